This is an optimization exercise on Yosys and OpenROAD, whose aim is a short achievable clock period and few clock cycles, not a production implementation.
At most, simulation tests tie the RTL to the original design; equivalence was not proved.
The runs stand in the order in which they began. Some may have run side by side, so a run need not build on the results above it, and the first need not be the original design.
Not every run is shown, and edits may drop behaviour that the tests do not exercise.
Function not checked in runs 1, 8 to 11, 14 to 16, 18 to 20, 25 and 30: the RTL went through the layout flow alone.

[flow/design.v]
module intc_timer (
    input  wire        clk,
    input  wire        rst,
    input  wire        cmd_valid,
    output wire        cmd_ready,
    input  wire [2:0]  cmd_op,
    input  wire [23:0] cmd_arg,
    input  wire [7:0]  cmd_data,
    output reg         rsp_valid,
    output reg  [7:0]  rsp_data,
    output wire [2:0]  pend,
    output reg  [1:0]  irq_line,
    output reg  [15:0] irq_vector
);
    localparam [2:0] OP_POWER    = 3'd0;
    localparam [2:0] OP_STEP     = 3'd1;
    localparam [2:0] OP_READ     = 3'd2;
    localparam [2:0] OP_WRITE    = 3'd3;
    localparam [2:0] OP_LINE     = 3'd4;
    localparam [2:0] OP_BOUNDARY = 3'd5;
    localparam [9:0] QUANTUM_M1  = 10'd1023;    
    localparam [15:0] VEC_TIQ  = 16'hFFFA;
    localparam [15:0] VEC_IRQ1 = 16'hFFF8;
    localparam [15:0] VEC_IRQ2 = 16'hFFF6;
    reg  [2:0] dis;         
    reg  [2:0] pend_r;
    reg  [2:1] irq_in;
    reg        tenable;
    reg  [7:0] treload;
    reg  [7:0] tvalue;
    reg  [9:0] tcount;      
    reg        tline;
    reg        busy;
    reg [23:0] remain;
    assign cmd_ready = !busy;
    assign pend      = pend_r;
    wire       accept   = cmd_valid && cmd_ready;
    wire [2:0] reg_sel  = cmd_arg[2:0];
    wire [2:0] asserted = {irq_in[2], irq_in[1], tline};
    reg [7:0] rd_data;
    always @(*) begin
        case (reg_sel)
            3'd0:    rd_data = {5'b0, dis};
            3'd1:    rd_data = {5'b0, asserted};
            3'd2:    rd_data = treload;
            3'd3:    rd_data = {7'b0, tenable};
            3'd4:    rd_data = tvalue;
            default: rd_data = 8'hFF;
        endcase
    end
    always @(*) begin
        if (pend_r[0]) begin
            irq_line   = 2'd0;
            irq_vector = VEC_TIQ;
        end else if (pend_r[1]) begin
            irq_line   = 2'd1;
            irq_vector = VEC_IRQ1;
        end else if (pend_r[2]) begin
            irq_line   = 2'd2;
            irq_vector = VEC_IRQ2;
        end else begin
            irq_line   = 2'd3;
            irq_vector = 16'h0000;
        end
    end
    wire [24:0] to_next = {15'b0, tcount} + 25'd1;
    always @(posedge clk) begin
        if (rst) begin
            dis       <= 3'b0;
            pend_r    <= 3'b0;
            irq_in    <= 2'b0;
            tenable   <= 1'b0;
            treload   <= 8'b0;
            tvalue    <= 8'b0;
            tcount    <= 10'b0;
            tline     <= 1'b0;
            busy      <= 1'b0;
            remain    <= 24'b0;
            rsp_valid <= 1'b0;
            rsp_data  <= 8'b0;
        end else begin
            rsp_valid <= 1'b0;
            rsp_data  <= 8'b0;
            if (busy) begin
                if ({1'b0, remain} < to_next) begin
                    tcount    <= tcount - remain[9:0];
                    busy      <= 1'b0;
                    rsp_valid <= 1'b1;
                end else begin
                    remain <= remain - to_next[23:0];
                    tcount <= QUANTUM_M1;
                    if (tvalue == 8'd0) begin
                        tvalue <= treload;
                        tline  <= 1'b1;
                    end else begin
                        tvalue <= tvalue - 8'd1;
                    end
                end
            end else if (accept) begin
                rsp_valid <= 1'b1;
                case (cmd_op)
                    OP_POWER: begin
                        dis     <= 3'b0;
                        pend_r  <= 3'b0;
                        irq_in  <= 2'b0;
                        tenable <= 1'b0;
                        treload <= 8'b0;
                        tvalue  <= 8'b0;
                        tcount  <= 10'b0;
                        tline   <= 1'b0;
                    end
                    OP_STEP: begin
                        if (tenable && cmd_arg != 24'd0) begin
                            busy      <= 1'b1;
                            remain    <= cmd_arg;
                            rsp_valid <= 1'b0;
                        end
                    end
                    OP_READ: begin
                        rsp_data <= rd_data;
                    end
                    OP_WRITE: begin
                        case (reg_sel)
                            3'd0: dis <= cmd_data[2:0];
                            3'd1: tline <= 1'b0;
                            3'd2: treload <= cmd_data;
                            3'd3: begin
                                if (cmd_data[0] && !tenable) begin
                                    tcount <= QUANTUM_M1;
                                    tvalue <= treload;
                                end
                                tenable <= cmd_data[0];
                            end
                            default: ;
                        endcase
                    end
                    OP_LINE: begin
                        if (cmd_data[1:0] == 2'd1) irq_in[1] <= cmd_arg[0];
                        if (cmd_data[1:0] == 2'd2) irq_in[2] <= cmd_arg[0];
                    end
                    OP_BOUNDARY: begin
                        pend_r <= asserted & ~dis & ~{3{cmd_arg[0]}};
                    end
                    default: ;
                endcase
            end
        end
    end
endmodule
[flow/run.sh]
#!/bin/bash
# synth_recipe.tcl (not shown) runs the flow's synth.tcl, then flattens the netlist and writes it again
# the make line also repeats each setting of config.mk as NAME=value (left out here)
make -C /OpenROAD-flow-scripts/flow DESIGN_CONFIG=/design/flow/config.mk WORK_HOME=/design/flow/orfs CLKGATE_MAP_FILE= SYNTH_SCRIPT=/design/flow/synth_recipe.tcl finish
[flow/config.mk]
export PLATFORM = sky130hd
export DESIGN_NAME = intc_timer
export DESIGN_NICKNAME = intc_timer
export VERILOG_FILES = /design/flow/design.v
export SDC_FILE = /design/flow/constraint.sdc
export NUM_CORES = 4
export LEC_CHECK = 0
export CAP_MARGIN = 20
export CORE_MARGIN = 2
export CORE_UTILIZATION = 40
export SLEW_MARGIN = 20
[flow/constraint.sdc]
create_clock -name core_clock -period 6.0 [get_ports {clk}]
set_input_delay 1.2000 -clock core_clock [delete_from_list [all_inputs] [get_ports {clk}]]
set_output_delay 1.2000 -clock core_clock [all_outputs]
set_load 0.01 [all_outputs]
==> metrics.md, run 1 <==
| Metric | Value |
|---|---|
| Number of inserted diodes | `0` |
| Layout Nets | `~770` |
| Main combinational cell family by area after synthesis | `compound AO/OA/AOI/OAI gates` |
| Area Growth Syn to Fin | `18.8%` |
| Synthesized area | `between 5000 and 6000 um2` |
| Final ANT Viol Nets | `0` |
| CP startpoint kind | `input port` |
| Post-CTS setup buffer count | `0` |
| Top-level I/O count | `69` |
| DR vias | `~5000` |
| Run status | `finished clean` |
| Post-synthesis adder-cell area fraction | `roughly 6.4%` |
| Worst skew pair latency | `around 0.33 ns` |
| CP required | `~6.2 ns` |
| Crit. End Element | `flip-flop` |
| Commonest non-fill, non-tap cell in the layout | `dfxtp_1` |
| Maximum fanout along the worst path | `25` |
| Slew Viols, Final | `0` |
| Final setup viols | `0` |
| Clk root buf | `clkbuf_16` |
| Post-synthesis mux area share | `3.54%` |
| DR pass1 iterations | `5` |
| Fraction of the yosys area taken by sequential cells | `between 20 and 30%` |
| Hold WC Path Type | `reg -> reg` |
| Syn avg cell area | `around 7.5 um2` |
| Unrepaired setup endpoints after global routing | `no` |
| Cell variety after synth | `between 60 and 70` |
| Core area | `between 10000 and 15000 um2` |
| CP max stage cell | `clkdlybuf4s50_1` |
| EDFF count, synth | `0` |
| Clock sinks | `70` |
| Largest net degree at the start of global routing | `56` |
| Die ar. | `approximately 14000 um2` |
| Hold Buf Count CTS | `0` |
| Max Freq | `~270 MHz` |
| DRC viols | `0` |
| Top FF cell, synth | `dfxtp_1` |
| Final Wtd Congestion | `around 0.9` |
| Starting Density | `between 40 and 50%` |
| Layout Skew | `approximately 0.0047 ns` |
| CP Cell Sequence | `clkdlybuf4s50_1 -> or3_1 -> o41ai_1 -> a21oi_1 -> buf_4 -> nand2_1 -> o221ai_1` |
| Register bit total from synthesis | `70` |
| CP Data Arrival Time | `a little under 4 ns` |
| Vias per cell | `5.79` |
| Post-synthesis cell count | `675` |
| R2R setup slack | `2.51 ns` |
| Post-detail-place hpwl | `approximately 11000 um` |
| Final min period | `3.68 ns` |
| Critical path start-end classification | `in -> reg` |
| Simple-gate share of the synthesized area | `between 20% and 30%` |
| CTS resizes | `0` |
| Initial antenna violation count | `0` |
| CTS tree | `built` |
| Vias in the first global route | `4972` |
| Complex-gate fraction of the synthesized area | `a little over a quarter` |
| Syn. warnings | `1` |
| Max stage delay on crit path | `between 0.8 and 0.9 ns` |
| Sink of the worst hold path | `remain[0]$_SDFFE_PP0P_` |
| Worst-case hold slack | `just under 0.5 ns` |
| Most frequent cells in the layout | `dfxtp_1 (69), clkdlybuf4s50_1 (66), a21oi_1 (61), nand2_1 (54), nor2_1 (51)` |
| PortBufs | `67` |
| Die width | `about 120 um` |
| Rows | `41` |
| Iter 0 DRT Violations | `~360` |
| FF-to-FF Start | `tcount[1]$_SDFFE_PP0P_` |
| XOR/XNOR share of the synthesized area | `3.95%` |
| Tcrit/Tclk final | `roughly three fifths` |
| Slew of the pin with the lowest slew margin | `roughly 1.0 ns` |
| Htree depth | `3` |
| DRT Wirelength | `between 10000 and 15000 um` |
| First-pass GRT wire length | `24400 um` |
| Layout cell share with drive strength beyond 1 | `about 4.3%` |
| MaxCap Viol Count | `0` |
| Hold Crit Depth | `2` |
| Endpoints failing hold | `0` |
| Gr ovfl total | `0` |
| Gr usage total | `approximately 22%` |
| Setup TNS | `0 ns` |
| R2R cell count | `10` |
| HP Start | `remain[0]$_SDFFE_PP0P_` |
| Ys async rst share | `0%` |
| Die height | `117 um` |
| Inserted Clock Buffers | `9` |
| Reg-to-Reg End | `remain[15]$_SDFFE_PP0P_` |
| Clock-pin slew on the worst setup and hold paths | `0.06 ns` |
| Avg WL per Cell | `16.7 um` |
| Slew HR | `between 30% and 40%` |
| Clock buffer depth | `2` |
-- area by class of cell --
| class | count | area, um2 |
|---|---|---|
| fill | 1300 | 6460 |
| timing repair buffer | 72 | 703 |
| sequential | 70 | 1400 |
| tap | 172 | 215 |
| multi-input combinational | 522 | 3320 |
| clock inverter | 7 | 51.3 |
| clock buffer | 9 | 225 |
| inverter | 36 | 135 |
-- state kept, by name, summed over array words and instances, names as in the netlist --
| name | flops |
|---|---|
| rsp_valid | 1 |
| remain | 24 |
| rsp_data | 8 |
| tvalue | 8 |
| irq_in | 2 |
| busy | 1 |
| tline | 1 |
| treload | 8 |
| pend_r | 3 |
| tcount | 10 |
| dis | 3 |
| tenable | 1 |
-- synth_stat cells (4+ instances only) --
cell type / number / area share [%]
nand3_1: 36 / 3.5
o211ai_1: 8 / 1.2
a211o_1: 6 / 1.0
nor4_1: 13 / 1.6
nor2_1: 51 / 3.8
and3_1: 7 / 0.86
o21ai_0: 38 / 3.7
dfxtp_1: 70 / 27
clkbuf_1: 25 / 1.8
buf_4: 13 / 1.9
inv_1: 34 / 2.5
a21oi_1: 61 / 6.0
buf_2: 5 / 0.49
o31ai_1: 8 / 1.2
or3_1: 7 / 0.86
a211oi_1: 13 / 1.9
or4_1: 4 / 0.59
xnor2_1: 13 / 2.2
xor2_1: 10 / 1.7
nor2b_1: 17 / 2.1
nand2_1: 54 / 4.0
a21o_1: 11 / 1.6
nand2b_1: 11 / 1.4
and2_1: 6 / 0.74
mux2i_1: 18 / 3.5
nor3_1: 20 / 2.0
a21boi_0: 4 / 0.59
o21a_1: 5 / 0.74
ha_1: 23 / 5.6
a31oi_1: 16 / 2.0
nor3b_1: 4 / 0.59
-- kinds of logic (layout without fill, tap and decap cells) --
| group | Yosys count | count (layout) |
|---|---|---|
| buffers and inverters | 83 | 124 |
| AND/OR/NAND/NOR | 249 | 249 |
| AO/OA/AOI/OAI | 206 | 206 |
| other | 1 | 1 |
| flip-flops | 70 | 70 |
| XOR/XNOR | 23 | 23 |
| multiplexers | 18 | 18 |
| adder cells (fa/ha/maj) | 25 | 25 |
-- metrics by stage --
| step | instances | util (%) | area (um2) | worst slack (ns) |
|---|---|---|---|---|
| after floorplan | 675 | - | 5100 | 3.12 |
| after global placement | 872 | 46.2 | 5780 | 2.13 |
| after detailed placement | 872 | 46.2 | 5780 | 2.03 |
| after CTS | 888 | 48.4 | 6050 | 2.37 |
| after global routing | 888 | 48.4 | 6050 | 2.11 |
| final | 888 | 48.4 | 6050 | 2.32 |
-- critical path: cells and delay by family --
kind	cells	cell delay (ns)
AO/OA/AOI/OAI	3	0.81
buffers and inverters	2	1.11
AND/OR/NAND/NOR	2	0.76
-- worst max-delay path by stage --
| stage | start | to | slack [ns] | depth (start not counted) |
|---|---|---|---|---|
| after CTS | cmd_arg[0] | remain[21]$_SDFFE_PP0P_ | 2.37 | 7 |
| after global routing | cmd_arg[0] | tvalue[7]$_SDFFE_PP0P_ | 2.11 | 7 |
| after global placement | cmd_arg[0] | tvalue[3]$_SDFFE_PP0P_ | 2.13 | 7 |
| final | cmd_arg[0] | remain[21]$_SDFFE_PP0P_ | 2.32 | 7 |
| after detailed placement | cmd_arg[0] | remain[21]$_SDFFE_PP0P_ | 2.03 | 7 |
| after floorplan | cmd_op[0] | remain[22]$_SDFFE_PP0P_ | 3.12 | 8 |
-- metal layers --
metal	vias up	part of all wire, %	GRT usage [%]
met3	21	5.3	4.43
met4	0	1.7	7.53
li1	2528	-	-
met5	-	0	0
met1	2441	45	28.2
met2	148	49	38.7
Power of run 1 is not shown: the default activity estimate is doubtful for this run.
==> inputs of run 2 (changes only) <==
==> flow/design.v (replaced) <==
module intc_timer (
    input  wire        clk,
    input  wire        rst,
    input  wire        cmd_valid,
    output wire        cmd_ready,
    input  wire [2:0]  cmd_op,
    input  wire [23:0] cmd_arg,
    input  wire [7:0]  cmd_data,
    output reg         rsp_valid,
    output reg  [7:0]  rsp_data,
    output wire [2:0]  pend,
    output reg  [1:0]  irq_line,
    output reg  [15:0] irq_vector
);
    localparam [2:0] OP_POWER    = 3'd0;
    localparam [2:0] OP_STEP     = 3'd1;
    localparam [2:0] OP_READ     = 3'd2;
    localparam [2:0] OP_WRITE    = 3'd3;
    localparam [2:0] OP_LINE     = 3'd4;
    localparam [2:0] OP_BOUNDARY = 3'd5;
    localparam [15:0] VEC_TIQ  = 16'hFFFA;
    localparam [15:0] VEC_IRQ1 = 16'hFFF8;
    localparam [15:0] VEC_IRQ2 = 16'hFFF6;
    function [7:0] dstep;
        input [7:0] r;
        input       q;
        input [8:0] m;
        reg   [9:0] t;
        begin
            t = {1'b0, r, q} - {1'b0, m};
            dstep = t[9] ? {r[6:0], q} : t[7:0];
        end
    endfunction
    function [7:0] rstep;
        input [7:0] r;
        input [8:0] m;
        input [2:0] s;
        reg  [16:0] ms;
        begin
            ms = {8'b0, m} << s;
            rstep = ({9'b0, r} >= ms) ? r - ms[7:0] : r;
        end
    endfunction
    wire stall;
    assign cmd_ready = !stall;
    reg        s0_v;
    reg [2:0]  s0_op;
    reg [23:0] s0_arg;
    reg [7:0]  s0_data;
    always @(posedge clk) begin
        if (rst)
            s0_v <= 1'b0;
        else if (!stall)
            s0_v <= cmd_valid;
        if (!stall) begin
            s0_op   <= cmd_op;
            s0_arg  <= cmd_arg;
            s0_data <= cmd_data;
        end
    end
    reg  [2:0] f_dis;
    reg  [2:1] f_irq;
    reg        f_ten;
    reg  [7:0] f_rel;
    reg  [8:0] f_m;         
    wire [2:0] s0_sel = s0_arg[2:0];
    wire s0_power = s0_op == OP_POWER;
    wire s0_step  = s0_op == OP_STEP;
    wire s0_read  = s0_op == OP_READ;
    wire s0_write = s0_op == OP_WRITE;
    wire s0_line  = s0_op == OP_LINE;
    wire s0_bound = s0_op == OP_BOUNDARY;
    reg [7:0] s0_rdf;       
    always @(*) begin
        case (s0_sel)
            3'd0:    s0_rdf = {5'b0, f_dis};
            3'd1:    s0_rdf = {5'b0, f_irq[2], f_irq[1], 1'b0};
            3'd2:    s0_rdf = f_rel;
            3'd3:    s0_rdf = {7'b0, f_ten};
            3'd4:    s0_rdf = 8'h00;
            default: s0_rdf = 8'hFF;
        endcase
        if (!s0_read) s0_rdf = 8'h00;
    end
    always @(posedge clk) begin
        if (rst) begin
            f_dis <= 3'b0;
            f_irq <= 2'b0;
            f_ten <= 1'b0;
            f_rel <= 8'b0;
            f_m   <= 9'd1;
        end else if (s0_v && !stall) begin
            if (s0_power) begin
                f_dis <= 3'b0;
                f_irq <= 2'b0;
                f_ten <= 1'b0;
                f_rel <= 8'b0;
                f_m   <= 9'd1;
            end
            if (s0_write) begin
                case (s0_sel)
                    3'd0: f_dis <= s0_data[2:0];
                    3'd2: begin
                        f_rel <= s0_data;
                        f_m   <= {1'b0, s0_data} + 9'd1;
                    end
                    3'd3: f_ten <= s0_data[0];
                    default: ;
                endcase
            end
            if (s0_line) begin
                if (s0_data[1:0] == 2'd1) f_irq[1] <= s0_arg[0];
                if (s0_data[1:0] == 2'd2) f_irq[2] <= s0_arg[0];
            end
        end
    end
    localparam F_STEP  = 0;     
    localparam F_POWER = 1;
    localparam F_TLOAD = 2;     
    localparam F_WIST  = 3;     
    localparam F_BOUND = 4;
    localparam F_RD4   = 5;     
    localparam F_RD1   = 6;     
    localparam F_NV    = 7;     
    localparam F_HINZ  = 8;     
    localparam F_RDF   = 9;     
    localparam F_PM    = 17;    
    localparam F_REL   = 20;    
    localparam F_M     = 28;    
    localparam F_NLO   = 37;    
    localparam F_NH8   = 47;    
    localparam PW      = 55;
    wire s0_tload = s0_write && s0_sel == 3'd3 && s0_data[0] && !f_ten;
    wire s0_rd4   = s0_read && s0_sel == 3'd4;
    wire [PW-1:0] s0_pkt;
    assign s0_pkt[F_STEP]  = s0_step && f_ten;
    assign s0_pkt[F_POWER] = s0_power;
    assign s0_pkt[F_TLOAD] = s0_tload;
    assign s0_pkt[F_WIST]  = s0_write && s0_sel == 3'd1;
    assign s0_pkt[F_BOUND] = s0_bound;
    assign s0_pkt[F_RD4]   = s0_rd4;
    assign s0_pkt[F_RD1]   = s0_read && s0_sel == 3'd1;
    assign s0_pkt[F_NV]    = (s0_step && f_ten) || s0_power || s0_tload || s0_rd4;
    assign s0_pkt[F_HINZ]  = s0_arg[23:18] != 6'd0;
    assign s0_pkt[F_RDF +: 8] = s0_rdf;
    assign s0_pkt[F_PM  +: 3] = {f_irq[2], f_irq[1], 1'b1} & ~f_dis & ~{3{s0_arg[0]}};
    assign s0_pkt[F_REL +: 8] = f_rel;
    assign s0_pkt[F_M   +: 9] = f_m;
    assign s0_pkt[F_NLO +: 10] = s0_arg[9:0];
    assign s0_pkt[F_NH8 +: 8] = s0_arg[17:10];
    wire [13:0] s0_nhi = s0_arg[23:10];
    wire [7:0]  r1 = dstep(dstep(dstep(8'd0, s0_nhi[13], f_m), s0_nhi[12], f_m),
                           s0_nhi[11], f_m);
    reg          p1_v, p2_v, p3_v, p4_v, p5_v;
    reg [PW-1:0] p1_pkt, p2_pkt, p3_pkt, p4_pkt, p5_pkt;
    reg [10:0]   p1_nhi;
    reg [7:0]    p2_nhi;
    reg [4:0]    p3_nhi;
    reg [1:0]    p4_nhi;
    reg [7:0]    p1_r, p2_r, p3_r, p4_r;
    reg [7:0]    p5_a;      
    reg [8:0]    p5_c;      
    reg [9:0]    p5_e;      
    wire [8:0] p1_m = p1_pkt[F_M +: 9];
    wire [8:0] p2_m = p2_pkt[F_M +: 9];
    wire [8:0] p3_m = p3_pkt[F_M +: 9];
    wire [8:0] p4_m = p4_pkt[F_M +: 9];
    wire [7:0] r2 = dstep(dstep(dstep(p1_r, p1_nhi[10], p1_m), p1_nhi[9], p1_m),
                          p1_nhi[8], p1_m);
    wire [7:0] r3 = dstep(dstep(dstep(p2_r, p2_nhi[7], p2_m), p2_nhi[6], p2_m),
                          p2_nhi[5], p2_m);
    wire [7:0] r4 = dstep(dstep(dstep(p3_r, p3_nhi[4], p3_m), p3_nhi[3], p3_m),
                          p3_nhi[2], p3_m);
    wire [7:0] r5 = dstep(dstep(p4_r, p4_nhi[1], p4_m), p4_nhi[0], p4_m);
    always @(posedge clk) begin
        if (rst) begin
            p1_v <= 1'b0;
            p2_v <= 1'b0;
            p3_v <= 1'b0;
            p4_v <= 1'b0;
            p5_v <= 1'b0;
        end else if (!stall) begin
            p1_v <= s0_v;
            p2_v <= p1_v;
            p3_v <= p2_v;
            p4_v <= p3_v;
            p5_v <= p4_v;
        end
        if (!stall) begin
            p1_pkt <= s0_pkt;
            p2_pkt <= p1_pkt;
            p3_pkt <= p2_pkt;
            p4_pkt <= p3_pkt;
            p5_pkt <= p4_pkt;
            p1_nhi <= s0_nhi[10:0];
            p2_nhi <= p1_nhi[7:0];
            p3_nhi <= p2_nhi[4:0];
            p4_nhi <= p3_nhi[1:0];
            p1_r   <= r1;
            p2_r   <= r2;
            p3_r   <= r3;
            p4_r   <= r4;
            p5_a   <= r5;
            p5_c   <= p4_m - {1'b0, r5};
            p5_e   <= {1'b0, p4_m} + {2'b0, r5};
        end
    end
    wire       x_step  = p5_pkt[F_STEP];
    wire       x_power = p5_pkt[F_POWER];
    wire       x_tload = p5_pkt[F_TLOAD];
    wire       x_wist  = p5_pkt[F_WIST];
    wire       x_bound = p5_pkt[F_BOUND];
    wire       x_rd4   = p5_pkt[F_RD4];
    wire       x_rd1   = p5_pkt[F_RD1];
    wire       x_nv    = p5_pkt[F_NV];
    wire       x_hinz  = p5_pkt[F_HINZ];
    wire [7:0] x_rdf   = p5_pkt[F_RDF +: 8];
    wire [2:0] x_pm    = p5_pkt[F_PM +: 3];
    wire [7:0] x_rel   = p5_pkt[F_REL +: 8];
    wire [8:0] x_m     = p5_pkt[F_M +: 9];
    wire [9:0] x_nlo   = p5_pkt[F_NLO +: 10];
    wire [7:0] x_nh8   = p5_pkt[F_NH8 +: 8];
    reg  [9:0] tcount;
    reg  [7:0] tvalue;
    reg        tline;
    reg  [2:0] pend_r;
    assign pend = pend_r;
    reg        dv_busy;
    reg  [1:0] dv_cnt;
    reg  [7:0] dv_r;
    reg  [8:0] dv_m;
    assign stall = dv_busy && p5_v && x_nv;
    wire   go    = p5_v && !stall;
    wire [10:0] tsub = {1'b0, tcount} - {1'b0, x_nlo};
    wire        bw   = tsub[10];
    wire [8:0] d0 = {1'b0, tvalue} - {1'b0, x_nh8};
    wire [8:0] d1 = {1'b0, tvalue} + {1'b1, ~x_nh8};
    wire [8:0] z0 = {1'b0, tvalue} - {1'b0, p5_a};
    wire [8:0] z1 = {1'b0, tvalue} + {1'b1, ~p5_a};
    wire [8:0] zm0 = {1'b0, tvalue} + p5_c;
    wire [8:0] zm1 = {1'b0, tvalue} + p5_c - 9'd1;
    wire [10:0] zz0 = {3'b0, tvalue} - {1'b0, p5_e};
    wire [10:0] zz1 = {3'b0, tvalue} + {1'b1, ~p5_e};
    wire [8:0]  d  = bw ? d1  : d0;
    wire [8:0]  z  = bw ? z1  : z0;
    wire [8:0]  zm = bw ? zm1 : zm0;
    wire [10:0] zz = bw ? zz1 : zz0;
    wire        expire = x_hinz || d[8];
    wire [7:0] dv_n = (dv_cnt == 2'd0) ? rstep(rstep(rstep(dv_r, dv_m, 3'd7), dv_m, 3'd6), dv_m, 3'd5) :
                      (dv_cnt == 2'd1) ? rstep(rstep(rstep(dv_r, dv_m, 3'd4), dv_m, 3'd3), dv_m, 3'd2) :
                                         rstep(rstep(dv_r, dv_m, 3'd1), dv_m, 3'd0);
    wire [2:0] pend_n = !go ? pend_r :
                        x_power ? 3'b0 :
                        x_bound ? {x_pm[2:1], x_pm[0] & tline} : pend_r;
    always @(posedge clk) begin
        if (rst) begin
            tcount    <= 10'd0;
            tvalue    <= 8'd0;
            tline     <= 1'b0;
            pend_r    <= 3'b0;
            dv_busy   <= 1'b0;
            dv_cnt    <= 2'd0;
            rsp_valid <= 1'b0;
        end else begin
            rsp_valid <= go;
            pend_r    <= pend_n;
            if (dv_busy) begin
                dv_r   <= dv_n;
                dv_cnt <= dv_cnt + 2'd1;
                if (dv_cnt == 2'd2) begin
                    dv_busy <= 1'b0;
                    tvalue  <= dv_n;
                end
            end
            if (go) begin
                if (x_power) begin
                    tcount <= 10'd0;
                    tvalue <= 8'd0;
                    tline  <= 1'b0;
                end
                if (x_tload) begin
                    tcount <= 10'd1023;
                    tvalue <= x_rel;
                end
                if (x_wist)
                    tline <= 1'b0;
                if (x_step) begin
                    tcount <= tsub[9:0];
                    if (!expire) begin
                        tvalue <= d[7:0];
                    end else begin
                        tline <= 1'b1;
                        if (z[8])
                            tvalue <= zm[7:0];
                        else if (zz[10])
                            tvalue <= z[7:0];
                        else begin
                            dv_busy <= 1'b1;
                            dv_cnt  <= 2'd0;
                            dv_r    <= zz[7:0];
                            dv_m    <= x_m;
                        end
                    end
                end
            end
        end
    end
    always @(posedge clk) begin
        rsp_data <= x_rd4 ? tvalue : (x_rdf | {7'b0, x_rd1 & tline});
        if (pend_n[0]) begin
            irq_line   <= 2'd0;
            irq_vector <= VEC_TIQ;
        end else if (pend_n[1]) begin
            irq_line   <= 2'd1;
            irq_vector <= VEC_IRQ1;
        end else if (pend_n[2]) begin
            irq_line   <= 2'd2;
            irq_vector <= VEC_IRQ2;
        end else begin
            irq_line   <= 2'd3;
            irq_vector <= 16'h0000;
        end
    end
endmodule
==> run 2 against run 1 <==
Critical path depth grew 26. Sequential share of layout area increased by 19 points. Worst hold slack lost 0.087 ns. Cell count rose to 3.9 times the previous value. First-iteration DRC count rose to 3.1 times the previous value. Global-route usage shrank 4.2 points. Clock skew is 0.019 ns higher. Die area increased to 4.9 times the previous value. Area after synthesis rose to 5.1 times the previous value. Design area rose to 5.1 times the previous value. Register-to-register slack got worse by 2.3 ns. Synthesized cell count grew to 3.5 times the previous value. Highest routed layer unchanged.
==> metrics.md, run 2 <==
| Metric | Value |
|---|---|
| Run status | `finished clean` |
| Iter 0 DRT Violations | `approximately 1100` |
| Rows | `93` |
| Layout Skew | `around 0.024 ns` |
| DRC viols | `0` |
| Layout cell share with drive strength beyond 1 | `14.0%` |
| DR pass1 iterations | `7` |
| Vias in the first global route | `~18000` |
| Die width | `258 um` |
| Area share of the largest cell type after synthesis | `44.9%` |
| Gr usage total | `between 10% and 20%` |
| PortBufs | `67` |
| FF+latch area | `approximately 13000 um2` |
| Maximum fanout along the worst path | `3` |
| CP startpoint kind | `flip-flop` |
| CP required | `6.35 ns` |
| Commonest non-fill, non-tap cell in the layout | `edfxtp_1` |
| Unrepaired setup endpoints after global routing | `yes` |
| Initial antenna violation count | `1` |
| Tcrit/Tclk final | `96.6%` |
| CP max stage cell | `edfxtp_1` |
| # fillers | `slightly below 6000` |
| Max Freq | `around 170 MHz` |
| Clock-pin slew on the worst setup and hold paths | `about 0.060 ns` |
| Largest net degree at the start of global routing | `just over 80` |
| Final setup viols | `0` |
| Final min period | `between 5 and 6 ns` |
| Layout Nets | `2865` |
| Post-detail-place hpwl | `roughly 47000 um` |
| Hold Buf Count CTS | `0` |
| Number of inserted diodes | `0` |
| Area of the multi-input gates | `12300 um2` |
| Cell variety after synth | `83` |
| Slew Viols, Final | `0` |
| EDFF count, synth | `about 390` |
| Most frequent cells in the layout | `edfxtp_1 (387), ha_1 (221), inv_1 (196), nor2_1 (165), buf_4 (160)` |
| Top-level I/O count | `slightly below 70` |
| Syn avg cell area | `approximately 11 um2` |
| DRT Wirelength | `slightly above 60000 um` |
| Register bit total from synthesis | `456` |
| Post-synth top area cell | `edfxtp_1` |
| Core area | `between 60000 and 70000 um2` |
| Area Growth Syn to Fin | `18.4%` |
| Post-synthesis cell count | `between 2000 and 2500` |
| Slew HR | `between 30% and 40%` |
| Endpoints failing hold | `0` |
| Crit. End Element | `flip-flop` |
| Slew of the pin with the lowest slew margin | `roughly 1 ns` |
| Die height | `roughly 260 um` |
| Top FF cell, synth | `edfxtp_1` |
| Die ar. | `roughly 67000 um2` |
| Syn. warnings | `1` |
| Final ANT Viol Nets | `0` |
| Ys async rst share | `0%` |
| MaxCap Viol Count | `0` |
| Count leader, synth | `edfxtp_1` |
| Synth area leaders | `edfxtp_1 (45%), ha_1 (11%), dfxtp_1 (5.3%)` |
| Inserted Clock Buffers | `48` |
| Clock buffer depth | `3` |
| Gr ovfl total | `0` |
| Final Wtd Congestion | `0.873` |
| Commonest cells post-synth | `edfxtp_1 (387), ha_1 (222), inv_1 (197)` |
| Starting Density | `40.3%` |
| Htree depth | `2` |
| CP Data Arrival Time | `around 6.1 ns` |
| Vias per cell | `around 5.3` |
| Synthesized area | `roughly 26000 um2` |
| Worst-case hold slack | `0.402 ns` |
| CTS tree | `built` |
| Worst skew pair latency | `about 0.6 ns` |
| Clk root buf | `clkbuf_16` |
| Final core utilization | `about 48%` |
| DR vias | `18400` |
| Critical path start-end classification | `reg -> reg` |
| Clock sinks | `456` |
| Avg WL per Cell | `17.9 um` |
| Max stage delay on crit path | `roughly 0.39 ns` |
| Setup TNS | `0 ns` |
| First-pass GRT wire length | `approximately 98000 um` |
| Hold WC Path Type | `reg -> reg` |
| Fraction of the yosys area taken by sequential cells | `about 50%` |
==> run 2: cell types whose count changed in the layout (fill, tap and decap cells not counted), sizes merged, moves of 37 or more <==
cell    delta
edfxtp   +387
ha       +199
o21ai    +114
nor2     +119
a21oi     +98
xor2      +37
inv      +171
clkbuf    +46
nand2    +103
xnor2     +79
buf      +156
==> run 2: per-stage QoR <==
| stage | worst slack [ns] | std cells | instance area [um2] |
|---|---|---|---|
| 3_3_place_gp | -0.0558 | 3368 | 28500 |
| 3_5_place_dp | -0.196 | 3368 | 28500 |
| 2_1_floorplan | 0.00602 | 2349 | 25900 |
| 5_1_grt | -0.140 | 3474 | 30600 |
| 4_1_cts | 0.00611 | 3461 | 30200 |
| 6_report | 0.206 | 3474 | 30600 |
==> run 2: critical path: cells and delay by family, from the launching register on <==
| kind | cells | cell delay, ns |
|---|---|---|
| mux | 1 | 0.29 |
| fa+ha+maj | 3 | 0.68 |
| simple gates | 6 | 0.81 |
| flops | 1 | 0.39 |
| buf+inv | 5 | 0.52 |
| compound gates | 18 | 2.82 |
==> run 2: path summary, 6_finish.rpt <==
kind,from,end,slack [ns],depth (start not counted)
setup reg to reg,p2_pkt[29]$_DFFE_PN_,p3_r[7]$_DFFE_PN_,0.21,33
setup / recovery,p2_pkt[29]$_DFFE_PN_,p3_r[7]$_DFFE_PN_,0.21,33
hold / removal,p5_pkt[35]$_DFFE_PN_,dv_m[7]$_DFFE_PP_,0.40,0
hold reg to reg,p5_pkt[35]$_DFFE_PN_,dv_m[7]$_DFFE_PP_,0.40,0
==> run 2: kinds of logic after synthesis <==
| family | synth area share (%) |
|---|---|
| mux | 2.62 |
| buf+inv | 3.81 |
| other cells | 0.0145 |
| flops | 50.3 |
| xor+xnor | 4.71 |
| compound gates | 15.0 |
| simple gates | 10.8 |
| fa+ha+maj | 12.8 |
==> run 2: cell type report <==
type	count	area share, %
flip-flops and latches	456	42.5
multi-input cells	1643	40.0
repair buffers	228	6.13
clock buffers	55	4.07
well taps	855	3.49
inverters	202	2.48
clock inverters	35	1.30
==> run 2: per-layer routing <==
layer	part of all wire (%)	vias to the layer above	track usage [%]
met5	0	-	0
met4	3.3	0	7.24
met3	4.1	122	2.42
met2	46	413	29.6
met1	47	8754	25.1
li1	-	9099	-
==> run 2: timing repair <==
| action | CTS | global route |
|---|---|---|
| pin swaps | 6 | 38 |
| setup endpoints to repair | 27 | 51 |
| gates cloned | 0 | 0 |
| gates resized for setup | 20 | 91 |
| hold endpoints to repair | 0 | 0 |
| setup buffers | 3 | 14 |
Testbench counts for the RTL of run 2, summed over its fixed seeds: cycles 4,868.
Power of run 2 is not shown: the default activity estimate is doubtful for this run.
==> inputs of run 3 (changes only) <==
--- a/flow/config.mk
+++ b/flow/config.mk
@@ -7,2 +7,3 @@
 export LEC_CHECK = 0
+export ABC_CLOCK_PERIOD_IN_PS = 1500
 export CAP_MARGIN = 20
@@ -10,2 +11,4 @@
 export CORE_UTILIZATION = 40
+export SETUP_SLACK_MARGIN = 3.6
 export SLEW_MARGIN = 20
+export TNS_END_PERCENT = 100
==> run 3 against run 2 <==
Sequential share of layout area shrank 4.9 points. Register-to-register slack gained 0.21 ns. Flip-flop and latch count is the same. Design area grew 13%. Die area is the same. Area after synthesis is the same. Utilization grew 6.3 points. Via count grew 8.0%. Critical endpoint is now p3_r[4]$_DFFE_PN_. Global-route usage grew 1.1 points.
==> metrics.md, run 3 <==
| Metric | Value |
|---|---|
| Main combinational cell family by area after synthesis | `compound AO/OA/AOI/OAI gates` |
| Synthesized area | `approximately 26000 um2` |
| DR vias | `between 15000 and 20000` |
| Post-detail-place hpwl | `approximately 45000 um` |
| EDFF count, synth | `roughly 390` |
| First-pass GRT wire length | `approximately 100000 um` |
| Rows | `just over 90` |
| Layout Skew | `0.0427 ns` |
| Cell mode on critical path | `o21ai_2` |
| Vias in the first global route | `roughly 20000` |
| Commonest non-fill, non-tap cell in the layout | `edfxtp_1` |
| Tcrit/Tclk final | `around 93%` |
| CTS tree | `built` |
| CP bufs+invs | `2` |
| Max stage delay on crit path | `between 0.4 and 0.5 ns` |
| Initial antenna violation count | `1` |
| Crit. End Element | `flip-flop` |
| Layout cell share with drive strength beyond 1 | `between 30% and 40%` |
| Top-level I/O count | `between 60 and 70` |
| Die ar. | `about 67000 um2` |
| Setup TNS | `0 ns` |
| CP startpoint kind | `flip-flop` |
| Register bit total from synthesis | `between 400 and 500` |
| CP Data Arrival Time | `just under 6 ns` |
| R2R setup slack | `slightly above 0.4 ns` |
| Die height | `258 um` |
| Area share of the largest cell type after synthesis | `between 40% and 50%` |
| Area of the multi-input gates | `roughly 14000 um2` |
| Post-synth top area cell | `edfxtp_1` |
| CP max stage cell | `edfxtp_1` |
| Run status | `finished clean` |
| Delay-heaviest family, CP | `compound AO/OA/AOI/OAI gates` |
| Most frequent cells in the layout | `edfxtp_1 (387), buf_4 (303), ha_1 (181), inv_1 (174), nor2_1 (145)` |
| Endpoints failing hold | `0` |
| Final min period | `5.58 ns` |
| Iter 0 DRT Violations | `roughly 1300` |
| R2R cell count | `30` |
| Final setup viols | `0` |
| Commonest cells post-synth | `edfxtp_1 (387), ha_1 (222), inv_1 (197)` |
| Clock-pin slew on the worst setup and hold paths | `0.07 ns` |
| Post-synthesis cell count | `roughly 2300` |
| Sink of the worst hold path | `p2_pkt[37]$_DFFE_PN_` |
| Cell variety after synth | `83` |
| Inserted Clock Buffers | `47` |
| Area Growth Syn to Fin | `34.0%` |
| Clock sinks | `456` |
| DRC viols | `0` |
| Slew Viols, Final | `0` |
| Vias per cell | `~5.4` |
| FF-to-FF Start | `p2_r[0]$_DFFE_PN_` |
| Final Wtd Congestion | `0.902` |
| Unrepaired setup endpoints after global routing | `yes` |
| Reg-to-Reg End | `p3_r[4]$_DFFE_PN_` |
| Starting Density | `between 40% and 50%` |
| Critical path start-end classification | `reg -> reg` |
| Clk root buf | `clkbuf_16` |
| Die width | `~260 um` |
| Syn. warnings | `1` |
| Fraction of the yosys area taken by sequential cells | `between 50% and 60%` |
| Top FF cell, synth | `edfxtp_1` |
| PortBufs | `67` |
| Hold Buf Count CTS | `0` |
| CP required | `6.33 ns` |
| Simple-gate share of the synthesized area | `roughly 11%` |
| XOR/XNOR share of the synthesized area | `under 10%` |
| Maximum fanout along the worst path | `5` |
| Slew HR | `46.3%` |
| Complex-gate fraction of the synthesized area | `between 10% and 20%` |
| DRT Wirelength | `67900 um` |
| Htree depth | `2` |
| Post-synthesis adder-cell area fraction | `between 10% and 20%` |
| MaxCap Viol Count | `0` |
| Max Freq | `179 MHz` |
| Hold WC Path Type | `reg -> reg` |
| Number of inserted diodes | `0` |
| Post-synthesis mux area share | `under 10%` |
| Gr usage total | `between 15 and 20%` |
| Hold Crit Depth | `0` |
| Core area | `~64000 um2` |
| Count leader, synth | `edfxtp_1` |
| Gr ovfl total | `0` |
| Largest net degree at the start of global routing | `154` |
| Final ANT Viol Nets | `0` |
| Synth area leaders | `edfxtp_1 (45%), ha_1 (11%), dfxtp_1 (5.3%)` |
| Ys async rst share | `0%` |
| # fillers | `~5400` |
| Avg WL per Cell | `~18 um` |
| Slew of the pin with the lowest slew margin | `approximately 0.8 ns` |
| DR pass1 iterations | `5` |
| Worst skew pair latency | `between 0.6 and 0.7 ns` |
| Syn avg cell area | `11.0 um2` |
| Clock buffer depth | `3` |
| Layout Nets | `3075` |
| HP Start | `p1_pkt[37]$_DFFE_PN_` |
| FF+latch area | `approximately 13000 um2` |
## run 3: cell type report
cell class	instances	area share (%)
timing repair buffer	436	10.9
sequential	456	37.6
clock buffer	56	3.64
clock inverter	31	0.979
multi-input combinational	1646	41.6
tap	855	3.09
inverter	202	2.23
## run 3: how the worst max path moves through the flow
stage | slack, ns | end | depth (start not counted) | from
4_1_cts | 0.55 | p4_r[7]$_DFFE_PN_ | 31 | p3_pkt[29]$_DFFE_PN_
2_1_floorplan | 0.43 | p2_r[7]$_DFFE_PN_ | 30 | p1_pkt[29]$_DFFE_PN_
6_report | 0.42 | p3_r[4]$_DFFE_PN_ | 30 | p2_r[0]$_DFFE_PN_
3_3_place_gp | 0.23 | p3_r[7]$_DFFE_PN_ | 29 | p2_r[0]$_DFFE_PN_
5_1_grt | 0.12 | p3_r[6]$_DFFE_PN_ | 30 | p2_r[0]$_DFFE_PN_
3_5_place_dp | 0.01 | p3_r[6]$_DFFE_PN_ | 29 | p2_r[0]$_DFFE_PN_
## run 3: what timing repair did
action                     in CTS  in global routing
pin swaps                     189                139
setup endpoints to repair     373                343
cloned                          3                  1
setup buffers                 221                 79
hold endpoints to repair        0                  0
resized for setup             305                261
## run 3: layer usage
layer / GRT usage (%) / routed length, um / vias to the layer above / part of all wire, %
met2: 33.6 / 33400 / 500 / 49
met1: 25.2 / 29600 / 9669 / 44
met3: 2.88 / 2980 / 139 / 4.4
met4: 6.10 / 1850 / 0 / 2.7
met5: 0 / 0 / - / 0
li1: - / - / 9542 / -
## run 3: worst reg2reg max path: cells and delay by family (launching register included)
family                     cells  cell delay (ns)
adders and majority gates      3             0.91
AOI/OAI and AO/OA             20             3.22
DFF                            1             0.46
and+or+nand+nor                5             0.51
buffers and inverters          2             0.20
## run 3: logic make-up after synthesis
kind of cell	Yosys count
compound gates	602
xor+xnor	139
fa+ha+maj	248
buf+inv	250
flops	456
mux	63
other cells	1
simple gates	587
## run 3: through the flow
stage / util [%] / setup slack, ns / hold WS, ns / area (um2) / cells
2_1_floorplan: - / 0.429 / 0.400 / 26600 / 2349
3_3_place_gp: 44.4 / 0.230 / 0.400 / 28500 / 3291
3_5_place_dp: 44.4 / 0.0101 / 0.405 / 28500 / 3291
4_1_cts: 51.6 / 0.550 / 0.416 / 33100 / 3602
5_1_grt: 53.9 / 0.121 / 0.421 / 34600 / 3682
6_report: 53.9 / 0.416 / 0.411 / 34600 / 3682
Power of run 3 is not shown: the default activity estimate is doubtful for this run.
==> inputs of run 4 (changes only) <==
==> flow/design.v (replaced) <==
module intc_timer (
    input  wire        clk,
    input  wire        rst,
    input  wire        cmd_valid,
    output reg         cmd_ready,
    input  wire [2:0]  cmd_op,
    input  wire [23:0] cmd_arg,
    input  wire [7:0]  cmd_data,
    output reg         rsp_valid,
    output reg  [7:0]  rsp_data,
    output wire [2:0]  pend,
    output reg  [1:0]  irq_line,
    output reg  [15:0] irq_vector
);
    localparam [2:0] OP_POWER    = 3'd0;
    localparam [2:0] OP_STEP     = 3'd1;
    localparam [2:0] OP_READ     = 3'd2;
    localparam [2:0] OP_WRITE    = 3'd3;
    localparam [2:0] OP_LINE     = 3'd4;
    localparam [2:0] OP_BOUNDARY = 3'd5;
    localparam [15:0] VEC_TIQ  = 16'hFFFA;
    localparam [15:0] VEC_IRQ1 = 16'hFFF8;
    localparam [15:0] VEC_IRQ2 = 16'hFFF6;
    localparam [2:0] HOLD = 3'd4;    
    function [7:0] dstep;
        input [7:0] r;
        input       q;
        input [8:0] m;
        reg   [9:0] t;
        begin
            t = {1'b0, r, q} - {1'b0, m};
            dstep = t[9] ? {r[6:0], q} : t[7:0];
        end
    endfunction
    function [7:0] rstep;
        input [7:0] r;
        input [8:0] m;
        input [2:0] s;
        reg  [16:0] ms;
        begin
            ms = {8'b0, m} << s;
            rstep = ({9'b0, r} >= ms) ? r - ms[7:0] : r;
        end
    endfunction
    reg        s0_v;
    reg [2:0]  s0_op;
    reg [23:0] s0_arg;
    reg [7:0]  s0_data;
    reg [2:0]  bc;          
    wire s0_nv;                        
    wire s0_adv = s0_v && (bc == 3'd0 || !s0_nv);     
    wire s0_acc = cmd_valid && cmd_ready;
    wire s0_flag;                      
    wire s0_v_n = s0_acc || (s0_v && !s0_adv);
    function nvc;
        input [2:0]  op;
        input [2:0]  sel;
        input        d0;
        begin
            nvc = op == OP_STEP || op == OP_POWER ||
                  (op == OP_WRITE && sel == 3'd3 && d0) ||
                  (op == OP_READ && sel == 3'd4);
        end
    endfunction
    wire s0_nv_n = s0_acc ? nvc(cmd_op, cmd_arg[2:0], cmd_data[0]) :
                            nvc(s0_op, s0_arg[2:0], s0_data[0]);
    wire [2:0] bc_n = (s0_adv && s0_flag) ? HOLD :
                     (bc != 3'd0) ? bc - 3'd1 : 3'd0;
    always @(posedge clk) begin
        if (rst) begin
            s0_v      <= 1'b0;
            bc        <= 3'd0;
            cmd_ready <= 1'b1;
        end else begin
            s0_v      <= s0_v_n;
            bc        <= bc_n;
            cmd_ready <= !s0_v_n || bc_n == 3'd0 || !s0_nv_n;
        end
        if (s0_acc) begin
            s0_op   <= cmd_op;
            s0_arg  <= cmd_arg;
            s0_data <= cmd_data;
        end
    end
    reg  [2:0] f_dis;
    reg  [2:1] f_irq;
    reg        f_ten;
    reg  [7:0] f_rel;
    reg  [8:0] f_m;         
    wire [2:0] s0_sel = s0_arg[2:0];
    wire s0_power = s0_op == OP_POWER;
    wire s0_step  = s0_op == OP_STEP;
    wire s0_read  = s0_op == OP_READ;
    wire s0_write = s0_op == OP_WRITE;
    wire s0_line  = s0_op == OP_LINE;
    wire s0_bound = s0_op == OP_BOUNDARY;
    reg [7:0] s0_rdf;       
    always @(*) begin
        case (s0_sel)
            3'd0:    s0_rdf = {5'b0, f_dis};
            3'd1:    s0_rdf = {5'b0, f_irq[2], f_irq[1], 1'b0};
            3'd2:    s0_rdf = f_rel;
            3'd3:    s0_rdf = {7'b0, f_ten};
            3'd4:    s0_rdf = 8'h00;
            default: s0_rdf = 8'hFF;
        endcase
    end
    always @(posedge clk) begin
        if (rst) begin
            f_dis <= 3'b0;
            f_irq <= 2'b0;
            f_ten <= 1'b0;
            f_rel <= 8'b0;
            f_m   <= 9'd1;
        end else if (s0_adv) begin
            if (s0_power) begin
                f_dis <= 3'b0;
                f_irq <= 2'b0;
                f_ten <= 1'b0;
                f_rel <= 8'b0;
                f_m   <= 9'd1;
            end
            if (s0_write) begin
                case (s0_sel)
                    3'd0: f_dis <= s0_data[2:0];
                    3'd2: begin
                        f_rel <= s0_data;
                        f_m   <= {1'b0, s0_data} + 9'd1;
                    end
                    3'd3: f_ten <= s0_data[0];
                    default: ;
                endcase
            end
            if (s0_line) begin
                if (s0_data[1:0] == 2'd1) f_irq[1] <= s0_arg[0];
                if (s0_data[1:0] == 2'd2) f_irq[2] <= s0_arg[0];
            end
        end
    end
    localparam F_STEP  = 0;     
    localparam F_POWER = 1;
    localparam F_TLOAD = 2;     
    localparam F_WIST  = 3;     
    localparam F_BOUND = 4;
    localparam F_RD4   = 5;     
    localparam F_RD1   = 6;     
    localparam F_WREL  = 7;     
    localparam F_HINZ  = 8;     
    localparam F_RD    = 9;     
    localparam F_LOW   = 10;    
    localparam F_M     = 11;    
    localparam F_A     = 20;    
    localparam F_B     = 30;    
    localparam PW      = 38;
    wire s0_wrel  = s0_write && s0_sel == 3'd2;
    wire s0_tload = s0_write && s0_sel == 3'd3 && s0_data[0] && !f_ten;
    assign s0_nv = (s0_step && f_ten) || s0_power || s0_tload ||
                   (s0_read && s0_sel == 3'd4);
    wire [PW-1:0] s0_pkt;
    assign s0_pkt[F_STEP]  = s0_step && f_ten;
    assign s0_pkt[F_POWER] = s0_power;
    assign s0_pkt[F_TLOAD] = s0_write && s0_sel == 3'd3 && s0_data[0] && !f_ten;
    assign s0_pkt[F_WIST]  = s0_write && s0_sel == 3'd1;
    assign s0_pkt[F_BOUND] = s0_bound;
    assign s0_pkt[F_RD4]   = s0_read && s0_sel == 3'd4;
    assign s0_pkt[F_RD1]   = s0_read && s0_sel == 3'd1;
    assign s0_pkt[F_WREL]  = s0_wrel;
    assign s0_pkt[F_HINZ]  = s0_arg[23:18] != 6'd0;
    assign s0_pkt[F_RD]    = s0_read;
    assign s0_pkt[F_LOW]   = s0_wrel && s0_data < f_rel;
    assign s0_pkt[F_M +: 9] = f_m;
    assign s0_pkt[F_A +: 10] = s0_bound ?
        {7'b0, {f_irq[2], f_irq[1], 1'b1} & ~f_dis & ~{3{s0_arg[0]}}} :
        s0_arg[9:0];
    assign s0_pkt[F_B +: 8] = s0_step ? s0_arg[17:10] :
                              s0_read ? s0_rdf :
                              s0_wrel ? s0_data : f_rel;
    wire [13:0] s0_nhi = s0_arg[23:10];
    reg          p1_v;
    reg [PW-1:0] p1_pkt;
    wire [7:0]   r1 = dstep(dstep(dstep(8'd0, s0_nhi[13], f_m), s0_nhi[12], f_m), s0_nhi[11], f_m);
    reg  [7:0]   p1_r;
    reg  [10:0]   p1_n;
    always @(posedge clk) begin
        if (rst)
            p1_v <= 1'b0;
        else
            p1_v <= s0_adv;
        p1_pkt <= s0_pkt;
        p1_r   <= r1;
        p1_n   <= s0_nhi[10:0];
    end
    wire [8:0] p1_m = p1_pkt[F_M +: 9];
    reg          p2_v;
    reg [PW-1:0] p2_pkt;
    wire [7:0]   r2 = dstep(dstep(p1_r, p1_n[10], p1_m), p1_n[9], p1_m);
    reg  [7:0]   p2_r;
    reg  [8:0]   p2_n;
    always @(posedge clk) begin
        if (rst)
            p2_v <= 1'b0;
        else
            p2_v <= p1_v;
        p2_pkt <= p1_pkt;
        p2_r   <= r2;
        p2_n   <= p1_n[8:0];
    end
    wire [8:0] p2_m = p2_pkt[F_M +: 9];
    reg          p3_v;
    reg [PW-1:0] p3_pkt;
    wire [7:0]   r3 = dstep(p2_r, p2_n[8], p2_m);
    reg  [7:0]   p3_r;
    reg  [7:0]   p3_n;
    always @(posedge clk) begin
        if (rst)
            p3_v <= 1'b0;
        else
            p3_v <= p2_v;
        p3_pkt <= p2_pkt;
        p3_r   <= r3;
        p3_n   <= p2_n[7:0];
    end
    wire [8:0] p3_m = p3_pkt[F_M +: 9];
    reg          p4_v;
    reg [PW-1:0] p4_pkt;
    wire [7:0]   r4 = dstep(p3_r, p3_n[7], p3_m);
    reg  [7:0]   p4_r;
    reg  [6:0]   p4_n;
    always @(posedge clk) begin
        if (rst)
            p4_v <= 1'b0;
        else
            p4_v <= p3_v;
        p4_pkt <= p3_pkt;
        p4_r   <= r4;
        p4_n   <= p3_n[6:0];
    end
    wire [8:0] p4_m = p4_pkt[F_M +: 9];
    reg          p5_v;
    reg [PW-1:0] p5_pkt;
    wire [7:0]   r5 = dstep(p4_r, p4_n[6], p4_m);
    reg  [7:0]   p5_r;
    reg  [5:0]   p5_n;
    always @(posedge clk) begin
        if (rst)
            p5_v <= 1'b0;
        else
            p5_v <= p4_v;
        p5_pkt <= p4_pkt;
        p5_r   <= r5;
        p5_n   <= p4_n[5:0];
    end
    wire [8:0] p5_m = p5_pkt[F_M +: 9];
    reg          p6_v;
    reg [PW-1:0] p6_pkt;
    wire [7:0]   r6 = dstep(p5_r, p5_n[5], p5_m);
    reg  [7:0]   p6_r;
    reg  [4:0]   p6_n;
    always @(posedge clk) begin
        if (rst)
            p6_v <= 1'b0;
        else
            p6_v <= p5_v;
        p6_pkt <= p5_pkt;
        p6_r   <= r6;
        p6_n   <= p5_n[4:0];
    end
    wire [8:0] p6_m = p6_pkt[F_M +: 9];
    reg          p7_v;
    reg [PW-1:0] p7_pkt;
    wire [7:0]   r7 = dstep(p6_r, p6_n[4], p6_m);
    reg  [7:0]   p7_r;
    reg  [3:0]   p7_n;
    always @(posedge clk) begin
        if (rst)
            p7_v <= 1'b0;
        else
            p7_v <= p6_v;
        p7_pkt <= p6_pkt;
        p7_r   <= r7;
        p7_n   <= p6_n[3:0];
    end
    wire [8:0] p7_m = p7_pkt[F_M +: 9];
    reg          p8_v;
    reg [PW-1:0] p8_pkt;
    wire [7:0]   r8 = dstep(p7_r, p7_n[3], p7_m);
    reg  [7:0]   p8_r;
    reg  [2:0]   p8_n;
    always @(posedge clk) begin
        if (rst)
            p8_v <= 1'b0;
        else
            p8_v <= p7_v;
        p8_pkt <= p7_pkt;
        p8_r   <= r8;
        p8_n   <= p7_n[2:0];
    end
    wire [8:0] p8_m = p8_pkt[F_M +: 9];
    reg          p9_v;
    reg [PW-1:0] p9_pkt;
    wire [7:0]   r9 = dstep(p8_r, p8_n[2], p8_m);
    reg  [7:0]   p9_r;
    reg  [1:0]   p9_n;
    always @(posedge clk) begin
        if (rst)
            p9_v <= 1'b0;
        else
            p9_v <= p8_v;
        p9_pkt <= p8_pkt;
        p9_r   <= r9;
        p9_n   <= p8_n[1:0];
    end
    wire [8:0] p9_m = p9_pkt[F_M +: 9];
    reg          p10_v;
    reg [PW-1:0] p10_pkt;
    wire [7:0]   r10 = dstep(p9_r, p9_n[1], p9_m);
    reg  [7:0]   p10_r;
    reg  [0:0]   p10_n;
    always @(posedge clk) begin
        if (rst)
            p10_v <= 1'b0;
        else
            p10_v <= p9_v;
        p10_pkt <= p9_pkt;
        p10_r   <= r10;
        p10_n   <= p9_n[0:0];
    end
    wire [8:0] p10_m = p10_pkt[F_M +: 9];
    reg          p11_v;
    reg [PW-1:0] p11_pkt;
    wire [7:0]   r11a = p10_r;
    wire [8:0]   x11  = {r11a, p10_n[0]};
    wire [9:0]   t11  = {1'b0, x11} - {1'b0, p10_m};
    wire         k11  = !t11[9];       
    wire [9:0]   c11k = {p10_m, 1'b0} - {1'b0, x11};    
    wire [9:0]   c11n = {1'b0, p10_m} - {1'b0, x11};
    wire [9:0]   e11n = {1'b0, p10_m} + {1'b0, x11};
    reg  [7:0]   p11_a;    
    reg  [8:0]   p11_c;    
    reg  [9:0]   p11_e;    
    always @(posedge clk) begin
        if (rst)
            p11_v <= 1'b0;
        else
            p11_v <= p10_v;
        p11_pkt <= p10_pkt;
        p11_a   <= k11 ? t11[7:0] : x11[7:0];
        p11_c   <= k11 ? c11k[8:0] : c11n[8:0];
        p11_e   <= k11 ? {1'b0, x11} : e11n;
    end
    wire [8:0] p11_m = p11_pkt[F_M +: 9];
    wire       go      = p11_v;
    wire       x_step  = p11_pkt[F_STEP];
    wire       x_power = p11_pkt[F_POWER];
    wire       x_tload = p11_pkt[F_TLOAD];
    wire       x_wist  = p11_pkt[F_WIST];
    wire       x_bound = p11_pkt[F_BOUND];
    wire       x_rd4   = p11_pkt[F_RD4];
    wire       x_rd1   = p11_pkt[F_RD1];
    wire       x_wrel  = p11_pkt[F_WREL];
    wire       x_hinz  = p11_pkt[F_HINZ];
    wire       x_rd    = p11_pkt[F_RD];
    wire [8:0] x_m     = p11_pkt[F_M +: 9];
    wire [9:0] x_nlo   = p11_pkt[F_A +: 10];
    wire [2:0] x_pm    = p11_pkt[F_A +: 3];
    wire [7:0] x_b     = p11_pkt[F_B +: 8];
    wire [7:0] x_a     = p11_a;
    wire [8:0] x_c     = p11_c;
    wire [9:0] x_e     = p11_e;
    reg  [9:0] tcount;
    reg  [7:0] tvalue;
    reg        tline;
    reg  [2:0] pend_r;
    reg  [7:0] r_rel;       
    assign pend = pend_r;
    reg              dv_busy;
    reg  [2:0] dv_cnt;
    reg  [7:0]       dv_r;
    reg  [8:0]       dv_m;
    wire [10:0] tsub = {1'b0, tcount} - {1'b0, x_nlo};
    wire        bw   = tsub[10];
    wire [8:0] d0 = {1'b0, tvalue} - {1'b0, x_b};
    wire [8:0] d1 = {1'b0, tvalue} + {1'b1, ~x_b};
    wire [8:0] z0 = {1'b0, tvalue} - {1'b0, x_a};
    wire [8:0] z1 = {1'b0, tvalue} + {1'b1, ~x_a};
    wire [8:0] zm0 = {1'b0, tvalue} + x_c;
    wire [8:0] zm1 = {1'b0, tvalue} + x_c - 9'd1;
    wire [10:0] zz0 = {3'b0, tvalue} - {1'b0, x_e};
    wire [10:0] zz1 = {3'b0, tvalue} + {1'b1, ~x_e};
    wire [8:0]  d  = bw ? d1  : d0;
    wire [8:0]  z  = bw ? z1  : z0;
    wire [8:0]  zm = bw ? zm1 : zm0;
    wire [10:0] zz = bw ? zz1 : zz0;
    wire        expire = x_hinz || d[8];
    reg [7:0] dv_n;
    always @(*) begin
        case (dv_cnt)
            3'd0: dv_n = rstep(rstep(dv_r, dv_m, 3'd7), dv_m, 3'd6);
            3'd1: dv_n = rstep(rstep(dv_r, dv_m, 3'd5), dv_m, 3'd4);
            3'd2: dv_n = rstep(rstep(dv_r, dv_m, 3'd3), dv_m, 3'd2);
            3'd3: dv_n = rstep(rstep(dv_r, dv_m, 3'd1), dv_m, 3'd0);
            default: dv_n = dv_r;
        endcase
    end
    wire trans = dv_busy || tvalue > r_rel || (p1_v && p1_pkt[F_LOW]) || (p2_v && p2_pkt[F_LOW]) || (p3_v && p3_pkt[F_LOW]) || (p4_v && p4_pkt[F_LOW]) || (p5_v && p5_pkt[F_LOW]) || (p6_v && p6_pkt[F_LOW]) || (p7_v && p7_pkt[F_LOW]) || (p8_v && p8_pkt[F_LOW]) || (p9_v && p9_pkt[F_LOW]) || (p10_v && p10_pkt[F_LOW]) || (p11_v && p11_pkt[F_LOW]);
    assign s0_flag = s0_step && f_ten && s0_nhi >= {5'b0, f_m} && trans;
    wire [2:0] pend_n = !go ? pend_r :
                        x_power ? 3'b0 :
                        x_bound ? {x_pm[2:1], x_pm[0] & tline} : pend_r;
    always @(posedge clk) begin
        if (rst) begin
            tcount    <= 10'd0;
            tvalue    <= 8'd0;
            tline     <= 1'b0;
            pend_r    <= 3'b0;
            r_rel     <= 8'd0;
            dv_busy   <= 1'b0;
            dv_cnt    <= 3'd0;
            rsp_valid <= 1'b0;
        end else begin
            rsp_valid <= go;
            pend_r    <= pend_n;
            if (dv_busy) begin
                dv_r   <= dv_n;
                dv_cnt <= dv_cnt + 3'd1;
                if (dv_cnt == 3'd3) begin
                    dv_busy <= 1'b0;
                    tvalue  <= dv_n;
                end
            end
            if (go) begin
                if (x_power) begin
                    tcount <= 10'd0;
                    tvalue <= 8'd0;
                    tline  <= 1'b0;
                    r_rel  <= 8'd0;
                end
                if (x_wrel)
                    r_rel <= x_b;
                if (x_tload) begin
                    tcount <= 10'd1023;
                    tvalue <= x_b;
                end
                if (x_wist)
                    tline <= 1'b0;
                if (x_step) begin
                    tcount <= tsub[9:0];
                    if (!expire) begin
                        tvalue <= d[7:0];
                    end else begin
                        tline <= 1'b1;
                        if (z[8])
                            tvalue <= zm[7:0];
                        else if (zz[10])
                            tvalue <= z[7:0];
                        else begin
                            dv_busy <= 1'b1;
                            dv_cnt  <= 3'd0;
                            dv_r    <= zz[7:0];
                            dv_m    <= x_m;
                        end
                    end
                end
            end
        end
    end
    always @(posedge clk) begin
        rsp_data <= !x_rd ? 8'h00 : x_rd4 ? tvalue : {x_b[7:1], x_b[0] | (x_rd1 & tline)};
        if (pend_n[0]) begin
            irq_line   <= 2'd0;
            irq_vector <= VEC_TIQ;
        end else if (pend_n[1]) begin
            irq_line   <= 2'd1;
            irq_vector <= VEC_IRQ1;
        end else if (pend_n[2]) begin
            irq_line   <= 2'd2;
            irq_vector <= VEC_IRQ2;
        end else begin
            irq_line   <= 2'd3;
            irq_vector <= 16'h0000;
        end
    end
endmodule
--- a/flow/config.mk
+++ b/flow/config.mk
@@ -7,7 +7,8 @@
 export LEC_CHECK = 0
-export ABC_CLOCK_PERIOD_IN_PS = 1500
+export ABC_CLOCK_PERIOD_IN_PS = 1000
 export CAP_MARGIN = 20
 export CORE_MARGIN = 2
-export CORE_UTILIZATION = 40
-export SETUP_SLACK_MARGIN = 3.6
+export CORE_UTILIZATION = 55
+export PLACE_DENSITY = 0.7
+export SETUP_SLACK_MARGIN = 4.0
 export SLEW_MARGIN = 20
==> run 4 against run 3 <==
Register-to-register slack improved by 0.87 ns. Worst hold slack worse by 0.095 ns. Critical path type unchanged. Still clean on timing, DRC and antenna. Design area up 10%. Critical endpoint is now p1_r[4]$_DFF_P_.
==> metrics.md, run 4 <==
| Metric | Value |
|---|---|
| Critical path start-end classification | `reg -> reg` |
| Die height | `between 200 and 250 um` |
| DP Worst Slack | `a little over 0.6 ns` |
| Slew of the pin with the lowest slew margin | `approximately 0.95 ns` |
| Clk root buf | `clkbuf_16` |
| First-pass GRT wire length | `about 110000 um` |
| DRT Wirelength | `~70000 um` |
| CTS tree | `built` |
| EDFF count, synth | `52` |
| CP startpoint kind | `flip-flop` |
| Crit. End Element | `flip-flop` |
| Rows | `84` |
| Min setup slack post-route | `~1.3 ns` |
| Register bit total from synthesis | `about 700` |
| Global-route met2 utilization | `between 40 and 50%` |
| Vias in the first global route | `21300` |
| Cell variety after synth | `86` |
| Area of the multi-input gates | `roughly 15000 um2` |
| XOR/XNOR share of the synthesized area | `approximately 4.6%` |
| Simple-gate share of the synthesized area | `slightly above 10%` |
| Final setup viols | `0` |
| Met3 usage | `around 3.5%` |
| Gr usage total | `between 20 and 25%` |
| FF+latch area | `about 15000 um2` |
| Syn avg cell area | `approximately 11 um2` |
| CP required | `between 6 and 7 ns` |
| CP max stage cell | `dfxtp_4` |
| Clock buffer depth | `3` |
| Setup TNS | `0 ns` |
| Die width | `~230 um` |
| Slew HR | `a little over a third` |
| Most frequent cells in the layout | `dfxtp_1 (615), inv_1 (228), buf_4 (220), ha_1 (204), nor2_1 (180)` |
| Post-synthesis cell count | `2732` |
| Inserted Clock Buffers | `between 70 and 80` |
| Final Wtd Congestion | `roughly 0.9` |
| Clock sinks | `between 700 and 800` |
| Worst skew pair latency | `0.62 ns` |
| PortBufs | `67` |
| Cell mode on critical path | `o21ai_2` |
| DR vias | `20800` |
| Clock-pin slew on the worst setup and hold paths | `0.06 ns` |
| DR pass1 iterations | `6` |
| Post-synthesis adder-cell area fraction | `approximately 13%` |
| Most used routing layer | `met2` |
| Hold WC Path Type | `reg -> reg` |
| MaxCap Viol Count | `0` |
| Syn. warnings | `1` |
| Post-synthesis mux area share | `~4.6%` |
| Commonest non-fill, non-tap cell in the layout | `dfxtp_1` |
| Run status | `finished clean` |
| Met1 Use GR | `a little under 30%` |
| Core area | `52300 um2` |
| CP Data Arrival Time | `about 5.2 ns` |
| Complex-gate fraction of the synthesized area | `about an eighth` |
| Final ANT Viol Nets | `0` |
| Commonest cells post-synth | `dfxtp_1 (668), inv_1 (259), ha_1 (250)` |
| Synth area leaders | `dfxtp_1 (46%), ha_1 (11%), edfxtp_1 (5.4%)` |
| Number of inserted diodes | `0` |
| Layout Skew | `~0.033 ns` |
| Main combinational cell family by area after synthesis | `adder cells` |
| Layout Nets | `between 3000 and 4000` |
| # fillers | `~3600` |
| Initial antenna violation count | `1` |
| Ys async rst share | `0%` |
| Layout cell share with drive strength beyond 1 | `a little under a third` |
| Final min period | `about 4.7 ns` |
| Fraction of the yosys area taken by sequential cells | `51.6%` |
| Largest net degree at the start of global routing | `49` |
| Unrepaired setup endpoints after global routing | `yes` |
| Tcrit/Tclk final | `around four fifths` |
| Top FF cell, synth | `dfxtp_1` |
| Slew Viols, Final | `0` |
| Die ar. | `between 50000 and 60000 um2` |
| Htree depth | `3` |
| Gr ovfl total | `0` |
| Maximum fanout along the worst path | `8` |
| Max stage delay on crit path | `~0.36 ns` |
| Top-level I/O count | `69` |
| Avg WL per Cell | `17.5 um` |
| Count leader, synth | `dfxtp_1` |
| Post-synth top area cell | `dfxtp_1` |
| Vias per cell | `5.35` |
| Starting Density | `55.3%` |
| Area share of the largest cell type after synthesis | `between 40% and 50%` |
| Max Freq | `approximately 210 MHz` |
| Endpoints failing hold | `0` |
| Area Growth Syn to Fin | `32.1%` |
| DRC viols | `0` |
| Synthesized area | `28900 um2` |
| Post-detail-place hpwl | `between 40000 and 50000 um` |
| Iter 0 DRT Violations | `1092` |
[run 4: changes by cell type in the layout (fill, tap and decap cells not counted), sizes merged, moves of 31 or more]
cell / delta
dfxtp: +599
edfxtp: -335
inv: +58
mux2: +49
nor2: +35
clkbuf: +33
buf: -32
a21oi: -31
[run 4: worst max-delay path, delay by kind of cell, from the launching register on]
kind / cells / cell delay (ns)
AO/OA/AOI/OAI: 12 / 1.95
buffers and inverters: 3 / 0.28
adder cells (fa/ha/maj): 2 / 0.39
multiplexers: 2 / 0.64
flip-flops: 1 / 0.36
AND/OR/NAND/NOR: 6 / 0.94
[run 4: cells by family (layout without fill, tap and decap cells)]
group,after synthesis,in the layout
compound gates,545,551
mux,123,123
buf+inv,321,773
simple gates,596,599
fa+ha+maj,276,276
flops,720,720
other cells,1,4
xor+xnor,150,150
[run 4: layout make-up]
cell class,count,share of cell area [%]
Multi-Input combinational cell,1703,39.8
Sequential cell,720,39.3
Timing Repair Buffer,383,9.34
Clock buffer,101,5.53
Inverter,260,2.65
Tap cell,688,2.25
Clock inverter,27,1.11
Timing Repair inverter,2,0.0393
[run 4: per-stage QoR]
step / hold slack [ns] / instances / cell area [um2] / utilization (%)
final: 0.316 / 3884 / 38200 / 73.0
after global routing: 0.325 / 3884 / 38200 / 73.0
after CTS: 0.317 / 3828 / 37000 / 70.6
after detailed placement: 0.312 / 3437 / 31200 / 59.7
after global placement: 0.310 / 3437 / 31200 / 59.7
after floorplan: 0.310 / 2735 / 30100 / -
[run 4: final timing paths]
path | to | depth (start not counted) | slack (ns) | from
max reg2reg | p1_r[4]$_DFF_P_ | 25 | 1.28 | f_m[7]$_SDFFE_PP0P_
max | p1_r[4]$_DFF_P_ | 25 | 1.28 | f_m[7]$_SDFFE_PP0P_
min | p11_pkt[7]$_DFF_P_ | 0 | 0.32 | p10_pkt[7]$_DFF_P_
min reg2reg | p11_pkt[7]$_DFF_P_ | 0 | 0.32 | p10_pkt[7]$_DFF_P_
[run 4: repair_timing]
| item | 4_1_cts | 5_1_grt |
|---|---|---|
| pin swaps | 154 | 148 |
| hold endpoints to repair | 0 | 0 |
| gates cloned | 13 | 0 |
| hold buffers | 0 | 0 |
| gates resized for setup | 403 | 196 |
| setup buffers | 250 | 56 |
| endpoints found under the setup margin | 245 | 220 |
[run 4: layer usage]
metal | part of all wire, % | routed length [um]
met3 | 4.0 | 2740
met1 | 42 | 28300
met2 | 51 | 34700
met5 | 0 | 0
met4 | 3.5 | 2370
Testbench counts for the RTL of run 4, summed over its fixed seeds: cycles 5,034.
Power of run 4 is not shown: the default activity estimate is doubtful for this run.
==> inputs of run 5 (changes only) <==
--- a/flow/config.mk
+++ b/flow/config.mk
@@ -10,4 +10,3 @@
 export CORE_MARGIN = 2
-export CORE_UTILIZATION = 55
-export PLACE_DENSITY = 0.7
+export CORE_UTILIZATION = 40
 export SETUP_SLACK_MARGIN = 4.0
==> run 5 against run 4 <==
Fmax increased by 2.1%. Critical path depth increased by 6. Synthesized cell count unchanged. Register-to-register slack improved by 0.098 ns. Highest routed layer unchanged. Flip-flop and latch count unchanged.
==> metrics.md, run 5 <==
| Metric | Value |
|---|---|
| Vias per cell | `4.98` |
| Register bit total from synthesis | `a little over 700` |
| Avg WL per Cell | `about 16 um` |
| DP Worst Slack | `0.689 ns` |
| Endpoints failing hold | `0` |
| Starting Density | `about 40%` |
| First-pass GRT wire length | `about 110000 um` |
| Layout cell share with drive strength beyond 1 | `30.3%` |
| CP startpoint kind | `flip-flop` |
| Htree depth | `3` |
| Largest net degree at the start of global routing | `46` |
| Setup TNS | `0 ns` |
| Inserted Clock Buffers | `71` |
| Hold Buf Count CTS | `0` |
| Iter 0 DRT Violations | `around 900` |
| Final setup viols | `0` |
| Post-synth top area cell | `dfxtp_1` |
| DRT Wirelength | `roughly 67000 um` |
| Max Freq | `around 220 MHz` |
| Clock buffer depth | `3` |
| Layout Skew | `between 0.02 and 0.03 ns` |
| Gr usage total | `~17%` |
| MaxCap Viol Count | `0` |
| Final ANT Viol Nets | `0` |
| Worst skew pair latency | `approximately 0.64 ns` |
| CTS tree | `built` |
| DR vias | `between 20000 and 25000` |
| CP required | `between 6 and 7 ns` |
| Crit. End Element | `flip-flop` |
| Post-synthesis cell count | `2732` |
| Initial antenna violation count | `1` |
| Rows | `98` |
| CP Data Arrival Time | `about 5 ns` |
| Unrepaired setup endpoints after global routing | `yes` |
| Clock sinks | `720` |
| Top FF cell, synth | `dfxtp_1` |
| Slew HR | `a little over a third` |
| Clock-pin slew on the worst setup and hold paths | `about 0.060 ns` |
| Ys async rst share | `0%` |
| Run status | `finished clean` |
| Area Growth Syn to Fin | `32.8%` |
| Slew Viols, Final | `0` |
| Die ar. | `roughly 75000 um2` |
| # fillers | `6149` |
| Cell mode on critical path | `buf_4` |
| Syn avg cell area | `10.6 um2` |
| DRC viols | `0` |
| Min setup slack post-route | `between 1 and 1.5 ns` |
| Die width | `~270 um` |
| Post-route design area | `38400 um2` |
| Layout Nets | `~3400` |
| Most frequent cells in the layout | `dfxtp_1 (618), inv_1 (231), buf_4 (216), ha_1 (210), nor2_1 (178)` |
| EDFF count, synth | `between 50 and 60` |
| Gr ovfl total | `0` |
| Critical path start-end classification | `reg -> reg` |
| Count leader, synth | `dfxtp_1` |
| CP max stage cell | `dfxtp_4` |
| Hold WC Path Type | `reg -> reg` |
| Clk root buf | `clkbuf_16` |
| Commonest cells post-synth | `dfxtp_1 (668), inv_1 (259), ha_1 (250)` |
| Max stage delay on crit path | `0.36 ns` |
| R2R setup slack | `about 1.4 ns` |
| PortBufs | `67` |
| Fraction of the yosys area taken by sequential cells | `between 50% and 60%` |
| Synth area leaders | `dfxtp_1 (46%), ha_1 (11%), edfxtp_1 (5.4%)` |
| Final Wtd Congestion | `0.859` |
| Placed Area | `roughly 32000 um2` |
| Tcrit/Tclk final | `about 77%` |
| Vias in the first global route | `~21000` |
| Final min period | `roughly 4.6 ns` |
| Maximum fanout along the worst path | `6` |
| Core area | `between 70000 and 80000 um2` |
| Cell variety after synth | `between 80 and 90` |
| Slew of the pin with the lowest slew margin | `0.950 ns` |
| DR pass1 iterations | `5` |
| Area share of the largest cell type after synthesis | `between 40% and 50%` |
| Syn. warnings | `1` |
| Synthesized area | `~29000 um2` |
| Post-detail-place hpwl | `44100 um` |
| Commonest non-fill, non-tap cell in the layout | `dfxtp_1` |
| Die height | `between 200 and 300 um` |
| Top-level I/O count | `69` |
## run 5: changes by cell type in the layout (fill, tap and decap cells not counted), moves of 5 or more
cell	change
o21ai_1	-5
clkbuf_8	-6
buf_6	-7
ha_1	+6
nand2_1	-5
o21ai_2	+7
## run 5: metrics by stage
step | std cells | hold slack, ns | utilization [%]
after floorplan | 2735 | 0.310 | -
after global placement | 3703 | 0.310 | 44.1
after detailed placement | 3703 | 0.312 | 44.1
after CTS | 4073 | 0.310 | 51.8
after global routing | 4137 | 0.309 | 53.7
final | 4137 | 0.307 | 53.7
## run 5: cell type report
| type | count | area, um2 | area share (%) |
|---|---|---|---|
| Antenna cell | 1 | 2.50 | 0.00651 |
| Clock buffer | 94 | 2010 | 5.22 |
| Sequential cell | 720 | 15000 | 39.1 |
| Multi-Input combinational cell | 1701 | 15300 | 39.8 |
| Timing Repair inverter | 2 | 15.0 | 0.0391 |
| Inverter | 260 | 1010 | 2.62 |
| Clock inverter | 37 | 417 | 1.08 |
| Timing Repair Buffer | 372 | 3460 | 9.01 |
| Tap cell | 950 | 1190 | 3.09 |
## run 5: final timing paths
path / startpoint / to / cells past startpoint
max: f_m[5]$_SDFFE_PP0P_ / p1_r[3]$_DFF_P_ / 31
min: p9_pkt[0]$_DFF_P_ / p10_pkt[0]$_DFF_P_ / 0
max reg2reg: f_m[5]$_SDFFE_PP0P_ / p1_r[3]$_DFF_P_ / 31
min reg2reg: p9_pkt[0]$_DFF_P_ / p10_pkt[0]$_DFF_P_ / 0
## run 5: cells by family (layout without fill, tap and decap cells)
logic type | after synthesis | after routing | share of synthesized area (%)
DFF | 720 | 720 | 51.6
buffers and inverters | 321 | 765 | 4.36
AOI/OAI and AO/OA | 545 | 551 | 12.1
other | 1 | 5 | 0.0130
and+or+nand+nor | 596 | 597 | 10.1
xor gates and xnor gates | 150 | 150 | 4.57
adders and majority gates | 276 | 276 | 12.6
muxes | 123 | 123 | 4.63
## run 5: timing repair
item                       CTS  global route
setup buffers              228            62
gates resized for setup    415           203
cloned                      11             1
hold endpoints to repair     0             0
setup endpoints to repair  244           211
pin swaps                  152           165
## run 5: worst max-delay path: cells and delay by family, from the launching register on
family	cells	cell delay [ns]
buffers and inverters	12	1.12
adder cells (fa/ha/maj)	2	0.46
AND/OR/NAND/NOR	8	0.95
multiplexers	2	0.58
AO/OA/AOI/OAI	7	1.06
flip-flops	1	0.36
## run 5: metal layers
metal	vias up	part of all wire (%)	global-route usage (%)
met1	9782	41	20.3
met2	479	51	31.6
met5	-	0	0
li1	10200	-	-
met3	167	4.9	3.01
met4	0	3.5	7.62
Power of run 5 is not shown: the default activity estimate is doubtful for this run.
==> inputs of run 6 (changes only) <==
==> flow/design.v (replaced) <==
module intc_timer (
    input  wire        clk,
    input  wire        rst,
    input  wire        cmd_valid,
    output reg         cmd_ready,
    input  wire [2:0]  cmd_op,
    input  wire [23:0] cmd_arg,
    input  wire [7:0]  cmd_data,
    output reg         rsp_valid,
    output reg  [7:0]  rsp_data,
    output wire [2:0]  pend,
    output reg  [1:0]  irq_line,
    output reg  [15:0] irq_vector
);
    localparam [2:0] OP_POWER    = 3'd0;
    localparam [2:0] OP_STEP     = 3'd1;
    localparam [2:0] OP_READ     = 3'd2;
    localparam [2:0] OP_WRITE    = 3'd3;
    localparam [2:0] OP_LINE     = 3'd4;
    localparam [2:0] OP_BOUNDARY = 3'd5;
    localparam [15:0] VEC_TIQ  = 16'hFFFA;
    localparam [15:0] VEC_IRQ1 = 16'hFFF8;
    localparam [15:0] VEC_IRQ2 = 16'hFFF6;
    localparam [2:0] HOLD = 3'd4;      
    function nvc;
        input [2:0]  op;
        input [2:0]  sel;
        input        d0;
        begin
            nvc = op == OP_STEP || op == OP_POWER ||
                  (op == OP_WRITE && sel == 3'd3 && d0) ||
                  (op == OP_READ && sel == 3'd4);
        end
    endfunction
    reg        s0_v;
    reg [2:0]  s0_op;
    reg [23:0] s0_arg;
    reg [7:0]  s0_data;
    reg [2:0]  bc;          
    wire s0_nv;                        
    wire s0_flag;                      
    wire s0_adv = s0_v && (bc == 3'd0 || !s0_nv);     
    wire s0_acc = cmd_valid && cmd_ready;
    wire s0_v_n = s0_acc || (s0_v && !s0_adv);
    wire s0_nv_n = s0_acc ? nvc(cmd_op, cmd_arg[2:0], cmd_data[0]) :
                            nvc(s0_op, s0_arg[2:0], s0_data[0]);
    wire [2:0] bc_n = (s0_adv && s0_flag) ? HOLD :
                      (bc != 3'd0) ? bc - 3'd1 : 3'd0;
    always @(posedge clk) begin
        if (rst) begin
            s0_v      <= 1'b0;
            bc        <= 3'd0;
            cmd_ready <= 1'b1;
        end else begin
            s0_v      <= s0_v_n;
            bc        <= bc_n;
            cmd_ready <= !s0_v_n || bc_n == 3'd0 || !s0_nv_n;
        end
        if (s0_acc) begin
            s0_op   <= cmd_op;
            s0_arg  <= cmd_arg;
            s0_data <= cmd_data;
        end
    end
    reg  [2:0] f_dis;
    reg  [2:1] f_irq;
    reg        f_ten;
    reg  [7:0] f_rel;
    reg  [8:0] f_m;         
    reg  [9:0] f_m3;        
    wire [2:0] s0_sel = s0_arg[2:0];
    wire s0_power = s0_op == OP_POWER;
    wire s0_step  = s0_op == OP_STEP;
    wire s0_read  = s0_op == OP_READ;
    wire s0_write = s0_op == OP_WRITE;
    wire s0_line  = s0_op == OP_LINE;
    wire s0_bound = s0_op == OP_BOUNDARY;
    wire s0_wrel  = s0_write && s0_sel == 3'd2;
    wire s0_tload = s0_write && s0_sel == 3'd3 && s0_data[0] && !f_ten;
    assign s0_nv = (s0_step && f_ten) || s0_power || s0_tload ||
                   (s0_read && s0_sel == 3'd4);
    reg [7:0] s0_rdf;       
    always @(*) begin
        case (s0_sel)
            3'd0:    s0_rdf = {5'b0, f_dis};
            3'd1:    s0_rdf = {5'b0, f_irq[2], f_irq[1], 1'b0};
            3'd2:    s0_rdf = f_rel;
            3'd3:    s0_rdf = {7'b0, f_ten};
            3'd4:    s0_rdf = 8'h00;
            default: s0_rdf = 8'hFF;
        endcase
    end
    wire [8:0] s0_m1 = {1'b0, s0_data} + 9'd1;
    always @(posedge clk) begin
        if (rst) begin
            f_dis <= 3'b0;
            f_irq <= 2'b0;
            f_ten <= 1'b0;
            f_rel <= 8'b0;
            f_m   <= 9'd1;
            f_m3  <= 10'd3;
        end else if (s0_adv) begin
            if (s0_power) begin
                f_dis <= 3'b0;
                f_irq <= 2'b0;
                f_ten <= 1'b0;
                f_rel <= 8'b0;
                f_m   <= 9'd1;
                f_m3  <= 10'd3;
            end
            if (s0_write) begin
                case (s0_sel)
                    3'd0: f_dis <= s0_data[2:0];
                    3'd2: begin
                        f_rel <= s0_data;
                        f_m   <= s0_m1;
                        f_m3  <= {s0_m1, 1'b0} + {1'b0, s0_m1};
                    end
                    3'd3: f_ten <= s0_data[0];
                    default: ;
                endcase
            end
            if (s0_line) begin
                if (s0_data[1:0] == 2'd1) f_irq[1] <= s0_arg[0];
                if (s0_data[1:0] == 2'd2) f_irq[2] <= s0_arg[0];
            end
        end
    end
    localparam F_STEP  = 0;     
    localparam F_POWER = 1;
    localparam F_TLOAD = 2;     
    localparam F_WIST  = 3;     
    localparam F_BOUND = 4;
    localparam F_RD4   = 5;     
    localparam F_RD1   = 6;     
    localparam F_WREL  = 7;     
    localparam F_HINZ  = 8;     
    localparam F_RD    = 9;     
    localparam F_LOW   = 10;    
    localparam F_M     = 11;    
    localparam F_M3    = 20;    
    localparam F_A     = 30;    
    localparam F_B     = 40;    
    localparam PW      = 48;
    wire [PW-1:0] s0_pkt;
    assign s0_pkt[F_STEP]  = s0_step && f_ten;
    assign s0_pkt[F_POWER] = s0_power;
    assign s0_pkt[F_TLOAD] = s0_tload;
    assign s0_pkt[F_WIST]  = s0_write && s0_sel == 3'd1;
    assign s0_pkt[F_BOUND] = s0_bound;
    assign s0_pkt[F_RD4]   = s0_read && s0_sel == 3'd4;
    assign s0_pkt[F_RD1]   = s0_read && s0_sel == 3'd1;
    assign s0_pkt[F_WREL]  = s0_wrel;
    assign s0_pkt[F_HINZ]  = s0_arg[23:18] != 6'd0;
    assign s0_pkt[F_RD]    = s0_read;
    assign s0_pkt[F_LOW]   = s0_wrel && s0_data < f_rel;
    assign s0_pkt[F_M  +: 9]  = f_m;
    assign s0_pkt[F_M3 +: 10] = f_m3;
    assign s0_pkt[F_A +: 10] = s0_bound ?
        {7'b0, {f_irq[2], f_irq[1], 1'b1} & ~f_dis & ~{3{s0_arg[0]}}} :
        s0_arg[9:0];
    assign s0_pkt[F_B +: 8] = s0_step ? s0_arg[17:10] :
                              s0_read ? s0_rdf :
                              s0_wrel ? s0_data : f_rel;
    wire [13:0] s0_nhi = s0_arg[23:10];
    wire [10:0] q1_0_x = {1'b0, 8'd0, s0_nhi[13:12]};
    wire [10:0] q1_0_d1_p = q1_0_x ^ ~({2'b0, f_m});
    wire [10:0] q1_0_d1_gg0 = q1_0_x & ~({2'b0, f_m});
    wire [10:0] q1_0_d1_pp0 = q1_0_d1_p;
    wire [10:0] q1_0_d1_gg1 = q1_0_d1_gg0 | (q1_0_d1_pp0 & {q1_0_d1_gg0[9:0], 1'b0});
    wire [10:0] q1_0_d1_pp1 = q1_0_d1_pp0 & {q1_0_d1_pp0[9:0], {1{1'b1}}};
    wire [10:0] q1_0_d1_gg2 = q1_0_d1_gg1 | (q1_0_d1_pp1 & {q1_0_d1_gg1[8:0], 2'b0});
    wire [10:0] q1_0_d1_pp2 = q1_0_d1_pp1 & {q1_0_d1_pp1[8:0], {2{1'b1}}};
    wire [10:0] q1_0_d1_gg3 = q1_0_d1_gg2 | (q1_0_d1_pp2 & {q1_0_d1_gg2[6:0], 4'b0});
    wire [10:0] q1_0_d1_pp3 = q1_0_d1_pp2 & {q1_0_d1_pp2[6:0], {4{1'b1}}};
    wire [10:0] q1_0_d1_gg4 = q1_0_d1_gg3 | (q1_0_d1_pp3 & {q1_0_d1_gg3[2:0], 8'b0});
    wire [10:0] q1_0_d1_pp4 = q1_0_d1_pp3 & {q1_0_d1_pp3[2:0], {8{1'b1}}};
    wire [10:0] q1_0_d1_s0 = q1_0_d1_p ^ {q1_0_d1_gg4[9:0], 1'b0};
    wire [10:0] q1_0_d1_s1 = q1_0_d1_p ^ {q1_0_d1_gg4[9:0] | q1_0_d1_pp4[9:0], 1'b1};
    wire q1_0_d1_c0 = q1_0_d1_gg4[10];
    wire q1_0_d1_c1 = q1_0_d1_gg4[10] | q1_0_d1_pp4[10];
    wire [10:0] q1_0_d2_p = q1_0_x ^ ~({1'b0, f_m, 1'b0});
    wire [10:0] q1_0_d2_gg0 = q1_0_x & ~({1'b0, f_m, 1'b0});
    wire [10:0] q1_0_d2_pp0 = q1_0_d2_p;
    wire [10:0] q1_0_d2_gg1 = q1_0_d2_gg0 | (q1_0_d2_pp0 & {q1_0_d2_gg0[9:0], 1'b0});
    wire [10:0] q1_0_d2_pp1 = q1_0_d2_pp0 & {q1_0_d2_pp0[9:0], {1{1'b1}}};
    wire [10:0] q1_0_d2_gg2 = q1_0_d2_gg1 | (q1_0_d2_pp1 & {q1_0_d2_gg1[8:0], 2'b0});
    wire [10:0] q1_0_d2_pp2 = q1_0_d2_pp1 & {q1_0_d2_pp1[8:0], {2{1'b1}}};
    wire [10:0] q1_0_d2_gg3 = q1_0_d2_gg2 | (q1_0_d2_pp2 & {q1_0_d2_gg2[6:0], 4'b0});
    wire [10:0] q1_0_d2_pp3 = q1_0_d2_pp2 & {q1_0_d2_pp2[6:0], {4{1'b1}}};
    wire [10:0] q1_0_d2_gg4 = q1_0_d2_gg3 | (q1_0_d2_pp3 & {q1_0_d2_gg3[2:0], 8'b0});
    wire [10:0] q1_0_d2_pp4 = q1_0_d2_pp3 & {q1_0_d2_pp3[2:0], {8{1'b1}}};
    wire [10:0] q1_0_d2_s0 = q1_0_d2_p ^ {q1_0_d2_gg4[9:0], 1'b0};
    wire [10:0] q1_0_d2_s1 = q1_0_d2_p ^ {q1_0_d2_gg4[9:0] | q1_0_d2_pp4[9:0], 1'b1};
    wire q1_0_d2_c0 = q1_0_d2_gg4[10];
    wire q1_0_d2_c1 = q1_0_d2_gg4[10] | q1_0_d2_pp4[10];
    wire [10:0] q1_0_d3_p = q1_0_x ^ ~({1'b0, f_m3});
    wire [10:0] q1_0_d3_gg0 = q1_0_x & ~({1'b0, f_m3});
    wire [10:0] q1_0_d3_pp0 = q1_0_d3_p;
    wire [10:0] q1_0_d3_gg1 = q1_0_d3_gg0 | (q1_0_d3_pp0 & {q1_0_d3_gg0[9:0], 1'b0});
    wire [10:0] q1_0_d3_pp1 = q1_0_d3_pp0 & {q1_0_d3_pp0[9:0], {1{1'b1}}};
    wire [10:0] q1_0_d3_gg2 = q1_0_d3_gg1 | (q1_0_d3_pp1 & {q1_0_d3_gg1[8:0], 2'b0});
    wire [10:0] q1_0_d3_pp2 = q1_0_d3_pp1 & {q1_0_d3_pp1[8:0], {2{1'b1}}};
    wire [10:0] q1_0_d3_gg3 = q1_0_d3_gg2 | (q1_0_d3_pp2 & {q1_0_d3_gg2[6:0], 4'b0});
    wire [10:0] q1_0_d3_pp3 = q1_0_d3_pp2 & {q1_0_d3_pp2[6:0], {4{1'b1}}};
    wire [10:0] q1_0_d3_gg4 = q1_0_d3_gg3 | (q1_0_d3_pp3 & {q1_0_d3_gg3[2:0], 8'b0});
    wire [10:0] q1_0_d3_pp4 = q1_0_d3_pp3 & {q1_0_d3_pp3[2:0], {8{1'b1}}};
    wire [10:0] q1_0_d3_s0 = q1_0_d3_p ^ {q1_0_d3_gg4[9:0], 1'b0};
    wire [10:0] q1_0_d3_s1 = q1_0_d3_p ^ {q1_0_d3_gg4[9:0] | q1_0_d3_pp4[9:0], 1'b1};
    wire q1_0_d3_c0 = q1_0_d3_gg4[10];
    wire q1_0_d3_c1 = q1_0_d3_gg4[10] | q1_0_d3_pp4[10];
    wire [1:0] q1_0_j = q1_0_d3_c1 ? 2'd3 : q1_0_d2_c1 ? 2'd2 : q1_0_d1_c1 ? 2'd1 : 2'd0;
    reg [7:0] q1_0_r;
    always @(*) case (q1_0_j)
        2'd0: q1_0_r = q1_0_x[7:0];
        2'd1: q1_0_r = q1_0_d1_s1[7:0];
        2'd2: q1_0_r = q1_0_d2_s1[7:0];
        2'd3: q1_0_r = q1_0_d3_s1[7:0];
    endcase
    wire [10:0] q1_1_x = {1'b0, q1_0_r, s0_nhi[11:10]};
    wire [10:0] q1_1_d1_p = q1_1_x ^ ~({2'b0, f_m});
    wire [10:0] q1_1_d1_gg0 = q1_1_x & ~({2'b0, f_m});
    wire [10:0] q1_1_d1_pp0 = q1_1_d1_p;
    wire [10:0] q1_1_d1_gg1 = q1_1_d1_gg0 | (q1_1_d1_pp0 & {q1_1_d1_gg0[9:0], 1'b0});
    wire [10:0] q1_1_d1_pp1 = q1_1_d1_pp0 & {q1_1_d1_pp0[9:0], {1{1'b1}}};
    wire [10:0] q1_1_d1_gg2 = q1_1_d1_gg1 | (q1_1_d1_pp1 & {q1_1_d1_gg1[8:0], 2'b0});
    wire [10:0] q1_1_d1_pp2 = q1_1_d1_pp1 & {q1_1_d1_pp1[8:0], {2{1'b1}}};
    wire [10:0] q1_1_d1_gg3 = q1_1_d1_gg2 | (q1_1_d1_pp2 & {q1_1_d1_gg2[6:0], 4'b0});
    wire [10:0] q1_1_d1_pp3 = q1_1_d1_pp2 & {q1_1_d1_pp2[6:0], {4{1'b1}}};
    wire [10:0] q1_1_d1_gg4 = q1_1_d1_gg3 | (q1_1_d1_pp3 & {q1_1_d1_gg3[2:0], 8'b0});
    wire [10:0] q1_1_d1_pp4 = q1_1_d1_pp3 & {q1_1_d1_pp3[2:0], {8{1'b1}}};
    wire [10:0] q1_1_d1_s0 = q1_1_d1_p ^ {q1_1_d1_gg4[9:0], 1'b0};
    wire [10:0] q1_1_d1_s1 = q1_1_d1_p ^ {q1_1_d1_gg4[9:0] | q1_1_d1_pp4[9:0], 1'b1};
    wire q1_1_d1_c0 = q1_1_d1_gg4[10];
    wire q1_1_d1_c1 = q1_1_d1_gg4[10] | q1_1_d1_pp4[10];
    wire [10:0] q1_1_d2_p = q1_1_x ^ ~({1'b0, f_m, 1'b0});
    wire [10:0] q1_1_d2_gg0 = q1_1_x & ~({1'b0, f_m, 1'b0});
    wire [10:0] q1_1_d2_pp0 = q1_1_d2_p;
    wire [10:0] q1_1_d2_gg1 = q1_1_d2_gg0 | (q1_1_d2_pp0 & {q1_1_d2_gg0[9:0], 1'b0});
    wire [10:0] q1_1_d2_pp1 = q1_1_d2_pp0 & {q1_1_d2_pp0[9:0], {1{1'b1}}};
    wire [10:0] q1_1_d2_gg2 = q1_1_d2_gg1 | (q1_1_d2_pp1 & {q1_1_d2_gg1[8:0], 2'b0});
    wire [10:0] q1_1_d2_pp2 = q1_1_d2_pp1 & {q1_1_d2_pp1[8:0], {2{1'b1}}};
    wire [10:0] q1_1_d2_gg3 = q1_1_d2_gg2 | (q1_1_d2_pp2 & {q1_1_d2_gg2[6:0], 4'b0});
    wire [10:0] q1_1_d2_pp3 = q1_1_d2_pp2 & {q1_1_d2_pp2[6:0], {4{1'b1}}};
    wire [10:0] q1_1_d2_gg4 = q1_1_d2_gg3 | (q1_1_d2_pp3 & {q1_1_d2_gg3[2:0], 8'b0});
    wire [10:0] q1_1_d2_pp4 = q1_1_d2_pp3 & {q1_1_d2_pp3[2:0], {8{1'b1}}};
    wire [10:0] q1_1_d2_s0 = q1_1_d2_p ^ {q1_1_d2_gg4[9:0], 1'b0};
    wire [10:0] q1_1_d2_s1 = q1_1_d2_p ^ {q1_1_d2_gg4[9:0] | q1_1_d2_pp4[9:0], 1'b1};
    wire q1_1_d2_c0 = q1_1_d2_gg4[10];
    wire q1_1_d2_c1 = q1_1_d2_gg4[10] | q1_1_d2_pp4[10];
    wire [10:0] q1_1_d3_p = q1_1_x ^ ~({1'b0, f_m3});
    wire [10:0] q1_1_d3_gg0 = q1_1_x & ~({1'b0, f_m3});
    wire [10:0] q1_1_d3_pp0 = q1_1_d3_p;
    wire [10:0] q1_1_d3_gg1 = q1_1_d3_gg0 | (q1_1_d3_pp0 & {q1_1_d3_gg0[9:0], 1'b0});
    wire [10:0] q1_1_d3_pp1 = q1_1_d3_pp0 & {q1_1_d3_pp0[9:0], {1{1'b1}}};
    wire [10:0] q1_1_d3_gg2 = q1_1_d3_gg1 | (q1_1_d3_pp1 & {q1_1_d3_gg1[8:0], 2'b0});
    wire [10:0] q1_1_d3_pp2 = q1_1_d3_pp1 & {q1_1_d3_pp1[8:0], {2{1'b1}}};
    wire [10:0] q1_1_d3_gg3 = q1_1_d3_gg2 | (q1_1_d3_pp2 & {q1_1_d3_gg2[6:0], 4'b0});
    wire [10:0] q1_1_d3_pp3 = q1_1_d3_pp2 & {q1_1_d3_pp2[6:0], {4{1'b1}}};
    wire [10:0] q1_1_d3_gg4 = q1_1_d3_gg3 | (q1_1_d3_pp3 & {q1_1_d3_gg3[2:0], 8'b0});
    wire [10:0] q1_1_d3_pp4 = q1_1_d3_pp3 & {q1_1_d3_pp3[2:0], {8{1'b1}}};
    wire [10:0] q1_1_d3_s0 = q1_1_d3_p ^ {q1_1_d3_gg4[9:0], 1'b0};
    wire [10:0] q1_1_d3_s1 = q1_1_d3_p ^ {q1_1_d3_gg4[9:0] | q1_1_d3_pp4[9:0], 1'b1};
    wire q1_1_d3_c0 = q1_1_d3_gg4[10];
    wire q1_1_d3_c1 = q1_1_d3_gg4[10] | q1_1_d3_pp4[10];
    wire [1:0] q1_1_j = q1_1_d3_c1 ? 2'd3 : q1_1_d2_c1 ? 2'd2 : q1_1_d1_c1 ? 2'd1 : 2'd0;
    reg [7:0] q1_1_r;
    always @(*) case (q1_1_j)
        2'd0: q1_1_r = q1_1_x[7:0];
        2'd1: q1_1_r = q1_1_d1_s1[7:0];
        2'd2: q1_1_r = q1_1_d2_s1[7:0];
        2'd3: q1_1_r = q1_1_d3_s1[7:0];
    endcase
    reg          p1_v;
    reg [PW-1:0] p1_pkt;
    reg  [7:0]   p1_r;
    reg  [9:0]  p1_n;
    always @(posedge clk) begin
        if (rst)
            p1_v <= 1'b0;
        else
            p1_v <= s0_adv;
        p1_pkt <= s0_pkt;
        p1_r   <= q1_1_r;
        p1_n   <= s0_nhi[9:0];
    end
    wire [8:0] p1_m  = p1_pkt[F_M +: 9];
    wire [9:0] p1_m3 = p1_pkt[F_M3 +: 10];
    wire [10:0] q2_0_x = {1'b0, p1_r, p1_n[9:8]};
    wire [10:0] q2_0_d1_p = q2_0_x ^ ~({2'b0, p1_m});
    wire [10:0] q2_0_d1_gg0 = q2_0_x & ~({2'b0, p1_m});
    wire [10:0] q2_0_d1_pp0 = q2_0_d1_p;
    wire [10:0] q2_0_d1_gg1 = q2_0_d1_gg0 | (q2_0_d1_pp0 & {q2_0_d1_gg0[9:0], 1'b0});
    wire [10:0] q2_0_d1_pp1 = q2_0_d1_pp0 & {q2_0_d1_pp0[9:0], {1{1'b1}}};
    wire [10:0] q2_0_d1_gg2 = q2_0_d1_gg1 | (q2_0_d1_pp1 & {q2_0_d1_gg1[8:0], 2'b0});
    wire [10:0] q2_0_d1_pp2 = q2_0_d1_pp1 & {q2_0_d1_pp1[8:0], {2{1'b1}}};
    wire [10:0] q2_0_d1_gg3 = q2_0_d1_gg2 | (q2_0_d1_pp2 & {q2_0_d1_gg2[6:0], 4'b0});
    wire [10:0] q2_0_d1_pp3 = q2_0_d1_pp2 & {q2_0_d1_pp2[6:0], {4{1'b1}}};
    wire [10:0] q2_0_d1_gg4 = q2_0_d1_gg3 | (q2_0_d1_pp3 & {q2_0_d1_gg3[2:0], 8'b0});
    wire [10:0] q2_0_d1_pp4 = q2_0_d1_pp3 & {q2_0_d1_pp3[2:0], {8{1'b1}}};
    wire [10:0] q2_0_d1_s0 = q2_0_d1_p ^ {q2_0_d1_gg4[9:0], 1'b0};
    wire [10:0] q2_0_d1_s1 = q2_0_d1_p ^ {q2_0_d1_gg4[9:0] | q2_0_d1_pp4[9:0], 1'b1};
    wire q2_0_d1_c0 = q2_0_d1_gg4[10];
    wire q2_0_d1_c1 = q2_0_d1_gg4[10] | q2_0_d1_pp4[10];
    wire [10:0] q2_0_d2_p = q2_0_x ^ ~({1'b0, p1_m, 1'b0});
    wire [10:0] q2_0_d2_gg0 = q2_0_x & ~({1'b0, p1_m, 1'b0});
    wire [10:0] q2_0_d2_pp0 = q2_0_d2_p;
    wire [10:0] q2_0_d2_gg1 = q2_0_d2_gg0 | (q2_0_d2_pp0 & {q2_0_d2_gg0[9:0], 1'b0});
    wire [10:0] q2_0_d2_pp1 = q2_0_d2_pp0 & {q2_0_d2_pp0[9:0], {1{1'b1}}};
    wire [10:0] q2_0_d2_gg2 = q2_0_d2_gg1 | (q2_0_d2_pp1 & {q2_0_d2_gg1[8:0], 2'b0});
    wire [10:0] q2_0_d2_pp2 = q2_0_d2_pp1 & {q2_0_d2_pp1[8:0], {2{1'b1}}};
    wire [10:0] q2_0_d2_gg3 = q2_0_d2_gg2 | (q2_0_d2_pp2 & {q2_0_d2_gg2[6:0], 4'b0});
    wire [10:0] q2_0_d2_pp3 = q2_0_d2_pp2 & {q2_0_d2_pp2[6:0], {4{1'b1}}};
    wire [10:0] q2_0_d2_gg4 = q2_0_d2_gg3 | (q2_0_d2_pp3 & {q2_0_d2_gg3[2:0], 8'b0});
    wire [10:0] q2_0_d2_pp4 = q2_0_d2_pp3 & {q2_0_d2_pp3[2:0], {8{1'b1}}};
    wire [10:0] q2_0_d2_s0 = q2_0_d2_p ^ {q2_0_d2_gg4[9:0], 1'b0};
    wire [10:0] q2_0_d2_s1 = q2_0_d2_p ^ {q2_0_d2_gg4[9:0] | q2_0_d2_pp4[9:0], 1'b1};
    wire q2_0_d2_c0 = q2_0_d2_gg4[10];
    wire q2_0_d2_c1 = q2_0_d2_gg4[10] | q2_0_d2_pp4[10];
    wire [10:0] q2_0_d3_p = q2_0_x ^ ~({1'b0, p1_m3});
    wire [10:0] q2_0_d3_gg0 = q2_0_x & ~({1'b0, p1_m3});
    wire [10:0] q2_0_d3_pp0 = q2_0_d3_p;
    wire [10:0] q2_0_d3_gg1 = q2_0_d3_gg0 | (q2_0_d3_pp0 & {q2_0_d3_gg0[9:0], 1'b0});
    wire [10:0] q2_0_d3_pp1 = q2_0_d3_pp0 & {q2_0_d3_pp0[9:0], {1{1'b1}}};
    wire [10:0] q2_0_d3_gg2 = q2_0_d3_gg1 | (q2_0_d3_pp1 & {q2_0_d3_gg1[8:0], 2'b0});
    wire [10:0] q2_0_d3_pp2 = q2_0_d3_pp1 & {q2_0_d3_pp1[8:0], {2{1'b1}}};
    wire [10:0] q2_0_d3_gg3 = q2_0_d3_gg2 | (q2_0_d3_pp2 & {q2_0_d3_gg2[6:0], 4'b0});
    wire [10:0] q2_0_d3_pp3 = q2_0_d3_pp2 & {q2_0_d3_pp2[6:0], {4{1'b1}}};
    wire [10:0] q2_0_d3_gg4 = q2_0_d3_gg3 | (q2_0_d3_pp3 & {q2_0_d3_gg3[2:0], 8'b0});
    wire [10:0] q2_0_d3_pp4 = q2_0_d3_pp3 & {q2_0_d3_pp3[2:0], {8{1'b1}}};
    wire [10:0] q2_0_d3_s0 = q2_0_d3_p ^ {q2_0_d3_gg4[9:0], 1'b0};
    wire [10:0] q2_0_d3_s1 = q2_0_d3_p ^ {q2_0_d3_gg4[9:0] | q2_0_d3_pp4[9:0], 1'b1};
    wire q2_0_d3_c0 = q2_0_d3_gg4[10];
    wire q2_0_d3_c1 = q2_0_d3_gg4[10] | q2_0_d3_pp4[10];
    wire [1:0] q2_0_j = q2_0_d3_c1 ? 2'd3 : q2_0_d2_c1 ? 2'd2 : q2_0_d1_c1 ? 2'd1 : 2'd0;
    reg [7:0] q2_0_r;
    always @(*) case (q2_0_j)
        2'd0: q2_0_r = q2_0_x[7:0];
        2'd1: q2_0_r = q2_0_d1_s1[7:0];
        2'd2: q2_0_r = q2_0_d2_s1[7:0];
        2'd3: q2_0_r = q2_0_d3_s1[7:0];
    endcase
    reg          p2_v;
    reg [PW-1:0] p2_pkt;
    reg  [7:0]   p2_r;
    reg  [7:0]  p2_n;
    always @(posedge clk) begin
        if (rst)
            p2_v <= 1'b0;
        else
            p2_v <= p1_v;
        p2_pkt <= p1_pkt;
        p2_r   <= q2_0_r;
        p2_n   <= p1_n[7:0];
    end
    wire [8:0] p2_m  = p2_pkt[F_M +: 9];
    wire [9:0] p2_m3 = p2_pkt[F_M3 +: 10];
    wire [10:0] q3_0_x = {1'b0, p2_r, p2_n[7:6]};
    wire [10:0] q3_0_d1_p = q3_0_x ^ ~({2'b0, p2_m});
    wire [10:0] q3_0_d1_gg0 = q3_0_x & ~({2'b0, p2_m});
    wire [10:0] q3_0_d1_pp0 = q3_0_d1_p;
    wire [10:0] q3_0_d1_gg1 = q3_0_d1_gg0 | (q3_0_d1_pp0 & {q3_0_d1_gg0[9:0], 1'b0});
    wire [10:0] q3_0_d1_pp1 = q3_0_d1_pp0 & {q3_0_d1_pp0[9:0], {1{1'b1}}};
    wire [10:0] q3_0_d1_gg2 = q3_0_d1_gg1 | (q3_0_d1_pp1 & {q3_0_d1_gg1[8:0], 2'b0});
    wire [10:0] q3_0_d1_pp2 = q3_0_d1_pp1 & {q3_0_d1_pp1[8:0], {2{1'b1}}};
    wire [10:0] q3_0_d1_gg3 = q3_0_d1_gg2 | (q3_0_d1_pp2 & {q3_0_d1_gg2[6:0], 4'b0});
    wire [10:0] q3_0_d1_pp3 = q3_0_d1_pp2 & {q3_0_d1_pp2[6:0], {4{1'b1}}};
    wire [10:0] q3_0_d1_gg4 = q3_0_d1_gg3 | (q3_0_d1_pp3 & {q3_0_d1_gg3[2:0], 8'b0});
    wire [10:0] q3_0_d1_pp4 = q3_0_d1_pp3 & {q3_0_d1_pp3[2:0], {8{1'b1}}};
    wire [10:0] q3_0_d1_s0 = q3_0_d1_p ^ {q3_0_d1_gg4[9:0], 1'b0};
    wire [10:0] q3_0_d1_s1 = q3_0_d1_p ^ {q3_0_d1_gg4[9:0] | q3_0_d1_pp4[9:0], 1'b1};
    wire q3_0_d1_c0 = q3_0_d1_gg4[10];
    wire q3_0_d1_c1 = q3_0_d1_gg4[10] | q3_0_d1_pp4[10];
    wire [10:0] q3_0_d2_p = q3_0_x ^ ~({1'b0, p2_m, 1'b0});
    wire [10:0] q3_0_d2_gg0 = q3_0_x & ~({1'b0, p2_m, 1'b0});
    wire [10:0] q3_0_d2_pp0 = q3_0_d2_p;
    wire [10:0] q3_0_d2_gg1 = q3_0_d2_gg0 | (q3_0_d2_pp0 & {q3_0_d2_gg0[9:0], 1'b0});
    wire [10:0] q3_0_d2_pp1 = q3_0_d2_pp0 & {q3_0_d2_pp0[9:0], {1{1'b1}}};
    wire [10:0] q3_0_d2_gg2 = q3_0_d2_gg1 | (q3_0_d2_pp1 & {q3_0_d2_gg1[8:0], 2'b0});
    wire [10:0] q3_0_d2_pp2 = q3_0_d2_pp1 & {q3_0_d2_pp1[8:0], {2{1'b1}}};
    wire [10:0] q3_0_d2_gg3 = q3_0_d2_gg2 | (q3_0_d2_pp2 & {q3_0_d2_gg2[6:0], 4'b0});
    wire [10:0] q3_0_d2_pp3 = q3_0_d2_pp2 & {q3_0_d2_pp2[6:0], {4{1'b1}}};
    wire [10:0] q3_0_d2_gg4 = q3_0_d2_gg3 | (q3_0_d2_pp3 & {q3_0_d2_gg3[2:0], 8'b0});
    wire [10:0] q3_0_d2_pp4 = q3_0_d2_pp3 & {q3_0_d2_pp3[2:0], {8{1'b1}}};
    wire [10:0] q3_0_d2_s0 = q3_0_d2_p ^ {q3_0_d2_gg4[9:0], 1'b0};
    wire [10:0] q3_0_d2_s1 = q3_0_d2_p ^ {q3_0_d2_gg4[9:0] | q3_0_d2_pp4[9:0], 1'b1};
    wire q3_0_d2_c0 = q3_0_d2_gg4[10];
    wire q3_0_d2_c1 = q3_0_d2_gg4[10] | q3_0_d2_pp4[10];
    wire [10:0] q3_0_d3_p = q3_0_x ^ ~({1'b0, p2_m3});
    wire [10:0] q3_0_d3_gg0 = q3_0_x & ~({1'b0, p2_m3});
    wire [10:0] q3_0_d3_pp0 = q3_0_d3_p;
    wire [10:0] q3_0_d3_gg1 = q3_0_d3_gg0 | (q3_0_d3_pp0 & {q3_0_d3_gg0[9:0], 1'b0});
    wire [10:0] q3_0_d3_pp1 = q3_0_d3_pp0 & {q3_0_d3_pp0[9:0], {1{1'b1}}};
    wire [10:0] q3_0_d3_gg2 = q3_0_d3_gg1 | (q3_0_d3_pp1 & {q3_0_d3_gg1[8:0], 2'b0});
    wire [10:0] q3_0_d3_pp2 = q3_0_d3_pp1 & {q3_0_d3_pp1[8:0], {2{1'b1}}};
    wire [10:0] q3_0_d3_gg3 = q3_0_d3_gg2 | (q3_0_d3_pp2 & {q3_0_d3_gg2[6:0], 4'b0});
    wire [10:0] q3_0_d3_pp3 = q3_0_d3_pp2 & {q3_0_d3_pp2[6:0], {4{1'b1}}};
    wire [10:0] q3_0_d3_gg4 = q3_0_d3_gg3 | (q3_0_d3_pp3 & {q3_0_d3_gg3[2:0], 8'b0});
    wire [10:0] q3_0_d3_pp4 = q3_0_d3_pp3 & {q3_0_d3_pp3[2:0], {8{1'b1}}};
    wire [10:0] q3_0_d3_s0 = q3_0_d3_p ^ {q3_0_d3_gg4[9:0], 1'b0};
    wire [10:0] q3_0_d3_s1 = q3_0_d3_p ^ {q3_0_d3_gg4[9:0] | q3_0_d3_pp4[9:0], 1'b1};
    wire q3_0_d3_c0 = q3_0_d3_gg4[10];
    wire q3_0_d3_c1 = q3_0_d3_gg4[10] | q3_0_d3_pp4[10];
    wire [1:0] q3_0_j = q3_0_d3_c1 ? 2'd3 : q3_0_d2_c1 ? 2'd2 : q3_0_d1_c1 ? 2'd1 : 2'd0;
    reg [7:0] q3_0_r;
    always @(*) case (q3_0_j)
        2'd0: q3_0_r = q3_0_x[7:0];
        2'd1: q3_0_r = q3_0_d1_s1[7:0];
        2'd2: q3_0_r = q3_0_d2_s1[7:0];
        2'd3: q3_0_r = q3_0_d3_s1[7:0];
    endcase
    reg          p3_v;
    reg [PW-1:0] p3_pkt;
    reg  [7:0]   p3_r;
    reg  [5:0]  p3_n;
    always @(posedge clk) begin
        if (rst)
            p3_v <= 1'b0;
        else
            p3_v <= p2_v;
        p3_pkt <= p2_pkt;
        p3_r   <= q3_0_r;
        p3_n   <= p2_n[5:0];
    end
    wire [8:0] p3_m  = p3_pkt[F_M +: 9];
    wire [9:0] p3_m3 = p3_pkt[F_M3 +: 10];
    wire [10:0] q4_0_x = {1'b0, p3_r, p3_n[5:4]};
    wire [10:0] q4_0_d1_p = q4_0_x ^ ~({2'b0, p3_m});
    wire [10:0] q4_0_d1_gg0 = q4_0_x & ~({2'b0, p3_m});
    wire [10:0] q4_0_d1_pp0 = q4_0_d1_p;
    wire [10:0] q4_0_d1_gg1 = q4_0_d1_gg0 | (q4_0_d1_pp0 & {q4_0_d1_gg0[9:0], 1'b0});
    wire [10:0] q4_0_d1_pp1 = q4_0_d1_pp0 & {q4_0_d1_pp0[9:0], {1{1'b1}}};
    wire [10:0] q4_0_d1_gg2 = q4_0_d1_gg1 | (q4_0_d1_pp1 & {q4_0_d1_gg1[8:0], 2'b0});
    wire [10:0] q4_0_d1_pp2 = q4_0_d1_pp1 & {q4_0_d1_pp1[8:0], {2{1'b1}}};
    wire [10:0] q4_0_d1_gg3 = q4_0_d1_gg2 | (q4_0_d1_pp2 & {q4_0_d1_gg2[6:0], 4'b0});
    wire [10:0] q4_0_d1_pp3 = q4_0_d1_pp2 & {q4_0_d1_pp2[6:0], {4{1'b1}}};
    wire [10:0] q4_0_d1_gg4 = q4_0_d1_gg3 | (q4_0_d1_pp3 & {q4_0_d1_gg3[2:0], 8'b0});
    wire [10:0] q4_0_d1_pp4 = q4_0_d1_pp3 & {q4_0_d1_pp3[2:0], {8{1'b1}}};
    wire [10:0] q4_0_d1_s0 = q4_0_d1_p ^ {q4_0_d1_gg4[9:0], 1'b0};
    wire [10:0] q4_0_d1_s1 = q4_0_d1_p ^ {q4_0_d1_gg4[9:0] | q4_0_d1_pp4[9:0], 1'b1};
    wire q4_0_d1_c0 = q4_0_d1_gg4[10];
    wire q4_0_d1_c1 = q4_0_d1_gg4[10] | q4_0_d1_pp4[10];
    wire [10:0] q4_0_d2_p = q4_0_x ^ ~({1'b0, p3_m, 1'b0});
    wire [10:0] q4_0_d2_gg0 = q4_0_x & ~({1'b0, p3_m, 1'b0});
    wire [10:0] q4_0_d2_pp0 = q4_0_d2_p;
    wire [10:0] q4_0_d2_gg1 = q4_0_d2_gg0 | (q4_0_d2_pp0 & {q4_0_d2_gg0[9:0], 1'b0});
    wire [10:0] q4_0_d2_pp1 = q4_0_d2_pp0 & {q4_0_d2_pp0[9:0], {1{1'b1}}};
    wire [10:0] q4_0_d2_gg2 = q4_0_d2_gg1 | (q4_0_d2_pp1 & {q4_0_d2_gg1[8:0], 2'b0});
    wire [10:0] q4_0_d2_pp2 = q4_0_d2_pp1 & {q4_0_d2_pp1[8:0], {2{1'b1}}};
    wire [10:0] q4_0_d2_gg3 = q4_0_d2_gg2 | (q4_0_d2_pp2 & {q4_0_d2_gg2[6:0], 4'b0});
    wire [10:0] q4_0_d2_pp3 = q4_0_d2_pp2 & {q4_0_d2_pp2[6:0], {4{1'b1}}};
    wire [10:0] q4_0_d2_gg4 = q4_0_d2_gg3 | (q4_0_d2_pp3 & {q4_0_d2_gg3[2:0], 8'b0});
    wire [10:0] q4_0_d2_pp4 = q4_0_d2_pp3 & {q4_0_d2_pp3[2:0], {8{1'b1}}};
    wire [10:0] q4_0_d2_s0 = q4_0_d2_p ^ {q4_0_d2_gg4[9:0], 1'b0};
    wire [10:0] q4_0_d2_s1 = q4_0_d2_p ^ {q4_0_d2_gg4[9:0] | q4_0_d2_pp4[9:0], 1'b1};
    wire q4_0_d2_c0 = q4_0_d2_gg4[10];
    wire q4_0_d2_c1 = q4_0_d2_gg4[10] | q4_0_d2_pp4[10];
    wire [10:0] q4_0_d3_p = q4_0_x ^ ~({1'b0, p3_m3});
    wire [10:0] q4_0_d3_gg0 = q4_0_x & ~({1'b0, p3_m3});
    wire [10:0] q4_0_d3_pp0 = q4_0_d3_p;
    wire [10:0] q4_0_d3_gg1 = q4_0_d3_gg0 | (q4_0_d3_pp0 & {q4_0_d3_gg0[9:0], 1'b0});
    wire [10:0] q4_0_d3_pp1 = q4_0_d3_pp0 & {q4_0_d3_pp0[9:0], {1{1'b1}}};
    wire [10:0] q4_0_d3_gg2 = q4_0_d3_gg1 | (q4_0_d3_pp1 & {q4_0_d3_gg1[8:0], 2'b0});
    wire [10:0] q4_0_d3_pp2 = q4_0_d3_pp1 & {q4_0_d3_pp1[8:0], {2{1'b1}}};
    wire [10:0] q4_0_d3_gg3 = q4_0_d3_gg2 | (q4_0_d3_pp2 & {q4_0_d3_gg2[6:0], 4'b0});
    wire [10:0] q4_0_d3_pp3 = q4_0_d3_pp2 & {q4_0_d3_pp2[6:0], {4{1'b1}}};
    wire [10:0] q4_0_d3_gg4 = q4_0_d3_gg3 | (q4_0_d3_pp3 & {q4_0_d3_gg3[2:0], 8'b0});
    wire [10:0] q4_0_d3_pp4 = q4_0_d3_pp3 & {q4_0_d3_pp3[2:0], {8{1'b1}}};
    wire [10:0] q4_0_d3_s0 = q4_0_d3_p ^ {q4_0_d3_gg4[9:0], 1'b0};
    wire [10:0] q4_0_d3_s1 = q4_0_d3_p ^ {q4_0_d3_gg4[9:0] | q4_0_d3_pp4[9:0], 1'b1};
    wire q4_0_d3_c0 = q4_0_d3_gg4[10];
    wire q4_0_d3_c1 = q4_0_d3_gg4[10] | q4_0_d3_pp4[10];
    wire [1:0] q4_0_j = q4_0_d3_c1 ? 2'd3 : q4_0_d2_c1 ? 2'd2 : q4_0_d1_c1 ? 2'd1 : 2'd0;
    reg [7:0] q4_0_r;
    always @(*) case (q4_0_j)
        2'd0: q4_0_r = q4_0_x[7:0];
        2'd1: q4_0_r = q4_0_d1_s1[7:0];
        2'd2: q4_0_r = q4_0_d2_s1[7:0];
        2'd3: q4_0_r = q4_0_d3_s1[7:0];
    endcase
    reg          p4_v;
    reg [PW-1:0] p4_pkt;
    reg  [7:0]   p4_r;
    reg  [3:0]  p4_n;
    always @(posedge clk) begin
        if (rst)
            p4_v <= 1'b0;
        else
            p4_v <= p3_v;
        p4_pkt <= p3_pkt;
        p4_r   <= q4_0_r;
        p4_n   <= p3_n[3:0];
    end
    wire [8:0] p4_m  = p4_pkt[F_M +: 9];
    wire [9:0] p4_m3 = p4_pkt[F_M3 +: 10];
    wire [10:0] q5_0_x = {1'b0, p4_r, p4_n[3:2]};
    wire [10:0] q5_0_d1_p = q5_0_x ^ ~({2'b0, p4_m});
    wire [10:0] q5_0_d1_gg0 = q5_0_x & ~({2'b0, p4_m});
    wire [10:0] q5_0_d1_pp0 = q5_0_d1_p;
    wire [10:0] q5_0_d1_gg1 = q5_0_d1_gg0 | (q5_0_d1_pp0 & {q5_0_d1_gg0[9:0], 1'b0});
    wire [10:0] q5_0_d1_pp1 = q5_0_d1_pp0 & {q5_0_d1_pp0[9:0], {1{1'b1}}};
    wire [10:0] q5_0_d1_gg2 = q5_0_d1_gg1 | (q5_0_d1_pp1 & {q5_0_d1_gg1[8:0], 2'b0});
    wire [10:0] q5_0_d1_pp2 = q5_0_d1_pp1 & {q5_0_d1_pp1[8:0], {2{1'b1}}};
    wire [10:0] q5_0_d1_gg3 = q5_0_d1_gg2 | (q5_0_d1_pp2 & {q5_0_d1_gg2[6:0], 4'b0});
    wire [10:0] q5_0_d1_pp3 = q5_0_d1_pp2 & {q5_0_d1_pp2[6:0], {4{1'b1}}};
    wire [10:0] q5_0_d1_gg4 = q5_0_d1_gg3 | (q5_0_d1_pp3 & {q5_0_d1_gg3[2:0], 8'b0});
    wire [10:0] q5_0_d1_pp4 = q5_0_d1_pp3 & {q5_0_d1_pp3[2:0], {8{1'b1}}};
    wire [10:0] q5_0_d1_s0 = q5_0_d1_p ^ {q5_0_d1_gg4[9:0], 1'b0};
    wire [10:0] q5_0_d1_s1 = q5_0_d1_p ^ {q5_0_d1_gg4[9:0] | q5_0_d1_pp4[9:0], 1'b1};
    wire q5_0_d1_c0 = q5_0_d1_gg4[10];
    wire q5_0_d1_c1 = q5_0_d1_gg4[10] | q5_0_d1_pp4[10];
    wire [10:0] q5_0_d2_p = q5_0_x ^ ~({1'b0, p4_m, 1'b0});
    wire [10:0] q5_0_d2_gg0 = q5_0_x & ~({1'b0, p4_m, 1'b0});
    wire [10:0] q5_0_d2_pp0 = q5_0_d2_p;
    wire [10:0] q5_0_d2_gg1 = q5_0_d2_gg0 | (q5_0_d2_pp0 & {q5_0_d2_gg0[9:0], 1'b0});
    wire [10:0] q5_0_d2_pp1 = q5_0_d2_pp0 & {q5_0_d2_pp0[9:0], {1{1'b1}}};
    wire [10:0] q5_0_d2_gg2 = q5_0_d2_gg1 | (q5_0_d2_pp1 & {q5_0_d2_gg1[8:0], 2'b0});
    wire [10:0] q5_0_d2_pp2 = q5_0_d2_pp1 & {q5_0_d2_pp1[8:0], {2{1'b1}}};
    wire [10:0] q5_0_d2_gg3 = q5_0_d2_gg2 | (q5_0_d2_pp2 & {q5_0_d2_gg2[6:0], 4'b0});
    wire [10:0] q5_0_d2_pp3 = q5_0_d2_pp2 & {q5_0_d2_pp2[6:0], {4{1'b1}}};
    wire [10:0] q5_0_d2_gg4 = q5_0_d2_gg3 | (q5_0_d2_pp3 & {q5_0_d2_gg3[2:0], 8'b0});
    wire [10:0] q5_0_d2_pp4 = q5_0_d2_pp3 & {q5_0_d2_pp3[2:0], {8{1'b1}}};
    wire [10:0] q5_0_d2_s0 = q5_0_d2_p ^ {q5_0_d2_gg4[9:0], 1'b0};
    wire [10:0] q5_0_d2_s1 = q5_0_d2_p ^ {q5_0_d2_gg4[9:0] | q5_0_d2_pp4[9:0], 1'b1};
    wire q5_0_d2_c0 = q5_0_d2_gg4[10];
    wire q5_0_d2_c1 = q5_0_d2_gg4[10] | q5_0_d2_pp4[10];
    wire [10:0] q5_0_d3_p = q5_0_x ^ ~({1'b0, p4_m3});
    wire [10:0] q5_0_d3_gg0 = q5_0_x & ~({1'b0, p4_m3});
    wire [10:0] q5_0_d3_pp0 = q5_0_d3_p;
    wire [10:0] q5_0_d3_gg1 = q5_0_d3_gg0 | (q5_0_d3_pp0 & {q5_0_d3_gg0[9:0], 1'b0});
    wire [10:0] q5_0_d3_pp1 = q5_0_d3_pp0 & {q5_0_d3_pp0[9:0], {1{1'b1}}};
    wire [10:0] q5_0_d3_gg2 = q5_0_d3_gg1 | (q5_0_d3_pp1 & {q5_0_d3_gg1[8:0], 2'b0});
    wire [10:0] q5_0_d3_pp2 = q5_0_d3_pp1 & {q5_0_d3_pp1[8:0], {2{1'b1}}};
    wire [10:0] q5_0_d3_gg3 = q5_0_d3_gg2 | (q5_0_d3_pp2 & {q5_0_d3_gg2[6:0], 4'b0});
    wire [10:0] q5_0_d3_pp3 = q5_0_d3_pp2 & {q5_0_d3_pp2[6:0], {4{1'b1}}};
    wire [10:0] q5_0_d3_gg4 = q5_0_d3_gg3 | (q5_0_d3_pp3 & {q5_0_d3_gg3[2:0], 8'b0});
    wire [10:0] q5_0_d3_pp4 = q5_0_d3_pp3 & {q5_0_d3_pp3[2:0], {8{1'b1}}};
    wire [10:0] q5_0_d3_s0 = q5_0_d3_p ^ {q5_0_d3_gg4[9:0], 1'b0};
    wire [10:0] q5_0_d3_s1 = q5_0_d3_p ^ {q5_0_d3_gg4[9:0] | q5_0_d3_pp4[9:0], 1'b1};
    wire q5_0_d3_c0 = q5_0_d3_gg4[10];
    wire q5_0_d3_c1 = q5_0_d3_gg4[10] | q5_0_d3_pp4[10];
    wire [1:0] q5_0_j = q5_0_d3_c1 ? 2'd3 : q5_0_d2_c1 ? 2'd2 : q5_0_d1_c1 ? 2'd1 : 2'd0;
    reg [7:0] q5_0_r;
    always @(*) case (q5_0_j)
        2'd0: q5_0_r = q5_0_x[7:0];
        2'd1: q5_0_r = q5_0_d1_s1[7:0];
        2'd2: q5_0_r = q5_0_d2_s1[7:0];
        2'd3: q5_0_r = q5_0_d3_s1[7:0];
    endcase
    reg          p5_v;
    reg [PW-1:0] p5_pkt;
    reg  [7:0]   p5_r;
    reg  [1:0]  p5_n;
    always @(posedge clk) begin
        if (rst)
            p5_v <= 1'b0;
        else
            p5_v <= p4_v;
        p5_pkt <= p4_pkt;
        p5_r   <= q5_0_r;
        p5_n   <= p4_n[1:0];
    end
    wire [8:0] p5_m  = p5_pkt[F_M +: 9];
    wire [9:0] p5_m3 = p5_pkt[F_M3 +: 10];
    wire [10:0] q6_0_x = {1'b0, p5_r, p5_n[1:0]};
    wire [10:0] q6_0_d1_p = q6_0_x ^ ~({2'b0, p5_m});
    wire [10:0] q6_0_d1_gg0 = q6_0_x & ~({2'b0, p5_m});
    wire [10:0] q6_0_d1_pp0 = q6_0_d1_p;
    wire [10:0] q6_0_d1_gg1 = q6_0_d1_gg0 | (q6_0_d1_pp0 & {q6_0_d1_gg0[9:0], 1'b0});
    wire [10:0] q6_0_d1_pp1 = q6_0_d1_pp0 & {q6_0_d1_pp0[9:0], {1{1'b1}}};
    wire [10:0] q6_0_d1_gg2 = q6_0_d1_gg1 | (q6_0_d1_pp1 & {q6_0_d1_gg1[8:0], 2'b0});
    wire [10:0] q6_0_d1_pp2 = q6_0_d1_pp1 & {q6_0_d1_pp1[8:0], {2{1'b1}}};
    wire [10:0] q6_0_d1_gg3 = q6_0_d1_gg2 | (q6_0_d1_pp2 & {q6_0_d1_gg2[6:0], 4'b0});
    wire [10:0] q6_0_d1_pp3 = q6_0_d1_pp2 & {q6_0_d1_pp2[6:0], {4{1'b1}}};
    wire [10:0] q6_0_d1_gg4 = q6_0_d1_gg3 | (q6_0_d1_pp3 & {q6_0_d1_gg3[2:0], 8'b0});
    wire [10:0] q6_0_d1_pp4 = q6_0_d1_pp3 & {q6_0_d1_pp3[2:0], {8{1'b1}}};
    wire [10:0] q6_0_d1_s0 = q6_0_d1_p ^ {q6_0_d1_gg4[9:0], 1'b0};
    wire [10:0] q6_0_d1_s1 = q6_0_d1_p ^ {q6_0_d1_gg4[9:0] | q6_0_d1_pp4[9:0], 1'b1};
    wire q6_0_d1_c0 = q6_0_d1_gg4[10];
    wire q6_0_d1_c1 = q6_0_d1_gg4[10] | q6_0_d1_pp4[10];
    wire [10:0] q6_0_d2_p = q6_0_x ^ ~({1'b0, p5_m, 1'b0});
    wire [10:0] q6_0_d2_gg0 = q6_0_x & ~({1'b0, p5_m, 1'b0});
    wire [10:0] q6_0_d2_pp0 = q6_0_d2_p;
    wire [10:0] q6_0_d2_gg1 = q6_0_d2_gg0 | (q6_0_d2_pp0 & {q6_0_d2_gg0[9:0], 1'b0});
    wire [10:0] q6_0_d2_pp1 = q6_0_d2_pp0 & {q6_0_d2_pp0[9:0], {1{1'b1}}};
    wire [10:0] q6_0_d2_gg2 = q6_0_d2_gg1 | (q6_0_d2_pp1 & {q6_0_d2_gg1[8:0], 2'b0});
    wire [10:0] q6_0_d2_pp2 = q6_0_d2_pp1 & {q6_0_d2_pp1[8:0], {2{1'b1}}};
    wire [10:0] q6_0_d2_gg3 = q6_0_d2_gg2 | (q6_0_d2_pp2 & {q6_0_d2_gg2[6:0], 4'b0});
    wire [10:0] q6_0_d2_pp3 = q6_0_d2_pp2 & {q6_0_d2_pp2[6:0], {4{1'b1}}};
    wire [10:0] q6_0_d2_gg4 = q6_0_d2_gg3 | (q6_0_d2_pp3 & {q6_0_d2_gg3[2:0], 8'b0});
    wire [10:0] q6_0_d2_pp4 = q6_0_d2_pp3 & {q6_0_d2_pp3[2:0], {8{1'b1}}};
    wire [10:0] q6_0_d2_s0 = q6_0_d2_p ^ {q6_0_d2_gg4[9:0], 1'b0};
    wire [10:0] q6_0_d2_s1 = q6_0_d2_p ^ {q6_0_d2_gg4[9:0] | q6_0_d2_pp4[9:0], 1'b1};
    wire q6_0_d2_c0 = q6_0_d2_gg4[10];
    wire q6_0_d2_c1 = q6_0_d2_gg4[10] | q6_0_d2_pp4[10];
    wire [10:0] q6_0_d3_p = q6_0_x ^ ~({1'b0, p5_m3});
    wire [10:0] q6_0_d3_gg0 = q6_0_x & ~({1'b0, p5_m3});
    wire [10:0] q6_0_d3_pp0 = q6_0_d3_p;
    wire [10:0] q6_0_d3_gg1 = q6_0_d3_gg0 | (q6_0_d3_pp0 & {q6_0_d3_gg0[9:0], 1'b0});
    wire [10:0] q6_0_d3_pp1 = q6_0_d3_pp0 & {q6_0_d3_pp0[9:0], {1{1'b1}}};
    wire [10:0] q6_0_d3_gg2 = q6_0_d3_gg1 | (q6_0_d3_pp1 & {q6_0_d3_gg1[8:0], 2'b0});
    wire [10:0] q6_0_d3_pp2 = q6_0_d3_pp1 & {q6_0_d3_pp1[8:0], {2{1'b1}}};
    wire [10:0] q6_0_d3_gg3 = q6_0_d3_gg2 | (q6_0_d3_pp2 & {q6_0_d3_gg2[6:0], 4'b0});
    wire [10:0] q6_0_d3_pp3 = q6_0_d3_pp2 & {q6_0_d3_pp2[6:0], {4{1'b1}}};
    wire [10:0] q6_0_d3_gg4 = q6_0_d3_gg3 | (q6_0_d3_pp3 & {q6_0_d3_gg3[2:0], 8'b0});
    wire [10:0] q6_0_d3_pp4 = q6_0_d3_pp3 & {q6_0_d3_pp3[2:0], {8{1'b1}}};
    wire [10:0] q6_0_d3_s0 = q6_0_d3_p ^ {q6_0_d3_gg4[9:0], 1'b0};
    wire [10:0] q6_0_d3_s1 = q6_0_d3_p ^ {q6_0_d3_gg4[9:0] | q6_0_d3_pp4[9:0], 1'b1};
    wire q6_0_d3_c0 = q6_0_d3_gg4[10];
    wire q6_0_d3_c1 = q6_0_d3_gg4[10] | q6_0_d3_pp4[10];
    wire [10:0] q6_0_d4_p = q6_0_x ^ ~({p5_m, 2'b0});
    wire [10:0] q6_0_d4_gg0 = q6_0_x & ~({p5_m, 2'b0});
    wire [10:0] q6_0_d4_pp0 = q6_0_d4_p;
    wire [10:0] q6_0_d4_gg1 = q6_0_d4_gg0 | (q6_0_d4_pp0 & {q6_0_d4_gg0[9:0], 1'b0});
    wire [10:0] q6_0_d4_pp1 = q6_0_d4_pp0 & {q6_0_d4_pp0[9:0], {1{1'b1}}};
    wire [10:0] q6_0_d4_gg2 = q6_0_d4_gg1 | (q6_0_d4_pp1 & {q6_0_d4_gg1[8:0], 2'b0});
    wire [10:0] q6_0_d4_pp2 = q6_0_d4_pp1 & {q6_0_d4_pp1[8:0], {2{1'b1}}};
    wire [10:0] q6_0_d4_gg3 = q6_0_d4_gg2 | (q6_0_d4_pp2 & {q6_0_d4_gg2[6:0], 4'b0});
    wire [10:0] q6_0_d4_pp3 = q6_0_d4_pp2 & {q6_0_d4_pp2[6:0], {4{1'b1}}};
    wire [10:0] q6_0_d4_gg4 = q6_0_d4_gg3 | (q6_0_d4_pp3 & {q6_0_d4_gg3[2:0], 8'b0});
    wire [10:0] q6_0_d4_pp4 = q6_0_d4_pp3 & {q6_0_d4_pp3[2:0], {8{1'b1}}};
    wire [10:0] q6_0_d4_s0 = q6_0_d4_p ^ {q6_0_d4_gg4[9:0], 1'b0};
    wire [10:0] q6_0_d4_s1 = q6_0_d4_p ^ {q6_0_d4_gg4[9:0] | q6_0_d4_pp4[9:0], 1'b1};
    wire q6_0_d4_c0 = q6_0_d4_gg4[10];
    wire q6_0_d4_c1 = q6_0_d4_gg4[10] | q6_0_d4_pp4[10];
    wire [1:0] q6_0_j = q6_0_d3_c1 ? 2'd3 : q6_0_d2_c1 ? 2'd2 : q6_0_d1_c1 ? 2'd1 : 2'd0;
    reg [7:0] q6_0_r;
    always @(*) case (q6_0_j)
        2'd0: q6_0_r = q6_0_x[7:0];
        2'd1: q6_0_r = q6_0_d1_s1[7:0];
        2'd2: q6_0_r = q6_0_d2_s1[7:0];
        2'd3: q6_0_r = q6_0_d3_s1[7:0];
    endcase
    wire [10:0] q6_0_dm_p = q6_0_x ^ {2'b0, p5_m};
    wire [10:0] q6_0_dm_gg0 = q6_0_x & {2'b0, p5_m};
    wire [10:0] q6_0_dm_pp0 = q6_0_dm_p;
    wire [10:0] q6_0_dm_gg1 = q6_0_dm_gg0 | (q6_0_dm_pp0 & {q6_0_dm_gg0[9:0], 1'b0});
    wire [10:0] q6_0_dm_pp1 = q6_0_dm_pp0 & {q6_0_dm_pp0[9:0], {1{1'b1}}};
    wire [10:0] q6_0_dm_gg2 = q6_0_dm_gg1 | (q6_0_dm_pp1 & {q6_0_dm_gg1[8:0], 2'b0});
    wire [10:0] q6_0_dm_pp2 = q6_0_dm_pp1 & {q6_0_dm_pp1[8:0], {2{1'b1}}};
    wire [10:0] q6_0_dm_gg3 = q6_0_dm_gg2 | (q6_0_dm_pp2 & {q6_0_dm_gg2[6:0], 4'b0});
    wire [10:0] q6_0_dm_pp3 = q6_0_dm_pp2 & {q6_0_dm_pp2[6:0], {4{1'b1}}};
    wire [10:0] q6_0_dm_gg4 = q6_0_dm_gg3 | (q6_0_dm_pp3 & {q6_0_dm_gg3[2:0], 8'b0});
    wire [10:0] q6_0_dm_pp4 = q6_0_dm_pp3 & {q6_0_dm_pp3[2:0], {8{1'b1}}};
    wire [10:0] q6_0_dm_s0 = q6_0_dm_p ^ {q6_0_dm_gg4[9:0], 1'b0};
    wire [10:0] q6_0_dm_s1 = q6_0_dm_p ^ {q6_0_dm_gg4[9:0] | q6_0_dm_pp4[9:0], 1'b1};
    wire q6_0_dm_c0 = q6_0_dm_gg4[10];
    wire q6_0_dm_c1 = q6_0_dm_gg4[10] | q6_0_dm_pp4[10];
    reg [10:0] q6_0_am, q6_0_ap;
    always @(*) case (q6_0_j)
        2'd0: begin q6_0_am = q6_0_d1_s1; q6_0_ap = q6_0_dm_s0; end
        2'd1: begin q6_0_am = q6_0_d2_s1; q6_0_ap = q6_0_x; end
        2'd2: begin q6_0_am = q6_0_d3_s1; q6_0_ap = q6_0_d1_s1; end
        2'd3: begin q6_0_am = q6_0_d4_s1; q6_0_ap = q6_0_d2_s1; end
    endcase
    reg          p6_v;
    reg [PW-1:0] p6_pkt;
    reg  [7:0]   p6_a;     
    reg  [10:0]  p6_am;    
    reg  [10:0]  p6_ap;    
    always @(posedge clk) begin
        if (rst)
            p6_v <= 1'b0;
        else
            p6_v <= p5_v;
        p6_pkt <= p5_pkt;
        p6_a   <= q6_0_r;
        p6_am  <= q6_0_am;
        p6_ap  <= q6_0_ap;
    end
    wire [8:0] p6_m  = p6_pkt[F_M +: 9];
    wire [9:0] p6_m3 = p6_pkt[F_M3 +: 10];
    wire       go      = p6_v;
    wire       x_step  = p6_pkt[F_STEP];
    wire       x_power = p6_pkt[F_POWER];
    wire       x_tload = p6_pkt[F_TLOAD];
    wire       x_wist  = p6_pkt[F_WIST];
    wire       x_bound = p6_pkt[F_BOUND];
    wire       x_rd4   = p6_pkt[F_RD4];
    wire       x_rd1   = p6_pkt[F_RD1];
    wire       x_wrel  = p6_pkt[F_WREL];
    wire       x_hinz  = p6_pkt[F_HINZ];
    wire       x_rd    = p6_pkt[F_RD];
    wire [8:0] x_m     = p6_pkt[F_M +: 9];
    wire [9:0] x_m3    = p6_pkt[F_M3 +: 10];
    wire [9:0] x_nlo   = p6_pkt[F_A +: 10];
    wire [2:0] x_pm    = p6_pkt[F_A +: 3];
    wire [7:0] x_b     = p6_pkt[F_B +: 8];
    reg  [9:0] tcount;
    reg  [7:0] tvalue;
    reg        tline;
    reg  [2:0] pend_r;
    reg  [7:0] r_rel;       
    assign pend = pend_r;
    reg         dv_busy;
    reg  [1:0]  dv_cnt;
    reg  [7:0]  dv_r;
    reg  [15:0] dv_s1, dv_s2, dv_s3;
    wire [10:0] tv11 = {3'b0, tvalue};
    wire [9:0] tsub_p = tcount ^ ~(x_nlo);
    wire [9:0] tsub_gg0 = tcount & ~(x_nlo);
    wire [9:0] tsub_pp0 = tsub_p;
    wire [9:0] tsub_gg1 = tsub_gg0 | (tsub_pp0 & {tsub_gg0[8:0], 1'b0});
    wire [9:0] tsub_pp1 = tsub_pp0 & {tsub_pp0[8:0], {1{1'b1}}};
    wire [9:0] tsub_gg2 = tsub_gg1 | (tsub_pp1 & {tsub_gg1[7:0], 2'b0});
    wire [9:0] tsub_pp2 = tsub_pp1 & {tsub_pp1[7:0], {2{1'b1}}};
    wire [9:0] tsub_gg3 = tsub_gg2 | (tsub_pp2 & {tsub_gg2[5:0], 4'b0});
    wire [9:0] tsub_pp3 = tsub_pp2 & {tsub_pp2[5:0], {4{1'b1}}};
    wire [9:0] tsub_gg4 = tsub_gg3 | (tsub_pp3 & {tsub_gg3[1:0], 8'b0});
    wire [9:0] tsub_pp4 = tsub_pp3 & {tsub_pp3[1:0], {8{1'b1}}};
    wire [9:0] tsub_s0 = tsub_p ^ {tsub_gg4[8:0], 1'b0};
    wire [9:0] tsub_s1 = tsub_p ^ {tsub_gg4[8:0] | tsub_pp4[8:0], 1'b1};
    wire tsub_c0 = tsub_gg4[9];
    wire tsub_c1 = tsub_gg4[9] | tsub_pp4[9];
    wire        bw = !tsub_c1;
    wire [10:0] cd_p = tv11 ^ ~({3'b0, x_b});
    wire [10:0] cd_gg0 = tv11 & ~({3'b0, x_b});
    wire [10:0] cd_pp0 = cd_p;
    wire [10:0] cd_gg1 = cd_gg0 | (cd_pp0 & {cd_gg0[9:0], 1'b0});
    wire [10:0] cd_pp1 = cd_pp0 & {cd_pp0[9:0], {1{1'b1}}};
    wire [10:0] cd_gg2 = cd_gg1 | (cd_pp1 & {cd_gg1[8:0], 2'b0});
    wire [10:0] cd_pp2 = cd_pp1 & {cd_pp1[8:0], {2{1'b1}}};
    wire [10:0] cd_gg3 = cd_gg2 | (cd_pp2 & {cd_gg2[6:0], 4'b0});
    wire [10:0] cd_pp3 = cd_pp2 & {cd_pp2[6:0], {4{1'b1}}};
    wire [10:0] cd_gg4 = cd_gg3 | (cd_pp3 & {cd_gg3[2:0], 8'b0});
    wire [10:0] cd_pp4 = cd_pp3 & {cd_pp3[2:0], {8{1'b1}}};
    wire [10:0] cd_s0 = cd_p ^ {cd_gg4[9:0], 1'b0};
    wire [10:0] cd_s1 = cd_p ^ {cd_gg4[9:0] | cd_pp4[9:0], 1'b1};
    wire cd_c0 = cd_gg4[10];
    wire cd_c1 = cd_gg4[10] | cd_pp4[10];
    wire [10:0] cd_b0 = cd_s1;
    wire [10:0] cd_b1 = cd_s0;
    wire [10:0] cz_p = tv11 ^ ~({3'b0, p6_a});
    wire [10:0] cz_gg0 = tv11 & ~({3'b0, p6_a});
    wire [10:0] cz_pp0 = cz_p;
    wire [10:0] cz_gg1 = cz_gg0 | (cz_pp0 & {cz_gg0[9:0], 1'b0});
    wire [10:0] cz_pp1 = cz_pp0 & {cz_pp0[9:0], {1{1'b1}}};
    wire [10:0] cz_gg2 = cz_gg1 | (cz_pp1 & {cz_gg1[8:0], 2'b0});
    wire [10:0] cz_pp2 = cz_pp1 & {cz_pp1[8:0], {2{1'b1}}};
    wire [10:0] cz_gg3 = cz_gg2 | (cz_pp2 & {cz_gg2[6:0], 4'b0});
    wire [10:0] cz_pp3 = cz_pp2 & {cz_pp2[6:0], {4{1'b1}}};
    wire [10:0] cz_gg4 = cz_gg3 | (cz_pp3 & {cz_gg3[2:0], 8'b0});
    wire [10:0] cz_pp4 = cz_pp3 & {cz_pp3[2:0], {8{1'b1}}};
    wire [10:0] cz_s0 = cz_p ^ {cz_gg4[9:0], 1'b0};
    wire [10:0] cz_s1 = cz_p ^ {cz_gg4[9:0] | cz_pp4[9:0], 1'b1};
    wire cz_c0 = cz_gg4[10];
    wire cz_c1 = cz_gg4[10] | cz_pp4[10];
    wire [10:0] cz_b0 = cz_s1;
    wire [10:0] cz_b1 = cz_s0;
    wire [10:0] czm_p = tv11 ^ ~(p6_am);
    wire [10:0] czm_gg0 = tv11 & ~(p6_am);
    wire [10:0] czm_pp0 = czm_p;
    wire [10:0] czm_gg1 = czm_gg0 | (czm_pp0 & {czm_gg0[9:0], 1'b0});
    wire [10:0] czm_pp1 = czm_pp0 & {czm_pp0[9:0], {1{1'b1}}};
    wire [10:0] czm_gg2 = czm_gg1 | (czm_pp1 & {czm_gg1[8:0], 2'b0});
    wire [10:0] czm_pp2 = czm_pp1 & {czm_pp1[8:0], {2{1'b1}}};
    wire [10:0] czm_gg3 = czm_gg2 | (czm_pp2 & {czm_gg2[6:0], 4'b0});
    wire [10:0] czm_pp3 = czm_pp2 & {czm_pp2[6:0], {4{1'b1}}};
    wire [10:0] czm_gg4 = czm_gg3 | (czm_pp3 & {czm_gg3[2:0], 8'b0});
    wire [10:0] czm_pp4 = czm_pp3 & {czm_pp3[2:0], {8{1'b1}}};
    wire [10:0] czm_s0 = czm_p ^ {czm_gg4[9:0], 1'b0};
    wire [10:0] czm_s1 = czm_p ^ {czm_gg4[9:0] | czm_pp4[9:0], 1'b1};
    wire czm_c0 = czm_gg4[10];
    wire czm_c1 = czm_gg4[10] | czm_pp4[10];
    wire [10:0] czm_b0 = czm_s1;
    wire [10:0] czm_b1 = czm_s0;
    wire [10:0] czz_p = tv11 ^ ~(p6_ap);
    wire [10:0] czz_gg0 = tv11 & ~(p6_ap);
    wire [10:0] czz_pp0 = czz_p;
    wire [10:0] czz_gg1 = czz_gg0 | (czz_pp0 & {czz_gg0[9:0], 1'b0});
    wire [10:0] czz_pp1 = czz_pp0 & {czz_pp0[9:0], {1{1'b1}}};
    wire [10:0] czz_gg2 = czz_gg1 | (czz_pp1 & {czz_gg1[8:0], 2'b0});
    wire [10:0] czz_pp2 = czz_pp1 & {czz_pp1[8:0], {2{1'b1}}};
    wire [10:0] czz_gg3 = czz_gg2 | (czz_pp2 & {czz_gg2[6:0], 4'b0});
    wire [10:0] czz_pp3 = czz_pp2 & {czz_pp2[6:0], {4{1'b1}}};
    wire [10:0] czz_gg4 = czz_gg3 | (czz_pp3 & {czz_gg3[2:0], 8'b0});
    wire [10:0] czz_pp4 = czz_pp3 & {czz_pp3[2:0], {8{1'b1}}};
    wire [10:0] czz_s0 = czz_p ^ {czz_gg4[9:0], 1'b0};
    wire [10:0] czz_s1 = czz_p ^ {czz_gg4[9:0] | czz_pp4[9:0], 1'b1};
    wire czz_c0 = czz_gg4[10];
    wire czz_c1 = czz_gg4[10] | czz_pp4[10];
    wire [10:0] czz_b0 = czz_s1;
    wire [10:0] czz_b1 = czz_s0;
    wire ex_b0 = x_hinz || cd_b0[10];
    wire ex_b1 = x_hinz || cd_b1[10];
    wire [7:0] nv_b0 = !ex_b0 ? cd_b0[7:0] : cz_b0[10] ? czm_b0[7:0] : cz_b0[7:0];
    wire [7:0] nv_b1 = !ex_b1 ? cd_b1[7:0] : cz_b1[10] ? czm_b1[7:0] : cz_b1[7:0];
    wire       dv_b0 = ex_b0 && !cz_b0[10] && !czz_b0[10];
    wire       dv_b1 = ex_b1 && !cz_b1[10] && !czz_b1[10];
    wire [7:0] step_tv = bw ? nv_b1 : nv_b0;
    wire       expire  = bw ? ex_b1 : ex_b0;
    wire       dv_go   = bw ? dv_b1 : dv_b0;
    wire [7:0] dv_z    = bw ? cz_b1[7:0] : cz_b0[7:0];
    wire [8:0] dvs1_p = {1'b0, dv_r} ^ ~({1'b0, dv_s1[7:0]});
    wire [8:0] dvs1_gg0 = {1'b0, dv_r} & ~({1'b0, dv_s1[7:0]});
    wire [8:0] dvs1_pp0 = dvs1_p;
    wire [8:0] dvs1_gg1 = dvs1_gg0 | (dvs1_pp0 & {dvs1_gg0[7:0], 1'b0});
    wire [8:0] dvs1_pp1 = dvs1_pp0 & {dvs1_pp0[7:0], {1{1'b1}}};
    wire [8:0] dvs1_gg2 = dvs1_gg1 | (dvs1_pp1 & {dvs1_gg1[6:0], 2'b0});
    wire [8:0] dvs1_pp2 = dvs1_pp1 & {dvs1_pp1[6:0], {2{1'b1}}};
    wire [8:0] dvs1_gg3 = dvs1_gg2 | (dvs1_pp2 & {dvs1_gg2[4:0], 4'b0});
    wire [8:0] dvs1_pp3 = dvs1_pp2 & {dvs1_pp2[4:0], {4{1'b1}}};
    wire [8:0] dvs1_gg4 = dvs1_gg3 | (dvs1_pp3 & {dvs1_gg3[0:0], 8'b0});
    wire [8:0] dvs1_pp4 = dvs1_pp3 & {dvs1_pp3[0:0], {8{1'b1}}};
    wire [8:0] dvs1_s0 = dvs1_p ^ {dvs1_gg4[7:0], 1'b0};
    wire [8:0] dvs1_s1 = dvs1_p ^ {dvs1_gg4[7:0] | dvs1_pp4[7:0], 1'b1};
    wire dvs1_c0 = dvs1_gg4[8];
    wire dvs1_c1 = dvs1_gg4[8] | dvs1_pp4[8];
    wire dv_ge1 = dv_s1[15:8] == 8'd0 && dvs1_c1;
    wire [7:0] dv_d1 = dvs1_s1[7:0];
    wire [8:0] dvs2_p = {1'b0, dv_r} ^ ~({1'b0, dv_s2[7:0]});
    wire [8:0] dvs2_gg0 = {1'b0, dv_r} & ~({1'b0, dv_s2[7:0]});
    wire [8:0] dvs2_pp0 = dvs2_p;
    wire [8:0] dvs2_gg1 = dvs2_gg0 | (dvs2_pp0 & {dvs2_gg0[7:0], 1'b0});
    wire [8:0] dvs2_pp1 = dvs2_pp0 & {dvs2_pp0[7:0], {1{1'b1}}};
    wire [8:0] dvs2_gg2 = dvs2_gg1 | (dvs2_pp1 & {dvs2_gg1[6:0], 2'b0});
    wire [8:0] dvs2_pp2 = dvs2_pp1 & {dvs2_pp1[6:0], {2{1'b1}}};
    wire [8:0] dvs2_gg3 = dvs2_gg2 | (dvs2_pp2 & {dvs2_gg2[4:0], 4'b0});
    wire [8:0] dvs2_pp3 = dvs2_pp2 & {dvs2_pp2[4:0], {4{1'b1}}};
    wire [8:0] dvs2_gg4 = dvs2_gg3 | (dvs2_pp3 & {dvs2_gg3[0:0], 8'b0});
    wire [8:0] dvs2_pp4 = dvs2_pp3 & {dvs2_pp3[0:0], {8{1'b1}}};
    wire [8:0] dvs2_s0 = dvs2_p ^ {dvs2_gg4[7:0], 1'b0};
    wire [8:0] dvs2_s1 = dvs2_p ^ {dvs2_gg4[7:0] | dvs2_pp4[7:0], 1'b1};
    wire dvs2_c0 = dvs2_gg4[8];
    wire dvs2_c1 = dvs2_gg4[8] | dvs2_pp4[8];
    wire dv_ge2 = dv_s2[15:8] == 8'd0 && dvs2_c1;
    wire [7:0] dv_d2 = dvs2_s1[7:0];
    wire [8:0] dvs3_p = {1'b0, dv_r} ^ ~({1'b0, dv_s3[7:0]});
    wire [8:0] dvs3_gg0 = {1'b0, dv_r} & ~({1'b0, dv_s3[7:0]});
    wire [8:0] dvs3_pp0 = dvs3_p;
    wire [8:0] dvs3_gg1 = dvs3_gg0 | (dvs3_pp0 & {dvs3_gg0[7:0], 1'b0});
    wire [8:0] dvs3_pp1 = dvs3_pp0 & {dvs3_pp0[7:0], {1{1'b1}}};
    wire [8:0] dvs3_gg2 = dvs3_gg1 | (dvs3_pp1 & {dvs3_gg1[6:0], 2'b0});
    wire [8:0] dvs3_pp2 = dvs3_pp1 & {dvs3_pp1[6:0], {2{1'b1}}};
    wire [8:0] dvs3_gg3 = dvs3_gg2 | (dvs3_pp2 & {dvs3_gg2[4:0], 4'b0});
    wire [8:0] dvs3_pp3 = dvs3_pp2 & {dvs3_pp2[4:0], {4{1'b1}}};
    wire [8:0] dvs3_gg4 = dvs3_gg3 | (dvs3_pp3 & {dvs3_gg3[0:0], 8'b0});
    wire [8:0] dvs3_pp4 = dvs3_pp3 & {dvs3_pp3[0:0], {8{1'b1}}};
    wire [8:0] dvs3_s0 = dvs3_p ^ {dvs3_gg4[7:0], 1'b0};
    wire [8:0] dvs3_s1 = dvs3_p ^ {dvs3_gg4[7:0] | dvs3_pp4[7:0], 1'b1};
    wire dvs3_c0 = dvs3_gg4[8];
    wire dvs3_c1 = dvs3_gg4[8] | dvs3_pp4[8];
    wire dv_ge3 = dv_s3[15:8] == 8'd0 && dvs3_c1;
    wire [7:0] dv_d3 = dvs3_s1[7:0];
    wire [7:0] dv_n = dv_ge3 ? dv_d3 : dv_ge2 ? dv_d2 : dv_ge1 ? dv_d1 : dv_r;
    wire trans = dv_busy || tvalue > r_rel || (p1_v && p1_pkt[F_LOW]) || (p2_v && p2_pkt[F_LOW]) || (p3_v && p3_pkt[F_LOW]) || (p4_v && p4_pkt[F_LOW]) || (p5_v && p5_pkt[F_LOW]) || (p6_v && p6_pkt[F_LOW]);
    assign s0_flag = s0_step && f_ten && s0_nhi >= {5'b0, f_m} && trans;
    wire [2:0] pend_n = !go ? pend_r :
                        x_power ? 3'b0 :
                        x_bound ? {x_pm[2:1], x_pm[0] & tline} : pend_r;
    always @(posedge clk) begin
        if (rst) begin
            tcount    <= 10'd0;
            tvalue    <= 8'd0;
            tline     <= 1'b0;
            pend_r    <= 3'b0;
            r_rel     <= 8'd0;
            dv_busy   <= 1'b0;
            dv_cnt    <= 2'd0;
            rsp_valid <= 1'b0;
        end else begin
            rsp_valid <= go;
            pend_r    <= pend_n;
            if (dv_busy) begin
                dv_r   <= dv_n;
                dv_s1  <= dv_s1 >> 2;
                dv_s2  <= dv_s2 >> 2;
                dv_s3  <= dv_s3 >> 2;
                dv_cnt <= dv_cnt + 2'd1;
                if (dv_cnt == 2'd3) begin
                    dv_busy <= 1'b0;
                    tvalue  <= dv_n;
                end
            end
            if (go) begin
                if (x_power) begin
                    tcount <= 10'd0;
                    tvalue <= 8'd0;
                    tline  <= 1'b0;
                    r_rel  <= 8'd0;
                end
                if (x_wrel)
                    r_rel <= x_b;
                if (x_tload) begin
                    tcount <= 10'd1023;
                    tvalue <= x_b;
                end
                if (x_wist)
                    tline <= 1'b0;
                if (x_step) begin
                    tcount <= tsub_s1[9:0];
                    tvalue <= step_tv;
                    if (expire)
                        tline <= 1'b1;
                    if (dv_go) begin
                        dv_busy <= 1'b1;
                        dv_cnt  <= 2'd0;
                        dv_r    <= dv_z;
                        dv_s1   <= {1'b0, x_m, 6'b0};
                        dv_s2   <= {x_m, 7'b0};
                        dv_s3   <= {x_m3, 6'b0};
                    end
                end
            end
        end
    end
    always @(posedge clk) begin
        rsp_data <= !x_rd ? 8'h00 : x_rd4 ? tvalue : {x_b[7:1], x_b[0] | (x_rd1 & tline)};
        if (pend_n[0]) begin
            irq_line   <= 2'd0;
            irq_vector <= VEC_TIQ;
        end else if (pend_n[1]) begin
            irq_line   <= 2'd1;
            irq_vector <= VEC_IRQ1;
        end else if (pend_n[2]) begin
            irq_line   <= 2'd2;
            irq_vector <= VEC_IRQ2;
        end else begin
            irq_line   <= 2'd3;
            irq_vector <= 16'h0000;
        end
    end
endmodule
==> run 6 against run 5 <==
Still clean. First-iteration DRC count rose by 60%. Synthesized cell count rose by 8.8%. Routed wire length rose by 25%. Register-to-register slack improved by 1.1 ns. Largest cell class unchanged. Highest routed layer unchanged.
==> metrics.md, run 6 <==
| Metric | Value |
|---|---|
| Iter 0 DRT Violations | `~1500` |
| Layout Skew | `around 0.075 ns` |
| Slew HR | `a little under a fifth` |
| Critical path start-end classification | `reg -> reg` |
| Die height | `~270 um` |
| Inserted Clock Buffers | `60` |
| Area share of the largest cell type after synthesis | `roughly a third` |
| Complex-gate fraction of the synthesized area | `16.1%` |
| Commonest cells post-synth | `dfxtp_1 (477), ha_1 (310), inv_1 (260)` |
| Number of inserted diodes | `0` |
| CP required | `approximately 6.5 ns` |
| Main combinational cell family by area after synthesis | `compound AO/OA/AOI/OAI gates` |
| Syn. warnings | `1` |
| Count leader, synth | `dfxtp_1` |
| FF-to-FF Start | `s0_arg[23]$_DFFE_PP_` |
| Die ar. | `about 74000 um2` |
| Htree depth | `2` |
| Most frequent cells in the layout | `dfxtp_1 (391), buf_4 (248), inv_1 (223), ha_1 (223), nor2_1 (187)` |
| Clock-pin slew on the worst setup and hold paths | `~0.06 ns` |
| Crit path launch | `s0_arg[23]$_DFFE_PP_` |
| Worst skew pair latency | `0.66 ns` |
| Setup crit end | `p1_r[0]$_DFF_P_` |
| Endpoints failing hold | `0` |
| XOR/XNOR share of the synthesized area | `5.04%` |
| Fraction of the yosys area taken by sequential cells | `roughly 43%` |
| MaxCap Viol Count | `0` |
| First-pass GRT wire length | `around 130000 um` |
| DRC viols | `0` |
| CP Data Arrival Time | `approximately 4.1 ns` |
| Final setup viols | `0` |
| DR pass1 iterations | `7` |
| Post-synth top area cell | `dfxtp_1` |
| Top FF cell, synth | `dfxtp_1` |
| Synthesized area | `slightly below 30000 um2` |
| Cell variety after synth | `96` |
| Syn avg cell area | `9.71 um2` |
| Post-detail-place hpwl | `approximately 56000 um` |
| EDFF count, synth | `91` |
| PortBufs | `67` |
| Initial antenna violation count | `0` |
| R2R setup slack | `between 2 and 2.5 ns` |
| Slew Viols, Final | `0` |
| Hold Buf Count CTS | `0` |
| Post-synthesis mux area share | `5.10%` |
| Register bit total from synthesis | `568` |
| Gr ovfl total | `0` |
| Maximum fanout along the worst path | `6` |
| Final Wtd Congestion | `roughly 0.91` |
| Starting Density | `slightly above 40%` |
| Reg-to-Reg End | `p1_r[0]$_DFF_P_` |
| Avg WL per Cell | `between 15 and 20 um` |
| Final ANT Viol Nets | `0` |
| Layout cell share with drive strength beyond 1 | `about 34%` |
| Area Growth Syn to Fin | `37.8%` |
| R2R cell count | `15` |
| Top-level I/O count | `between 60 and 70` |
| Crit. End Element | `flip-flop` |
| Largest net degree at the start of global routing | `between 70 and 80` |
| Vias per cell | `5.35` |
| Clock sinks | `between 500 and 600` |
| Post-synthesis cell count | `~3000` |
| Simple-gate share of the synthesized area | `approximately 12%` |
| Setup TNS | `0 ns` |
| Tcrit/Tclk final | `about three fifths` |
| Gr usage total | `between 20% and 30%` |
| Post-synthesis adder-cell area fraction | `between 10% and 20%` |
| Die width | `273 um` |
| Layout Nets | `3737` |
| Vias in the first global route | `23300` |
| Unrepaired setup endpoints after global routing | `yes` |
| Hold WC Path Type | `reg -> reg` |
| Core area | `a little over 70000 um2` |
| Ys async rst share | `0%` |
| Non-Filler Instances | `~4400` |
| Worst-case hold slack | `0.269 ns` |
| DR vias | `about 23000` |
| Commonest non-fill, non-tap cell in the layout | `dfxtp_1` |
| Dpl cells | `3920` |
| Rows | `98` |
| Synth area leaders | `dfxtp_1 (33%), ha_1 (13%), edfxtp_1 (9.5%)` |
| CP startpoint kind | `flip-flop` |
| Slew of the pin with the lowest slew margin | `approximately 1.2 ns` |
| Clk root buf | `clkbuf_16` |
| Final min period | `about 3.6 ns` |
| DRT Wirelength | `83400 um` |
| Run status | `finished clean` |
| Max Freq | `281 MHz` |
| Clock buffer depth | `3` |
| CTS tree | `built` |
## run 6: final cells by class
class,count,area (um2)
fill,6035,31700
clock inverter,39,532
inverter,261,1020
multi-input combinational,2071,18800
clock buffer,73,1640
timing repair buffer,421,4110
timing repair inverter,1,7.51
tap,950,1190
sequential,568,12500
## run 6: worst min-delay path by stage
stage / startpoint / to / slack (ns) / depth (start not counted)
floorplan: p4_n[0]$_DFF_P_ / p5_n[0]$_DFF_P_ / 0.31 / 0
global placement: p3_pkt[38]$_DFF_P_ / p4_pkt[38]$_DFF_P_ / 0.31 / 0
detailed placement: p3_n[2]$_DFF_P_ / p4_n[2]$_DFF_P_ / 0.31 / 0
CTS: p5_pkt[47]$_DFF_P_ / p6_pkt[47]$_DFF_P_ / 0.27 / 0
global route: p5_pkt[47]$_DFF_P_ / p6_pkt[47]$_DFF_P_ / 0.27 / 0
finish: p5_pkt[47]$_DFF_P_ / p6_pkt[47]$_DFF_P_ / 0.27 / 0
## run 6: cells by family (layout without fill, tap and decap cells)
logic type	count (synthesis)	in the layout
flip-flops	568	568
multiplexers	128	128
adder cells (fa/ha/maj)	315	315
AND/OR/NAND/NOR	740	748
other	1	18
XOR/XNOR	166	166
AO/OA/AOI/OAI	695	696
buffers and inverters	359	795
## run 6: stage by stage
step,cell area [um2],utilization [%],setup WS [ns]
2_1_floorplan,30500,-,2.59
3_3_place_gp,31700,44.3,1.99
3_5_place_dp,31700,44.3,1.95
4_1_cts,37900,53.0,2.51
5_1_grt,39800,55.6,2.37
6_report,39800,55.6,2.44
## run 6: metal layers
metal	part of all wire [%]	track usage, %
met1	44	27.6
met5	0	0
met3	4.0	2.42
met2	49	37.4
met4	2.9	6.77
## run 6: worst max-delay path, stage by stage (launching register included)
cell	delay, ns
edfxtp_1	0.53
ha_4	0.29
o21ai_2	0.21
nor3b_4	0.37
o22ai_2	0.11
a21o_4	0.24
ha_4	0.27
o21a_1	0.13
o211ai_1	0.10
nand2_1	0.14
a41oi_2	0.15
a211o_4	0.44
buf_6	0.16
a21oi_4	0.14
a31o_4	0.10
mux2i_1	0.05
## run 6: repair_timing
action                     CTS  global route
setup buffers              242            87
hold endpoints to repair     0             0
setup endpoints to repair  312           249
pin swaps                  181           171
gates cloned                18             5
resized for setup          560           255
Testbench counts for the RTL of run 6, summed over its fixed seeds: cycles 4,984.
Power of run 6 is not shown: the default activity estimate is doubtful for this run.
==> inputs of run 7 (changes only) <==
--- a/flow/design.v
+++ b/flow/design.v
@@ -23,3 +23,3 @@
     localparam [15:0] VEC_IRQ2 = 16'hFFF6;
-    localparam [2:0] HOLD = 3'd4;      
+    localparam [2:0] HOLD = 3'd5;      
     function nvc;
@@ -143,3 +143,4 @@
     localparam F_B     = 40;    
-    localparam PW      = 48;
+    localparam F_FLAG  = 48;    
+    localparam PW      = 49;
     wire [PW-1:0] s0_pkt;
@@ -156,2 +157,3 @@
     assign s0_pkt[F_LOW]   = s0_wrel && s0_data < f_rel;
+    assign s0_pkt[F_FLAG]  = s0_flag;
     assign s0_pkt[F_M  +: 9]  = f_m;
@@ -219,56 +221,2 @@
     endcase
-    wire [10:0] q1_1_x = {1'b0, q1_0_r, s0_nhi[11:10]};
-    wire [10:0] q1_1_d1_p = q1_1_x ^ ~({2'b0, f_m});
-    wire [10:0] q1_1_d1_gg0 = q1_1_x & ~({2'b0, f_m});
-    wire [10:0] q1_1_d1_pp0 = q1_1_d1_p;
-    wire [10:0] q1_1_d1_gg1 = q1_1_d1_gg0 | (q1_1_d1_pp0 & {q1_1_d1_gg0[9:0], 1'b0});
-    wire [10:0] q1_1_d1_pp1 = q1_1_d1_pp0 & {q1_1_d1_pp0[9:0], {1{1'b1}}};
-    wire [10:0] q1_1_d1_gg2 = q1_1_d1_gg1 | (q1_1_d1_pp1 & {q1_1_d1_gg1[8:0], 2'b0});
-    wire [10:0] q1_1_d1_pp2 = q1_1_d1_pp1 & {q1_1_d1_pp1[8:0], {2{1'b1}}};
-    wire [10:0] q1_1_d1_gg3 = q1_1_d1_gg2 | (q1_1_d1_pp2 & {q1_1_d1_gg2[6:0], 4'b0});
-    wire [10:0] q1_1_d1_pp3 = q1_1_d1_pp2 & {q1_1_d1_pp2[6:0], {4{1'b1}}};
-    wire [10:0] q1_1_d1_gg4 = q1_1_d1_gg3 | (q1_1_d1_pp3 & {q1_1_d1_gg3[2:0], 8'b0});
-    wire [10:0] q1_1_d1_pp4 = q1_1_d1_pp3 & {q1_1_d1_pp3[2:0], {8{1'b1}}};
-    wire [10:0] q1_1_d1_s0 = q1_1_d1_p ^ {q1_1_d1_gg4[9:0], 1'b0};
-    wire [10:0] q1_1_d1_s1 = q1_1_d1_p ^ {q1_1_d1_gg4[9:0] | q1_1_d1_pp4[9:0], 1'b1};
-    wire q1_1_d1_c0 = q1_1_d1_gg4[10];
-    wire q1_1_d1_c1 = q1_1_d1_gg4[10] | q1_1_d1_pp4[10];
-    wire [10:0] q1_1_d2_p = q1_1_x ^ ~({1'b0, f_m, 1'b0});
-    wire [10:0] q1_1_d2_gg0 = q1_1_x & ~({1'b0, f_m, 1'b0});
-    wire [10:0] q1_1_d2_pp0 = q1_1_d2_p;
-    wire [10:0] q1_1_d2_gg1 = q1_1_d2_gg0 | (q1_1_d2_pp0 & {q1_1_d2_gg0[9:0], 1'b0});
-    wire [10:0] q1_1_d2_pp1 = q1_1_d2_pp0 & {q1_1_d2_pp0[9:0], {1{1'b1}}};
-    wire [10:0] q1_1_d2_gg2 = q1_1_d2_gg1 | (q1_1_d2_pp1 & {q1_1_d2_gg1[8:0], 2'b0});
-    wire [10:0] q1_1_d2_pp2 = q1_1_d2_pp1 & {q1_1_d2_pp1[8:0], {2{1'b1}}};
-    wire [10:0] q1_1_d2_gg3 = q1_1_d2_gg2 | (q1_1_d2_pp2 & {q1_1_d2_gg2[6:0], 4'b0});
-    wire [10:0] q1_1_d2_pp3 = q1_1_d2_pp2 & {q1_1_d2_pp2[6:0], {4{1'b1}}};
-    wire [10:0] q1_1_d2_gg4 = q1_1_d2_gg3 | (q1_1_d2_pp3 & {q1_1_d2_gg3[2:0], 8'b0});
-    wire [10:0] q1_1_d2_pp4 = q1_1_d2_pp3 & {q1_1_d2_pp3[2:0], {8{1'b1}}};
-    wire [10:0] q1_1_d2_s0 = q1_1_d2_p ^ {q1_1_d2_gg4[9:0], 1'b0};
-    wire [10:0] q1_1_d2_s1 = q1_1_d2_p ^ {q1_1_d2_gg4[9:0] | q1_1_d2_pp4[9:0], 1'b1};
-    wire q1_1_d2_c0 = q1_1_d2_gg4[10];
-    wire q1_1_d2_c1 = q1_1_d2_gg4[10] | q1_1_d2_pp4[10];
-    wire [10:0] q1_1_d3_p = q1_1_x ^ ~({1'b0, f_m3});
-    wire [10:0] q1_1_d3_gg0 = q1_1_x & ~({1'b0, f_m3});
-    wire [10:0] q1_1_d3_pp0 = q1_1_d3_p;
-    wire [10:0] q1_1_d3_gg1 = q1_1_d3_gg0 | (q1_1_d3_pp0 & {q1_1_d3_gg0[9:0], 1'b0});
-    wire [10:0] q1_1_d3_pp1 = q1_1_d3_pp0 & {q1_1_d3_pp0[9:0], {1{1'b1}}};
-    wire [10:0] q1_1_d3_gg2 = q1_1_d3_gg1 | (q1_1_d3_pp1 & {q1_1_d3_gg1[8:0], 2'b0});
-    wire [10:0] q1_1_d3_pp2 = q1_1_d3_pp1 & {q1_1_d3_pp1[8:0], {2{1'b1}}};
-    wire [10:0] q1_1_d3_gg3 = q1_1_d3_gg2 | (q1_1_d3_pp2 & {q1_1_d3_gg2[6:0], 4'b0});
-    wire [10:0] q1_1_d3_pp3 = q1_1_d3_pp2 & {q1_1_d3_pp2[6:0], {4{1'b1}}};
-    wire [10:0] q1_1_d3_gg4 = q1_1_d3_gg3 | (q1_1_d3_pp3 & {q1_1_d3_gg3[2:0], 8'b0});
-    wire [10:0] q1_1_d3_pp4 = q1_1_d3_pp3 & {q1_1_d3_pp3[2:0], {8{1'b1}}};
-    wire [10:0] q1_1_d3_s0 = q1_1_d3_p ^ {q1_1_d3_gg4[9:0], 1'b0};
-    wire [10:0] q1_1_d3_s1 = q1_1_d3_p ^ {q1_1_d3_gg4[9:0] | q1_1_d3_pp4[9:0], 1'b1};
-    wire q1_1_d3_c0 = q1_1_d3_gg4[10];
-    wire q1_1_d3_c1 = q1_1_d3_gg4[10] | q1_1_d3_pp4[10];
-    wire [1:0] q1_1_j = q1_1_d3_c1 ? 2'd3 : q1_1_d2_c1 ? 2'd2 : q1_1_d1_c1 ? 2'd1 : 2'd0;
-    reg [7:0] q1_1_r;
-    always @(*) case (q1_1_j)
-        2'd0: q1_1_r = q1_1_x[7:0];
-        2'd1: q1_1_r = q1_1_d1_s1[7:0];
-        2'd2: q1_1_r = q1_1_d2_s1[7:0];
-        2'd3: q1_1_r = q1_1_d3_s1[7:0];
-    endcase
     reg          p1_v;
@@ -276,3 +224,3 @@
     reg  [7:0]   p1_r;
-    reg  [9:0]  p1_n;
+    reg  [11:0]  p1_n;
     always @(posedge clk) begin
@@ -283,4 +231,4 @@
         p1_pkt <= s0_pkt;
-        p1_r   <= q1_1_r;
-        p1_n   <= s0_nhi[9:0];
+        p1_r   <= q1_0_r;
+        p1_n   <= s0_nhi[11:0];
     end
@@ -288,3 +236,3 @@
     wire [9:0] p1_m3 = p1_pkt[F_M3 +: 10];
-    wire [10:0] q2_0_x = {1'b0, p1_r, p1_n[9:8]};
+    wire [10:0] q2_0_x = {1'b0, p1_r, p1_n[11:10]};
     wire [10:0] q2_0_d1_p = q2_0_x ^ ~({2'b0, p1_m});
@@ -345,3 +293,3 @@
     reg  [7:0]   p2_r;
-    reg  [7:0]  p2_n;
+    reg  [9:0]  p2_n;
     always @(posedge clk) begin
@@ -353,3 +301,3 @@
         p2_r   <= q2_0_r;
-        p2_n   <= p1_n[7:0];
+        p2_n   <= p1_n[9:0];
     end
@@ -357,3 +305,3 @@
     wire [9:0] p2_m3 = p2_pkt[F_M3 +: 10];
-    wire [10:0] q3_0_x = {1'b0, p2_r, p2_n[7:6]};
+    wire [10:0] q3_0_x = {1'b0, p2_r, p2_n[9:8]};
     wire [10:0] q3_0_d1_p = q3_0_x ^ ~({2'b0, p2_m});
@@ -414,3 +362,3 @@
     reg  [7:0]   p3_r;
-    reg  [5:0]  p3_n;
+    reg  [7:0]  p3_n;
     always @(posedge clk) begin
@@ -422,3 +370,3 @@
         p3_r   <= q3_0_r;
-        p3_n   <= p2_n[5:0];
+        p3_n   <= p2_n[7:0];
     end
@@ -426,3 +374,3 @@
     wire [9:0] p3_m3 = p3_pkt[F_M3 +: 10];
-    wire [10:0] q4_0_x = {1'b0, p3_r, p3_n[5:4]};
+    wire [10:0] q4_0_x = {1'b0, p3_r, p3_n[7:6]};
     wire [10:0] q4_0_d1_p = q4_0_x ^ ~({2'b0, p3_m});
@@ -483,3 +431,3 @@
     reg  [7:0]   p4_r;
-    reg  [3:0]  p4_n;
+    reg  [5:0]  p4_n;
     always @(posedge clk) begin
@@ -491,3 +439,3 @@
         p4_r   <= q4_0_r;
-        p4_n   <= p3_n[3:0];
+        p4_n   <= p3_n[5:0];
     end
@@ -495,3 +443,3 @@
     wire [9:0] p4_m3 = p4_pkt[F_M3 +: 10];
-    wire [10:0] q5_0_x = {1'b0, p4_r, p4_n[3:2]};
+    wire [10:0] q5_0_x = {1'b0, p4_r, p4_n[5:4]};
     wire [10:0] q5_0_d1_p = q5_0_x ^ ~({2'b0, p4_m});
@@ -552,3 +500,3 @@
     reg  [7:0]   p5_r;
-    reg  [1:0]  p5_n;
+    reg  [3:0]  p5_n;
     always @(posedge clk) begin
@@ -560,3 +508,3 @@
         p5_r   <= q5_0_r;
-        p5_n   <= p4_n[1:0];
+        p5_n   <= p4_n[3:0];
     end
@@ -564,3 +512,3 @@
     wire [9:0] p5_m3 = p5_pkt[F_M3 +: 10];
-    wire [10:0] q6_0_x = {1'b0, p5_r, p5_n[1:0]};
+    wire [10:0] q6_0_x = {1'b0, p5_r, p5_n[3:2]};
     wire [10:0] q6_0_d1_p = q6_0_x ^ ~({2'b0, p5_m});
@@ -610,17 +558,2 @@
     wire q6_0_d3_c1 = q6_0_d3_gg4[10] | q6_0_d3_pp4[10];
-    wire [10:0] q6_0_d4_p = q6_0_x ^ ~({p5_m, 2'b0});
-    wire [10:0] q6_0_d4_gg0 = q6_0_x & ~({p5_m, 2'b0});
-    wire [10:0] q6_0_d4_pp0 = q6_0_d4_p;
-    wire [10:0] q6_0_d4_gg1 = q6_0_d4_gg0 | (q6_0_d4_pp0 & {q6_0_d4_gg0[9:0], 1'b0});
-    wire [10:0] q6_0_d4_pp1 = q6_0_d4_pp0 & {q6_0_d4_pp0[9:0], {1{1'b1}}};
-    wire [10:0] q6_0_d4_gg2 = q6_0_d4_gg1 | (q6_0_d4_pp1 & {q6_0_d4_gg1[8:0], 2'b0});
-    wire [10:0] q6_0_d4_pp2 = q6_0_d4_pp1 & {q6_0_d4_pp1[8:0], {2{1'b1}}};
-    wire [10:0] q6_0_d4_gg3 = q6_0_d4_gg2 | (q6_0_d4_pp2 & {q6_0_d4_gg2[6:0], 4'b0});
-    wire [10:0] q6_0_d4_pp3 = q6_0_d4_pp2 & {q6_0_d4_pp2[6:0], {4{1'b1}}};
-    wire [10:0] q6_0_d4_gg4 = q6_0_d4_gg3 | (q6_0_d4_pp3 & {q6_0_d4_gg3[2:0], 8'b0});
-    wire [10:0] q6_0_d4_pp4 = q6_0_d4_pp3 & {q6_0_d4_pp3[2:0], {8{1'b1}}};
-    wire [10:0] q6_0_d4_s0 = q6_0_d4_p ^ {q6_0_d4_gg4[9:0], 1'b0};
-    wire [10:0] q6_0_d4_s1 = q6_0_d4_p ^ {q6_0_d4_gg4[9:0] | q6_0_d4_pp4[9:0], 1'b1};
-    wire q6_0_d4_c0 = q6_0_d4_gg4[10];
-    wire q6_0_d4_c1 = q6_0_d4_gg4[10] | q6_0_d4_pp4[10];
     wire [1:0] q6_0_j = q6_0_d3_c1 ? 2'd3 : q6_0_d2_c1 ? 2'd2 : q6_0_d1_c1 ? 2'd1 : 2'd0;
@@ -633,29 +566,6 @@
     endcase
-    wire [10:0] q6_0_dm_p = q6_0_x ^ {2'b0, p5_m};
-    wire [10:0] q6_0_dm_gg0 = q6_0_x & {2'b0, p5_m};
-    wire [10:0] q6_0_dm_pp0 = q6_0_dm_p;
-    wire [10:0] q6_0_dm_gg1 = q6_0_dm_gg0 | (q6_0_dm_pp0 & {q6_0_dm_gg0[9:0], 1'b0});
-    wire [10:0] q6_0_dm_pp1 = q6_0_dm_pp0 & {q6_0_dm_pp0[9:0], {1{1'b1}}};
-    wire [10:0] q6_0_dm_gg2 = q6_0_dm_gg1 | (q6_0_dm_pp1 & {q6_0_dm_gg1[8:0], 2'b0});
-    wire [10:0] q6_0_dm_pp2 = q6_0_dm_pp1 & {q6_0_dm_pp1[8:0], {2{1'b1}}};
-    wire [10:0] q6_0_dm_gg3 = q6_0_dm_gg2 | (q6_0_dm_pp2 & {q6_0_dm_gg2[6:0], 4'b0});
-    wire [10:0] q6_0_dm_pp3 = q6_0_dm_pp2 & {q6_0_dm_pp2[6:0], {4{1'b1}}};
-    wire [10:0] q6_0_dm_gg4 = q6_0_dm_gg3 | (q6_0_dm_pp3 & {q6_0_dm_gg3[2:0], 8'b0});
-    wire [10:0] q6_0_dm_pp4 = q6_0_dm_pp3 & {q6_0_dm_pp3[2:0], {8{1'b1}}};
-    wire [10:0] q6_0_dm_s0 = q6_0_dm_p ^ {q6_0_dm_gg4[9:0], 1'b0};
-    wire [10:0] q6_0_dm_s1 = q6_0_dm_p ^ {q6_0_dm_gg4[9:0] | q6_0_dm_pp4[9:0], 1'b1};
-    wire q6_0_dm_c0 = q6_0_dm_gg4[10];
-    wire q6_0_dm_c1 = q6_0_dm_gg4[10] | q6_0_dm_pp4[10];
-    reg [10:0] q6_0_am, q6_0_ap;
-    always @(*) case (q6_0_j)
-        2'd0: begin q6_0_am = q6_0_d1_s1; q6_0_ap = q6_0_dm_s0; end
-        2'd1: begin q6_0_am = q6_0_d2_s1; q6_0_ap = q6_0_x; end
-        2'd2: begin q6_0_am = q6_0_d3_s1; q6_0_ap = q6_0_d1_s1; end
-        2'd3: begin q6_0_am = q6_0_d4_s1; q6_0_ap = q6_0_d2_s1; end
-    endcase
     reg          p6_v;
     reg [PW-1:0] p6_pkt;
-    reg  [7:0]   p6_a;     
-    reg  [10:0]  p6_am;    
-    reg  [10:0]  p6_ap;    
+    reg  [7:0]   p6_r;
+    reg  [1:0]  p6_n;
     always @(posedge clk) begin
@@ -666,5 +576,4 @@
         p6_pkt <= p5_pkt;
-        p6_a   <= q6_0_r;
-        p6_am  <= q6_0_am;
-        p6_ap  <= q6_0_ap;
+        p6_r   <= q6_0_r;
+        p6_n   <= p5_n[1:0];
     end
@@ -672,18 +581,126 @@
     wire [9:0] p6_m3 = p6_pkt[F_M3 +: 10];
-    wire       go      = p6_v;
-    wire       x_step  = p6_pkt[F_STEP];
-    wire       x_power = p6_pkt[F_POWER];
-    wire       x_tload = p6_pkt[F_TLOAD];
-    wire       x_wist  = p6_pkt[F_WIST];
-    wire       x_bound = p6_pkt[F_BOUND];
-    wire       x_rd4   = p6_pkt[F_RD4];
-    wire       x_rd1   = p6_pkt[F_RD1];
-    wire       x_wrel  = p6_pkt[F_WREL];
-    wire       x_hinz  = p6_pkt[F_HINZ];
-    wire       x_rd    = p6_pkt[F_RD];
-    wire [8:0] x_m     = p6_pkt[F_M +: 9];
-    wire [9:0] x_m3    = p6_pkt[F_M3 +: 10];
-    wire [9:0] x_nlo   = p6_pkt[F_A +: 10];
-    wire [2:0] x_pm    = p6_pkt[F_A +: 3];
-    wire [7:0] x_b     = p6_pkt[F_B +: 8];
+    wire [10:0] q7_0_x = {1'b0, p6_r, p6_n[1:0]};
+    wire [10:0] q7_0_d1_p = q7_0_x ^ ~({2'b0, p6_m});
+    wire [10:0] q7_0_d1_gg0 = q7_0_x & ~({2'b0, p6_m});
+    wire [10:0] q7_0_d1_pp0 = q7_0_d1_p;
+    wire [10:0] q7_0_d1_gg1 = q7_0_d1_gg0 | (q7_0_d1_pp0 & {q7_0_d1_gg0[9:0], 1'b0});
+    wire [10:0] q7_0_d1_pp1 = q7_0_d1_pp0 & {q7_0_d1_pp0[9:0], {1{1'b1}}};
+    wire [10:0] q7_0_d1_gg2 = q7_0_d1_gg1 | (q7_0_d1_pp1 & {q7_0_d1_gg1[8:0], 2'b0});
+    wire [10:0] q7_0_d1_pp2 = q7_0_d1_pp1 & {q7_0_d1_pp1[8:0], {2{1'b1}}};
+    wire [10:0] q7_0_d1_gg3 = q7_0_d1_gg2 | (q7_0_d1_pp2 & {q7_0_d1_gg2[6:0], 4'b0});
+    wire [10:0] q7_0_d1_pp3 = q7_0_d1_pp2 & {q7_0_d1_pp2[6:0], {4{1'b1}}};
+    wire [10:0] q7_0_d1_gg4 = q7_0_d1_gg3 | (q7_0_d1_pp3 & {q7_0_d1_gg3[2:0], 8'b0});
+    wire [10:0] q7_0_d1_pp4 = q7_0_d1_pp3 & {q7_0_d1_pp3[2:0], {8{1'b1}}};
+    wire [10:0] q7_0_d1_s0 = q7_0_d1_p ^ {q7_0_d1_gg4[9:0], 1'b0};
+    wire [10:0] q7_0_d1_s1 = q7_0_d1_p ^ {q7_0_d1_gg4[9:0] | q7_0_d1_pp4[9:0], 1'b1};
+    wire q7_0_d1_c0 = q7_0_d1_gg4[10];
+    wire q7_0_d1_c1 = q7_0_d1_gg4[10] | q7_0_d1_pp4[10];
+    wire [10:0] q7_0_d2_p = q7_0_x ^ ~({1'b0, p6_m, 1'b0});
+    wire [10:0] q7_0_d2_gg0 = q7_0_x & ~({1'b0, p6_m, 1'b0});
+    wire [10:0] q7_0_d2_pp0 = q7_0_d2_p;
+    wire [10:0] q7_0_d2_gg1 = q7_0_d2_gg0 | (q7_0_d2_pp0 & {q7_0_d2_gg0[9:0], 1'b0});
+    wire [10:0] q7_0_d2_pp1 = q7_0_d2_pp0 & {q7_0_d2_pp0[9:0], {1{1'b1}}};
+    wire [10:0] q7_0_d2_gg2 = q7_0_d2_gg1 | (q7_0_d2_pp1 & {q7_0_d2_gg1[8:0], 2'b0});
+    wire [10:0] q7_0_d2_pp2 = q7_0_d2_pp1 & {q7_0_d2_pp1[8:0], {2{1'b1}}};
+    wire [10:0] q7_0_d2_gg3 = q7_0_d2_gg2 | (q7_0_d2_pp2 & {q7_0_d2_gg2[6:0], 4'b0});
+    wire [10:0] q7_0_d2_pp3 = q7_0_d2_pp2 & {q7_0_d2_pp2[6:0], {4{1'b1}}};
+    wire [10:0] q7_0_d2_gg4 = q7_0_d2_gg3 | (q7_0_d2_pp3 & {q7_0_d2_gg3[2:0], 8'b0});
+    wire [10:0] q7_0_d2_pp4 = q7_0_d2_pp3 & {q7_0_d2_pp3[2:0], {8{1'b1}}};
+    wire [10:0] q7_0_d2_s0 = q7_0_d2_p ^ {q7_0_d2_gg4[9:0], 1'b0};
+    wire [10:0] q7_0_d2_s1 = q7_0_d2_p ^ {q7_0_d2_gg4[9:0] | q7_0_d2_pp4[9:0], 1'b1};
+    wire q7_0_d2_c0 = q7_0_d2_gg4[10];
+    wire q7_0_d2_c1 = q7_0_d2_gg4[10] | q7_0_d2_pp4[10];
+    wire [10:0] q7_0_d3_p = q7_0_x ^ ~({1'b0, p6_m3});
+    wire [10:0] q7_0_d3_gg0 = q7_0_x & ~({1'b0, p6_m3});
+    wire [10:0] q7_0_d3_pp0 = q7_0_d3_p;
+    wire [10:0] q7_0_d3_gg1 = q7_0_d3_gg0 | (q7_0_d3_pp0 & {q7_0_d3_gg0[9:0], 1'b0});
+    wire [10:0] q7_0_d3_pp1 = q7_0_d3_pp0 & {q7_0_d3_pp0[9:0], {1{1'b1}}};
+    wire [10:0] q7_0_d3_gg2 = q7_0_d3_gg1 | (q7_0_d3_pp1 & {q7_0_d3_gg1[8:0], 2'b0});
+    wire [10:0] q7_0_d3_pp2 = q7_0_d3_pp1 & {q7_0_d3_pp1[8:0], {2{1'b1}}};
+    wire [10:0] q7_0_d3_gg3 = q7_0_d3_gg2 | (q7_0_d3_pp2 & {q7_0_d3_gg2[6:0], 4'b0});
+    wire [10:0] q7_0_d3_pp3 = q7_0_d3_pp2 & {q7_0_d3_pp2[6:0], {4{1'b1}}};
+    wire [10:0] q7_0_d3_gg4 = q7_0_d3_gg3 | (q7_0_d3_pp3 & {q7_0_d3_gg3[2:0], 8'b0});
+    wire [10:0] q7_0_d3_pp4 = q7_0_d3_pp3 & {q7_0_d3_pp3[2:0], {8{1'b1}}};
+    wire [10:0] q7_0_d3_s0 = q7_0_d3_p ^ {q7_0_d3_gg4[9:0], 1'b0};
+    wire [10:0] q7_0_d3_s1 = q7_0_d3_p ^ {q7_0_d3_gg4[9:0] | q7_0_d3_pp4[9:0], 1'b1};
+    wire q7_0_d3_c0 = q7_0_d3_gg4[10];
+    wire q7_0_d3_c1 = q7_0_d3_gg4[10] | q7_0_d3_pp4[10];
+    wire [10:0] q7_0_d4_p = q7_0_x ^ ~({p6_m, 2'b0});
+    wire [10:0] q7_0_d4_gg0 = q7_0_x & ~({p6_m, 2'b0});
+    wire [10:0] q7_0_d4_pp0 = q7_0_d4_p;
+    wire [10:0] q7_0_d4_gg1 = q7_0_d4_gg0 | (q7_0_d4_pp0 & {q7_0_d4_gg0[9:0], 1'b0});
+    wire [10:0] q7_0_d4_pp1 = q7_0_d4_pp0 & {q7_0_d4_pp0[9:0], {1{1'b1}}};
+    wire [10:0] q7_0_d4_gg2 = q7_0_d4_gg1 | (q7_0_d4_pp1 & {q7_0_d4_gg1[8:0], 2'b0});
+    wire [10:0] q7_0_d4_pp2 = q7_0_d4_pp1 & {q7_0_d4_pp1[8:0], {2{1'b1}}};
+    wire [10:0] q7_0_d4_gg3 = q7_0_d4_gg2 | (q7_0_d4_pp2 & {q7_0_d4_gg2[6:0], 4'b0});
+    wire [10:0] q7_0_d4_pp3 = q7_0_d4_pp2 & {q7_0_d4_pp2[6:0], {4{1'b1}}};
+    wire [10:0] q7_0_d4_gg4 = q7_0_d4_gg3 | (q7_0_d4_pp3 & {q7_0_d4_gg3[2:0], 8'b0});
+    wire [10:0] q7_0_d4_pp4 = q7_0_d4_pp3 & {q7_0_d4_pp3[2:0], {8{1'b1}}};
+    wire [10:0] q7_0_d4_s0 = q7_0_d4_p ^ {q7_0_d4_gg4[9:0], 1'b0};
+    wire [10:0] q7_0_d4_s1 = q7_0_d4_p ^ {q7_0_d4_gg4[9:0] | q7_0_d4_pp4[9:0], 1'b1};
+    wire q7_0_d4_c0 = q7_0_d4_gg4[10];
+    wire q7_0_d4_c1 = q7_0_d4_gg4[10] | q7_0_d4_pp4[10];
+    wire [1:0] q7_0_j = q7_0_d3_c1 ? 2'd3 : q7_0_d2_c1 ? 2'd2 : q7_0_d1_c1 ? 2'd1 : 2'd0;
+    reg [7:0] q7_0_r;
+    always @(*) case (q7_0_j)
+        2'd0: q7_0_r = q7_0_x[7:0];
+        2'd1: q7_0_r = q7_0_d1_s1[7:0];
+        2'd2: q7_0_r = q7_0_d2_s1[7:0];
+        2'd3: q7_0_r = q7_0_d3_s1[7:0];
+    endcase
+    wire [10:0] q7_0_dm_p = q7_0_x ^ {2'b0, p6_m};
+    wire [10:0] q7_0_dm_gg0 = q7_0_x & {2'b0, p6_m};
+    wire [10:0] q7_0_dm_pp0 = q7_0_dm_p;
+    wire [10:0] q7_0_dm_gg1 = q7_0_dm_gg0 | (q7_0_dm_pp0 & {q7_0_dm_gg0[9:0], 1'b0});
+    wire [10:0] q7_0_dm_pp1 = q7_0_dm_pp0 & {q7_0_dm_pp0[9:0], {1{1'b1}}};
+    wire [10:0] q7_0_dm_gg2 = q7_0_dm_gg1 | (q7_0_dm_pp1 & {q7_0_dm_gg1[8:0], 2'b0});
+    wire [10:0] q7_0_dm_pp2 = q7_0_dm_pp1 & {q7_0_dm_pp1[8:0], {2{1'b1}}};
+    wire [10:0] q7_0_dm_gg3 = q7_0_dm_gg2 | (q7_0_dm_pp2 & {q7_0_dm_gg2[6:0], 4'b0});
+    wire [10:0] q7_0_dm_pp3 = q7_0_dm_pp2 & {q7_0_dm_pp2[6:0], {4{1'b1}}};
+    wire [10:0] q7_0_dm_gg4 = q7_0_dm_gg3 | (q7_0_dm_pp3 & {q7_0_dm_gg3[2:0], 8'b0});
+    wire [10:0] q7_0_dm_pp4 = q7_0_dm_pp3 & {q7_0_dm_pp3[2:0], {8{1'b1}}};
+    wire [10:0] q7_0_dm_s0 = q7_0_dm_p ^ {q7_0_dm_gg4[9:0], 1'b0};
+    wire [10:0] q7_0_dm_s1 = q7_0_dm_p ^ {q7_0_dm_gg4[9:0] | q7_0_dm_pp4[9:0], 1'b1};
+    wire q7_0_dm_c0 = q7_0_dm_gg4[10];
+    wire q7_0_dm_c1 = q7_0_dm_gg4[10] | q7_0_dm_pp4[10];
+    reg [10:0] q7_0_am, q7_0_ap;
+    always @(*) case (q7_0_j)
+        2'd0: begin q7_0_am = q7_0_d1_s1; q7_0_ap = q7_0_dm_s0; end
+        2'd1: begin q7_0_am = q7_0_d2_s1; q7_0_ap = q7_0_x; end
+        2'd2: begin q7_0_am = q7_0_d3_s1; q7_0_ap = q7_0_d1_s1; end
+        2'd3: begin q7_0_am = q7_0_d4_s1; q7_0_ap = q7_0_d2_s1; end
+    endcase
+    reg          p7_v;
+    reg [PW-1:0] p7_pkt;
+    reg  [7:0]   p7_a;     
+    reg  [10:0]  p7_am;    
+    reg  [10:0]  p7_ap;    
+    always @(posedge clk) begin
+        if (rst)
+            p7_v <= 1'b0;
+        else
+            p7_v <= p6_v;
+        p7_pkt <= p6_pkt;
+        p7_a   <= q7_0_r;
+        p7_am  <= q7_0_am;
+        p7_ap  <= q7_0_ap;
+    end
+    wire [8:0] p7_m  = p7_pkt[F_M +: 9];
+    wire [9:0] p7_m3 = p7_pkt[F_M3 +: 10];
+    wire       go      = p7_v;
+    wire       x_step  = p7_pkt[F_STEP];
+    wire       x_power = p7_pkt[F_POWER];
+    wire       x_tload = p7_pkt[F_TLOAD];
+    wire       x_wist  = p7_pkt[F_WIST];
+    wire       x_bound = p7_pkt[F_BOUND];
+    wire       x_rd4   = p7_pkt[F_RD4];
+    wire       x_rd1   = p7_pkt[F_RD1];
+    wire       x_wrel  = p7_pkt[F_WREL];
+    wire       x_hinz  = p7_pkt[F_HINZ];
+    wire       x_rd    = p7_pkt[F_RD];
+    wire [8:0] x_m     = p7_pkt[F_M +: 9];
+    wire [9:0] x_m3    = p7_pkt[F_M3 +: 10];
+    wire [9:0] x_nlo   = p7_pkt[F_A +: 10];
+    wire [2:0] x_pm    = p7_pkt[F_A +: 3];
+    wire [7:0] x_b     = p7_pkt[F_B +: 8];
     reg  [9:0] tcount;
@@ -715,21 +732,4 @@
     wire        bw = !tsub_c1;
-    wire [10:0] cd_p = tv11 ^ ~({3'b0, x_b});
-    wire [10:0] cd_gg0 = tv11 & ~({3'b0, x_b});
-    wire [10:0] cd_pp0 = cd_p;
-    wire [10:0] cd_gg1 = cd_gg0 | (cd_pp0 & {cd_gg0[9:0], 1'b0});
-    wire [10:0] cd_pp1 = cd_pp0 & {cd_pp0[9:0], {1{1'b1}}};
-    wire [10:0] cd_gg2 = cd_gg1 | (cd_pp1 & {cd_gg1[8:0], 2'b0});
-    wire [10:0] cd_pp2 = cd_pp1 & {cd_pp1[8:0], {2{1'b1}}};
-    wire [10:0] cd_gg3 = cd_gg2 | (cd_pp2 & {cd_gg2[6:0], 4'b0});
-    wire [10:0] cd_pp3 = cd_pp2 & {cd_pp2[6:0], {4{1'b1}}};
-    wire [10:0] cd_gg4 = cd_gg3 | (cd_pp3 & {cd_gg3[2:0], 8'b0});
-    wire [10:0] cd_pp4 = cd_pp3 & {cd_pp3[2:0], {8{1'b1}}};
-    wire [10:0] cd_s0 = cd_p ^ {cd_gg4[9:0], 1'b0};
-    wire [10:0] cd_s1 = cd_p ^ {cd_gg4[9:0] | cd_pp4[9:0], 1'b1};
-    wire cd_c0 = cd_gg4[10];
-    wire cd_c1 = cd_gg4[10] | cd_pp4[10];
-    wire [10:0] cd_b0 = cd_s1;
-    wire [10:0] cd_b1 = cd_s0;
-    wire [10:0] cz_p = tv11 ^ ~({3'b0, p6_a});
-    wire [10:0] cz_gg0 = tv11 & ~({3'b0, p6_a});
+    wire [10:0] cz_p = tv11 ^ ~({3'b0, p7_a});
+    wire [10:0] cz_gg0 = tv11 & ~({3'b0, p7_a});
     wire [10:0] cz_pp0 = cz_p;
@@ -749,4 +749,4 @@
     wire [10:0] cz_b1 = cz_s0;
-    wire [10:0] czm_p = tv11 ^ ~(p6_am);
-    wire [10:0] czm_gg0 = tv11 & ~(p6_am);
+    wire [10:0] czm_p = tv11 ^ ~(p7_am);
+    wire [10:0] czm_gg0 = tv11 & ~(p7_am);
     wire [10:0] czm_pp0 = czm_p;
@@ -766,29 +766,75 @@
     wire [10:0] czm_b1 = czm_s0;
-    wire [10:0] czz_p = tv11 ^ ~(p6_ap);
-    wire [10:0] czz_gg0 = tv11 & ~(p6_ap);
-    wire [10:0] czz_pp0 = czz_p;
-    wire [10:0] czz_gg1 = czz_gg0 | (czz_pp0 & {czz_gg0[9:0], 1'b0});
-    wire [10:0] czz_pp1 = czz_pp0 & {czz_pp0[9:0], {1{1'b1}}};
-    wire [10:0] czz_gg2 = czz_gg1 | (czz_pp1 & {czz_gg1[8:0], 2'b0});
-    wire [10:0] czz_pp2 = czz_pp1 & {czz_pp1[8:0], {2{1'b1}}};
-    wire [10:0] czz_gg3 = czz_gg2 | (czz_pp2 & {czz_gg2[6:0], 4'b0});
-    wire [10:0] czz_pp3 = czz_pp2 & {czz_pp2[6:0], {4{1'b1}}};
-    wire [10:0] czz_gg4 = czz_gg3 | (czz_pp3 & {czz_gg3[2:0], 8'b0});
-    wire [10:0] czz_pp4 = czz_pp3 & {czz_pp3[2:0], {8{1'b1}}};
-    wire [10:0] czz_s0 = czz_p ^ {czz_gg4[9:0], 1'b0};
-    wire [10:0] czz_s1 = czz_p ^ {czz_gg4[9:0] | czz_pp4[9:0], 1'b1};
-    wire czz_c0 = czz_gg4[10];
-    wire czz_c1 = czz_gg4[10] | czz_pp4[10];
-    wire [10:0] czz_b0 = czz_s1;
-    wire [10:0] czz_b1 = czz_s0;
-    wire ex_b0 = x_hinz || cd_b0[10];
-    wire ex_b1 = x_hinz || cd_b1[10];
-    wire [7:0] nv_b0 = !ex_b0 ? cd_b0[7:0] : cz_b0[10] ? czm_b0[7:0] : cz_b0[7:0];
-    wire [7:0] nv_b1 = !ex_b1 ? cd_b1[7:0] : cz_b1[10] ? czm_b1[7:0] : cz_b1[7:0];
-    wire       dv_b0 = ex_b0 && !cz_b0[10] && !czz_b0[10];
-    wire       dv_b1 = ex_b1 && !cz_b1[10] && !czz_b1[10];
-    wire [7:0] step_tv = bw ? nv_b1 : nv_b0;
-    wire       expire  = bw ? ex_b1 : ex_b0;
-    wire       dv_go   = bw ? dv_b1 : dv_b0;
-    wire [7:0] dv_z    = bw ? cz_b1[7:0] : cz_b0[7:0];
+    wire [7:0] cd_p = tvalue ^ ~x_b;
+    wire [7:0] cd_gg0 = tvalue & ~x_b;
+    wire [7:0] cd_pp0 = cd_p;
+    wire [7:0] cd_gg1 = cd_gg0 | (cd_pp0 & {cd_gg0[6:0], 1'b0});
+    wire [7:0] cd_pp1 = cd_pp0 & {cd_pp0[6:0], {1{1'b1}}};
+    wire [7:0] cd_gg2 = cd_gg1 | (cd_pp1 & {cd_gg1[5:0], 2'b0});
+    wire [7:0] cd_pp2 = cd_pp1 & {cd_pp1[5:0], {2{1'b1}}};
+    wire [7:0] cd_gg3 = cd_gg2 | (cd_pp2 & {cd_gg2[3:0], 4'b0});
+    wire [7:0] cd_pp3 = cd_pp2 & {cd_pp2[3:0], {4{1'b1}}};
+    wire [7:0] cd_s0 = cd_p ^ {cd_gg3[6:0], 1'b0};
+    wire [7:0] cd_s1 = cd_p ^ {cd_gg3[6:0] | cd_pp3[6:0], 1'b1};
+    wire cd_c0 = cd_gg3[7];
+    wire cd_c1 = cd_gg3[7] | cd_pp3[7];
+    wire expire = x_hinz || (bw ? !cd_c0 : !cd_c1);
+    wire [7:0] fv_b0 = cz_b0[10] ? czm_b0[7:0] : cz_b0[7:0];
+    wire [7:0] fv_b1 = cz_b1[10] ? czm_b1[7:0] : cz_b1[7:0];
+    wire [7:0] step_tv = bw ? fv_b1 : fv_b0;
+    reg         sl_go;
+    reg  [7:0]  sl_v, sl_nh8, sl_a;
+    reg  [8:0]  sl_m;
+    reg  [9:0]  sl_m3;
+    reg  [10:0] sl_am;
+    reg         sl_b, sl_hinz;
+    wire [10:0] sv11 = {3'b0, sl_v};
+    wire [10:0] sd_p = sv11 ^ ~({3'b0, sl_nh8});
+    wire [10:0] sd_gg0 = sv11 & ~({3'b0, sl_nh8});
+    wire [10:0] sd_pp0 = sd_p;
+    wire [10:0] sd_gg1 = sd_gg0 | (sd_pp0 & {sd_gg0[9:0], 1'b0});
+    wire [10:0] sd_pp1 = sd_pp0 & {sd_pp0[9:0], {1{1'b1}}};
+    wire [10:0] sd_gg2 = sd_gg1 | (sd_pp1 & {sd_gg1[8:0], 2'b0});
+    wire [10:0] sd_pp2 = sd_pp1 & {sd_pp1[8:0], {2{1'b1}}};
+    wire [10:0] sd_gg3 = sd_gg2 | (sd_pp2 & {sd_gg2[6:0], 4'b0});
+    wire [10:0] sd_pp3 = sd_pp2 & {sd_pp2[6:0], {4{1'b1}}};
+    wire [10:0] sd_gg4 = sd_gg3 | (sd_pp3 & {sd_gg3[2:0], 8'b0});
+    wire [10:0] sd_pp4 = sd_pp3 & {sd_pp3[2:0], {8{1'b1}}};
+    wire [10:0] sd_s0 = sd_p ^ {sd_gg4[9:0], 1'b0};
+    wire [10:0] sd_s1 = sd_p ^ {sd_gg4[9:0] | sd_pp4[9:0], 1'b1};
+    wire sd_c0 = sd_gg4[10];
+    wire sd_c1 = sd_gg4[10] | sd_pp4[10];
+    wire [10:0] sd_v = sl_b ? sd_s0 : sd_s1;
+    wire [10:0] sz_p = sv11 ^ ~({3'b0, sl_a});
+    wire [10:0] sz_gg0 = sv11 & ~({3'b0, sl_a});
+    wire [10:0] sz_pp0 = sz_p;
+    wire [10:0] sz_gg1 = sz_gg0 | (sz_pp0 & {sz_gg0[9:0], 1'b0});
+    wire [10:0] sz_pp1 = sz_pp0 & {sz_pp0[9:0], {1{1'b1}}};
+    wire [10:0] sz_gg2 = sz_gg1 | (sz_pp1 & {sz_gg1[8:0], 2'b0});
+    wire [10:0] sz_pp2 = sz_pp1 & {sz_pp1[8:0], {2{1'b1}}};
+    wire [10:0] sz_gg3 = sz_gg2 | (sz_pp2 & {sz_gg2[6:0], 4'b0});
+    wire [10:0] sz_pp3 = sz_pp2 & {sz_pp2[6:0], {4{1'b1}}};
+    wire [10:0] sz_gg4 = sz_gg3 | (sz_pp3 & {sz_gg3[2:0], 8'b0});
+    wire [10:0] sz_pp4 = sz_pp3 & {sz_pp3[2:0], {8{1'b1}}};
+    wire [10:0] sz_s0 = sz_p ^ {sz_gg4[9:0], 1'b0};
+    wire [10:0] sz_s1 = sz_p ^ {sz_gg4[9:0] | sz_pp4[9:0], 1'b1};
+    wire sz_c0 = sz_gg4[10];
+    wire sz_c1 = sz_gg4[10] | sz_pp4[10];
+    wire [10:0] sz_v = sl_b ? sz_s0 : sz_s1;
+    wire [10:0] szm_p = sv11 ^ ~(sl_am);
+    wire [10:0] szm_gg0 = sv11 & ~(sl_am);
+    wire [10:0] szm_pp0 = szm_p;
+    wire [10:0] szm_gg1 = szm_gg0 | (szm_pp0 & {szm_gg0[9:0], 1'b0});
+    wire [10:0] szm_pp1 = szm_pp0 & {szm_pp0[9:0], {1{1'b1}}};
+    wire [10:0] szm_gg2 = szm_gg1 | (szm_pp1 & {szm_gg1[8:0], 2'b0});
+    wire [10:0] szm_pp2 = szm_pp1 & {szm_pp1[8:0], {2{1'b1}}};
+    wire [10:0] szm_gg3 = szm_gg2 | (szm_pp2 & {szm_gg2[6:0], 4'b0});
+    wire [10:0] szm_pp3 = szm_pp2 & {szm_pp2[6:0], {4{1'b1}}};
+    wire [10:0] szm_gg4 = szm_gg3 | (szm_pp3 & {szm_gg3[2:0], 8'b0});
+    wire [10:0] szm_pp4 = szm_pp3 & {szm_pp3[2:0], {8{1'b1}}};
+    wire [10:0] szm_s0 = szm_p ^ {szm_gg4[9:0], 1'b0};
+    wire [10:0] szm_s1 = szm_p ^ {szm_gg4[9:0] | szm_pp4[9:0], 1'b1};
+    wire szm_c0 = szm_gg4[10];
+    wire szm_c1 = szm_gg4[10] | szm_pp4[10];
+    wire [10:0] szm_v = sl_b ? szm_s0 : szm_s1;
+    wire        sl_exp = sl_hinz || sd_v[10];
     wire [8:0] dvs1_p = {1'b0, dv_r} ^ ~({1'b0, dv_s1[7:0]});
@@ -845,4 +891,5 @@
     wire [7:0] dv_n = dv_ge3 ? dv_d3 : dv_ge2 ? dv_d2 : dv_ge1 ? dv_d1 : dv_r;
-    wire trans = dv_busy || tvalue > r_rel || (p1_v && p1_pkt[F_LOW]) || (p2_v && p2_pkt[F_LOW]) || (p3_v && p3_pkt[F_LOW]) || (p4_v && p4_pkt[F_LOW]) || (p5_v && p5_pkt[F_LOW]) || (p6_v && p6_pkt[F_LOW]);
+    wire trans = sl_go || dv_busy || tvalue > r_rel || (p1_v && p1_pkt[F_LOW]) || (p2_v && p2_pkt[F_LOW]) || (p3_v && p3_pkt[F_LOW]) || (p4_v && p4_pkt[F_LOW]) || (p5_v && p5_pkt[F_LOW]) || (p6_v && p6_pkt[F_LOW]) || (p7_v && p7_pkt[F_LOW]);
     assign s0_flag = s0_step && f_ten && s0_nhi >= {5'b0, f_m} && trans;
+    wire x_flag = p7_pkt[F_FLAG];
     wire [2:0] pend_n = !go ? pend_r :
@@ -851,2 +898,25 @@
     always @(posedge clk) begin
+        if (!sl_go) begin
+            sl_v    <= tvalue;
+            sl_nh8  <= x_b;
+            sl_a    <= p7_a;
+            sl_am   <= p7_am;
+            sl_m    <= x_m;
+            sl_m3   <= x_m3;
+            sl_b    <= bw;
+            sl_hinz <= x_hinz;
+        end
+        if (!dv_busy) begin
+            dv_r  <= sz_v[7:0];
+            dv_s1 <= {1'b0, sl_m, 6'b0};
+            dv_s2 <= {sl_m, 7'b0};
+            dv_s3 <= {sl_m3, 6'b0};
+        end else begin
+            dv_r  <= dv_n;
+            dv_s1 <= dv_s1 >> 2;
+            dv_s2 <= dv_s2 >> 2;
+            dv_s3 <= dv_s3 >> 2;
+        end
+    end
+    always @(posedge clk) begin
         if (rst) begin
@@ -857,2 +927,3 @@
             r_rel     <= 8'd0;
+            sl_go     <= 1'b0;
             dv_busy   <= 1'b0;
@@ -863,7 +934,14 @@
             pend_r    <= pend_n;
+            sl_go     <= go && x_step && x_flag;
+            if (sl_go) begin
+                if (!sl_exp)
+                    tvalue <= sd_v[7:0];
+                else if (sz_v[10])
+                    tvalue <= szm_v[7:0];
+                else begin
+                    dv_busy <= 1'b1;
+                    dv_cnt  <= 2'd0;
+                end
+            end
             if (dv_busy) begin
-                dv_r   <= dv_n;
-                dv_s1  <= dv_s1 >> 2;
-                dv_s2  <= dv_s2 >> 2;
-                dv_s3  <= dv_s3 >> 2;
                 dv_cnt <= dv_cnt + 2'd1;
@@ -894,10 +972,2 @@
                         tline <= 1'b1;
-                    if (dv_go) begin
-                        dv_busy <= 1'b1;
-                        dv_cnt  <= 2'd0;
-                        dv_r    <= dv_z;
-                        dv_s1   <= {1'b0, x_m, 6'b0};
-                        dv_s2   <= {x_m, 7'b0};
-                        dv_s3   <= {x_m3, 6'b0};
-                    end
                 end
==> run 7 against run 6 <==
Global-route usage fell by 2.1 points. Via count shrank 4.7%. Non-clock buffer count shrank 83. Design area rose by 0.69%. Highest routed layer unchanged. Clock skew decreased by 0.032 ns. Worst hold slack improved by 0.049 ns.
==> metrics.md, run 7 <==
| Metric | Value |
|---|---|
| Run status | `finished clean` |
| Layout cell share with drive strength beyond 1 | `32.6%` |
| Syn avg cell area | `10.2 um2` |
| Final ANT Viol Nets | `0` |
| Slew Viols, Final | `0` |
| Post-detail-place hpwl | `51800 um` |
| Final setup viols | `0` |
| Fraction of the yosys area taken by sequential cells | `between 40% and 50%` |
| Avg WL per Cell | `roughly 18 um` |
| Global-route met2 utilization | `about a third` |
| Slew of the pin with the lowest slew margin | `between 0.9 and 1 ns` |
| Worst skew pair latency | `~0.63 ns` |
| DR pass1 iterations | `6` |
| Area of the multi-input gates | `around 18000 um2` |
| Clk root buf | `clkbuf_16` |
| Die width | `277 um` |
| Met3 usage | `about 2.5%` |
| Post-synth top area cell | `dfxtp_1` |
| Cell variety after synth | `a little over 80` |
| Unrepaired setup endpoints after global routing | `yes` |
| Most used routing layer | `met2` |
| Sink of the worst hold path | `p3_pkt[8]$_DFF_P_` |
| DRT Wirelength | `approximately 76000 um` |
| Slew HR | `39.5%` |
| Final min period | `approximately 2.8 ns` |
| Setup TNS | `0 ns` |
| CTS tree | `built` |
| CP required | `roughly 6.5 ns` |
| Reg-to-Reg End | `tvalue[7]$_SDFF_PP0_` |
| Register bit total from synthesis | `about 670` |
| Hold WC Path Type | `reg -> reg` |
| Layout Nets | `roughly 3600` |
| # fillers | `between 6000 and 7000` |
| Starting Density | `40.6%` |
| Most frequent cells in the layout | `dfxtp_1 (484), ha_1 (232), inv_1 (228), buf_4 (190), nor2_1 (164)` |
| Gr usage total | `between 10% and 20%` |
| DR vias | `22300` |
| Ys async rst share | `0%` |
| Die ar. | `approximately 76000 um2` |
| Critical path start-end classification | `reg -> reg` |
| Synth area leaders | `dfxtp_1 (39%), ha_1 (13%), edfxtp_1 (8.9%)` |
| Top-level I/O count | `69` |
| Clock buffer depth | `3` |
| CP startpoint kind | `flip-flop` |
| MaxCap Viol Count | `0` |
| Gr ovfl total | `0` |
| Count leader, synth | `dfxtp_1` |
| Commonest non-fill, non-tap cell in the layout | `dfxtp_1` |
| Syn. warnings | `1` |
| Clock sinks | `671` |
| Final Wtd Congestion | `0.874` |
| Hold Crit Depth | `0` |
| Tcrit/Tclk final | `between 40 and 50%` |
| Area share of the largest cell type after synthesis | `between 30% and 40%` |
| Number of inserted diodes | `0` |
| Maximum fanout along the worst path | `6` |
| Core area | `between 70000 and 80000 um2` |
| Crit. End Element | `flip-flop` |
| DRC viols | `0` |
| Clock-pin slew on the worst setup and hold paths | `~0.060 ns` |
| Top FF cell, synth | `dfxtp_1` |
| FF-to-FF Start | `sl_v[0]$_DFFE_PN_` |
| Inserted Clock Buffers | `between 70 and 80` |
| Vias per cell | `between 5 and 6` |
| Layout Skew | `0.0431 ns` |
| Htree depth | `3` |
| Rows | `99` |
| Post-synthesis cell count | `2912` |
| Largest net degree at the start of global routing | `57` |
| Endpoints failing hold | `0` |
| CP Data Arrival Time | `about 3.3 ns` |
| EDFF count, synth | `between 80 and 90` |
| Iter 0 DRT Violations | `1271` |
| Max Freq | `between 300 and 400 MHz` |
| R2R cell count | `10` |
| Vias in the first global route | `~23000` |
| FF+latch area | `about 14000 um2` |
| First-pass GRT wire length | `120000 um` |
| PortBufs | `between 60 and 70` |
| HP Start | `p2_pkt[8]$_DFF_P_` |
| Synthesized area | `slightly below 30000 um2` |
| Initial antenna violation count | `0` |
| R2R setup slack | `between 3 and 4 ns` |
| Commonest cells post-synth | `dfxtp_1 (583), ha_1 (319), inv_1 (271)` |
| Die height | `between 200 and 300 um` |
| Met1 Use GR | `23.8%` |
| Area Growth Syn to Fin | `34.8%` |
[run 7: changes by cell type in the layout (fill, tap and decap cells not counted), moves of 12 or more]
cell      delta
dfxtp_1     +93
buf_4       -58
a21oi_1     -25
nor2_1      -23
mux2i_1     -22
o21ai_2     -17
dfxtp_2     +16
o211ai_1    +14
buf_12      -13
conb_1      -12
mux2_4      -12
[run 7: repair_timing]
item | 4_1_cts | 5_1_grt
gates resized for setup | 498 | 195
pin swaps | 162 | 153
hold buffers | 0 | 0
setup endpoints to repair | 189 | 183
gates cloned | 16 | 2
setup buffers | 181 | 81
[run 7: worst max-delay path by stage]
stage / from / end / slack, ns / depth (start not counted)
floorplan: p2_pkt[12]$_DFF_P_ / p3_r[3]$_DFF_P_ / 3.41 / 10
global placement: dv_r[0]$_DFF_P_ / tvalue[7]$_SDFF_PP0_ / 2.63 / 10
detailed placement: dv_s2[5]$_SDFF_PN0_ / tvalue[7]$_SDFF_PP0_ / 2.65 / 10
CTS: sl_v[1]$_DFFE_PN_ / tvalue[7]$_SDFF_PP0_ / 3.18 / 9
global route: sl_v[0]$_DFFE_PN_ / tvalue[7]$_SDFF_PP0_ / 3.14 / 10
finish: sl_v[0]$_DFFE_PN_ / tvalue[7]$_SDFF_PP0_ / 3.23 / 10
[run 7: cells by family (layout without fill, tap and decap cells)]
kind of cell | count (synthesis) | after routing | synth area share (%)
other | 1 | 6 | 0.0126
adder cells (fa/ha/maj) | 322 | 322 | 13.6
XOR/XNOR | 160 | 160 | 4.72
flip-flops | 671 | 671 | 48.2
buffers and inverters | 343 | 747 | 4.55
AND/OR/NAND/NOR | 707 | 712 | 11.6
AO/OA/AOI/OAI | 611 | 619 | 13.8
multiplexers | 97 | 97 | 3.46
[run 7: final cells by class]
cell class	instances	share of cell area, %
multi-input combinational	1916	43.8
sequential	671	36.2
timing repair buffer	338	7.89
clock buffer	90	5.05
tap	959	3.00
inverter	272	2.66
clock inverter	46	1.37
timing repair inverter	1	0.0188
[run 7: layer usage]
metal | vias up | share of wire [%]
met5 | - | 0
met4 | 0 | 3.0
met3 | 158 | 3.9
met2 | 472 | 50
met1 | 10800 | 43
li1 | 11000 | -
[run 7: per-stage QoR]
stage	setup slack (ns)	cell area (um2)	utilization [%]	std cells	hold slack (ns)
3_5_place_dp	2.65	32800	44.8	3877	0.312
2_1_floorplan	3.41	31400	-	2917	0.309
6_report	3.23	40000	54.7	4293	0.318
5_1_grt	3.14	40000	54.7	4293	0.327
4_1_cts	3.18	38500	52.6	4210	0.319
3_3_place_gp	2.63	32800	44.8	3877	0.310
[run 7: critical path, stage by stage (launching register included)]
cell and delay [ns]:
edfxtp_1 0.45, inv_2 0.12, buf_4 0.12, ha_4 0.19, nor2b_4 0.13, o31ai_4 0.28
a21oi_4 0.11, a211o_4 0.42, nor2b_4 0.18, a31oi_1 0.09, or4_1 0.54
Testbench counts for the RTL of run 7, summed over its fixed seeds: cycles 5,042.
Power of run 7 is not shown: the default activity estimate is doubtful for this run.
==> inputs of run 8 (changes only) <==
--- a/flow/design.v
+++ b/flow/design.v
@@ -23,3 +23,3 @@
     localparam [15:0] VEC_IRQ2 = 16'hFFF6;
-    localparam [2:0] HOLD = 3'd5;      
+    localparam [2:0] HOLD = 3'd6;      
     function nvc;
@@ -783,3 +783,4 @@
     wire [7:0] step_tv = bw ? fv_b1 : fv_b0;
-    reg         sl_go;
+    reg         sl_go, sl2_go, sl2_div;
+    reg  [7:0]  sl2_res;
     reg  [7:0]  sl_v, sl_nh8, sl_a;
@@ -839,2 +840,3 @@
     wire        sl_exp = sl_hinz || sd_v[10];
+    wire [7:0]  sl_res = !sl_exp ? sd_v[7:0] : sz_v[10] ? szm_v[7:0] : sz_v[7:0];
     wire [8:0] dvs1_p = {1'b0, dv_r} ^ ~({1'b0, dv_s1[7:0]});
@@ -891,3 +893,3 @@
     wire [7:0] dv_n = dv_ge3 ? dv_d3 : dv_ge2 ? dv_d2 : dv_ge1 ? dv_d1 : dv_r;
-    wire trans = sl_go || dv_busy || tvalue > r_rel || (p1_v && p1_pkt[F_LOW]) || (p2_v && p2_pkt[F_LOW]) || (p3_v && p3_pkt[F_LOW]) || (p4_v && p4_pkt[F_LOW]) || (p5_v && p5_pkt[F_LOW]) || (p6_v && p6_pkt[F_LOW]) || (p7_v && p7_pkt[F_LOW]);
+    wire trans = sl_go || sl2_go || dv_busy || tvalue > r_rel || (p1_v && p1_pkt[F_LOW]) || (p2_v && p2_pkt[F_LOW]) || (p3_v && p3_pkt[F_LOW]) || (p4_v && p4_pkt[F_LOW]) || (p5_v && p5_pkt[F_LOW]) || (p6_v && p6_pkt[F_LOW]) || (p7_v && p7_pkt[F_LOW]);
     assign s0_flag = s0_step && f_ten && s0_nhi >= {5'b0, f_m} && trans;
@@ -898,3 +900,5 @@
     always @(posedge clk) begin
-        if (!sl_go) begin
+        sl2_res <= sl_res;
+        sl2_div <= sl_exp && !sz_v[10];
+        if (!sl_go && !sl2_go) begin
             sl_v    <= tvalue;
@@ -909,3 +913,3 @@
         if (!dv_busy) begin
-            dv_r  <= sz_v[7:0];
+            dv_r  <= sl2_res;
             dv_s1 <= {1'b0, sl_m, 6'b0};
@@ -928,2 +932,3 @@
             sl_go     <= 1'b0;
+            sl2_go    <= 1'b0;
             dv_busy   <= 1'b0;
@@ -935,7 +940,6 @@
             sl_go     <= go && x_step && x_flag;
-            if (sl_go) begin
-                if (!sl_exp)
-                    tvalue <= sd_v[7:0];
-                else if (sz_v[10])
-                    tvalue <= szm_v[7:0];
+            sl2_go    <= sl_go;
+            if (sl2_go) begin
+                if (!sl2_div)
+                    tvalue <= sl2_res;
                 else begin
==> run 8 against run 7 <==
Global-route usage hardly changed. Design area is 2.5% higher. Critical path depth is 1 lower. Highest routed layer unchanged. Die area up 1.4%. Sequential share of layout area fell by 0.31 points. Count of clock-buffer cells in the layout grew 9. Register-to-register slack better by 0.08 ns.
==> metrics.md, run 8 <==
| Metric | Value |
|---|---|
| HP Start | `p4_pkt[43]$_DFF_P_` |
| Vias in the first global route | `23500` |
| Slew HR | `between 30% and 40%` |
| Inserted Clock Buffers | `72` |
| Commonest cells post-synth | `dfxtp_1 (593), ha_1 (318), inv_1 (279)` |
| Area Growth Syn to Fin | `36.3%` |
| FF-to-FF Start | `sl_a[0]$_DFFE_PP_` |
| Clock-pin slew on the worst setup and hold paths | `0.06 ns` |
| Critical path start-end classification | `reg -> reg` |
| Final min period | `roughly 2.7 ns` |
| Fraction of the yosys area taken by sequential cells | `between 40% and 50%` |
| CP Data Arrival Time | `3.24 ns` |
| Starting Density | `about 40%` |
| DRT Wirelength | `between 70000 and 80000 um` |
| Gr ovfl total | `0` |
| Layout cell share with drive strength beyond 1 | `between 30% and 40%` |
| Die width | `278 um` |
| Final core utilization | `about 55%` |
| Clock buffer depth | `3` |
| Maximum fanout along the worst path | `2` |
| Slew of the pin with the lowest slew margin | `1.03 ns` |
| DRC viols | `0` |
| Count leader, synth | `dfxtp_1` |
| Top-level I/O count | `slightly below 70` |
| Core area | `around 74000 um2` |
| CP startpoint kind | `flip-flop` |
| CTS tree | `built` |
| Post-synth top area cell | `dfxtp_1` |
| Crit. End Element | `flip-flop` |
| Most frequent cells in the layout | `dfxtp_1 (484), inv_1 (231), buf_4 (213), nor2_1 (212), ha_1 (208)` |
| Reg-to-Reg End | `sl2_res[0]$_DFF_P_` |
| Die height | `278 um` |
| Hold Crit Depth | `0` |
| Worst skew pair latency | `~0.63 ns` |
| Unrepaired setup endpoints after global routing | `yes` |
| Final setup viols | `0` |
| Max stage delay on crit path | `~0.44 ns` |
| Synth area leaders | `dfxtp_1 (39%), ha_1 (13%), edfxtp_1 (8.8%)` |
| Endpoints failing hold | `0` |
| MaxCap Viol Count | `0` |
| CP Cell Sequence | `ha_4 -> nor2b_4 -> o21a_1 -> o21a_1 -> o41a_1 -> a211oi_4 -> mux2_4 -> mux2i_2 -> xor2_1` |
| Max Freq | `between 300 and 400 MHz` |
| Final ANT Viol Nets | `0` |
| Synthesized area | `roughly 30000 um2` |
| Top FF cell, synth | `dfxtp_1` |
| Hold Buf Count CTS | `0` |
| Cell mode on critical path | `o21a_1` |
| Post-synthesis cell count | `approximately 3000` |
| Avg WL per Cell | `about 18 um` |
| Cell variety after synth | `95` |
| Tcrit/Tclk final | `~45%` |
| Clock sinks | `681` |
| Ys async rst share | `0%` |
| Iter 0 DRT Violations | `roughly 1200` |
| Syn avg cell area | `approximately 10 um2` |
| Final Wtd Congestion | `between 0.9 and 1` |
| Run status | `finished clean` |
| Clk root buf | `clkbuf_16` |
| Setup TNS | `0 ns` |
| Layout Nets | `~3700` |
| Gr usage total | `about 19%` |
| DR vias | `around 23000` |
| Register bit total from synthesis | `around 680` |
| Vias per cell | `5.22` |
| # fillers | `6107` |
| R2R cell count | `9` |
| Largest net degree at the start of global routing | `54` |
| CP required | `roughly 6.6 ns` |
| DR pass1 iterations | `7` |
| Commonest non-fill, non-tap cell in the layout | `dfxtp_1` |
| EDFF count, synth | `88` |
| Sink of the worst hold path | `p5_pkt[43]$_DFF_P_` |
| Hold WC Path Type | `reg -> reg` |
| Htree depth | `3` |
| PortBufs | `67` |
| Area share of the largest cell type after synthesis | `roughly 39%` |
| Post-detail-place hpwl | `about 52000 um` |
| Initial antenna violation count | `0` |
| Layout Skew | `approximately 0.044 ns` |
| Number of inserted diodes | `0` |
| First-pass GRT wire length | `between 100000 and 150000 um` |
| Slew Viols, Final | `0` |
| Rows | `100` |
| Syn. warnings | `1` |
| R2R setup slack | `3.31 ns` |
| CP max stage cell | `edfxtp_1` |
| Die ar. | `77500 um2` |
run 8: changes by cell type after synthesis, sizes merged, moves of 8 or more:
cell	delta
xnor2	+13
nor2	+38
nand3	-15
xor2	-12
o221ai	-12
buf	+10
o21ai	+11
o21a	+11
dfxtp	+10
a22oi	+8
inv	+8
nand2	+10
mux2	-20
or3	-12
run 8: timing repair:
action | 4_1_cts | 5_1_grt
gates resized for setup | 578 | 220
setup endpoints to repair | 204 | 204
setup buffers | 220 | 76
cloned | 14 | 1
pin swaps | 180 | 183
run 8: logic make-up (layout without fill, tap and decap cells):
logic type	Yosys count	after routing	share of synthesized area (%)
mux	72	72	2.50
simple gates	718	719	11.4
compound gates	661	667	15.1
flops	681	681	48.2
buf+inv	358	791	4.68
other cells	1	7	0.0125
fa+ha+maj	321	321	13.4
xor+xnor	161	161	4.68
run 8: layer usage:
layer  global-route usage, %  part of all wire, %
met3                    2.85                  3.9
met1                    24.2                   43
met4                    8.29                  4.1
met2                    33.1                   49
met5                       0                    0
run 8: final cells by class:
type | instances | area, um2 | share of cell area (%)
Sequential cell | 681 | 14700 | 35.9
Timing Repair inverter | 1 | 7.51 | 0.0183
Clock inverter | 35 | 484 | 1.18
Tap cell | 969 | 1210 | 2.95
Clock buffer | 99 | 2100 | 5.10
Multi-Input combinational cell | 1947 | 17900 | 43.5
Timing Repair Buffer | 377 | 3570 | 8.69
Inverter | 279 | 1090 | 2.66
run 8: worst max path at each step:
stage                         endpoint               from  slack (ns)  cells past startpoint
floorplan           sl2_res[0]$_DFF_P_  sl_v[0]$_DFFE_PP_        3.43                     10
global placement    sl2_res[0]$_DFF_P_  sl_v[0]$_DFFE_PP_        2.77                     10
detailed placement  sl2_res[0]$_DFF_P_  sl_v[0]$_DFFE_PP_        2.76                     10
CTS                 sl2_res[0]$_DFF_P_  sl_v[0]$_DFFE_PP_        3.25                     10
global route        sl2_res[0]$_DFF_P_  sl_v[0]$_DFFE_PP_        3.26                     10
finish              sl2_res[0]$_DFF_P_  sl_a[0]$_DFFE_PP_        3.31                      9
run 8: through the flow:
step	hold WS (ns)	std cells	area (um2)	setup WS (ns)
finish	0.305	4388	41100	3.31
global route	0.321	4388	41100	3.26
CTS	0.306	4311	39400	3.25
detailed placement	0.312	3943	33000	2.76
global placement	0.310	3943	33000	2.77
floorplan	0.310	2979	31500	3.43
run 8: critical path, delay by kind of cell, from the launching register on:
kind	cells	cell delay (ns)
AOI/OAI and AO/OA	4	1.14
muxes	2	0.50
DFF	1	0.44
adders and majority gates	1	0.27
xor gates and xnor gates	1	0.15
and+or+nand+nor	1	0.12
Power of run 8 is not shown: the default activity estimate is doubtful for this run.
==> inputs of run 9 (changes only) <==
--- a/flow/config.mk
+++ b/flow/config.mk
@@ -7,3 +7,3 @@
 export LEC_CHECK = 0
-export ABC_CLOCK_PERIOD_IN_PS = 1000
+export ABC_CLOCK_PERIOD_IN_PS = 2200
 export CAP_MARGIN = 20
@@ -11,3 +11,3 @@
 export CORE_UTILIZATION = 40
-export SETUP_SLACK_MARGIN = 4.0
+export SETUP_SLACK_MARGIN = 3.6
 export SLEW_MARGIN = 20
==> run 9 against run 8 <==
Still clean on timing, DRC and antenna. Count of clock-buffer cells in the layout is 1 higher. Setup slack gained 0.077 ns. Area after synthesis did not move. Flip-flop and latch count did not move. Non-clock buffer count is 91 lower. Critical path type unchanged. Largest cell class unchanged.
==> metrics.md, run 9 <==
| Metric | Value |
|---|---|
| Largest net degree at the start of global routing | `75` |
| Endpoints failing hold | `0` |
| DP Worst Slack | `2.75 ns` |
| Number of inserted diodes | `0` |
| Iter 0 DRT Violations | `between 1000 and 1500` |
| CP Cell Sequence | `inv_2 -> ha_4 -> nor2b_1 -> o21a_1 -> o21a_1 -> o41a_1 -> a211oi_4 -> mux2_4 -> mux2i_1 -> xor2_1` |
| Clock-pin slew on the worst setup and hold paths | `0.06 ns` |
| Min setup slack post-route | `roughly 3.4 ns` |
| Clock buffer depth | `3` |
| DR pass1 iterations | `5` |
| Slew HR | `a little over a third` |
| Clk root buf | `clkbuf_16` |
| Setup TNS | `0 ns` |
| Run status | `finished clean` |
| Top FF cell, synth | `dfxtp_1` |
| Hold WC Path Type | `reg -> reg` |
| Initial antenna violation count | `0` |
| Ys async rst share | `0%` |
| EDFF count, synth | `88` |
| Layout Skew | `0.0287 ns` |
| Post-synth top area cell | `dfxtp_1` |
| Final Wtd Congestion | `0.879` |
| Final setup viols | `0` |
| Vias per cell | `between 5 and 6` |
| Synthesized area | `roughly 30000 um2` |
| Worst skew pair latency | `roughly 0.64 ns` |
| DRC viols | `0` |
| Layout Nets | `3626` |
| First-pass GRT wire length | `115000 um` |
| CP required | `around 6.6 ns` |
| Max stage delay on crit path | `~0.40 ns` |
| Vias in the first global route | `22300` |
| Tcrit/Tclk final | `about 43%` |
| Die height | `between 200 and 300 um` |
| PortBufs | `between 60 and 70` |
| Inserted Clock Buffers | `slightly above 70` |
| Fraction of the yosys area taken by sequential cells | `approximately half` |
| Synth area leaders | `dfxtp_1 (39%), ha_1 (13%), edfxtp_1 (8.8%)` |
| Starting Density | `between 40 and 50%` |
| Maximum fanout along the worst path | `3` |
| Clock sinks | `just under 700` |
| Top-level I/O count | `between 60 and 70` |
| MaxCap Viol Count | `0` |
| Commonest cells post-synth | `dfxtp_1 (593), ha_1 (318), inv_1 (279)` |
| Register bit total from synthesis | `approximately 680` |
| Final core utilization | `between 50% and 60%` |
| Hold Buf Count CTS | `0` |
| Slew of the pin with the lowest slew margin | `between 0.9 and 1 ns` |
| Most frequent cells in the layout | `dfxtp_1 (508), inv_1 (249), ha_1 (242), nor2_1 (229), buf_4 (163)` |
| Layout cell share with drive strength beyond 1 | `about a quarter` |
| DRT Wirelength | `between 70000 and 80000 um` |
| Area Growth Syn to Fin | `28.7%` |
| CP max stage cell | `edfxtp_1` |
| CTS tree | `built` |
| Core area | `around 74000 um2` |
| Die width | `about 280 um` |
| Rows | `100` |
| Post-synthesis cell count | `between 2000 and 3000` |
| Final ANT Viol Nets | `0` |
| Post-route design area | `between 30000 and 40000 um2` |
| Syn. warnings | `1` |
| Area share of the largest cell type after synthesis | `between 30% and 40%` |
| DR vias | `22200` |
| Gr ovfl total | `0` |
| Post-detail-place hpwl | `between 50000 and 60000 um` |
| Unrepaired setup endpoints after global routing | `yes` |
| CP Data Arrival Time | `3.17 ns` |
| Cell mode on critical path | `o21a_1` |
| Count leader, synth | `dfxtp_1` |
| Max Freq | `383 MHz` |
| Htree depth | `3` |
| Gr usage total | `approximately 18%` |
| Commonest non-fill, non-tap cell in the layout | `dfxtp_1` |
| Placed Area | `~32000 um2` |
| Syn avg cell area | `between 10 and 15 um2` |
| Crit. End Element | `flip-flop` |
| Slew Viols, Final | `0` |
| CP startpoint kind | `flip-flop` |
| Final min period | `between 2 and 3 ns` |
| Cell variety after synth | `95` |
| Critical path start-end classification | `reg -> reg` |
| # fillers | `around 6400` |
| Die ar. | `77500 um2` |
| Avg WL per Cell | `17.2 um` |
## run 9: cell counts after synthesis
Identical to the previous run, type by type.
## run 9: kinds of logic after synthesis
| family | count (synthesis) | synth area share [%] |
|---|---|---|
| AND/OR/NAND/NOR | 718 | 11.4 |
| flip-flops | 681 | 48.2 |
| AO/OA/AOI/OAI | 661 | 15.1 |
| buffers and inverters | 358 | 4.68 |
| adder cells (fa/ha/maj) | 321 | 13.4 |
| XOR/XNOR | 161 | 4.68 |
| multiplexers | 72 | 2.50 |
| other | 1 | 0.0125 |
## run 9: final cells by class
class	count	area, um2	area share, %
Multi-Input combinational cell	1947	16700	43.2
Sequential cell	681	14700	37.8
Timing Repair Buffer	286	2590	6.68
Clock buffer	100	2050	5.29
Tap cell	969	1210	3.13
Inverter	279	1060	2.74
Clock inverter	34	448	1.16
## run 9: routing by layer
layer / wire length (um) / global-route usage, % / vias to the layer above
met5: 0 / 0 / -
met4: 2020 / 5.47 / 0
met3: 2950 / 2.85 / 140
met2: 36900 / 32.4 / 443
met1: 32200 / 22.5 / 10600
li1: - / - / 11000
## run 9: final timing paths
check	from	end	slack, ns	cells after the start
setup / recovery	sl_v[0]$_DFFE_PP_	sl2_res[0]$_DFF_P_	3.39	10
hold / removal	p6_pkt[47]$_DFF_P_	p7_pkt[47]$_DFF_P_	0.32	0
setup reg to reg	sl_v[0]$_DFFE_PP_	sl2_res[0]$_DFF_P_	3.39	10
hold reg to reg	p6_pkt[47]$_DFF_P_	p7_pkt[47]$_DFF_P_	0.32	0
## run 9: repair_timing
action	4_1_cts	5_1_grt
gates cloned	6	6
pin swaps	115	188
setup buffers	132	70
endpoints found under the setup margin	146	134
resized for setup	417	269
## run 9: stage by stage
step	hold slack, ns	cells
after CTS	0.318	4220
after floorplan	0.310	2979
after detailed placement	0.312	3948
after global routing	0.328	4296
final	0.321	4296
after global placement	0.309	3947
## run 9: critical path, delay by kind of cell, from the launching register on
| family | cells | cell delay, ns |
|---|---|---|
| AOI/OAI and AO/OA | 4 | 1.10 |
| xor gates and xnor gates | 1 | 0.15 |
| adders and majority gates | 1 | 0.21 |
| buffers and inverters | 1 | 0.10 |
| DFF | 1 | 0.40 |
| muxes | 2 | 0.49 |
| and+or+nand+nor | 1 | 0.12 |
Power of run 9 is not shown: the default activity estimate is doubtful for this run.
==> inputs of run 10 (changes only) <==
--- a/flow/design.v
+++ b/flow/design.v
@@ -38,2 +38,4 @@
     reg [7:0]  s0_data;
+    reg [8:0]  s0_m1;       
+    reg [9:0]  s0_m3;       
     reg [2:0]  bc;          
@@ -62,2 +64,4 @@
             s0_data <= cmd_data;
+            s0_m1   <= {1'b0, cmd_data} + 9'd1;
+            s0_m3   <= {1'b0, cmd_data, 1'b0} + {2'b0, cmd_data} + 10'd3;
         end
@@ -92,3 +96,2 @@
     end
-    wire [8:0] s0_m1 = {1'b0, s0_data} + 9'd1;
     always @(posedge clk) begin
@@ -116,3 +119,3 @@
                         f_m   <= s0_m1;
-                        f_m3  <= {s0_m1, 1'b0} + {1'b0, s0_m1};
+                        f_m3  <= s0_m3;
                     end
@@ -732,36 +735,34 @@
     wire        bw = !tsub_c1;
-    wire [10:0] cz_p = tv11 ^ ~({3'b0, p7_a});
-    wire [10:0] cz_gg0 = tv11 & ~({3'b0, p7_a});
-    wire [10:0] cz_pp0 = cz_p;
-    wire [10:0] cz_gg1 = cz_gg0 | (cz_pp0 & {cz_gg0[9:0], 1'b0});
-    wire [10:0] cz_pp1 = cz_pp0 & {cz_pp0[9:0], {1{1'b1}}};
-    wire [10:0] cz_gg2 = cz_gg1 | (cz_pp1 & {cz_gg1[8:0], 2'b0});
-    wire [10:0] cz_pp2 = cz_pp1 & {cz_pp1[8:0], {2{1'b1}}};
-    wire [10:0] cz_gg3 = cz_gg2 | (cz_pp2 & {cz_gg2[6:0], 4'b0});
-    wire [10:0] cz_pp3 = cz_pp2 & {cz_pp2[6:0], {4{1'b1}}};
-    wire [10:0] cz_gg4 = cz_gg3 | (cz_pp3 & {cz_gg3[2:0], 8'b0});
-    wire [10:0] cz_pp4 = cz_pp3 & {cz_pp3[2:0], {8{1'b1}}};
-    wire [10:0] cz_s0 = cz_p ^ {cz_gg4[9:0], 1'b0};
-    wire [10:0] cz_s1 = cz_p ^ {cz_gg4[9:0] | cz_pp4[9:0], 1'b1};
-    wire cz_c0 = cz_gg4[10];
-    wire cz_c1 = cz_gg4[10] | cz_pp4[10];
-    wire [10:0] cz_b0 = cz_s1;
-    wire [10:0] cz_b1 = cz_s0;
-    wire [10:0] czm_p = tv11 ^ ~(p7_am);
-    wire [10:0] czm_gg0 = tv11 & ~(p7_am);
-    wire [10:0] czm_pp0 = czm_p;
-    wire [10:0] czm_gg1 = czm_gg0 | (czm_pp0 & {czm_gg0[9:0], 1'b0});
-    wire [10:0] czm_pp1 = czm_pp0 & {czm_pp0[9:0], {1{1'b1}}};
-    wire [10:0] czm_gg2 = czm_gg1 | (czm_pp1 & {czm_gg1[8:0], 2'b0});
-    wire [10:0] czm_pp2 = czm_pp1 & {czm_pp1[8:0], {2{1'b1}}};
-    wire [10:0] czm_gg3 = czm_gg2 | (czm_pp2 & {czm_gg2[6:0], 4'b0});
-    wire [10:0] czm_pp3 = czm_pp2 & {czm_pp2[6:0], {4{1'b1}}};
-    wire [10:0] czm_gg4 = czm_gg3 | (czm_pp3 & {czm_gg3[2:0], 8'b0});
-    wire [10:0] czm_pp4 = czm_pp3 & {czm_pp3[2:0], {8{1'b1}}};
-    wire [10:0] czm_s0 = czm_p ^ {czm_gg4[9:0], 1'b0};
-    wire [10:0] czm_s1 = czm_p ^ {czm_gg4[9:0] | czm_pp4[9:0], 1'b1};
-    wire czm_c0 = czm_gg4[10];
-    wire czm_c1 = czm_gg4[10] | czm_pp4[10];
-    wire [10:0] czm_b0 = czm_s1;
-    wire [10:0] czm_b1 = czm_s0;
+    wire [7:0] cz_p = tvalue ^ ~p7_a;
+    wire [7:0] cz_gg0 = tvalue & ~p7_a;
+    wire [7:0] cz_pp0 = cz_p;
+    wire [7:0] cz_gg1 = cz_gg0 | (cz_pp0 & {cz_gg0[6:0], 1'b0});
+    wire [7:0] cz_pp1 = cz_pp0 & {cz_pp0[6:0], {1{1'b1}}};
+    wire [7:0] cz_gg2 = cz_gg1 | (cz_pp1 & {cz_gg1[5:0], 2'b0});
+    wire [7:0] cz_pp2 = cz_pp1 & {cz_pp1[5:0], {2{1'b1}}};
+    wire [7:0] cz_gg3 = cz_gg2 | (cz_pp2 & {cz_gg2[3:0], 4'b0});
+    wire [7:0] cz_pp3 = cz_pp2 & {cz_pp2[3:0], {4{1'b1}}};
+    wire [7:0] cz_s0 = cz_p ^ {cz_gg3[6:0], 1'b0};
+    wire [7:0] cz_s1 = cz_p ^ {cz_gg3[6:0] | cz_pp3[6:0], 1'b1};
+    wire cz_c0 = cz_gg3[7];
+    wire cz_c1 = cz_gg3[7] | cz_pp3[7];
+    wire [7:0] cz_b0 = cz_s1;
+    wire [7:0] cz_b1 = cz_s0;
+    wire       czn_b0 = !cz_c1;    
+    wire       czn_b1 = !cz_c0;
+    wire [7:0] czm_p = tvalue ^ ~p7_am[7:0];
+    wire [7:0] czm_gg0 = tvalue & ~p7_am[7:0];
+    wire [7:0] czm_pp0 = czm_p;
+    wire [7:0] czm_gg1 = czm_gg0 | (czm_pp0 & {czm_gg0[6:0], 1'b0});
+    wire [7:0] czm_pp1 = czm_pp0 & {czm_pp0[6:0], {1{1'b1}}};
+    wire [7:0] czm_gg2 = czm_gg1 | (czm_pp1 & {czm_gg1[5:0], 2'b0});
+    wire [7:0] czm_pp2 = czm_pp1 & {czm_pp1[5:0], {2{1'b1}}};
+    wire [7:0] czm_gg3 = czm_gg2 | (czm_pp2 & {czm_gg2[3:0], 4'b0});
+    wire [7:0] czm_pp3 = czm_pp2 & {czm_pp2[3:0], {4{1'b1}}};
+    wire [7:0] czm_s0 = czm_p ^ {czm_gg3[6:0], 1'b0};
+    wire [7:0] czm_s1 = czm_p ^ {czm_gg3[6:0] | czm_pp3[6:0], 1'b1};
+    wire czm_c0 = czm_gg3[7];
+    wire czm_c1 = czm_gg3[7] | czm_pp3[7];
+    wire [7:0] czm_b0 = czm_s1;
+    wire [7:0] czm_b1 = czm_s0;
     wire [7:0] cd_p = tvalue ^ ~x_b;
@@ -780,4 +781,4 @@
     wire expire = x_hinz || (bw ? !cd_c0 : !cd_c1);
-    wire [7:0] fv_b0 = cz_b0[10] ? czm_b0[7:0] : cz_b0[7:0];
-    wire [7:0] fv_b1 = cz_b1[10] ? czm_b1[7:0] : cz_b1[7:0];
+    wire [7:0] fv_b0 = czn_b0 ? czm_b0 : cz_b0;
+    wire [7:0] fv_b1 = czn_b1 ? czm_b1 : cz_b1;
     wire [7:0] step_tv = bw ? fv_b1 : fv_b0;
@@ -841,51 +842,45 @@
     wire [7:0]  sl_res = !sl_exp ? sd_v[7:0] : sz_v[10] ? szm_v[7:0] : sz_v[7:0];
-    wire [8:0] dvs1_p = {1'b0, dv_r} ^ ~({1'b0, dv_s1[7:0]});
-    wire [8:0] dvs1_gg0 = {1'b0, dv_r} & ~({1'b0, dv_s1[7:0]});
-    wire [8:0] dvs1_pp0 = dvs1_p;
-    wire [8:0] dvs1_gg1 = dvs1_gg0 | (dvs1_pp0 & {dvs1_gg0[7:0], 1'b0});
-    wire [8:0] dvs1_pp1 = dvs1_pp0 & {dvs1_pp0[7:0], {1{1'b1}}};
-    wire [8:0] dvs1_gg2 = dvs1_gg1 | (dvs1_pp1 & {dvs1_gg1[6:0], 2'b0});
-    wire [8:0] dvs1_pp2 = dvs1_pp1 & {dvs1_pp1[6:0], {2{1'b1}}};
-    wire [8:0] dvs1_gg3 = dvs1_gg2 | (dvs1_pp2 & {dvs1_gg2[4:0], 4'b0});
-    wire [8:0] dvs1_pp3 = dvs1_pp2 & {dvs1_pp2[4:0], {4{1'b1}}};
-    wire [8:0] dvs1_gg4 = dvs1_gg3 | (dvs1_pp3 & {dvs1_gg3[0:0], 8'b0});
-    wire [8:0] dvs1_pp4 = dvs1_pp3 & {dvs1_pp3[0:0], {8{1'b1}}};
-    wire [8:0] dvs1_s0 = dvs1_p ^ {dvs1_gg4[7:0], 1'b0};
-    wire [8:0] dvs1_s1 = dvs1_p ^ {dvs1_gg4[7:0] | dvs1_pp4[7:0], 1'b1};
-    wire dvs1_c0 = dvs1_gg4[8];
-    wire dvs1_c1 = dvs1_gg4[8] | dvs1_pp4[8];
+    wire [7:0] dvs1_p = dv_r ^ ~(dv_s1[7:0]);
+    wire [7:0] dvs1_gg0 = dv_r & ~(dv_s1[7:0]);
+    wire [7:0] dvs1_pp0 = dvs1_p;
+    wire [7:0] dvs1_gg1 = dvs1_gg0 | (dvs1_pp0 & {dvs1_gg0[6:0], 1'b0});
+    wire [7:0] dvs1_pp1 = dvs1_pp0 & {dvs1_pp0[6:0], {1{1'b1}}};
+    wire [7:0] dvs1_gg2 = dvs1_gg1 | (dvs1_pp1 & {dvs1_gg1[5:0], 2'b0});
+    wire [7:0] dvs1_pp2 = dvs1_pp1 & {dvs1_pp1[5:0], {2{1'b1}}};
+    wire [7:0] dvs1_gg3 = dvs1_gg2 | (dvs1_pp2 & {dvs1_gg2[3:0], 4'b0});
+    wire [7:0] dvs1_pp3 = dvs1_pp2 & {dvs1_pp2[3:0], {4{1'b1}}};
+    wire [7:0] dvs1_s0 = dvs1_p ^ {dvs1_gg3[6:0], 1'b0};
+    wire [7:0] dvs1_s1 = dvs1_p ^ {dvs1_gg3[6:0] | dvs1_pp3[6:0], 1'b1};
+    wire dvs1_c0 = dvs1_gg3[7];
+    wire dvs1_c1 = dvs1_gg3[7] | dvs1_pp3[7];
     wire dv_ge1 = dv_s1[15:8] == 8'd0 && dvs1_c1;
     wire [7:0] dv_d1 = dvs1_s1[7:0];
-    wire [8:0] dvs2_p = {1'b0, dv_r} ^ ~({1'b0, dv_s2[7:0]});
-    wire [8:0] dvs2_gg0 = {1'b0, dv_r} & ~({1'b0, dv_s2[7:0]});
-    wire [8:0] dvs2_pp0 = dvs2_p;
-    wire [8:0] dvs2_gg1 = dvs2_gg0 | (dvs2_pp0 & {dvs2_gg0[7:0], 1'b0});
-    wire [8:0] dvs2_pp1 = dvs2_pp0 & {dvs2_pp0[7:0], {1{1'b1}}};
-    wire [8:0] dvs2_gg2 = dvs2_gg1 | (dvs2_pp1 & {dvs2_gg1[6:0], 2'b0});
-    wire [8:0] dvs2_pp2 = dvs2_pp1 & {dvs2_pp1[6:0], {2{1'b1}}};
-    wire [8:0] dvs2_gg3 = dvs2_gg2 | (dvs2_pp2 & {dvs2_gg2[4:0], 4'b0});
-    wire [8:0] dvs2_pp3 = dvs2_pp2 & {dvs2_pp2[4:0], {4{1'b1}}};
-    wire [8:0] dvs2_gg4 = dvs2_gg3 | (dvs2_pp3 & {dvs2_gg3[0:0], 8'b0});
-    wire [8:0] dvs2_pp4 = dvs2_pp3 & {dvs2_pp3[0:0], {8{1'b1}}};
-    wire [8:0] dvs2_s0 = dvs2_p ^ {dvs2_gg4[7:0], 1'b0};
-    wire [8:0] dvs2_s1 = dvs2_p ^ {dvs2_gg4[7:0] | dvs2_pp4[7:0], 1'b1};
-    wire dvs2_c0 = dvs2_gg4[8];
-    wire dvs2_c1 = dvs2_gg4[8] | dvs2_pp4[8];
+    wire [7:0] dvs2_p = dv_r ^ ~(dv_s2[7:0]);
+    wire [7:0] dvs2_gg0 = dv_r & ~(dv_s2[7:0]);
+    wire [7:0] dvs2_pp0 = dvs2_p;
+    wire [7:0] dvs2_gg1 = dvs2_gg0 | (dvs2_pp0 & {dvs2_gg0[6:0], 1'b0});
+    wire [7:0] dvs2_pp1 = dvs2_pp0 & {dvs2_pp0[6:0], {1{1'b1}}};
+    wire [7:0] dvs2_gg2 = dvs2_gg1 | (dvs2_pp1 & {dvs2_gg1[5:0], 2'b0});
+    wire [7:0] dvs2_pp2 = dvs2_pp1 & {dvs2_pp1[5:0], {2{1'b1}}};
+    wire [7:0] dvs2_gg3 = dvs2_gg2 | (dvs2_pp2 & {dvs2_gg2[3:0], 4'b0});
+    wire [7:0] dvs2_pp3 = dvs2_pp2 & {dvs2_pp2[3:0], {4{1'b1}}};
+    wire [7:0] dvs2_s0 = dvs2_p ^ {dvs2_gg3[6:0], 1'b0};
+    wire [7:0] dvs2_s1 = dvs2_p ^ {dvs2_gg3[6:0] | dvs2_pp3[6:0], 1'b1};
+    wire dvs2_c0 = dvs2_gg3[7];
+    wire dvs2_c1 = dvs2_gg3[7] | dvs2_pp3[7];
     wire dv_ge2 = dv_s2[15:8] == 8'd0 && dvs2_c1;
     wire [7:0] dv_d2 = dvs2_s1[7:0];
-    wire [8:0] dvs3_p = {1'b0, dv_r} ^ ~({1'b0, dv_s3[7:0]});
-    wire [8:0] dvs3_gg0 = {1'b0, dv_r} & ~({1'b0, dv_s3[7:0]});
-    wire [8:0] dvs3_pp0 = dvs3_p;
-    wire [8:0] dvs3_gg1 = dvs3_gg0 | (dvs3_pp0 & {dvs3_gg0[7:0], 1'b0});
-    wire [8:0] dvs3_pp1 = dvs3_pp0 & {dvs3_pp0[7:0], {1{1'b1}}};
-    wire [8:0] dvs3_gg2 = dvs3_gg1 | (dvs3_pp1 & {dvs3_gg1[6:0], 2'b0});
-    wire [8:0] dvs3_pp2 = dvs3_pp1 & {dvs3_pp1[6:0], {2{1'b1}}};
-    wire [8:0] dvs3_gg3 = dvs3_gg2 | (dvs3_pp2 & {dvs3_gg2[4:0], 4'b0});
-    wire [8:0] dvs3_pp3 = dvs3_pp2 & {dvs3_pp2[4:0], {4{1'b1}}};
-    wire [8:0] dvs3_gg4 = dvs3_gg3 | (dvs3_pp3 & {dvs3_gg3[0:0], 8'b0});
-    wire [8:0] dvs3_pp4 = dvs3_pp3 & {dvs3_pp3[0:0], {8{1'b1}}};
-    wire [8:0] dvs3_s0 = dvs3_p ^ {dvs3_gg4[7:0], 1'b0};
-    wire [8:0] dvs3_s1 = dvs3_p ^ {dvs3_gg4[7:0] | dvs3_pp4[7:0], 1'b1};
-    wire dvs3_c0 = dvs3_gg4[8];
-    wire dvs3_c1 = dvs3_gg4[8] | dvs3_pp4[8];
+    wire [7:0] dvs3_p = dv_r ^ ~(dv_s3[7:0]);
+    wire [7:0] dvs3_gg0 = dv_r & ~(dv_s3[7:0]);
+    wire [7:0] dvs3_pp0 = dvs3_p;
+    wire [7:0] dvs3_gg1 = dvs3_gg0 | (dvs3_pp0 & {dvs3_gg0[6:0], 1'b0});
+    wire [7:0] dvs3_pp1 = dvs3_pp0 & {dvs3_pp0[6:0], {1{1'b1}}};
+    wire [7:0] dvs3_gg2 = dvs3_gg1 | (dvs3_pp1 & {dvs3_gg1[5:0], 2'b0});
+    wire [7:0] dvs3_pp2 = dvs3_pp1 & {dvs3_pp1[5:0], {2{1'b1}}};
+    wire [7:0] dvs3_gg3 = dvs3_gg2 | (dvs3_pp2 & {dvs3_gg2[3:0], 4'b0});
+    wire [7:0] dvs3_pp3 = dvs3_pp2 & {dvs3_pp2[3:0], {4{1'b1}}};
+    wire [7:0] dvs3_s0 = dvs3_p ^ {dvs3_gg3[6:0], 1'b0};
+    wire [7:0] dvs3_s1 = dvs3_p ^ {dvs3_gg3[6:0] | dvs3_pp3[6:0], 1'b1};
+    wire dvs3_c0 = dvs3_gg3[7];
+    wire dvs3_c1 = dvs3_gg3[7] | dvs3_pp3[7];
     wire dv_ge3 = dv_s3[15:8] == 8'd0 && dvs3_c1;
==> run 10 against run 9 <==
Synthesized cell count increased by 0.87%. First-iteration DRC count decreased by 0.65%. Die area is 1.7% higher. Highest routed layer unchanged.
==> metrics.md, run 10 <==
| Metric | Value |
|---|---|
| Run status | `finished clean` |
| CP required | `between 6 and 7 ns` |
| CP startpoint kind | `flip-flop` |
| Synthesized area | `between 30000 and 40000 um2` |
| Final core utilization | `51.9%` |
| First-pass GRT wire length | `roughly 110000 um` |
| PortBufs | `67` |
| Final setup viols | `0` |
| Cell variety after synth | `90` |
| Synth area leaders | `dfxtp_1 (39%), ha_1 (13%), edfxtp_1 (10%)` |
| Endpoints failing hold | `0` |
| DR vias | `21900` |
| Most frequent cells in the layout | `dfxtp_1 (508), ha_1 (251), inv_1 (247), nor2_1 (222), buf_4 (178)` |
| Final Wtd Congestion | `about 0.87` |
| CP Cell Sequence | `inv_4 -> ha_4 -> o211ai_1 -> a21oi_2 -> or3_4 -> a21oi_4 -> mux2_4 -> a2111oi_4 -> a211o_1 -> mux2_4` |
| Final ANT Viol Nets | `0` |
| Vias in the first global route | `21100` |
| Clk root buf | `clkbuf_16` |
| Placed Area | `between 30000 and 40000 um2` |
| Count leader, synth | `dfxtp_1` |
| Hold WC Path Type | `reg -> reg` |
| Commonest cells post-synth | `dfxtp_1 (593), ha_1 (324), inv_1 (277)` |
| Final min period | `2.65 ns` |
| Top-level I/O count | `69` |
| Area share of the largest cell type after synthesis | `between 30 and 40%` |
| Die height | `approximately 280 um` |
| MaxCap Viol Count | `0` |
| Vias per cell | `a little over 5` |
| Layout cell share with drive strength beyond 1 | `approximately a quarter` |
| Post-synth top area cell | `dfxtp_1` |
| Post-synthesis cell count | `between 2000 and 3000` |
| Syn avg cell area | `about 10 um2` |
| Tcrit/Tclk final | `between 40% and 50%` |
| Maximum fanout along the worst path | `4` |
| Gr usage total | `~17%` |
| Largest net degree at the start of global routing | `55` |
| Initial antenna violation count | `0` |
| CTS tree | `built` |
| Dpl cells | `about 4000` |
| Syn. warnings | `1` |
| Layout Skew | `between 0.02 and 0.025 ns` |
| Htree depth | `3` |
| Number of inserted diodes | `0` |
| CP Data Arrival Time | `roughly 3.2 ns` |
| Gr ovfl total | `0` |
| Worst skew pair latency | `slightly above 0.6 ns` |
| Commonest non-fill, non-tap cell in the layout | `dfxtp_1` |
| Top FF cell, synth | `dfxtp_1` |
| Register bit total from synthesis | `approximately 700` |
| DRC viols | `0` |
| EDFF count, synth | `106` |
| Crit. End Element | `flip-flop` |
| Non-Filler Instances | `about 4300` |
| Hold Buf Count CTS | `0` |
| CP bufs+invs | `1` |
| Delay-heaviest family, CP | `compound AO/OA/AOI/OAI gates` |
| Slew of the pin with the lowest slew margin | `roughly 0.86 ns` |
| Critical path start-end classification | `reg -> reg` |
| Cell mode on critical path | `mux2_4` |
| DRT Wirelength | `70300 um` |
| Slew Viols, Final | `0` |
| Die width | `between 200 and 300 um` |
| Iter 0 DRT Violations | `1227` |
| Die ar. | `around 79000 um2` |
| Clock-pin slew on the worst setup and hold paths | `around 0.060 ns` |
| Max Freq | `roughly 380 MHz` |
| Post-detail-place hpwl | `slightly below 50000 um` |
| Core area | `around 76000 um2` |
| Clock sinks | `about 700` |
| Area Growth Syn to Fin | `28.4%` |
| Clock buffer depth | `3` |
| Avg WL per Cell | `about 16 um` |
| CP max stage cell | `or3_4` |
| Ys async rst share | `0%` |
| DR pass1 iterations | `5` |
| Layout Nets | `between 3000 and 4000` |
| R2R setup slack | `3.35 ns` |
| Rows | `a little over 100` |
| Post-route design area | `slightly below 40000 um2` |
| Max stage delay on crit path | `~0.42 ns` |
| Setup TNS | `0 ns` |
| Unrepaired setup endpoints after global routing | `yes` |
| Starting Density | `between 40 and 50%` |
| Fraction of the yosys area taken by sequential cells | `around half` |
| Inserted Clock Buffers | `73` |
| Slew HR | `42.4%` |
[run 10: cell count changes after synthesis, sizes merged, moves of 9 or more]
cell / previous run / this run
edfxtp: 88 / 106
a21oi: 148 / 164
xnor2: 113 / 97
xor2: 48 / 59
a22oi: 52 / 38
a31oi: 23 / 13
mux2i: 46 / 60
o211ai: 34 / 25
nand2: 143 / 162
o21ai: 138 / 121
[run 10: metrics by stage]
| stage | setup WS (ns) | hold slack (ns) |
|---|---|---|
| 2_1_floorplan | 3.17 | 0.310 |
| 3_3_place_gp | 2.41 | 0.310 |
| 3_5_place_dp | 2.40 | 0.312 |
| 4_1_cts | 3.34 | 0.308 |
| 5_1_grt | 3.21 | 0.308 |
| 6_report | 3.35 | 0.306 |
[run 10: worst paths after layout]
check,startpoint,endpoint,depth (start not counted)
min,p2_pkt[43]$_DFF_P_,p3_pkt[43]$_DFF_P_,0
max,dv_r[0]$_DFF_P_,dv_r[7]$_DFF_P_,10
max reg2reg,dv_r[0]$_DFF_P_,dv_r[7]$_DFF_P_,10
min reg2reg,p2_pkt[43]$_DFF_P_,p3_pkt[43]$_DFF_P_,0
[run 10: logic make-up (layout without fill, tap and decap cells)]
family                   Yosys count  count (layout)  share of synthesized area, %
adder cells (fa/ha/maj)          326             326                          13.4
buffers and inverters            355             709                          4.53
flip-flops                       699             699                          49.1
XOR/XNOR                         156             156                          4.46
multiplexers                      91              91                          3.10
AO/OA/AOI/OAI                    629             631                          13.8
AND/OR/NAND/NOR                  742             745                          11.6
other                              1               7                        0.0122
[run 10: final cells by class]
cell class,count,area (um2)
Inverter,277,1070
Sequential cell,699,15200
Clock buffer,97,2080
Clock inverter,35,487
Fill cell,6645,36500
Tap cell,978,1220
Timing Repair Buffer,300,2680
Multi-Input combinational cell,1956,16600
[run 10: worst register-to-register path, stage by stage, from the launching register on]
cell and delay, ns:
dfxtp_4 0.38, inv_4 0.05, ha_4 0.21, o211ai_1 0.28, a21oi_2 0.12, or3_4 0.42, a21oi_4 0.14, mux2_4 0.33
a2111oi_4 0.29, a211o_1 0.24, mux2_4 0.17
[run 10: timing repair]
action,4_1_cts,5_1_grt
hold endpoints to repair,0,0
pin swaps,129,154
gates resized for setup,444,277
setup buffers,124,95
gates cloned,5,5
setup endpoints to repair,152,141
[run 10: layer usage]
metal  track usage [%]  vias to the layer above  routed length [um]
li1                  -                    11100                   -
met1              22.7                    10300               32400
met2              29.3                      348               33500
met3              2.68                      125                2450
met4              5.05                        0                1960
met5                 0                        -                   0
Power of run 10 is not shown: the default activity estimate is doubtful for this run.
==> inputs of run 11 (changes only) <==
--- a/flow/config.mk
+++ b/flow/config.mk
@@ -7,3 +7,3 @@
 export LEC_CHECK = 0
-export ABC_CLOCK_PERIOD_IN_PS = 2200
+export ABC_CLOCK_PERIOD_IN_PS = 3000
 export CAP_MARGIN = 20
==> run 11 against run 10 <==
Largest cell class unchanged. Still clean on timing, DRC and antenna. Synthesized cell count did not move. Setup slack did not move. Non-clock buffer count did not move.
==> metrics.md, run 11 <==
| Metric | Value |
|---|---|
| Clk root buf | `clkbuf_16` |
| Vias in the first global route | `about 21000` |
| Gr usage total | `17.3%` |
| Ys async rst share | `0%` |
| R2R cell count | `10` |
| Most frequent cells in the layout | `dfxtp_1 (508), ha_1 (251), inv_1 (247), nor2_1 (222), buf_4 (178)` |
| Post-synth top area cell | `dfxtp_1` |
| CP required | `between 6 and 7 ns` |
| PortBufs | `67` |
| Number of inserted diodes | `0` |
| DR vias | `~22000` |
| Syn avg cell area | `between 10 and 15 um2` |
| CP startpoint kind | `flip-flop` |
| Post-detail-place hpwl | `between 40000 and 50000 um` |
| Synth area leaders | `dfxtp_1 (39%), ha_1 (13%), edfxtp_1 (10%)` |
| Count leader, synth | `dfxtp_1` |
| Post-synthesis cell count | `between 2000 and 3000` |
| Min setup slack post-route | `3.35 ns` |
| Vias per cell | `5.04` |
| Critical path start-end classification | `reg -> reg` |
| Slew HR | `between 40% and 50%` |
| R2R setup slack | `3.35 ns` |
| Commonest non-fill, non-tap cell in the layout | `dfxtp_1` |
| Core area | `~76000 um2` |
| Die width | `281 um` |
| Layout cell share with drive strength beyond 1 | `roughly a quarter` |
| HP Start | `p2_pkt[43]$_DFF_P_` |
| Tcrit/Tclk final | `~44%` |
| DP Worst Slack | `approximately 2.4 ns` |
| Starting Density | `roughly 40%` |
| Reg-to-Reg End | `dv_r[7]$_DFF_P_` |
| Top-level I/O count | `69` |
| Initial antenna violation count | `0` |
| Die ar. | `78800 um2` |
| Layout Skew | `0.0239 ns` |
| Final core utilization | `51.9%` |
| Final setup viols | `0` |
| Register bit total from synthesis | `~700` |
| FF-to-FF Start | `dv_r[0]$_DFF_P_` |
| Hold Buf Count CTS | `0` |
| Cell variety after synth | `90` |
| Cell mode on critical path | `mux2_4` |
| DRT Wirelength | `70300 um` |
| Clock buffer depth | `3` |
| Slew Viols, Final | `0` |
| Htree depth | `3` |
| DRC viols | `0` |
| DR pass1 iterations | `5` |
| First-pass GRT wire length | `between 100000 and 150000 um` |
| CTS tree | `built` |
| Area share of the largest cell type after synthesis | `38.8%` |
| Run status | `finished clean` |
| Hold WC Path Type | `reg -> reg` |
| Rows | `between 100 and 150` |
| Endpoints failing hold | `0` |
| Top FF cell, synth | `dfxtp_1` |
| Final Wtd Congestion | `about 0.87` |
| Final min period | `between 2 and 3 ns` |
| Iter 0 DRT Violations | `1227` |
| Clock-pin slew on the worst setup and hold paths | `0.06 ns` |
| CP Data Arrival Time | `roughly 3.2 ns` |
| MaxCap Viol Count | `0` |
| Largest net degree at the start of global routing | `between 50 and 60` |
| CP Cell Sequence | `inv_4 -> ha_4 -> o211ai_1 -> a21oi_2 -> or3_4 -> a21oi_4 -> mux2_4 -> a2111oi_4 -> a211o_1 -> mux2_4` |
| Synthesized area | `just over 30000 um2` |
| Maximum fanout along the worst path | `4` |
| Die height | `around 280 um` |
| Commonest cells post-synth | `dfxtp_1 (593), ha_1 (324), inv_1 (277)` |
| Post-route design area | `39300 um2` |
| Area Growth Syn to Fin | `28.4%` |
| Crit. End Element | `flip-flop` |
| Max stage delay on crit path | `between 0.4 and 0.5 ns` |
| Layout Nets | `around 3700` |
| Max Freq | `377 MHz` |
| Slew of the pin with the lowest slew margin | `0.864 ns` |
| Avg WL per Cell | `between 15 and 20 um` |
| Syn. warnings | `1` |
| Clock sinks | `699` |
| Placed Area | `32600 um2` |
| Fraction of the yosys area taken by sequential cells | `between 40% and 50%` |
| Setup TNS | `0 ns` |
| CP max stage cell | `or3_4` |
| Final ANT Viol Nets | `0` |
| Worst skew pair latency | `0.62 ns` |
| Sink of the worst hold path | `p3_pkt[43]$_DFF_P_` |
| Inserted Clock Buffers | `73` |
| Gr ovfl total | `0` |
| Hold Crit Depth | `0` |
| Unrepaired setup endpoints after global routing | `yes` |
| EDFF count, synth | `approximately 110` |
[run 11: cell families (layout without fill, tap and decap cells)]
logic type	Yosys count	after routing	synth area share [%]
and+or+nand+nor	742	745	11.6
DFF	699	699	49.1
AOI/OAI and AO/OA	629	631	13.8
buffers and inverters	355	709	4.53
adders and majority gates	326	326	13.4
xor gates and xnor gates	156	156	4.46
muxes	91	91	3.10
other	1	7	0.0122
[run 11: through the flow]
stage	cells	hold slack [ns]
after floorplan	3005	0.310
after global placement	3981	0.310
after detailed placement	3981	0.312
after CTS	4242	0.308
after global routing	4342	0.308
final	4342	0.306
[run 11: how the worst max path moves through the flow]
| stage | start | to | slack, ns | depth (start not counted) |
|---|---|---|---|---|
| detailed placement | cmd_data[0] | s0_m3[8]$_DFFE_PP_ | 2.40 | 12 |
| finish | dv_r[0]$_DFF_P_ | dv_r[7]$_DFF_P_ | 3.35 | 10 |
| CTS | dv_r[0]$_DFF_P_ | dv_r[7]$_DFF_P_ | 3.34 | 10 |
| global route | dv_s2[2]$_SDFF_PN0_ | dv_r[7]$_DFF_P_ | 3.21 | 10 |
| global placement | cmd_data[0] | s0_m3[8]$_DFFE_PP_ | 2.41 | 12 |
| floorplan | cmd_data[0] | s0_m3[8]$_DFFE_PP_ | 3.17 | 12 |
[run 11: what timing repair did]
item                                    CTS  global route
hold endpoints to repair                  0             0
pin swaps                               129           154
setup buffers                           124            95
endpoints found under the setup margin  152           141
resized for setup                       444           277
cloned                                    5             5
[run 11: final cells by class]
class                      count  area (um2)
inverter                     277        1070
fill                        6645       36500
clock buffer                  97        2080
clock inverter                35         487
sequential                   699       15200
timing repair buffer         300        2680
multi-input combinational   1956       16600
tap                          978        1220
[run 11: critical path: cells and delay by family, from the launching register on]
| family | cells | cell delay (ns) |
|---|---|---|
| compound gates | 5 | 1.07 |
| flops | 1 | 0.38 |
| buf+inv | 1 | 0.05 |
| mux | 2 | 0.50 |
| fa+ha+maj | 1 | 0.21 |
| simple gates | 1 | 0.42 |
[run 11: routing by layer]
metal,share of wire (%),track usage [%],up-vias
met3,3.5,2.68,125
met5,0,0,-
met2,48,29.3,348
met4,2.8,5.05,0
li1,-,-,11100
met1,46,22.7,10300
Power of run 11 is not shown: the default activity estimate is doubtful for this run.
==> inputs of run 12 (changes only) <==
--- a/flow/design.v
+++ b/flow/design.v
@@ -792,52 +792,49 @@
     wire [10:0] sv11 = {3'b0, sl_v};
-    wire [10:0] sd_p = sv11 ^ ~({3'b0, sl_nh8});
-    wire [10:0] sd_gg0 = sv11 & ~({3'b0, sl_nh8});
-    wire [10:0] sd_pp0 = sd_p;
-    wire [10:0] sd_gg1 = sd_gg0 | (sd_pp0 & {sd_gg0[9:0], 1'b0});
-    wire [10:0] sd_pp1 = sd_pp0 & {sd_pp0[9:0], {1{1'b1}}};
-    wire [10:0] sd_gg2 = sd_gg1 | (sd_pp1 & {sd_gg1[8:0], 2'b0});
-    wire [10:0] sd_pp2 = sd_pp1 & {sd_pp1[8:0], {2{1'b1}}};
-    wire [10:0] sd_gg3 = sd_gg2 | (sd_pp2 & {sd_gg2[6:0], 4'b0});
-    wire [10:0] sd_pp3 = sd_pp2 & {sd_pp2[6:0], {4{1'b1}}};
-    wire [10:0] sd_gg4 = sd_gg3 | (sd_pp3 & {sd_gg3[2:0], 8'b0});
-    wire [10:0] sd_pp4 = sd_pp3 & {sd_pp3[2:0], {8{1'b1}}};
-    wire [10:0] sd_s0 = sd_p ^ {sd_gg4[9:0], 1'b0};
-    wire [10:0] sd_s1 = sd_p ^ {sd_gg4[9:0] | sd_pp4[9:0], 1'b1};
-    wire sd_c0 = sd_gg4[10];
-    wire sd_c1 = sd_gg4[10] | sd_pp4[10];
-    wire [10:0] sd_v = sl_b ? sd_s0 : sd_s1;
-    wire [10:0] sz_p = sv11 ^ ~({3'b0, sl_a});
-    wire [10:0] sz_gg0 = sv11 & ~({3'b0, sl_a});
-    wire [10:0] sz_pp0 = sz_p;
-    wire [10:0] sz_gg1 = sz_gg0 | (sz_pp0 & {sz_gg0[9:0], 1'b0});
-    wire [10:0] sz_pp1 = sz_pp0 & {sz_pp0[9:0], {1{1'b1}}};
-    wire [10:0] sz_gg2 = sz_gg1 | (sz_pp1 & {sz_gg1[8:0], 2'b0});
-    wire [10:0] sz_pp2 = sz_pp1 & {sz_pp1[8:0], {2{1'b1}}};
-    wire [10:0] sz_gg3 = sz_gg2 | (sz_pp2 & {sz_gg2[6:0], 4'b0});
-    wire [10:0] sz_pp3 = sz_pp2 & {sz_pp2[6:0], {4{1'b1}}};
-    wire [10:0] sz_gg4 = sz_gg3 | (sz_pp3 & {sz_gg3[2:0], 8'b0});
-    wire [10:0] sz_pp4 = sz_pp3 & {sz_pp3[2:0], {8{1'b1}}};
-    wire [10:0] sz_s0 = sz_p ^ {sz_gg4[9:0], 1'b0};
-    wire [10:0] sz_s1 = sz_p ^ {sz_gg4[9:0] | sz_pp4[9:0], 1'b1};
-    wire sz_c0 = sz_gg4[10];
-    wire sz_c1 = sz_gg4[10] | sz_pp4[10];
-    wire [10:0] sz_v = sl_b ? sz_s0 : sz_s1;
-    wire [10:0] szm_p = sv11 ^ ~(sl_am);
-    wire [10:0] szm_gg0 = sv11 & ~(sl_am);
-    wire [10:0] szm_pp0 = szm_p;
-    wire [10:0] szm_gg1 = szm_gg0 | (szm_pp0 & {szm_gg0[9:0], 1'b0});
-    wire [10:0] szm_pp1 = szm_pp0 & {szm_pp0[9:0], {1{1'b1}}};
-    wire [10:0] szm_gg2 = szm_gg1 | (szm_pp1 & {szm_gg1[8:0], 2'b0});
-    wire [10:0] szm_pp2 = szm_pp1 & {szm_pp1[8:0], {2{1'b1}}};
-    wire [10:0] szm_gg3 = szm_gg2 | (szm_pp2 & {szm_gg2[6:0], 4'b0});
-    wire [10:0] szm_pp3 = szm_pp2 & {szm_pp2[6:0], {4{1'b1}}};
-    wire [10:0] szm_gg4 = szm_gg3 | (szm_pp3 & {szm_gg3[2:0], 8'b0});
-    wire [10:0] szm_pp4 = szm_pp3 & {szm_pp3[2:0], {8{1'b1}}};
-    wire [10:0] szm_s0 = szm_p ^ {szm_gg4[9:0], 1'b0};
-    wire [10:0] szm_s1 = szm_p ^ {szm_gg4[9:0] | szm_pp4[9:0], 1'b1};
-    wire szm_c0 = szm_gg4[10];
-    wire szm_c1 = szm_gg4[10] | szm_pp4[10];
-    wire [10:0] szm_v = sl_b ? szm_s0 : szm_s1;
-    wire        sl_exp = sl_hinz || sd_v[10];
-    wire [7:0]  sl_res = !sl_exp ? sd_v[7:0] : sz_v[10] ? szm_v[7:0] : sz_v[7:0];
+    wire [7:0] sd_p = sl_v ^ ~sl_nh8;
+    wire [7:0] sd_gg0 = sl_v & ~sl_nh8;
+    wire [7:0] sd_pp0 = sd_p;
+    wire [7:0] sd_gg1 = sd_gg0 | (sd_pp0 & {sd_gg0[6:0], 1'b0});
+    wire [7:0] sd_pp1 = sd_pp0 & {sd_pp0[6:0], {1{1'b1}}};
+    wire [7:0] sd_gg2 = sd_gg1 | (sd_pp1 & {sd_gg1[5:0], 2'b0});
+    wire [7:0] sd_pp2 = sd_pp1 & {sd_pp1[5:0], {2{1'b1}}};
+    wire [7:0] sd_gg3 = sd_gg2 | (sd_pp2 & {sd_gg2[3:0], 4'b0});
+    wire [7:0] sd_pp3 = sd_pp2 & {sd_pp2[3:0], {4{1'b1}}};
+    wire [7:0] sd_s0 = sd_p ^ {sd_gg3[6:0], 1'b0};
+    wire [7:0] sd_s1 = sd_p ^ {sd_gg3[6:0] | sd_pp3[6:0], 1'b1};
+    wire sd_c0 = sd_gg3[7];
+    wire sd_c1 = sd_gg3[7] | sd_pp3[7];
+    wire [7:0] sd_v = sl_b ? sd_s0 : sd_s1;
+    wire       sd_n = sl_b ? !sd_c0 : !sd_c1;    
+    wire [7:0] sz_p = sl_v ^ ~sl_a;
+    wire [7:0] sz_gg0 = sl_v & ~sl_a;
+    wire [7:0] sz_pp0 = sz_p;
+    wire [7:0] sz_gg1 = sz_gg0 | (sz_pp0 & {sz_gg0[6:0], 1'b0});
+    wire [7:0] sz_pp1 = sz_pp0 & {sz_pp0[6:0], {1{1'b1}}};
+    wire [7:0] sz_gg2 = sz_gg1 | (sz_pp1 & {sz_gg1[5:0], 2'b0});
+    wire [7:0] sz_pp2 = sz_pp1 & {sz_pp1[5:0], {2{1'b1}}};
+    wire [7:0] sz_gg3 = sz_gg2 | (sz_pp2 & {sz_gg2[3:0], 4'b0});
+    wire [7:0] sz_pp3 = sz_pp2 & {sz_pp2[3:0], {4{1'b1}}};
+    wire [7:0] sz_s0 = sz_p ^ {sz_gg3[6:0], 1'b0};
+    wire [7:0] sz_s1 = sz_p ^ {sz_gg3[6:0] | sz_pp3[6:0], 1'b1};
+    wire sz_c0 = sz_gg3[7];
+    wire sz_c1 = sz_gg3[7] | sz_pp3[7];
+    wire [7:0] sz_v = sl_b ? sz_s0 : sz_s1;
+    wire       sz_n = sl_b ? !sz_c0 : !sz_c1;    
+    wire [7:0] szm_p = sl_v ^ ~sl_am[7:0];
+    wire [7:0] szm_gg0 = sl_v & ~sl_am[7:0];
+    wire [7:0] szm_pp0 = szm_p;
+    wire [7:0] szm_gg1 = szm_gg0 | (szm_pp0 & {szm_gg0[6:0], 1'b0});
+    wire [7:0] szm_pp1 = szm_pp0 & {szm_pp0[6:0], {1{1'b1}}};
+    wire [7:0] szm_gg2 = szm_gg1 | (szm_pp1 & {szm_gg1[5:0], 2'b0});
+    wire [7:0] szm_pp2 = szm_pp1 & {szm_pp1[5:0], {2{1'b1}}};
+    wire [7:0] szm_gg3 = szm_gg2 | (szm_pp2 & {szm_gg2[3:0], 4'b0});
+    wire [7:0] szm_pp3 = szm_pp2 & {szm_pp2[3:0], {4{1'b1}}};
+    wire [7:0] szm_s0 = szm_p ^ {szm_gg3[6:0], 1'b0};
+    wire [7:0] szm_s1 = szm_p ^ {szm_gg3[6:0] | szm_pp3[6:0], 1'b1};
+    wire szm_c0 = szm_gg3[7];
+    wire szm_c1 = szm_gg3[7] | szm_pp3[7];
+    wire [7:0] szm_v = sl_b ? szm_s0 : szm_s1;
+    wire       szm_n = sl_b ? !szm_c0 : !szm_c1;    
+    wire        sl_exp = sl_hinz || sd_n;
+    wire [7:0]  sl_res = !sl_exp ? sd_v : sz_n ? szm_v : sz_v;
     wire [7:0] dvs1_p = dv_r ^ ~(dv_s1[7:0]);
@@ -896,3 +893,3 @@
         sl2_res <= sl_res;
-        sl2_div <= sl_exp && !sz_v[10];
+        sl2_div <= sl_exp && !sz_n;
         if (!sl_go && !sl2_go) begin
--- a/flow/config.mk
+++ b/flow/config.mk
@@ -7,3 +7,3 @@
 export LEC_CHECK = 0
-export ABC_CLOCK_PERIOD_IN_PS = 3000
+export ABC_CLOCK_PERIOD_IN_PS = 2200
 export CAP_MARGIN = 20
==> run 12 against run 11 <==
Cell count down 0.37%. Worst hold slack better by 0.013 ns. Non-clock buffer count decreased by 53. Largest cell class unchanged. Global-route usage grew 1.2 points. Clock skew rose by 0.018 ns. Highest routed layer unchanged.
==> metrics.md, run 12 <==
| Metric | Value |
|---|---|
| Post-detail-place hpwl | `approximately 52000 um` |
| Final min period | `approximately 2.5 ns` |
| Rows | `between 100 and 150` |
| Die width | `between 200 and 300 um` |
| Max Freq | `between 300 and 400 MHz` |
| Non-Filler Instances | `roughly 4300` |
| Crit path depth | `10` |
| Iter 0 DRT Violations | `approximately 1100` |
| Slew of the pin with the lowest slew margin | `approximately 0.9 ns` |
| DR pass1 iterations | `5` |
| DR vias | `between 20000 and 25000` |
| CP bufs+invs | `1` |
| Post-synth top area cell | `dfxtp_1` |
| Gr ovfl total | `0` |
| Hold WC Path Type | `reg -> reg` |
| CP startpoint kind | `flip-flop` |
| Most frequent cells in the layout | `dfxtp_1 (514), ha_1 (254), inv_1 (237), nor2_1 (211), buf_4 (143)` |
| Commonest cells post-synth | `dfxtp_1 (593), ha_1 (323), inv_1 (272)` |
| Crit. End Element | `flip-flop` |
| Delay-heaviest family, CP | `compound AO/OA/AOI/OAI gates` |
| R2R cell count | `10` |
| Post-synthesis cell count | `2972` |
| Starting Density | `40.5%` |
| Clk root buf | `clkbuf_16` |
| Max layer used | `met4` |
| Tcrit/Tclk final | `a little over two fifths` |
| CTS tree | `built` |
| Simple-gate share of the synthesized area | `between 10% and 20%` |
| Worst skew pair latency | `~0.64 ns` |
| Avg WL per Cell | `~17 um` |
| Reg-to-Reg End | `tvalue[7]$_SDFF_PP0_` |
| EDFF count, synth | `106` |
| Layout cell share with drive strength beyond 1 | `25.1%` |
| Clock sinks | `~700` |
| Post-route design area | `roughly 39000 um2` |
| DRC viols | `0` |
| Maximum fanout along the worst path | `4` |
| Die height | `~280 um` |
| Synthesized area | `30700 um2` |
| Slew Viols, Final | `0` |
| Slew HR | `between 30% and 40%` |
| Inserted Clock Buffers | `74` |
| Largest net degree at the start of global routing | `59` |
| Core area | `roughly 76000 um2` |
| Number of inserted diodes | `0` |
| Vias per cell | `about 5.1` |
| Dpl cells | `about 4000` |
| Layout Nets | `3597` |
| DRT Wirelength | `about 75000 um` |
| MaxCap Viol Count | `0` |
| Crit path launch | `dv_r[0]$_DFF_P_` |
| Synth area leaders | `dfxtp_1 (39%), ha_1 (13%), edfxtp_1 (10%)` |
| Clock buffer depth | `3` |
| Metal-1 WL | `around 33000 um` |
| Critical path start-end classification | `reg -> reg` |
| Fraction of the yosys area taken by sequential cells | `between 40% and 50%` |
| Top-level I/O count | `slightly below 70` |
| Metal3 WL | `approximately 3000 um` |
| Final Wtd Congestion | `0.903` |
| FF-to-FF Start | `dv_r[0]$_DFF_P_` |
| Top FF cell, synth | `dfxtp_1` |
| Area Growth Syn to Fin | `27.3%` |
| Post-synthesis mux area share | `3.57%` |
| R2R setup slack | `3.45 ns` |
| Max stage delay on crit path | `between 0.3 and 0.4 ns` |
| Hold Buf Count CTS | `0` |
| Cell variety after synth | `about 110` |
| Syn. warnings | `1` |
| Die ar. | `79100 um2` |
| Setup TNS | `0 ns` |
| PortBufs | `67` |
| Placed Area | `32600 um2` |
| Post-synthesis adder-cell area fraction | `between 10% and 20%` |
| CP required | `~6.5 ns` |
| Vias in the first global route | `around 22000` |
| Count leader, synth | `dfxtp_1` |
| Clock-pin slew on the worst setup and hold paths | `about 0.060 ns` |
| Area share of the largest cell type after synthesis | `between 30 and 40%` |
| CP Data Arrival Time | `roughly 3.0 ns` |
| Syn avg cell area | `approximately 10 um2` |
| Final ANT Viol Nets | `0` |
| Layout Skew | `between 0.04 and 0.05 ns` |
| XOR/XNOR share of the synthesized area | `roughly 4.3%` |
| Commonest non-fill, non-tap cell in the layout | `dfxtp_1` |
| Initial antenna violation count | `1` |
| CP max stage cell | `dfxtp_4` |
| Endpoints failing hold | `0` |
| Complex-gate fraction of the synthesized area | `14.2%` |
| Unrepaired setup endpoints after global routing | `yes` |
| Register bit total from synthesis | `699` |
| Ys async rst share | `0%` |
| Gr usage total | `between 10% and 20%` |
| WL met2 | `36500 um` |
| CP Cell Sequence | `inv_6 -> ha_1 -> o211ai_1 -> a21oi_2 -> o21ai_0 -> nand2b_1 -> xnor2_2 -> o32ai_4 -> o31ai_4 -> o221ai_2` |
| First-pass GRT wire length | `~120000 um` |
| Final setup viols | `0` |
| Htree depth | `3` |
| Setup crit end | `tvalue[7]$_SDFF_PP0_` |
| Main combinational cell family by area after synthesis | `compound AO/OA/AOI/OAI gates` |
| Run status | `finished clean` |
-- run 12: cell types whose count changed in the layout (fill, tap and decap cells not counted), moves of 10 or more --
| cell | before | now |
|---|---|---|
| a21oi_1 | 127 | 109 |
| a21oi_2 | 28 | 39 |
| inv_1 | 247 | 237 |
| nand3_1 | 32 | 44 |
| buf_4 | 178 | 143 |
| dfxtp_2 | 67 | 55 |
| nor2_1 | 222 | 211 |
| buf_6 | 54 | 36 |
-- run 12: logic make-up after synthesis --
kind of cell               Yosys count
xor gates and xnor gates           152
AOI/OAI and AO/OA                  630
buffers and inverters              349
DFF                                699
muxes                              105
and+or+nand+nor                    711
other                                1
adders and majority gates          325
-- run 12: timing repair --
action / CTS / global route
endpoints found under the setup margin: 166 / 144
setup buffers: 103 / 62
resized for setup: 398 / 284
gates cloned: 8 / 7
pin swaps: 109 / 137
-- run 12: final cells by class --
class | count | area, um2
fillers | 6637 | 36800
multi-input cells | 1939 | 16600
flip-flops and latches | 699 | 15200
repair buffers | 247 | 2200
clock buffers | 94 | 2120
well taps | 1030 | 1290
inverters | 273 | 1070
clock inverters | 44 | 578
-- run 12: worst min path at each step --
stage / slack (ns) / start / cells after the start / endpoint
after global placement: 0.31 / p2_pkt[44]$_DFF_P_ / 0 / p3_pkt[44]$_DFF_P_
after global routing: 0.33 / p2_n[6]$_DFF_P_ / 0 / p3_n[6]$_DFF_P_
final: 0.32 / p2_n[6]$_DFF_P_ / 0 / p3_n[6]$_DFF_P_
after detailed placement: 0.31 / p1_n[2]$_DFF_P_ / 0 / p2_n[2]$_DFF_P_
after CTS: 0.32 / p3_pkt[47]$_DFF_P_ / 0 / p4_pkt[47]$_DFF_P_
after floorplan: 0.31 / p3_n[4]$_DFF_P_ / 0 / p4_n[4]$_DFF_P_
-- run 12: worst register-to-register path, delay by kind of cell, from the launching register on --
kind,cells,cell delay [ns]
AO/OA/AOI/OAI,6,1.32
XOR/XNOR,1,0.20
buffers and inverters,1,0.05
AND/OR/NAND/NOR,1,0.16
flip-flops,1,0.37
adder cells (fa/ha/maj),1,0.33
-- run 12: per-stage QoR --
step                hold WS, ns  worst slack, ns  util (%)
finish                    0.320             3.45      51.5
global placement          0.310             2.37      43.0
floorplan                 0.310             3.18         -
detailed placement        0.312             2.36      43.0
global route              0.325             3.26      51.5
CTS                       0.324             3.39      49.2
-- run 12: per-layer routing --
metal | track usage [%] | up-vias
met3 | 2.78 | 113
met4 | 5.57 | 0
met1 | 23.6 | 10500
met5 | 0 | -
met2 | 31.9 | 428
li1 | - | 11000
Testbench counts for the RTL of run 12, summed over its fixed seeds: cycles 5,072.
Power of run 12 is not shown: the default activity estimate is doubtful for this run.
==> inputs of run 13 (changes only) <==
--- a/flow/config.mk
+++ b/flow/config.mk
@@ -10,3 +10,4 @@
 export CORE_MARGIN = 2
-export CORE_UTILIZATION = 40
+export CORE_UTILIZATION = 65
+export PLACE_DENSITY = 0.75
 export SETUP_SLACK_MARGIN = 3.6
==> run 13 against run 12 <==
Routed wire length is 6.1% higher. Clock skew decreased by 0.0019 ns. Largest cell class unchanged. Critical path type unchanged. Flip-flop and latch count unchanged. First-iteration DRC count rose by 53%.
==> metrics.md, run 13 <==
| Metric | Value |
|---|---|
| Run status | `finished clean` |
| Clock buffer depth | `3` |
| Vias per cell | `5.98` |
| Syn avg cell area | `about 10 um2` |
| Hold Crit Depth | `0` |
| Fraction of the yosys area taken by sequential cells | `between 40% and 50%` |
| Slew Viols, Final | `0` |
| Tcrit/Tclk final | `44.5%` |
| Unrepaired setup endpoints after global routing | `yes` |
| Commonest cells post-synth | `dfxtp_1 (593), ha_1 (323), inv_1 (272)` |
| FF-to-FF Start | `dv_r[0]$_DFF_P_` |
| Sink of the worst hold path | `p2_n[8]$_DFF_P_` |
| Hold WC Path Type | `reg -> reg` |
| Area Growth Syn to Fin | `27.0%` |
| Worst skew pair latency | `0.63 ns` |
| Max stage delay on crit path | `approximately 0.38 ns` |
| Setup TNS | `0 ns` |
| Crit. End Element | `flip-flop` |
| Maximum fanout along the worst path | `4` |
| R2R cell count | `11` |
| Vias in the first global route | `about 23000` |
| Most frequent cells in the layout | `dfxtp_1 (509), ha_1 (249), inv_1 (242), nor2_1 (208), buf_4 (162)` |
| Max Freq | `375 MHz` |
| Rows | `79` |
| Count leader, synth | `dfxtp_1` |
| Layout Nets | `between 3000 and 4000` |
| Layout cell share with drive strength beyond 1 | `about a quarter` |
| Die ar. | `about 49000 um2` |
| Synthesized area | `around 31000 um2` |
| Commonest non-fill, non-tap cell in the layout | `dfxtp_1` |
| Gr ovfl total | `0` |
| Clk root buf | `clkbuf_16` |
| Top FF cell, synth | `dfxtp_1` |
| DR pass1 iterations | `6` |
| Ys async rst share | `0%` |
| Iter 0 DRT Violations | `roughly 1700` |
| Htree depth | `3` |
| Critical path start-end classification | `reg -> reg` |
| Endpoints failing hold | `0` |
| Slew of the pin with the lowest slew margin | `roughly 1.0 ns` |
| Hold Buf Count CTS | `0` |
| DRC viols | `0` |
| Avg WL per Cell | `around 20 um` |
| CP max stage cell | `dfxtp_4` |
| CP bufs+invs | `2` |
| CP Data Arrival Time | `3.18 ns` |
| Starting Density | `between 60% and 70%` |
| R2R setup slack | `3.33 ns` |
| Largest net degree at the start of global routing | `60` |
| Gr usage total | `30.0%` |
| CP required | `~6.5 ns` |
| Register bit total from synthesis | `between 600 and 700` |
| PortBufs | `67` |
| Clock-pin slew on the worst setup and hold paths | `around 0.070 ns` |
| CP Cell Sequence | `inv_4 -> ha_1 -> o211ai_1 -> a21oi_2 -> buf_4 -> o31ai_4 -> a21boi_2 -> o21bai_2 -> a2bb2oi_2 -> nand2_1 -> a31o_1` |
| Final Wtd Congestion | `slightly above 0.9` |
| Final setup viols | `0` |
| Die height | `around 220 um` |
| Layout Skew | `0.0405 ns` |
| MaxCap Viol Count | `0` |
| DRT Wirelength | `around 80000 um` |
| Initial antenna violation count | `0` |
| Post-synthesis cell count | `between 2000 and 3000` |
| First-pass GRT wire length | `approximately 120000 um` |
| Final ANT Viol Nets | `0` |
| Cell variety after synth | `between 100 and 150` |
| Top-level I/O count | `roughly 70` |
| Core area | `46700 um2` |
| Slew HR | `between 30% and 40%` |
| CP startpoint kind | `flip-flop` |
| Area share of the largest cell type after synthesis | `between 30% and 40%` |
| Final min period | `around 2.7 ns` |
| Delay-heaviest family, CP | `compound AO/OA/AOI/OAI gates` |
| Reg-to-Reg End | `tvalue[0]$_SDFF_PP0_` |
| EDFF count, synth | `~110` |
| Syn. warnings | `1` |
| Post-detail-place hpwl | `49000 um` |
| HP Start | `p1_n[8]$_DFF_P_` |
| Number of inserted diodes | `0` |
| CTS tree | `built` |
| Synth area leaders | `dfxtp_1 (39%), ha_1 (13%), edfxtp_1 (10%)` |
| DR vias | `around 23000` |
| Die width | `~220 um` |
| Post-synth top area cell | `dfxtp_1` |
| Clock sinks | `between 600 and 700` |
| Inserted Clock Buffers | `69` |
[run 13: routing by layer]
layer / GRT usage [%] / part of all wire, % / routed length [um]
met3: 4.22 / 5.8 / 4630
met1: 35.0 / 38 / 30300
met2: 55.0 / 52 / 41000
met4: 13.1 / 4.3 / 3450
met5: 0 / 0 / 0
[run 13: cell families after synthesis]
| family | after synthesis | share of synthesized area (%) |
|---|---|---|
| compound gates | 630 | 14.2 |
| xor+xnor | 152 | 4.33 |
| buf+inv | 349 | 4.53 |
| other cells | 1 | 0.0122 |
| simple gates | 711 | 11.1 |
| mux | 105 | 3.57 |
| fa+ha+maj | 325 | 13.3 |
| flops | 699 | 49.0 |
[run 13: final cells by class]
cell class,instances,area (um2)
Timing Repair inverter,1,7.51
Tap cell,607,759
Fill cell,2462,7630
Inverter,273,1060
Clock inverter,38,479
Sequential cell,699,15200
Clock buffer,89,1930
Timing Repair Buffer,284,2570
Multi-Input combinational cell,1939,17000
[run 13: what timing repair did]
| item | CTS | global route |
|---|---|---|
| gates cloned | 7 | 7 |
| pin swaps | 124 | 185 |
| gates resized for setup | 433 | 309 |
| setup buffers | 113 | 92 |
| endpoints found under the setup margin | 210 | 134 |
[run 13: stage by stage]
step | std cells | setup slack [ns] | util (%) | hold WS [ns] | cell area (um2)
after floorplan | 2978 | 3.18 | - | 0.310 | 31000
after global placement | 3584 | 2.43 | 68.8 | 0.309 | 32100
after detailed placement | 3584 | 2.34 | 68.8 | 0.312 | 32100
after CTS | 3831 | 3.35 | 79.0 | 0.321 | 36900
after global routing | 3930 | 3.25 | 83.7 | 0.319 | 39000
final | 3930 | 3.33 | 83.7 | 0.316 | 39000
[run 13: how the worst max path moves through the flow]
stage                                  start                    to  slack (ns)  cells past startpoint
final                        dv_r[0]$_DFF_P_  tvalue[0]$_SDFF_PP0_        3.33                     11
after global routing      p7_pkt[30]$_DFF_P_  tvalue[4]$_SDFF_PP0_        3.25                     11
after CTS                    dv_r[0]$_DFF_P_  tvalue[7]$_SDFF_PP0_        3.35                     10
after detailed placement         cmd_data[0]    s0_m3[8]$_DFFE_PP_        2.34                     12
after global placement           cmd_data[0]    s0_m3[8]$_DFFE_PP_        2.43                     12
after floorplan                  cmd_data[0]    s0_m3[8]$_DFFE_PP_        3.18                     12
[run 13: worst register-to-register path, cell delays in order, from the launching register on]
cell and delay (ns):
dfxtp_4 0.38, inv_4 0.05, ha_1 0.34, o211ai_1 0.31, a21oi_2 0.15, buf_4 0.16, o31ai_4 0.25, a21boi_2 0.12
o21bai_2 0.22, a2bb2oi_2 0.25, nand2_1 0.10, a31o_1 0.24
Power of run 13 is not shown: the default activity estimate is doubtful for this run.
==> inputs of run 14 (changes only) <==
--- a/flow/design.v
+++ b/flow/design.v
@@ -23,3 +23,3 @@
     localparam [15:0] VEC_IRQ2 = 16'hFFF6;
-    localparam [2:0] HOLD = 3'd6;      
+    localparam [2:0] HOLD = 3'd5;      
     function nvc;
@@ -38,2 +38,3 @@
     reg [7:0]  s0_data;
+    reg [8:0]  s0_s;        
     reg [8:0]  s0_m1;       
@@ -43,2 +44,3 @@
     wire s0_flag;                      
+    wire s0_fits;                      
     wire s0_adv = s0_v && (bc == 3'd0 || !s0_nv);     
@@ -64,2 +66,3 @@
             s0_data <= cmd_data;
+            s0_s    <= cmd_arg[23:18] != 6'd0 ? 9'd256 : {1'b0, cmd_arg[17:10]} + 9'd1;
             s0_m1   <= {1'b0, cmd_data} + 9'd1;
@@ -161,4 +164,6 @@
     assign s0_pkt[F_FLAG]  = s0_flag;
-    assign s0_pkt[F_M  +: 9]  = f_m;
-    assign s0_pkt[F_M3 +: 10] = f_m3;
+    wire [8:0] s0_mx  = s0_fits ? 9'd256 : f_m;
+    wire [9:0] s0_m3x = s0_fits ? 10'd768 : f_m3;
+    assign s0_pkt[F_M  +: 9]  = s0_mx;
+    assign s0_pkt[F_M3 +: 10] = s0_m3x;
     assign s0_pkt[F_A +: 10] = s0_bound ?
@@ -171,4 +176,4 @@
     wire [10:0] q1_0_x = {1'b0, 8'd0, s0_nhi[13:12]};
-    wire [10:0] q1_0_d1_p = q1_0_x ^ ~({2'b0, f_m});
-    wire [10:0] q1_0_d1_gg0 = q1_0_x & ~({2'b0, f_m});
+    wire [10:0] q1_0_d1_p = q1_0_x ^ ~({2'b0, s0_mx});
+    wire [10:0] q1_0_d1_gg0 = q1_0_x & ~({2'b0, s0_mx});
     wire [10:0] q1_0_d1_pp0 = q1_0_d1_p;
@@ -186,4 +191,4 @@
     wire q1_0_d1_c1 = q1_0_d1_gg4[10] | q1_0_d1_pp4[10];
-    wire [10:0] q1_0_d2_p = q1_0_x ^ ~({1'b0, f_m, 1'b0});
-    wire [10:0] q1_0_d2_gg0 = q1_0_x & ~({1'b0, f_m, 1'b0});
+    wire [10:0] q1_0_d2_p = q1_0_x ^ ~({1'b0, s0_mx, 1'b0});
+    wire [10:0] q1_0_d2_gg0 = q1_0_x & ~({1'b0, s0_mx, 1'b0});
     wire [10:0] q1_0_d2_pp0 = q1_0_d2_p;
@@ -201,4 +206,4 @@
     wire q1_0_d2_c1 = q1_0_d2_gg4[10] | q1_0_d2_pp4[10];
-    wire [10:0] q1_0_d3_p = q1_0_x ^ ~({1'b0, f_m3});
-    wire [10:0] q1_0_d3_gg0 = q1_0_x & ~({1'b0, f_m3});
+    wire [10:0] q1_0_d3_p = q1_0_x ^ ~({1'b0, s0_m3x});
+    wire [10:0] q1_0_d3_gg0 = q1_0_x & ~({1'b0, s0_m3x});
     wire [10:0] q1_0_d3_pp0 = q1_0_d3_p;
@@ -885,4 +890,32 @@
     wire [7:0] dv_n = dv_ge3 ? dv_d3 : dv_ge2 ? dv_d2 : dv_ge1 ? dv_d1 : dv_r;
-    wire trans = sl_go || sl2_go || dv_busy || tvalue > r_rel || (p1_v && p1_pkt[F_LOW]) || (p2_v && p2_pkt[F_LOW]) || (p3_v && p3_pkt[F_LOW]) || (p4_v && p4_pkt[F_LOW]) || (p5_v && p5_pkt[F_LOW]) || (p6_v && p6_pkt[F_LOW]) || (p7_v && p7_pkt[F_LOW]);
-    assign s0_flag = s0_step && f_ten && s0_nhi >= {5'b0, f_m} && trans;
+    wire trans = sl_go || sl2_go || dv_busy ||
+                 ((tvalue > r_rel || (p1_v && p1_pkt[F_LOW]) || (p2_v && p2_pkt[F_LOW]) || (p3_v && p3_pkt[F_LOW]) || (p4_v && p4_pkt[F_LOW]) || (p5_v && p5_pkt[F_LOW]) || (p6_v && p6_pkt[F_LOW]) || (p7_v && p7_pkt[F_LOW])) &&
+                  ({1'b0, tvalue} >= f_m ||
+                   (p1_v && (p1_pkt[F_STEP] || p1_pkt[F_TLOAD]) && p1_m > f_m) ||
+                 (p2_v && (p2_pkt[F_STEP] || p2_pkt[F_TLOAD]) && p2_m > f_m) ||
+                 (p3_v && (p3_pkt[F_STEP] || p3_pkt[F_TLOAD]) && p3_m > f_m) ||
+                 (p4_v && (p4_pkt[F_STEP] || p4_pkt[F_TLOAD]) && p4_m > f_m) ||
+                 (p5_v && (p5_pkt[F_STEP] || p5_pkt[F_TLOAD]) && p5_m > f_m) ||
+                 (p6_v && (p6_pkt[F_STEP] || p6_pkt[F_TLOAD]) && p6_m > f_m) ||
+                 (p7_v && (p7_pkt[F_STEP] || p7_pkt[F_TLOAD]) && p7_m > f_m)));
+    reg  [11:0] sig;
+    reg  [12:0] mg;
+    reg         stale_p;
+    wire [8:0]  sig_add = (s0_adv && s0_step && f_ten) ? s0_s : 9'd0;
+    wire [8:0]  sig_sub = (go && x_step) ? (x_hinz ? 9'd256 : {1'b0, x_b} + 9'd1) : 9'd0;
+    wire        rs_fly = (p1_v && (p1_pkt[F_TLOAD] || p1_pkt[F_POWER])) || (p2_v && (p2_pkt[F_TLOAD] || p2_pkt[F_POWER])) || (p3_v && (p3_pkt[F_TLOAD] || p3_pkt[F_POWER])) || (p4_v && (p4_pkt[F_TLOAD] || p4_pkt[F_POWER])) || (p5_v && (p5_pkt[F_TLOAD] || p5_pkt[F_POWER])) || (p6_v && (p6_pkt[F_TLOAD] || p6_pkt[F_POWER])) || (p7_v && (p7_pkt[F_TLOAD] || p7_pkt[F_POWER]));
+    wire        bound_ok = !stale_p && !sl_go && !sl2_go && !dv_busy && !rs_fly;
+    wire [15:0] mg_nhi = {{3{mg[12]}}, mg} - {2'b0, s0_nhi} - 16'd1;
+    assign s0_fits = bound_ok && !mg_nhi[15];    
+    assign s0_flag = s0_step && f_ten && s0_nhi >= {5'b0, f_m} && trans && !s0_fits;
+    always @(posedge clk) begin
+        if (rst) begin
+            sig     <= 12'd0;
+            stale_p <= 1'b1;
+        end else begin
+            sig     <= sig + {3'b0, sig_add} - {3'b0, sig_sub};
+            stale_p <= sl_go || sl2_go || dv_busy || (go && (x_tload || x_power));
+        end
+        mg <= {5'b0, tvalue} - {1'b0, sig} - {4'b0, sig_add};
+    end
     wire x_flag = p7_pkt[F_FLAG];
@@ -905,3 +938,3 @@
         if (!dv_busy) begin
-            dv_r  <= sl2_res;
+            dv_r  <= sl_res;
             dv_s1 <= {1'b0, sl_m, 6'b0};
@@ -933,10 +966,8 @@
             sl2_go    <= sl_go;
-            if (sl2_go) begin
-                if (!sl2_div)
-                    tvalue <= sl2_res;
-                else begin
-                    dv_busy <= 1'b1;
-                    dv_cnt  <= 2'd0;
-                end
+            if (sl_go && sl_exp && !sz_n) begin
+                dv_busy <= 1'b1;
+                dv_cnt  <= 2'd0;
             end
+            if (sl2_go && !sl2_div)
+                tvalue <= sl2_res;
             if (dv_busy) begin
--- a/flow/config.mk
+++ b/flow/config.mk
@@ -10,5 +10,5 @@
 export CORE_MARGIN = 2
-export CORE_UTILIZATION = 65
-export PLACE_DENSITY = 0.75
-export SETUP_SLACK_MARGIN = 3.6
+export CORE_UTILIZATION = 50
+export PLACE_DENSITY = 0.65
+export SETUP_SLACK_MARGIN = 3.8
 export SLEW_MARGIN = 20
==> run 14 against run 13 <==
Global-route usage fell by 3.7 points. Largest cell class unchanged. Area after synthesis rose by 14%. Critical path depth rose by 4. Critical path type unchanged. Setup slack got worse by 0.70 ns. Non-clock buffer count rose by 148. Highest routed layer is now met5. Utilization fell by 16 points. Still clean. First-iteration DRC count fell by 9.1%.
==> metrics.md, run 14 <==
| Metric | Value |
|---|---|
| Clock-pin slew on the worst setup and hold paths | `0.07 ns` |
| Placed Area | `approximately 38000 um2` |
| Area Growth Syn to Fin | `34.5%` |
| Clock sinks | `between 700 and 800` |
| Post-synthesis mux area share | `around 3.4%` |
| Top-level I/O count | `69` |
| Most frequent cells in the layout | `dfxtp_1 (493), ha_1 (318), inv_1 (261), buf_4 (248), nor2_1 (246)` |
| Slew HR | `between 20 and 30%` |
| MaxCap Viol Count | `0` |
| Synthesized area | `approximately 35000 um2` |
| Clk root buf | `clkbuf_16` |
| CP max stage cell | `fa_1` |
| EDFF count, synth | `around 120` |
| Final ANT Viol Nets | `0` |
| Ys async rst share | `0%` |
| Slew Viols, Final | `0` |
| Tcrit/Tclk final | `around 56%` |
| Final setup viols | `0` |
| Htree depth | `3` |
| Post-synthesis cell count | `3486` |
| Endpoints failing hold | `0` |
| Layout cell share with drive strength beyond 1 | `around a third` |
| PortBufs | `67` |
| DR vias | `27600` |
| Min setup slack post-route | `2.63 ns` |
| DRC viols | `0` |
| Met3 usage | `~3.3%` |
| DR pass1 iterations | `6` |
| Gr usage total | `a little over a quarter` |
| Commonest cells post-synth | `dfxtp_1 (619), ha_1 (435), inv_1 (328)` |
| First-pass GRT wire length | `153000 um` |
| Delay-heaviest family, CP | `simple AND/OR/NAND/NOR gates` |
| CTS tree | `built` |
| Layout Skew | `between 0.03 and 0.04 ns` |
| Initial antenna violation count | `5` |
| Worst skew pair latency | `roughly 0.65 ns` |
| Critical path start-end classification | `reg -> reg` |
| Most used routing layer | `met2` |
| Commonest non-fill, non-tap cell in the layout | `dfxtp_1` |
| Final core utilization | `67.8%` |
| Setup TNS | `0 ns` |
| Unrepaired setup endpoints after global routing | `yes` |
| Cell variety after synth | `between 90 and 100` |
| Final Wtd Congestion | `0.911` |
| Clock buffer depth | `3` |
| Maximum fanout along the worst path | `5` |
| Register bit total from synthesis | `approximately 730` |
| Crit. End Element | `flip-flop` |
| Largest net degree at the start of global routing | `53` |
| CP required | `~6.6 ns` |
| Avg WL per Cell | `20.1 um` |
| Complex-gate fraction of the synthesized area | `14.5%` |
| Max stage delay on crit path | `roughly 0.56 ns` |
| Core area | `between 60000 and 70000 um2` |
| Count leader, synth | `dfxtp_1` |
| Layout Nets | `~4400` |
| Run status | `finished clean` |
| Fraction of the yosys area taken by sequential cells | `45.0%` |
| Die height | `approximately 270 um` |
| Iter 0 DRT Violations | `around 1500` |
| Starting Density | `between 50 and 60%` |
| Synth area leaders | `dfxtp_1 (35%), ha_1 (15%), edfxtp_1 (9.8%)` |
| Hold Buf Count CTS | `0` |
| Gr ovfl total | `0` |
| Area share of the largest cell type after synthesis | `35.2%` |
| Main combinational cell family by area after synthesis | `adder cells` |
| Syn avg cell area | `roughly 10 um2` |
| Met1 Use GR | `between 30% and 40%` |
| Top FF cell, synth | `dfxtp_1` |
| Die width | `between 200 and 300 um` |
| Post-synth top area cell | `dfxtp_1` |
| Vias per cell | `5.59` |
| Final min period | `roughly 3.4 ns` |
| XOR/XNOR share of the synthesized area | `roughly 4.3%` |
| Simple-gate share of the synthesized area | `about an eighth` |
| Die ar. | `approximately 72000 um2` |
| Max Freq | `between 200 and 300 MHz` |
| CP Data Arrival Time | `between 3 and 4 ns` |
| DRT Wirelength | `a little under 100000 um` |
| Syn. warnings | `1` |
| DP Worst Slack | `between 2 and 2.5 ns` |
| Vias in the first global route | `28300` |
| Slew of the pin with the lowest slew margin | `1.05 ns` |
| Hold WC Path Type | `reg -> reg` |
| CP bufs+invs | `1` |
| CP Cell Sequence | `nor2_4 -> and3_4 -> and3_4 -> buf_6 -> nand2_4 -> fa_1 -> ha_4 -> nor2b_4 -> o21ai_1 -> nand2b_1 -> a21o_1 -> a31o_4 -> a41oi_2 -> nor2b_4 -> xnor2_1` |
| Rows | `97` |
| CP startpoint kind | `flip-flop` |
| Global-route met2 utilization | `46.1%` |
| Post-route design area | `roughly 47000 um2` |
| Inserted Clock Buffers | `between 70 and 80` |
| Post-synthesis adder-cell area fraction | `16.6%` |
| Post-detail-place hpwl | `roughly 67000 um` |
==> run 14: final cells by class <==
type / instances / area [um2]
antenna: 2 / 5.00
tap: 940 / 1180
inverter: 329 / 1340
timing repair buffer: 432 / 4120
timing repair inverter: 1 / 5.00
multi-input combinational: 2357 / 21800
clock inverter: 40 / 512
sequential: 734 / 16100
fill: 5115 / 22500
clock buffer: 107 / 2190
==> run 14: worst paths after layout <==
| check | start | endpoint | slack [ns] | cells past startpoint |
|---|---|---|---|---|
| min reg2reg | p2_n[7]$_DFF_P_ | p3_n[7]$_DFF_P_ | 0.31 | 0 |
| max reg2reg | s0_op[2]$_DFFE_PP_ | mg[10]$_DFF_P_ | 2.63 | 15 |
| min | p2_n[7]$_DFF_P_ | p3_n[7]$_DFF_P_ | 0.31 | 0 |
| max | s0_op[2]$_DFFE_PP_ | mg[10]$_DFF_P_ | 2.63 | 15 |
==> run 14: metal layers <==
layer | vias up | part of all wire (%)
met5 | - | 0.046
met3 | 248 | 4.6
met2 | 708 | 49
li1 | 13300 | -
met1 | 13400 | 42
met4 | 8 | 3.9
==> run 14: cells by family after synthesis <==
family | Yosys count
buffers and inverters | 405
flip-flops | 734
multiplexers | 113
AND/OR/NAND/NOR | 858
adder cells (fa/ha/maj) | 454
XOR/XNOR | 172
other | 1
AO/OA/AOI/OAI | 749
==> run 14: worst register-to-register path, stage by stage, from the launching register on <==
cell,delay (ns)
edfxtp_1,0.44
nor2_4,0.14
and3_4,0.21
and3_4,0.27
buf_6,0.13
nand2_4,0.06
fa_1,0.56
ha_4,0.22
nor2b_4,0.12
o21ai_1,0.11
nand2b_1,0.09
a21o_1,0.22
a31o_4,0.24
a41oi_2,0.19
nor2b_4,0.18
xnor2_1,0.12
==> run 14: stage by stage <==
step / cells / hold slack [ns]
after floorplan: 3492 / 0.310
after global placement: 4437 / 0.310
after detailed placement: 4437 / 0.312
after CTS: 4858 / 0.304
after global routing: 4941 / 0.313
final: 4942 / 0.307
==> run 14: repair_timing <==
item | in CTS | in global routing
setup buffers | 262 | 81
cloned | 12 | 1
endpoints found under the setup margin | 276 | 244
pin swaps | 250 | 170
resized for setup | 774 | 236
Power of run 14 is not shown: the default activity estimate is doubtful for this run.
==> inputs of run 15 (changes only) <==
--- a/flow/config.mk
+++ b/flow/config.mk
@@ -10,5 +10,4 @@
 export CORE_MARGIN = 2
-export CORE_UTILIZATION = 50
-export PLACE_DENSITY = 0.65
-export SETUP_SLACK_MARGIN = 3.8
+export CORE_UTILIZATION = 40
+export SETUP_SLACK_MARGIN = 3.6
 export SLEW_MARGIN = 20
==> run 15 against run 14 <==
Still clean on timing, DRC and antenna. Register-to-register slack better by 0.14 ns. Area after synthesis did not move. Design area down 2.5%. Sequential share of layout area up 0.77 points. Die area up 25%. Count of clock-buffer cells in the layout down 3. Clock skew shrank 0.0053 ns. Setup slack improved by 0.14 ns. Via count is 3.4% lower. First-iteration DRC count rose by 6.1%. Fmax rose by 4.3%. Critical endpoint is now sig[10]$_SDFF_PP0_.
==> metrics.md, run 15 <==
| Metric | Value |
|---|---|
| Run status | `finished clean` |
| Setup crit end | `sig[10]$_SDFF_PP0_` |
| Commonest non-fill, non-tap cell in the layout | `dfxtp_1` |
| CTS tree | `built` |
| Cell variety after synth | `around 90` |
| R2R cell count | `14` |
| Met3 usage | `between 2 and 2.5%` |
| Max stage delay on crit path | `slightly below 0.5 ns` |
| Tcrit/Tclk final | `a little over half` |
| Slew of the pin with the lowest slew margin | `1.11 ns` |
| Crit path launch | `s0_op[2]$_DFFE_PP_` |
| EDFF count, synth | `115` |
| Reg-to-Reg End | `sig[10]$_SDFF_PP0_` |
| R2R setup slack | `approximately 2.8 ns` |
| CP startpoint kind | `flip-flop` |
| Dpl cells | `between 4000 and 5000` |
| FF-to-FF Start | `s0_op[2]$_DFFE_PP_` |
| Htree depth | `3` |
| Top-level I/O count | `69` |
| Core area | `just under 90000 um2` |
| # fillers | `about 7500` |
| Count leader, synth | `dfxtp_1` |
| CP max stage cell | `fa_1` |
| Synthesized area | `approximately 35000 um2` |
| Largest net degree at the start of global routing | `63` |
| Iter 0 DRT Violations | `1618` |
| Initial antenna violation count | `1` |
| Hold WC Path Type | `reg -> reg` |
| Met1 Use GR | `between 20% and 30%` |
| HP Start | `p4_n[0]$_DFF_P_` |
| Number of inserted diodes | `0` |
| Layout Nets | `~4400` |
| Final core utilization | `roughly 53%` |
| Commonest cells post-synth | `dfxtp_1 (619), ha_1 (435), inv_1 (328)` |
| Post-synth top area cell | `dfxtp_1` |
| CP Data Arrival Time | `approximately 3.7 ns` |
| Avg WL per Cell | `between 15 and 20 um` |
| Non-Filler Instances | `5084` |
| Slew Viols, Final | `0` |
| Die width | `around 300 um` |
| Final min period | `approximately 3.2 ns` |
| Fraction of the yosys area taken by sequential cells | `between 40% and 50%` |
| Syn. warnings | `1` |
| Synth area leaders | `dfxtp_1 (35%), ha_1 (15%), edfxtp_1 (9.8%)` |
| Slew HR | `between 20% and 30%` |
| Final setup viols | `0` |
| Gr ovfl total | `0` |
| Vias per cell | `roughly 5.2` |
| MaxCap Viol Count | `0` |
| Layout cell share with drive strength beyond 1 | `approximately 28%` |
| Die height | `approximately 300 um` |
| Setup TNS | `0 ns` |
| Clock buffer depth | `3` |
| DR vias | `between 20000 and 30000` |
| Gr usage total | `19.8%` |
| Most frequent cells in the layout | `dfxtp_1 (521), ha_1 (329), inv_1 (275), nor2_1 (253), buf_4 (206)` |
| Final ANT Viol Nets | `0` |
| Unrepaired setup endpoints after global routing | `yes` |
| DRC viols | `0` |
| Critical path start-end classification | `reg -> reg` |
| Syn avg cell area | `roughly 10 um2` |
| First-pass GRT wire length | `~140000 um` |
| Layout Skew | `a little under 0.03 ns` |
| Starting Density | `40.5%` |
| Most used routing layer | `met2` |
| Register bit total from synthesis | `between 700 and 800` |
| Endpoints failing hold | `0` |
| CP required | `about 6.5 ns` |
| Inserted Clock Buffers | `77` |
| Die ar. | `approximately 90000 um2` |
| Rows | `108` |
| Maximum fanout along the worst path | `4` |
| Post-detail-place hpwl | `63200 um` |
| Ys async rst share | `0%` |
| Max Freq | `310 MHz` |
| Clk root buf | `clkbuf_16` |
| Final Wtd Congestion | `just under 0.9` |
| Vias in the first global route | `~26000` |
| Clock sinks | `between 700 and 800` |
| Global-route met2 utilization | `roughly 34%` |
| Clock-pin slew on the worst setup and hold paths | `around 0.060 ns` |
| CP Cell Sequence | `nor2_2 -> and3_4 -> and3_4 -> nand2_4 -> fa_1 -> fa_2 -> nor2b_4 -> o21ai_2 -> a21oi_2 -> o21ai_2 -> a21oi_2 -> a31oi_2 -> xor2_1 -> nor2_1` |
| Crit. End Element | `flip-flop` |
| Area share of the largest cell type after synthesis | `roughly a third` |
| DR pass1 iterations | `5` |
| DRT Wirelength | `about 90000 um` |
| Hold Buf Count CTS | `0` |
| Area Growth Syn to Fin | `31.1%` |
| PortBufs | `67` |
| Worst skew pair latency | `0.64 ns` |
| Top FF cell, synth | `dfxtp_1` |
| Post-synthesis cell count | `3486` |
[run 15: final cells by class]
cell class / instances / area, um2 / area share (%)
multi-input cells: 2358 / 21200 / 45.9
flip-flops and latches: 734 / 16100 / 34.9
repair buffers: 365 / 3380 / 7.33
clock buffers: 104 / 2190 / 4.76
well taps: 1155 / 1450 / 3.13
inverters: 329 / 1310 / 2.83
clock inverters: 39 / 549 / 1.19
[run 15: worst min path at each step]
stage | end | depth (start not counted) | slack (ns)
final | p5_n[0]$_DFF_P_ | 0 | 0.31
after detailed placement | p2_n[1]$_DFF_P_ | 0 | 0.31
after floorplan | p4_n[4]$_DFF_P_ | 0 | 0.31
after global routing | p2_n[0]$_DFF_P_ | 0 | 0.32
after CTS | p5_n[0]$_DFF_P_ | 0 | 0.31
after global placement | p3_pkt[47]$_DFF_P_ | 0 | 0.31
[run 15: metrics by stage]
stage / setup WS [ns] / instance area, um2 / hold slack [ns]
3_5_place_dp: 2.27 / 37700 / 0.312
4_1_cts: 2.77 / 43800 / 0.313
2_1_floorplan: 2.75 / 35900 / 0.310
6_report: 2.77 / 46100 / 0.312
5_1_grt: 2.63 / 46100 / 0.318
3_3_place_gp: 2.30 / 37700 / 0.310
[run 15: logic make-up after synthesis]
family | after synthesis | synth area share (%)
other | 1 | 0.0107
DFF | 734 | 45.0
buffers and inverters | 405 | 4.48
xor gates and xnor gates | 172 | 4.30
adders and majority gates | 454 | 16.6
and+or+nand+nor | 858 | 11.7
muxes | 113 | 3.40
AOI/OAI and AO/OA | 749 | 14.5
[run 15: per-layer routing]
metal / routed length (um) / vias to the layer above
met5: 0 / -
li1: - / 13100
met4: 2580 / 0
met3: 3490 / 171
met1: 41700 / 12800
met2: 45000 / 539
[run 15: critical path, delay by kind of cell (launching register included)]
family,cells,cell delay [ns]
XOR/XNOR,1,0.17
adder cells (fa/ha/maj),2,0.90
flip-flops,1,0.41
AO/OA/AOI/OAI,5,0.69
AND/OR/NAND/NOR,6,0.94
[run 15: repair_timing]
| item | in CTS | in global routing |
|---|---|---|
| setup buffers | 197 | 83 |
| pin swaps | 151 | 183 |
| gates resized for setup | 521 | 361 |
| endpoints found under the setup margin | 260 | 178 |
| gates cloned | 6 | 3 |
Power of run 15 is not shown: the default activity estimate is doubtful for this run.
==> inputs of run 16 (changes only) <==
--- a/flow/design.v
+++ b/flow/design.v
@@ -150,3 +150,4 @@
     localparam F_FLAG  = 48;    
-    localparam PW      = 49;
+    localparam F_S     = 49;    
+    localparam PW      = 58;
     wire [PW-1:0] s0_pkt;
@@ -164,2 +165,3 @@
     assign s0_pkt[F_FLAG]  = s0_flag;
+    assign s0_pkt[F_S +: 9] = s0_s;
     wire [8:0] s0_mx  = s0_fits ? 9'd256 : f_m;
@@ -176,4 +178,4 @@
     wire [10:0] q1_0_x = {1'b0, 8'd0, s0_nhi[13:12]};
-    wire [10:0] q1_0_d1_p = q1_0_x ^ ~({2'b0, s0_mx});
-    wire [10:0] q1_0_d1_gg0 = q1_0_x & ~({2'b0, s0_mx});
+    wire [10:0] q1_0_d1_p = q1_0_x ^ ~({2'b0, f_m});
+    wire [10:0] q1_0_d1_gg0 = q1_0_x & ~({2'b0, f_m});
     wire [10:0] q1_0_d1_pp0 = q1_0_d1_p;
@@ -191,4 +193,4 @@
     wire q1_0_d1_c1 = q1_0_d1_gg4[10] | q1_0_d1_pp4[10];
-    wire [10:0] q1_0_d2_p = q1_0_x ^ ~({1'b0, s0_mx, 1'b0});
-    wire [10:0] q1_0_d2_gg0 = q1_0_x & ~({1'b0, s0_mx, 1'b0});
+    wire [10:0] q1_0_d2_p = q1_0_x ^ ~({1'b0, f_m, 1'b0});
+    wire [10:0] q1_0_d2_gg0 = q1_0_x & ~({1'b0, f_m, 1'b0});
     wire [10:0] q1_0_d2_pp0 = q1_0_d2_p;
@@ -206,4 +208,4 @@
     wire q1_0_d2_c1 = q1_0_d2_gg4[10] | q1_0_d2_pp4[10];
-    wire [10:0] q1_0_d3_p = q1_0_x ^ ~({1'b0, s0_m3x});
-    wire [10:0] q1_0_d3_gg0 = q1_0_x & ~({1'b0, s0_m3x});
+    wire [10:0] q1_0_d3_p = q1_0_x ^ ~({1'b0, f_m3});
+    wire [10:0] q1_0_d3_gg0 = q1_0_x & ~({1'b0, f_m3});
     wire [10:0] q1_0_d3_pp0 = q1_0_d3_p;
@@ -239,3 +241,3 @@
         p1_pkt <= s0_pkt;
-        p1_r   <= q1_0_r;
+        p1_r   <= s0_fits ? 8'd0 : q1_0_r;    
         p1_n   <= s0_nhi[11:0];
@@ -889,2 +891,65 @@
     wire [7:0] dv_d3 = dvs3_s1[7:0];
+    reg  [11:0] sig;
+    reg  [12:0] mg;
+    reg         stale_p;
+    wire [8:0]  sig_add = (s0_adv && s0_step && f_ten) ? s0_s : 9'd0;
+    wire [8:0]  sig_sub = (go && x_step) ? p7_pkt[F_S +: 9] : 9'd0;
+    wire [11:0] sg_a = sig;
+    wire [11:0] sg_b = {3'b0, sig_add};
+    wire [11:0] sg_c = ~{3'b0, sig_sub};
+    wire [11:0] sg_s = sg_a ^ sg_b ^ sg_c;
+    wire [11:0] sg_m = (sg_a & sg_b) | (sg_a & sg_c) | (sg_b & sg_c);
+    wire [11:0] sg_k = {sg_m[10:0], 1'b0};
+    wire [12:0] mq_a = {5'b0, tvalue};
+    wire [12:0] mq_b = ~{1'b0, sig};
+    wire [12:0] mq_c = ~{4'b0, sig_add};
+    wire [12:0] mq_s = mq_a ^ mq_b ^ mq_c;
+    wire [12:0] mq_m = (mq_a & mq_b) | (mq_a & mq_c) | (mq_b & mq_c);
+    wire [12:0] mq_k = {mq_m[11:0], 1'b1};
+    wire [11:0] sgn_p = sg_s ^ sg_k;
+    wire [11:0] sgn_gg0 = sg_s & sg_k;
+    wire [11:0] sgn_pp0 = sgn_p;
+    wire [11:0] sgn_gg1 = sgn_gg0 | (sgn_pp0 & {sgn_gg0[10:0], 1'b0});
+    wire [11:0] sgn_pp1 = sgn_pp0 & {sgn_pp0[10:0], {1{1'b1}}};
+    wire [11:0] sgn_gg2 = sgn_gg1 | (sgn_pp1 & {sgn_gg1[9:0], 2'b0});
+    wire [11:0] sgn_pp2 = sgn_pp1 & {sgn_pp1[9:0], {2{1'b1}}};
+    wire [11:0] sgn_gg3 = sgn_gg2 | (sgn_pp2 & {sgn_gg2[7:0], 4'b0});
+    wire [11:0] sgn_pp3 = sgn_pp2 & {sgn_pp2[7:0], {4{1'b1}}};
+    wire [11:0] sgn_gg4 = sgn_gg3 | (sgn_pp3 & {sgn_gg3[3:0], 8'b0});
+    wire [11:0] sgn_pp4 = sgn_pp3 & {sgn_pp3[3:0], {8{1'b1}}};
+    wire [11:0] sgn_s0 = sgn_p ^ {sgn_gg4[10:0], 1'b0};
+    wire [11:0] sgn_s1 = sgn_p ^ {sgn_gg4[10:0] | sgn_pp4[10:0], 1'b1};
+    wire sgn_c0 = sgn_gg4[11];
+    wire sgn_c1 = sgn_gg4[11] | sgn_pp4[11];
+    wire [12:0] mgs_p = mq_s ^ mq_k;
+    wire [12:0] mgs_gg0 = mq_s & mq_k;
+    wire [12:0] mgs_pp0 = mgs_p;
+    wire [12:0] mgs_gg1 = mgs_gg0 | (mgs_pp0 & {mgs_gg0[11:0], 1'b0});
+    wire [12:0] mgs_pp1 = mgs_pp0 & {mgs_pp0[11:0], {1{1'b1}}};
+    wire [12:0] mgs_gg2 = mgs_gg1 | (mgs_pp1 & {mgs_gg1[10:0], 2'b0});
+    wire [12:0] mgs_pp2 = mgs_pp1 & {mgs_pp1[10:0], {2{1'b1}}};
+    wire [12:0] mgs_gg3 = mgs_gg2 | (mgs_pp2 & {mgs_gg2[8:0], 4'b0});
+    wire [12:0] mgs_pp3 = mgs_pp2 & {mgs_pp2[8:0], {4{1'b1}}};
+    wire [12:0] mgs_gg4 = mgs_gg3 | (mgs_pp3 & {mgs_gg3[4:0], 8'b0});
+    wire [12:0] mgs_pp4 = mgs_pp3 & {mgs_pp3[4:0], {8{1'b1}}};
+    wire [12:0] mgs_s0 = mgs_p ^ {mgs_gg4[11:0], 1'b0};
+    wire [12:0] mgs_s1 = mgs_p ^ {mgs_gg4[11:0] | mgs_pp4[11:0], 1'b1};
+    wire mgs_c0 = mgs_gg4[12];
+    wire mgs_c1 = mgs_gg4[12] | mgs_pp4[12];
+    wire [15:0] mgn_p = {{3{mg[12]}}, mg} ^ ~{2'b0, s0_nhi};
+    wire [15:0] mgn_gg0 = {{3{mg[12]}}, mg} & ~{2'b0, s0_nhi};
+    wire [15:0] mgn_pp0 = mgn_p;
+    wire [15:0] mgn_gg1 = mgn_gg0 | (mgn_pp0 & {mgn_gg0[14:0], 1'b0});
+    wire [15:0] mgn_pp1 = mgn_pp0 & {mgn_pp0[14:0], {1{1'b1}}};
+    wire [15:0] mgn_gg2 = mgn_gg1 | (mgn_pp1 & {mgn_gg1[13:0], 2'b0});
+    wire [15:0] mgn_pp2 = mgn_pp1 & {mgn_pp1[13:0], {2{1'b1}}};
+    wire [15:0] mgn_gg3 = mgn_gg2 | (mgn_pp2 & {mgn_gg2[11:0], 4'b0});
+    wire [15:0] mgn_pp3 = mgn_pp2 & {mgn_pp2[11:0], {4{1'b1}}};
+    wire [15:0] mgn_gg4 = mgn_gg3 | (mgn_pp3 & {mgn_gg3[7:0], 8'b0});
+    wire [15:0] mgn_pp4 = mgn_pp3 & {mgn_pp3[7:0], {8{1'b1}}};
+    wire [15:0] mgn_s0 = mgn_p ^ {mgn_gg4[14:0], 1'b0};
+    wire [15:0] mgn_s1 = mgn_p ^ {mgn_gg4[14:0] | mgn_pp4[14:0], 1'b1};
+    wire mgn_c0 = mgn_gg4[15];
+    wire mgn_c1 = mgn_gg4[15] | mgn_pp4[15];
+    wire [15:0] mg_nhi = mgn_s0;    
     wire [7:0] dv_n = dv_ge3 ? dv_d3 : dv_ge2 ? dv_d2 : dv_ge1 ? dv_d1 : dv_r;
@@ -900,10 +965,4 @@
                  (p7_v && (p7_pkt[F_STEP] || p7_pkt[F_TLOAD]) && p7_m > f_m)));
-    reg  [11:0] sig;
-    reg  [12:0] mg;
-    reg         stale_p;
-    wire [8:0]  sig_add = (s0_adv && s0_step && f_ten) ? s0_s : 9'd0;
-    wire [8:0]  sig_sub = (go && x_step) ? (x_hinz ? 9'd256 : {1'b0, x_b} + 9'd1) : 9'd0;
     wire        rs_fly = (p1_v && (p1_pkt[F_TLOAD] || p1_pkt[F_POWER])) || (p2_v && (p2_pkt[F_TLOAD] || p2_pkt[F_POWER])) || (p3_v && (p3_pkt[F_TLOAD] || p3_pkt[F_POWER])) || (p4_v && (p4_pkt[F_TLOAD] || p4_pkt[F_POWER])) || (p5_v && (p5_pkt[F_TLOAD] || p5_pkt[F_POWER])) || (p6_v && (p6_pkt[F_TLOAD] || p6_pkt[F_POWER])) || (p7_v && (p7_pkt[F_TLOAD] || p7_pkt[F_POWER]));
     wire        bound_ok = !stale_p && !sl_go && !sl2_go && !dv_busy && !rs_fly;
-    wire [15:0] mg_nhi = {{3{mg[12]}}, mg} - {2'b0, s0_nhi} - 16'd1;
     assign s0_fits = bound_ok && !mg_nhi[15];    
@@ -915,6 +974,6 @@
         end else begin
-            sig     <= sig + {3'b0, sig_add} - {3'b0, sig_sub};
+            sig     <= sgn_s1;
             stale_p <= sl_go || sl2_go || dv_busy || (go && (x_tload || x_power));
         end
-        mg <= {5'b0, tvalue} - {1'b0, sig} - {4'b0, sig_add};
+        mg <= mgs_s1;
     end
==> run 16 against run 15 <==
Global-route usage fell by 0.093 points. Critical path depth is 2 higher. Register-to-register slack lost 0.80 ns.
==> metrics.md, run 16 <==
| Metric | Value |
|---|---|
| Run status | `finished clean` |
| Tcrit/Tclk final | `67.1%` |
| DR vias | `approximately 27000` |
| Final min period | `approximately 4 ns` |
| Commonest cells post-synth | `dfxtp_1 (682), ha_1 (434), inv_1 (335)` |
| PortBufs | `67` |
| Most frequent cells in the layout | `dfxtp_1 (603), ha_1 (357), inv_1 (288), nor2_1 (277), buf_4 (252)` |
| Count leader, synth | `dfxtp_1` |
| Layout Nets | `about 4500` |
| Synthesized area | `~37000 um2` |
| DP Worst Slack | `1.12 ns` |
| Die height | `306 um` |
| First-pass GRT wire length | `approximately 150000 um` |
| Largest net degree at the start of global routing | `54` |
| Unrepaired setup endpoints after global routing | `yes` |
| Avg WL per Cell | `~18 um` |
| CP required | `6.55 ns` |
| Layout Skew | `0.0542 ns` |
| Top FF cell, synth | `dfxtp_1` |
| CP Cell Sequence | `nand4bb_4 -> nor4_4 -> a21oi_2 -> o21ai_2 -> nor2_4 -> nand2_4 -> fa_1 -> ha_4 -> o21a_1 -> o21a_1 -> o21a_1 -> o21a_1 -> o31a_1 -> o41ai_4 -> o21bai_1 -> xor2_1` |
| Final ANT Viol Nets | `0` |
| CP bufs+invs | `0` |
| CP Data Arrival Time | `around 4.6 ns` |
| Cell variety after synth | `101` |
| Clock buffer depth | `3` |
| Initial antenna violation count | `0` |
| Vias per cell | `5.24` |
| Register bit total from synthesis | `797` |
| Critical path start-end classification | `reg -> reg` |
| Layout cell share with drive strength beyond 1 | `a little over a quarter` |
| Clk root buf | `clkbuf_16` |
| Gr usage total | `roughly a fifth` |
| Starting Density | `between 40% and 50%` |
| Min setup slack post-route | `between 1.5 and 2 ns` |
| EDFF count, synth | `roughly 120` |
| Cell mode on critical path | `o21a_1` |
| Crit. End Element | `flip-flop` |
| Slew Viols, Final | `0` |
| Clock-pin slew on the worst setup and hold paths | `approximately 0.07 ns` |
| Top-level I/O count | `between 60 and 70` |
| Die width | `approximately 310 um` |
| Maximum fanout along the worst path | `6` |
| CP max stage cell | `fa_1` |
| Placed Area | `38800 um2` |
| Post-synthesis cell count | `3575` |
| Fraction of the yosys area taken by sequential cells | `46.8%` |
| Core area | `about 90000 um2` |
| DRT Wirelength | `roughly 95000 um` |
| Area Growth Syn to Fin | `28.7%` |
| Worst skew pair latency | `roughly 0.67 ns` |
| Final setup viols | `0` |
| Vias in the first global route | `approximately 27000` |
| Commonest non-fill, non-tap cell in the layout | `dfxtp_1` |
| DR pass1 iterations | `5` |
| DRC viols | `0` |
| Clock sinks | `~800` |
| Synth area leaders | `dfxtp_1 (37%), ha_1 (15%), edfxtp_1 (9.4%)` |
| Slew of the pin with the lowest slew margin | `about 0.83 ns` |
| Delay-heaviest family, CP | `compound AO/OA/AOI/OAI gates` |
| R2R setup slack | `between 1.5 and 2 ns` |
| Worst-case hold slack | `around 0.31 ns` |
| Endpoints failing hold | `0` |
| Syn. warnings | `1` |
| Syn avg cell area | `roughly 10 um2` |
| Die ar. | `approximately 94000 um2` |
| Max Freq | `248 MHz` |
| Setup TNS | `0 ns` |
| CP startpoint kind | `flip-flop` |
| Iter 0 DRT Violations | `1400` |
| Slew HR | `44.1%` |
| Hold WC Path Type | `reg -> reg` |
| Post-synth top area cell | `dfxtp_1` |
| Rows | `110` |
| CTS tree | `built` |
| Max stage delay on crit path | `0.59 ns` |
| Final Wtd Congestion | `slightly below 0.9` |
| MaxCap Viol Count | `0` |
| Gr ovfl total | `0` |
| Post-detail-place hpwl | `approximately 65000 um` |
| Inserted Clock Buffers | `between 80 and 90` |
| Area share of the largest cell type after synthesis | `a little under two fifths` |
| Ys async rst share | `0%` |
| Post-route design area | `approximately 47000 um2` |
| Htree depth | `3` |
-- run 16: kinds of logic (layout without fill, tap and decap cells) --
family / Yosys count / after routing / synth area share (%)
mux: 83 / 83 / 2.43
xor+xnor: 156 / 156 / 3.74
buf+inv: 421 / 883 / 4.49
simple gates: 886 / 887 / 11.6
other cells: 1 / 7 / 0.0103
fa+ha+maj: 454 / 454 / 16.0
compound gates: 777 / 779 / 14.9
flops: 797 / 797 / 46.8
-- run 16: final timing paths --
check,start,end,depth (start not counted)
hold reg to reg,p5_n[0]$_DFF_P_,p6_n[0]$_DFF_P_,0
setup / recovery,s0_op[0]$_DFFE_PP_,mg[11]$_DFF_P_,16
setup reg to reg,s0_op[0]$_DFFE_PP_,mg[11]$_DFF_P_,16
hold / removal,p5_n[0]$_DFF_P_,p6_n[0]$_DFF_P_,0
-- run 16: worst register-to-register path, delay by kind of cell (launching register included) --
kind / cells / cell delay (ns)
AOI/OAI and AO/OA: 9 / 1.87
xor gates and xnor gates: 1 / 0.16
adders and majority gates: 2 / 0.82
DFF: 1 / 0.52
and+or+nand+nor: 4 / 0.54
-- run 16: repair_timing --
action | 4_1_cts | 5_1_grt
pin swaps | 213 | 159
resized for setup | 603 | 219
setup endpoints to repair | 245 | 182
hold buffers | 0 | 0
setup buffers | 223 | 81
gates cloned | 5 | 0
-- run 16: per-stage QoR --
step | utilization (%) | instances
after floorplan | - | 3580
after global placement | 43.0 | 4758
after detailed placement | 43.0 | 4758
after CTS | 50.3 | 5140
after global routing | 52.1 | 5221
final | 52.1 | 5222
-- run 16: area by class of cell --
| type | count | area (um2) |
|---|---|---|
| diodes | 1 | 2.50 |
| clock buffers | 112 | 2370 |
| clock inverters | 42 | 603 |
| fillers | 7943 | 43300 |
| inverters | 338 | 1350 |
| multi-input cells | 2365 | 20600 |
| flip-flops and latches | 797 | 17300 |
| well taps | 1176 | 1470 |
| repair buffers | 390 | 3370 |
| repair inverters | 1 | 5.00 |
-- run 16: layer usage --
layer / GRT usage, % / wire (um) / part of all wire, % / vias to the layer above
li1: - / - / - / 13500
met1: 25.9 / 43100 / 45 / 13200
met4: 5.21 / 2200 / 2.3 / 0
met5: 0 / 0 / 0 / -
met3: 2.60 / 3890 / 4.1 / 138
met2: 33.9 / 45800 / 48 / 558
Power of run 16 is not shown: the default activity estimate is doubtful for this run.
==> inputs of run 17 (changes only) <==
--- a/flow/design.v
+++ b/flow/design.v
@@ -38,3 +38,2 @@
     reg [7:0]  s0_data;
-    reg [8:0]  s0_s;        
     reg [8:0]  s0_m1;       
@@ -44,3 +43,2 @@
     wire s0_flag;                      
-    wire s0_fits;                      
     wire s0_adv = s0_v && (bc == 3'd0 || !s0_nv);     
@@ -66,3 +64,2 @@
             s0_data <= cmd_data;
-            s0_s    <= cmd_arg[23:18] != 6'd0 ? 9'd256 : {1'b0, cmd_arg[17:10]} + 9'd1;
             s0_m1   <= {1'b0, cmd_data} + 9'd1;
@@ -150,4 +147,3 @@
     localparam F_FLAG  = 48;    
-    localparam F_S     = 49;    
-    localparam PW      = 58;
+    localparam PW      = 49;
     wire [PW-1:0] s0_pkt;
@@ -165,7 +161,4 @@
     assign s0_pkt[F_FLAG]  = s0_flag;
-    assign s0_pkt[F_S +: 9] = s0_s;
-    wire [8:0] s0_mx  = s0_fits ? 9'd256 : f_m;
-    wire [9:0] s0_m3x = s0_fits ? 10'd768 : f_m3;
-    assign s0_pkt[F_M  +: 9]  = s0_mx;
-    assign s0_pkt[F_M3 +: 10] = s0_m3x;
+    assign s0_pkt[F_M  +: 9]  = f_m;
+    assign s0_pkt[F_M3 +: 10] = f_m3;
     assign s0_pkt[F_A +: 10] = s0_bound ?
@@ -241,3 +234,3 @@
         p1_pkt <= s0_pkt;
-        p1_r   <= s0_fits ? 8'd0 : q1_0_r;    
+        p1_r   <= q1_0_r;
         p1_n   <= s0_nhi[11:0];
@@ -891,90 +884,5 @@
     wire [7:0] dv_d3 = dvs3_s1[7:0];
-    reg  [11:0] sig;
-    reg  [12:0] mg;
-    reg         stale_p;
-    wire [8:0]  sig_add = (s0_adv && s0_step && f_ten) ? s0_s : 9'd0;
-    wire [8:0]  sig_sub = (go && x_step) ? p7_pkt[F_S +: 9] : 9'd0;
-    wire [11:0] sg_a = sig;
-    wire [11:0] sg_b = {3'b0, sig_add};
-    wire [11:0] sg_c = ~{3'b0, sig_sub};
-    wire [11:0] sg_s = sg_a ^ sg_b ^ sg_c;
-    wire [11:0] sg_m = (sg_a & sg_b) | (sg_a & sg_c) | (sg_b & sg_c);
-    wire [11:0] sg_k = {sg_m[10:0], 1'b0};
-    wire [12:0] mq_a = {5'b0, tvalue};
-    wire [12:0] mq_b = ~{1'b0, sig};
-    wire [12:0] mq_c = ~{4'b0, sig_add};
-    wire [12:0] mq_s = mq_a ^ mq_b ^ mq_c;
-    wire [12:0] mq_m = (mq_a & mq_b) | (mq_a & mq_c) | (mq_b & mq_c);
-    wire [12:0] mq_k = {mq_m[11:0], 1'b1};
-    wire [11:0] sgn_p = sg_s ^ sg_k;
-    wire [11:0] sgn_gg0 = sg_s & sg_k;
-    wire [11:0] sgn_pp0 = sgn_p;
-    wire [11:0] sgn_gg1 = sgn_gg0 | (sgn_pp0 & {sgn_gg0[10:0], 1'b0});
-    wire [11:0] sgn_pp1 = sgn_pp0 & {sgn_pp0[10:0], {1{1'b1}}};
-    wire [11:0] sgn_gg2 = sgn_gg1 | (sgn_pp1 & {sgn_gg1[9:0], 2'b0});
-    wire [11:0] sgn_pp2 = sgn_pp1 & {sgn_pp1[9:0], {2{1'b1}}};
-    wire [11:0] sgn_gg3 = sgn_gg2 | (sgn_pp2 & {sgn_gg2[7:0], 4'b0});
-    wire [11:0] sgn_pp3 = sgn_pp2 & {sgn_pp2[7:0], {4{1'b1}}};
-    wire [11:0] sgn_gg4 = sgn_gg3 | (sgn_pp3 & {sgn_gg3[3:0], 8'b0});
-    wire [11:0] sgn_pp4 = sgn_pp3 & {sgn_pp3[3:0], {8{1'b1}}};
-    wire [11:0] sgn_s0 = sgn_p ^ {sgn_gg4[10:0], 1'b0};
-    wire [11:0] sgn_s1 = sgn_p ^ {sgn_gg4[10:0] | sgn_pp4[10:0], 1'b1};
-    wire sgn_c0 = sgn_gg4[11];
-    wire sgn_c1 = sgn_gg4[11] | sgn_pp4[11];
-    wire [12:0] mgs_p = mq_s ^ mq_k;
-    wire [12:0] mgs_gg0 = mq_s & mq_k;
-    wire [12:0] mgs_pp0 = mgs_p;
-    wire [12:0] mgs_gg1 = mgs_gg0 | (mgs_pp0 & {mgs_gg0[11:0], 1'b0});
-    wire [12:0] mgs_pp1 = mgs_pp0 & {mgs_pp0[11:0], {1{1'b1}}};
-    wire [12:0] mgs_gg2 = mgs_gg1 | (mgs_pp1 & {mgs_gg1[10:0], 2'b0});
-    wire [12:0] mgs_pp2 = mgs_pp1 & {mgs_pp1[10:0], {2{1'b1}}};
-    wire [12:0] mgs_gg3 = mgs_gg2 | (mgs_pp2 & {mgs_gg2[8:0], 4'b0});
-    wire [12:0] mgs_pp3 = mgs_pp2 & {mgs_pp2[8:0], {4{1'b1}}};
-    wire [12:0] mgs_gg4 = mgs_gg3 | (mgs_pp3 & {mgs_gg3[4:0], 8'b0});
-    wire [12:0] mgs_pp4 = mgs_pp3 & {mgs_pp3[4:0], {8{1'b1}}};
-    wire [12:0] mgs_s0 = mgs_p ^ {mgs_gg4[11:0], 1'b0};
-    wire [12:0] mgs_s1 = mgs_p ^ {mgs_gg4[11:0] | mgs_pp4[11:0], 1'b1};
-    wire mgs_c0 = mgs_gg4[12];
-    wire mgs_c1 = mgs_gg4[12] | mgs_pp4[12];
-    wire [15:0] mgn_p = {{3{mg[12]}}, mg} ^ ~{2'b0, s0_nhi};
-    wire [15:0] mgn_gg0 = {{3{mg[12]}}, mg} & ~{2'b0, s0_nhi};
-    wire [15:0] mgn_pp0 = mgn_p;
-    wire [15:0] mgn_gg1 = mgn_gg0 | (mgn_pp0 & {mgn_gg0[14:0], 1'b0});
-    wire [15:0] mgn_pp1 = mgn_pp0 & {mgn_pp0[14:0], {1{1'b1}}};
-    wire [15:0] mgn_gg2 = mgn_gg1 | (mgn_pp1 & {mgn_gg1[13:0], 2'b0});
-    wire [15:0] mgn_pp2 = mgn_pp1 & {mgn_pp1[13:0], {2{1'b1}}};
-    wire [15:0] mgn_gg3 = mgn_gg2 | (mgn_pp2 & {mgn_gg2[11:0], 4'b0});
-    wire [15:0] mgn_pp3 = mgn_pp2 & {mgn_pp2[11:0], {4{1'b1}}};
-    wire [15:0] mgn_gg4 = mgn_gg3 | (mgn_pp3 & {mgn_gg3[7:0], 8'b0});
-    wire [15:0] mgn_pp4 = mgn_pp3 & {mgn_pp3[7:0], {8{1'b1}}};
-    wire [15:0] mgn_s0 = mgn_p ^ {mgn_gg4[14:0], 1'b0};
-    wire [15:0] mgn_s1 = mgn_p ^ {mgn_gg4[14:0] | mgn_pp4[14:0], 1'b1};
-    wire mgn_c0 = mgn_gg4[15];
-    wire mgn_c1 = mgn_gg4[15] | mgn_pp4[15];
-    wire [15:0] mg_nhi = mgn_s0;    
     wire [7:0] dv_n = dv_ge3 ? dv_d3 : dv_ge2 ? dv_d2 : dv_ge1 ? dv_d1 : dv_r;
-    wire trans = sl_go || sl2_go || dv_busy ||
-                 ((tvalue > r_rel || (p1_v && p1_pkt[F_LOW]) || (p2_v && p2_pkt[F_LOW]) || (p3_v && p3_pkt[F_LOW]) || (p4_v && p4_pkt[F_LOW]) || (p5_v && p5_pkt[F_LOW]) || (p6_v && p6_pkt[F_LOW]) || (p7_v && p7_pkt[F_LOW])) &&
-                  ({1'b0, tvalue} >= f_m ||
-                   (p1_v && (p1_pkt[F_STEP] || p1_pkt[F_TLOAD]) && p1_m > f_m) ||
-                 (p2_v && (p2_pkt[F_STEP] || p2_pkt[F_TLOAD]) && p2_m > f_m) ||
-                 (p3_v && (p3_pkt[F_STEP] || p3_pkt[F_TLOAD]) && p3_m > f_m) ||
-                 (p4_v && (p4_pkt[F_STEP] || p4_pkt[F_TLOAD]) && p4_m > f_m) ||
-                 (p5_v && (p5_pkt[F_STEP] || p5_pkt[F_TLOAD]) && p5_m > f_m) ||
-                 (p6_v && (p6_pkt[F_STEP] || p6_pkt[F_TLOAD]) && p6_m > f_m) ||
-                 (p7_v && (p7_pkt[F_STEP] || p7_pkt[F_TLOAD]) && p7_m > f_m)));
-    wire        rs_fly = (p1_v && (p1_pkt[F_TLOAD] || p1_pkt[F_POWER])) || (p2_v && (p2_pkt[F_TLOAD] || p2_pkt[F_POWER])) || (p3_v && (p3_pkt[F_TLOAD] || p3_pkt[F_POWER])) || (p4_v && (p4_pkt[F_TLOAD] || p4_pkt[F_POWER])) || (p5_v && (p5_pkt[F_TLOAD] || p5_pkt[F_POWER])) || (p6_v && (p6_pkt[F_TLOAD] || p6_pkt[F_POWER])) || (p7_v && (p7_pkt[F_TLOAD] || p7_pkt[F_POWER]));
-    wire        bound_ok = !stale_p && !sl_go && !sl2_go && !dv_busy && !rs_fly;
-    assign s0_fits = bound_ok && !mg_nhi[15];    
-    assign s0_flag = s0_step && f_ten && s0_nhi >= {5'b0, f_m} && trans && !s0_fits;
-    always @(posedge clk) begin
-        if (rst) begin
-            sig     <= 12'd0;
-            stale_p <= 1'b1;
-        end else begin
-            sig     <= sgn_s1;
-            stale_p <= sl_go || sl2_go || dv_busy || (go && (x_tload || x_power));
-        end
-        mg <= mgs_s1;
-    end
+    wire trans = sl_go || sl2_go || dv_busy || tvalue > r_rel || (p1_v && p1_pkt[F_LOW]) || (p2_v && p2_pkt[F_LOW]) || (p3_v && p3_pkt[F_LOW]) || (p4_v && p4_pkt[F_LOW]) || (p5_v && p5_pkt[F_LOW]) || (p6_v && p6_pkt[F_LOW]) || (p7_v && p7_pkt[F_LOW]);
+    assign s0_flag = s0_step && f_ten && s0_nhi >= {5'b0, f_m} && trans;
     wire x_flag = p7_pkt[F_FLAG];
==> run 17 against run 16 <==
Still clean. Utilization rose by 0.50 points. Setup slack gained 1.2 ns. Count of clock-buffer cells in the layout down 19. Highest routed layer unchanged. Global-route usage decreased by 2.4 points. Sequential share of layout area increased by 1.4 points. Flip-flop and latch count down 98. Register-to-register slack better by 1.2 ns. Clock skew decreased by 0.018 ns. Synthesized cell count decreased by 17%. Via count shrank 19%. Routed wire length down 25%. Cell count fell by 17%.
==> metrics.md, run 17 <==
| Metric | Value |
|---|---|
| Slew of the pin with the lowest slew margin | `roughly 0.98 ns` |
| Gr ovfl total | `0` |
| Syn. warnings | `1` |
| Initial antenna violation count | `0` |
| Layout Skew | `0.0360 ns` |
| Register bit total from synthesis | `between 600 and 700` |
| Fraction of the yosys area taken by sequential cells | `about half` |
| Slew Viols, Final | `0` |
| Layout cell share with drive strength beyond 1 | `approximately 27%` |
| Worst skew pair latency | `roughly 0.63 ns` |
| Die ar. | `78400 um2` |
| R2R cell count | `12` |
| First-pass GRT wire length | `between 100000 and 150000 um` |
| R2R setup slack | `~3.2 ns` |
| CP Data Arrival Time | `~3.3 ns` |
| Maximum fanout along the worst path | `5` |
| Starting Density | `around 40%` |
| Die width | `~280 um` |
| Final core utilization | `~53%` |
| Clock-pin slew on the worst setup and hold paths | `0.06 ns` |
| Inserted Clock Buffers | `74` |
| Cell variety after synth | `77` |
| Final setup viols | `0` |
| Reg-to-Reg End | `dv_r[3]$_DFF_P_` |
| Hold Crit Depth | `0` |
| Post-synth top area cell | `dfxtp_1` |
| Post-synthesis cell count | `roughly 3000` |
| DR vias | `22100` |
| Hold WC Path Type | `reg -> reg` |
| Count leader, synth | `dfxtp_1` |
| Synth area leaders | `dfxtp_1 (39%), ha_1 (13%), edfxtp_1 (10%)` |
| Clock buffer depth | `3` |
| PortBufs | `between 60 and 70` |
| Area of the multi-input gates | `approximately 17000 um2` |
| HP Start | `p3_pkt[7]$_DFF_P_` |
| Ys async rst share | `0%` |
| Post-detail-place hpwl | `47700 um` |
| Gr usage total | `~17%` |
| Largest net degree at the start of global routing | `55` |
| DRT Wirelength | `approximately 70000 um` |
| CP required | `between 6 and 7 ns` |
| Top FF cell, synth | `dfxtp_1` |
| Final min period | `approximately 2.8 ns` |
| DRC viols | `0` |
| FF-to-FF Start | `sl_v[0]$_DFFE_PP_` |
| Syn avg cell area | `approximately 10 um2` |
| Area share of the largest cell type after synthesis | `between 30% and 40%` |
| CTS tree | `built` |
| Layout Nets | `between 3000 and 4000` |
| CP max stage cell | `edfxtp_1` |
| FF+latch area | `between 15000 and 20000 um2` |
| Critical path start-end classification | `reg -> reg` |
| Vias per cell | `a little over 5` |
| Avg WL per Cell | `16.5 um` |
| Most frequent cells in the layout | `dfxtp_1 (520), ha_1 (239), inv_1 (233), nor2_1 (223), buf_4 (176)` |
| Die height | `roughly 280 um` |
| Final Wtd Congestion | `between 0.8 and 0.9` |
| Crit. End Element | `flip-flop` |
| Htree depth | `3` |
| Clock sinks | `699` |
| Crit path launch | `sl_v[0]$_DFFE_PP_` |
| Core area | `about 76000 um2` |
| Max stage delay on crit path | `slightly above 0.4 ns` |
| Vias in the first global route | `21200` |
| Rows | `around 100` |
| Top-level I/O count | `69` |
| Final ANT Viol Nets | `0` |
| Setup crit end | `dv_r[3]$_DFF_P_` |
| Commonest non-fill, non-tap cell in the layout | `dfxtp_1` |
| Commonest cells post-synth | `dfxtp_1 (593), ha_1 (324), inv_1 (271)` |
| Slew HR | `between 30% and 40%` |
| CP Cell Sequence | `inv_2 -> ha_4 -> nor2b_4 -> o31a_1 -> o41a_1 -> o41a_4 -> buf_4 -> buf_6 -> nand2_1 -> o31a_1 -> a21oi_2 -> mux2_4` |
| # fillers | `6496` |
| Cell mode on critical path | `o31a_1` |
| Unrepaired setup endpoints after global routing | `yes` |
| DR pass1 iterations | `7` |
| Synthesized area | `between 30000 and 40000 um2` |
| Area Growth Syn to Fin | `30.7%` |
| Max Freq | `~360 MHz` |
| MaxCap Viol Count | `0` |
| Number of inserted diodes | `0` |
| CP startpoint kind | `flip-flop` |
| Iter 0 DRT Violations | `between 1000 and 1500` |
| Run status | `finished clean` |
| EDFF count, synth | `106` |
| Endpoints failing hold | `0` |
| Setup TNS | `0 ns` |
| Clk root buf | `clkbuf_16` |
| Tcrit/Tclk final | `approximately 47%` |
-- run 17: cell types whose count changed in the layout (fill, tap and decap cells not counted), moves of 22 or more --
cell and delta:
nor2_1 -54, o21a_1 -22, dfxtp_1 -83, ha_1 -118, buf_4 -76, inv_1 -55
nand2_1 -27
-- run 17: metrics by stage --
step / std cells / hold WS, ns / instance area [um2] / worst slack [ns]
6_report: 4347 / 0.321 / 39800 / 3.20
5_1_grt: 4347 / 0.323 / 39800 / 3.11
4_1_cts: 4241 / 0.313 / 37700 / 3.04
3_5_place_dp: 3972 / 0.312 / 32400 / 2.35
3_3_place_gp: 3972 / 0.310 / 32400 / 2.36
2_1_floorplan: 2991 / 0.310 / 30800 / 3.14
-- run 17: area by class of cell --
class                           count  area share (%)
Clock inverter                     44            1.59
Sequential cell                   699            38.2
Inverter                          272            2.64
Tap cell                          978            3.07
Timing Repair Buffer              315            7.25
Multi-Input combinational cell   1946            42.1
Clock buffer                       93            5.19
-- run 17: timing repair --
action | 4_1_cts | 5_1_grt
setup buffers | 125 | 101
pin swaps | 122 | 185
setup endpoints to repair | 158 | 138
hold buffers | 0 | 0
gates resized for setup | 486 | 308
cloned | 7 | 5
-- run 17: how the worst min path moves through the flow --
stage,endpoint,slack [ns]
after floorplan,p2_n[9]$_DFF_P_,0.31
after global placement,p7_pkt[33]$_DFF_P_,0.31
after detailed placement,p2_pkt[44]$_DFF_P_,0.31
after CTS,p4_pkt[7]$_DFF_P_,0.31
after global routing,p3_pkt[42]$_DFF_P_,0.32
final,p4_pkt[7]$_DFF_P_,0.32
-- run 17: logic make-up after synthesis --
family / count (synthesis) / share of synthesized area [%]
AO/OA/AOI/OAI: 646 / 14.0
XOR/XNOR: 140 / 4.03
adder cells (fa/ha/maj): 326 / 13.4
buffers and inverters: 351 / 4.52
flip-flops: 699 / 49.4
multiplexers: 88 / 3.02
other: 1 / 0.0123
AND/OR/NAND/NOR: 734 / 11.5
-- run 17: worst max-delay path: cells and delay by family (launching register included) --
family | cells | cell delay (ns)
buffers and inverters | 3 | 0.38
AOI/OAI and AO/OA | 5 | 1.26
adders and majority gates | 1 | 0.21
and+or+nand+nor | 2 | 0.17
DFF | 1 | 0.41
muxes | 1 | 0.26
-- run 17: metal layers --
metal / wire [um] / vias up / global-route usage (%)
li1: - / 11100 / -
met1: 32700 / 10400 / 22.7
met2: 34900 / 413 / 29.5
met3: 2700 / 102 / 2.38
met4: 1370 / 0 / 4.84
met5: 0 / - / 0
Testbench counts for the RTL of run 17, summed over its fixed seeds: cycles 5,042.
Power of run 17 is not shown: the default activity estimate is doubtful for this run.
==> inputs of run 18 (changes only) <==
--- a/flow/design.v
+++ b/flow/design.v
@@ -38,2 +38,4 @@
     reg [7:0]  s0_data;
+    reg [8:0]  s0_s;        
+    reg [8:0]  s0_sx;       
     reg [8:0]  s0_m1;       
@@ -43,2 +45,3 @@
     wire s0_flag;                      
+    wire s0_fits;                      
     wire s0_adv = s0_v && (bc == 3'd0 || !s0_nv);     
@@ -64,2 +67,5 @@
             s0_data <= cmd_data;
+            s0_s    <= cmd_arg[23:18] != 6'd0 ? 9'd256 : {1'b0, cmd_arg[17:10]} + 9'd1;
+            s0_sx   <= cmd_op != OP_STEP ? 9'd0 :
+                       cmd_arg[23:18] != 6'd0 ? 9'd256 : {1'b0, cmd_arg[17:10]} + 9'd1;
             s0_m1   <= {1'b0, cmd_data} + 9'd1;
@@ -147,3 +153,4 @@
     localparam F_FLAG  = 48;    
-    localparam PW      = 49;
+    localparam F_S     = 49;    
+    localparam PW      = 58;
     wire [PW-1:0] s0_pkt;
@@ -161,4 +168,7 @@
     assign s0_pkt[F_FLAG]  = s0_flag;
-    assign s0_pkt[F_M  +: 9]  = f_m;
-    assign s0_pkt[F_M3 +: 10] = f_m3;
+    assign s0_pkt[F_S +: 9] = s0_s;
+    wire [8:0] s0_mx  = s0_fits ? 9'd256 : f_m;
+    wire [9:0] s0_m3x = s0_fits ? 10'd768 : f_m3;
+    assign s0_pkt[F_M  +: 9]  = s0_mx;
+    assign s0_pkt[F_M3 +: 10] = s0_m3x;
     assign s0_pkt[F_A +: 10] = s0_bound ?
@@ -234,3 +244,3 @@
         p1_pkt <= s0_pkt;
-        p1_r   <= q1_0_r;
+        p1_r   <= s0_fits ? 8'd0 : q1_0_r;    
         p1_n   <= s0_nhi[11:0];
@@ -884,5 +894,100 @@
     wire [7:0] dv_d3 = dvs3_s1[7:0];
+    reg  [11:0] sig;
+    reg  [12:0] mg;
+    reg         stale_p;
+    wire [8:0]  sig_add = (s0_adv && s0_step && f_ten) ? s0_s : 9'd0;
+    wire [8:0]  sig_sub = (go && x_step) ? p7_pkt[F_S +: 9] : 9'd0;
+    reg  [8:0]  add_r, sub_r;
+    wire [8:0]  s0_c = s0_v ? s0_sx : 9'd0;
+    wire [11:0] sg_a = sig;
+    wire [11:0] sg_b = {3'b0, add_r};
+    wire [11:0] sg_c = ~{3'b0, sub_r};
+    wire [11:0] sg_s = sg_a ^ sg_b ^ sg_c;
+    wire [11:0] sg_m = (sg_a & sg_b) | (sg_a & sg_c) | (sg_b & sg_c);
+    wire [11:0] sg_k = {sg_m[10:0], 1'b0};
+    wire [12:0] mq_a = {5'b0, tvalue};
+    wire [12:0] mq_b = ~{1'b0, sig};
+    wire [12:0] mq_c = ~{4'b0, add_r};
+    wire [12:0] mq_d = ~{4'b0, s0_c};
+    wire [12:0] mq_s1 = mq_a ^ mq_b ^ mq_c;
+    wire [12:0] mq_m1 = (mq_a & mq_b) | (mq_a & mq_c) | (mq_b & mq_c);
+    wire [12:0] mq_k1 = {mq_m1[11:0], 1'b1};
+    wire [12:0] mq_s = mq_s1 ^ mq_k1 ^ mq_d;
+    wire [12:0] mq_m = (mq_s1 & mq_k1) | (mq_s1 & mq_d) | (mq_k1 & mq_d);
+    wire [12:0] mq_k = {mq_m[11:0], 1'b1};
+    wire [11:0] sgn_p = sg_s ^ sg_k;
+    wire [11:0] sgn_gg0 = sg_s & sg_k;
+    wire [11:0] sgn_pp0 = sgn_p;
+    wire [11:0] sgn_gg1 = sgn_gg0 | (sgn_pp0 & {sgn_gg0[10:0], 1'b0});
+    wire [11:0] sgn_pp1 = sgn_pp0 & {sgn_pp0[10:0], {1{1'b1}}};
+    wire [11:0] sgn_gg2 = sgn_gg1 | (sgn_pp1 & {sgn_gg1[9:0], 2'b0});
+    wire [11:0] sgn_pp2 = sgn_pp1 & {sgn_pp1[9:0], {2{1'b1}}};
+    wire [11:0] sgn_gg3 = sgn_gg2 | (sgn_pp2 & {sgn_gg2[7:0], 4'b0});
+    wire [11:0] sgn_pp3 = sgn_pp2 & {sgn_pp2[7:0], {4{1'b1}}};
+    wire [11:0] sgn_gg4 = sgn_gg3 | (sgn_pp3 & {sgn_gg3[3:0], 8'b0});
+    wire [11:0] sgn_pp4 = sgn_pp3 & {sgn_pp3[3:0], {8{1'b1}}};
+    wire [11:0] sgn_s0 = sgn_p ^ {sgn_gg4[10:0], 1'b0};
+    wire [11:0] sgn_s1 = sgn_p ^ {sgn_gg4[10:0] | sgn_pp4[10:0], 1'b1};
+    wire sgn_c0 = sgn_gg4[11];
+    wire sgn_c1 = sgn_gg4[11] | sgn_pp4[11];
+    wire [12:0] mgs_p = mq_s ^ mq_k;
+    wire [12:0] mgs_gg0 = mq_s & mq_k;
+    wire [12:0] mgs_pp0 = mgs_p;
+    wire [12:0] mgs_gg1 = mgs_gg0 | (mgs_pp0 & {mgs_gg0[11:0], 1'b0});
+    wire [12:0] mgs_pp1 = mgs_pp0 & {mgs_pp0[11:0], {1{1'b1}}};
+    wire [12:0] mgs_gg2 = mgs_gg1 | (mgs_pp1 & {mgs_gg1[10:0], 2'b0});
+    wire [12:0] mgs_pp2 = mgs_pp1 & {mgs_pp1[10:0], {2{1'b1}}};
+    wire [12:0] mgs_gg3 = mgs_gg2 | (mgs_pp2 & {mgs_gg2[8:0], 4'b0});
+    wire [12:0] mgs_pp3 = mgs_pp2 & {mgs_pp2[8:0], {4{1'b1}}};
+    wire [12:0] mgs_gg4 = mgs_gg3 | (mgs_pp3 & {mgs_gg3[4:0], 8'b0});
+    wire [12:0] mgs_pp4 = mgs_pp3 & {mgs_pp3[4:0], {8{1'b1}}};
+    wire [12:0] mgs_s0 = mgs_p ^ {mgs_gg4[11:0], 1'b0};
+    wire [12:0] mgs_s1 = mgs_p ^ {mgs_gg4[11:0] | mgs_pp4[11:0], 1'b1};
+    wire mgs_c0 = mgs_gg4[12];
+    wire mgs_c1 = mgs_gg4[12] | mgs_pp4[12];
+    wire [15:0] mgn_p = {{3{mg[12]}}, mg} ^ ~{2'b0, s0_nhi};
+    wire [15:0] mgn_gg0 = {{3{mg[12]}}, mg} & ~{2'b0, s0_nhi};
+    wire [15:0] mgn_pp0 = mgn_p;
+    wire [15:0] mgn_gg1 = mgn_gg0 | (mgn_pp0 & {mgn_gg0[14:0], 1'b0});
+    wire [15:0] mgn_pp1 = mgn_pp0 & {mgn_pp0[14:0], {1{1'b1}}};
+    wire [15:0] mgn_gg2 = mgn_gg1 | (mgn_pp1 & {mgn_gg1[13:0], 2'b0});
+    wire [15:0] mgn_pp2 = mgn_pp1 & {mgn_pp1[13:0], {2{1'b1}}};
+    wire [15:0] mgn_gg3 = mgn_gg2 | (mgn_pp2 & {mgn_gg2[11:0], 4'b0});
+    wire [15:0] mgn_pp3 = mgn_pp2 & {mgn_pp2[11:0], {4{1'b1}}};
+    wire [15:0] mgn_gg4 = mgn_gg3 | (mgn_pp3 & {mgn_gg3[7:0], 8'b0});
+    wire [15:0] mgn_pp4 = mgn_pp3 & {mgn_pp3[7:0], {8{1'b1}}};
+    wire [15:0] mgn_s0 = mgn_p ^ {mgn_gg4[14:0], 1'b0};
+    wire [15:0] mgn_s1 = mgn_p ^ {mgn_gg4[14:0] | mgn_pp4[14:0], 1'b1};
+    wire mgn_c0 = mgn_gg4[15];
+    wire mgn_c1 = mgn_gg4[15] | mgn_pp4[15];
+    wire [15:0] mg_nhi = mgn_s0;    
     wire [7:0] dv_n = dv_ge3 ? dv_d3 : dv_ge2 ? dv_d2 : dv_ge1 ? dv_d1 : dv_r;
-    wire trans = sl_go || sl2_go || dv_busy || tvalue > r_rel || (p1_v && p1_pkt[F_LOW]) || (p2_v && p2_pkt[F_LOW]) || (p3_v && p3_pkt[F_LOW]) || (p4_v && p4_pkt[F_LOW]) || (p5_v && p5_pkt[F_LOW]) || (p6_v && p6_pkt[F_LOW]) || (p7_v && p7_pkt[F_LOW]);
-    assign s0_flag = s0_step && f_ten && s0_nhi >= {5'b0, f_m} && trans;
+    wire trans = sl_go || sl2_go || dv_busy ||
+                 ((tvalue > r_rel || (p1_v && p1_pkt[F_LOW]) || (p2_v && p2_pkt[F_LOW]) || (p3_v && p3_pkt[F_LOW]) || (p4_v && p4_pkt[F_LOW]) || (p5_v && p5_pkt[F_LOW]) || (p6_v && p6_pkt[F_LOW]) || (p7_v && p7_pkt[F_LOW])) &&
+                  ({1'b0, tvalue} >= f_m ||
+                   (p1_v && (p1_pkt[F_STEP] || p1_pkt[F_TLOAD]) && p1_m > f_m) ||
+                 (p2_v && (p2_pkt[F_STEP] || p2_pkt[F_TLOAD]) && p2_m > f_m) ||
+                 (p3_v && (p3_pkt[F_STEP] || p3_pkt[F_TLOAD]) && p3_m > f_m) ||
+                 (p4_v && (p4_pkt[F_STEP] || p4_pkt[F_TLOAD]) && p4_m > f_m) ||
+                 (p5_v && (p5_pkt[F_STEP] || p5_pkt[F_TLOAD]) && p5_m > f_m) ||
+                 (p6_v && (p6_pkt[F_STEP] || p6_pkt[F_TLOAD]) && p6_m > f_m) ||
+                 (p7_v && (p7_pkt[F_STEP] || p7_pkt[F_TLOAD]) && p7_m > f_m)));
+    wire        rs_fly = (p1_v && (p1_pkt[F_TLOAD] || p1_pkt[F_POWER])) || (p2_v && (p2_pkt[F_TLOAD] || p2_pkt[F_POWER])) || (p3_v && (p3_pkt[F_TLOAD] || p3_pkt[F_POWER])) || (p4_v && (p4_pkt[F_TLOAD] || p4_pkt[F_POWER])) || (p5_v && (p5_pkt[F_TLOAD] || p5_pkt[F_POWER])) || (p6_v && (p6_pkt[F_TLOAD] || p6_pkt[F_POWER])) || (p7_v && (p7_pkt[F_TLOAD] || p7_pkt[F_POWER]));
+    wire        bound_ok = !stale_p && !sl_go && !sl2_go && !dv_busy && !rs_fly;
+    assign s0_fits = bound_ok && !mg_nhi[15];    
+    assign s0_flag = s0_step && f_ten && s0_nhi >= {5'b0, f_m} && trans && !s0_fits;
+    always @(posedge clk) begin
+        if (rst) begin
+            sig     <= 12'd0;
+            add_r   <= 9'd0;
+            sub_r   <= 9'd0;
+            stale_p <= 1'b1;
+        end else begin
+            sig     <= sgn_s1;
+            add_r   <= sig_add;
+            sub_r   <= sig_sub;
+            stale_p <= sl_go || sl2_go || dv_busy || (go && (x_tload || x_power));
+        end
+        mg <= mgs_s1;
+    end
     wire x_flag = p7_pkt[F_FLAG];
==> run 18 against run 17 <==
Still clean. Routed wire length increased by 32%. Synthesized cell count rose by 23%. Flip-flop and latch count up 125. Count of clock-buffer cells in the layout up 22. Setup slack worse by 0.34 ns. Cell count is 23% higher. Sequential share of layout area is 1.1 points lower. Via count up 23%. Utilization shrank 0.65 points.
==> metrics.md, run 18 <==
| Metric | Value |
|---|---|
| Run status | `finished clean` |
| Die width | `310 um` |
| CP required | `6.55 ns` |
| Vias per cell | `5.10` |
| Die height | `310 um` |
| Syn avg cell area | `10.2 um2` |
| Post-synthesis cell count | `~3700` |
| Synthesized area | `between 30000 and 40000 um2` |
| Gr ovfl total | `0` |
| Avg WL per Cell | `between 15 and 20 um` |
| Hold WC Path Type | `reg -> reg` |
| R2R cell count | `14` |
| Top-level I/O count | `69` |
| Clk root buf | `clkbuf_16` |
| Area share of the largest cell type after synthesis | `between 30 and 40%` |
| Ys async rst share | `0%` |
| Layout Skew | `0.0375 ns` |
| Commonest non-fill, non-tap cell in the layout | `dfxtp_1` |
| Iter 0 DRT Violations | `roughly 1600` |
| Area Growth Syn to Fin | `29.0%` |
| Core area | `approximately 93000 um2` |
| Hold Crit Depth | `0` |
| Starting Density | `between 40 and 50%` |
| Worst skew pair latency | `approximately 0.66 ns` |
| Syn. warnings | `1` |
| Clock sinks | `824` |
| Endpoints failing hold | `0` |
| Final ANT Viol Nets | `0` |
| Critical path start-end classification | `reg -> reg` |
| CTS tree | `built` |
| Inserted Clock Buffers | `between 80 and 90` |
| Post-synth top area cell | `dfxtp_1` |
| DR vias | `between 20000 and 30000` |
| Unrepaired setup endpoints after global routing | `yes` |
| First-pass GRT wire length | `146000 um` |
| Clock buffer depth | `3` |
| Slew of the pin with the lowest slew margin | `0.873 ns` |
| Slew Viols, Final | `0` |
| MaxCap Viol Count | `0` |
| Vias in the first global route | `roughly 27000` |
| Dpl cells | `between 4000 and 5000` |
| DP Worst Slack | `2.26 ns` |
| Htree depth | `3` |
| DRC viols | `0` |
| Final Wtd Congestion | `around 0.88` |
| CP Data Arrival Time | `roughly 3.7 ns` |
| Final min period | `~3.1 ns` |
| Final setup viols | `0` |
| Top FF cell, synth | `dfxtp_1` |
| Layout cell share with drive strength beyond 1 | `between 20% and 30%` |
| Largest net degree at the start of global routing | `69` |
| Die ar. | `96300 um2` |
| Maximum fanout along the worst path | `3` |
| Crit. End Element | `flip-flop` |
| Post-detail-place hpwl | `roughly 65000 um` |
| Slew HR | `between 40% and 50%` |
| Register bit total from synthesis | `824` |
| Cell variety after synth | `89` |
| Non-Filler Instances | `5352` |
| EDFF count, synth | `~120` |
| Rows | `112` |
| Max Freq | `between 300 and 400 MHz` |
| PortBufs | `between 60 and 70` |
| Gr usage total | `a little under a fifth` |
| Count leader, synth | `dfxtp_1` |
| Clock-pin slew on the worst setup and hold paths | `0.06 ns` |
| Min setup slack post-route | `roughly 2.9 ns` |
| Initial antenna violation count | `0` |
| Most frequent cells in the layout | `dfxtp_1 (609), ha_1 (348), inv_1 (323), nor2_1 (265), buf_4 (203)` |
| DRT Wirelength | `approximately 94000 um` |
| Tcrit/Tclk final | `52.2%` |
| Commonest cells post-synth | `dfxtp_1 (700), ha_1 (434), inv_1 (377)` |
| DR pass1 iterations | `5` |
| Setup TNS | `0 ns` |
| Fraction of the yosys area taken by sequential cells | `47.3%` |
| Layout Nets | `between 4000 and 5000` |
| CP startpoint kind | `flip-flop` |
| Synth area leaders | `dfxtp_1 (37%), ha_1 (14%), edfxtp_1 (9.9%)` |
[run 18: cell types whose count changed in the layout (fill, tap and decap cells not counted), sizes merged, moves of 19 or more]
cell,delta
fa,+26
nor2,+39
buf,+32
and2,+41
dfxtp,+107
o21a,+22
or2,-23
ha,+110
o21ai,+42
xnor2,+19
nand2,+21
inv,+105
[run 18: path summary, 6_finish.rpt]
path / from / endpoint / slack [ns]
worst max-delay path: add_r[1]$_SDFF_PP0_ / mg[10]$_DFF_P_ / 2.87
worst min-delay path: p4_pkt[8]$_DFF_P_ / p5_pkt[8]$_DFF_P_ / 0.31
worst max register to register: add_r[1]$_SDFF_PP0_ / mg[10]$_DFF_P_ / 2.87
worst min register to register: p4_pkt[8]$_DFF_P_ / p5_pkt[8]$_DFF_P_ / 0.31
[run 18: critical path: stages, from the launching register on]
cell	delay [ns]
dfxtp_2	0.32
inv_2	0.04
fa_1	0.54
inv_1	0.05
fa_1	0.49
inv_2	0.05
ha_4	0.20
o21a_1	0.19
o21a_1	0.21
o21ai_2	0.19
a21oi_4	0.09
o41ai_4	0.27
o21bai_1	0.13
buf_4	0.15
xor2_1	0.13
[run 18: cell type report]
type	instances	area [um2]
multi-input combinational	2400	21400
clock buffer	115	2440
inverter	379	1490
fill	8193	44800
tap	1254	1570
timing repair buffer	335	3040
sequential	824	17900
clock inverter	44	510
antenna	1	2.50
[run 18: logic make-up (layout without fill, tap and decap cells)]
group / Yosys count / after routing / share of synthesized area (%)
adders and majority gates: 462 / 462 / 16.0
and+or+nand+nor: 900 / 900 / 11.7
muxes: 85 / 85 / 2.40
buffers and inverters: 463 / 873 / 4.80
AOI/OAI and AO/OA: 779 / 782 / 14.1
other: 1 / 8 / 0.00999
DFF: 824 / 824 / 47.3
xor gates and xnor gates: 164 / 164 / 3.83
[run 18: per-layer routing]
metal / vias to the layer above / wire, um / track usage [%]
met2: 406 / 45200 / 32.0
met1: 13000 / 43400 / 25.3
met4: 0 / 2630 / 6.12
met3: 165 / 3010 / 2.79
met5: - / 0 / 0
li1: 13700 / - / -
[run 18: through the flow]
step	hold WS [ns]	util [%]	instance area [um2]
finish	0.314	51.9	48400
global route	0.315	51.9	48400
CTS	0.312	50.0	46600
detailed placement	0.312	43.1	40200
global placement	0.309	43.1	40200
floorplan	0.310	-	38300
[run 18: timing repair]
| item | 4_1_cts | 5_1_grt |
|---|---|---|
| resized for setup | 619 | 258 |
| endpoints found under the setup margin | 260 | 182 |
| setup buffers | 173 | 76 |
| hold buffers | 0 | 0 |
| pin swaps | 165 | 155 |
| gates cloned | 5 | 2 |
Power of run 18 is not shown: the default activity estimate is doubtful for this run.
==> inputs of run 19 (changes only) <==
--- a/flow/config.mk
+++ b/flow/config.mk
@@ -7,3 +7,3 @@
 export LEC_CHECK = 0
-export ABC_CLOCK_PERIOD_IN_PS = 2200
+export ABC_CLOCK_PERIOD_IN_PS = 1000
 export CAP_MARGIN = 20
==> run 19 against run 18 <==
Synthesized cell count is the same. Utilization unchanged. Critical path depth did not move. Global-route usage unchanged. Critical endpoint unchanged. Largest cell class unchanged. Highest routed layer unchanged.
==> metrics.md, run 19 <==
| Metric | Value |
|---|---|
| Run status | `finished clean` |
| Clk root buf | `clkbuf_16` |
| Clock buffer depth | `3` |
| Unrepaired setup endpoints after global routing | `yes` |
| Commonest non-fill, non-tap cell in the layout | `dfxtp_1` |
| CP bufs+invs | `4` |
| Most frequent cells in the layout | `dfxtp_1 (609), ha_1 (348), inv_1 (323), nor2_1 (265), buf_4 (203)` |
| Setup TNS | `0 ns` |
| CP startpoint kind | `flip-flop` |
| PortBufs | `67` |
| DRC viols | `0` |
| Final min period | `3.13 ns` |
| Layout Skew | `~0.037 ns` |
| Starting Density | `between 40% and 50%` |
| Top-level I/O count | `69` |
| Gr usage total | `19.1%` |
| Vias per cell | `approximately 5.1` |
| Die width | `between 300 and 400 um` |
| Inserted Clock Buffers | `86` |
| Final Wtd Congestion | `roughly 0.88` |
| Final setup viols | `0` |
| Endpoints failing hold | `0` |
| Final ANT Viol Nets | `0` |
| CP max stage cell | `fa_1` |
| Ys async rst share | `0%` |
| Register bit total from synthesis | `824` |
| Post-synthesis cell count | `3678` |
| Die height | `just over 300 um` |
| Vias in the first global route | `about 27000` |
| Area Growth Syn to Fin | `29.0%` |
| Iter 0 DRT Violations | `about 1600` |
| Clock sinks | `between 800 and 900` |
| Cell variety after synth | `89` |
| Clock-pin slew on the worst setup and hold paths | `approximately 0.06 ns` |
| Area share of the largest cell type after synthesis | `37.3%` |
| Fraction of the yosys area taken by sequential cells | `between 40% and 50%` |
| MaxCap Viol Count | `0` |
| Syn avg cell area | `roughly 10 um2` |
| Slew of the pin with the lowest slew margin | `0.873 ns` |
| Layout Nets | `between 4000 and 5000` |
| CTS tree | `built` |
| Crit. End Element | `flip-flop` |
| Syn. warnings | `1` |
| Worst skew pair latency | `0.66 ns` |
| Largest net degree at the start of global routing | `69` |
| Max Freq | `roughly 320 MHz` |
| Slew Viols, Final | `0` |
| Die ar. | `between 90000 and 100000 um2` |
| Rows | `112` |
| Min setup slack post-route | `2.87 ns` |
| Post-detail-place hpwl | `around 65000 um` |
| CP required | `approximately 6.6 ns` |
| Commonest cells post-synth | `dfxtp_1 (700), ha_1 (434), inv_1 (377)` |
| Delay-heaviest family, CP | `adder cells` |
| Synth area leaders | `dfxtp_1 (37%), ha_1 (14%), edfxtp_1 (9.9%)` |
| Htree depth | `3` |
| Gr ovfl total | `0` |
| Count leader, synth | `dfxtp_1` |
| CP Cell Sequence | `inv_2 -> fa_1 -> inv_1 -> fa_1 -> inv_2 -> ha_4 -> o21a_1 -> o21a_1 -> o21ai_2 -> a21oi_4 -> o41ai_4 -> o21bai_1 -> buf_4 -> xor2_1` |
| Slew HR | `41.7%` |
| Tcrit/Tclk final | `between 50% and 60%` |
| DR pass1 iterations | `5` |
| Top FF cell, synth | `dfxtp_1` |
| DP Worst Slack | `about 2.3 ns` |
| DRT Wirelength | `between 90000 and 100000 um` |
| EDFF count, synth | `between 100 and 150` |
| Max stage delay on crit path | `~0.54 ns` |
| First-pass GRT wire length | `146000 um` |
| Hold WC Path Type | `reg -> reg` |
| Avg WL per Cell | `17.6 um` |
| # fillers | `approximately 8000` |
| Post-synth top area cell | `dfxtp_1` |
| Core area | `~93000 um2` |
| Synthesized area | `between 30000 and 40000 um2` |
| Initial antenna violation count | `0` |
| DR vias | `~27000` |
| Layout cell share with drive strength beyond 1 | `approximately 26%` |
| CP Data Arrival Time | `between 3 and 4 ns` |
| Critical path start-end classification | `reg -> reg` |
| Maximum fanout along the worst path | `3` |
-- run 19: cell counts after synthesis --
Identical to the previous run, type by type.
-- run 19: kinds of logic (layout without fill, tap and decap cells) --
group / Yosys count / after routing / synth area share (%)
xor+xnor: 164 / 164 / 3.83
fa+ha+maj: 462 / 462 / 16.0
buf+inv: 463 / 873 / 4.80
simple gates: 900 / 900 / 11.7
compound gates: 779 / 782 / 14.1
mux: 85 / 85 / 2.40
other cells: 1 / 8 / 0.00999
flops: 824 / 824 / 47.3
-- run 19: repair_timing --
action	CTS	global route
gates cloned	5	2
pin swaps	165	155
hold buffers	0	0
setup endpoints to repair	260	182
setup buffers	173	76
gates resized for setup	619	258
-- run 19: cell type report --
| class | instances | area (um2) | share of cell area, % |
|---|---|---|---|
| Multi-Input combinational cell | 2400 | 21400 | 44.2 |
| Clock inverter | 44 | 510 | 1.05 |
| Tap cell | 1254 | 1570 | 3.24 |
| Sequential cell | 824 | 17900 | 37.1 |
| Timing Repair Buffer | 335 | 3040 | 6.28 |
| Inverter | 379 | 1490 | 3.09 |
| Clock buffer | 115 | 2440 | 5.05 |
| Antenna cell | 1 | 2.50 | 0.00517 |
-- run 19: path summary, 6_finish.rpt --
| kind | start | to | slack (ns) | depth (start not counted) |
|---|---|---|---|---|
| worst max-delay path | add_r[1]$_SDFF_PP0_ | mg[10]$_DFF_P_ | 2.87 | 14 |
| worst min-delay path | p4_pkt[8]$_DFF_P_ | p5_pkt[8]$_DFF_P_ | 0.31 | 0 |
| worst max register to register | add_r[1]$_SDFF_PP0_ | mg[10]$_DFF_P_ | 2.87 | 14 |
| worst min register to register | p4_pkt[8]$_DFF_P_ | p5_pkt[8]$_DFF_P_ | 0.31 | 0 |
-- run 19: stage by stage --
step / hold slack [ns] / utilization (%) / cells / cell area, um2
after global placement: 0.309 / 43.1 / 4936 / 40200
after detailed placement: 0.312 / 43.1 / 4936 / 40200
after CTS: 0.312 / 50.0 / 5273 / 46600
final: 0.314 / 51.9 / 5352 / 48400
after floorplan: 0.310 / - / 3684 / 38300
after global routing: 0.315 / 51.9 / 5351 / 48400
-- run 19: routing by layer --
layer / GRT usage, % / wire, um / vias up
li1: - / - / 13700
met1: 25.3 / 43400 / 13000
met2: 32.0 / 45200 / 406
met3: 2.79 / 3010 / 165
met4: 6.12 / 2630 / 0
met5: 0 / 0 / -
Power of run 19 is not shown: the default activity estimate is doubtful for this run.
==> inputs of run 20 (changes only) <==
--- a/flow/design.v
+++ b/flow/design.v
@@ -895,3 +895,4 @@
     reg  [11:0] sig;
-    reg  [12:0] mg;
+    reg  [10:0] mg;
+    reg         stale_pp;
     reg         stale_p;
@@ -907,12 +908,7 @@
     wire [11:0] sg_k = {sg_m[10:0], 1'b0};
-    wire [12:0] mq_a = {5'b0, tvalue};
-    wire [12:0] mq_b = ~{1'b0, sig};
-    wire [12:0] mq_c = ~{4'b0, add_r};
-    wire [12:0] mq_d = ~{4'b0, s0_c};
-    wire [12:0] mq_s1 = mq_a ^ mq_b ^ mq_c;
-    wire [12:0] mq_m1 = (mq_a & mq_b) | (mq_a & mq_c) | (mq_b & mq_c);
-    wire [12:0] mq_k1 = {mq_m1[11:0], 1'b1};
-    wire [12:0] mq_s = mq_s1 ^ mq_k1 ^ mq_d;
-    wire [12:0] mq_m = (mq_s1 & mq_k1) | (mq_s1 & mq_d) | (mq_k1 & mq_d);
-    wire [12:0] mq_k = {mq_m[11:0], 1'b1};
+    reg  [9:0]  mq;
+    reg  [8:0]  s0c_r;
+    wire [7:0]  sigc = sig[11:8] != 4'd0 ? 8'd255 : sig[7:0];
+    wire [9:0]  q_n  = {2'b0, tvalue} - {2'b0, sigc} - {1'b0, add_r};
+    wire [10:0] mg_n = {mq[9], mq} - {2'b0, s0c_r} - {2'b0, s0_c};
     wire [11:0] sgn_p = sg_s ^ sg_k;
@@ -932,19 +928,4 @@
     wire sgn_c1 = sgn_gg4[11] | sgn_pp4[11];
-    wire [12:0] mgs_p = mq_s ^ mq_k;
-    wire [12:0] mgs_gg0 = mq_s & mq_k;
-    wire [12:0] mgs_pp0 = mgs_p;
-    wire [12:0] mgs_gg1 = mgs_gg0 | (mgs_pp0 & {mgs_gg0[11:0], 1'b0});
-    wire [12:0] mgs_pp1 = mgs_pp0 & {mgs_pp0[11:0], {1{1'b1}}};
-    wire [12:0] mgs_gg2 = mgs_gg1 | (mgs_pp1 & {mgs_gg1[10:0], 2'b0});
-    wire [12:0] mgs_pp2 = mgs_pp1 & {mgs_pp1[10:0], {2{1'b1}}};
-    wire [12:0] mgs_gg3 = mgs_gg2 | (mgs_pp2 & {mgs_gg2[8:0], 4'b0});
-    wire [12:0] mgs_pp3 = mgs_pp2 & {mgs_pp2[8:0], {4{1'b1}}};
-    wire [12:0] mgs_gg4 = mgs_gg3 | (mgs_pp3 & {mgs_gg3[4:0], 8'b0});
-    wire [12:0] mgs_pp4 = mgs_pp3 & {mgs_pp3[4:0], {8{1'b1}}};
-    wire [12:0] mgs_s0 = mgs_p ^ {mgs_gg4[11:0], 1'b0};
-    wire [12:0] mgs_s1 = mgs_p ^ {mgs_gg4[11:0] | mgs_pp4[11:0], 1'b1};
-    wire mgs_c0 = mgs_gg4[12];
-    wire mgs_c1 = mgs_gg4[12] | mgs_pp4[12];
-    wire [15:0] mgn_p = {{3{mg[12]}}, mg} ^ ~{2'b0, s0_nhi};
-    wire [15:0] mgn_gg0 = {{3{mg[12]}}, mg} & ~{2'b0, s0_nhi};
+    wire [15:0] mgn_p = {{5{mg[10]}}, mg} ^ ~{2'b0, s0_nhi};
+    wire [15:0] mgn_gg0 = {{5{mg[10]}}, mg} & ~{2'b0, s0_nhi};
     wire [15:0] mgn_pp0 = mgn_p;
@@ -975,3 +956,3 @@
     wire        rs_fly = (p1_v && (p1_pkt[F_TLOAD] || p1_pkt[F_POWER])) || (p2_v && (p2_pkt[F_TLOAD] || p2_pkt[F_POWER])) || (p3_v && (p3_pkt[F_TLOAD] || p3_pkt[F_POWER])) || (p4_v && (p4_pkt[F_TLOAD] || p4_pkt[F_POWER])) || (p5_v && (p5_pkt[F_TLOAD] || p5_pkt[F_POWER])) || (p6_v && (p6_pkt[F_TLOAD] || p6_pkt[F_POWER])) || (p7_v && (p7_pkt[F_TLOAD] || p7_pkt[F_POWER]));
-    wire        bound_ok = !stale_p && !sl_go && !sl2_go && !dv_busy && !rs_fly;
+    wire        bound_ok = !stale_pp && !stale_p && !sl_go && !sl2_go && !dv_busy && !rs_fly;
     assign s0_fits = bound_ok && !mg_nhi[15];    
@@ -984,2 +965,3 @@
             stale_p <= 1'b1;
+            stale_pp <= 1'b1;
         end else begin
@@ -989,4 +971,7 @@
             stale_p <= sl_go || sl2_go || dv_busy || (go && (x_tload || x_power));
+            stale_pp <= stale_p;
         end
-        mg <= mgs_s1;
+        mq    <= q_n;
+        s0c_r <= s0_c;
+        mg    <= mg_n;
     end
--- a/flow/config.mk
+++ b/flow/config.mk
@@ -7,3 +7,3 @@
 export LEC_CHECK = 0
-export ABC_CLOCK_PERIOD_IN_PS = 1000
+export ABC_CLOCK_PERIOD_IN_PS = 2200
 export CAP_MARGIN = 20
==> run 20 against run 19 <==
Still clean on timing, DRC and antenna. Synthesized cell count is 1.6% higher. Routed wire length is 0.94% higher. Cell count is 1.9% higher. Setup slack better by 0.23 ns. Fmax is 7.9% higher. Register-to-register slack better by 0.23 ns. Utilization is 0.30 points higher. Clock skew is 0.0096 ns higher. Count of clock-buffer cells in the layout is 4 lower. Worst hold slack better by 0.0013 ns. Critical path depth is 2 higher.
==> metrics.md, run 20 <==
| Metric | Value |
|---|---|
| Clk root buf | `clkbuf_16` |
| Final setup viols | `0` |
| Synthesized area | `between 30000 and 40000 um2` |
| Largest net degree at the start of global routing | `54` |
| Max Freq | `roughly 340 MHz` |
| Most frequent cells in the layout | `dfxtp_1 (604), ha_1 (346), inv_1 (318), nor2_1 (232), buf_4 (217)` |
| Inserted Clock Buffers | `89` |
| DRT Wirelength | `around 95000 um` |
| PortBufs | `67` |
| Slew HR | `approximately 44%` |
| Critical path start-end classification | `reg -> reg` |
| Vias per cell | `5.07` |
| R2R setup slack | `~3.1 ns` |
| Post-detail-place hpwl | `about 66000 um` |
| Crit path launch | `sig[10]$_SDFF_PP0_` |
| Htree depth | `3` |
| Final Wtd Congestion | `around 0.89` |
| WL met2 | `about 46000 um` |
| Die ar. | `between 90000 and 100000 um2` |
| Final min period | `2.90 ns` |
| Rows | `~110` |
| Syn avg cell area | `between 10 and 15 um2` |
| HP Start | `p1_pkt[36]$_SDFF_PP0_` |
| DR pass1 iterations | `6` |
| Delay-heaviest family, CP | `adder cells` |
| Core area | `approximately 95000 um2` |
| Starting Density | `40.5%` |
| Worst-case hold slack | `around 0.32 ns` |
| Ys async rst share | `0%` |
| Top-level I/O count | `between 60 and 70` |
| CP bufs+invs | `3` |
| DR vias | `27700` |
| EDFF count, synth | `124` |
| Sink of the worst hold path | `p2_pkt[36]$_DFF_P_` |
| Gr usage total | `18.6%` |
| Max layer used | `met5` |
| Initial antenna violation count | `1` |
| Iter 0 DRT Violations | `between 1000 and 1500` |
| Avg WL per Cell | `around 17 um` |
| Fraction of the yosys area taken by sequential cells | `47.0%` |
| CP Data Arrival Time | `about 3.5 ns` |
| Clock buffer depth | `3` |
| Hold Crit Depth | `0` |
| Commonest non-fill, non-tap cell in the layout | `dfxtp_1` |
| Cell variety after synth | `between 90 and 100` |
| Register bit total from synthesis | `about 840` |
| FF-to-FF Start | `sig[10]$_SDFF_PP0_` |
| Post-synth top area cell | `dfxtp_1` |
| Die height | `around 310 um` |
| Number of inserted diodes | `0` |
| Gr ovfl total | `0` |
| Hold WC Path Type | `reg -> reg` |
| First-pass GRT wire length | `~150000 um` |
| Layout Skew | `between 0.04 and 0.05 ns` |
| Maximum fanout along the worst path | `3` |
| Tcrit/Tclk final | `about half` |
| Area share of the largest cell type after synthesis | `37.3%` |
| Count leader, synth | `dfxtp_1` |
| Die width | `between 300 and 400 um` |
| Metal3 WL | `between 3000 and 4000 um` |
| Area Growth Syn to Fin | `29.1%` |
| Unrepaired setup endpoints after global routing | `yes` |
| Max stage delay on crit path | `0.55 ns` |
| Vias in the first global route | `around 27000` |
| Post-synthesis cell count | `3736` |
| CTS tree | `built` |
| MaxCap Viol Count | `0` |
| R2R cell count | `16` |
| Metal-1 WL | `around 44000 um` |
| Synth area leaders | `dfxtp_1 (37%), ha_1 (15%), edfxtp_1 (9.7%)` |
| CP max stage cell | `fa_2` |
| Slew of the pin with the lowest slew margin | `roughly 0.83 ns` |
| Layout cell share with drive strength beyond 1 | `about 28%` |
| Reg-to-Reg End | `mq[8]$_DFF_P_` |
| Final ANT Viol Nets | `0` |
| Clock sinks | `~840` |
| CP startpoint kind | `flip-flop` |
| Worst skew pair latency | `approximately 0.66 ns` |
| Slew Viols, Final | `0` |
| Clock-pin slew on the worst setup and hold paths | `roughly 0.070 ns` |
| Layout Nets | `about 4600` |
| DRC viols | `0` |
| Commonest cells post-synth | `dfxtp_1 (718), ha_1 (451), inv_1 (374)` |
| CP Cell Sequence | `inv_2 -> ha_4 -> nand3_4 -> ha_4 -> fa_2 -> inv_2 -> buf_6 -> fa_2 -> nand2_1 -> nand2_1 -> a21oi_2 -> o21bai_1 -> a21oi_2 -> o21bai_1 -> a21oi_2 -> xnor2_1` |
| Syn. warnings | `1` |
| Endpoints failing hold | `0` |
| Cell mode on critical path | `a21oi_2` |
| Crit. End Element | `flip-flop` |
| Run status | `finished clean` |
| Top FF cell, synth | `dfxtp_1` |
| Setup TNS | `0 ns` |
| CP required | `approximately 6.6 ns` |
==> run 20: cell count changes after synthesis, sizes merged, moves of 17 or more <==
| cell | delta |
|---|---|
| mux2i | +35 |
| ha | +17 |
| nor2 | -30 |
| xor2 | +24 |
| nand2 | +18 |
| o221ai | -23 |
| dfxtp | +18 |
| or2 | +27 |
| a21o | +21 |
| a211oi | -29 |
==> run 20: how the worst max path moves through the flow <==
stage	slack, ns	cells past startpoint	end
3_5_place_dp	2.28	8	cmd_ready$_SDFF_PP1_
5_1_grt	2.93	17	mq[9]$_DFF_P_
3_3_place_gp	2.31	8	cmd_ready$_SDFF_PP1_
4_1_cts	3.09	16	mq[9]$_DFF_P_
6_report	3.10	16	mq[8]$_DFF_P_
2_1_floorplan	3.04	5	cmd_ready$_SDFF_PP1_
==> run 20: cells by family (layout without fill, tap and decap cells) <==
group | after synthesis | after routing | share of synthesized area (%)
xor gates and xnor gates | 179 | 179 | 4.07
other | 1 | 7 | 0.00974
adders and majority gates | 474 | 474 | 15.9
AOI/OAI and AO/OA | 751 | 755 | 13.2
DFF | 842 | 842 | 47.0
muxes | 136 | 136 | 3.71
and+or+nand+nor | 899 | 901 | 11.6
buffers and inverters | 454 | 896 | 4.60
==> run 20: timing repair <==
item | CTS | global route
gates cloned | 8 | 6
pin swaps | 167 | 193
gates resized for setup | 590 | 322
endpoints found under the setup margin | 243 | 194
setup buffers | 189 | 76
hold buffers | 0 | 0
==> run 20: area by class of cell <==
cell class,count,area (um2)
timing repair inverter,1,7.51
sequential,842,18300
timing repair buffer,356,3140
multi-input combinational,2452,22000
clock inverter,54,673
fill,8201,45400
tap,1265,1580
inverter,374,1490
clock buffer,111,2440
==> run 20: metal layers <==
layer / GRT usage [%] / vias to the layer above
li1: - / 13900
met1: 24.8 / 13100
met2: 31.5 / 503
met3: 2.36 / 180
met4: 5.39 / 2
met5: 0 / -
==> run 20: per-stage QoR <==
stage / cells / cell area, um2 / setup slack (ns) / util [%]
2_1_floorplan: 3742 / 39300 / 3.04 / -
3_3_place_gp: 5011 / 41200 / 2.31 / 43.3
3_5_place_dp: 5011 / 41200 / 2.28 / 43.3
4_1_cts: 5373 / 47700 / 3.09 / 50.2
5_1_grt: 5455 / 49700 / 2.93 / 52.2
6_report: 5455 / 49700 / 3.10 / 52.2
Power of run 20 is not shown: the default activity estimate is doubtful for this run.
==> inputs of run 21 (changes only) <==
==> flow/design.v: back to that of run 17 <==
--- a/flow/config.mk
+++ b/flow/config.mk
@@ -10,4 +10,4 @@
 export CORE_MARGIN = 2
-export CORE_UTILIZATION = 40
-export SETUP_SLACK_MARGIN = 3.6
+export CORE_UTILIZATION = 45
+export SETUP_SLACK_MARGIN = 3.2
 export SLEW_MARGIN = 20
==> run 21 against run 20 <==
Still clean. Die area shrank 29%. Count of clock-buffer cells in the layout shrank 17. Register-to-register slack gained 0.04 ns. Routed wire length shrank 28%. Non-clock buffer count shrank 232. Global-route usage grew 0.74 points. Design area shrank 28%. Utilization grew 1.0 points. Highest routed layer is now met4.
==> metrics.md, run 21 <==
| Metric | Value |
|---|---|
| Slew HR | `between 20% and 30%` |
| Area share of the largest cell type after synthesis | `between 30 and 40%` |
| Max Freq | `around 350 MHz` |
| Final ANT Viol Nets | `0` |
| Tcrit/Tclk final | `between 40 and 50%` |
| Number of inserted diodes | `0` |
| Post-synth top area cell | `dfxtp_1` |
| R2R setup slack | `roughly 3.1 ns` |
| Clock-pin slew on the worst setup and hold paths | `around 0.06 ns` |
| CTS tree | `built` |
| Layout Nets | `roughly 3500` |
| Slew Viols, Final | `0` |
| Setup TNS | `0 ns` |
| Commonest cells post-synth | `dfxtp_1 (593), ha_1 (324), inv_1 (271)` |
| Final min period | `2.86 ns` |
| PortBufs | `67` |
| Cell variety after synth | `slightly below 80` |
| Endpoints failing hold | `0` |
| Ys async rst share | `0%` |
| Clk root buf | `clkbuf_16` |
| CP max stage cell | `o41a_4` |
| Slew of the pin with the lowest slew margin | `1.12 ns` |
| Vias in the first global route | `21500` |
| Core area | `67000 um2` |
| Top FF cell, synth | `dfxtp_1` |
| Commonest non-fill, non-tap cell in the layout | `dfxtp_1` |
| Htree depth | `3` |
| Largest net degree at the start of global routing | `75` |
| CP Cell Sequence | `inv_2 -> ha_4 -> nor2b_4 -> o31a_1 -> o41a_1 -> o41a_4 -> mux2_4 -> mux2i_2 -> xor2_1 -> o21ba_1` |
| Layout Skew | `0.0464 ns` |
| Register bit total from synthesis | `about 700` |
| MaxCap Viol Count | `0` |
| Die height | `roughly 260 um` |
| DR pass1 iterations | `5` |
| First-pass GRT wire length | `~110000 um` |
| Inserted Clock Buffers | `73` |
| Layout cell share with drive strength beyond 1 | `11.9%` |
| Vias per cell | `between 5 and 6` |
| Max stage delay on crit path | `0.44 ns` |
| Syn avg cell area | `10.2 um2` |
| Run status | `finished clean` |
| CP startpoint kind | `flip-flop` |
| EDFF count, synth | `approximately 110` |
| Hold Crit Depth | `0` |
| R2R cell count | `10` |
| Avg WL per Cell | `around 17 um` |
| # fillers | `roughly 6000` |
| Area Growth Syn to Fin | `17.2%` |
| Crit. End Element | `flip-flop` |
| Final core utilization | `approximately 53%` |
| Gr usage total | `19.3%` |
| HP Start | `p6_pkt[0]$_DFF_P_` |
| Fraction of the yosys area taken by sequential cells | `around 50%` |
| Die ar. | `69800 um2` |
| Gr ovfl total | `0` |
| Hold WC Path Type | `reg -> reg` |
| FF-to-FF Start | `sl_v[0]$_DFFE_PP_` |
| Top-level I/O count | `69` |
| CP required | `between 6 and 7 ns` |
| DRT Wirelength | `around 69000 um` |
| DR vias | `21300` |
| Synthesized area | `between 30000 and 40000 um2` |
| Rows | `95` |
| Count leader, synth | `dfxtp_1` |
| DRC viols | `0` |
| Worst skew pair latency | `~0.65 ns` |
| Starting Density | `approximately 45%` |
| Die width | `264 um` |
| Delay-heaviest family, CP | `compound AO/OA/AOI/OAI gates` |
| Critical path start-end classification | `reg -> reg` |
| Iter 0 DRT Violations | `~1100` |
| CP Data Arrival Time | `3.44 ns` |
| Final Wtd Congestion | `0.885` |
| Post-synthesis cell count | `about 3000` |
| Most frequent cells in the layout | `dfxtp_1 (580), ha_1 (312), inv_1 (267), nor2_1 (237), a21oi_1 (163)` |
| CP bufs+invs | `1` |
| Clock sinks | `699` |
| Synth area leaders | `dfxtp_1 (39%), ha_1 (13%), edfxtp_1 (10%)` |
| Clock buffer depth | `3` |
| Syn. warnings | `1` |
| Initial antenna violation count | `0` |
| Maximum fanout along the worst path | `6` |
| Hold Buf Count CTS | `0` |
| Reg-to-Reg End | `dv_r[0]$_DFF_P_` |
| Unrepaired setup endpoints after global routing | `yes` |
| Post-detail-place hpwl | `50900 um` |
| Sink of the worst hold path | `p7_pkt[0]$_DFF_P_` |
| Final setup viols | `0` |
[run 21: cell types whose count changed in the layout (fill, tap and decap cells not counted), moves of 26 or more]
cell and delta:
a22oi_1 +34, a22oi_2 -26, ha_1 -34, and2_1 -40, dfxtp_4 -38, ha_4 -82
buf_6 -66, dfxtp_2 -63, nand2_1 -32, inv_1 -51, a21oi_1 +35, buf_4 -169
xor2_1 -27, inv_2 -31
[run 21: worst max-delay path by stage]
| stage | from | to | slack, ns | cells after the start |
|---|---|---|---|---|
| 6_report | sl_v[0]$_DFFE_PP_ | dv_r[0]$_DFF_P_ | 3.14 | 10 |
| 3_3_place_gp | cmd_data[0] | s0_m3[8]$_DFFE_PP_ | 2.25 | 12 |
| 5_1_grt | sl_v[0]$_DFFE_PP_ | dv_r[0]$_DFF_P_ | 3.04 | 10 |
| 2_1_floorplan | cmd_data[0] | s0_m3[8]$_DFFE_PP_ | 2.98 | 12 |
| 3_5_place_dp | cmd_data[0] | s0_m3[8]$_DFFE_PP_ | 2.23 | 12 |
| 4_1_cts | sl_v[0]$_DFFE_PP_ | dv_r[0]$_DFF_P_ | 2.89 | 10 |
[run 21: timing repair]
item,4_1_cts,5_1_grt
setup buffers,14,22
setup endpoints to repair,126,104
gates cloned,1,2
resized for setup,114,85
pin swaps,16,25
[run 21: metrics by stage]
stage	area, um2	std cells	hold slack (ns)	worst slack (ns)
2_1_floorplan	30500	2991	0.310	2.98
3_3_place_gp	32100	3871	0.310	2.25
3_5_place_dp	32100	3871	0.312	2.23
4_1_cts	35200	4020	0.312	2.89
5_1_grt	35700	4044	0.320	3.04
6_report	35700	4044	0.312	3.14
[run 21: cells by family after synthesis]
| family | share of synthesized area [%] |
|---|---|
| adders and majority gates | 13.4 |
| other | 0.0123 |
| AOI/OAI and AO/OA | 14.0 |
| muxes | 3.02 |
| and+or+nand+nor | 11.5 |
| buffers and inverters | 4.52 |
| xor gates and xnor gates | 4.03 |
| DFF | 49.4 |
[run 21: layout make-up]
type,count,area (um2),area share (%)
tap,873,1090,3.06
timing repair buffer,124,1130,3.18
inverter,272,1030,2.88
clock buffer,94,2090,5.86
multi-input combinational,1942,14700,41.2
sequential,699,15100,42.2
clock inverter,40,567,1.59
[run 21: per-layer routing]
metal / vias up / GRT usage [%] / share of wire (%)
met4: 0 / 6.51 / 2.6
li1: 10700 / - / -
met2: 391 / 33.8 / 48
met3: 117 / 3.01 / 3.8
met1: 10000 / 24.2 / 45
met5: - / 0 / 0
Testbench counts for the RTL of run 21, summed over its fixed seeds: cycles 5,042.
Power of run 21 is not shown: the default activity estimate is doubtful for this run.
==> inputs of run 22 (changes only) <==
--- a/flow/config.mk
+++ b/flow/config.mk
@@ -10,4 +10,4 @@
 export CORE_MARGIN = 2
-export CORE_UTILIZATION = 45
-export SETUP_SLACK_MARGIN = 3.2
+export CORE_UTILIZATION = 40
+export SETUP_SLACK_MARGIN = 4.0
 export SLEW_MARGIN = 20
==> run 22 against run 21 <==
Worst hold slack got worse by 0.00061 ns. Utilization increased by 1.3 points. Fmax is 2.2% lower. Still clean on timing, DRC and antenna. Area after synthesis stayed put. Synthesized cell count stayed put. Routed wire length increased by 11%. Sequential share of layout area shrank 5.3 points.
==> metrics.md, run 22 <==
| Metric | Value |
|---|---|
| Run status | `finished clean` |
| Iter 0 DRT Violations | `between 1000 and 1500` |
| First-pass GRT wire length | `roughly 120000 um` |
| Ys async rst share | `0%` |
| R2R setup slack | `3.07 ns` |
| Hold Buf Count CTS | `0` |
| Die height | `roughly 280 um` |
| Commonest cells post-synth | `dfxtp_1 (593), ha_1 (324), inv_1 (271)` |
| Syn. warnings | `1` |
| DR vias | `22700` |
| Post-detail-place hpwl | `between 50000 and 60000 um` |
| Maximum fanout along the worst path | `6` |
| FF-to-FF Start | `sl_v[0]$_DFFE_PP_` |
| Crit. End Element | `flip-flop` |
| EDFF count, synth | `106` |
| Final min period | `slightly below 3 ns` |
| Synthesized area | `about 30000 um2` |
| DR pass1 iterations | `5` |
| Commonest non-fill, non-tap cell in the layout | `dfxtp_1` |
| Fraction of the yosys area taken by sequential cells | `~49%` |
| Unrepaired setup endpoints after global routing | `yes` |
| Gr usage total | `a little under a fifth` |
| Post-synth top area cell | `dfxtp_1` |
| Clock sinks | `roughly 700` |
| Slew of the pin with the lowest slew margin | `0.879 ns` |
| DRC viols | `0` |
| CP required | `6.55 ns` |
| Slew Viols, Final | `0` |
| CTS tree | `built` |
| MaxCap Viol Count | `0` |
| Starting Density | `between 40 and 50%` |
| Worst skew pair latency | `roughly 0.64 ns` |
| Layout Skew | `approximately 0.047 ns` |
| Crit path launch | `sl_v[0]$_DFFE_PP_` |
| Area Growth Syn to Fin | `35.5%` |
| Critical path start-end classification | `reg -> reg` |
| PortBufs | `67` |
| Max Freq | `341 MHz` |
| Htree depth | `3` |
| Final setup viols | `0` |
| Gr ovfl total | `0` |
| Count leader, synth | `dfxtp_1` |
| CP startpoint kind | `flip-flop` |
| Setup TNS | `0 ns` |
| Largest net degree at the start of global routing | `56` |
| Area share of the largest cell type after synthesis | `about 40%` |
| Clk root buf | `clkbuf_16` |
| Final Wtd Congestion | `around 0.87` |
| Hold WC Path Type | `reg -> reg` |
| Most frequent cells in the layout | `dfxtp_1 (504), inv_1 (231), ha_1 (230), nor2_1 (216), buf_4 (188)` |
| Vias in the first global route | `about 23000` |
| Top FF cell, synth | `dfxtp_1` |
| CP Data Arrival Time | `between 3 and 4 ns` |
| Final ANT Viol Nets | `0` |
| Die ar. | `just under 80000 um2` |
| Rows | `between 100 and 150` |
| Setup crit end | `dv_r[0]$_DFF_P_` |
| R2R cell count | `10` |
| Initial antenna violation count | `0` |
| Synth area leaders | `dfxtp_1 (39%), ha_1 (13%), edfxtp_1 (10%)` |
| Layout Nets | `3713` |
| Tcrit/Tclk final | `between 40% and 50%` |
| Syn avg cell area | `between 10 and 15 um2` |
| Clock-pin slew on the worst setup and hold paths | `0.06 ns` |
| Cell variety after synth | `77` |
| Die width | `around 280 um` |
| Endpoints failing hold | `0` |
| Clock buffer depth | `3` |
| Inserted Clock Buffers | `75` |
| Layout cell share with drive strength beyond 1 | `between 30% and 40%` |
| Slew HR | `between 40% and 50%` |
| Reg-to-Reg End | `dv_r[0]$_DFF_P_` |
| Core area | `roughly 76000 um2` |
| Number of inserted diodes | `0` |
| Post-synthesis cell count | `about 3000` |
| Register bit total from synthesis | `699` |
| Avg WL per Cell | `between 15 and 20 um` |
| Top-level I/O count | `between 60 and 70` |
| DRT Wirelength | `around 76000 um` |
| Vias per cell | `5.17` |
-- run 22: how the worst min path moves through the flow --
stage                     depth (start not counted)                  to                from
after floorplan                                   0     p2_n[9]$_DFF_P_     p1_n[9]$_DFF_P_
after global placement                            0  p6_pkt[38]$_DFF_P_  p5_pkt[38]$_DFF_P_
after detailed placement                          0  p2_pkt[45]$_DFF_P_  p1_pkt[45]$_DFF_P_
after CTS                                         0   p7_pkt[0]$_DFF_P_   p6_pkt[0]$_DFF_P_
after global routing                              0   p7_pkt[0]$_DFF_P_   p6_pkt[0]$_DFF_P_
final                                             0   p7_pkt[0]$_DFF_P_   p6_pkt[0]$_DFF_P_
-- run 22: critical path: stages, from the launching register on --
cell and delay [ns]:
edfxtp_1 0.41, inv_2 0.10, ha_4 0.21, nor2b_4 0.12
o31a_1 0.31, o41a_1 0.46, o41a_4 0.43, mux2_4 0.31
mux2i_1 0.16, xor2_1 0.22, o21ba_1 0.13
-- run 22: final cells by class --
cell class / instances / area [um2]
Clock inverter: 31 / 507
Timing Repair Buffer: 352 / 3490
Timing Repair inverter: 3 / 22.5
Clock buffer: 103 / 2200
Fill cell: 6284 / 34400
Multi-Input combinational cell: 1946 / 17500
Tap cell: 978 / 1220
Sequential cell: 699 / 15200
Inverter: 272 / 1080
-- run 22: repair_timing --
action	4_1_cts	5_1_grt
pin swaps	203	131
setup endpoints to repair	243	183
resized for setup	557	196
cloned	15	5
setup buffers	211	54
-- run 22: metrics by stage --
step / util, % / std cells / worst slack (ns) / hold WS, ns / area [um2]
finish: 54.5 / 4384 / 3.07 / 0.311 / 41300
global route: 54.5 / 4384 / 2.97 / 0.312 / 41300
CTS: 52.7 / 4325 / 3.03 / 0.313 / 39900
detailed placement: 44.3 / 3965 / 2.33 / 0.312 / 33600
global placement: 44.3 / 3965 / 2.33 / 0.310 / 33600
floorplan: - / 2991 / 3.14 / 0.309 / 32200
-- run 22: cell families (layout without fill, tap and decap cells) --
family,after synthesis,in the layout,synth area share [%]
adders and majority gates,326,326,13.4
AOI/OAI and AO/OA,646,651,14.0
xor gates and xnor gates,140,140,4.03
muxes,88,88,3.02
DFF,699,699,49.4
and+or+nand+nor,734,734,11.5
buffers and inverters,351,761,4.52
other,1,7,0.0123
-- run 22: routing by layer --
| layer | GRT usage [%] | wire length [um] |
|---|---|---|
| met5 | 0 | 0 |
| met4 | 5.80 | 1980 |
| met3 | 2.62 | 2870 |
| met2 | 34.5 | 38400 |
| met1 | 23.4 | 33200 |
Power of run 22 is not shown: the default activity estimate is doubtful for this run.
==> inputs of run 23 (changes only) <==
--- a/flow/design.v
+++ b/flow/design.v
@@ -23,3 +23,3 @@
     localparam [15:0] VEC_IRQ2 = 16'hFFF6;
-    localparam [2:0] HOLD = 3'd5;      
+    localparam [2:0] HOLD = 3'd6;      
     function nvc;
@@ -905,3 +905,3 @@
         if (!dv_busy) begin
-            dv_r  <= sl_res;
+            dv_r  <= sl2_res;
             dv_s1 <= {1'b0, sl_m, 6'b0};
@@ -933,8 +933,10 @@
             sl2_go    <= sl_go;
-            if (sl_go && sl_exp && !sz_n) begin
-                dv_busy <= 1'b1;
-                dv_cnt  <= 2'd0;
+            if (sl2_go) begin
+                if (!sl2_div)
+                    tvalue <= sl2_res;
+                else begin
+                    dv_busy <= 1'b1;
+                    dv_cnt  <= 2'd0;
+                end
             end
-            if (sl2_go && !sl2_div)
-                tvalue <= sl2_res;
             if (dv_busy) begin
--- a/flow/config.mk
+++ b/flow/config.mk
@@ -10,4 +10,4 @@
 export CORE_MARGIN = 2
-export CORE_UTILIZATION = 40
-export SETUP_SLACK_MARGIN = 4.0
+export CORE_UTILIZATION = 45
+export SETUP_SLACK_MARGIN = 3.2
 export SLEW_MARGIN = 20
==> run 23 against run 22 <==
Sequential share of layout area grew 5.2 points. Worst hold slack improved by 0.0049 ns. Area after synthesis grew 0.88%. Clock skew fell by 0.014 ns. Synthesized cell count is 0.44% lower. Design area fell by 13%. Critical path depth fell by 9. Flip-flop and latch count did not move. Critical path type is now reg -> out. Critical endpoint is now pend[1]. Largest cell class is now sequential cells.
==> metrics.md, run 23 <==
| Metric | Value |
|---|---|
| Cell variety after synth | `approximately 110` |
| DR vias | `~21000` |
| Main combinational cell family by area after synthesis | `compound AO/OA/AOI/OAI gates` |
| Fraction of the yosys area taken by sequential cells | `49.0%` |
| Layout Skew | `between 0.03 and 0.04 ns` |
| Critical path start-end classification | `reg -> out` |
| Area share of the largest cell type after synthesis | `between 30% and 40%` |
| Run status | `finished clean` |
| Die ar. | `between 70000 and 80000 um2` |
| Slew of the pin with the lowest slew margin | `between 1 and 1.5 ns` |
| Layout cell share with drive strength beyond 1 | `11.4%` |
| Vias in the first global route | `roughly 21000` |
| PortBufs | `67` |
| MaxCap Viol Count | `0` |
| Final Wtd Congestion | `approximately 0.87` |
| Setup TNS | `0 ns` |
| Simple-gate share of the synthesized area | `between 10% and 20%` |
| Post-synthesis cell count | `between 2000 and 3000` |
| Core area | `just under 70000 um2` |
| Commonest cells post-synth | `dfxtp_1 (593), ha_1 (323), inv_1 (272)` |
| Area Growth Syn to Fin | `16.5%` |
| Inserted Clock Buffers | `74` |
| Hold Buf Count CTS | `0` |
| Register bit total from synthesis | `about 700` |
| Vias per cell | `5.26` |
| Gr usage total | `19.3%` |
| Unrepaired setup endpoints after global routing | `yes` |
| # fillers | `5890` |
| Top FF cell, synth | `dfxtp_1` |
| Post-synth top area cell | `dfxtp_1` |
| Worst skew pair latency | `about 0.63 ns` |
| Clock sinks | `between 600 and 700` |
| DR pass1 iterations | `5` |
| Most frequent cells in the layout | `dfxtp_1 (582), ha_1 (314), inv_1 (267), nor2_1 (224), nand2_1 (145)` |
| Syn avg cell area | `between 10 and 15 um2` |
| Top-level I/O count | `between 60 and 70` |
| Initial antenna violation count | `0` |
| Post-synthesis adder-cell area fraction | `13.3%` |
| Clock-pin slew on the worst setup and hold paths | `0.06 ns` |
| Maximum fanout along the worst path | `3` |
| Avg WL per Cell | `17.0 um` |
| CP startpoint kind | `flip-flop` |
| Complex-gate fraction of the synthesized area | `roughly 14%` |
| Synth area leaders | `dfxtp_1 (39%), ha_1 (13%), edfxtp_1 (10%)` |
| Die height | `265 um` |
| Rows | `95` |
| Largest net degree at the start of global routing | `60` |
| Delay-heaviest family, CP | `buffers and inverters` |
| Synthesized area | `about 31000 um2` |
| Final setup viols | `0` |
| Iter 0 DRT Violations | `about 1000` |
| DRT Wirelength | `68500 um` |
| DRC viols | `0` |
| Hold WC Path Type | `reg -> reg` |
| Area of the multi-input gates | `around 15000 um2` |
| Die width | `265 um` |
| Post-synthesis mux area share | `between 3 and 4%` |
| Ys async rst share | `0%` |
| Gr ovfl total | `0` |
| Starting Density | `between 40% and 50%` |
| Clk root buf | `clkbuf_16` |
| FF+latch area | `around 15000 um2` |
| CP required | `~4.8 ns` |
| CP bufs+invs | `1` |
| Clock buffer depth | `3` |
| CP Cell Sequence | `clkdlybuf4s50_1` |
| Endpoints failing hold | `0` |
| Commonest non-fill, non-tap cell in the layout | `dfxtp_1` |
| XOR/XNOR share of the synthesized area | `under 10%` |
| Max stage delay on crit path | `0.56 ns` |
| Max Freq | `around 370 MHz` |
| CP max stage cell | `clkdlybuf4s50_1` |
| CTS tree | `built` |
| Layout Nets | `roughly 3500` |
| Count leader, synth | `dfxtp_1` |
| Slew HR | `between 20% and 30%` |
| Slew Viols, Final | `0` |
| Number of inserted diodes | `0` |
| Final min period | `2.74 ns` |
| CP Data Arrival Time | `between 1.5 and 2 ns` |
| Tcrit/Tclk final | `a little under half` |
| Crit. End Element | `output port` |
| Htree depth | `3` |
| Final ANT Viol Nets | `0` |
| Post-detail-place hpwl | `approximately 51000 um` |
| EDFF count, synth | `around 110` |
| Syn. warnings | `1` |
| First-pass GRT wire length | `110000 um` |
## run 23: changes by cell type after synthesis, sizes merged, moves of 13 or more
cell | before | now
clkbuf | 54 | 41
mux2i | 56 | 69
nand2 | 130 | 149
nor3 | 108 | 90
nor2 | 244 | 230
and2 | 27 | 40
a21oi | 179 | 155
## run 23: logic make-up after synthesis
| logic type | count (synthesis) |
|---|---|
| multiplexers | 105 |
| AO/OA/AOI/OAI | 630 |
| adder cells (fa/ha/maj) | 325 |
| buffers and inverters | 349 |
| XOR/XNOR | 152 |
| AND/OR/NAND/NOR | 711 |
| other | 1 |
| flip-flops | 699 |
## run 23: path summary, 6_finish.rpt
check / startpoint / endpoint / slack [ns] / depth (start not counted)
setup / recovery: pend_r[1]$_SDFF_PP0_ / pend[1] / 3.26 / 1
setup reg to reg: dv_r[0]$_DFF_P_ / tvalue[7]$_SDFF_PP0_ / 3.27 / 10
hold reg to reg: p2_n[6]$_DFF_P_ / p3_n[6]$_DFF_P_ / 0.32 / 0
hold / removal: p2_n[6]$_DFF_P_ / p3_n[6]$_DFF_P_ / 0.32 / 0
## run 23: area by class of cell
cell class                 instances  area share (%)
sequential                       699            42.1
multi-input combinational       1931            41.6
clock buffer                      94            5.88
tap                              873            3.05
inverter                         273            2.89
timing repair buffer             111            2.85
clock inverter                    41            1.62
## run 23: per-stage QoR
step	cells	area (um2)	utilization, %	setup WS (ns)	hold slack [ns]
after CTS	4003	35300	52.3	3.18	0.313
after floorplan	2978	30800	-	3.18	0.310
after global placement	3851	32300	47.9	2.39	0.310
after detailed placement	3851	32300	47.9	2.39	0.312
final	4022	35800	53.1	3.26	0.316
after global routing	4022	35800	53.1	3.17	0.323
## run 23: routing by layer
| layer | global-route usage [%] | share of wire [%] |
|---|---|---|
| met3 | 2.51 | 3.6 |
| met5 | 0 | 0 |
| met1 | 24.9 | 46 |
| met2 | 33.6 | 49 |
| met4 | 5.82 | 2.1 |
## run 23: what timing repair did
action | in CTS | in global routing
gates cloned | 0 | 1
pin swaps | 10 | 23
resized for setup | 50 | 77
setup endpoints to repair | 107 | 96
setup buffers | 17 | 18
Testbench counts for the RTL of run 23, summed over its fixed seeds: cycles 5,072.
Power of run 23 is not shown: the default activity estimate is doubtful for this run.
==> inputs of run 24 (changes only) <==
--- a/flow/config.mk
+++ b/flow/config.mk
@@ -10,4 +10,4 @@
 export CORE_MARGIN = 2
-export CORE_UTILIZATION = 45
-export SETUP_SLACK_MARGIN = 3.2
+export CORE_UTILIZATION = 40
+export SETUP_SLACK_MARGIN = 4.0
 export SLEW_MARGIN = 20
==> run 24 against run 23 <==
Setup slack got worse by 0.051 ns. Clock skew shrank 0.0074 ns. Global-route usage down 0.11 points. Fmax down 1.8%. Worst hold slack better by 0.0038 ns. First-iteration DRC count rose by 5.6%. Count of clock-buffer cells in the layout is 3 higher. Critical endpoint is now tvalue[7]$_SDFF_PP0_. Largest cell class is now multi-input combinational cells.
==> metrics.md, run 24 <==
| Metric | Value |
|---|---|
| Clock buffer depth | `3` |
| Synthesized area | `between 30000 and 40000 um2` |
| Layout cell share with drive strength beyond 1 | `30.7%` |
| Layout Nets | `between 3000 and 4000` |
| Syn. warnings | `1` |
| Worst-case hold slack | `approximately 0.32 ns` |
| Starting Density | `between 40 and 50%` |
| DRC viols | `0` |
| Min setup slack post-route | `approximately 3.2 ns` |
| Critical path start-end classification | `reg -> reg` |
| Gr usage total | `between 10% and 20%` |
| Die height | `~280 um` |
| Crit. End Element | `flip-flop` |
| MaxCap Viol Count | `0` |
| Endpoints failing hold | `0` |
| Post-synth top area cell | `dfxtp_1` |
| Vias in the first global route | `roughly 23000` |
| DRT Wirelength | `between 70000 and 80000 um` |
| Crit path launch | `dv_r[0]$_DFF_P_` |
| CP startpoint kind | `flip-flop` |
| Layout Skew | `roughly 0.025 ns` |
| Final core utilization | `a little over half` |
| Ys async rst share | `0%` |
| Area share of the largest cell type after synthesis | `a little under 40%` |
| CP Data Arrival Time | `between 3 and 4 ns` |
| Worst skew pair latency | `between 0.6 and 0.7 ns` |
| Clock sinks | `699` |
| Sink of the worst hold path | `p4_pkt[46]$_DFF_P_` |
| Commonest cells post-synth | `dfxtp_1 (593), ha_1 (323), inv_1 (272)` |
| Synth area leaders | `dfxtp_1 (39%), ha_1 (13%), edfxtp_1 (10%)` |
| Unrepaired setup endpoints after global routing | `yes` |
| FF-to-FF Start | `dv_r[0]$_DFF_P_` |
| Core area | `between 70000 and 80000 um2` |
| Top FF cell, synth | `dfxtp_1` |
| Clock-pin slew on the worst setup and hold paths | `approximately 0.060 ns` |
| Number of inserted diodes | `0` |
| Hold WC Path Type | `reg -> reg` |
| HP Start | `p3_pkt[46]$_DFF_P_` |
| Final Wtd Congestion | `around 0.88` |
| R2R cell count | `10` |
| Largest net degree at the start of global routing | `between 70 and 80` |
| Slew of the pin with the lowest slew margin | `~0.94 ns` |
| DR pass1 iterations | `7` |
| EDFF count, synth | `roughly 110` |
| Cell variety after synth | `106` |
| CTS tree | `built` |
| Fraction of the yosys area taken by sequential cells | `between 40 and 50%` |
| Setup TNS | `0 ns` |
| DR vias | `between 20000 and 25000` |
| Top-level I/O count | `approximately 70` |
| Hold Crit Depth | `0` |
| CP required | `6.48 ns` |
| Final min period | `around 2.8 ns` |
| Count leader, synth | `dfxtp_1` |
| Htree depth | `3` |
| Final ANT Viol Nets | `0` |
| PortBufs | `67` |
| Post-synthesis cell count | `just under 3000` |
| Run status | `finished clean` |
| Rows | `101` |
| Register bit total from synthesis | `about 700` |
| Clk root buf | `clkbuf_16` |
| Area Growth Syn to Fin | `32.6%` |
| Slew Viols, Final | `0` |
| Avg WL per Cell | `approximately 17 um` |
| Tcrit/Tclk final | `46.5%` |
| Die ar. | `a little under 80000 um2` |
| Inserted Clock Buffers | `74` |
| Post-detail-place hpwl | `roughly 50000 um` |
| Final setup viols | `0` |
| Maximum fanout along the worst path | `4` |
| Reg-to-Reg End | `tvalue[7]$_SDFF_PP0_` |
| Slew HR | `between 30 and 40%` |
| Most frequent cells in the layout | `dfxtp_1 (497), ha_1 (240), inv_1 (234), nor2_1 (206), buf_4 (187)` |
| Syn avg cell area | `around 10 um2` |
| R2R setup slack | `3.21 ns` |
| DP Worst Slack | `~2.3 ns` |
| First-pass GRT wire length | `approximately 120000 um` |
| Die width | `between 200 and 300 um` |
| Iter 0 DRT Violations | `around 1100` |
| Initial antenna violation count | `0` |
| Commonest non-fill, non-tap cell in the layout | `dfxtp_1` |
| Gr ovfl total | `0` |
| Vias per cell | `about 5.1` |
| Max Freq | `between 300 and 400 MHz` |
run 24: worst max path at each step:
stage / slack, ns / cells after the start / endpoint
floorplan: 3.18 / 12 / s0_m3[8]$_DFFE_PP_
global placement: 2.37 / 12 / s0_m3[8]$_DFFE_PP_
detailed placement: 2.30 / 12 / s0_m3[8]$_DFFE_PP_
CTS: 3.31 / 10 / tvalue[7]$_SDFF_PP0_
global route: 3.15 / 10 / tvalue[7]$_SDFF_PP0_
finish: 3.21 / 10 / tvalue[7]$_SDFF_PP0_
run 24: repair_timing:
item                       4_1_cts  5_1_grt
gates resized for setup        571      183
hold buffers                     0        0
setup endpoints to repair      232      198
gates cloned                    20        2
pin swaps                      216      153
setup buffers                  197       66
run 24: cell type report:
cell class              count  area, um2
clock buffers              97       2090
clock inverters            40        458
fillers                  6439      35200
inverters                 273       1070
multi-input cells        1942      17400
flip-flops and latches    699      15200
well taps                1030       1290
repair buffers            343       3200
repair inverters            3       22.5
run 24: per-stage QoR:
stage / instance area (um2) / std cells
after floorplan: 32000 / 2978
after global routing: 40800 / 4427
after detailed placement: 33500 / 4005
final: 40800 / 4427
after CTS: 39500 / 4359
after global placement: 33500 / 4005
run 24: layer usage:
| layer | track usage, % | vias up | share of wire (%) |
|---|---|---|---|
| li1 | - | 11200 | - |
| met1 | 23.9 | 10900 | 44 |
| met2 | 33.9 | 417 | 50 |
| met3 | 2.87 | 155 | 3.4 |
| met4 | 5.84 | 0 | 2.7 |
| met5 | 0 | - | 0 |
run 24: worst max-delay path: stages (launching register included):
cell and delay (ns):
dfxtp_4 0.39, inv_6 0.05, ha_4 0.23, o211ai_1 0.26, a21oi_2 0.13, o21a_1 0.22
or4b_4 0.50, a21boi_4 0.19, o32ai_4 0.11, o31ai_4 0.39, o221ai_1 0.18
run 24: cells by family after synthesis:
logic type                 count (synthesis)  share of synthesized area (%)
and+or+nand+nor                          711                           11.1
DFF                                      699                           49.0
AOI/OAI and AO/OA                        630                           14.2
buffers and inverters                    349                           4.53
adders and majority gates                325                           13.3
xor gates and xnor gates                 152                           4.33
muxes                                    105                           3.57
other                                      1                         0.0122
Power of run 24 is not shown: the default activity estimate is doubtful for this run.
==> inputs of run 25 (changes only) <==
--- a/flow/design.v
+++ b/flow/design.v
@@ -23,3 +23,3 @@
     localparam [15:0] VEC_IRQ2 = 16'hFFF6;
-    localparam [2:0] HOLD = 3'd6;      
+    localparam [2:0] HOLD = 3'd5;      
     function nvc;
@@ -784,57 +784,14 @@
     wire [7:0] step_tv = bw ? fv_b1 : fv_b0;
-    reg         sl_go, sl2_go, sl2_div;
+    wire [7:0] cd_b0 = cd_s1;
+    wire [7:0] cd_b1 = cd_s0;
+    wire       ex_b0 = x_hinz || !cd_c1;
+    wire       ex_b1 = x_hinz || !cd_c0;
+    wire [7:0] rs_b0 = !ex_b0 ? cd_b0 : fv_b0;
+    wire [7:0] rs_b1 = !ex_b1 ? cd_b1 : fv_b1;
+    wire [7:0] sl_res = bw ? rs_b1 : rs_b0;
+    wire       sl_div = bw ? (ex_b1 && !czn_b1) : (ex_b0 && !czn_b0);
+    reg         sl2_go, sl2_div;
     reg  [7:0]  sl2_res;
-    reg  [7:0]  sl_v, sl_nh8, sl_a;
     reg  [8:0]  sl_m;
     reg  [9:0]  sl_m3;
-    reg  [10:0] sl_am;
-    reg         sl_b, sl_hinz;
-    wire [10:0] sv11 = {3'b0, sl_v};
-    wire [7:0] sd_p = sl_v ^ ~sl_nh8;
-    wire [7:0] sd_gg0 = sl_v & ~sl_nh8;
-    wire [7:0] sd_pp0 = sd_p;
-    wire [7:0] sd_gg1 = sd_gg0 | (sd_pp0 & {sd_gg0[6:0], 1'b0});
-    wire [7:0] sd_pp1 = sd_pp0 & {sd_pp0[6:0], {1{1'b1}}};
-    wire [7:0] sd_gg2 = sd_gg1 | (sd_pp1 & {sd_gg1[5:0], 2'b0});
-    wire [7:0] sd_pp2 = sd_pp1 & {sd_pp1[5:0], {2{1'b1}}};
-    wire [7:0] sd_gg3 = sd_gg2 | (sd_pp2 & {sd_gg2[3:0], 4'b0});
-    wire [7:0] sd_pp3 = sd_pp2 & {sd_pp2[3:0], {4{1'b1}}};
-    wire [7:0] sd_s0 = sd_p ^ {sd_gg3[6:0], 1'b0};
-    wire [7:0] sd_s1 = sd_p ^ {sd_gg3[6:0] | sd_pp3[6:0], 1'b1};
-    wire sd_c0 = sd_gg3[7];
-    wire sd_c1 = sd_gg3[7] | sd_pp3[7];
-    wire [7:0] sd_v = sl_b ? sd_s0 : sd_s1;
-    wire       sd_n = sl_b ? !sd_c0 : !sd_c1;    
-    wire [7:0] sz_p = sl_v ^ ~sl_a;
-    wire [7:0] sz_gg0 = sl_v & ~sl_a;
-    wire [7:0] sz_pp0 = sz_p;
-    wire [7:0] sz_gg1 = sz_gg0 | (sz_pp0 & {sz_gg0[6:0], 1'b0});
-    wire [7:0] sz_pp1 = sz_pp0 & {sz_pp0[6:0], {1{1'b1}}};
-    wire [7:0] sz_gg2 = sz_gg1 | (sz_pp1 & {sz_gg1[5:0], 2'b0});
-    wire [7:0] sz_pp2 = sz_pp1 & {sz_pp1[5:0], {2{1'b1}}};
-    wire [7:0] sz_gg3 = sz_gg2 | (sz_pp2 & {sz_gg2[3:0], 4'b0});
-    wire [7:0] sz_pp3 = sz_pp2 & {sz_pp2[3:0], {4{1'b1}}};
-    wire [7:0] sz_s0 = sz_p ^ {sz_gg3[6:0], 1'b0};
-    wire [7:0] sz_s1 = sz_p ^ {sz_gg3[6:0] | sz_pp3[6:0], 1'b1};
-    wire sz_c0 = sz_gg3[7];
-    wire sz_c1 = sz_gg3[7] | sz_pp3[7];
-    wire [7:0] sz_v = sl_b ? sz_s0 : sz_s1;
-    wire       sz_n = sl_b ? !sz_c0 : !sz_c1;    
-    wire [7:0] szm_p = sl_v ^ ~sl_am[7:0];
-    wire [7:0] szm_gg0 = sl_v & ~sl_am[7:0];
-    wire [7:0] szm_pp0 = szm_p;
-    wire [7:0] szm_gg1 = szm_gg0 | (szm_pp0 & {szm_gg0[6:0], 1'b0});
-    wire [7:0] szm_pp1 = szm_pp0 & {szm_pp0[6:0], {1{1'b1}}};
-    wire [7:0] szm_gg2 = szm_gg1 | (szm_pp1 & {szm_gg1[5:0], 2'b0});
-    wire [7:0] szm_pp2 = szm_pp1 & {szm_pp1[5:0], {2{1'b1}}};
-    wire [7:0] szm_gg3 = szm_gg2 | (szm_pp2 & {szm_gg2[3:0], 4'b0});
-    wire [7:0] szm_pp3 = szm_pp2 & {szm_pp2[3:0], {4{1'b1}}};
-    wire [7:0] szm_s0 = szm_p ^ {szm_gg3[6:0], 1'b0};
-    wire [7:0] szm_s1 = szm_p ^ {szm_gg3[6:0] | szm_pp3[6:0], 1'b1};
-    wire szm_c0 = szm_gg3[7];
-    wire szm_c1 = szm_gg3[7] | szm_pp3[7];
-    wire [7:0] szm_v = sl_b ? szm_s0 : szm_s1;
-    wire       szm_n = sl_b ? !szm_c0 : !szm_c1;    
-    wire        sl_exp = sl_hinz || sd_n;
-    wire [7:0]  sl_res = !sl_exp ? sd_v : sz_n ? szm_v : sz_v;
     wire [7:0] dvs1_p = dv_r ^ ~(dv_s1[7:0]);
@@ -885,3 +842,3 @@
     wire [7:0] dv_n = dv_ge3 ? dv_d3 : dv_ge2 ? dv_d2 : dv_ge1 ? dv_d1 : dv_r;
-    wire trans = sl_go || sl2_go || dv_busy || tvalue > r_rel || (p1_v && p1_pkt[F_LOW]) || (p2_v && p2_pkt[F_LOW]) || (p3_v && p3_pkt[F_LOW]) || (p4_v && p4_pkt[F_LOW]) || (p5_v && p5_pkt[F_LOW]) || (p6_v && p6_pkt[F_LOW]) || (p7_v && p7_pkt[F_LOW]);
+    wire trans = sl2_go || dv_busy || tvalue > r_rel || (p1_v && p1_pkt[F_LOW]) || (p2_v && p2_pkt[F_LOW]) || (p3_v && p3_pkt[F_LOW]) || (p4_v && p4_pkt[F_LOW]) || (p5_v && p5_pkt[F_LOW]) || (p6_v && p6_pkt[F_LOW]) || (p7_v && p7_pkt[F_LOW]);
     assign s0_flag = s0_step && f_ten && s0_nhi >= {5'b0, f_m} && trans;
@@ -893,12 +850,6 @@
         sl2_res <= sl_res;
-        sl2_div <= sl_exp && !sz_n;
-        if (!sl_go && !sl2_go) begin
-            sl_v    <= tvalue;
-            sl_nh8  <= x_b;
-            sl_a    <= p7_a;
-            sl_am   <= p7_am;
+        sl2_div <= sl_div;
+        if (!sl2_go) begin
             sl_m    <= x_m;
             sl_m3   <= x_m3;
-            sl_b    <= bw;
-            sl_hinz <= x_hinz;
         end
@@ -923,3 +874,2 @@
             r_rel     <= 8'd0;
-            sl_go     <= 1'b0;
             sl2_go    <= 1'b0;
@@ -931,4 +881,3 @@
             pend_r    <= pend_n;
-            sl_go     <= go && x_step && x_flag;
-            sl2_go    <= sl_go;
+            sl2_go    <= go && x_step && x_flag;
             if (sl2_go) begin
--- a/flow/config.mk
+++ b/flow/config.mk
@@ -11,3 +11,3 @@
 export CORE_UTILIZATION = 40
-export SETUP_SLACK_MARGIN = 4.0
+export SETUP_SLACK_MARGIN = 3.6
 export SLEW_MARGIN = 20
==> run 25 against run 24 <==
Area after synthesis down 5.4%. Largest cell class unchanged. Critical path type unchanged. Utilization down 0.50 points. Setup slack better by 0.094 ns. Die area down 5.4%. Global-route usage fell by 0.20 points.
==> metrics.md, run 25 <==
| Metric | Value |
|---|---|
| Slew HR | `roughly 43%` |
| Layout cell share with drive strength beyond 1 | `~27%` |
| Htree depth | `3` |
| Final setup viols | `0` |
| Core area | `71700 um2` |
| Starting Density | `between 40% and 50%` |
| Clock sinks | `around 660` |
| Most frequent cells in the layout | `dfxtp_1 (523), ha_1 (237), inv_1 (220), nor2_1 (204), buf_4 (172)` |
| Iter 0 DRT Violations | `1234` |
| Endpoints failing hold | `0` |
| Inserted Clock Buffers | `71` |
| Post-route design area | `roughly 38000 um2` |
| Slew Viols, Final | `0` |
| Slew of the pin with the lowest slew margin | `around 0.85 ns` |
| Top-level I/O count | `69` |
| Final Wtd Congestion | `0.890` |
| Syn avg cell area | `roughly 10 um2` |
| Commonest cells post-synth | `dfxtp_1 (592), ha_1 (299), inv_1 (248)` |
| Post-synthesis adder-cell area fraction | `a little over an eighth` |
| Final ANT Viol Nets | `0` |
| Die ar. | `between 70000 and 80000 um2` |
| Die width | `between 200 and 300 um` |
| DR pass1 iterations | `5` |
| Clock-pin slew on the worst setup and hold paths | `about 0.060 ns` |
| Post-detail-place hpwl | `around 50000 um` |
| CP startpoint kind | `flip-flop` |
| Main combinational cell family by area after synthesis | `compound AO/OA/AOI/OAI gates` |
| Top FF cell, synth | `dfxtp_1` |
| Ys async rst share | `0%` |
| Post-synth top area cell | `dfxtp_1` |
| First-pass GRT wire length | `115000 um` |
| Maximum fanout along the worst path | `5` |
| MaxCap Viol Count | `0` |
| Commonest non-fill, non-tap cell in the layout | `dfxtp_1` |
| Final min period | `between 2 and 3 ns` |
| Worst-case hold slack | `~0.32 ns` |
| Avg WL per Cell | `between 15 and 20 um` |
| Run status | `finished clean` |
| Gr ovfl total | `0` |
| Placed Area | `just over 30000 um2` |
| Synthesized area | `~29000 um2` |
| PortBufs | `67` |
| Layout Nets | `~3500` |
| Clock buffer depth | `3` |
| Rows | `between 90 and 100` |
| Post-synthesis cell count | `2862` |
| DRC viols | `0` |
| DRT Wirelength | `between 70000 and 80000 um` |
| Initial antenna violation count | `0` |
| CP Data Arrival Time | `about 3.2 ns` |
| Setup TNS | `0 ns` |
| Crit. End Element | `flip-flop` |
| Non-Filler Instances | `4190` |
| # fillers | `slightly above 6000` |
| CP required | `~6.5 ns` |
| Clk root buf | `clkbuf_16` |
| Hold WC Path Type | `reg -> reg` |
| XOR/XNOR share of the synthesized area | `4.55%` |
| Vias per cell | `approximately 5.2` |
| Vias in the first global route | `approximately 22000` |
| DR vias | `between 20000 and 25000` |
| Largest net degree at the start of global routing | `66` |
| Critical path start-end classification | `reg -> reg` |
| Cell variety after synth | `around 90` |
| Worst skew pair latency | `between 0.6 and 0.7 ns` |
| Number of inserted diodes | `0` |
| Area share of the largest cell type after synthesis | `40.8%` |
| Fraction of the yosys area taken by sequential cells | `between 40% and 50%` |
| Complex-gate fraction of the synthesized area | `between 10% and 20%` |
| Syn. warnings | `1` |
| Layout Skew | `between 0.02 and 0.03 ns` |
| Count leader, synth | `dfxtp_1` |
| Post-synthesis mux area share | `3.61%` |
| CTS tree | `built` |
| Tcrit/Tclk final | `between 40 and 50%` |
| Synth area leaders | `dfxtp_1 (41%), ha_1 (13%), edfxtp_1 (7.4%)` |
| Unrepaired setup endpoints after global routing | `yes` |
| Gr usage total | `about a fifth` |
| Area Growth Syn to Fin | `31.2%` |
| Die height | `around 270 um` |
| Register bit total from synthesis | `about 660` |
| EDFF count, synth | `roughly 70` |
| Max Freq | `between 300 and 400 MHz` |
| Dpl cells | `approximately 3800` |
| Simple-gate share of the synthesized area | `a little under an eighth` |
==> run 25: routing by layer <==
metal	up-vias	track usage [%]	share of wire [%]
li1	10700	-	-
met1	10500	24.0	44
met2	473	33.0	49
met3	145	2.62	4.1
met4	0	6.67	2.8
met5	-	0	0
==> run 25: path summary, 6_finish.rpt <==
path                             start                  to  slack (ns)  cells past startpoint
setup / recovery  tvalue[0]$_SDFF_PP0_  sl2_res[6]$_DFF_P_        3.30                     10
hold / removal       p5_pkt[0]$_DFF_P_   p6_pkt[0]$_DFF_P_        0.32                      0
setup reg to reg  tvalue[0]$_SDFF_PP0_  sl2_res[6]$_DFF_P_        3.30                     10
hold reg to reg      p5_pkt[0]$_DFF_P_   p6_pkt[0]$_DFF_P_        0.32                      0
==> run 25: worst max-delay path: stages, from the launching register on <==
cell      delay [ns]
dfxtp_4         0.38
ha_4            0.17
fa_2            0.38
a211oi_4        0.39
nor2_4          0.09
a21oi_4         0.18
buf_12          0.14
buf_4           0.14
mux2i_2         0.33
a211oi_1        0.12
a21oi_1         0.25
==> run 25: stage by stage <==
step	utilization (%)	setup slack (ns)
6_report	53.2	3.30
5_1_grt	53.2	3.25
4_1_cts	50.4	3.34
3_5_place_dp	43.3	2.30
3_3_place_gp	43.3	2.30
2_1_floorplan	-	3.13
==> run 25: repair_timing <==
| item | 4_1_cts | 5_1_grt |
|---|---|---|
| gates cloned | 16 | 7 |
| hold buffers | 0 | 0 |
| setup buffers | 149 | 74 |
| resized for setup | 421 | 306 |
| setup endpoints to repair | 157 | 136 |
| pin swaps | 122 | 153 |
==> run 25: area by class of cell <==
class | instances | area [um2] | area share (%)
clock buffer | 93 | 2000 | 5.25
clock inverter | 36 | 467 | 1.22
inverter | 248 | 963 | 2.53
multi-input combinational | 1892 | 16500 | 43.2
sequential | 664 | 14100 | 37.1
tap | 950 | 1190 | 3.12
timing repair buffer | 307 | 2900 | 7.60
==> run 25: kinds of logic after synthesis <==
| group | count (synthesis) |
|---|---|
| and+or+nand+nor | 689 |
| DFF | 664 |
| AOI/OAI and AO/OA | 628 |
| buffers and inverters | 327 |
| adders and majority gates | 302 |
| xor gates and xnor gates | 151 |
| muxes | 100 |
| other | 1 |
Power of run 25 is not shown: the default activity estimate is doubtful for this run.
==> inputs of run 26 (changes only) <==
==> flow/design.v: back to that of run 12 <==
--- a/flow/config.mk
+++ b/flow/config.mk
@@ -11,3 +11,3 @@
 export CORE_UTILIZATION = 40
-export SETUP_SLACK_MARGIN = 3.6
+export SETUP_SLACK_MARGIN = 3.4
 export SLEW_MARGIN = 20
==> run 26 against run 25 <==
Area after synthesis grew 5.7%. Highest routed layer unchanged. Setup slack worse by 0.051 ns. Still clean on timing, DRC and antenna. Critical path type unchanged. Design area down 2.1%. Synthesized cell count is 3.8% higher.
==> metrics.md, run 26 <==
| Metric | Value |
|---|---|
| Worst skew pair latency | `approximately 0.64 ns` |
| FF+latch area | `approximately 15000 um2` |
| R2R cell count | `11` |
| Final min period | `roughly 2.7 ns` |
| Layout Nets | `between 3000 and 4000` |
| DR pass1 iterations | `5` |
| Largest net degree at the start of global routing | `just over 60` |
| Tcrit/Tclk final | `between 40 and 50%` |
| Iter 0 DRT Violations | `1022` |
| EDFF count, synth | `~110` |
| Final Wtd Congestion | `0.894` |
| Inserted Clock Buffers | `between 70 and 80` |
| CP max stage cell | `or4b_4` |
| Starting Density | `40.5%` |
| Final ANT Viol Nets | `0` |
| Syn. warnings | `1` |
| CTS tree | `built` |
| Hold WC Path Type | `reg -> reg` |
| Fraction of the yosys area taken by sequential cells | `49.0%` |
| Rows | `just over 100` |
| DRT Wirelength | `between 70000 and 80000 um` |
| CP required | `about 6.5 ns` |
| Slew Viols, Final | `0` |
| DRC viols | `0` |
| Post-synthesis cell count | `2972` |
| First-pass GRT wire length | `roughly 110000 um` |
| FF-to-FF Start | `dv_r[0]$_DFF_P_` |
| Core area | `around 76000 um2` |
| Post-synth top area cell | `dfxtp_1` |
| Crit path launch | `dv_r[0]$_DFF_P_` |
| Most frequent cells in the layout | `dfxtp_1 (556), ha_1 (292), inv_1 (264), nor2_1 (222), nand2_1 (142)` |
| Hold Crit Depth | `0` |
| R2R setup slack | `3.25 ns` |
| Hold Buf Count CTS | `0` |
| Crit. End Element | `flip-flop` |
| Unrepaired setup endpoints after global routing | `yes` |
| Final setup viols | `0` |
| Clock-pin slew on the worst setup and hold paths | `roughly 0.060 ns` |
| Reg-to-Reg End | `tvalue[7]$_SDFF_PP0_` |
| Synth area leaders | `dfxtp_1 (39%), ha_1 (13%), edfxtp_1 (10%)` |
| MaxCap Viol Count | `0` |
| Number of inserted diodes | `0` |
| CP Cell Sequence | `inv_4 -> ha_4 -> o211ai_1 -> buf_4 -> a21oi_4 -> o21a_1 -> or4b_4 -> a21boi_4 -> o32ai_4 -> o31ai_4 -> o221ai_1` |
| # fillers | `a little under 7000` |
| Top-level I/O count | `69` |
| CP Data Arrival Time | `between 3 and 4 ns` |
| Ys async rst share | `0%` |
| Slew of the pin with the lowest slew margin | `0.858 ns` |
| Layout cell share with drive strength beyond 1 | `16.8%` |
| Commonest non-fill, non-tap cell in the layout | `dfxtp_1` |
| Run status | `finished clean` |
| Cell variety after synth | `106` |
| Setup TNS | `0 ns` |
| Synthesized area | `~31000 um2` |
| Die height | `between 200 and 300 um` |
| Layout Skew | `around 0.040 ns` |
| Top FF cell, synth | `dfxtp_1` |
| Maximum fanout along the worst path | `4` |
| CP startpoint kind | `flip-flop` |
| Register bit total from synthesis | `approximately 700` |
| Syn avg cell area | `between 10 and 15 um2` |
| Gr usage total | `around 18%` |
| Commonest cells post-synth | `dfxtp_1 (593), ha_1 (323), inv_1 (272)` |
| Area of the multi-input gates | `between 15000 and 20000 um2` |
| Gr ovfl total | `0` |
| Clock buffer depth | `3` |
| Max Freq | `approximately 360 MHz` |
| Slew HR | `42.6%` |
| Clk root buf | `clkbuf_16` |
| Avg WL per Cell | `16.9 um` |
| DR vias | `roughly 22000` |
| Endpoints failing hold | `0` |
| Area share of the largest cell type after synthesis | `38.6%` |
| Count leader, synth | `dfxtp_1` |
| Critical path start-end classification | `reg -> reg` |
| Area Growth Syn to Fin | `21.5%` |
| Setup crit end | `tvalue[7]$_SDFF_PP0_` |
| Initial antenna violation count | `0` |
| Max stage delay on crit path | `0.54 ns` |
| Vias in the first global route | `around 22000` |
| Clock sinks | `around 700` |
| Die ar. | `79100 um2` |
| Die width | `281 um` |
| Post-detail-place hpwl | `51500 um` |
| Htree depth | `3` |
| Vias per cell | `a little over 5` |
| PortBufs | `67` |
-- run 26: repair_timing --
item | in CTS | in global routing
resized for setup | 156 | 150
cloned | 3 | 4
setup buffers | 48 | 50
pin swaps | 41 | 81
setup endpoints to repair | 142 | 112
-- run 26: final cells by class --
type	instances	area share, %
Timing Repair Buffer	177	4.16
Inverter	273	2.77
Tap cell	1030	3.45
Sequential cell	699	40.5
Clock inverter	42	1.58
Clock buffer	96	5.65
Multi-Input combinational cell	1935	41.9
-- run 26: through the flow --
stage	utilization (%)	cell area [um2]	hold WS, ns	std cells	setup WS (ns)
3_3_place_gp	42.8	32500	0.310	4009	2.39
3_5_place_dp	42.8	32500	0.312	4009	2.35
5_1_grt	49.2	37300	0.310	4252	3.16
2_1_floorplan	-	30900	0.310	2978	3.18
6_report	49.2	37300	0.311	4252	3.25
4_1_cts	47.7	36200	0.309	4198	3.24
-- run 26: critical path: cells and delay by family (launching register included) --
family          cells  cell delay (ns)
compound gates      7             1.24
simple gates        1             0.54
flops               1             0.38
buf+inv             2             0.21
fa+ha+maj           1             0.21
-- run 26: worst min path at each step --
stage | start | to | slack (ns)
after floorplan | p1_n[0]$_DFF_P_ | p2_n[0]$_DFF_P_ | 0.31
after global placement | p3_pkt[37]$_DFF_P_ | p4_pkt[37]$_DFF_P_ | 0.31
after detailed placement | p1_n[4]$_DFF_P_ | p2_n[4]$_DFF_P_ | 0.31
after CTS | p2_pkt[40]$_DFF_P_ | p3_pkt[40]$_DFF_P_ | 0.31
after global routing | p1_pkt[42]$_DFF_P_ | p2_pkt[42]$_DFF_P_ | 0.31
final | p5_n[0]$_DFF_P_ | p6_n[0]$_DFF_P_ | 0.31
-- run 26: metal layers --
metal / track usage (%) / vias up / part of all wire (%)
li1: - / 10800 / -
met1: 22.8 / 10400 / 46
met2: 31.3 / 332 / 49
met3: 2.56 / 100 / 3.5
met4: 4.90 / 0 / 1.9
met5: 0 / - / 0
-- run 26: cell families (layout without fill, tap and decap cells) --
family          after synthesis  count (layout)  synth area share (%)
flops                       699             699                  49.0
fa+ha+maj                   325             325                  13.3
other cells                   1               7                0.0122
compound gates              630             633                  14.2
buf+inv                     349             588                  4.53
mux                         105             105                  3.57
simple gates                711             713                  11.1
xor+xnor                    152             152                  4.33
Testbench counts for the RTL of run 26, summed over its fixed seeds: cycles 5,072.
Power of run 26 is not shown: the default activity estimate is doubtful for this run.
==> inputs of run 27 (changes only) <==
--- a/flow/config.mk
+++ b/flow/config.mk
@@ -11,3 +11,4 @@
 export CORE_UTILIZATION = 40
-export SETUP_SLACK_MARGIN = 3.4
+export PLACE_DENSITY = 0.7
+export SETUP_SLACK_MARGIN = 3.6
 export SLEW_MARGIN = 20
==> run 27 against run 26 <==
Cell count increased by 2.4%. Fmax increased by 2.6%. Synthesized cell count unchanged. Count of clock-buffer cells in the layout decreased by 8. First-iteration DRC count increased by 52%. Worst hold slack improved by 0.0057 ns. Utilization increased by 2.8 points. Largest cell class unchanged.
==> metrics.md, run 27 <==
| Metric | Value |
|---|---|
| Clk root buf | `clkbuf_16` |
| Endpoints failing hold | `0` |
| Starting Density | `40.5%` |
| Crit path launch | `dv_r[3]$_DFF_P_` |
| Core area | `about 76000 um2` |
| Final ANT Viol Nets | `0` |
| Hold Buf Count CTS | `0` |
| Commonest cells post-synth | `dfxtp_1 (593), ha_1 (323), inv_1 (272)` |
| PortBufs | `67` |
| CTS tree | `built` |
| Synthesized area | `30700 um2` |
| Post-route design area | `about 39000 um2` |
| Commonest non-fill, non-tap cell in the layout | `dfxtp_1` |
| Final min period | `about 2.7 ns` |
| Initial antenna violation count | `0` |
| Area of the multi-input gates | `roughly 17000 um2` |
| Count leader, synth | `dfxtp_1` |
| Die ar. | `~79000 um2` |
| Crit. End Element | `flip-flop` |
| CP max stage cell | `or4b_4` |
| Critical path start-end classification | `reg -> reg` |
| Syn. warnings | `1` |
| Top-level I/O count | `69` |
| CP required | `about 6.5 ns` |
| Avg WL per Cell | `16.9 um` |
| Ys async rst share | `0%` |
| First-pass GRT wire length | `110000 um` |
| Hold WC Path Type | `reg -> reg` |
| Iter 0 DRT Violations | `between 1500 and 2000` |
| Die height | `about 280 um` |
| Post-detail-place hpwl | `about 46000 um` |
| Fraction of the yosys area taken by sequential cells | `around half` |
| Die width | `between 200 and 300 um` |
| Gr usage total | `roughly 17%` |
| Clock buffer depth | `3` |
| FF+latch area | `~15000 um2` |
| DR vias | `22500` |
| Sink of the worst hold path | `p5_n[0]$_DFF_P_` |
| Setup TNS | `0 ns` |
| MaxCap Viol Count | `0` |
| Max stage delay on crit path | `0.50 ns` |
| Final Wtd Congestion | `roughly 0.88` |
| Tcrit/Tclk final | `44.6%` |
| R2R setup slack | `approximately 3.3 ns` |
| Gr ovfl total | `0` |
| Post-synth top area cell | `dfxtp_1` |
| Post-synthesis cell count | `slightly below 3000` |
| Hold Crit Depth | `0` |
| Htree depth | `3` |
| CP startpoint kind | `flip-flop` |
| Clock sinks | `about 700` |
| Rows | `101` |
| Slew HR | `29.3%` |
| Layout cell share with drive strength beyond 1 | `a little over a quarter` |
| Layout Skew | `0.0186 ns` |
| EDFF count, synth | `around 110` |
| Placed Area | `between 30000 and 40000 um2` |
| Unrepaired setup endpoints after global routing | `yes` |
| Vias in the first global route | `between 20000 and 25000` |
| Layout Nets | `3633` |
| Register bit total from synthesis | `approximately 700` |
| Syn avg cell area | `~10 um2` |
| Most frequent cells in the layout | `dfxtp_1 (515), ha_1 (250), inv_1 (240), nor2_1 (199), buf_4 (164)` |
| Slew of the pin with the lowest slew margin | `1.05 ns` |
| CP Data Arrival Time | `around 3.2 ns` |
| Run status | `finished clean` |
| Worst skew pair latency | `0.63 ns` |
| Final setup viols | `0` |
| DR pass1 iterations | `5` |
| # fillers | `roughly 6300` |
| Slew Viols, Final | `0` |
| Reg-to-Reg End | `tvalue[7]$_SDFF_PP0_` |
| R2R cell count | `9` |
| Vias per cell | `5.17` |
| HP Start | `p4_n[0]$_DFF_P_` |
| Area share of the largest cell type after synthesis | `roughly two fifths` |
| Cell mode on critical path | `a21o_1` |
| Clock-pin slew on the worst setup and hold paths | `0.06 ns` |
| Largest net degree at the start of global routing | `between 60 and 70` |
| CP Cell Sequence | `ha_1 -> a21o_1 -> a21o_1 -> o21a_1 -> or4b_4 -> a21boi_4 -> o32ai_4 -> o31ai_4 -> o221ai_2` |
| Max Freq | `~370 MHz` |
| Synth area leaders | `dfxtp_1 (39%), ha_1 (13%), edfxtp_1 (10%)` |
| FF-to-FF Start | `dv_r[3]$_DFF_P_` |
| Inserted Clock Buffers | `between 70 and 80` |
| DRC viols | `0` |
| Area Growth Syn to Fin | `28.4%` |
| Final core utilization | `between 50% and 60%` |
| Maximum fanout along the worst path | `4` |
| Top FF cell, synth | `dfxtp_1` |
| DRT Wirelength | `between 70000 and 80000 um` |
| Cell variety after synth | `between 100 and 150` |
| Number of inserted diodes | `0` |
run 27: cell counts after synthesis:
Identical to the previous run, type by type.
run 27: worst max path at each step:
| stage | endpoint | cells past startpoint |
|---|---|---|
| 2_1_floorplan | s0_m3[8]$_DFFE_PP_ | 12 |
| 3_3_place_gp | s0_m3[8]$_DFFE_PP_ | 12 |
| 3_5_place_dp | s0_m3[8]$_DFFE_PP_ | 12 |
| 4_1_cts | sl2_res[0]$_DFF_P_ | 10 |
| 5_1_grt | tvalue[7]$_SDFF_PP0_ | 10 |
| 6_report | tvalue[7]$_SDFF_PP0_ | 9 |
run 27: final cells by class:
cell class,instances,share of cell area (%)
tap,1030,3.27
clock inverter,39,1.33
sequential,699,38.5
clock buffer,88,4.87
inverter,273,2.68
multi-input combinational,1938,42.7
timing repair buffer,286,6.58
timing repair inverter,1,0.0190
run 27: cell families after synthesis:
logic type                 Yosys count  share of synthesized area [%]
adders and majority gates          325                           13.3
xor gates and xnor gates           152                           4.33
DFF                                699                           49.0
buffers and inverters              349                           4.53
AOI/OAI and AO/OA                  630                           14.2
other                                1                         0.0122
and+or+nand+nor                    711                           11.1
muxes                              105                           3.57
run 27: critical path: cells and delay by family (launching register included):
family	cells	cell delay [ns]
simple gates	1	0.50
compound gates	7	1.41
fa+ha+maj	1	0.27
flops	1	0.37
run 27: stage by stage:
| step | instances | hold slack (ns) | setup slack (ns) |
|---|---|---|---|
| floorplan | 2978 | 0.310 | 3.18 |
| global placement | 4009 | 0.310 | 2.39 |
| detailed placement | 4009 | 0.312 | 2.37 |
| CTS | 4260 | 0.322 | 3.30 |
| global route | 4354 | 0.325 | 3.22 |
| finish | 4354 | 0.316 | 3.32 |
run 27: metal layers:
metal  GRT usage [%]  part of all wire (%)  up-vias
met2            29.5                    49      517
met3            2.74                   4.0      166
met4            5.36                   2.8        0
li1                -                     -    11000
met1            21.9                    44    10800
met5               0                     0        -
run 27: repair_timing:
action	in CTS	in global routing
setup endpoints to repair	214	135
cloned	10	4
pin swaps	109	171
resized for setup	390	353
setup buffers	114	90
Power of run 27 is not shown: the default activity estimate is doubtful for this run.
==> inputs of run 28 (changes only) <==
--- a/flow/config.mk
+++ b/flow/config.mk
@@ -11,4 +11,3 @@
 export CORE_UTILIZATION = 40
-export PLACE_DENSITY = 0.7
-export SETUP_SLACK_MARGIN = 3.6
+export SETUP_SLACK_MARGIN = 3.5
 export SLEW_MARGIN = 20
==> run 28 against run 27 <==
Global-route usage up 0.98 points. Non-clock buffer count down 70. Count of clock-buffer cells in the layout up 8. Routed wire length about the same. Worst hold slack worse by 0.0052 ns. Utilization down 1.8 points. Critical path type unchanged. Synthesized cell count unchanged. Cell count down 1.4%. Die area unchanged. First-iteration DRC count down 35%. Critical endpoint unchanged. Via count down 2.8%.
==> metrics.md, run 28 <==
| Metric | Value |
|---|---|
| Non-Filler Instances | `approximately 4300` |
| MaxCap Viol Count | `0` |
| Max stage delay on crit path | `~0.53 ns` |
| Clk root buf | `clkbuf_16` |
| Final ANT Viol Nets | `0` |
| Post-synthesis adder-cell area fraction | `13.3%` |
| Post-synthesis mux area share | `roughly 3.6%` |
| Die height | `281 um` |
| Dpl cells | `between 4000 and 5000` |
| Post-synth top area cell | `dfxtp_1` |
| Initial antenna violation count | `1` |
| CP Cell Sequence | `inv_4 -> ha_4 -> o211ai_1 -> a21oi_2 -> o21a_1 -> or4b_4 -> a21boi_4 -> o32ai_4 -> o31ai_4 -> o221ai_1` |
| Fraction of the yosys area taken by sequential cells | `between 40 and 50%` |
| Run status | `finished clean` |
| Die width | `281 um` |
| Top FF cell, synth | `dfxtp_1` |
| EDFF count, synth | `around 110` |
| Layout Nets | `between 3000 and 4000` |
| CP required | `about 6.5 ns` |
| PortBufs | `67` |
| Number of inserted diodes | `0` |
| Starting Density | `around 40%` |
| Commonest non-fill, non-tap cell in the layout | `dfxtp_1` |
| Most frequent cells in the layout | `dfxtp_1 (531), ha_1 (272), inv_1 (251), nor2_1 (218), nand2_1 (135)` |
| DRT Wirelength | `between 70000 and 80000 um` |
| Clock-pin slew on the worst setup and hold paths | `around 0.060 ns` |
| CP max stage cell | `or4b_4` |
| Iter 0 DRT Violations | `~1000` |
| Cell variety after synth | `between 100 and 150` |
| Syn avg cell area | `10.3 um2` |
| Endpoints failing hold | `0` |
| Ys async rst share | `0%` |
| Htree depth | `3` |
| Max Freq | `374 MHz` |
| Avg WL per Cell | `17.1 um` |
| Hold WC Path Type | `reg -> reg` |
| Vias per cell | `around 5.1` |
| Unrepaired setup endpoints after global routing | `yes` |
| Hold Buf Count CTS | `0` |
| Synthesized area | `about 30000 um2` |
| Area share of the largest cell type after synthesis | `roughly two fifths` |
| Layout cell share with drive strength beyond 1 | `approximately a fifth` |
| Clock buffer depth | `3` |
| Slew of the pin with the lowest slew margin | `0.916 ns` |
| DR vias | `approximately 22000` |
| Worst skew pair latency | `0.64 ns` |
| Count leader, synth | `dfxtp_1` |
| DRC viols | `0` |
| CTS tree | `built` |
| Crit. End Element | `flip-flop` |
| Setup TNS | `0 ns` |
| Slew Viols, Final | `0` |
| Clock sinks | `roughly 700` |
| Critical path start-end classification | `reg -> reg` |
| CP Data Arrival Time | `3.15 ns` |
| Layout Skew | `0.0328 ns` |
| Inserted Clock Buffers | `between 70 and 80` |
| Syn. warnings | `1` |
| Top-level I/O count | `69` |
| Gr usage total | `a little under a fifth` |
| Area Growth Syn to Fin | `23.8%` |
| DR pass1 iterations | `6` |
| Final setup viols | `0` |
| Rows | `approximately 100` |
| Commonest cells post-synth | `dfxtp_1 (593), ha_1 (323), inv_1 (272)` |
| Core area | `about 76000 um2` |
| Complex-gate fraction of the synthesized area | `14.2%` |
| Final core utilization | `roughly half` |
| First-pass GRT wire length | `around 120000 um` |
| XOR/XNOR share of the synthesized area | `approximately 4.3%` |
| Final min period | `2.67 ns` |
| Simple-gate share of the synthesized area | `11.1%` |
| CP bufs+invs | `1` |
| Largest net degree at the start of global routing | `60` |
| Post-detail-place hpwl | `51600 um` |
| Tcrit/Tclk final | `approximately 45%` |
| Post-synthesis cell count | `about 3000` |
| # fillers | `just under 7000` |
| Delay-heaviest family, CP | `compound AO/OA/AOI/OAI gates` |
| Main combinational cell family by area after synthesis | `compound AO/OA/AOI/OAI gates` |
| Final Wtd Congestion | `0.879` |
| Register bit total from synthesis | `between 600 and 700` |
| Vias in the first global route | `about 22000` |
| Gr ovfl total | `0` |
| Maximum fanout along the worst path | `4` |
| Die ar. | `79100 um2` |
| CP startpoint kind | `flip-flop` |
| Slew HR | `approximately two fifths` |
| Synth area leaders | `dfxtp_1 (39%), ha_1 (13%), edfxtp_1 (10%)` |
[run 28: cell counts after synthesis]
No cell type changed its count.
[run 28: routing by layer]
metal	GRT usage, %	part of all wire (%)
met5	0	0
met4	5.61	2.3
met3	2.51	3.6
met2	31.4	48
met1	23.3	46
[run 28: layout make-up]
cell class                      instances  area, um2  area share (%)
Clock buffer                           96       2050            5.38
Clock inverter                         40        578            1.52
Inverter                              273       1040            2.73
Multi-Input combinational cell       1938      16100            42.3
Sequential cell                       699      15200            39.8
Tap cell                             1030       1290            3.39
Timing Repair Buffer                  216       1830            4.80
[run 28: what timing repair did]
item / CTS / global route
setup buffers: 83 / 56
gates cloned: 6 / 3
pin swaps: 79 / 110
gates resized for setup: 294 / 194
endpoints found under the setup margin: 157 / 115
[run 28: path summary, 6_finish.rpt]
path / startpoint / endpoint / slack (ns) / depth (start not counted)
setup / recovery: dv_r[0]$_DFF_P_ / tvalue[7]$_SDFF_PP0_ / 3.33 / 10
hold / removal: p6_pkt[40]$_DFF_P_ / p7_pkt[40]$_DFF_P_ / 0.31 / 0
setup reg to reg: dv_r[0]$_DFF_P_ / tvalue[7]$_SDFF_PP0_ / 3.33 / 10
hold reg to reg: p6_pkt[40]$_DFF_P_ / p7_pkt[40]$_DFF_P_ / 0.31 / 0
[run 28: cells by family after synthesis]
logic type / Yosys count
flip-flops: 699
multiplexers: 105
AND/OR/NAND/NOR: 711
buffers and inverters: 349
XOR/XNOR: 152
AO/OA/AOI/OAI: 630
other: 1
adder cells (fa/ha/maj): 325
[run 28: through the flow]
stage	hold slack (ns)	instance area (um2)	setup slack [ns]
final	0.311	38000	3.33
after global routing	0.318	38000	3.24
after CTS	0.310	36700	3.33
after detailed placement	0.312	32500	2.36
after global placement	0.310	32500	2.38
after floorplan	0.310	30900	3.18
Power of run 28 is not shown: the default activity estimate is doubtful for this run.
==> inputs of run 29 (changes only) <==
--- a/flow/config.mk
+++ b/flow/config.mk
@@ -11,3 +11,3 @@
 export CORE_UTILIZATION = 40
-export SETUP_SLACK_MARGIN = 3.5
+export SETUP_SLACK_MARGIN = 3.7
 export SLEW_MARGIN = 20
==> run 29 against run 28 <==
Die area unchanged. Via count up 2.6%. Synthesized cell count is the same. Count of clock-buffer cells in the layout is 4 lower. Non-clock buffer count is 100 higher. Sequential share of layout area down 2.0 points. Flip-flop and latch count unchanged. Clock skew rose by 0.019 ns. Register-to-register slack improved by 0.04 ns.
==> metrics.md, run 29 <==
| Metric | Value |
|---|---|
| Clock buffer depth | `3` |
| EDFF count, synth | `between 100 and 150` |
| Commonest non-fill, non-tap cell in the layout | `dfxtp_1` |
| Starting Density | `a little over 40%` |
| Ys async rst share | `0%` |
| Area of the multi-input gates | `between 15000 and 20000 um2` |
| Count leader, synth | `dfxtp_1` |
| Endpoints failing hold | `0` |
| Run status | `finished clean` |
| Critical path start-end classification | `reg -> reg` |
| PortBufs | `67` |
| DR pass1 iterations | `5` |
| Initial antenna violation count | `0` |
| Number of inserted diodes | `0` |
| # fillers | `around 6500` |
| Final setup viols | `0` |
| Die width | `between 200 and 300 um` |
| HP Start | `p6_pkt[45]$_DFF_P_` |
| Slew HR | `30.0%` |
| Clock sinks | `699` |
| Worst skew pair latency | `approximately 0.64 ns` |
| CP startpoint kind | `flip-flop` |
| Hold Buf Count CTS | `0` |
| XOR/XNOR share of the synthesized area | `4.33%` |
| Clock-pin slew on the worst setup and hold paths | `approximately 0.06 ns` |
| Non-Filler Instances | `approximately 4400` |
| Layout cell share with drive strength beyond 1 | `29.0%` |
| Simple-gate share of the synthesized area | `~11%` |
| Commonest cells post-synth | `dfxtp_1 (593), ha_1 (323), inv_1 (272)` |
| Post-synth top area cell | `dfxtp_1` |
| Final min period | `around 2.6 ns` |
| Gr usage total | `a little under a fifth` |
| Iter 0 DRT Violations | `~1100` |
| Main combinational cell family by area after synthesis | `compound AO/OA/AOI/OAI gates` |
| Vias per cell | `approximately 5.1` |
| Maximum fanout along the worst path | `4` |
| FF+latch area | `between 15000 and 20000 um2` |
| Cell variety after synth | `~110` |
| Final ANT Viol Nets | `0` |
| Slew of the pin with the lowest slew margin | `about 1.0 ns` |
| Post-synthesis cell count | `just under 3000` |
| Layout Skew | `between 0.05 and 0.06 ns` |
| Core area | `between 70000 and 80000 um2` |
| Area share of the largest cell type after synthesis | `around 39%` |
| DRC viols | `0` |
| CP Data Arrival Time | `3.09 ns` |
| Inserted Clock Buffers | `74` |
| Crit path launch | `dv_r[0]$_DFF_P_` |
| Gr ovfl total | `0` |
| Setup TNS | `0 ns` |
| DR vias | `22400` |
| R2R setup slack | `~3.4 ns` |
| First-pass GRT wire length | `roughly 120000 um` |
| CTS tree | `built` |
| Largest net degree at the start of global routing | `~60` |
| Clk root buf | `clkbuf_16` |
| Top-level I/O count | `69` |
| Most frequent cells in the layout | `dfxtp_1 (501), ha_1 (245), inv_1 (234), nor2_1 (207), buf_4 (183)` |
| Register bit total from synthesis | `approximately 700` |
| Fraction of the yosys area taken by sequential cells | `around 49%` |
| CP required | `6.46 ns` |
| MaxCap Viol Count | `0` |
| Synthesized area | `approximately 31000 um2` |
| FF-to-FF Start | `dv_r[0]$_DFF_P_` |
| Die height | `281 um` |
| Post-synthesis adder-cell area fraction | `13.3%` |
| Dpl cells | `around 4000` |
| Unrepaired setup endpoints after global routing | `yes` |
| Rows | `slightly above 100` |
| Layout Nets | `between 3000 and 4000` |
| Vias in the first global route | `23000` |
| Slew Viols, Final | `0` |
| Avg WL per Cell | `~18 um` |
| Crit. End Element | `flip-flop` |
| Htree depth | `3` |
| Final Wtd Congestion | `around 0.86` |
| DRT Wirelength | `76900 um` |
| Max Freq | `between 300 and 400 MHz` |
| Die ar. | `~80000 um2` |
| Complex-gate fraction of the synthesized area | `between 10 and 15%` |
| Synth area leaders | `dfxtp_1 (39%), ha_1 (13%), edfxtp_1 (10%)` |
| Tcrit/Tclk final | `43.9%` |
| Area Growth Syn to Fin | `31.0%` |
| Top FF cell, synth | `dfxtp_1` |
| Hold WC Path Type | `reg -> reg` |
| Syn avg cell area | `between 10 and 15 um2` |
| Syn. warnings | `1` |
| Post-detail-place hpwl | `just over 50000 um` |
| Post-synthesis mux area share | `3.57%` |
==> run 29: cell count changes in the layout (fill, tap and decap cells not counted), moves of 13 or more <==
cell     change
inv_1       -17
a21oi_2     +13
dfxtp_1     -30
buf_4       +50
ha_4        +24
ha_1        -27
a22oi_1     -20
a22oi_2     +20
a21oi_1     -19
buf_6       +56
dfxtp_4     +19
==> run 29: layout make-up <==
type,count,area share (%)
tap,1030,3.20
timing repair buffer,316,7.34
inverter,273,2.66
clock buffer,92,4.92
multi-input combinational,1940,42.7
clock inverter,45,1.35
sequential,699,37.9
==> run 29: final timing paths <==
path / to / cells past startpoint
max: tvalue[7]$_SDFF_PP0_ / 10
min: p7_pkt[45]$_DFF_P_ / 0
max reg2reg: tvalue[7]$_SDFF_PP0_ / 10
min reg2reg: p7_pkt[45]$_DFF_P_ / 0
==> run 29: logic make-up (layout without fill, tap and decap cells) <==
logic type	count (synthesis)	in the layout
other cells	1	7
simple gates	711	714
xor+xnor	152	152
flops	699	699
mux	105	105
compound gates	630	637
buf+inv	349	726
fa+ha+maj	325	325
==> run 29: metal layers <==
layer | track usage [%] | wire length [um]
met2 | 32.6 | 37500
met5 | 0 | 0
met1 | 23.8 | 33900
met4 | 6.39 | 2440
met3 | 2.83 | 3020
==> run 29: critical path: stages (launching register included) <==
cell and delay [ns]:
dfxtp_4 0.39, inv_6 0.05, ha_4 0.23, o211ai_1 0.24, a21oi_2 0.12, o21a_1 0.20
or4b_4 0.50, a21boi_4 0.16, o32ai_4 0.11, o31ai_4 0.33, o221ai_2 0.15
==> run 29: timing repair <==
| action | CTS | global route |
|---|---|---|
| gates resized for setup | 557 | 262 |
| gates cloned | 9 | 10 |
| setup buffers | 150 | 80 |
| pin swaps | 176 | 174 |
| endpoints found under the setup margin | 169 | 148 |
==> run 29: stage by stage <==
step                      instance area, um2  worst slack [ns]  hold slack (ns)  util (%)
after floorplan                        31300              3.18            0.310         -
after global placement                 32900              2.40            0.310      43.3
after detailed placement               32900              2.32            0.312      43.3
after CTS                              38400              3.27            0.314      50.6
after global routing                   40300              3.30            0.323      53.0
final                                  40300              3.37            0.309      53.0
Power of run 29 is not shown: the default activity estimate is doubtful for this run.
==> inputs of run 30 (changes only) <==
--- a/flow/design.v
+++ b/flow/design.v
@@ -38,2 +38,4 @@
     reg [7:0]  s0_data;
+    reg [8:0]  s0_s;        
+    reg [8:0]  s0_sx;       
     reg [8:0]  s0_m1;       
@@ -43,2 +45,3 @@
     wire s0_flag;                      
+    wire s0_fits;                      
     wire s0_adv = s0_v && (bc == 3'd0 || !s0_nv);     
@@ -64,2 +67,5 @@
             s0_data <= cmd_data;
+            s0_s    <= cmd_arg[23:18] != 6'd0 ? 9'd256 : {1'b0, cmd_arg[17:10]} + 9'd1;
+            s0_sx   <= cmd_op != OP_STEP ? 9'd0 :
+                       cmd_arg[23:18] != 6'd0 ? 9'd256 : {1'b0, cmd_arg[17:10]} + 9'd1;
             s0_m1   <= {1'b0, cmd_data} + 9'd1;
@@ -147,3 +153,4 @@
     localparam F_FLAG  = 48;    
-    localparam PW      = 49;
+    localparam F_S     = 49;    
+    localparam PW      = 58;
     wire [PW-1:0] s0_pkt;
@@ -161,4 +168,7 @@
     assign s0_pkt[F_FLAG]  = s0_flag;
-    assign s0_pkt[F_M  +: 9]  = f_m;
-    assign s0_pkt[F_M3 +: 10] = f_m3;
+    assign s0_pkt[F_S +: 9] = s0_s;
+    wire [8:0] s0_mx  = s0_fits ? 9'd256 : f_m;
+    wire [9:0] s0_m3x = s0_fits ? 10'd768 : f_m3;
+    assign s0_pkt[F_M  +: 9]  = s0_mx;
+    assign s0_pkt[F_M3 +: 10] = s0_m3x;
     assign s0_pkt[F_A +: 10] = s0_bound ?
@@ -234,3 +244,3 @@
         p1_pkt <= s0_pkt;
-        p1_r   <= q1_0_r;
+        p1_r   <= s0_fits ? 8'd0 : q1_0_r;    
         p1_n   <= s0_nhi[11:0];
@@ -884,5 +894,83 @@
     wire [7:0] dv_d3 = dvs3_s1[7:0];
+    reg  [11:0] sig;
+    reg  [11:0] mg;
+    reg         stale_pp, stale_p3;
+    reg         stale_p;
+    wire [8:0]  sig_add = (s0_adv && s0_step && f_ten) ? s0_s : 9'd0;
+    wire [8:0]  sig_sub = (go && x_step) ? p7_pkt[F_S +: 9] : 9'd0;
+    reg  [8:0]  add_r, sub_r;
+    wire [8:0]  s0_c = s0_v ? s0_sx : 9'd0;
+    wire [11:0] sg_a = sig;
+    wire [11:0] sg_b = {3'b0, add_r};
+    wire [11:0] sg_c = ~{3'b0, sub_r};
+    wire [11:0] sg_s = sg_a ^ sg_b ^ sg_c;
+    wire [11:0] sg_m = (sg_a & sg_b) | (sg_a & sg_c) | (sg_b & sg_c);
+    wire [11:0] sg_k = {sg_m[10:0], 1'b0};
+    reg  [10:0] mq;
+    wire [7:0]  sigc = sig[11:8] != 4'd0 ? 8'd255 : sig[7:0];
+    reg  [8:0]  mu;
+    reg  [8:0]  ar1, c1, c2;
+    wire [8:0]  u_n  = {1'b0, tvalue} - {1'b0, sigc};
+    wire [10:0] q_n  = {{2{mu[8]}}, mu} - {2'b0, ar1} - {2'b0, c1};
+    wire [11:0] mg_n = {mq[10], mq} - {3'b0, c2} - {3'b0, s0_c};
+    wire [11:0] sgn_p = sg_s ^ sg_k;
+    wire [11:0] sgn_gg0 = sg_s & sg_k;
+    wire [11:0] sgn_pp0 = sgn_p;
+    wire [11:0] sgn_gg1 = sgn_gg0 | (sgn_pp0 & {sgn_gg0[10:0], 1'b0});
+    wire [11:0] sgn_pp1 = sgn_pp0 & {sgn_pp0[10:0], {1{1'b1}}};
+    wire [11:0] sgn_gg2 = sgn_gg1 | (sgn_pp1 & {sgn_gg1[9:0], 2'b0});
+    wire [11:0] sgn_pp2 = sgn_pp1 & {sgn_pp1[9:0], {2{1'b1}}};
+    wire [11:0] sgn_gg3 = sgn_gg2 | (sgn_pp2 & {sgn_gg2[7:0], 4'b0});
+    wire [11:0] sgn_pp3 = sgn_pp2 & {sgn_pp2[7:0], {4{1'b1}}};
+    wire [11:0] sgn_gg4 = sgn_gg3 | (sgn_pp3 & {sgn_gg3[3:0], 8'b0});
+    wire [11:0] sgn_pp4 = sgn_pp3 & {sgn_pp3[3:0], {8{1'b1}}};
+    wire [11:0] sgn_s0 = sgn_p ^ {sgn_gg4[10:0], 1'b0};
+    wire [11:0] sgn_s1 = sgn_p ^ {sgn_gg4[10:0] | sgn_pp4[10:0], 1'b1};
+    wire sgn_c0 = sgn_gg4[11];
+    wire sgn_c1 = sgn_gg4[11] | sgn_pp4[11];
+    wire [15:0] mgn_p = {{4{mg[11]}}, mg} ^ ~{2'b0, s0_nhi};
+    wire [15:0] mgn_gg0 = {{4{mg[11]}}, mg} & ~{2'b0, s0_nhi};
+    wire [15:0] mgn_pp0 = mgn_p;
+    wire [15:0] mgn_gg1 = mgn_gg0 | (mgn_pp0 & {mgn_gg0[14:0], 1'b0});
+    wire [15:0] mgn_pp1 = mgn_pp0 & {mgn_pp0[14:0], {1{1'b1}}};
+    wire [15:0] mgn_gg2 = mgn_gg1 | (mgn_pp1 & {mgn_gg1[13:0], 2'b0});
+    wire [15:0] mgn_pp2 = mgn_pp1 & {mgn_pp1[13:0], {2{1'b1}}};
+    wire [15:0] mgn_gg3 = mgn_gg2 | (mgn_pp2 & {mgn_gg2[11:0], 4'b0});
+    wire [15:0] mgn_pp3 = mgn_pp2 & {mgn_pp2[11:0], {4{1'b1}}};
+    wire [15:0] mgn_gg4 = mgn_gg3 | (mgn_pp3 & {mgn_gg3[7:0], 8'b0});
+    wire [15:0] mgn_pp4 = mgn_pp3 & {mgn_pp3[7:0], {8{1'b1}}};
+    wire [15:0] mgn_s0 = mgn_p ^ {mgn_gg4[14:0], 1'b0};
+    wire [15:0] mgn_s1 = mgn_p ^ {mgn_gg4[14:0] | mgn_pp4[14:0], 1'b1};
+    wire mgn_c0 = mgn_gg4[15];
+    wire mgn_c1 = mgn_gg4[15] | mgn_pp4[15];
+    wire [15:0] mg_nhi = mgn_s0;    
     wire [7:0] dv_n = dv_ge3 ? dv_d3 : dv_ge2 ? dv_d2 : dv_ge1 ? dv_d1 : dv_r;
     wire trans = sl_go || sl2_go || dv_busy || tvalue > r_rel || (p1_v && p1_pkt[F_LOW]) || (p2_v && p2_pkt[F_LOW]) || (p3_v && p3_pkt[F_LOW]) || (p4_v && p4_pkt[F_LOW]) || (p5_v && p5_pkt[F_LOW]) || (p6_v && p6_pkt[F_LOW]) || (p7_v && p7_pkt[F_LOW]);
-    assign s0_flag = s0_step && f_ten && s0_nhi >= {5'b0, f_m} && trans;
+    wire        rs_fly = (p1_v && (p1_pkt[F_TLOAD] || p1_pkt[F_POWER])) || (p2_v && (p2_pkt[F_TLOAD] || p2_pkt[F_POWER])) || (p3_v && (p3_pkt[F_TLOAD] || p3_pkt[F_POWER])) || (p4_v && (p4_pkt[F_TLOAD] || p4_pkt[F_POWER])) || (p5_v && (p5_pkt[F_TLOAD] || p5_pkt[F_POWER])) || (p6_v && (p6_pkt[F_TLOAD] || p6_pkt[F_POWER])) || (p7_v && (p7_pkt[F_TLOAD] || p7_pkt[F_POWER]));
+    wire        bound_ok = !stale_p3 && !stale_pp && !stale_p && !sl_go && !sl2_go && !dv_busy && !rs_fly;
+    assign s0_fits = bound_ok && !mg_nhi[15];    
+    assign s0_flag = s0_step && f_ten && s0_nhi >= {5'b0, f_m} && trans && !s0_fits;
+    always @(posedge clk) begin
+        if (rst) begin
+            sig     <= 12'd0;
+            add_r   <= 9'd0;
+            sub_r   <= 9'd0;
+            stale_p <= 1'b1;
+            stale_pp <= 1'b1;
+            stale_p3 <= 1'b1;
+        end else begin
+            sig     <= sgn_s1;
+            add_r   <= sig_add;
+            sub_r   <= sig_sub;
+            stale_p <= sl_go || sl2_go || dv_busy || (go && (x_tload || x_power));
+            stale_pp <= stale_p;
+            stale_p3 <= stale_pp;
+        end
+        mu    <= u_n;
+        ar1   <= add_r;
+        c1    <= s0_c;
+        mq    <= q_n;
+        c2    <= s0_c;
+        mg    <= mg_n;
+    end
     wire x_flag = p7_pkt[F_FLAG];
--- a/flow/config.mk
+++ b/flow/config.mk
@@ -11,3 +11,3 @@
 export CORE_UTILIZATION = 40
-export SETUP_SLACK_MARGIN = 3.7
+export SETUP_SLACK_MARGIN = 3.6
 export SLEW_MARGIN = 20
==> run 30 against run 29 <==
Clock skew is 0.0046 ns lower. Synthesized cell count rose by 22%. First-iteration DRC count increased by 32%. Design area rose by 20%. Still clean. Area after synthesis is 22% higher. Count of clock-buffer cells in the layout grew 33. Largest cell class unchanged. Cell count up 21%.
==> metrics.md, run 30 <==
| Metric | Value |
|---|---|
| Post-synthesis cell count | `approximately 3600` |
| Run status | `finished clean` |
| Main combinational cell family by area after synthesis | `adder cells` |
| CP Cell Sequence | `buf_4 -> nand2_1 -> fa_1 -> ha_4 -> a21boi_2 -> o21ai_2 -> a21oi_2 -> o31ai_2 -> or4b_4 -> o311a_1` |
| Endpoints failing hold | `0` |
| Ys async rst share | `0%` |
| Hold Buf Count CTS | `0` |
| Synth area leaders | `dfxtp_1 (39%), ha_1 (13%), edfxtp_1 (9.9%)` |
| Clock-pin slew on the worst setup and hold paths | `~0.060 ns` |
| Non-Filler Instances | `5335` |
| Reg-to-Reg End | `mg[10]$_DFF_P_` |
| Post-synth top area cell | `dfxtp_1` |
| Vias per cell | `5.02` |
| Post-detail-place hpwl | `roughly 60000 um` |
| Slew Viols, Final | `0` |
| Simple-gate share of the synthesized area | `a little under an eighth` |
| Gr usage total | `between 10% and 20%` |
| Final min period | `2.77 ns` |
| Inserted Clock Buffers | `90` |
| CP Data Arrival Time | `3.32 ns` |
| Htree depth | `3` |
| Fraction of the yosys area taken by sequential cells | `49.4%` |
| Cell variety after synth | `between 90 and 100` |
| Layout cell share with drive strength beyond 1 | `about a quarter` |
| FF-to-FF Start | `s0_v$_SDFF_PP0_` |
| Area Growth Syn to Fin | `28.5%` |
| Hold Crit Depth | `0` |
| CTS tree | `built` |
| Initial antenna violation count | `0` |
| Slew of the pin with the lowest slew margin | `about 0.87 ns` |
| Maximum fanout along the worst path | `5` |
| Max Freq | `around 360 MHz` |
| Max stage delay on crit path | `between 0.5 and 0.6 ns` |
| DRC viols | `0` |
| CP startpoint kind | `flip-flop` |
| Dpl cells | `approximately 5000` |
| Core area | `between 90000 and 100000 um2` |
| XOR/XNOR share of the synthesized area | `under 10%` |
| Crit. End Element | `flip-flop` |
| DR vias | `about 27000` |
| DR pass1 iterations | `6` |
| CP max stage cell | `fa_1` |
| Count leader, synth | `dfxtp_1` |
| Avg WL per Cell | `around 17 um` |
| Slew HR | `41.5%` |
| Layout Skew | `~0.047 ns` |
| Area share of the largest cell type after synthesis | `39.5%` |
| Critical path start-end classification | `reg -> reg` |
| HP Start | `p4_pkt[41]$_DFF_P_` |
| R2R setup slack | `about 3.2 ns` |
| Gr ovfl total | `0` |
| Hold WC Path Type | `reg -> reg` |
| Vias in the first global route | `26100` |
| Post-synthesis mux area share | `under 10%` |
| PortBufs | `between 60 and 70` |
| CP required | `about 6.6 ns` |
| Complex-gate fraction of the synthesized area | `about an eighth` |
| EDFF count, synth | `124` |
| Clock buffer depth | `3` |
| Commonest non-fill, non-tap cell in the layout | `dfxtp_1` |
| Syn avg cell area | `a little over 10 um2` |
| Clk root buf | `clkbuf_16` |
| MaxCap Viol Count | `0` |
| Most frequent cells in the layout | `dfxtp_1 (658), inv_1 (345), ha_1 (283), nor2_1 (282), buf_4 (204)` |
| Register bit total from synthesis | `around 860` |
| Unrepaired setup endpoints after global routing | `yes` |
| Final Wtd Congestion | `between 0.8 and 0.9` |
| Final setup viols | `0` |
| Commonest cells post-synth | `dfxtp_1 (739), inv_1 (386), ha_1 (379)` |
| Sink of the worst hold path | `p5_pkt[41]$_DFF_P_` |
| Layout Nets | `between 4000 and 5000` |
| Crit path launch | `s0_v$_SDFF_PP0_` |
| DRT Wirelength | `a little under 90000 um` |
| Largest net degree at the start of global routing | `between 50 and 60` |
| Final ANT Viol Nets | `0` |
| Setup TNS | `0 ns` |
| Die ar. | `approximately 96000 um2` |
| Iter 0 DRT Violations | `1458` |
| R2R cell count | `10` |
| Worst skew pair latency | `~0.67 ns` |
| Rows | `112` |
| Clock sinks | `~860` |
| Starting Density | `between 40% and 50%` |
| Post-synthesis adder-cell area fraction | `14.3%` |
| Die height | `roughly 310 um` |
| Tcrit/Tclk final | `a little under half` |
| First-pass GRT wire length | `around 140000 um` |
| Syn. warnings | `1` |
| Number of inserted diodes | `0` |
| Synthesized area | `about 37000 um2` |
| Top-level I/O count | `between 60 and 70` |
| Die width | `between 300 and 400 um` |
| Top FF cell, synth | `dfxtp_1` |
## run 30: cell types whose count changed after synthesis, sizes merged, moves of 17 or more
cell	before	now
dfxtp	593	739
inv	273	386
nor2	230	303
ha	323	379
o21ai	119	155
nor3	90	125
fa	2	31
xor2	52	79
and3	7	28
edfxtp	106	124
nand2	149	166
o211ai	18	35
## run 30: area by class of cell
type | count | area (um2)
Clock buffer | 125 | 2610
Clock inverter | 43 | 609
Tap cell | 1254 | 1570
Timing Repair inverter | 1 | 7.51
Inverter | 387 | 1490
Timing Repair Buffer | 349 | 3100
Multi-Input combinational cell | 2313 | 20100
Sequential cell | 863 | 18700
Fill cell | 8181 | 44900
## run 30: layer usage
layer | global-route usage, % | part of all wire [%]
met1 | 23.9 | 46
met2 | 30.1 | 48
met3 | 2.56 | 3.7
met4 | 5.13 | 2.4
met5 | 0 | 0
## run 30: cells by family (layout without fill, tap and decap cells)
logic type,Yosys count,after routing
AO/OA/AOI/OAI,720,722
other,1,7
buffers and inverters,471,905
flip-flops,863,863
AND/OR/NAND/NOR,896,896
adder cells (fa/ha/maj),410,410
XOR/XNOR,188,188
multiplexers,90,90
## run 30: worst max path at each step
| stage | depth (start not counted) | slack [ns] | endpoint |
|---|---|---|---|
| finish | 10 | 3.23 | mg[10]$_DFF_P_ |
| global route | 10 | 3.13 | mg[10]$_DFF_P_ |
| CTS | 11 | 3.15 | mg[10]$_DFF_P_ |
| detailed placement | 12 | 2.36 | s0_m3[8]$_DFFE_PP_ |
| global placement | 12 | 2.36 | s0_m3[8]$_DFFE_PP_ |
| floorplan | 12 | 3.02 | mg[10]$_DFF_P_ |
## run 30: worst max-delay path: cells and delay by family (launching register included)
family / cells / cell delay, ns
flip-flops: 1 / 0.38
AND/OR/NAND/NOR: 2 / 0.59
buffers and inverters: 1 / 0.15
adder cells (fa/ha/maj): 2 / 0.78
AO/OA/AOI/OAI: 5 / 0.75
## run 30: per-stage QoR
stage | worst slack [ns] | area, um2 | utilization (%) | hold slack, ns
4_1_cts | 3.15 | 45900 | 49.4 | 0.314
5_1_grt | 3.13 | 48200 | 51.8 | 0.324
3_5_place_dp | 2.36 | 39900 | 42.9 | 0.312
2_1_floorplan | 3.02 | 38000 | - | 0.310
3_3_place_gp | 2.36 | 39900 | 42.9 | 0.310
6_report | 3.23 | 48200 | 51.8 | 0.312
## run 30: what timing repair did
item / in CTS / in global routing
pin swaps: 178 / 212
gates resized for setup: 542 / 339
cloned: 5 / 3
setup endpoints to repair: 228 / 186
setup buffers: 163 / 99
Power of run 30 is not shown: the default activity estimate is doubtful for this run.

-- re-timing with driven ports --
How much do the figures lean on ideal ports? The routed layouts below were timed once more, with nothing changed but the port constraints. Step 1 assumes that a clkbuf_16 drives the clock port and a buf_2 every other input. Step 2 adds t to the input delays and takes it off the output delays; t is the mean of the earliest and latest rising clock arrival at the registers after step 1. Input paths then give back, and output paths get back, about the clock's delay inside the block. a / b / c = ideal ports / drivers / drivers and shift; a / b = the first two.
| run | shift t [ns] | setup slack, ns | clock arrival spread, ns | worst data-port slew with drivers (ns) | pins driven straight from the clock port |
|---|---|---|---|---|---|
| run 1 | 0.369 | 2.321 / 2.332 / 1.962 | 0.005 / 0.005 | 0.05 | 1 |
| run 2 | 0.656 | 0.206 / 0.206 / 0.206 | 0.024 / 0.024 | 0.10 | 1 |
| run 3 | 0.652 | 0.416 / 0.416 / 0.416 | 0.045 / 0.046 | 0.04 | 1 |
| run 4 | 0.663 | 1.285 / 1.285 / 1.285 | 0.036 / 0.036 | 0.05 | 1 |
| run 5 | 0.678 | 1.383 / 1.383 / 1.383 | 0.037 / 0.037 | 0.03 | 1 |
| run 6 | 0.684 | 2.437 / 2.437 / 2.437 | 0.079 / 0.079 | 0.08 | 1 |
| run 7 | 0.677 | 3.231 / 3.231 / 3.039 | 0.047 / 0.047 | 0.05 | 1 |
| run 8 | 0.684 | 3.315 / 3.315 / 3.089 | 0.067 / 0.067 | 0.06 | 1 |
| run 9 | 0.686 | 3.392 / 3.392 / 3.037 | 0.035 / 0.035 | 0.05 | 1 |
| run 10 | 0.679 | 3.347 / 3.347 / 3.006 | 0.028 / 0.027 | 0.07 | 1 |
| run 11 | 0.679 | 3.347 / 3.347 / 3.006 | 0.028 / 0.027 | 0.07 | 1 |
| run 12 | 0.673 | 3.451 / 3.423 / 2.961 | 0.054 / 0.054 | 0.06 | 1 |
| run 13 | 0.668 | 3.331 / 3.331 / 3.056 | 0.047 / 0.046 | 0.05 | 1 |
| run 14 | 0.694 | 2.631 / 2.631 / 2.631 | 0.039 / 0.039 | 0.19 | 1 |
| run 15 | 0.694 | 2.770 / 2.770 / 2.770 | 0.031 / 0.031 | 0.04 | 1 |
| run 16 | 0.709 | 1.971 / 1.971 / 1.971 | 0.057 / 0.057 | 0.06 | 1 |
| run 17 | 0.674 | 3.204 / 3.204 / 2.830 | 0.040 / 0.041 | 0.07 | 1 |
| run 18 | 0.710 | 2.866 / 2.866 / 2.785 | 0.037 / 0.037 | 0.06 | 1 |
| run 19 | 0.710 | 2.866 / 2.866 / 2.785 | 0.037 / 0.037 | 0.06 | 1 |
| run 20 | 0.709 | 3.096 / 3.096 / 2.744 | 0.053 / 0.052 | 0.04 | 1 |
| run 21 | 0.697 | 3.137 / 3.137 / 2.677 | 0.046 / 0.047 | 0.06 | 1 |
| run 22 | 0.684 | 3.072 / 3.072 / 2.924 | 0.055 / 0.055 | 0.07 | 1 |
| run 23 | 0.672 | 3.261 / 3.199 / 2.692 | 0.033 / 0.033 | 0.06 | 1 |
| run 24 | 0.679 | 3.211 / 3.211 / 3.024 | 0.035 / 0.035 | 0.07 | 1 |
| run 25 | 0.685 | 3.304 / 3.304 / 2.896 | 0.030 / 0.031 | 0.08 | 1 |
| run 26 | 0.679 | 3.254 / 3.254 / 2.793 | 0.042 / 0.042 | 0.05 | 1 |
| run 27 | 0.678 | 3.322 / 3.322 / 2.994 | 0.023 / 0.023 | 0.07 | 1 |
| run 28 | 0.676 | 3.328 / 3.328 / 2.896 | 0.045 / 0.045 | 0.05 | 1 |
| run 29 | 0.681 | 3.369 / 3.369 / 3.004 | 0.055 / 0.055 | 0.06 | 1 |
| run 30 | 0.711 | 3.227 / 3.227 / 2.963 | 0.063 / 0.063 | 0.07 | 1 |
After both steps setup and hold are still met in every run listed. For run 23, which loses most, drivers alone change the setup slack by -0.062 ns; drivers and shift together by -0.569 ns.
